Context: an optimization exercise on an open-source flow, tuned for small area. The choices shown serve that exercise and are no tape-out recipe. At most, simulation tests tie the RTL to the original design; equivalence was not proved. Order is by start time. A run may have started before the one above it ended, and the first run may already hold edits. Some runs may be left out. An edit can pass the tests and still lose a function that they never use. Function not checked in runs 1 to 3: the RTL went through the layout flow alone.

==> flow/run.sh <==
#!/bin/bash
# synth_recipe.tcl (not shown) runs the flow's synth.tcl, then flattens the netlist and writes it again
# the make line also repeats each setting of config.mk as NAME=value (left out here)
make -C /OpenROAD-flow-scripts/flow DESIGN_CONFIG=/design/flow/config.mk WORK_HOME=/design/flow/orfs CLKGATE_MAP_FILE= SYNTH_SCRIPT=/design/flow/synth_recipe.tcl finish
==> flow/config.mk <==
export PLATFORM = sky130hd
export DESIGN_NAME = sht20_codec
export DESIGN_NICKNAME = sht20_codec
export VERILOG_FILES = /design/flow/design.v
export SDC_FILE = /design/flow/constraint.sdc
export NUM_CORES = 4
export LEC_CHECK = 0
export ABC_AREA = 1
export CAP_MARGIN = 20
export CORE_MARGIN = 2
export CORE_UTILIZATION = 40
export CTS_CLUSTER_DIAMETER = 40
export CTS_CLUSTER_SIZE = 10
export SLEW_MARGIN = 20
==> flow/constraint.sdc <==
create_clock -name core_clock -period 60.0 [get_ports {clk}]
set_input_delay 12.0000 -clock core_clock [delete_from_list [all_inputs] [get_ports {clk}]]
set_output_delay 12.0000 -clock core_clock [all_outputs]
set_load 0.01 [all_outputs]
==> flow/design.v <==
module sht20_cconv (
    input  wire [13:0] n,
    input  wire        rh,
    output wire [29:0] v
);
    integer i;
    wire q_s_1 = n[10] ^ n[7];
    wire q_c_2 = n[10] & n[7];
    wire q_s_3 = n[11] ^ n[8];
    wire q_c_4 = n[11] & n[8];
    wire q_s_5 = n[12] ^ n[9];
    wire q_c_6 = n[12] & n[9];
    wire q_s_7 = n[13] ^ n[10] ^ n[8];
    wire q_c_8 = (n[13] & n[10]) | (n[13] & n[8]) | (n[10] & n[8]);
    wire q_s_9 = ~(n[3]) ^ ~(n[0]);
    wire q_c_10 = ~(n[3]) & ~(n[0]);
    wire q_s_11 = n[11] ^ n[9] ^ ~(n[4]);
    wire q_c_12 = (n[11] & n[9]) | (n[11] & ~(n[4])) | (n[9] & ~(n[4]));
    wire q_s_13 = n[12] ^ n[10];
    wire q_c_14 = n[12] & n[10];
    wire q_s_15 = n[13] ^ n[11];
    wire q_c_16 = n[13] & n[11];
    wire q_s_17 = ~(n[11]) ^ ~(n[8]);
    wire q_c_18 = ~(n[11]) & ~(n[8]);
    wire q_s_19 = ~(n[12]) ^ ~(n[9]);
    wire q_c_20 = ~(n[12]) & ~(n[9]);
    wire q_s_21 = ~(n[13]) ^ ~(n[10]) ^ ~(n[4]);
    wire q_c_22 = (~(n[13]) & ~(n[10])) | (~(n[13]) & ~(n[4])) | (~(n[10]) & ~(n[4]));
    wire q_s_23 = ~(n[11]) ^ ~(n[5]) ^ ~(n[3]);
    wire q_c_24 = (~(n[11]) & ~(n[5])) | (~(n[11]) & ~(n[3])) | (~(n[5]) & ~(n[3]));
    wire q_s_25 = ~(n[12]) ^ ~(n[6]) ^ ~(n[4]);
    wire q_c_26 = (~(n[12]) & ~(n[6])) | (~(n[12]) & ~(n[4])) | (~(n[6]) & ~(n[4]));
    wire q_s_27 = ~(n[13]) ^ ~(n[7]) ^ ~(n[5]);
    wire q_c_28 = (~(n[13]) & ~(n[7])) | (~(n[13]) & ~(n[5])) | (~(n[7]) & ~(n[5]));
    wire q_s_29 = n[5] ^ ~(n[0]);
    wire q_c_30 = n[5] & ~(n[0]);
    wire q_s_31 = n[6] ^ ~(n[1]) ^ q_c_2;
    wire q_c_32 = (n[6] & ~(n[1])) | (n[6] & q_c_2) | (~(n[1]) & q_c_2);
    wire q_s_33 = n[7] ^ ~(n[2]) ^ q_c_4;
    wire q_c_34 = (n[7] & ~(n[2])) | (n[7] & q_c_4) | (~(n[2]) & q_c_4);
    wire q_s_35 = 1'b1 ^ q_c_6 ^ q_s_7;
    wire q_c_36 = (1'b1 & q_c_6) | (1'b1 & q_s_7) | (q_c_6 & q_s_7);
    wire q_s_37 = ~(n[1]) ^ q_c_8 ^ q_c_10;
    wire q_c_38 = (~(n[1]) & q_c_8) | (~(n[1]) & q_c_10) | (q_c_8 & q_c_10);
    wire q_s_39 = ~(n[5]) ^ ~(n[2]) ^ q_c_12;
    wire q_c_40 = (~(n[5]) & ~(n[2])) | (~(n[5]) & q_c_12) | (~(n[2]) & q_c_12);
    wire q_s_41 = ~(n[6]) ^ ~(n[3]) ^ q_c_14;
    wire q_c_42 = (~(n[6]) & ~(n[3])) | (~(n[6]) & q_c_14) | (~(n[3]) & q_c_14);
    wire q_s_43 = n[12] ^ ~(n[7]) ^ ~(n[4]);
    wire q_c_44 = (n[12] & ~(n[7])) | (n[12] & ~(n[4])) | (~(n[7]) & ~(n[4]));
    wire q_s_45 = n[13] ^ ~(n[8]);
    wire q_c_46 = n[13] & ~(n[8]);
    wire q_s_47 = ~(n[9]) ^ ~(n[6]) ^ ~(n[0]);
    wire q_c_48 = (~(n[9]) & ~(n[6])) | (~(n[9]) & ~(n[0])) | (~(n[6]) & ~(n[0]));
    wire q_s_49 = ~(n[10]) ^ ~(n[7]);
    wire q_c_50 = ~(n[10]) & ~(n[7]);
    wire q_s_51 = ~(n[2]) ^ ~(n[0]) ^ 1'b1;
    wire q_c_52 = (~(n[2]) & ~(n[0])) | (~(n[2]) & 1'b1) | (~(n[0]) & 1'b1);
    wire q_s_53 = ~(n[3]) ^ ~(n[1]) ^ q_c_18;
    wire q_c_54 = (~(n[3]) & ~(n[1])) | (~(n[3]) & q_c_18) | (~(n[1]) & q_c_18);
    wire q_s_55 = ~(n[2]) ^ n[0] ^ q_c_20;
    wire q_c_56 = (~(n[2]) & n[0]) | (~(n[2]) & q_c_20) | (n[0] & q_c_20);
    wire q_s_57 = n[1] ^ 1'b1 ^ q_c_22;
    wire q_c_58 = (n[1] & 1'b1) | (n[1] & q_c_22) | (1'b1 & q_c_22);
    wire q_s_59 = n[2] ^ 1'b1 ^ q_c_24;
    wire q_c_60 = (n[2] & 1'b1) | (n[2] & q_c_24) | (1'b1 & q_c_24);
    wire q_s_61 = n[3] ^ 1'b1 ^ q_c_26;
    wire q_c_62 = (n[3] & 1'b1) | (n[3] & q_c_26) | (1'b1 & q_c_26);
    wire q_s_63 = ~(n[8]) ^ ~(n[6]) ^ n[4];
    wire q_c_64 = (~(n[8]) & ~(n[6])) | (~(n[8]) & n[4]) | (~(n[6]) & n[4]);
    wire q_s_65 = ~(n[9]) ^ ~(n[7]) ^ n[5];
    wire q_c_66 = (~(n[9]) & ~(n[7])) | (~(n[9]) & n[5]) | (~(n[7]) & n[5]);
    wire q_s_67 = ~(n[10]) ^ ~(n[8]) ^ n[6];
    wire q_c_68 = (~(n[10]) & ~(n[8])) | (~(n[10]) & n[6]) | (~(n[8]) & n[6]);
    wire q_s_69 = ~(n[11]) ^ ~(n[9]) ^ n[7];
    wire q_c_70 = (~(n[11]) & ~(n[9])) | (~(n[11]) & n[7]) | (~(n[9]) & n[7]);
    wire q_s_71 = ~(n[12]) ^ ~(n[10]) ^ n[8];
    wire q_c_72 = (~(n[12]) & ~(n[10])) | (~(n[12]) & n[8]) | (~(n[10]) & n[8]);
    wire q_s_73 = ~(n[13]) ^ ~(n[11]) ^ n[9];
    wire q_c_74 = (~(n[13]) & ~(n[11])) | (~(n[13]) & n[9]) | (~(n[11]) & n[9]);
    wire q_s_75 = n[5] ^ n[2];
    wire q_c_76 = n[5] & n[2];
    wire q_s_77 = n[6] ^ n[3] ^ n[1];
    wire q_c_78 = (n[6] & n[3]) | (n[6] & n[1]) | (n[3] & n[1]);
    wire q_s_79 = n[7] ^ n[4] ^ n[2];
    wire q_c_80 = (n[7] & n[4]) | (n[7] & n[2]) | (n[4] & n[2]);
    wire q_s_81 = n[8] ^ n[5] ^ n[3];
    wire q_c_82 = (n[8] & n[5]) | (n[8] & n[3]) | (n[5] & n[3]);
    wire q_s_83 = n[9] ^ n[6] ^ n[4];
    wire q_c_84 = (n[9] & n[6]) | (n[9] & n[4]) | (n[6] & n[4]);
    wire q_s_85 = 1'b1 ^ q_s_1 ^ q_s_29;
    wire q_c_86 = (1'b1 & q_s_1) | (1'b1 & q_s_29) | (q_s_1 & q_s_29);
    wire q_s_87 = q_s_3 ^ q_c_30 ^ q_s_31;
    wire q_c_88 = (q_s_3 & q_c_30) | (q_s_3 & q_s_31) | (q_c_30 & q_s_31);
    wire q_s_89 = q_s_5 ^ q_c_32 ^ q_s_33;
    wire q_c_90 = (q_s_5 & q_c_32) | (q_s_5 & q_s_33) | (q_c_32 & q_s_33);
    wire q_s_91 = q_s_9 ^ q_c_34 ^ q_s_35;
    wire q_c_92 = (q_s_9 & q_c_34) | (q_s_9 & q_s_35) | (q_c_34 & q_s_35);
    wire q_s_93 = q_s_11 ^ q_c_36 ^ q_s_37;
    wire q_c_94 = (q_s_11 & q_c_36) | (q_s_11 & q_s_37) | (q_c_36 & q_s_37);
    wire q_s_95 = q_s_13 ^ q_c_38 ^ q_s_39;
    wire q_c_96 = (q_s_13 & q_c_38) | (q_s_13 & q_s_39) | (q_c_38 & q_s_39);
    wire q_s_97 = q_s_15 ^ q_c_40 ^ q_s_41;
    wire q_c_98 = (q_s_15 & q_c_40) | (q_s_15 & q_s_41) | (q_c_40 & q_s_41);
    wire q_s_99 = q_c_16 ^ q_c_42 ^ q_s_43;
    wire q_c_100 = (q_c_16 & q_c_42) | (q_c_16 & q_s_43) | (q_c_42 & q_s_43);
    wire q_s_101 = ~(n[5]) ^ q_c_44 ^ q_s_45;
    wire q_c_102 = (~(n[5]) & q_c_44) | (~(n[5]) & q_s_45) | (q_c_44 & q_s_45);
    wire q_s_103 = 1'b1 ^ q_c_46 ^ q_s_47;
    wire q_c_104 = (1'b1 & q_c_46) | (1'b1 & q_s_47) | (q_c_46 & q_s_47);
    wire q_s_105 = ~(n[1]) ^ q_c_48 ^ q_s_49;
    wire q_c_106 = (~(n[1]) & q_c_48) | (~(n[1]) & q_s_49) | (q_c_48 & q_s_49);
    wire q_s_107 = q_s_17 ^ q_c_50 ^ q_s_51;
    wire q_c_108 = (q_s_17 & q_c_50) | (q_s_17 & q_s_51) | (q_c_50 & q_s_51);
    wire q_s_109 = q_s_19 ^ q_c_52 ^ q_s_53;
    wire q_c_110 = (q_s_19 & q_c_52) | (q_s_19 & q_s_53) | (q_c_52 & q_s_53);
    wire q_s_111 = q_s_21 ^ q_c_54 ^ q_s_55;
    wire q_c_112 = (q_s_21 & q_c_54) | (q_s_21 & q_s_55) | (q_c_54 & q_s_55);
    wire q_s_113 = q_s_23 ^ q_c_56 ^ q_s_57;
    wire q_c_114 = (q_s_23 & q_c_56) | (q_s_23 & q_s_57) | (q_c_56 & q_s_57);
    wire q_s_115 = q_s_25 ^ q_c_58 ^ q_s_59;
    wire q_c_116 = (q_s_25 & q_c_58) | (q_s_25 & q_s_59) | (q_c_58 & q_s_59);
    wire q_s_117 = q_s_27 ^ q_c_60 ^ q_s_61;
    wire q_c_118 = (q_s_27 & q_c_60) | (q_s_27 & q_s_61) | (q_c_60 & q_s_61);
    wire q_s_119 = q_c_28 ^ q_c_62 ^ q_s_63;
    wire q_c_120 = (q_c_28 & q_c_62) | (q_c_28 & q_s_63) | (q_c_62 & q_s_63);
    wire q_s_121 = 1'b1 ^ q_c_64 ^ q_s_65;
    wire q_c_122 = (1'b1 & q_c_64) | (1'b1 & q_s_65) | (q_c_64 & q_s_65);
    wire q_s_123 = 1'b1 ^ q_c_66 ^ q_s_67;
    wire q_c_124 = (1'b1 & q_c_66) | (1'b1 & q_s_67) | (q_c_66 & q_s_67);
    wire q_s_125 = 1'b1 ^ q_c_68 ^ q_s_69;
    wire q_c_126 = (1'b1 & q_c_68) | (1'b1 & q_s_69) | (q_c_68 & q_s_69);
    wire q_s_127 = 1'b1 ^ q_c_70 ^ q_s_71;
    wire q_c_128 = (1'b1 & q_c_70) | (1'b1 & q_s_71) | (q_c_70 & q_s_71);
    wire q_s_129 = 1'b1 ^ q_c_72 ^ q_s_73;
    wire q_c_130 = (1'b1 & q_c_72) | (1'b1 & q_s_73) | (q_c_72 & q_s_73);
    wire q_s_131 = ~(n[12]) ^ n[10] ^ q_c_74;
    wire q_c_132 = (~(n[12]) & n[10]) | (~(n[12]) & q_c_74) | (n[10] & q_c_74);
    wire q_s_133 = ~(n[13]) ^ n[11] ^ 1'b1;
    wire q_c_134 = (~(n[13]) & n[11]) | (~(n[13]) & 1'b1) | (n[11] & 1'b1);
    wire [37:0] q;
    assign q[0] = 1'b0;
    assign q[1] = n[0];
    assign q[2] = n[1];
    assign q[3] = n[2];
    assign q[4] = n[3] ^ n[0];
    wire q_r_135 = n[3] & n[0];
    assign q[5] = n[4] ^ n[1] ^ q_r_135;
    wire q_r_136 = (n[4] & n[1]) | (n[4] & q_r_135) | (n[1] & q_r_135);
    assign q[6] = n[0] ^ q_s_75 ^ q_r_136;
    wire q_r_137 = (n[0] & q_s_75) | (n[0] & q_r_136) | (q_s_75 & q_r_136);
    assign q[7] = q_c_76 ^ q_s_77 ^ q_r_137;
    wire q_r_138 = (q_c_76 & q_s_77) | (q_c_76 & q_r_137) | (q_s_77 & q_r_137);
    assign q[8] = q_c_78 ^ q_s_79 ^ q_r_138;
    wire q_r_139 = (q_c_78 & q_s_79) | (q_c_78 & q_r_138) | (q_s_79 & q_r_138);
    assign q[9] = q_c_80 ^ q_s_81 ^ q_r_139;
    wire q_r_140 = (q_c_80 & q_s_81) | (q_c_80 & q_r_139) | (q_s_81 & q_r_139);
    assign q[10] = q_c_82 ^ q_s_83 ^ q_r_140;
    wire q_r_141 = (q_c_82 & q_s_83) | (q_c_82 & q_r_140) | (q_s_83 & q_r_140);
    assign q[11] = q_c_84 ^ q_s_85 ^ q_r_141;
    wire q_r_142 = (q_c_84 & q_s_85) | (q_c_84 & q_r_141) | (q_s_85 & q_r_141);
    assign q[12] = q_c_86 ^ q_s_87 ^ q_r_142;
    wire q_r_143 = (q_c_86 & q_s_87) | (q_c_86 & q_r_142) | (q_s_87 & q_r_142);
    assign q[13] = q_c_88 ^ q_s_89 ^ q_r_143;
    wire q_r_144 = (q_c_88 & q_s_89) | (q_c_88 & q_r_143) | (q_s_89 & q_r_143);
    assign q[14] = q_c_90 ^ q_s_91 ^ q_r_144;
    wire q_r_145 = (q_c_90 & q_s_91) | (q_c_90 & q_r_144) | (q_s_91 & q_r_144);
    assign q[15] = q_c_92 ^ q_s_93 ^ q_r_145;
    wire q_r_146 = (q_c_92 & q_s_93) | (q_c_92 & q_r_145) | (q_s_93 & q_r_145);
    assign q[16] = q_c_94 ^ q_s_95 ^ q_r_146;
    wire q_r_147 = (q_c_94 & q_s_95) | (q_c_94 & q_r_146) | (q_s_95 & q_r_146);
    assign q[17] = q_c_96 ^ q_s_97 ^ q_r_147;
    wire q_r_148 = (q_c_96 & q_s_97) | (q_c_96 & q_r_147) | (q_s_97 & q_r_147);
    assign q[18] = q_c_98 ^ q_s_99 ^ q_r_148;
    wire q_r_149 = (q_c_98 & q_s_99) | (q_c_98 & q_r_148) | (q_s_99 & q_r_148);
    assign q[19] = q_c_100 ^ q_s_101 ^ q_r_149;
    wire q_r_150 = (q_c_100 & q_s_101) | (q_c_100 & q_r_149) | (q_s_101 & q_r_149);
    assign q[20] = q_c_102 ^ q_s_103 ^ q_r_150;
    wire q_r_151 = (q_c_102 & q_s_103) | (q_c_102 & q_r_150) | (q_s_103 & q_r_150);
    assign q[21] = q_c_104 ^ q_s_105 ^ q_r_151;
    wire q_r_152 = (q_c_104 & q_s_105) | (q_c_104 & q_r_151) | (q_s_105 & q_r_151);
    assign q[22] = q_c_106 ^ q_s_107 ^ q_r_152;
    wire q_r_153 = (q_c_106 & q_s_107) | (q_c_106 & q_r_152) | (q_s_107 & q_r_152);
    assign q[23] = q_c_108 ^ q_s_109 ^ q_r_153;
    wire q_r_154 = (q_c_108 & q_s_109) | (q_c_108 & q_r_153) | (q_s_109 & q_r_153);
    assign q[24] = q_c_110 ^ q_s_111 ^ q_r_154;
    wire q_r_155 = (q_c_110 & q_s_111) | (q_c_110 & q_r_154) | (q_s_111 & q_r_154);
    assign q[25] = q_c_112 ^ q_s_113 ^ q_r_155;
    wire q_r_156 = (q_c_112 & q_s_113) | (q_c_112 & q_r_155) | (q_s_113 & q_r_155);
    assign q[26] = q_c_114 ^ q_s_115 ^ q_r_156;
    wire q_r_157 = (q_c_114 & q_s_115) | (q_c_114 & q_r_156) | (q_s_115 & q_r_156);
    assign q[27] = q_c_116 ^ q_s_117 ^ q_r_157;
    wire q_r_158 = (q_c_116 & q_s_117) | (q_c_116 & q_r_157) | (q_s_117 & q_r_157);
    assign q[28] = q_c_118 ^ q_s_119 ^ q_r_158;
    wire q_r_159 = (q_c_118 & q_s_119) | (q_c_118 & q_r_158) | (q_s_119 & q_r_158);
    assign q[29] = q_c_120 ^ q_s_121 ^ q_r_159;
    wire q_r_160 = (q_c_120 & q_s_121) | (q_c_120 & q_r_159) | (q_s_121 & q_r_159);
    assign q[30] = q_c_122 ^ q_s_123 ^ q_r_160;
    wire q_r_161 = (q_c_122 & q_s_123) | (q_c_122 & q_r_160) | (q_s_123 & q_r_160);
    assign q[31] = q_c_124 ^ q_s_125 ^ q_r_161;
    wire q_r_162 = (q_c_124 & q_s_125) | (q_c_124 & q_r_161) | (q_s_125 & q_r_161);
    assign q[32] = q_c_126 ^ q_s_127 ^ q_r_162;
    wire q_r_163 = (q_c_126 & q_s_127) | (q_c_126 & q_r_162) | (q_s_127 & q_r_162);
    assign q[33] = q_c_128 ^ q_s_129 ^ q_r_163;
    wire q_r_164 = (q_c_128 & q_s_129) | (q_c_128 & q_r_163) | (q_s_129 & q_r_163);
    assign q[34] = q_c_130 ^ q_s_131 ^ q_r_164;
    wire q_r_165 = (q_c_130 & q_s_131) | (q_c_130 & q_r_164) | (q_s_131 & q_r_164);
    assign q[35] = q_c_132 ^ q_s_133 ^ q_r_165;
    wire q_r_166 = (q_c_132 & q_s_133) | (q_c_132 & q_r_165) | (q_s_133 & q_r_165);
    assign q[36] = n[12] ^ q_c_134 ^ q_r_166;
    wire q_r_167 = (n[12] & q_c_134) | (n[12] & q_r_166) | (q_c_134 & q_r_166);
    assign q[37] = n[13] ^ 1'b1 ^ q_r_167;
    reg [3:0] d;
    always @(*) begin
        d = 4'd0;
        for (i = 24; i < 38; i = i + 1)
            if (q[i]) d = i - 23;
    end
    wire [14:0] dec = 15'd1 << d;                  
    wire [14:0] mask = dec - 15'd1;                
    wire        gbit = |(q[13:0] & dec[14:1]);     
    wire        sbit = |(q[13:0] & mask[14:1]);    
    wire        lbit = |(q[14:0] & dec);           
    wire        rnd  = gbit & (sbit | lbit);
    wire [14:0] rhot = dec & {15{rnd}};
    wire s_s_168 = q[13] & ~mask[13] ^ rhot[13];
    wire s_c_169 = q[13] & ~mask[13] & rhot[13];
    wire s_s_170 = q[14] & ~mask[14] ^ rhot[14];
    wire s_c_171 = q[14] & ~mask[14] & rhot[14];
    wire s_s_172 = q[15] ^ 1'b1;
    wire s_c_173 = q[15] & 1'b1;
    wire s_s_174 = q[16] ^ 1'b1;
    wire s_c_175 = q[16] & 1'b1;
    wire [38:0] s;
    assign s[0] = q[0] & ~mask[0] ^ rhot[0];
    wire s_r_176 = q[0] & ~mask[0] & rhot[0];
    assign s[1] = q[1] & ~mask[1] ^ rhot[1] ^ s_r_176;
    wire s_r_177 = (q[1] & ~mask[1] & rhot[1]) | (q[1] & ~mask[1] & s_r_176) | (rhot[1] & s_r_176);
    assign s[2] = q[2] & ~mask[2] ^ rhot[2] ^ s_r_177;
    wire s_r_178 = (q[2] & ~mask[2] & rhot[2]) | (q[2] & ~mask[2] & s_r_177) | (rhot[2] & s_r_177);
    assign s[3] = q[3] & ~mask[3] ^ rhot[3] ^ s_r_178;
    wire s_r_179 = (q[3] & ~mask[3] & rhot[3]) | (q[3] & ~mask[3] & s_r_178) | (rhot[3] & s_r_178);
    assign s[4] = q[4] & ~mask[4] ^ rhot[4] ^ s_r_179;
    wire s_r_180 = (q[4] & ~mask[4] & rhot[4]) | (q[4] & ~mask[4] & s_r_179) | (rhot[4] & s_r_179);
    assign s[5] = q[5] & ~mask[5] ^ rhot[5] ^ s_r_180;
    wire s_r_181 = (q[5] & ~mask[5] & rhot[5]) | (q[5] & ~mask[5] & s_r_180) | (rhot[5] & s_r_180);
    assign s[6] = q[6] & ~mask[6] ^ rhot[6] ^ s_r_181;
    wire s_r_182 = (q[6] & ~mask[6] & rhot[6]) | (q[6] & ~mask[6] & s_r_181) | (rhot[6] & s_r_181);
    assign s[7] = q[7] & ~mask[7] ^ rhot[7] ^ s_r_182;
    wire s_r_183 = (q[7] & ~mask[7] & rhot[7]) | (q[7] & ~mask[7] & s_r_182) | (rhot[7] & s_r_182);
    assign s[8] = q[8] & ~mask[8] ^ rhot[8] ^ s_r_183;
    wire s_r_184 = (q[8] & ~mask[8] & rhot[8]) | (q[8] & ~mask[8] & s_r_183) | (rhot[8] & s_r_183);
    assign s[9] = q[9] & ~mask[9] ^ rhot[9] ^ s_r_184;
    wire s_r_185 = (q[9] & ~mask[9] & rhot[9]) | (q[9] & ~mask[9] & s_r_184) | (rhot[9] & s_r_184);
    assign s[10] = q[10] & ~mask[10] ^ rhot[10] ^ s_r_185;
    wire s_r_186 = (q[10] & ~mask[10] & rhot[10]) | (q[10] & ~mask[10] & s_r_185) | (rhot[10] & s_r_185);
    assign s[11] = q[11] & ~mask[11] ^ rhot[11] ^ s_r_186;
    wire s_r_187 = (q[11] & ~mask[11] & rhot[11]) | (q[11] & ~mask[11] & s_r_186) | (rhot[11] & s_r_186);
    assign s[12] = q[12] & ~mask[12] ^ rhot[12] ^ s_r_187;
    wire s_r_188 = (q[12] & ~mask[12] & rhot[12]) | (q[12] & ~mask[12] & s_r_187) | (rhot[12] & s_r_187);
    assign s[13] = 1'b1 ^ s_s_168 ^ s_r_188;
    wire s_r_189 = (1'b1 & s_s_168) | (1'b1 & s_r_188) | (s_s_168 & s_r_188);
    assign s[14] = s_c_169 ^ s_s_170 ^ s_r_189;
    wire s_r_190 = (s_c_169 & s_s_170) | (s_c_169 & s_r_189) | (s_s_170 & s_r_189);
    assign s[15] = s_c_171 ^ s_s_172 ^ s_r_190;
    wire s_r_191 = (s_c_171 & s_s_172) | (s_c_171 & s_r_190) | (s_s_172 & s_r_190);
    assign s[16] = s_c_173 ^ s_s_174 ^ s_r_191;
    wire s_r_192 = (s_c_173 & s_s_174) | (s_c_173 & s_r_191) | (s_s_174 & s_r_191);
    assign s[17] = q[17] ^ s_c_175 ^ s_r_192;
    wire s_r_193 = (q[17] & s_c_175) | (q[17] & s_r_192) | (s_c_175 & s_r_192);
    assign s[18] = q[18] ^ s_r_193;
    wire s_r_194 = q[18] & s_r_193;
    assign s[19] = q[19] ^ 1'b1 ^ s_r_194;
    wire s_r_195 = (q[19] & 1'b1) | (q[19] & s_r_194) | (1'b1 & s_r_194);
    assign s[20] = q[20] ^ 1'b1 ^ s_r_195;
    wire s_r_196 = (q[20] & 1'b1) | (q[20] & s_r_195) | (1'b1 & s_r_195);
    assign s[21] = q[21] ^ s_r_196;
    wire s_r_197 = q[21] & s_r_196;
    assign s[22] = q[22] ^ s_r_197;
    wire s_r_198 = q[22] & s_r_197;
    assign s[23] = q[23] ^ 1'b1 ^ s_r_198;
    wire s_r_199 = (q[23] & 1'b1) | (q[23] & s_r_198) | (1'b1 & s_r_198);
    assign s[24] = q[24] ^ 1'b1 ^ s_r_199;
    wire s_r_200 = (q[24] & 1'b1) | (q[24] & s_r_199) | (1'b1 & s_r_199);
    assign s[25] = q[25] ^ s_r_200;
    wire s_r_201 = q[25] & s_r_200;
    assign s[26] = q[26] ^ s_r_201;
    wire s_r_202 = q[26] & s_r_201;
    assign s[27] = q[27] ^ 1'b1 ^ s_r_202;
    wire s_r_203 = (q[27] & 1'b1) | (q[27] & s_r_202) | (1'b1 & s_r_202);
    assign s[28] = q[28] ^ s_r_203;
    wire s_r_204 = q[28] & s_r_203;
    assign s[29] = q[29] ^ s_r_204;
    wire s_r_205 = q[29] & s_r_204;
    assign s[30] = q[30] ^ 1'b1 ^ s_r_205;
    wire s_r_206 = (q[30] & 1'b1) | (q[30] & s_r_205) | (1'b1 & s_r_205);
    assign s[31] = q[31] ^ s_r_206;
    wire s_r_207 = q[31] & s_r_206;
    assign s[32] = q[32] ^ s_r_207;
    wire s_r_208 = q[32] & s_r_207;
    assign s[33] = q[33] ^ s_r_208;
    wire s_r_209 = q[33] & s_r_208;
    assign s[34] = q[34] ^ 1'b1 ^ s_r_209;
    wire s_r_210 = (q[34] & 1'b1) | (q[34] & s_r_209) | (1'b1 & s_r_209);
    assign s[35] = q[35] ^ s_r_210;
    wire s_r_211 = q[35] & s_r_210;
    assign s[36] = q[36] ^ 1'b1 ^ s_r_211;
    wire s_r_212 = (q[36] & 1'b1) | (q[36] & s_r_211) | (1'b1 & s_r_211);
    assign s[37] = q[37] ^ 1'b1 ^ s_r_212;
    wire s_r_213 = (q[37] & 1'b1) | (q[37] & s_r_212) | (1'b1 & s_r_212);
    assign s[38] = 1'b1 ^ s_r_213;
    wire hv_s_214 = ~(n[0]) ^ ~(n[1]);
    wire hv_c_215 = ~(n[0]) & ~(n[1]);
    wire hv_s_216 = ~(n[1]) ^ ~(n[2]);
    wire hv_c_217 = ~(n[1]) & ~(n[2]);
    wire hv_s_218 = ~(n[2]) ^ ~(n[3]);
    wire hv_c_219 = ~(n[2]) & ~(n[3]);
    wire hv_s_220 = ~(n[3]) ^ ~(n[4]);
    wire hv_c_221 = ~(n[3]) & ~(n[4]);
    wire hv_s_222 = ~(n[4]) ^ ~(n[5]);
    wire hv_c_223 = ~(n[4]) & ~(n[5]);
    wire hv_s_224 = ~(n[5]) ^ ~(n[6]);
    wire hv_c_225 = ~(n[5]) & ~(n[6]);
    wire hv_s_226 = n[0] ^ ~(n[6]) ^ ~(n[7]);
    wire hv_c_227 = (n[0] & ~(n[6])) | (n[0] & ~(n[7])) | (~(n[6]) & ~(n[7]));
    wire hv_s_228 = n[1] ^ ~(n[7]) ^ ~(n[8]);
    wire hv_c_229 = (n[1] & ~(n[7])) | (n[1] & ~(n[8])) | (~(n[7]) & ~(n[8]));
    wire hv_s_230 = n[2] ^ ~(n[8]) ^ ~(n[9]);
    wire hv_c_231 = (n[2] & ~(n[8])) | (n[2] & ~(n[9])) | (~(n[8]) & ~(n[9]));
    wire hv_s_232 = n[3] ^ ~(n[9]) ^ ~(n[10]);
    wire hv_c_233 = (n[3] & ~(n[9])) | (n[3] & ~(n[10])) | (~(n[9]) & ~(n[10]));
    wire hv_s_234 = n[4] ^ ~(n[10]) ^ ~(n[11]);
    wire hv_c_235 = (n[4] & ~(n[10])) | (n[4] & ~(n[11])) | (~(n[10]) & ~(n[11]));
    wire hv_s_236 = n[5] ^ ~(n[11]) ^ ~(n[12]);
    wire hv_c_237 = (n[5] & ~(n[11])) | (n[5] & ~(n[12])) | (~(n[11]) & ~(n[12]));
    wire hv_s_238 = n[6] ^ ~(n[12]) ^ ~(n[13]);
    wire hv_c_239 = (n[6] & ~(n[12])) | (n[6] & ~(n[13])) | (~(n[12]) & ~(n[13]));
    wire hv_s_240 = n[7] ^ ~(n[13]) ^ 1'b1;
    wire hv_c_241 = (n[7] & ~(n[13])) | (n[7] & 1'b1) | (~(n[13]) & 1'b1);
    wire hv_s_242 = n[8] ^ 1'b1;
    wire hv_c_243 = n[8] & 1'b1;
    wire hv_s_244 = n[9] ^ 1'b1;
    wire hv_c_245 = n[9] & 1'b1;
    wire [21:0] hv;
    assign hv[0] = ~(n[0]) ^ 1'b1;
    wire hv_r_246 = ~(n[0]) & 1'b1;
    assign hv[1] = 1'b1 ^ hv_s_214 ^ hv_r_246;
    wire hv_r_247 = (1'b1 & hv_s_214) | (1'b1 & hv_r_246) | (hv_s_214 & hv_r_246);
    assign hv[2] = hv_c_215 ^ hv_s_216 ^ hv_r_247;
    wire hv_r_248 = (hv_c_215 & hv_s_216) | (hv_c_215 & hv_r_247) | (hv_s_216 & hv_r_247);
    assign hv[3] = hv_c_217 ^ hv_s_218 ^ hv_r_248;
    wire hv_r_249 = (hv_c_217 & hv_s_218) | (hv_c_217 & hv_r_248) | (hv_s_218 & hv_r_248);
    assign hv[4] = hv_c_219 ^ hv_s_220 ^ hv_r_249;
    wire hv_r_250 = (hv_c_219 & hv_s_220) | (hv_c_219 & hv_r_249) | (hv_s_220 & hv_r_249);
    assign hv[5] = hv_c_221 ^ hv_s_222 ^ hv_r_250;
    wire hv_r_251 = (hv_c_221 & hv_s_222) | (hv_c_221 & hv_r_250) | (hv_s_222 & hv_r_250);
    assign hv[6] = hv_c_223 ^ hv_s_224 ^ hv_r_251;
    wire hv_r_252 = (hv_c_223 & hv_s_224) | (hv_c_223 & hv_r_251) | (hv_s_224 & hv_r_251);
    assign hv[7] = hv_c_225 ^ hv_s_226 ^ hv_r_252;
    wire hv_r_253 = (hv_c_225 & hv_s_226) | (hv_c_225 & hv_r_252) | (hv_s_226 & hv_r_252);
    assign hv[8] = hv_c_227 ^ hv_s_228 ^ hv_r_253;
    wire hv_r_254 = (hv_c_227 & hv_s_228) | (hv_c_227 & hv_r_253) | (hv_s_228 & hv_r_253);
    assign hv[9] = hv_c_229 ^ hv_s_230 ^ hv_r_254;
    wire hv_r_255 = (hv_c_229 & hv_s_230) | (hv_c_229 & hv_r_254) | (hv_s_230 & hv_r_254);
    assign hv[10] = hv_c_231 ^ hv_s_232 ^ hv_r_255;
    wire hv_r_256 = (hv_c_231 & hv_s_232) | (hv_c_231 & hv_r_255) | (hv_s_232 & hv_r_255);
    assign hv[11] = hv_c_233 ^ hv_s_234 ^ hv_r_256;
    wire hv_r_257 = (hv_c_233 & hv_s_234) | (hv_c_233 & hv_r_256) | (hv_s_234 & hv_r_256);
    assign hv[12] = hv_c_235 ^ hv_s_236 ^ hv_r_257;
    wire hv_r_258 = (hv_c_235 & hv_s_236) | (hv_c_235 & hv_r_257) | (hv_s_236 & hv_r_257);
    assign hv[13] = hv_c_237 ^ hv_s_238 ^ hv_r_258;
    wire hv_r_259 = (hv_c_237 & hv_s_238) | (hv_c_237 & hv_r_258) | (hv_s_238 & hv_r_258);
    assign hv[14] = hv_c_239 ^ hv_s_240 ^ hv_r_259;
    wire hv_r_260 = (hv_c_239 & hv_s_240) | (hv_c_239 & hv_r_259) | (hv_s_240 & hv_r_259);
    assign hv[15] = hv_c_241 ^ hv_s_242 ^ hv_r_260;
    wire hv_r_261 = (hv_c_241 & hv_s_242) | (hv_c_241 & hv_r_260) | (hv_s_242 & hv_r_260);
    assign hv[16] = hv_c_243 ^ hv_s_244 ^ hv_r_261;
    wire hv_r_262 = (hv_c_243 & hv_s_244) | (hv_c_243 & hv_r_261) | (hv_s_244 & hv_r_261);
    assign hv[17] = n[10] ^ hv_c_245 ^ hv_r_262;
    wire hv_r_263 = (n[10] & hv_c_245) | (n[10] & hv_r_262) | (hv_c_245 & hv_r_262);
    assign hv[18] = n[11] ^ 1'b1 ^ hv_r_263;
    wire hv_r_264 = (n[11] & 1'b1) | (n[11] & hv_r_263) | (1'b1 & hv_r_263);
    assign hv[19] = n[12] ^ 1'b1 ^ hv_r_264;
    wire hv_r_265 = (n[12] & 1'b1) | (n[12] & hv_r_264) | (1'b1 & hv_r_264);
    assign hv[20] = n[13] ^ 1'b1 ^ hv_r_265;
    wire hv_r_266 = (n[13] & 1'b1) | (n[13] & hv_r_265) | (1'b1 & hv_r_265);
    assign hv[21] = 1'b1 ^ hv_r_266;
    wire [38:0] sv = rh ? {hv[21], hv, 16'd0} : s;
    wire        sg = sv[38];
    wire [37:0] vx = sv[37:0] ^ {38{sg}};
    wire [37:0] aa;
    assign aa[0] = vx[0] ^ sg;
    wire aa_r_267 = vx[0] & sg;
    assign aa[1] = vx[1] ^ aa_r_267;
    wire aa_r_268 = vx[1] & aa_r_267;
    assign aa[2] = vx[2] ^ aa_r_268;
    wire aa_r_269 = vx[2] & aa_r_268;
    assign aa[3] = vx[3] ^ aa_r_269;
    wire aa_r_270 = vx[3] & aa_r_269;
    assign aa[4] = vx[4] ^ aa_r_270;
    wire aa_r_271 = vx[4] & aa_r_270;
    assign aa[5] = vx[5] ^ aa_r_271;
    wire aa_r_272 = vx[5] & aa_r_271;
    assign aa[6] = vx[6] ^ aa_r_272;
    wire aa_r_273 = vx[6] & aa_r_272;
    assign aa[7] = vx[7] ^ aa_r_273;
    wire aa_r_274 = vx[7] & aa_r_273;
    assign aa[8] = vx[8] ^ aa_r_274;
    wire aa_r_275 = vx[8] & aa_r_274;
    assign aa[9] = vx[9] ^ aa_r_275;
    wire aa_r_276 = vx[9] & aa_r_275;
    assign aa[10] = vx[10] ^ aa_r_276;
    wire aa_r_277 = vx[10] & aa_r_276;
    assign aa[11] = vx[11] ^ aa_r_277;
    wire aa_r_278 = vx[11] & aa_r_277;
    assign aa[12] = vx[12] ^ aa_r_278;
    wire aa_r_279 = vx[12] & aa_r_278;
    assign aa[13] = vx[13] ^ aa_r_279;
    wire aa_r_280 = vx[13] & aa_r_279;
    assign aa[14] = vx[14] ^ aa_r_280;
    wire aa_r_281 = vx[14] & aa_r_280;
    assign aa[15] = vx[15] ^ aa_r_281;
    wire aa_r_282 = vx[15] & aa_r_281;
    assign aa[16] = vx[16] ^ aa_r_282;
    wire aa_r_283 = vx[16] & aa_r_282;
    assign aa[17] = vx[17] ^ aa_r_283;
    wire aa_r_284 = vx[17] & aa_r_283;
    assign aa[18] = vx[18] ^ aa_r_284;
    wire aa_r_285 = vx[18] & aa_r_284;
    assign aa[19] = vx[19] ^ aa_r_285;
    wire aa_r_286 = vx[19] & aa_r_285;
    assign aa[20] = vx[20] ^ aa_r_286;
    wire aa_r_287 = vx[20] & aa_r_286;
    assign aa[21] = vx[21] ^ aa_r_287;
    wire aa_r_288 = vx[21] & aa_r_287;
    assign aa[22] = vx[22] ^ aa_r_288;
    wire aa_r_289 = vx[22] & aa_r_288;
    assign aa[23] = vx[23] ^ aa_r_289;
    wire aa_r_290 = vx[23] & aa_r_289;
    assign aa[24] = vx[24] ^ aa_r_290;
    wire aa_r_291 = vx[24] & aa_r_290;
    assign aa[25] = vx[25] ^ aa_r_291;
    wire aa_r_292 = vx[25] & aa_r_291;
    assign aa[26] = vx[26] ^ aa_r_292;
    wire aa_r_293 = vx[26] & aa_r_292;
    assign aa[27] = vx[27] ^ aa_r_293;
    wire aa_r_294 = vx[27] & aa_r_293;
    assign aa[28] = vx[28] ^ aa_r_294;
    wire aa_r_295 = vx[28] & aa_r_294;
    assign aa[29] = vx[29] ^ aa_r_295;
    wire aa_r_296 = vx[29] & aa_r_295;
    assign aa[30] = vx[30] ^ aa_r_296;
    wire aa_r_297 = vx[30] & aa_r_296;
    assign aa[31] = vx[31] ^ aa_r_297;
    wire aa_r_298 = vx[31] & aa_r_297;
    assign aa[32] = vx[32] ^ aa_r_298;
    wire aa_r_299 = vx[32] & aa_r_298;
    assign aa[33] = vx[33] ^ aa_r_299;
    wire aa_r_300 = vx[33] & aa_r_299;
    assign aa[34] = vx[34] ^ aa_r_300;
    wire aa_r_301 = vx[34] & aa_r_300;
    assign aa[35] = vx[35] ^ aa_r_301;
    wire aa_r_302 = vx[35] & aa_r_301;
    assign aa[36] = vx[36] ^ aa_r_302;
    wire aa_r_303 = vx[36] & aa_r_302;
    assign aa[37] = vx[37] ^ aa_r_303;
    reg  [5:0]  b;
    always @(*) begin
        b = 6'd0;
        for (i = 21; i < 38; i = i + 1)
            if (aa[i]) b = i + 1;
    end
    wire [4:0]  lsh = 6'd38 - b;
    wire [37:0] nn  = aa << lsh;
    wire        up0 = nn[13] & ((|nn[12:0]) | nn[14]);
    wire [24:0] mr0;
    assign mr0[0] = nn[14] ^ up0;
    wire mr0_r_304 = nn[14] & up0;
    assign mr0[1] = nn[15] ^ mr0_r_304;
    wire mr0_r_305 = nn[15] & mr0_r_304;
    assign mr0[2] = nn[16] ^ mr0_r_305;
    wire mr0_r_306 = nn[16] & mr0_r_305;
    assign mr0[3] = nn[17] ^ mr0_r_306;
    wire mr0_r_307 = nn[17] & mr0_r_306;
    assign mr0[4] = nn[18] ^ mr0_r_307;
    wire mr0_r_308 = nn[18] & mr0_r_307;
    assign mr0[5] = nn[19] ^ mr0_r_308;
    wire mr0_r_309 = nn[19] & mr0_r_308;
    assign mr0[6] = nn[20] ^ mr0_r_309;
    wire mr0_r_310 = nn[20] & mr0_r_309;
    assign mr0[7] = nn[21] ^ mr0_r_310;
    wire mr0_r_311 = nn[21] & mr0_r_310;
    assign mr0[8] = nn[22] ^ mr0_r_311;
    wire mr0_r_312 = nn[22] & mr0_r_311;
    assign mr0[9] = nn[23] ^ mr0_r_312;
    wire mr0_r_313 = nn[23] & mr0_r_312;
    assign mr0[10] = nn[24] ^ mr0_r_313;
    wire mr0_r_314 = nn[24] & mr0_r_313;
    assign mr0[11] = nn[25] ^ mr0_r_314;
    wire mr0_r_315 = nn[25] & mr0_r_314;
    assign mr0[12] = nn[26] ^ mr0_r_315;
    wire mr0_r_316 = nn[26] & mr0_r_315;
    assign mr0[13] = nn[27] ^ mr0_r_316;
    wire mr0_r_317 = nn[27] & mr0_r_316;
    assign mr0[14] = nn[28] ^ mr0_r_317;
    wire mr0_r_318 = nn[28] & mr0_r_317;
    assign mr0[15] = nn[29] ^ mr0_r_318;
    wire mr0_r_319 = nn[29] & mr0_r_318;
    assign mr0[16] = nn[30] ^ mr0_r_319;
    wire mr0_r_320 = nn[30] & mr0_r_319;
    assign mr0[17] = nn[31] ^ mr0_r_320;
    wire mr0_r_321 = nn[31] & mr0_r_320;
    assign mr0[18] = nn[32] ^ mr0_r_321;
    wire mr0_r_322 = nn[32] & mr0_r_321;
    assign mr0[19] = nn[33] ^ mr0_r_322;
    wire mr0_r_323 = nn[33] & mr0_r_322;
    assign mr0[20] = nn[34] ^ mr0_r_323;
    wire mr0_r_324 = nn[34] & mr0_r_323;
    assign mr0[21] = nn[35] ^ mr0_r_324;
    wire mr0_r_325 = nn[35] & mr0_r_324;
    assign mr0[22] = nn[36] ^ mr0_r_325;
    wire mr0_r_326 = nn[36] & mr0_r_325;
    assign mr0[23] = nn[37] ^ mr0_r_326;
    wire mr0_r_327 = nn[37] & mr0_r_326;
    assign mr0[24] = mr0_r_327;
    wire [7:0] ce;
    assign ce[0] = b[0] ^ mr0[24];
    wire ce_r_328 = b[0] & mr0[24];
    assign ce[1] = b[1] ^ ce_r_328;
    wire ce_r_329 = b[1] & ce_r_328;
    assign ce[2] = b[2] ^ ce_r_329;
    wire ce_r_330 = b[2] & ce_r_329;
    assign ce[3] = b[3] ^ ce_r_330;
    wire ce_r_331 = b[3] & ce_r_330;
    assign ce[4] = b[4] ^ ce_r_331;
    wire ce_r_332 = b[4] & ce_r_331;
    assign ce[5] = b[5] ^ 1'b1 ^ ce_r_332;
    wire ce_r_333 = (b[5] & 1'b1) | (b[5] & ce_r_332) | (1'b1 & ce_r_332);
    assign ce[6] = 1'b1 ^ ce_r_333;
    wire ce_r_334 = 1'b1 & ce_r_333;
    assign ce[7] = ce_r_334;
    assign v = {sg, ce[7], ce[4:0], mr0[22:0]};
endmodule
module sht20_fconv (
    input  wire [29:0] c,
    output wire [31:0] f
);
    integer i;
    wire        sg = c[29];
    wire [7:0]  ce = {c[28], ~c[28], ~c[28], c[27:23]};
    wire [23:0] cm = {1'b1, c[22:0]};
    wire [25:0] y3;
    assign y3[0] = cm[0];
    assign y3[1] = cm[1] ^ cm[0];
    wire y3_r_335 = cm[1] & cm[0];
    assign y3[2] = cm[2] ^ cm[1] ^ y3_r_335;
    wire y3_r_336 = (cm[2] & cm[1]) | (cm[2] & y3_r_335) | (cm[1] & y3_r_335);
    assign y3[3] = cm[3] ^ cm[2] ^ y3_r_336;
    wire y3_r_337 = (cm[3] & cm[2]) | (cm[3] & y3_r_336) | (cm[2] & y3_r_336);
    assign y3[4] = cm[4] ^ cm[3] ^ y3_r_337;
    wire y3_r_338 = (cm[4] & cm[3]) | (cm[4] & y3_r_337) | (cm[3] & y3_r_337);
    assign y3[5] = cm[5] ^ cm[4] ^ y3_r_338;
    wire y3_r_339 = (cm[5] & cm[4]) | (cm[5] & y3_r_338) | (cm[4] & y3_r_338);
    assign y3[6] = cm[6] ^ cm[5] ^ y3_r_339;
    wire y3_r_340 = (cm[6] & cm[5]) | (cm[6] & y3_r_339) | (cm[5] & y3_r_339);
    assign y3[7] = cm[7] ^ cm[6] ^ y3_r_340;
    wire y3_r_341 = (cm[7] & cm[6]) | (cm[7] & y3_r_340) | (cm[6] & y3_r_340);
    assign y3[8] = cm[8] ^ cm[7] ^ y3_r_341;
    wire y3_r_342 = (cm[8] & cm[7]) | (cm[8] & y3_r_341) | (cm[7] & y3_r_341);
    assign y3[9] = cm[9] ^ cm[8] ^ y3_r_342;
    wire y3_r_343 = (cm[9] & cm[8]) | (cm[9] & y3_r_342) | (cm[8] & y3_r_342);
    assign y3[10] = cm[10] ^ cm[9] ^ y3_r_343;
    wire y3_r_344 = (cm[10] & cm[9]) | (cm[10] & y3_r_343) | (cm[9] & y3_r_343);
    assign y3[11] = cm[11] ^ cm[10] ^ y3_r_344;
    wire y3_r_345 = (cm[11] & cm[10]) | (cm[11] & y3_r_344) | (cm[10] & y3_r_344);
    assign y3[12] = cm[12] ^ cm[11] ^ y3_r_345;
    wire y3_r_346 = (cm[12] & cm[11]) | (cm[12] & y3_r_345) | (cm[11] & y3_r_345);
    assign y3[13] = cm[13] ^ cm[12] ^ y3_r_346;
    wire y3_r_347 = (cm[13] & cm[12]) | (cm[13] & y3_r_346) | (cm[12] & y3_r_346);
    assign y3[14] = cm[14] ^ cm[13] ^ y3_r_347;
    wire y3_r_348 = (cm[14] & cm[13]) | (cm[14] & y3_r_347) | (cm[13] & y3_r_347);
    assign y3[15] = cm[15] ^ cm[14] ^ y3_r_348;
    wire y3_r_349 = (cm[15] & cm[14]) | (cm[15] & y3_r_348) | (cm[14] & y3_r_348);
    assign y3[16] = cm[16] ^ cm[15] ^ y3_r_349;
    wire y3_r_350 = (cm[16] & cm[15]) | (cm[16] & y3_r_349) | (cm[15] & y3_r_349);
    assign y3[17] = cm[17] ^ cm[16] ^ y3_r_350;
    wire y3_r_351 = (cm[17] & cm[16]) | (cm[17] & y3_r_350) | (cm[16] & y3_r_350);
    assign y3[18] = cm[18] ^ cm[17] ^ y3_r_351;
    wire y3_r_352 = (cm[18] & cm[17]) | (cm[18] & y3_r_351) | (cm[17] & y3_r_351);
    assign y3[19] = cm[19] ^ cm[18] ^ y3_r_352;
    wire y3_r_353 = (cm[19] & cm[18]) | (cm[19] & y3_r_352) | (cm[18] & y3_r_352);
    assign y3[20] = cm[20] ^ cm[19] ^ y3_r_353;
    wire y3_r_354 = (cm[20] & cm[19]) | (cm[20] & y3_r_353) | (cm[19] & y3_r_353);
    assign y3[21] = cm[21] ^ cm[20] ^ y3_r_354;
    wire y3_r_355 = (cm[21] & cm[20]) | (cm[21] & y3_r_354) | (cm[20] & y3_r_354);
    assign y3[22] = cm[22] ^ cm[21] ^ y3_r_355;
    wire y3_r_356 = (cm[22] & cm[21]) | (cm[22] & y3_r_355) | (cm[21] & y3_r_355);
    assign y3[23] = cm[23] ^ cm[22] ^ y3_r_356;
    wire y3_r_357 = (cm[23] & cm[22]) | (cm[23] & y3_r_356) | (cm[22] & y3_r_356);
    assign y3[24] = cm[23] ^ y3_r_357;
    wire y3_r_358 = cm[23] & y3_r_357;
    assign y3[25] = y3_r_358;
    wire z_s_359 = y3[8] ^ y3[4];
    wire z_c_360 = y3[8] & y3[4];
    wire z_s_361 = y3[9] ^ y3[5] ^ y3[1];
    wire z_c_362 = (y3[9] & y3[5]) | (y3[9] & y3[1]) | (y3[5] & y3[1]);
    wire z_s_363 = y3[10] ^ y3[6] ^ y3[2];
    wire z_c_364 = (y3[10] & y3[6]) | (y3[10] & y3[2]) | (y3[6] & y3[2]);
    wire z_s_365 = y3[11] ^ y3[7] ^ y3[3];
    wire z_c_366 = (y3[11] & y3[7]) | (y3[11] & y3[3]) | (y3[7] & y3[3]);
    wire z_s_367 = y3[12] ^ y3[8] ^ y3[4];
    wire z_c_368 = (y3[12] & y3[8]) | (y3[12] & y3[4]) | (y3[8] & y3[4]);
    wire z_s_369 = y3[13] ^ y3[9] ^ y3[5];
    wire z_c_370 = (y3[13] & y3[9]) | (y3[13] & y3[5]) | (y3[9] & y3[5]);
    wire z_s_371 = y3[14] ^ y3[10] ^ y3[6];
    wire z_c_372 = (y3[14] & y3[10]) | (y3[14] & y3[6]) | (y3[10] & y3[6]);
    wire z_s_373 = y3[15] ^ y3[11] ^ y3[7];
    wire z_c_374 = (y3[15] & y3[11]) | (y3[15] & y3[7]) | (y3[11] & y3[7]);
    wire z_s_375 = y3[16] ^ y3[12] ^ y3[8];
    wire z_c_376 = (y3[16] & y3[12]) | (y3[16] & y3[8]) | (y3[12] & y3[8]);
    wire z_s_377 = y3[17] ^ y3[13] ^ y3[9];
    wire z_c_378 = (y3[17] & y3[13]) | (y3[17] & y3[9]) | (y3[13] & y3[9]);
    wire z_s_379 = y3[18] ^ y3[14] ^ y3[10];
    wire z_c_380 = (y3[18] & y3[14]) | (y3[18] & y3[10]) | (y3[14] & y3[10]);
    wire z_s_381 = y3[19] ^ y3[15] ^ y3[11];
    wire z_c_382 = (y3[19] & y3[15]) | (y3[19] & y3[11]) | (y3[15] & y3[11]);
    wire z_s_383 = y3[20] ^ y3[16] ^ y3[12];
    wire z_c_384 = (y3[20] & y3[16]) | (y3[20] & y3[12]) | (y3[16] & y3[12]);
    wire z_s_385 = y3[21] ^ y3[17] ^ y3[13];
    wire z_c_386 = (y3[21] & y3[17]) | (y3[21] & y3[13]) | (y3[17] & y3[13]);
    wire z_s_387 = y3[22] ^ y3[18] ^ y3[14];
    wire z_c_388 = (y3[22] & y3[18]) | (y3[22] & y3[14]) | (y3[18] & y3[14]);
    wire z_s_389 = y3[23] ^ y3[19] ^ y3[15];
    wire z_c_390 = (y3[23] & y3[19]) | (y3[23] & y3[15]) | (y3[19] & y3[15]);
    wire z_s_391 = y3[24] ^ y3[20] ^ y3[16];
    wire z_c_392 = (y3[24] & y3[20]) | (y3[24] & y3[16]) | (y3[20] & y3[16]);
    wire z_s_393 = y3[25] ^ y3[21] ^ y3[17];
    wire z_c_394 = (y3[25] & y3[21]) | (y3[25] & y3[17]) | (y3[21] & y3[17]);
    wire z_s_395 = y3[22] ^ y3[18];
    wire z_c_396 = y3[22] & y3[18];
    wire z_s_397 = y3[23] ^ y3[19];
    wire z_c_398 = y3[23] & y3[19];
    wire z_s_399 = y3[24] ^ y3[20];
    wire z_c_400 = y3[24] & y3[20];
    wire z_s_401 = y3[25] ^ y3[21];
    wire z_c_402 = y3[25] & y3[21];
    wire [33:0] z;
    assign z[0] = y3[0];
    assign z[1] = y3[1];
    assign z[2] = y3[2];
    assign z[3] = y3[3];
    assign z[4] = y3[4] ^ y3[0];
    wire z_r_403 = y3[4] & y3[0];
    assign z[5] = y3[5] ^ y3[1] ^ z_r_403;
    wire z_r_404 = (y3[5] & y3[1]) | (y3[5] & z_r_403) | (y3[1] & z_r_403);
    assign z[6] = y3[6] ^ y3[2] ^ z_r_404;
    wire z_r_405 = (y3[6] & y3[2]) | (y3[6] & z_r_404) | (y3[2] & z_r_404);
    assign z[7] = y3[7] ^ y3[3] ^ z_r_405;
    wire z_r_406 = (y3[7] & y3[3]) | (y3[7] & z_r_405) | (y3[3] & z_r_405);
    assign z[8] = y3[0] ^ z_s_359 ^ z_r_406;
    wire z_r_407 = (y3[0] & z_s_359) | (y3[0] & z_r_406) | (z_s_359 & z_r_406);
    assign z[9] = z_c_360 ^ z_s_361 ^ z_r_407;
    wire z_r_408 = (z_c_360 & z_s_361) | (z_c_360 & z_r_407) | (z_s_361 & z_r_407);
    assign z[10] = z_c_362 ^ z_s_363 ^ z_r_408;
    wire z_r_409 = (z_c_362 & z_s_363) | (z_c_362 & z_r_408) | (z_s_363 & z_r_408);
    assign z[11] = z_c_364 ^ z_s_365 ^ z_r_409;
    wire z_r_410 = (z_c_364 & z_s_365) | (z_c_364 & z_r_409) | (z_s_365 & z_r_409);
    assign z[12] = z_c_366 ^ z_s_367 ^ z_r_410;
    wire z_r_411 = (z_c_366 & z_s_367) | (z_c_366 & z_r_410) | (z_s_367 & z_r_410);
    assign z[13] = z_c_368 ^ z_s_369 ^ z_r_411;
    wire z_r_412 = (z_c_368 & z_s_369) | (z_c_368 & z_r_411) | (z_s_369 & z_r_411);
    assign z[14] = z_c_370 ^ z_s_371 ^ z_r_412;
    wire z_r_413 = (z_c_370 & z_s_371) | (z_c_370 & z_r_412) | (z_s_371 & z_r_412);
    assign z[15] = z_c_372 ^ z_s_373 ^ z_r_413;
    wire z_r_414 = (z_c_372 & z_s_373) | (z_c_372 & z_r_413) | (z_s_373 & z_r_413);
    assign z[16] = z_c_374 ^ z_s_375 ^ z_r_414;
    wire z_r_415 = (z_c_374 & z_s_375) | (z_c_374 & z_r_414) | (z_s_375 & z_r_414);
    assign z[17] = z_c_376 ^ z_s_377 ^ z_r_415;
    wire z_r_416 = (z_c_376 & z_s_377) | (z_c_376 & z_r_415) | (z_s_377 & z_r_415);
    assign z[18] = z_c_378 ^ z_s_379 ^ z_r_416;
    wire z_r_417 = (z_c_378 & z_s_379) | (z_c_378 & z_r_416) | (z_s_379 & z_r_416);
    assign z[19] = z_c_380 ^ z_s_381 ^ z_r_417;
    wire z_r_418 = (z_c_380 & z_s_381) | (z_c_380 & z_r_417) | (z_s_381 & z_r_417);
    assign z[20] = z_c_382 ^ z_s_383 ^ z_r_418;
    wire z_r_419 = (z_c_382 & z_s_383) | (z_c_382 & z_r_418) | (z_s_383 & z_r_418);
    assign z[21] = z_c_384 ^ z_s_385 ^ z_r_419;
    wire z_r_420 = (z_c_384 & z_s_385) | (z_c_384 & z_r_419) | (z_s_385 & z_r_419);
    assign z[22] = z_c_386 ^ z_s_387 ^ z_r_420;
    wire z_r_421 = (z_c_386 & z_s_387) | (z_c_386 & z_r_420) | (z_s_387 & z_r_420);
    assign z[23] = z_c_388 ^ z_s_389 ^ z_r_421;
    wire z_r_422 = (z_c_388 & z_s_389) | (z_c_388 & z_r_421) | (z_s_389 & z_r_421);
    assign z[24] = z_c_390 ^ z_s_391 ^ z_r_422;
    wire z_r_423 = (z_c_390 & z_s_391) | (z_c_390 & z_r_422) | (z_s_391 & z_r_422);
    assign z[25] = z_c_392 ^ z_s_393 ^ z_r_423;
    wire z_r_424 = (z_c_392 & z_s_393) | (z_c_392 & z_r_423) | (z_s_393 & z_r_423);
    assign z[26] = z_c_394 ^ z_s_395 ^ z_r_424;
    wire z_r_425 = (z_c_394 & z_s_395) | (z_c_394 & z_r_424) | (z_s_395 & z_r_424);
    assign z[27] = z_c_396 ^ z_s_397 ^ z_r_425;
    wire z_r_426 = (z_c_396 & z_s_397) | (z_c_396 & z_r_425) | (z_s_397 & z_r_425);
    assign z[28] = z_c_398 ^ z_s_399 ^ z_r_426;
    wire z_r_427 = (z_c_398 & z_s_399) | (z_c_398 & z_r_426) | (z_s_399 & z_r_426);
    assign z[29] = z_c_400 ^ z_s_401 ^ z_r_427;
    wire z_r_428 = (z_c_400 & z_s_401) | (z_c_400 & z_r_427) | (z_s_401 & z_r_427);
    assign z[30] = y3[22] ^ z_c_402 ^ z_r_428;
    wire z_r_429 = (y3[22] & z_c_402) | (y3[22] & z_r_428) | (z_c_402 & z_r_428);
    assign z[31] = y3[23] ^ z_r_429;
    wire z_r_430 = y3[23] & z_r_429;
    assign z[32] = y3[24] ^ z_r_430;
    wire z_r_431 = y3[24] & z_r_430;
    assign z[33] = y3[25] ^ z_r_431;
    wire [45:0] zz;
    assign zz[0] = z[0];
    assign zz[1] = z[1];
    assign zz[2] = z[2];
    assign zz[3] = z[3];
    assign zz[4] = z[4];
    assign zz[5] = z[5];
    assign zz[6] = z[6];
    assign zz[7] = z[7];
    assign zz[8] = z[8];
    assign zz[9] = z[9];
    assign zz[10] = z[10];
    assign zz[11] = z[11];
    assign zz[12] = z[12] ^ z[0];
    wire zz_r_432 = z[12] & z[0];
    assign zz[13] = z[13] ^ z[1] ^ zz_r_432;
    wire zz_r_433 = (z[13] & z[1]) | (z[13] & zz_r_432) | (z[1] & zz_r_432);
    assign zz[14] = z[14] ^ z[2] ^ zz_r_433;
    wire zz_r_434 = (z[14] & z[2]) | (z[14] & zz_r_433) | (z[2] & zz_r_433);
    assign zz[15] = z[15] ^ z[3] ^ zz_r_434;
    wire zz_r_435 = (z[15] & z[3]) | (z[15] & zz_r_434) | (z[3] & zz_r_434);
    assign zz[16] = z[16] ^ z[4] ^ zz_r_435;
    wire zz_r_436 = (z[16] & z[4]) | (z[16] & zz_r_435) | (z[4] & zz_r_435);
    assign zz[17] = z[17] ^ z[5] ^ zz_r_436;
    wire zz_r_437 = (z[17] & z[5]) | (z[17] & zz_r_436) | (z[5] & zz_r_436);
    assign zz[18] = z[18] ^ z[6] ^ zz_r_437;
    wire zz_r_438 = (z[18] & z[6]) | (z[18] & zz_r_437) | (z[6] & zz_r_437);
    assign zz[19] = z[19] ^ z[7] ^ zz_r_438;
    wire zz_r_439 = (z[19] & z[7]) | (z[19] & zz_r_438) | (z[7] & zz_r_438);
    assign zz[20] = z[20] ^ z[8] ^ zz_r_439;
    wire zz_r_440 = (z[20] & z[8]) | (z[20] & zz_r_439) | (z[8] & zz_r_439);
    assign zz[21] = z[21] ^ z[9] ^ zz_r_440;
    wire zz_r_441 = (z[21] & z[9]) | (z[21] & zz_r_440) | (z[9] & zz_r_440);
    assign zz[22] = z[22] ^ z[10] ^ zz_r_441;
    wire zz_r_442 = (z[22] & z[10]) | (z[22] & zz_r_441) | (z[10] & zz_r_441);
    assign zz[23] = z[23] ^ z[11] ^ zz_r_442;
    wire zz_r_443 = (z[23] & z[11]) | (z[23] & zz_r_442) | (z[11] & zz_r_442);
    assign zz[24] = z[24] ^ z[12] ^ zz_r_443;
    wire zz_r_444 = (z[24] & z[12]) | (z[24] & zz_r_443) | (z[12] & zz_r_443);
    assign zz[25] = z[25] ^ z[13] ^ zz_r_444;
    wire zz_r_445 = (z[25] & z[13]) | (z[25] & zz_r_444) | (z[13] & zz_r_444);
    assign zz[26] = z[26] ^ z[14] ^ zz_r_445;
    wire zz_r_446 = (z[26] & z[14]) | (z[26] & zz_r_445) | (z[14] & zz_r_445);
    assign zz[27] = z[27] ^ z[15] ^ zz_r_446;
    wire zz_r_447 = (z[27] & z[15]) | (z[27] & zz_r_446) | (z[15] & zz_r_446);
    assign zz[28] = z[28] ^ z[16] ^ zz_r_447;
    wire zz_r_448 = (z[28] & z[16]) | (z[28] & zz_r_447) | (z[16] & zz_r_447);
    assign zz[29] = z[29] ^ z[17] ^ zz_r_448;
    wire zz_r_449 = (z[29] & z[17]) | (z[29] & zz_r_448) | (z[17] & zz_r_448);
    assign zz[30] = z[30] ^ z[18] ^ zz_r_449;
    wire zz_r_450 = (z[30] & z[18]) | (z[30] & zz_r_449) | (z[18] & zz_r_449);
    assign zz[31] = z[31] ^ z[19] ^ zz_r_450;
    wire zz_r_451 = (z[31] & z[19]) | (z[31] & zz_r_450) | (z[19] & zz_r_450);
    assign zz[32] = z[32] ^ z[20] ^ zz_r_451;
    wire zz_r_452 = (z[32] & z[20]) | (z[32] & zz_r_451) | (z[20] & zz_r_451);
    assign zz[33] = z[33] ^ z[21] ^ zz_r_452;
    wire zz_r_453 = (z[33] & z[21]) | (z[33] & zz_r_452) | (z[21] & zz_r_452);
    assign zz[34] = z[22] ^ zz_r_453;
    wire zz_r_454 = z[22] & zz_r_453;
    assign zz[35] = z[23] ^ zz_r_454;
    wire zz_r_455 = z[23] & zz_r_454;
    assign zz[36] = z[24] ^ zz_r_455;
    wire zz_r_456 = z[24] & zz_r_455;
    assign zz[37] = z[25] ^ zz_r_456;
    wire zz_r_457 = z[25] & zz_r_456;
    assign zz[38] = z[26] ^ zz_r_457;
    wire zz_r_458 = z[26] & zz_r_457;
    assign zz[39] = z[27] ^ zz_r_458;
    wire zz_r_459 = z[27] & zz_r_458;
    assign zz[40] = z[28] ^ zz_r_459;
    wire zz_r_460 = z[28] & zz_r_459;
    assign zz[41] = z[29] ^ zz_r_460;
    wire zz_r_461 = z[29] & zz_r_460;
    assign zz[42] = z[30] ^ zz_r_461;
    wire zz_r_462 = z[30] & zz_r_461;
    assign zz[43] = z[31] ^ zz_r_462;
    wire zz_r_463 = z[31] & zz_r_462;
    assign zz[44] = z[32] ^ zz_r_463;
    wire zz_r_464 = z[32] & zz_r_463;
    assign zz[45] = z[33] ^ zz_r_464;
    wire [46:0] ph;
    assign ph[0] = zz[0];
    assign ph[1] = zz[1];
    assign ph[2] = zz[2];
    assign ph[3] = zz[3];
    assign ph[4] = zz[4];
    assign ph[5] = zz[5];
    assign ph[6] = zz[6];
    assign ph[7] = zz[7];
    assign ph[8] = zz[8];
    assign ph[9] = zz[9];
    assign ph[10] = zz[10];
    assign ph[11] = zz[11];
    assign ph[12] = zz[12];
    assign ph[13] = zz[13];
    assign ph[14] = zz[14];
    assign ph[15] = zz[15];
    assign ph[16] = zz[16];
    assign ph[17] = zz[17];
    assign ph[18] = zz[18];
    assign ph[19] = zz[19];
    assign ph[20] = zz[20];
    assign ph[21] = zz[21];
    assign ph[22] = zz[22] ^ cm[0];
    wire ph_r_465 = zz[22] & cm[0];
    assign ph[23] = zz[23] ^ cm[1] ^ ph_r_465;
    wire ph_r_466 = (zz[23] & cm[1]) | (zz[23] & ph_r_465) | (cm[1] & ph_r_465);
    assign ph[24] = zz[24] ^ cm[2] ^ ph_r_466;
    wire ph_r_467 = (zz[24] & cm[2]) | (zz[24] & ph_r_466) | (cm[2] & ph_r_466);
    assign ph[25] = zz[25] ^ cm[3] ^ ph_r_467;
    wire ph_r_468 = (zz[25] & cm[3]) | (zz[25] & ph_r_467) | (cm[3] & ph_r_467);
    assign ph[26] = zz[26] ^ cm[4] ^ ph_r_468;
    wire ph_r_469 = (zz[26] & cm[4]) | (zz[26] & ph_r_468) | (cm[4] & ph_r_468);
    assign ph[27] = zz[27] ^ cm[5] ^ ph_r_469;
    wire ph_r_470 = (zz[27] & cm[5]) | (zz[27] & ph_r_469) | (cm[5] & ph_r_469);
    assign ph[28] = zz[28] ^ cm[6] ^ ph_r_470;
    wire ph_r_471 = (zz[28] & cm[6]) | (zz[28] & ph_r_470) | (cm[6] & ph_r_470);
    assign ph[29] = zz[29] ^ cm[7] ^ ph_r_471;
    wire ph_r_472 = (zz[29] & cm[7]) | (zz[29] & ph_r_471) | (cm[7] & ph_r_471);
    assign ph[30] = zz[30] ^ cm[8] ^ ph_r_472;
    wire ph_r_473 = (zz[30] & cm[8]) | (zz[30] & ph_r_472) | (cm[8] & ph_r_472);
    assign ph[31] = zz[31] ^ cm[9] ^ ph_r_473;
    wire ph_r_474 = (zz[31] & cm[9]) | (zz[31] & ph_r_473) | (cm[9] & ph_r_473);
    assign ph[32] = zz[32] ^ cm[10] ^ ph_r_474;
    wire ph_r_475 = (zz[32] & cm[10]) | (zz[32] & ph_r_474) | (cm[10] & ph_r_474);
    assign ph[33] = zz[33] ^ cm[11] ^ ph_r_475;
    wire ph_r_476 = (zz[33] & cm[11]) | (zz[33] & ph_r_475) | (cm[11] & ph_r_475);
    assign ph[34] = zz[34] ^ cm[12] ^ ph_r_476;
    wire ph_r_477 = (zz[34] & cm[12]) | (zz[34] & ph_r_476) | (cm[12] & ph_r_476);
    assign ph[35] = zz[35] ^ cm[13] ^ ph_r_477;
    wire ph_r_478 = (zz[35] & cm[13]) | (zz[35] & ph_r_477) | (cm[13] & ph_r_477);
    assign ph[36] = zz[36] ^ cm[14] ^ ph_r_478;
    wire ph_r_479 = (zz[36] & cm[14]) | (zz[36] & ph_r_478) | (cm[14] & ph_r_478);
    assign ph[37] = zz[37] ^ cm[15] ^ ph_r_479;
    wire ph_r_480 = (zz[37] & cm[15]) | (zz[37] & ph_r_479) | (cm[15] & ph_r_479);
    assign ph[38] = zz[38] ^ cm[16] ^ ph_r_480;
    wire ph_r_481 = (zz[38] & cm[16]) | (zz[38] & ph_r_480) | (cm[16] & ph_r_480);
    assign ph[39] = zz[39] ^ cm[17] ^ ph_r_481;
    wire ph_r_482 = (zz[39] & cm[17]) | (zz[39] & ph_r_481) | (cm[17] & ph_r_481);
    assign ph[40] = zz[40] ^ cm[18] ^ ph_r_482;
    wire ph_r_483 = (zz[40] & cm[18]) | (zz[40] & ph_r_482) | (cm[18] & ph_r_482);
    assign ph[41] = zz[41] ^ cm[19] ^ ph_r_483;
    wire ph_r_484 = (zz[41] & cm[19]) | (zz[41] & ph_r_483) | (cm[19] & ph_r_483);
    assign ph[42] = zz[42] ^ cm[20] ^ ph_r_484;
    wire ph_r_485 = (zz[42] & cm[20]) | (zz[42] & ph_r_484) | (cm[20] & ph_r_484);
    assign ph[43] = zz[43] ^ cm[21] ^ ph_r_485;
    wire ph_r_486 = (zz[43] & cm[21]) | (zz[43] & ph_r_485) | (cm[21] & ph_r_485);
    assign ph[44] = zz[44] ^ cm[22] ^ ph_r_486;
    wire ph_r_487 = (zz[44] & cm[22]) | (zz[44] & ph_r_486) | (cm[22] & ph_r_486);
    assign ph[45] = zz[45] ^ cm[23] ^ ph_r_487;
    wire ph_r_488 = (zz[45] & cm[23]) | (zz[45] & ph_r_487) | (cm[23] & ph_r_487);
    assign ph[46] = ph_r_488;
    wire [47:0] pr  = {ph, 1'b0};
    wire        top = pr[47];
    wire [23:0] gm0 = top ? pr[47:24] : pr[46:23];
    wire        gg  = top ? pr[23] : pr[22];
    wire        gs  = top ? (|cm[21:0]) : (|cm[20:0]);
    wire        up1 = gg & (gs | gm0[0]);
    wire [24:0] gr;
    assign gr[0] = gm0[0] ^ up1;
    wire gr_r_489 = gm0[0] & up1;
    assign gr[1] = gm0[1] ^ gr_r_489;
    wire gr_r_490 = gm0[1] & gr_r_489;
    assign gr[2] = gm0[2] ^ gr_r_490;
    wire gr_r_491 = gm0[2] & gr_r_490;
    assign gr[3] = gm0[3] ^ gr_r_491;
    wire gr_r_492 = gm0[3] & gr_r_491;
    assign gr[4] = gm0[4] ^ gr_r_492;
    wire gr_r_493 = gm0[4] & gr_r_492;
    assign gr[5] = gm0[5] ^ gr_r_493;
    wire gr_r_494 = gm0[5] & gr_r_493;
    assign gr[6] = gm0[6] ^ gr_r_494;
    wire gr_r_495 = gm0[6] & gr_r_494;
    assign gr[7] = gm0[7] ^ gr_r_495;
    wire gr_r_496 = gm0[7] & gr_r_495;
    assign gr[8] = gm0[8] ^ gr_r_496;
    wire gr_r_497 = gm0[8] & gr_r_496;
    assign gr[9] = gm0[9] ^ gr_r_497;
    wire gr_r_498 = gm0[9] & gr_r_497;
    assign gr[10] = gm0[10] ^ gr_r_498;
    wire gr_r_499 = gm0[10] & gr_r_498;
    assign gr[11] = gm0[11] ^ gr_r_499;
    wire gr_r_500 = gm0[11] & gr_r_499;
    assign gr[12] = gm0[12] ^ gr_r_500;
    wire gr_r_501 = gm0[12] & gr_r_500;
    assign gr[13] = gm0[13] ^ gr_r_501;
    wire gr_r_502 = gm0[13] & gr_r_501;
    assign gr[14] = gm0[14] ^ gr_r_502;
    wire gr_r_503 = gm0[14] & gr_r_502;
    assign gr[15] = gm0[15] ^ gr_r_503;
    wire gr_r_504 = gm0[15] & gr_r_503;
    assign gr[16] = gm0[16] ^ gr_r_504;
    wire gr_r_505 = gm0[16] & gr_r_504;
    assign gr[17] = gm0[17] ^ gr_r_505;
    wire gr_r_506 = gm0[17] & gr_r_505;
    assign gr[18] = gm0[18] ^ gr_r_506;
    wire gr_r_507 = gm0[18] & gr_r_506;
    assign gr[19] = gm0[19] ^ gr_r_507;
    wire gr_r_508 = gm0[19] & gr_r_507;
    assign gr[20] = gm0[20] ^ gr_r_508;
    wire gr_r_509 = gm0[20] & gr_r_508;
    assign gr[21] = gm0[21] ^ gr_r_509;
    wire gr_r_510 = gm0[21] & gr_r_509;
    assign gr[22] = gm0[22] ^ gr_r_510;
    wire gr_r_511 = gm0[22] & gr_r_510;
    assign gr[23] = gm0[23] ^ gr_r_511;
    wire gr_r_512 = gm0[23] & gr_r_511;
    assign gr[24] = gr_r_512;
    wire [23:0] gm  = {1'b1, gr[22:0]};
    wire sha_s_513 = ~(ce[0]) ^ ~top;
    wire sha_c_514 = ~(ce[0]) & ~top;
    wire sha_s_515 = ~gr[24] ^ 1'b1;
    wire sha_c_516 = ~gr[24] & 1'b1;
    wire sha_s_517 = ~(ce[1]) ^ sha_c_514;
    wire sha_c_518 = ~(ce[1]) & sha_c_514;
    wire sha_s_519 = ~(ce[2]) ^ 1'b1;
    wire sha_c_520 = ~(ce[2]) & 1'b1;
    wire [7:0] sha;
    assign sha[0] = sha_s_513 ^ sha_s_515;
    wire sha_r_521 = sha_s_513 & sha_s_515;
    assign sha[1] = sha_c_516 ^ sha_s_517 ^ sha_r_521;
    wire sha_r_522 = (sha_c_516 & sha_s_517) | (sha_c_516 & sha_r_521) | (sha_s_517 & sha_r_521);
    assign sha[2] = sha_c_518 ^ sha_s_519 ^ sha_r_522;
    wire sha_r_523 = (sha_c_518 & sha_s_519) | (sha_c_518 & sha_r_522) | (sha_s_519 & sha_r_522);
    assign sha[3] = ~(ce[3]) ^ sha_c_520 ^ sha_r_523;
    wire sha_r_524 = (~(ce[3]) & sha_c_520) | (~(ce[3]) & sha_r_523) | (sha_c_520 & sha_r_523);
    assign sha[4] = ~(ce[4]) ^ sha_r_524;
    wire sha_r_525 = ~(ce[4]) & sha_r_524;
    assign sha[5] = ~(ce[5]) ^ sha_r_525;
    wire sha_r_526 = ~(ce[5]) & sha_r_525;
    assign sha[6] = ~(ce[6]) ^ sha_r_526;
    wire sha_r_527 = ~(ce[6]) & sha_r_526;
    assign sha[7] = ~(ce[7]) ^ 1'b1 ^ sha_r_527;
    wire [29:0] w   = {gm, 6'd0};
    wire [4:0]  sh  = sha[4:0];
    wire [29:0] gf0 = w >> sh;
    wire [29:0] lost = w & ~(30'h3FFFFFFF << sh);
    wire [30:0] gf  = {1'b0, gf0[29:1], gf0[0] | (|lost)};
    wire [30:0] gx  = gf ^ {31{sg}};
    wire [31:0] fs;
    assign fs[0] = gx[0] ^ sg;
    wire fs_r_528 = gx[0] & sg;
    assign fs[1] = gx[1] ^ fs_r_528;
    wire fs_r_529 = gx[1] & fs_r_528;
    assign fs[2] = gx[2] ^ fs_r_529;
    wire fs_r_530 = gx[2] & fs_r_529;
    assign fs[3] = gx[3] ^ fs_r_530;
    wire fs_r_531 = gx[3] & fs_r_530;
    assign fs[4] = gx[4] ^ fs_r_531;
    wire fs_r_532 = gx[4] & fs_r_531;
    assign fs[5] = gx[5] ^ fs_r_532;
    wire fs_r_533 = gx[5] & fs_r_532;
    assign fs[6] = gx[6] ^ fs_r_533;
    wire fs_r_534 = gx[6] & fs_r_533;
    assign fs[7] = gx[7] ^ fs_r_534;
    wire fs_r_535 = gx[7] & fs_r_534;
    assign fs[8] = gx[8] ^ fs_r_535;
    wire fs_r_536 = gx[8] & fs_r_535;
    assign fs[9] = gx[9] ^ fs_r_536;
    wire fs_r_537 = gx[9] & fs_r_536;
    assign fs[10] = gx[10] ^ fs_r_537;
    wire fs_r_538 = gx[10] & fs_r_537;
    assign fs[11] = gx[11] ^ fs_r_538;
    wire fs_r_539 = gx[11] & fs_r_538;
    assign fs[12] = gx[12] ^ fs_r_539;
    wire fs_r_540 = gx[12] & fs_r_539;
    assign fs[13] = gx[13] ^ fs_r_540;
    wire fs_r_541 = gx[13] & fs_r_540;
    assign fs[14] = gx[14] ^ fs_r_541;
    wire fs_r_542 = gx[14] & fs_r_541;
    assign fs[15] = gx[15] ^ fs_r_542;
    wire fs_r_543 = gx[15] & fs_r_542;
    assign fs[16] = gx[16] ^ fs_r_543;
    wire fs_r_544 = gx[16] & fs_r_543;
    assign fs[17] = gx[17] ^ fs_r_544;
    wire fs_r_545 = gx[17] & fs_r_544;
    assign fs[18] = gx[18] ^ fs_r_545;
    wire fs_r_546 = gx[18] & fs_r_545;
    assign fs[19] = gx[19] ^ fs_r_546;
    wire fs_r_547 = gx[19] & fs_r_546;
    assign fs[20] = gx[20] ^ fs_r_547;
    wire fs_r_548 = gx[20] & fs_r_547;
    assign fs[21] = gx[21] ^ fs_r_548;
    wire fs_r_549 = gx[21] & fs_r_548;
    assign fs[22] = gx[22] ^ fs_r_549;
    wire fs_r_550 = gx[22] & fs_r_549;
    assign fs[23] = gx[23] ^ fs_r_550;
    wire fs_r_551 = gx[23] & fs_r_550;
    assign fs[24] = gx[24] ^ fs_r_551;
    wire fs_r_552 = gx[24] & fs_r_551;
    assign fs[25] = gx[25] ^ fs_r_552;
    wire fs_r_553 = gx[25] & fs_r_552;
    assign fs[26] = gx[26] ^ fs_r_553;
    wire fs_r_554 = gx[26] & fs_r_553;
    assign fs[27] = gx[27] ^ 1'b1 ^ fs_r_554;
    wire fs_r_555 = (gx[27] & 1'b1) | (gx[27] & fs_r_554) | (1'b1 & fs_r_554);
    assign fs[28] = gx[28] ^ fs_r_555;
    wire fs_r_556 = gx[28] & fs_r_555;
    assign fs[29] = gx[29] ^ fs_r_556;
    wire fs_r_557 = gx[29] & fs_r_556;
    assign fs[30] = gx[30] ^ fs_r_557;
    wire fs_r_558 = gx[30] & fs_r_557;
    assign fs[31] = sg ^ fs_r_558;
    wire        fsg = fs[31];         
    wire [3:0] gt;
    assign gt[0] = gf[27] ^ 1'b1;
    wire gt_r_559 = gf[27] & 1'b1;
    assign gt[1] = gf[28] ^ 1'b1 ^ gt_r_559;
    wire gt_r_560 = (gf[28] & 1'b1) | (gf[28] & gt_r_559) | (1'b1 & gt_r_559);
    assign gt[2] = gf[29] ^ 1'b1 ^ gt_r_560;
    wire gt_r_561 = (gf[29] & 1'b1) | (gf[29] & gt_r_560) | (1'b1 & gt_r_560);
    assign gt[3] = gf[30] ^ 1'b1 ^ gt_r_561;
    wire [30:0] a2  = fsg ? {gt, gf[26:0]} : fs[30:0];
    reg  [4:0]  b2;
    always @(*) begin
        b2 = 5'd0;
        for (i = 14; i < 31; i = i + 1)
            if (a2[i]) b2 = i + 1;
    end
    wire [4:0]  lsh2 = 5'd31 - b2;
    wire [30:0] n2  = a2 << lsh2;
    wire        up2 = n2[6] & ((|n2[5:0]) | n2[7]);
    wire [24:0] mr2;
    assign mr2[0] = n2[7] ^ up2;
    wire mr2_r_562 = n2[7] & up2;
    assign mr2[1] = n2[8] ^ mr2_r_562;
    wire mr2_r_563 = n2[8] & mr2_r_562;
    assign mr2[2] = n2[9] ^ mr2_r_563;
    wire mr2_r_564 = n2[9] & mr2_r_563;
    assign mr2[3] = n2[10] ^ mr2_r_564;
    wire mr2_r_565 = n2[10] & mr2_r_564;
    assign mr2[4] = n2[11] ^ mr2_r_565;
    wire mr2_r_566 = n2[11] & mr2_r_565;
    assign mr2[5] = n2[12] ^ mr2_r_566;
    wire mr2_r_567 = n2[12] & mr2_r_566;
    assign mr2[6] = n2[13] ^ mr2_r_567;
    wire mr2_r_568 = n2[13] & mr2_r_567;
    assign mr2[7] = n2[14] ^ mr2_r_568;
    wire mr2_r_569 = n2[14] & mr2_r_568;
    assign mr2[8] = n2[15] ^ mr2_r_569;
    wire mr2_r_570 = n2[15] & mr2_r_569;
    assign mr2[9] = n2[16] ^ mr2_r_570;
    wire mr2_r_571 = n2[16] & mr2_r_570;
    assign mr2[10] = n2[17] ^ mr2_r_571;
    wire mr2_r_572 = n2[17] & mr2_r_571;
    assign mr2[11] = n2[18] ^ mr2_r_572;
    wire mr2_r_573 = n2[18] & mr2_r_572;
    assign mr2[12] = n2[19] ^ mr2_r_573;
    wire mr2_r_574 = n2[19] & mr2_r_573;
    assign mr2[13] = n2[20] ^ mr2_r_574;
    wire mr2_r_575 = n2[20] & mr2_r_574;
    assign mr2[14] = n2[21] ^ mr2_r_575;
    wire mr2_r_576 = n2[21] & mr2_r_575;
    assign mr2[15] = n2[22] ^ mr2_r_576;
    wire mr2_r_577 = n2[22] & mr2_r_576;
    assign mr2[16] = n2[23] ^ mr2_r_577;
    wire mr2_r_578 = n2[23] & mr2_r_577;
    assign mr2[17] = n2[24] ^ mr2_r_578;
    wire mr2_r_579 = n2[24] & mr2_r_578;
    assign mr2[18] = n2[25] ^ mr2_r_579;
    wire mr2_r_580 = n2[25] & mr2_r_579;
    assign mr2[19] = n2[26] ^ mr2_r_580;
    wire mr2_r_581 = n2[26] & mr2_r_580;
    assign mr2[20] = n2[27] ^ mr2_r_581;
    wire mr2_r_582 = n2[27] & mr2_r_581;
    assign mr2[21] = n2[28] ^ mr2_r_582;
    wire mr2_r_583 = n2[28] & mr2_r_582;
    assign mr2[22] = n2[29] ^ mr2_r_583;
    wire mr2_r_584 = n2[29] & mr2_r_583;
    assign mr2[23] = n2[30] ^ mr2_r_584;
    wire mr2_r_585 = n2[30] & mr2_r_584;
    assign mr2[24] = mr2_r_585;
    wire [7:0] fe;
    assign fe[0] = b2[0] ^ mr2[24];
    wire fe_r_586 = b2[0] & mr2[24];
    assign fe[1] = b2[1] ^ fe_r_586;
    wire fe_r_587 = b2[1] & fe_r_586;
    assign fe[2] = b2[2] ^ fe_r_587;
    wire fe_r_588 = b2[2] & fe_r_587;
    assign fe[3] = b2[3] ^ 1'b1 ^ fe_r_588;
    wire fe_r_589 = (b2[3] & 1'b1) | (b2[3] & fe_r_588) | (1'b1 & fe_r_588);
    assign fe[4] = b2[4] ^ fe_r_589;
    wire fe_r_590 = b2[4] & fe_r_589;
    assign fe[5] = 1'b1 ^ fe_r_590;
    wire fe_r_591 = 1'b1 & fe_r_590;
    assign fe[6] = 1'b1 ^ fe_r_591;
    wire fe_r_592 = 1'b1 & fe_r_591;
    assign fe[7] = fe_r_592;
    assign f = {fsg, fe, mr2[22:0]};
endmodule
module sht20_codec (
    input  wire        clk,
    input  wire        rst,
    input  wire        in_valid,
    input  wire [2:0]  op,
    input  wire [7:0]  a,
    input  wire [7:0]  b,
    output wire        out_valid,
    output wire        err,
    output wire [15:0] raw_masked,
    output wire [31:0] val0,
    output wire [31:0] val1,
    output wire [7:0]  ureg_out,
    output wire        otp_dis,
    output wire        htr_en,
    output wire        eob,
    output wire        res_valid,
    output wire [1:0]  res
);
    wire [1:0] cls = (op == 3'd0) ? 2'd0 :
                     (op == 3'd1) ? 2'd1 :
                     (op[2] & op[1]) ? 2'd3 : 2'd2;
    reg [7:0] u;
    always @(*) begin
        case (op)
            3'd3: u = (a & 8'h7E) | {b[1], 6'b000000, b[0]};
            3'd4: u = (a & 8'hFB) | {5'b00000, b[0], 2'b00};
            3'd5: u = (a & 8'hBF) | {1'b0, b[0], 6'b000000};
            default: u = a;
        endcase
    end
    wire [13:0] dat = op[2] | op[1] ? {6'd0, u} : {a, b[7:2]};
    reg        r1_valid;
    reg [1:0]  r1_cls;
    reg [13:0] r1_dat;
    always @(posedge clk) begin
        r1_valid <= ~rst & in_valid;
        r1_cls   <= cls;
        r1_dat   <= dat;
    end
    wire [29:0] c_v;
    sht20_cconv u_c (.n(r1_dat), .rh(r1_cls[0]), .v(c_v));
    reg        r2_valid;
    reg [1:0]  r2_cls;
    reg [13:0] r2_dat;
    reg [29:0] r2_v;
    always @(posedge clk) begin
        r2_valid <= ~rst & r1_valid;
        r2_cls   <= r1_cls;
        r2_dat   <= r1_dat;
        r2_v     <= c_v;
    end
    assign out_valid = r2_valid;
    wire [31:0] f_v;
    sht20_fconv u_f (.c(r2_v), .f(f_v));
    wire is_t = (r2_cls == 2'd0);
    wire is_m = ~r2_cls[1];
    wire is_u = (r2_cls == 2'd2);
    wire [7:0] ru = r2_dat[7:0];
    assign err        = (r2_cls == 2'd3);
    assign raw_masked = is_m ? {r2_dat, 2'b00} : 16'd0;
    assign val0       = is_m ? {r2_v[29:28], ~r2_v[28], ~r2_v[28], r2_v[27:0]} : 32'd0;
    assign val1       = is_t ? f_v : 32'd0;
    assign ureg_out   = is_u ? ru : 8'd0;
    assign otp_dis    = is_u & ru[1];
    assign htr_en     = is_u & ru[2];
    assign eob        = is_u & ru[6];
    assign res_valid  = is_u;
    assign res        = is_u ? {ru[7], ru[0]} : 2'b00;
endmodule
==> results of run 1 <==
[synth_stat cells, drive strengths merged (2+ instances only)]
cell    instances
nand2         684
inv           485
o21ai         267
ha            250
nor2          226
fa            211
nand3         165
buf            64
dfxtp          64
clkbuf         61
a21oi          59
xor2           46
o211ai         24
or2            19
nand4          16
nor3           15
xnor2          15
a31oi          10
o22ai          10
mux2i           9
o221ai          6
a22oi           4
clkinv          4
o311ai          4
a221oi          3
o21bai          3
and2            2
conb            2
o21a            2
[area by class of cell]
type / count / share of cell area, %
clock buffer: 9 / 1.10
timing repair buffer: 137 / 6.44
clock inverter: 7 / 0.379
inverter: 489 / 8.98
multi-input combinational: 2069 / 73.1
sequential: 64 / 6.27
antenna: 2 / 0.0245
tap: 607 / 3.72
[worst max-delay path, delay by kind of cell (launching register included)]
kind / cells / cell delay (ns)
buffers and inverters: 20 / 3.18
flip-flops: 1 / 0.48
AO/OA/AOI/OAI: 5 / 0.72
adder cells (fa/ha/maj): 129 / 33.98
AND/OR/NAND/NOR: 29 / 3.65
[per-stage QoR]
stage | instance area, sq um | setup WS (ns) | std cells | util, %
after floorplan | 18700 | 10.44 | 2747 | -
after global placement | 20100 | 7.02 | 3366 | 43.5
after detailed placement | 20100 | 6.04 | 3366 | 43.5
after CTS | 20400 | 5.58 | 3382 | 44.2
after global routing | 20400 | 3.15 | 3382 | 44.2
final | 20400 | 5.57 | 3384 | 44.2
[per-layer routing]
metal  global-route usage, %  wire (um)  up-vias
met1                    31.3      24600     8320
li1                        -          -     8657
met3                    3.06       2630       51
met5                       0          0        -
met4                    5.53        879        0
met2                    37.8      25800      412
[registers in the layout (all words and copies together) (netlist names)]
register  flops
r2_dat       14
r1_cls        2
r2_valid      1
r1_dat       14
r1_valid      1
r2_v         30
r2_cls        2
[final timing paths]
| kind | startpoint | endpoint |
|---|---|---|
| setup reg to reg | r1_dat[5] | r2_v[28] |
| setup / recovery | r2_v[0] | val1[27] |
| hold reg to reg | r1_cls[1] | r2_cls[1] |
| hold / removal | r1_cls[1] | r2_cls[1] |
[kinds of logic (layout without fill, tap and decap cells)]
group           Yosys count  count (layout)  share of synthesized area (%)
xor+xnor                 61              61                           2.86
mux                       9               9                          0.503
flops                    64              64                           6.87
fa+ha+maj               461             461                           39.4
other cells               2               6                         0.0402
compound gates          403             403                           12.2
simple gates           1131            1131                           24.9
buf+inv                 614             642                           13.2
==> results.txt, run 1 <==
- Area of the mapped netlist: 18700 sq um
- Syn Area/Cell: 6.80 sq um
- Row cnt: 79
- Yosys cell types: 59
- RSZ-0062 raised after global routing: no
- Total Nets Final: 3253
- Core Footprint: 46300 sq um
- First-pass GRT wire length: 87400 um
- Pin count of the biggest net entering global routing: 64
- Final slew viol count: 0
- Die span in y: 220 um
- Post CTS Setup Buffer Count: 0
- R2R setup slack: 19.41 ns
- Final setup vio count: 0
- CP required: 48.00 ns
- Multi-input gate area: 14900 sq um
- Cell taking the most area after synthesis: fa_1
- Register bit total from synthesis: 64
- Clock sink count: 64
- Most frequent cells in the layout: 671 x nand2_1, 468 x inv_1, 250 x ha_1, 219 x nor2_1, 211 x fa_1
- DRT iter0 DRCs: 1283
- Outcome: timing/DRC/antenna clean
- Final hold violations: 0
- Cells after synthesis: 2745
- Ys Warns: 3
- F_max: 18.4 MHz
- Tightest Pin Transition: 0.873 ns
- Die area: 48400 sq um
- Hold Slack: 0.332 ns
- Gates resized, CTS repair: 0
- Dominant synthesized flop cell: dfxtp_1
- Number of synthesized flops with an enable pin: 0
- Share of layout cells above drive strength 1: 4.11%
- Io pins: 118
- GRT Resource Usage Total: 22.8%
- Setup TNS: 0 ns
- CTS tree: built
- CTS Buffer Depth: 2
- Post-Route WL: 53900 um
- CTS root buffer: clkbuf_16
- Worst Reg-to-Reg Cells: 196
- Max-Cap Viols: 0
- CTS Buf Count: 9
- Worst Path Arrival: 42.43 ns
- Crit path time final: 54.43 ns
- Most used cell, CP: ha_1
- Remaining Overflow, GRT: 0
- Vias in the first global route: 16919
- Reg clk slew, reported paths: 0.06 ns
- Port bufs: 115
- Hold Crit Class: reg -> reg
- # H-tree levels: 3
- Fill cells: 4884
- Register area: 1280 sq um
- Setup crit start kind: flop
- Worst hold path depth: 0
- Setup CP Type: reg -> out
- Antenna violations before repair: 2
- Fin crit share: 90.7%
- Yosys top cell area share: 22.6%
- Register area share after synthesis: 6.87%
- Width of the die: 220 um
- Routed Antenna Nets: 0
- Initial core utilization: 40.3%
- CTS Hold Buffers Added: 0
- Crit-path max cell delay: 1.10 ns
- DRC Markers: 0
- Slowest CP cell: fa_1
- Final RePlAce weighted congestion: 0.943
- Avg WL per Cell: 15.9 um
- Dpl hpwl: 45400 um
- Commonest non-fill, non-tap cell in the layout: nand2_1
- Area Overhead vs Synth: 9.56%
- Clock latency (worst-skew pair): 0.36 ns
- Endpoint type of the worst setup path: primary output
- Total iterations of the first detailed-routing run: 6
- Post-synth ARST share: 0%
- Max-slew headroom: 41.7%
- Worst-path maximum fanout: 47
- Vias per cell: 5.15
- Clk_skew: 0.00752 ns
- Synth top area cells: fa_1 23%, ha_1 17%, nand2_1 13%
- Via count: 17440
Power of run 1 is left out: the tool's default activity adds up to more than one toggle a clock period on the data nets, which glitch-free logic cannot reach.
==> inputs of run 2 (changes only) <==
==> flow/design.v (replaced) <==
module sht20_cconv (
    input  wire [13:0] n,
    input  wire        rh,
    output wire [29:0] v
);
    integer i;
    wire q_s_1 = n[10] ^ n[7];
    wire q_c_2 = n[10] & n[7];
    wire q_s_3 = n[11] ^ n[8];
    wire q_c_4 = n[11] & n[8];
    wire q_s_5 = n[12] ^ n[9];
    wire q_c_6 = n[12] & n[9];
    wire q_s_7 = n[13] ^ n[10] ^ n[8];
    wire q_c_8 = (n[13] & n[10]) | (n[13] & n[8]) | (n[10] & n[8]);
    wire q_s_9 = ~(n[3]) ^ ~(n[0]);
    wire q_c_10 = ~(n[3]) & ~(n[0]);
    wire q_s_11 = n[11] ^ n[9] ^ ~(n[4]);
    wire q_c_12 = (n[11] & n[9]) | (n[11] & ~(n[4])) | (n[9] & ~(n[4]));
    wire q_s_13 = n[12] ^ n[10];
    wire q_c_14 = n[12] & n[10];
    wire q_s_15 = n[13] ^ n[11];
    wire q_c_16 = n[13] & n[11];
    wire q_s_17 = ~(n[11]) ^ ~(n[8]);
    wire q_c_18 = ~(n[11]) & ~(n[8]);
    wire q_s_19 = ~(n[12]) ^ ~(n[9]);
    wire q_c_20 = ~(n[12]) & ~(n[9]);
    wire q_s_21 = ~(n[13]) ^ ~(n[10]) ^ ~(n[4]);
    wire q_c_22 = (~(n[13]) & ~(n[10])) | (~(n[13]) & ~(n[4])) | (~(n[10]) & ~(n[4]));
    wire q_s_23 = ~(n[11]) ^ ~(n[5]) ^ ~(n[3]);
    wire q_c_24 = (~(n[11]) & ~(n[5])) | (~(n[11]) & ~(n[3])) | (~(n[5]) & ~(n[3]));
    wire q_s_25 = ~(n[12]) ^ ~(n[6]) ^ ~(n[4]);
    wire q_c_26 = (~(n[12]) & ~(n[6])) | (~(n[12]) & ~(n[4])) | (~(n[6]) & ~(n[4]));
    wire q_s_27 = ~(n[13]) ^ ~(n[7]) ^ ~(n[5]);
    wire q_c_28 = (~(n[13]) & ~(n[7])) | (~(n[13]) & ~(n[5])) | (~(n[7]) & ~(n[5]));
    wire q_s_29 = n[5] ^ ~(n[0]);
    wire q_c_30 = n[5] & ~(n[0]);
    wire q_s_31 = n[6] ^ ~(n[1]) ^ q_c_2;
    wire q_c_32 = (n[6] & ~(n[1])) | (n[6] & q_c_2) | (~(n[1]) & q_c_2);
    wire q_s_33 = n[7] ^ ~(n[2]) ^ q_c_4;
    wire q_c_34 = (n[7] & ~(n[2])) | (n[7] & q_c_4) | (~(n[2]) & q_c_4);
    wire q_s_35 = 1'b1 ^ q_c_6 ^ q_s_7;
    wire q_c_36 = (1'b1 & q_c_6) | (1'b1 & q_s_7) | (q_c_6 & q_s_7);
    wire q_s_37 = ~(n[1]) ^ q_c_8 ^ q_c_10;
    wire q_c_38 = (~(n[1]) & q_c_8) | (~(n[1]) & q_c_10) | (q_c_8 & q_c_10);
    wire q_s_39 = ~(n[5]) ^ ~(n[2]) ^ q_c_12;
    wire q_c_40 = (~(n[5]) & ~(n[2])) | (~(n[5]) & q_c_12) | (~(n[2]) & q_c_12);
    wire q_s_41 = ~(n[6]) ^ ~(n[3]) ^ q_c_14;
    wire q_c_42 = (~(n[6]) & ~(n[3])) | (~(n[6]) & q_c_14) | (~(n[3]) & q_c_14);
    wire q_s_43 = n[12] ^ ~(n[7]) ^ ~(n[4]);
    wire q_c_44 = (n[12] & ~(n[7])) | (n[12] & ~(n[4])) | (~(n[7]) & ~(n[4]));
    wire q_s_45 = n[13] ^ ~(n[8]);
    wire q_c_46 = n[13] & ~(n[8]);
    wire q_s_47 = ~(n[9]) ^ ~(n[6]) ^ ~(n[0]);
    wire q_c_48 = (~(n[9]) & ~(n[6])) | (~(n[9]) & ~(n[0])) | (~(n[6]) & ~(n[0]));
    wire q_s_49 = ~(n[10]) ^ ~(n[7]);
    wire q_c_50 = ~(n[10]) & ~(n[7]);
    wire q_s_51 = ~(n[2]) ^ ~(n[0]) ^ 1'b1;
    wire q_c_52 = (~(n[2]) & ~(n[0])) | (~(n[2]) & 1'b1) | (~(n[0]) & 1'b1);
    wire q_s_53 = ~(n[3]) ^ ~(n[1]) ^ q_c_18;
    wire q_c_54 = (~(n[3]) & ~(n[1])) | (~(n[3]) & q_c_18) | (~(n[1]) & q_c_18);
    wire q_s_55 = ~(n[2]) ^ n[0] ^ q_c_20;
    wire q_c_56 = (~(n[2]) & n[0]) | (~(n[2]) & q_c_20) | (n[0] & q_c_20);
    wire q_s_57 = n[1] ^ 1'b1 ^ q_c_22;
    wire q_c_58 = (n[1] & 1'b1) | (n[1] & q_c_22) | (1'b1 & q_c_22);
    wire q_s_59 = n[2] ^ 1'b1 ^ q_c_24;
    wire q_c_60 = (n[2] & 1'b1) | (n[2] & q_c_24) | (1'b1 & q_c_24);
    wire q_s_61 = n[3] ^ 1'b1 ^ q_c_26;
    wire q_c_62 = (n[3] & 1'b1) | (n[3] & q_c_26) | (1'b1 & q_c_26);
    wire q_s_63 = ~(n[8]) ^ ~(n[6]) ^ n[4];
    wire q_c_64 = (~(n[8]) & ~(n[6])) | (~(n[8]) & n[4]) | (~(n[6]) & n[4]);
    wire q_s_65 = ~(n[9]) ^ ~(n[7]) ^ n[5];
    wire q_c_66 = (~(n[9]) & ~(n[7])) | (~(n[9]) & n[5]) | (~(n[7]) & n[5]);
    wire q_s_67 = ~(n[10]) ^ ~(n[8]) ^ n[6];
    wire q_c_68 = (~(n[10]) & ~(n[8])) | (~(n[10]) & n[6]) | (~(n[8]) & n[6]);
    wire q_s_69 = ~(n[11]) ^ ~(n[9]) ^ n[7];
    wire q_c_70 = (~(n[11]) & ~(n[9])) | (~(n[11]) & n[7]) | (~(n[9]) & n[7]);
    wire q_s_71 = ~(n[12]) ^ ~(n[10]) ^ n[8];
    wire q_c_72 = (~(n[12]) & ~(n[10])) | (~(n[12]) & n[8]) | (~(n[10]) & n[8]);
    wire q_s_73 = ~(n[13]) ^ ~(n[11]) ^ n[9];
    wire q_c_74 = (~(n[13]) & ~(n[11])) | (~(n[13]) & n[9]) | (~(n[11]) & n[9]);
    wire q_s_75 = n[5] ^ n[2];
    wire q_c_76 = n[5] & n[2];
    wire q_s_77 = n[6] ^ n[3] ^ n[1];
    wire q_c_78 = (n[6] & n[3]) | (n[6] & n[1]) | (n[3] & n[1]);
    wire q_s_79 = n[7] ^ n[4] ^ n[2];
    wire q_c_80 = (n[7] & n[4]) | (n[7] & n[2]) | (n[4] & n[2]);
    wire q_s_81 = n[8] ^ n[5] ^ n[3];
    wire q_c_82 = (n[8] & n[5]) | (n[8] & n[3]) | (n[5] & n[3]);
    wire q_s_83 = n[9] ^ n[6] ^ n[4];
    wire q_c_84 = (n[9] & n[6]) | (n[9] & n[4]) | (n[6] & n[4]);
    wire q_s_85 = 1'b1 ^ q_s_1 ^ q_s_29;
    wire q_c_86 = (1'b1 & q_s_1) | (1'b1 & q_s_29) | (q_s_1 & q_s_29);
    wire q_s_87 = q_s_3 ^ q_c_30 ^ q_s_31;
    wire q_c_88 = (q_s_3 & q_c_30) | (q_s_3 & q_s_31) | (q_c_30 & q_s_31);
    wire q_s_89 = q_s_5 ^ q_c_32 ^ q_s_33;
    wire q_c_90 = (q_s_5 & q_c_32) | (q_s_5 & q_s_33) | (q_c_32 & q_s_33);
    wire q_s_91 = q_s_9 ^ q_c_34 ^ q_s_35;
    wire q_c_92 = (q_s_9 & q_c_34) | (q_s_9 & q_s_35) | (q_c_34 & q_s_35);
    wire q_s_93 = q_s_11 ^ q_c_36 ^ q_s_37;
    wire q_c_94 = (q_s_11 & q_c_36) | (q_s_11 & q_s_37) | (q_c_36 & q_s_37);
    wire q_s_95 = q_s_13 ^ q_c_38 ^ q_s_39;
    wire q_c_96 = (q_s_13 & q_c_38) | (q_s_13 & q_s_39) | (q_c_38 & q_s_39);
    wire q_s_97 = q_s_15 ^ q_c_40 ^ q_s_41;
    wire q_c_98 = (q_s_15 & q_c_40) | (q_s_15 & q_s_41) | (q_c_40 & q_s_41);
    wire q_s_99 = q_c_16 ^ q_c_42 ^ q_s_43;
    wire q_c_100 = (q_c_16 & q_c_42) | (q_c_16 & q_s_43) | (q_c_42 & q_s_43);
    wire q_s_101 = ~(n[5]) ^ q_c_44 ^ q_s_45;
    wire q_c_102 = (~(n[5]) & q_c_44) | (~(n[5]) & q_s_45) | (q_c_44 & q_s_45);
    wire q_s_103 = 1'b1 ^ q_c_46 ^ q_s_47;
    wire q_c_104 = (1'b1 & q_c_46) | (1'b1 & q_s_47) | (q_c_46 & q_s_47);
    wire q_s_105 = ~(n[1]) ^ q_c_48 ^ q_s_49;
    wire q_c_106 = (~(n[1]) & q_c_48) | (~(n[1]) & q_s_49) | (q_c_48 & q_s_49);
    wire q_s_107 = q_s_17 ^ q_c_50 ^ q_s_51;
    wire q_c_108 = (q_s_17 & q_c_50) | (q_s_17 & q_s_51) | (q_c_50 & q_s_51);
    wire q_s_109 = q_s_19 ^ q_c_52 ^ q_s_53;
    wire q_c_110 = (q_s_19 & q_c_52) | (q_s_19 & q_s_53) | (q_c_52 & q_s_53);
    wire q_s_111 = q_s_21 ^ q_c_54 ^ q_s_55;
    wire q_c_112 = (q_s_21 & q_c_54) | (q_s_21 & q_s_55) | (q_c_54 & q_s_55);
    wire q_s_113 = q_s_23 ^ q_c_56 ^ q_s_57;
    wire q_c_114 = (q_s_23 & q_c_56) | (q_s_23 & q_s_57) | (q_c_56 & q_s_57);
    wire q_s_115 = q_s_25 ^ q_c_58 ^ q_s_59;
    wire q_c_116 = (q_s_25 & q_c_58) | (q_s_25 & q_s_59) | (q_c_58 & q_s_59);
    wire q_s_117 = q_s_27 ^ q_c_60 ^ q_s_61;
    wire q_c_118 = (q_s_27 & q_c_60) | (q_s_27 & q_s_61) | (q_c_60 & q_s_61);
    wire q_s_119 = q_c_28 ^ q_c_62 ^ q_s_63;
    wire q_c_120 = (q_c_28 & q_c_62) | (q_c_28 & q_s_63) | (q_c_62 & q_s_63);
    wire q_s_121 = 1'b1 ^ q_c_64 ^ q_s_65;
    wire q_c_122 = (1'b1 & q_c_64) | (1'b1 & q_s_65) | (q_c_64 & q_s_65);
    wire q_s_123 = 1'b1 ^ q_c_66 ^ q_s_67;
    wire q_c_124 = (1'b1 & q_c_66) | (1'b1 & q_s_67) | (q_c_66 & q_s_67);
    wire q_s_125 = 1'b1 ^ q_c_68 ^ q_s_69;
    wire q_c_126 = (1'b1 & q_c_68) | (1'b1 & q_s_69) | (q_c_68 & q_s_69);
    wire q_s_127 = 1'b1 ^ q_c_70 ^ q_s_71;
    wire q_c_128 = (1'b1 & q_c_70) | (1'b1 & q_s_71) | (q_c_70 & q_s_71);
    wire q_s_129 = 1'b1 ^ q_c_72 ^ q_s_73;
    wire q_c_130 = (1'b1 & q_c_72) | (1'b1 & q_s_73) | (q_c_72 & q_s_73);
    wire q_s_131 = ~(n[12]) ^ n[10] ^ q_c_74;
    wire q_c_132 = (~(n[12]) & n[10]) | (~(n[12]) & q_c_74) | (n[10] & q_c_74);
    wire q_s_133 = ~(n[13]) ^ n[11] ^ 1'b1;
    wire q_c_134 = (~(n[13]) & n[11]) | (~(n[13]) & 1'b1) | (n[11] & 1'b1);
    wire [37:0] q;
    assign q[0] = 1'b0;
    assign q[1] = n[0];
    assign q[2] = n[1];
    assign q[3] = n[2];
    assign q[4] = n[3] ^ n[0];
    wire q_r_135 = n[3] & n[0];
    assign q[5] = n[4] ^ n[1] ^ q_r_135;
    wire q_r_136 = (n[4] & n[1]) | (n[4] & q_r_135) | (n[1] & q_r_135);
    assign q[6] = n[0] ^ q_s_75 ^ q_r_136;
    wire q_r_137 = (n[0] & q_s_75) | (n[0] & q_r_136) | (q_s_75 & q_r_136);
    assign q[7] = q_c_76 ^ q_s_77 ^ q_r_137;
    wire q_r_138 = (q_c_76 & q_s_77) | (q_c_76 & q_r_137) | (q_s_77 & q_r_137);
    assign q[8] = q_c_78 ^ q_s_79 ^ q_r_138;
    wire q_r_139 = (q_c_78 & q_s_79) | (q_c_78 & q_r_138) | (q_s_79 & q_r_138);
    assign q[9] = q_c_80 ^ q_s_81 ^ q_r_139;
    wire q_r_140 = (q_c_80 & q_s_81) | (q_c_80 & q_r_139) | (q_s_81 & q_r_139);
    assign q[10] = q_c_82 ^ q_s_83 ^ q_r_140;
    wire q_r_141 = (q_c_82 & q_s_83) | (q_c_82 & q_r_140) | (q_s_83 & q_r_140);
    assign q[11] = q_c_84 ^ q_s_85 ^ q_r_141;
    wire q_r_142 = (q_c_84 & q_s_85) | (q_c_84 & q_r_141) | (q_s_85 & q_r_141);
    assign q[12] = q_c_86 ^ q_s_87 ^ q_r_142;
    wire q_r_143 = (q_c_86 & q_s_87) | (q_c_86 & q_r_142) | (q_s_87 & q_r_142);
    assign q[13] = q_c_88 ^ q_s_89 ^ q_r_143;
    wire q_r_144 = (q_c_88 & q_s_89) | (q_c_88 & q_r_143) | (q_s_89 & q_r_143);
    assign q[14] = q_c_90 ^ q_s_91 ^ q_r_144;
    wire q_r_145 = (q_c_90 & q_s_91) | (q_c_90 & q_r_144) | (q_s_91 & q_r_144);
    assign q[15] = q_c_92 ^ q_s_93 ^ q_r_145;
    wire q_r_146 = (q_c_92 & q_s_93) | (q_c_92 & q_r_145) | (q_s_93 & q_r_145);
    assign q[16] = q_c_94 ^ q_s_95 ^ q_r_146;
    wire q_r_147 = (q_c_94 & q_s_95) | (q_c_94 & q_r_146) | (q_s_95 & q_r_146);
    assign q[17] = q_c_96 ^ q_s_97 ^ q_r_147;
    wire q_r_148 = (q_c_96 & q_s_97) | (q_c_96 & q_r_147) | (q_s_97 & q_r_147);
    assign q[18] = q_c_98 ^ q_s_99 ^ q_r_148;
    wire q_r_149 = (q_c_98 & q_s_99) | (q_c_98 & q_r_148) | (q_s_99 & q_r_148);
    assign q[19] = q_c_100 ^ q_s_101 ^ q_r_149;
    wire q_r_150 = (q_c_100 & q_s_101) | (q_c_100 & q_r_149) | (q_s_101 & q_r_149);
    assign q[20] = q_c_102 ^ q_s_103 ^ q_r_150;
    wire q_r_151 = (q_c_102 & q_s_103) | (q_c_102 & q_r_150) | (q_s_103 & q_r_150);
    assign q[21] = q_c_104 ^ q_s_105 ^ q_r_151;
    wire q_r_152 = (q_c_104 & q_s_105) | (q_c_104 & q_r_151) | (q_s_105 & q_r_151);
    assign q[22] = q_c_106 ^ q_s_107 ^ q_r_152;
    wire q_r_153 = (q_c_106 & q_s_107) | (q_c_106 & q_r_152) | (q_s_107 & q_r_152);
    assign q[23] = q_c_108 ^ q_s_109 ^ q_r_153;
    wire q_r_154 = (q_c_108 & q_s_109) | (q_c_108 & q_r_153) | (q_s_109 & q_r_153);
    assign q[24] = q_c_110 ^ q_s_111 ^ q_r_154;
    wire q_r_155 = (q_c_110 & q_s_111) | (q_c_110 & q_r_154) | (q_s_111 & q_r_154);
    assign q[25] = q_c_112 ^ q_s_113 ^ q_r_155;
    wire q_r_156 = (q_c_112 & q_s_113) | (q_c_112 & q_r_155) | (q_s_113 & q_r_155);
    assign q[26] = q_c_114 ^ q_s_115 ^ q_r_156;
    wire q_r_157 = (q_c_114 & q_s_115) | (q_c_114 & q_r_156) | (q_s_115 & q_r_156);
    assign q[27] = q_c_116 ^ q_s_117 ^ q_r_157;
    wire q_r_158 = (q_c_116 & q_s_117) | (q_c_116 & q_r_157) | (q_s_117 & q_r_157);
    assign q[28] = q_c_118 ^ q_s_119 ^ q_r_158;
    wire q_r_159 = (q_c_118 & q_s_119) | (q_c_118 & q_r_158) | (q_s_119 & q_r_158);
    assign q[29] = q_c_120 ^ q_s_121 ^ q_r_159;
    wire q_r_160 = (q_c_120 & q_s_121) | (q_c_120 & q_r_159) | (q_s_121 & q_r_159);
    assign q[30] = q_c_122 ^ q_s_123 ^ q_r_160;
    wire q_r_161 = (q_c_122 & q_s_123) | (q_c_122 & q_r_160) | (q_s_123 & q_r_160);
    assign q[31] = q_c_124 ^ q_s_125 ^ q_r_161;
    wire q_r_162 = (q_c_124 & q_s_125) | (q_c_124 & q_r_161) | (q_s_125 & q_r_161);
    assign q[32] = q_c_126 ^ q_s_127 ^ q_r_162;
    wire q_r_163 = (q_c_126 & q_s_127) | (q_c_126 & q_r_162) | (q_s_127 & q_r_162);
    assign q[33] = q_c_128 ^ q_s_129 ^ q_r_163;
    wire q_r_164 = (q_c_128 & q_s_129) | (q_c_128 & q_r_163) | (q_s_129 & q_r_163);
    assign q[34] = q_c_130 ^ q_s_131 ^ q_r_164;
    wire q_r_165 = (q_c_130 & q_s_131) | (q_c_130 & q_r_164) | (q_s_131 & q_r_164);
    assign q[35] = q_c_132 ^ q_s_133 ^ q_r_165;
    wire q_r_166 = (q_c_132 & q_s_133) | (q_c_132 & q_r_165) | (q_s_133 & q_r_165);
    assign q[36] = n[12] ^ q_c_134 ^ q_r_166;
    wire q_r_167 = (n[12] & q_c_134) | (n[12] & q_r_166) | (q_c_134 & q_r_166);
    assign q[37] = n[13] ^ 1'b1 ^ q_r_167;
    reg [3:0] d;
    always @(*) begin
        d = 4'd0;
        for (i = 24; i < 38; i = i + 1)
            if (q[i]) d = i - 23;
    end
    wire [14:0] dec = 15'd1 << d;                  
    wire [14:0] mask = dec - 15'd1;                
    wire        gbit = |(q[13:0] & dec[14:1]);     
    wire        sbit = |(q[13:0] & mask[14:1]);    
    wire        lbit = |(q[14:0] & dec);           
    wire        rnd  = gbit & (sbit | lbit);
    wire [14:0] rhot = dec & {15{rnd}};
    wire s_s_168 = q[13] & ~mask[13] ^ rhot[13];
    wire s_c_169 = q[13] & ~mask[13] & rhot[13];
    wire s_s_170 = q[14] & ~mask[14] ^ rhot[14];
    wire s_c_171 = q[14] & ~mask[14] & rhot[14];
    wire s_s_172 = q[15] ^ 1'b1;
    wire s_c_173 = q[15] & 1'b1;
    wire s_s_174 = q[16] ^ 1'b1;
    wire s_c_175 = q[16] & 1'b1;
    wire [38:0] s;
    assign s[0] = q[0] & ~mask[0] ^ rhot[0];
    wire s_r_176 = q[0] & ~mask[0] & rhot[0];
    assign s[1] = q[1] & ~mask[1] ^ rhot[1] ^ s_r_176;
    wire s_r_177 = (q[1] & ~mask[1] & rhot[1]) | (q[1] & ~mask[1] & s_r_176) | (rhot[1] & s_r_176);
    assign s[2] = q[2] & ~mask[2] ^ rhot[2] ^ s_r_177;
    wire s_r_178 = (q[2] & ~mask[2] & rhot[2]) | (q[2] & ~mask[2] & s_r_177) | (rhot[2] & s_r_177);
    assign s[3] = q[3] & ~mask[3] ^ rhot[3] ^ s_r_178;
    wire s_r_179 = (q[3] & ~mask[3] & rhot[3]) | (q[3] & ~mask[3] & s_r_178) | (rhot[3] & s_r_178);
    assign s[4] = q[4] & ~mask[4] ^ rhot[4] ^ s_r_179;
    wire s_r_180 = (q[4] & ~mask[4] & rhot[4]) | (q[4] & ~mask[4] & s_r_179) | (rhot[4] & s_r_179);
    assign s[5] = q[5] & ~mask[5] ^ rhot[5] ^ s_r_180;
    wire s_r_181 = (q[5] & ~mask[5] & rhot[5]) | (q[5] & ~mask[5] & s_r_180) | (rhot[5] & s_r_180);
    assign s[6] = q[6] & ~mask[6] ^ rhot[6] ^ s_r_181;
    wire s_r_182 = (q[6] & ~mask[6] & rhot[6]) | (q[6] & ~mask[6] & s_r_181) | (rhot[6] & s_r_181);
    assign s[7] = q[7] & ~mask[7] ^ rhot[7] ^ s_r_182;
    wire s_r_183 = (q[7] & ~mask[7] & rhot[7]) | (q[7] & ~mask[7] & s_r_182) | (rhot[7] & s_r_182);
    assign s[8] = q[8] & ~mask[8] ^ rhot[8] ^ s_r_183;
    wire s_r_184 = (q[8] & ~mask[8] & rhot[8]) | (q[8] & ~mask[8] & s_r_183) | (rhot[8] & s_r_183);
    assign s[9] = q[9] & ~mask[9] ^ rhot[9] ^ s_r_184;
    wire s_r_185 = (q[9] & ~mask[9] & rhot[9]) | (q[9] & ~mask[9] & s_r_184) | (rhot[9] & s_r_184);
    assign s[10] = q[10] & ~mask[10] ^ rhot[10] ^ s_r_185;
    wire s_r_186 = (q[10] & ~mask[10] & rhot[10]) | (q[10] & ~mask[10] & s_r_185) | (rhot[10] & s_r_185);
    assign s[11] = q[11] & ~mask[11] ^ rhot[11] ^ s_r_186;
    wire s_r_187 = (q[11] & ~mask[11] & rhot[11]) | (q[11] & ~mask[11] & s_r_186) | (rhot[11] & s_r_186);
    assign s[12] = q[12] & ~mask[12] ^ rhot[12] ^ s_r_187;
    wire s_r_188 = (q[12] & ~mask[12] & rhot[12]) | (q[12] & ~mask[12] & s_r_187) | (rhot[12] & s_r_187);
    assign s[13] = 1'b1 ^ s_s_168 ^ s_r_188;
    wire s_r_189 = (1'b1 & s_s_168) | (1'b1 & s_r_188) | (s_s_168 & s_r_188);
    assign s[14] = s_c_169 ^ s_s_170 ^ s_r_189;
    wire s_r_190 = (s_c_169 & s_s_170) | (s_c_169 & s_r_189) | (s_s_170 & s_r_189);
    assign s[15] = s_c_171 ^ s_s_172 ^ s_r_190;
    wire s_r_191 = (s_c_171 & s_s_172) | (s_c_171 & s_r_190) | (s_s_172 & s_r_190);
    assign s[16] = s_c_173 ^ s_s_174 ^ s_r_191;
    wire s_r_192 = (s_c_173 & s_s_174) | (s_c_173 & s_r_191) | (s_s_174 & s_r_191);
    assign s[17] = q[17] ^ s_c_175 ^ s_r_192;
    wire s_r_193 = (q[17] & s_c_175) | (q[17] & s_r_192) | (s_c_175 & s_r_192);
    assign s[18] = q[18] ^ s_r_193;
    wire s_r_194 = q[18] & s_r_193;
    assign s[19] = q[19] ^ 1'b1 ^ s_r_194;
    wire s_r_195 = (q[19] & 1'b1) | (q[19] & s_r_194) | (1'b1 & s_r_194);
    assign s[20] = q[20] ^ 1'b1 ^ s_r_195;
    wire s_r_196 = (q[20] & 1'b1) | (q[20] & s_r_195) | (1'b1 & s_r_195);
    assign s[21] = q[21] ^ s_r_196;
    wire s_r_197 = q[21] & s_r_196;
    assign s[22] = q[22] ^ s_r_197;
    wire s_r_198 = q[22] & s_r_197;
    assign s[23] = q[23] ^ 1'b1 ^ s_r_198;
    wire s_r_199 = (q[23] & 1'b1) | (q[23] & s_r_198) | (1'b1 & s_r_198);
    assign s[24] = q[24] ^ 1'b1 ^ s_r_199;
    wire s_r_200 = (q[24] & 1'b1) | (q[24] & s_r_199) | (1'b1 & s_r_199);
    assign s[25] = q[25] ^ s_r_200;
    wire s_r_201 = q[25] & s_r_200;
    assign s[26] = q[26] ^ s_r_201;
    wire s_r_202 = q[26] & s_r_201;
    assign s[27] = q[27] ^ 1'b1 ^ s_r_202;
    wire s_r_203 = (q[27] & 1'b1) | (q[27] & s_r_202) | (1'b1 & s_r_202);
    assign s[28] = q[28] ^ s_r_203;
    wire s_r_204 = q[28] & s_r_203;
    assign s[29] = q[29] ^ s_r_204;
    wire s_r_205 = q[29] & s_r_204;
    assign s[30] = q[30] ^ 1'b1 ^ s_r_205;
    wire s_r_206 = (q[30] & 1'b1) | (q[30] & s_r_205) | (1'b1 & s_r_205);
    assign s[31] = q[31] ^ s_r_206;
    wire s_r_207 = q[31] & s_r_206;
    assign s[32] = q[32] ^ s_r_207;
    wire s_r_208 = q[32] & s_r_207;
    assign s[33] = q[33] ^ s_r_208;
    wire s_r_209 = q[33] & s_r_208;
    assign s[34] = q[34] ^ 1'b1 ^ s_r_209;
    wire s_r_210 = (q[34] & 1'b1) | (q[34] & s_r_209) | (1'b1 & s_r_209);
    assign s[35] = q[35] ^ s_r_210;
    wire s_r_211 = q[35] & s_r_210;
    assign s[36] = q[36] ^ 1'b1 ^ s_r_211;
    wire s_r_212 = (q[36] & 1'b1) | (q[36] & s_r_211) | (1'b1 & s_r_211);
    assign s[37] = q[37] ^ 1'b1 ^ s_r_212;
    wire s_r_213 = (q[37] & 1'b1) | (q[37] & s_r_212) | (1'b1 & s_r_212);
    assign s[38] = 1'b1 ^ s_r_213;
    wire hv_s_214 = ~(n[0]) ^ ~(n[1]);
    wire hv_c_215 = ~(n[0]) & ~(n[1]);
    wire hv_s_216 = ~(n[1]) ^ ~(n[2]);
    wire hv_c_217 = ~(n[1]) & ~(n[2]);
    wire hv_s_218 = ~(n[2]) ^ ~(n[3]);
    wire hv_c_219 = ~(n[2]) & ~(n[3]);
    wire hv_s_220 = ~(n[3]) ^ ~(n[4]);
    wire hv_c_221 = ~(n[3]) & ~(n[4]);
    wire hv_s_222 = ~(n[4]) ^ ~(n[5]);
    wire hv_c_223 = ~(n[4]) & ~(n[5]);
    wire hv_s_224 = ~(n[5]) ^ ~(n[6]);
    wire hv_c_225 = ~(n[5]) & ~(n[6]);
    wire hv_s_226 = n[0] ^ ~(n[6]) ^ ~(n[7]);
    wire hv_c_227 = (n[0] & ~(n[6])) | (n[0] & ~(n[7])) | (~(n[6]) & ~(n[7]));
    wire hv_s_228 = n[1] ^ ~(n[7]) ^ ~(n[8]);
    wire hv_c_229 = (n[1] & ~(n[7])) | (n[1] & ~(n[8])) | (~(n[7]) & ~(n[8]));
    wire hv_s_230 = n[2] ^ ~(n[8]) ^ ~(n[9]);
    wire hv_c_231 = (n[2] & ~(n[8])) | (n[2] & ~(n[9])) | (~(n[8]) & ~(n[9]));
    wire hv_s_232 = n[3] ^ ~(n[9]) ^ ~(n[10]);
    wire hv_c_233 = (n[3] & ~(n[9])) | (n[3] & ~(n[10])) | (~(n[9]) & ~(n[10]));
    wire hv_s_234 = n[4] ^ ~(n[10]) ^ ~(n[11]);
    wire hv_c_235 = (n[4] & ~(n[10])) | (n[4] & ~(n[11])) | (~(n[10]) & ~(n[11]));
    wire hv_s_236 = n[5] ^ ~(n[11]) ^ ~(n[12]);
    wire hv_c_237 = (n[5] & ~(n[11])) | (n[5] & ~(n[12])) | (~(n[11]) & ~(n[12]));
    wire hv_s_238 = n[6] ^ ~(n[12]) ^ ~(n[13]);
    wire hv_c_239 = (n[6] & ~(n[12])) | (n[6] & ~(n[13])) | (~(n[12]) & ~(n[13]));
    wire hv_s_240 = n[7] ^ ~(n[13]) ^ 1'b1;
    wire hv_c_241 = (n[7] & ~(n[13])) | (n[7] & 1'b1) | (~(n[13]) & 1'b1);
    wire hv_s_242 = n[8] ^ 1'b1;
    wire hv_c_243 = n[8] & 1'b1;
    wire hv_s_244 = n[9] ^ 1'b1;
    wire hv_c_245 = n[9] & 1'b1;
    wire [21:0] hv;
    assign hv[0] = ~(n[0]) ^ 1'b1;
    wire hv_r_246 = ~(n[0]) & 1'b1;
    assign hv[1] = 1'b1 ^ hv_s_214 ^ hv_r_246;
    wire hv_r_247 = (1'b1 & hv_s_214) | (1'b1 & hv_r_246) | (hv_s_214 & hv_r_246);
    assign hv[2] = hv_c_215 ^ hv_s_216 ^ hv_r_247;
    wire hv_r_248 = (hv_c_215 & hv_s_216) | (hv_c_215 & hv_r_247) | (hv_s_216 & hv_r_247);
    assign hv[3] = hv_c_217 ^ hv_s_218 ^ hv_r_248;
    wire hv_r_249 = (hv_c_217 & hv_s_218) | (hv_c_217 & hv_r_248) | (hv_s_218 & hv_r_248);
    assign hv[4] = hv_c_219 ^ hv_s_220 ^ hv_r_249;
    wire hv_r_250 = (hv_c_219 & hv_s_220) | (hv_c_219 & hv_r_249) | (hv_s_220 & hv_r_249);
    assign hv[5] = hv_c_221 ^ hv_s_222 ^ hv_r_250;
    wire hv_r_251 = (hv_c_221 & hv_s_222) | (hv_c_221 & hv_r_250) | (hv_s_222 & hv_r_250);
    assign hv[6] = hv_c_223 ^ hv_s_224 ^ hv_r_251;
    wire hv_r_252 = (hv_c_223 & hv_s_224) | (hv_c_223 & hv_r_251) | (hv_s_224 & hv_r_251);
    assign hv[7] = hv_c_225 ^ hv_s_226 ^ hv_r_252;
    wire hv_r_253 = (hv_c_225 & hv_s_226) | (hv_c_225 & hv_r_252) | (hv_s_226 & hv_r_252);
    assign hv[8] = hv_c_227 ^ hv_s_228 ^ hv_r_253;
    wire hv_r_254 = (hv_c_227 & hv_s_228) | (hv_c_227 & hv_r_253) | (hv_s_228 & hv_r_253);
    assign hv[9] = hv_c_229 ^ hv_s_230 ^ hv_r_254;
    wire hv_r_255 = (hv_c_229 & hv_s_230) | (hv_c_229 & hv_r_254) | (hv_s_230 & hv_r_254);
    assign hv[10] = hv_c_231 ^ hv_s_232 ^ hv_r_255;
    wire hv_r_256 = (hv_c_231 & hv_s_232) | (hv_c_231 & hv_r_255) | (hv_s_232 & hv_r_255);
    assign hv[11] = hv_c_233 ^ hv_s_234 ^ hv_r_256;
    wire hv_r_257 = (hv_c_233 & hv_s_234) | (hv_c_233 & hv_r_256) | (hv_s_234 & hv_r_256);
    assign hv[12] = hv_c_235 ^ hv_s_236 ^ hv_r_257;
    wire hv_r_258 = (hv_c_235 & hv_s_236) | (hv_c_235 & hv_r_257) | (hv_s_236 & hv_r_257);
    assign hv[13] = hv_c_237 ^ hv_s_238 ^ hv_r_258;
    wire hv_r_259 = (hv_c_237 & hv_s_238) | (hv_c_237 & hv_r_258) | (hv_s_238 & hv_r_258);
    assign hv[14] = hv_c_239 ^ hv_s_240 ^ hv_r_259;
    wire hv_r_260 = (hv_c_239 & hv_s_240) | (hv_c_239 & hv_r_259) | (hv_s_240 & hv_r_259);
    assign hv[15] = hv_c_241 ^ hv_s_242 ^ hv_r_260;
    wire hv_r_261 = (hv_c_241 & hv_s_242) | (hv_c_241 & hv_r_260) | (hv_s_242 & hv_r_260);
    assign hv[16] = hv_c_243 ^ hv_s_244 ^ hv_r_261;
    wire hv_r_262 = (hv_c_243 & hv_s_244) | (hv_c_243 & hv_r_261) | (hv_s_244 & hv_r_261);
    assign hv[17] = n[10] ^ hv_c_245 ^ hv_r_262;
    wire hv_r_263 = (n[10] & hv_c_245) | (n[10] & hv_r_262) | (hv_c_245 & hv_r_262);
    assign hv[18] = n[11] ^ 1'b1 ^ hv_r_263;
    wire hv_r_264 = (n[11] & 1'b1) | (n[11] & hv_r_263) | (1'b1 & hv_r_263);
    assign hv[19] = n[12] ^ 1'b1 ^ hv_r_264;
    wire hv_r_265 = (n[12] & 1'b1) | (n[12] & hv_r_264) | (1'b1 & hv_r_264);
    assign hv[20] = n[13] ^ 1'b1 ^ hv_r_265;
    wire hv_r_266 = (n[13] & 1'b1) | (n[13] & hv_r_265) | (1'b1 & hv_r_265);
    assign hv[21] = 1'b1 ^ hv_r_266;
    wire [38:0] sv = rh ? {hv[21], hv, 16'd0} : s;
    wire        sg = sv[38];
    wire [37:0] t  = sv[37:0] ^ {38{sg}};
    reg  [5:0]  b;
    always @(*) begin
        b = 6'd0;
        for (i = 20; i < 38; i = i + 1)
            if (t[i]) b = i + 1;
    end
    wire [4:0]  lsh = 6'd38 - b;
    wire [37:0] nn  = (t << lsh) | ({38{sg}} & ~(38'h3FFFFFFFFF << lsh));
    wire [12:0] lm;
    genvar k;
    for (k = 0; k < 13; k = k + 1) begin : g_lm
        assign lm[k] = (b > k + 25);
    end
    wire        any1 = |(t[12:0] & lm);
    wire        all1 = &(t[12:0] | ~lm);
    wire        gd  = nn[13];
    wire        up0 = sg ? (gd | (all1 & nn[14])) : (gd & (any1 | nn[14]));
    wire [24:0] mr0;
    assign mr0[0] = nn[14] ^ up0;
    wire mr0_r_267 = nn[14] & up0;
    assign mr0[1] = nn[15] ^ mr0_r_267;
    wire mr0_r_268 = nn[15] & mr0_r_267;
    assign mr0[2] = nn[16] ^ mr0_r_268;
    wire mr0_r_269 = nn[16] & mr0_r_268;
    assign mr0[3] = nn[17] ^ mr0_r_269;
    wire mr0_r_270 = nn[17] & mr0_r_269;
    assign mr0[4] = nn[18] ^ mr0_r_270;
    wire mr0_r_271 = nn[18] & mr0_r_270;
    assign mr0[5] = nn[19] ^ mr0_r_271;
    wire mr0_r_272 = nn[19] & mr0_r_271;
    assign mr0[6] = nn[20] ^ mr0_r_272;
    wire mr0_r_273 = nn[20] & mr0_r_272;
    assign mr0[7] = nn[21] ^ mr0_r_273;
    wire mr0_r_274 = nn[21] & mr0_r_273;
    assign mr0[8] = nn[22] ^ mr0_r_274;
    wire mr0_r_275 = nn[22] & mr0_r_274;
    assign mr0[9] = nn[23] ^ mr0_r_275;
    wire mr0_r_276 = nn[23] & mr0_r_275;
    assign mr0[10] = nn[24] ^ mr0_r_276;
    wire mr0_r_277 = nn[24] & mr0_r_276;
    assign mr0[11] = nn[25] ^ mr0_r_277;
    wire mr0_r_278 = nn[25] & mr0_r_277;
    assign mr0[12] = nn[26] ^ mr0_r_278;
    wire mr0_r_279 = nn[26] & mr0_r_278;
    assign mr0[13] = nn[27] ^ mr0_r_279;
    wire mr0_r_280 = nn[27] & mr0_r_279;
    assign mr0[14] = nn[28] ^ mr0_r_280;
    wire mr0_r_281 = nn[28] & mr0_r_280;
    assign mr0[15] = nn[29] ^ mr0_r_281;
    wire mr0_r_282 = nn[29] & mr0_r_281;
    assign mr0[16] = nn[30] ^ mr0_r_282;
    wire mr0_r_283 = nn[30] & mr0_r_282;
    assign mr0[17] = nn[31] ^ mr0_r_283;
    wire mr0_r_284 = nn[31] & mr0_r_283;
    assign mr0[18] = nn[32] ^ mr0_r_284;
    wire mr0_r_285 = nn[32] & mr0_r_284;
    assign mr0[19] = nn[33] ^ mr0_r_285;
    wire mr0_r_286 = nn[33] & mr0_r_285;
    assign mr0[20] = nn[34] ^ mr0_r_286;
    wire mr0_r_287 = nn[34] & mr0_r_286;
    assign mr0[21] = nn[35] ^ mr0_r_287;
    wire mr0_r_288 = nn[35] & mr0_r_287;
    assign mr0[22] = nn[36] ^ mr0_r_288;
    wire mr0_r_289 = nn[36] & mr0_r_288;
    assign mr0[23] = nn[37] ^ mr0_r_289;
    wire mr0_r_290 = nn[37] & mr0_r_289;
    assign mr0[24] = mr0_r_290;
    wire [7:0] ce;
    assign ce[0] = b[0] ^ mr0[24];
    wire ce_r_291 = b[0] & mr0[24];
    assign ce[1] = b[1] ^ ce_r_291;
    wire ce_r_292 = b[1] & ce_r_291;
    assign ce[2] = b[2] ^ ce_r_292;
    wire ce_r_293 = b[2] & ce_r_292;
    assign ce[3] = b[3] ^ ce_r_293;
    wire ce_r_294 = b[3] & ce_r_293;
    assign ce[4] = b[4] ^ ce_r_294;
    wire ce_r_295 = b[4] & ce_r_294;
    assign ce[5] = b[5] ^ 1'b1 ^ ce_r_295;
    wire ce_r_296 = (b[5] & 1'b1) | (b[5] & ce_r_295) | (1'b1 & ce_r_295);
    assign ce[6] = 1'b1 ^ ce_r_296;
    wire ce_r_297 = 1'b1 & ce_r_296;
    assign ce[7] = ce_r_297;
    assign v = {sg, ce[7], ce[4:0], mr0[22:0]};
endmodule
module sht20_fconv (
    input  wire [29:0] c,
    output wire [31:0] f
);
    integer i;
    wire        sg = c[29];
    wire [7:0]  ce = {c[28], ~c[28], ~c[28], c[27:23]};
    wire [23:0] cm = {1'b1, c[22:0]};
    wire [25:0] y3;
    assign y3[0] = cm[0];
    assign y3[1] = cm[1] ^ cm[0];
    wire y3_r_298 = cm[1] & cm[0];
    assign y3[2] = cm[2] ^ cm[1] ^ y3_r_298;
    wire y3_r_299 = (cm[2] & cm[1]) | (cm[2] & y3_r_298) | (cm[1] & y3_r_298);
    assign y3[3] = cm[3] ^ cm[2] ^ y3_r_299;
    wire y3_r_300 = (cm[3] & cm[2]) | (cm[3] & y3_r_299) | (cm[2] & y3_r_299);
    assign y3[4] = cm[4] ^ cm[3] ^ y3_r_300;
    wire y3_r_301 = (cm[4] & cm[3]) | (cm[4] & y3_r_300) | (cm[3] & y3_r_300);
    assign y3[5] = cm[5] ^ cm[4] ^ y3_r_301;
    wire y3_r_302 = (cm[5] & cm[4]) | (cm[5] & y3_r_301) | (cm[4] & y3_r_301);
    assign y3[6] = cm[6] ^ cm[5] ^ y3_r_302;
    wire y3_r_303 = (cm[6] & cm[5]) | (cm[6] & y3_r_302) | (cm[5] & y3_r_302);
    assign y3[7] = cm[7] ^ cm[6] ^ y3_r_303;
    wire y3_r_304 = (cm[7] & cm[6]) | (cm[7] & y3_r_303) | (cm[6] & y3_r_303);
    assign y3[8] = cm[8] ^ cm[7] ^ y3_r_304;
    wire y3_r_305 = (cm[8] & cm[7]) | (cm[8] & y3_r_304) | (cm[7] & y3_r_304);
    assign y3[9] = cm[9] ^ cm[8] ^ y3_r_305;
    wire y3_r_306 = (cm[9] & cm[8]) | (cm[9] & y3_r_305) | (cm[8] & y3_r_305);
    assign y3[10] = cm[10] ^ cm[9] ^ y3_r_306;
    wire y3_r_307 = (cm[10] & cm[9]) | (cm[10] & y3_r_306) | (cm[9] & y3_r_306);
    assign y3[11] = cm[11] ^ cm[10] ^ y3_r_307;
    wire y3_r_308 = (cm[11] & cm[10]) | (cm[11] & y3_r_307) | (cm[10] & y3_r_307);
    assign y3[12] = cm[12] ^ cm[11] ^ y3_r_308;
    wire y3_r_309 = (cm[12] & cm[11]) | (cm[12] & y3_r_308) | (cm[11] & y3_r_308);
    assign y3[13] = cm[13] ^ cm[12] ^ y3_r_309;
    wire y3_r_310 = (cm[13] & cm[12]) | (cm[13] & y3_r_309) | (cm[12] & y3_r_309);
    assign y3[14] = cm[14] ^ cm[13] ^ y3_r_310;
    wire y3_r_311 = (cm[14] & cm[13]) | (cm[14] & y3_r_310) | (cm[13] & y3_r_310);
    assign y3[15] = cm[15] ^ cm[14] ^ y3_r_311;
    wire y3_r_312 = (cm[15] & cm[14]) | (cm[15] & y3_r_311) | (cm[14] & y3_r_311);
    assign y3[16] = cm[16] ^ cm[15] ^ y3_r_312;
    wire y3_r_313 = (cm[16] & cm[15]) | (cm[16] & y3_r_312) | (cm[15] & y3_r_312);
    assign y3[17] = cm[17] ^ cm[16] ^ y3_r_313;
    wire y3_r_314 = (cm[17] & cm[16]) | (cm[17] & y3_r_313) | (cm[16] & y3_r_313);
    assign y3[18] = cm[18] ^ cm[17] ^ y3_r_314;
    wire y3_r_315 = (cm[18] & cm[17]) | (cm[18] & y3_r_314) | (cm[17] & y3_r_314);
    assign y3[19] = cm[19] ^ cm[18] ^ y3_r_315;
    wire y3_r_316 = (cm[19] & cm[18]) | (cm[19] & y3_r_315) | (cm[18] & y3_r_315);
    assign y3[20] = cm[20] ^ cm[19] ^ y3_r_316;
    wire y3_r_317 = (cm[20] & cm[19]) | (cm[20] & y3_r_316) | (cm[19] & y3_r_316);
    assign y3[21] = cm[21] ^ cm[20] ^ y3_r_317;
    wire y3_r_318 = (cm[21] & cm[20]) | (cm[21] & y3_r_317) | (cm[20] & y3_r_317);
    assign y3[22] = cm[22] ^ cm[21] ^ y3_r_318;
    wire y3_r_319 = (cm[22] & cm[21]) | (cm[22] & y3_r_318) | (cm[21] & y3_r_318);
    assign y3[23] = cm[23] ^ cm[22] ^ y3_r_319;
    wire y3_r_320 = (cm[23] & cm[22]) | (cm[23] & y3_r_319) | (cm[22] & y3_r_319);
    assign y3[24] = cm[23] ^ y3_r_320;
    wire y3_r_321 = cm[23] & y3_r_320;
    assign y3[25] = y3_r_321;
    wire z_s_322 = y3[8] ^ y3[4];
    wire z_c_323 = y3[8] & y3[4];
    wire z_s_324 = y3[9] ^ y3[5] ^ y3[1];
    wire z_c_325 = (y3[9] & y3[5]) | (y3[9] & y3[1]) | (y3[5] & y3[1]);
    wire z_s_326 = y3[10] ^ y3[6] ^ y3[2];
    wire z_c_327 = (y3[10] & y3[6]) | (y3[10] & y3[2]) | (y3[6] & y3[2]);
    wire z_s_328 = y3[11] ^ y3[7] ^ y3[3];
    wire z_c_329 = (y3[11] & y3[7]) | (y3[11] & y3[3]) | (y3[7] & y3[3]);
    wire z_s_330 = y3[12] ^ y3[8] ^ y3[4];
    wire z_c_331 = (y3[12] & y3[8]) | (y3[12] & y3[4]) | (y3[8] & y3[4]);
    wire z_s_332 = y3[13] ^ y3[9] ^ y3[5];
    wire z_c_333 = (y3[13] & y3[9]) | (y3[13] & y3[5]) | (y3[9] & y3[5]);
    wire z_s_334 = y3[14] ^ y3[10] ^ y3[6];
    wire z_c_335 = (y3[14] & y3[10]) | (y3[14] & y3[6]) | (y3[10] & y3[6]);
    wire z_s_336 = y3[15] ^ y3[11] ^ y3[7];
    wire z_c_337 = (y3[15] & y3[11]) | (y3[15] & y3[7]) | (y3[11] & y3[7]);
    wire z_s_338 = y3[16] ^ y3[12] ^ y3[8];
    wire z_c_339 = (y3[16] & y3[12]) | (y3[16] & y3[8]) | (y3[12] & y3[8]);
    wire z_s_340 = y3[17] ^ y3[13] ^ y3[9];
    wire z_c_341 = (y3[17] & y3[13]) | (y3[17] & y3[9]) | (y3[13] & y3[9]);
    wire z_s_342 = y3[18] ^ y3[14] ^ y3[10];
    wire z_c_343 = (y3[18] & y3[14]) | (y3[18] & y3[10]) | (y3[14] & y3[10]);
    wire z_s_344 = y3[19] ^ y3[15] ^ y3[11];
    wire z_c_345 = (y3[19] & y3[15]) | (y3[19] & y3[11]) | (y3[15] & y3[11]);
    wire z_s_346 = y3[20] ^ y3[16] ^ y3[12];
    wire z_c_347 = (y3[20] & y3[16]) | (y3[20] & y3[12]) | (y3[16] & y3[12]);
    wire z_s_348 = y3[21] ^ y3[17] ^ y3[13];
    wire z_c_349 = (y3[21] & y3[17]) | (y3[21] & y3[13]) | (y3[17] & y3[13]);
    wire z_s_350 = y3[22] ^ y3[18] ^ y3[14];
    wire z_c_351 = (y3[22] & y3[18]) | (y3[22] & y3[14]) | (y3[18] & y3[14]);
    wire z_s_352 = y3[23] ^ y3[19] ^ y3[15];
    wire z_c_353 = (y3[23] & y3[19]) | (y3[23] & y3[15]) | (y3[19] & y3[15]);
    wire z_s_354 = y3[24] ^ y3[20] ^ y3[16];
    wire z_c_355 = (y3[24] & y3[20]) | (y3[24] & y3[16]) | (y3[20] & y3[16]);
    wire z_s_356 = y3[25] ^ y3[21] ^ y3[17];
    wire z_c_357 = (y3[25] & y3[21]) | (y3[25] & y3[17]) | (y3[21] & y3[17]);
    wire z_s_358 = y3[22] ^ y3[18];
    wire z_c_359 = y3[22] & y3[18];
    wire z_s_360 = y3[23] ^ y3[19];
    wire z_c_361 = y3[23] & y3[19];
    wire z_s_362 = y3[24] ^ y3[20];
    wire z_c_363 = y3[24] & y3[20];
    wire z_s_364 = y3[25] ^ y3[21];
    wire z_c_365 = y3[25] & y3[21];
    wire [33:0] z;
    assign z[0] = y3[0];
    assign z[1] = y3[1];
    assign z[2] = y3[2];
    assign z[3] = y3[3];
    assign z[4] = y3[4] ^ y3[0];
    wire z_r_366 = y3[4] & y3[0];
    assign z[5] = y3[5] ^ y3[1] ^ z_r_366;
    wire z_r_367 = (y3[5] & y3[1]) | (y3[5] & z_r_366) | (y3[1] & z_r_366);
    assign z[6] = y3[6] ^ y3[2] ^ z_r_367;
    wire z_r_368 = (y3[6] & y3[2]) | (y3[6] & z_r_367) | (y3[2] & z_r_367);
    assign z[7] = y3[7] ^ y3[3] ^ z_r_368;
    wire z_r_369 = (y3[7] & y3[3]) | (y3[7] & z_r_368) | (y3[3] & z_r_368);
    assign z[8] = y3[0] ^ z_s_322 ^ z_r_369;
    wire z_r_370 = (y3[0] & z_s_322) | (y3[0] & z_r_369) | (z_s_322 & z_r_369);
    assign z[9] = z_c_323 ^ z_s_324 ^ z_r_370;
    wire z_r_371 = (z_c_323 & z_s_324) | (z_c_323 & z_r_370) | (z_s_324 & z_r_370);
    assign z[10] = z_c_325 ^ z_s_326 ^ z_r_371;
    wire z_r_372 = (z_c_325 & z_s_326) | (z_c_325 & z_r_371) | (z_s_326 & z_r_371);
    assign z[11] = z_c_327 ^ z_s_328 ^ z_r_372;
    wire z_r_373 = (z_c_327 & z_s_328) | (z_c_327 & z_r_372) | (z_s_328 & z_r_372);
    assign z[12] = z_c_329 ^ z_s_330 ^ z_r_373;
    wire z_r_374 = (z_c_329 & z_s_330) | (z_c_329 & z_r_373) | (z_s_330 & z_r_373);
    assign z[13] = z_c_331 ^ z_s_332 ^ z_r_374;
    wire z_r_375 = (z_c_331 & z_s_332) | (z_c_331 & z_r_374) | (z_s_332 & z_r_374);
    assign z[14] = z_c_333 ^ z_s_334 ^ z_r_375;
    wire z_r_376 = (z_c_333 & z_s_334) | (z_c_333 & z_r_375) | (z_s_334 & z_r_375);
    assign z[15] = z_c_335 ^ z_s_336 ^ z_r_376;
    wire z_r_377 = (z_c_335 & z_s_336) | (z_c_335 & z_r_376) | (z_s_336 & z_r_376);
    assign z[16] = z_c_337 ^ z_s_338 ^ z_r_377;
    wire z_r_378 = (z_c_337 & z_s_338) | (z_c_337 & z_r_377) | (z_s_338 & z_r_377);
    assign z[17] = z_c_339 ^ z_s_340 ^ z_r_378;
    wire z_r_379 = (z_c_339 & z_s_340) | (z_c_339 & z_r_378) | (z_s_340 & z_r_378);
    assign z[18] = z_c_341 ^ z_s_342 ^ z_r_379;
    wire z_r_380 = (z_c_341 & z_s_342) | (z_c_341 & z_r_379) | (z_s_342 & z_r_379);
    assign z[19] = z_c_343 ^ z_s_344 ^ z_r_380;
    wire z_r_381 = (z_c_343 & z_s_344) | (z_c_343 & z_r_380) | (z_s_344 & z_r_380);
    assign z[20] = z_c_345 ^ z_s_346 ^ z_r_381;
    wire z_r_382 = (z_c_345 & z_s_346) | (z_c_345 & z_r_381) | (z_s_346 & z_r_381);
    assign z[21] = z_c_347 ^ z_s_348 ^ z_r_382;
    wire z_r_383 = (z_c_347 & z_s_348) | (z_c_347 & z_r_382) | (z_s_348 & z_r_382);
    assign z[22] = z_c_349 ^ z_s_350 ^ z_r_383;
    wire z_r_384 = (z_c_349 & z_s_350) | (z_c_349 & z_r_383) | (z_s_350 & z_r_383);
    assign z[23] = z_c_351 ^ z_s_352 ^ z_r_384;
    wire z_r_385 = (z_c_351 & z_s_352) | (z_c_351 & z_r_384) | (z_s_352 & z_r_384);
    assign z[24] = z_c_353 ^ z_s_354 ^ z_r_385;
    wire z_r_386 = (z_c_353 & z_s_354) | (z_c_353 & z_r_385) | (z_s_354 & z_r_385);
    assign z[25] = z_c_355 ^ z_s_356 ^ z_r_386;
    wire z_r_387 = (z_c_355 & z_s_356) | (z_c_355 & z_r_386) | (z_s_356 & z_r_386);
    assign z[26] = z_c_357 ^ z_s_358 ^ z_r_387;
    wire z_r_388 = (z_c_357 & z_s_358) | (z_c_357 & z_r_387) | (z_s_358 & z_r_387);
    assign z[27] = z_c_359 ^ z_s_360 ^ z_r_388;
    wire z_r_389 = (z_c_359 & z_s_360) | (z_c_359 & z_r_388) | (z_s_360 & z_r_388);
    assign z[28] = z_c_361 ^ z_s_362 ^ z_r_389;
    wire z_r_390 = (z_c_361 & z_s_362) | (z_c_361 & z_r_389) | (z_s_362 & z_r_389);
    assign z[29] = z_c_363 ^ z_s_364 ^ z_r_390;
    wire z_r_391 = (z_c_363 & z_s_364) | (z_c_363 & z_r_390) | (z_s_364 & z_r_390);
    assign z[30] = y3[22] ^ z_c_365 ^ z_r_391;
    wire z_r_392 = (y3[22] & z_c_365) | (y3[22] & z_r_391) | (z_c_365 & z_r_391);
    assign z[31] = y3[23] ^ z_r_392;
    wire z_r_393 = y3[23] & z_r_392;
    assign z[32] = y3[24] ^ z_r_393;
    wire z_r_394 = y3[24] & z_r_393;
    assign z[33] = y3[25] ^ z_r_394;
    wire [45:0] zz;
    assign zz[0] = z[0];
    assign zz[1] = z[1];
    assign zz[2] = z[2];
    assign zz[3] = z[3];
    assign zz[4] = z[4];
    assign zz[5] = z[5];
    assign zz[6] = z[6];
    assign zz[7] = z[7];
    assign zz[8] = z[8];
    assign zz[9] = z[9];
    assign zz[10] = z[10];
    assign zz[11] = z[11];
    assign zz[12] = z[12] ^ z[0];
    wire zz_r_395 = z[12] & z[0];
    assign zz[13] = z[13] ^ z[1] ^ zz_r_395;
    wire zz_r_396 = (z[13] & z[1]) | (z[13] & zz_r_395) | (z[1] & zz_r_395);
    assign zz[14] = z[14] ^ z[2] ^ zz_r_396;
    wire zz_r_397 = (z[14] & z[2]) | (z[14] & zz_r_396) | (z[2] & zz_r_396);
    assign zz[15] = z[15] ^ z[3] ^ zz_r_397;
    wire zz_r_398 = (z[15] & z[3]) | (z[15] & zz_r_397) | (z[3] & zz_r_397);
    assign zz[16] = z[16] ^ z[4] ^ zz_r_398;
    wire zz_r_399 = (z[16] & z[4]) | (z[16] & zz_r_398) | (z[4] & zz_r_398);
    assign zz[17] = z[17] ^ z[5] ^ zz_r_399;
    wire zz_r_400 = (z[17] & z[5]) | (z[17] & zz_r_399) | (z[5] & zz_r_399);
    assign zz[18] = z[18] ^ z[6] ^ zz_r_400;
    wire zz_r_401 = (z[18] & z[6]) | (z[18] & zz_r_400) | (z[6] & zz_r_400);
    assign zz[19] = z[19] ^ z[7] ^ zz_r_401;
    wire zz_r_402 = (z[19] & z[7]) | (z[19] & zz_r_401) | (z[7] & zz_r_401);
    assign zz[20] = z[20] ^ z[8] ^ zz_r_402;
    wire zz_r_403 = (z[20] & z[8]) | (z[20] & zz_r_402) | (z[8] & zz_r_402);
    assign zz[21] = z[21] ^ z[9] ^ zz_r_403;
    wire zz_r_404 = (z[21] & z[9]) | (z[21] & zz_r_403) | (z[9] & zz_r_403);
    assign zz[22] = z[22] ^ z[10] ^ zz_r_404;
    wire zz_r_405 = (z[22] & z[10]) | (z[22] & zz_r_404) | (z[10] & zz_r_404);
    assign zz[23] = z[23] ^ z[11] ^ zz_r_405;
    wire zz_r_406 = (z[23] & z[11]) | (z[23] & zz_r_405) | (z[11] & zz_r_405);
    assign zz[24] = z[24] ^ z[12] ^ zz_r_406;
    wire zz_r_407 = (z[24] & z[12]) | (z[24] & zz_r_406) | (z[12] & zz_r_406);
    assign zz[25] = z[25] ^ z[13] ^ zz_r_407;
    wire zz_r_408 = (z[25] & z[13]) | (z[25] & zz_r_407) | (z[13] & zz_r_407);
    assign zz[26] = z[26] ^ z[14] ^ zz_r_408;
    wire zz_r_409 = (z[26] & z[14]) | (z[26] & zz_r_408) | (z[14] & zz_r_408);
    assign zz[27] = z[27] ^ z[15] ^ zz_r_409;
    wire zz_r_410 = (z[27] & z[15]) | (z[27] & zz_r_409) | (z[15] & zz_r_409);
    assign zz[28] = z[28] ^ z[16] ^ zz_r_410;
    wire zz_r_411 = (z[28] & z[16]) | (z[28] & zz_r_410) | (z[16] & zz_r_410);
    assign zz[29] = z[29] ^ z[17] ^ zz_r_411;
    wire zz_r_412 = (z[29] & z[17]) | (z[29] & zz_r_411) | (z[17] & zz_r_411);
    assign zz[30] = z[30] ^ z[18] ^ zz_r_412;
    wire zz_r_413 = (z[30] & z[18]) | (z[30] & zz_r_412) | (z[18] & zz_r_412);
    assign zz[31] = z[31] ^ z[19] ^ zz_r_413;
    wire zz_r_414 = (z[31] & z[19]) | (z[31] & zz_r_413) | (z[19] & zz_r_413);
    assign zz[32] = z[32] ^ z[20] ^ zz_r_414;
    wire zz_r_415 = (z[32] & z[20]) | (z[32] & zz_r_414) | (z[20] & zz_r_414);
    assign zz[33] = z[33] ^ z[21] ^ zz_r_415;
    wire zz_r_416 = (z[33] & z[21]) | (z[33] & zz_r_415) | (z[21] & zz_r_415);
    assign zz[34] = z[22] ^ zz_r_416;
    wire zz_r_417 = z[22] & zz_r_416;
    assign zz[35] = z[23] ^ zz_r_417;
    wire zz_r_418 = z[23] & zz_r_417;
    assign zz[36] = z[24] ^ zz_r_418;
    wire zz_r_419 = z[24] & zz_r_418;
    assign zz[37] = z[25] ^ zz_r_419;
    wire zz_r_420 = z[25] & zz_r_419;
    assign zz[38] = z[26] ^ zz_r_420;
    wire zz_r_421 = z[26] & zz_r_420;
    assign zz[39] = z[27] ^ zz_r_421;
    wire zz_r_422 = z[27] & zz_r_421;
    assign zz[40] = z[28] ^ zz_r_422;
    wire zz_r_423 = z[28] & zz_r_422;
    assign zz[41] = z[29] ^ zz_r_423;
    wire zz_r_424 = z[29] & zz_r_423;
    assign zz[42] = z[30] ^ zz_r_424;
    wire zz_r_425 = z[30] & zz_r_424;
    assign zz[43] = z[31] ^ zz_r_425;
    wire zz_r_426 = z[31] & zz_r_425;
    assign zz[44] = z[32] ^ zz_r_426;
    wire zz_r_427 = z[32] & zz_r_426;
    assign zz[45] = z[33] ^ zz_r_427;
    wire [46:0] ph;
    assign ph[0] = zz[0];
    assign ph[1] = zz[1];
    assign ph[2] = zz[2];
    assign ph[3] = zz[3];
    assign ph[4] = zz[4];
    assign ph[5] = zz[5];
    assign ph[6] = zz[6];
    assign ph[7] = zz[7];
    assign ph[8] = zz[8];
    assign ph[9] = zz[9];
    assign ph[10] = zz[10];
    assign ph[11] = zz[11];
    assign ph[12] = zz[12];
    assign ph[13] = zz[13];
    assign ph[14] = zz[14];
    assign ph[15] = zz[15];
    assign ph[16] = zz[16];
    assign ph[17] = zz[17];
    assign ph[18] = zz[18];
    assign ph[19] = zz[19];
    assign ph[20] = zz[20];
    assign ph[21] = zz[21];
    assign ph[22] = zz[22] ^ cm[0];
    wire ph_r_428 = zz[22] & cm[0];
    assign ph[23] = zz[23] ^ cm[1] ^ ph_r_428;
    wire ph_r_429 = (zz[23] & cm[1]) | (zz[23] & ph_r_428) | (cm[1] & ph_r_428);
    assign ph[24] = zz[24] ^ cm[2] ^ ph_r_429;
    wire ph_r_430 = (zz[24] & cm[2]) | (zz[24] & ph_r_429) | (cm[2] & ph_r_429);
    assign ph[25] = zz[25] ^ cm[3] ^ ph_r_430;
    wire ph_r_431 = (zz[25] & cm[3]) | (zz[25] & ph_r_430) | (cm[3] & ph_r_430);
    assign ph[26] = zz[26] ^ cm[4] ^ ph_r_431;
    wire ph_r_432 = (zz[26] & cm[4]) | (zz[26] & ph_r_431) | (cm[4] & ph_r_431);
    assign ph[27] = zz[27] ^ cm[5] ^ ph_r_432;
    wire ph_r_433 = (zz[27] & cm[5]) | (zz[27] & ph_r_432) | (cm[5] & ph_r_432);
    assign ph[28] = zz[28] ^ cm[6] ^ ph_r_433;
    wire ph_r_434 = (zz[28] & cm[6]) | (zz[28] & ph_r_433) | (cm[6] & ph_r_433);
    assign ph[29] = zz[29] ^ cm[7] ^ ph_r_434;
    wire ph_r_435 = (zz[29] & cm[7]) | (zz[29] & ph_r_434) | (cm[7] & ph_r_434);
    assign ph[30] = zz[30] ^ cm[8] ^ ph_r_435;
    wire ph_r_436 = (zz[30] & cm[8]) | (zz[30] & ph_r_435) | (cm[8] & ph_r_435);
    assign ph[31] = zz[31] ^ cm[9] ^ ph_r_436;
    wire ph_r_437 = (zz[31] & cm[9]) | (zz[31] & ph_r_436) | (cm[9] & ph_r_436);
    assign ph[32] = zz[32] ^ cm[10] ^ ph_r_437;
    wire ph_r_438 = (zz[32] & cm[10]) | (zz[32] & ph_r_437) | (cm[10] & ph_r_437);
    assign ph[33] = zz[33] ^ cm[11] ^ ph_r_438;
    wire ph_r_439 = (zz[33] & cm[11]) | (zz[33] & ph_r_438) | (cm[11] & ph_r_438);
    assign ph[34] = zz[34] ^ cm[12] ^ ph_r_439;
    wire ph_r_440 = (zz[34] & cm[12]) | (zz[34] & ph_r_439) | (cm[12] & ph_r_439);
    assign ph[35] = zz[35] ^ cm[13] ^ ph_r_440;
    wire ph_r_441 = (zz[35] & cm[13]) | (zz[35] & ph_r_440) | (cm[13] & ph_r_440);
    assign ph[36] = zz[36] ^ cm[14] ^ ph_r_441;
    wire ph_r_442 = (zz[36] & cm[14]) | (zz[36] & ph_r_441) | (cm[14] & ph_r_441);
    assign ph[37] = zz[37] ^ cm[15] ^ ph_r_442;
    wire ph_r_443 = (zz[37] & cm[15]) | (zz[37] & ph_r_442) | (cm[15] & ph_r_442);
    assign ph[38] = zz[38] ^ cm[16] ^ ph_r_443;
    wire ph_r_444 = (zz[38] & cm[16]) | (zz[38] & ph_r_443) | (cm[16] & ph_r_443);
    assign ph[39] = zz[39] ^ cm[17] ^ ph_r_444;
    wire ph_r_445 = (zz[39] & cm[17]) | (zz[39] & ph_r_444) | (cm[17] & ph_r_444);
    assign ph[40] = zz[40] ^ cm[18] ^ ph_r_445;
    wire ph_r_446 = (zz[40] & cm[18]) | (zz[40] & ph_r_445) | (cm[18] & ph_r_445);
    assign ph[41] = zz[41] ^ cm[19] ^ ph_r_446;
    wire ph_r_447 = (zz[41] & cm[19]) | (zz[41] & ph_r_446) | (cm[19] & ph_r_446);
    assign ph[42] = zz[42] ^ cm[20] ^ ph_r_447;
    wire ph_r_448 = (zz[42] & cm[20]) | (zz[42] & ph_r_447) | (cm[20] & ph_r_447);
    assign ph[43] = zz[43] ^ cm[21] ^ ph_r_448;
    wire ph_r_449 = (zz[43] & cm[21]) | (zz[43] & ph_r_448) | (cm[21] & ph_r_448);
    assign ph[44] = zz[44] ^ cm[22] ^ ph_r_449;
    wire ph_r_450 = (zz[44] & cm[22]) | (zz[44] & ph_r_449) | (cm[22] & ph_r_449);
    assign ph[45] = zz[45] ^ cm[23] ^ ph_r_450;
    wire ph_r_451 = (zz[45] & cm[23]) | (zz[45] & ph_r_450) | (cm[23] & ph_r_450);
    assign ph[46] = ph_r_451;
    wire [47:0] pr  = {ph, 1'b0};
    wire        top = pr[47];
    wire [23:0] gm0 = top ? pr[47:24] : pr[46:23];
    wire        gg  = top ? pr[23] : pr[22];
    wire        gs  = top ? (|cm[21:0]) : (|cm[20:0]);
    wire        up1 = gg & (gs | gm0[0]);
    wire [24:0] gr;
    assign gr[0] = gm0[0] ^ up1;
    wire gr_r_452 = gm0[0] & up1;
    assign gr[1] = gm0[1] ^ gr_r_452;
    wire gr_r_453 = gm0[1] & gr_r_452;
    assign gr[2] = gm0[2] ^ gr_r_453;
    wire gr_r_454 = gm0[2] & gr_r_453;
    assign gr[3] = gm0[3] ^ gr_r_454;
    wire gr_r_455 = gm0[3] & gr_r_454;
    assign gr[4] = gm0[4] ^ gr_r_455;
    wire gr_r_456 = gm0[4] & gr_r_455;
    assign gr[5] = gm0[5] ^ gr_r_456;
    wire gr_r_457 = gm0[5] & gr_r_456;
    assign gr[6] = gm0[6] ^ gr_r_457;
    wire gr_r_458 = gm0[6] & gr_r_457;
    assign gr[7] = gm0[7] ^ gr_r_458;
    wire gr_r_459 = gm0[7] & gr_r_458;
    assign gr[8] = gm0[8] ^ gr_r_459;
    wire gr_r_460 = gm0[8] & gr_r_459;
    assign gr[9] = gm0[9] ^ gr_r_460;
    wire gr_r_461 = gm0[9] & gr_r_460;
    assign gr[10] = gm0[10] ^ gr_r_461;
    wire gr_r_462 = gm0[10] & gr_r_461;
    assign gr[11] = gm0[11] ^ gr_r_462;
    wire gr_r_463 = gm0[11] & gr_r_462;
    assign gr[12] = gm0[12] ^ gr_r_463;
    wire gr_r_464 = gm0[12] & gr_r_463;
    assign gr[13] = gm0[13] ^ gr_r_464;
    wire gr_r_465 = gm0[13] & gr_r_464;
    assign gr[14] = gm0[14] ^ gr_r_465;
    wire gr_r_466 = gm0[14] & gr_r_465;
    assign gr[15] = gm0[15] ^ gr_r_466;
    wire gr_r_467 = gm0[15] & gr_r_466;
    assign gr[16] = gm0[16] ^ gr_r_467;
    wire gr_r_468 = gm0[16] & gr_r_467;
    assign gr[17] = gm0[17] ^ gr_r_468;
    wire gr_r_469 = gm0[17] & gr_r_468;
    assign gr[18] = gm0[18] ^ gr_r_469;
    wire gr_r_470 = gm0[18] & gr_r_469;
    assign gr[19] = gm0[19] ^ gr_r_470;
    wire gr_r_471 = gm0[19] & gr_r_470;
    assign gr[20] = gm0[20] ^ gr_r_471;
    wire gr_r_472 = gm0[20] & gr_r_471;
    assign gr[21] = gm0[21] ^ gr_r_472;
    wire gr_r_473 = gm0[21] & gr_r_472;
    assign gr[22] = gm0[22] ^ gr_r_473;
    wire gr_r_474 = gm0[22] & gr_r_473;
    assign gr[23] = gm0[23] ^ gr_r_474;
    wire gr_r_475 = gm0[23] & gr_r_474;
    assign gr[24] = gr_r_475;
    wire [23:0] gm  = {1'b1, gr[22:0]};
    wire sha_s_476 = ~(ce[0]) ^ ~top;
    wire sha_c_477 = ~(ce[0]) & ~top;
    wire sha_s_478 = ~gr[24] ^ 1'b1;
    wire sha_c_479 = ~gr[24] & 1'b1;
    wire sha_s_480 = ~(ce[1]) ^ sha_c_477;
    wire sha_c_481 = ~(ce[1]) & sha_c_477;
    wire sha_s_482 = ~(ce[2]) ^ 1'b1;
    wire sha_c_483 = ~(ce[2]) & 1'b1;
    wire [7:0] sha;
    assign sha[0] = sha_s_476 ^ sha_s_478;
    wire sha_r_484 = sha_s_476 & sha_s_478;
    assign sha[1] = sha_c_479 ^ sha_s_480 ^ sha_r_484;
    wire sha_r_485 = (sha_c_479 & sha_s_480) | (sha_c_479 & sha_r_484) | (sha_s_480 & sha_r_484);
    assign sha[2] = sha_c_481 ^ sha_s_482 ^ sha_r_485;
    wire sha_r_486 = (sha_c_481 & sha_s_482) | (sha_c_481 & sha_r_485) | (sha_s_482 & sha_r_485);
    assign sha[3] = ~(ce[3]) ^ sha_c_483 ^ sha_r_486;
    wire sha_r_487 = (~(ce[3]) & sha_c_483) | (~(ce[3]) & sha_r_486) | (sha_c_483 & sha_r_486);
    assign sha[4] = ~(ce[4]) ^ sha_r_487;
    wire sha_r_488 = ~(ce[4]) & sha_r_487;
    assign sha[5] = ~(ce[5]) ^ sha_r_488;
    wire sha_r_489 = ~(ce[5]) & sha_r_488;
    assign sha[6] = ~(ce[6]) ^ sha_r_489;
    wire sha_r_490 = ~(ce[6]) & sha_r_489;
    assign sha[7] = ~(ce[7]) ^ 1'b1 ^ sha_r_490;
    wire [29:0] w   = {gm, 6'd0};
    wire [4:0]  sh  = sha[4:0];
    wire [29:0] gf0 = w >> sh;
    wire [29:0] lost = w & ~(30'h3FFFFFFF << sh);
    wire [30:0] gf  = {1'b0, gf0[29:1], gf0[0] | (|lost)};
    wire [30:0] gx  = gf ^ {31{sg}};
    wire [31:0] fs;
    assign fs[0] = gx[0] ^ sg;
    wire fs_r_491 = gx[0] & sg;
    assign fs[1] = gx[1] ^ fs_r_491;
    wire fs_r_492 = gx[1] & fs_r_491;
    assign fs[2] = gx[2] ^ fs_r_492;
    wire fs_r_493 = gx[2] & fs_r_492;
    assign fs[3] = gx[3] ^ fs_r_493;
    wire fs_r_494 = gx[3] & fs_r_493;
    assign fs[4] = gx[4] ^ fs_r_494;
    wire fs_r_495 = gx[4] & fs_r_494;
    assign fs[5] = gx[5] ^ fs_r_495;
    wire fs_r_496 = gx[5] & fs_r_495;
    assign fs[6] = gx[6] ^ fs_r_496;
    wire fs_r_497 = gx[6] & fs_r_496;
    assign fs[7] = gx[7] ^ fs_r_497;
    wire fs_r_498 = gx[7] & fs_r_497;
    assign fs[8] = gx[8] ^ fs_r_498;
    wire fs_r_499 = gx[8] & fs_r_498;
    assign fs[9] = gx[9] ^ fs_r_499;
    wire fs_r_500 = gx[9] & fs_r_499;
    assign fs[10] = gx[10] ^ fs_r_500;
    wire fs_r_501 = gx[10] & fs_r_500;
    assign fs[11] = gx[11] ^ fs_r_501;
    wire fs_r_502 = gx[11] & fs_r_501;
    assign fs[12] = gx[12] ^ fs_r_502;
    wire fs_r_503 = gx[12] & fs_r_502;
    assign fs[13] = gx[13] ^ fs_r_503;
    wire fs_r_504 = gx[13] & fs_r_503;
    assign fs[14] = gx[14] ^ fs_r_504;
    wire fs_r_505 = gx[14] & fs_r_504;
    assign fs[15] = gx[15] ^ fs_r_505;
    wire fs_r_506 = gx[15] & fs_r_505;
    assign fs[16] = gx[16] ^ fs_r_506;
    wire fs_r_507 = gx[16] & fs_r_506;
    assign fs[17] = gx[17] ^ fs_r_507;
    wire fs_r_508 = gx[17] & fs_r_507;
    assign fs[18] = gx[18] ^ fs_r_508;
    wire fs_r_509 = gx[18] & fs_r_508;
    assign fs[19] = gx[19] ^ fs_r_509;
    wire fs_r_510 = gx[19] & fs_r_509;
    assign fs[20] = gx[20] ^ fs_r_510;
    wire fs_r_511 = gx[20] & fs_r_510;
    assign fs[21] = gx[21] ^ fs_r_511;
    wire fs_r_512 = gx[21] & fs_r_511;
    assign fs[22] = gx[22] ^ fs_r_512;
    wire fs_r_513 = gx[22] & fs_r_512;
    assign fs[23] = gx[23] ^ fs_r_513;
    wire fs_r_514 = gx[23] & fs_r_513;
    assign fs[24] = gx[24] ^ fs_r_514;
    wire fs_r_515 = gx[24] & fs_r_514;
    assign fs[25] = gx[25] ^ fs_r_515;
    wire fs_r_516 = gx[25] & fs_r_515;
    assign fs[26] = gx[26] ^ fs_r_516;
    wire fs_r_517 = gx[26] & fs_r_516;
    assign fs[27] = gx[27] ^ 1'b1 ^ fs_r_517;
    wire fs_r_518 = (gx[27] & 1'b1) | (gx[27] & fs_r_517) | (1'b1 & fs_r_517);
    assign fs[28] = gx[28] ^ fs_r_518;
    wire fs_r_519 = gx[28] & fs_r_518;
    assign fs[29] = gx[29] ^ fs_r_519;
    wire fs_r_520 = gx[29] & fs_r_519;
    assign fs[30] = gx[30] ^ fs_r_520;
    wire fs_r_521 = gx[30] & fs_r_520;
    assign fs[31] = sg ^ fs_r_521;
    wire        fsg = fs[31];         
    wire [3:0] gt;
    assign gt[0] = gf[27] ^ 1'b1;
    wire gt_r_522 = gf[27] & 1'b1;
    assign gt[1] = gf[28] ^ 1'b1 ^ gt_r_522;
    wire gt_r_523 = (gf[28] & 1'b1) | (gf[28] & gt_r_522) | (1'b1 & gt_r_522);
    assign gt[2] = gf[29] ^ 1'b1 ^ gt_r_523;
    wire gt_r_524 = (gf[29] & 1'b1) | (gf[29] & gt_r_523) | (1'b1 & gt_r_523);
    assign gt[3] = gf[30] ^ 1'b1 ^ gt_r_524;
    wire [30:0] a2  = fsg ? {gt, gf[26:0]} : fs[30:0];
    reg  [4:0]  b2;
    always @(*) begin
        b2 = 5'd0;
        for (i = 14; i < 31; i = i + 1)
            if (a2[i]) b2 = i + 1;
    end
    wire [4:0]  lsh2 = 5'd31 - b2;
    wire [30:0] n2  = a2 << lsh2;
    wire [5:0]  lm2;
    genvar k;
    for (k = 0; k < 6; k = k + 1) begin : g_lm2
        assign lm2[k] = (b2 > k + 25);
    end
    wire        up2 = n2[6] & ((|(a2[5:0] & lm2)) | n2[7]);
    wire [24:0] mr2;
    assign mr2[0] = n2[7] ^ up2;
    wire mr2_r_525 = n2[7] & up2;
    assign mr2[1] = n2[8] ^ mr2_r_525;
    wire mr2_r_526 = n2[8] & mr2_r_525;
    assign mr2[2] = n2[9] ^ mr2_r_526;
    wire mr2_r_527 = n2[9] & mr2_r_526;
    assign mr2[3] = n2[10] ^ mr2_r_527;
    wire mr2_r_528 = n2[10] & mr2_r_527;
    assign mr2[4] = n2[11] ^ mr2_r_528;
    wire mr2_r_529 = n2[11] & mr2_r_528;
    assign mr2[5] = n2[12] ^ mr2_r_529;
    wire mr2_r_530 = n2[12] & mr2_r_529;
    assign mr2[6] = n2[13] ^ mr2_r_530;
    wire mr2_r_531 = n2[13] & mr2_r_530;
    assign mr2[7] = n2[14] ^ mr2_r_531;
    wire mr2_r_532 = n2[14] & mr2_r_531;
    assign mr2[8] = n2[15] ^ mr2_r_532;
    wire mr2_r_533 = n2[15] & mr2_r_532;
    assign mr2[9] = n2[16] ^ mr2_r_533;
    wire mr2_r_534 = n2[16] & mr2_r_533;
    assign mr2[10] = n2[17] ^ mr2_r_534;
    wire mr2_r_535 = n2[17] & mr2_r_534;
    assign mr2[11] = n2[18] ^ mr2_r_535;
    wire mr2_r_536 = n2[18] & mr2_r_535;
    assign mr2[12] = n2[19] ^ mr2_r_536;
    wire mr2_r_537 = n2[19] & mr2_r_536;
    assign mr2[13] = n2[20] ^ mr2_r_537;
    wire mr2_r_538 = n2[20] & mr2_r_537;
    assign mr2[14] = n2[21] ^ mr2_r_538;
    wire mr2_r_539 = n2[21] & mr2_r_538;
    assign mr2[15] = n2[22] ^ mr2_r_539;
    wire mr2_r_540 = n2[22] & mr2_r_539;
    assign mr2[16] = n2[23] ^ mr2_r_540;
    wire mr2_r_541 = n2[23] & mr2_r_540;
    assign mr2[17] = n2[24] ^ mr2_r_541;
    wire mr2_r_542 = n2[24] & mr2_r_541;
    assign mr2[18] = n2[25] ^ mr2_r_542;
    wire mr2_r_543 = n2[25] & mr2_r_542;
    assign mr2[19] = n2[26] ^ mr2_r_543;
    wire mr2_r_544 = n2[26] & mr2_r_543;
    assign mr2[20] = n2[27] ^ mr2_r_544;
    wire mr2_r_545 = n2[27] & mr2_r_544;
    assign mr2[21] = n2[28] ^ mr2_r_545;
    wire mr2_r_546 = n2[28] & mr2_r_545;
    assign mr2[22] = n2[29] ^ mr2_r_546;
    wire mr2_r_547 = n2[29] & mr2_r_546;
    assign mr2[23] = n2[30] ^ mr2_r_547;
    wire mr2_r_548 = n2[30] & mr2_r_547;
    assign mr2[24] = mr2_r_548;
    wire [7:0] fe;
    assign fe[0] = b2[0] ^ mr2[24];
    wire fe_r_549 = b2[0] & mr2[24];
    assign fe[1] = b2[1] ^ fe_r_549;
    wire fe_r_550 = b2[1] & fe_r_549;
    assign fe[2] = b2[2] ^ fe_r_550;
    wire fe_r_551 = b2[2] & fe_r_550;
    assign fe[3] = b2[3] ^ 1'b1 ^ fe_r_551;
    wire fe_r_552 = (b2[3] & 1'b1) | (b2[3] & fe_r_551) | (1'b1 & fe_r_551);
    assign fe[4] = b2[4] ^ fe_r_552;
    wire fe_r_553 = b2[4] & fe_r_552;
    assign fe[5] = 1'b1 ^ fe_r_553;
    wire fe_r_554 = 1'b1 & fe_r_553;
    assign fe[6] = 1'b1 ^ fe_r_554;
    wire fe_r_555 = 1'b1 & fe_r_554;
    assign fe[7] = fe_r_555;
    assign f = {fsg, fe, mr2[22:0]};
endmodule
module sht20_codec (
    input  wire        clk,
    input  wire        rst,
    input  wire        in_valid,
    input  wire [2:0]  op,
    input  wire [7:0]  a,
    input  wire [7:0]  b,
    output wire        out_valid,
    output wire        err,
    output wire [15:0] raw_masked,
    output wire [31:0] val0,
    output wire [31:0] val1,
    output wire [7:0]  ureg_out,
    output wire        otp_dis,
    output wire        htr_en,
    output wire        eob,
    output wire        res_valid,
    output wire [1:0]  res
);
    wire [1:0] cls = (op == 3'd0) ? 2'd0 :
                     (op == 3'd1) ? 2'd1 :
                     (op[2] & op[1]) ? 2'd3 : 2'd2;
    reg [7:0] u;
    always @(*) begin
        case (op)
            3'd3: u = (a & 8'h7E) | {b[1], 6'b000000, b[0]};
            3'd4: u = (a & 8'hFB) | {5'b00000, b[0], 2'b00};
            3'd5: u = (a & 8'hBF) | {1'b0, b[0], 6'b000000};
            default: u = a;
        endcase
    end
    wire [13:0] dat = op[2] | op[1] ? {6'd0, u} : {a, b[7:2]};
    reg        r1_valid;
    reg [1:0]  r1_cls;
    reg [13:0] r1_dat;
    always @(posedge clk) begin
        r1_valid <= ~rst & in_valid;
        r1_cls   <= cls;
        r1_dat   <= dat;
    end
    wire [29:0] c_v;
    sht20_cconv u_c (.n(r1_dat), .rh(r1_cls[0]), .v(c_v));
    reg        r2_valid;
    reg [1:0]  r2_cls;
    reg [13:0] r2_dat;
    reg [29:0] r2_v;
    always @(posedge clk) begin
        r2_valid <= ~rst & r1_valid;
        r2_cls   <= r1_cls;
        r2_dat   <= r1_dat;
        r2_v     <= c_v;
    end
    assign out_valid = r2_valid;
    wire [31:0] f_v;
    sht20_fconv u_f (.c(r2_v), .f(f_v));
    wire is_t = (r2_cls == 2'd0);
    wire is_m = ~r2_cls[1];
    wire is_u = (r2_cls == 2'd2);
    wire [7:0] ru = r2_dat[7:0];
    assign err        = (r2_cls == 2'd3);
    assign raw_masked = is_m ? {r2_dat, 2'b00} : 16'd0;
    assign val0       = is_m ? {r2_v[29:28], ~r2_v[28], ~r2_v[28], r2_v[27:0]} : 32'd0;
    assign val1       = is_t ? f_v : 32'd0;
    assign ureg_out   = is_u ? ru : 8'd0;
    assign otp_dis    = is_u & ru[1];
    assign htr_en     = is_u & ru[2];
    assign eob        = is_u & ru[6];
    assign res_valid  = is_u;
    assign res        = is_u ? {ru[7], ru[0]} : 2'b00;
endmodule
--- a/flow/config.mk
+++ b/flow/config.mk
@@ -10,3 +10,3 @@
 export CORE_MARGIN = 2
-export CORE_UTILIZATION = 40
+export CORE_UTILIZATION = 65
 export CTS_CLUSTER_DIAMETER = 40
==> run 2 against run 1 <==
Still clean. Wire length rose by 9.6%. Register-to-register slack improved by 5.3 ns. Die area decreased by 37%. Non-clock buffer count is 5 lower. Sequential share of layout area unchanged.
==> results.txt, run 2 <==
- Fin crit share: 92.2% (+1.5 points)
- Dpl hpwl: 46900 um (+3.5%)
- Final RePlAce weighted congestion: 0.992 (+5.2%)
- Most frequent cells in the layout: 733 x nand2_1, 488 x inv_1, 267 x nand3_1, 227 x nor2_1, 221 x ha_1
- DRT iter0 DRCs: 2172 (+69%)
- Total Nets Final: 3325 (+2.2%)
- Setup ws final: 4.65 ns (-0.922 ns)
- Tightest Pin Transition: 1.04 ns (+0.171 ns)
- CTS root buffer: clkbuf_16
- Worst r2r src: r1_dat[5]
- R2R setup slack: 24.75 ns (+5.34 ns)
- Final slew viol count: 0 (unchanged)
- Area of the mapped netlist: 19000 sq um (+1.9%)
- Max-Cap Viols: 0 (unchanged)
- Vias in the first global route: 18907 (+12%)
- Syn Area/Cell: 6.68 sq um (-1.8%)
- Die area: 30600 sq um (-37%)
- Crit path time final: 55.35 ns (+0.922 ns)
- Area Overhead vs Synth: 7.52%
- Top Registers: r2_v (30), r1_dat (14), r2_dat (14)
- Pin count of the biggest net entering global routing: 70 (+9.4%)
- Final hold violations: 0 (unchanged)
- Synth top area cells: fa_1 22%, ha_1 15%, nand2_1 14%
- Clk_skew: 0.0113 ns (+0.00383 ns)
- Worst hold path depth: 0 (unchanged)
- Row cnt: 62 (-22%)
- F_max: 18.1 MHz (-1.7%)
- Worst Reg-to-Reg Cells: 182 (-7.1%)
- Post-synth ARST share: 0% (unchanged)
- Yosys cell types: 67 (+14%)
- Clock latency (worst-skew pair): 0.36 ns (about the same)
- Hold Crit Class: reg -> reg
- CTS tree: built
- Post-Route WL: 59100 um (+9.6%)
- CTS Buffer Depth: 2 (unchanged)
- GRT Resource Usage Total: 39.1% (+16 points)
- # H-tree levels: 3 (unchanged)
- Hold path start: r1_cls[1]
- Gates resized, CTS repair: 0 (unchanged)
- Avg WL per Cell: 18.1 um (+14%)
- Die span in y: 175 um (-20%)
- Width of the die: 175 um (-20%)
- Number of synthesized flops with an enable pin: 0 (unchanged)
- WHS Endpoint: r2_cls[1]
- Register bit total from synthesis: 64 (unchanged)
- Final setup vio count: 0 (unchanged)
- Ant. Diodes: 0 (-2)
- Setup crit start kind: flop
- Core Footprint: 28800 sq um (-38%)
- Share of layout cells above drive strength 1: 3.89% (-0.22 points)
- Dominant synthesized flop cell: dfxtp_1
- Top reg by flops: r2_v
- Clock sink count: 64 (unchanged)
- Remaining Overflow, GRT: 0 (unchanged)
- Cells after synthesis: 2847 (+3.7%)
- Reg clk slew, reported paths: 0.06 ns (about the same)
- Most used cell, CP: ha_1
- Most frequent cell after synthesis: nand2_1
- Total iterations of the first detailed-routing run: 7 (+1)
- First-pass GRT wire length: 95400 um (+9.1%)
- Io pins: 118 (unchanged)
- Max-slew headroom: 30.2% (-12 points)
- Yosys top cell area share: 22.1% (-0.53 points)
- Post-synth top cells: 733 x nand2_1, 488 x inv_1, 267 x nand3_1, 228 x nor2_1, 221 x ha_1
- Post CTS Setup Buffer Count: 0 (unchanged)
- Setup TNS: 0 ns (unchanged)
- DRC Markers: 0 (unchanged)
- CTS Hold Buffers Added: 0 (unchanged)
- Worst slack, placed: 5.41 ns (-0.630 ns)
- CTS Buf Count: 9 (unchanged)
- Ys Warns: 3 (unchanged)
- Setup CP Type: reg -> out
- Via count: 19267 (+10%)
- Antenna violations before repair: 0 (-2)
- Endpoint type of the worst setup path: primary output
- Port bufs: 115 (unchanged)
- Worst Path Arrival: 43.35 ns (+0.92 ns)
- Commonest non-fill, non-tap cell in the layout: nand2_1
- Vias per cell: 5.91 (+15%)
- Register area share after synthesis: 6.74% (-0.13 points)
- Routed Antenna Nets: 0 (unchanged)
- Slowest CP cell: inv_1
- Critical R2R Capture: r2_v[28]
- RSZ-0062 raised after global routing: no
- Cell taking the most area after synthesis: fa_1
- Cell class contributing the biggest share of worst-path delay: adder cells
- Crit-path max cell delay: 0.96 ns (-0.14 ns)
- CP required: 48.00 ns (about the same)
- Worst-path maximum fanout: 40 (-15%)
- Crit path buf inv count: 23 (+15%)
- Outcome: timing/DRC/antenna clean
- Max reg flops: 30 (unchanged)
- Initial core utilization: 66.1% (+26 points)
==> run 2: cell types whose count changed after synthesis, sizes merged, moves of 11 or more <==
cell / previous run / this run
nand2: 684 / 749
buf: 64 / 75
inv: 485 / 502
o21ai: 267 / 213
clkbuf: 61 / 45
nor2: 226 / 238
nand3: 165 / 268
ha: 250 / 221
==> run 2: area by class of cell <==
type	instances	area [sq um]
Inverter	505	1910
Clock buffer	9	225
Tap cell	384	480
Fill cell	2345	8340
Clock inverter	7	95.1
Sequential cell	64	1280
Multi-Input combinational cell	2160	15200
Timing Repair Buffer	132	1280
==> run 2: how the worst max path moves through the flow <==
| stage | start | end | slack [ns] | depth (start not counted) |
|---|---|---|---|---|
| after floorplan | r2_v[0] | val1[29] | 10.59 | 173 |
| after global placement | r2_v[0] | val1[27] | 7.00 | 183 |
| after detailed placement | r2_v[0] | val1[27] | 5.41 | 183 |
| after CTS | r2_v[0] | val1[27] | 4.96 | 183 |
| after global routing | r2_v[0] | val1[27] | 2.79 | 183 |
| final | r2_v[0] | val1[27] | 4.65 | 183 |
==> run 2: layer usage <==
metal,track usage [%],wire [um],vias to the layer above
met4,18.0,2710,0
met3,6.27,5190,225
li1,-,-,8961
met1,50.0,23100,9021
met5,0,0,-
met2,65.1,28100,1060
==> run 2: kinds of logic after synthesis <==
| group | synth area share, % |
|---|---|
| buffers and inverters | 13.5 |
| flip-flops | 6.74 |
| AO/OA/AOI/OAI | 10.9 |
| adder cells (fa/ha/maj) | 36.7 |
| AND/OR/NAND/NOR | 28.9 |
| multiplexers | 0.263 |
| other | 0.0197 |
| XOR/XNOR | 2.98 |
==> run 2: per-stage QoR <==
stage	util, %	hold WS, ns	std cells	cell area (sq um)
after global placement	69.9	0.314	3245	20100
after floorplan	-	0.310	2849	19000
after detailed placement	69.9	0.314	3245	20100
after CTS	71.0	0.335	3261	20400
after global routing	71.0	0.351	3261	20400
final	71.0	0.342	3261	20400
Power of run 2 is left out for the same reason.
==> inputs of run 3 (changes only) <==
--- a/flow/design.v
+++ b/flow/design.v
@@ -407,3 +407,3 @@
     wire        up0 = sg ? (gd | (all1 & nn[14])) : (gd & (any1 | nn[14]));
-    wire [24:0] mr0;
+    wire [23:0] mr0;
     assign mr0[0] = nn[14] ^ up0;
@@ -454,21 +454,19 @@
     wire mr0_r_289 = nn[36] & mr0_r_288;
-    assign mr0[23] = nn[37] ^ mr0_r_289;
-    wire mr0_r_290 = nn[37] & mr0_r_289;
-    assign mr0[24] = mr0_r_290;
+    assign mr0[23] = mr0_r_289;
     wire [7:0] ce;
-    assign ce[0] = b[0] ^ mr0[24];
-    wire ce_r_291 = b[0] & mr0[24];
-    assign ce[1] = b[1] ^ ce_r_291;
-    wire ce_r_292 = b[1] & ce_r_291;
-    assign ce[2] = b[2] ^ ce_r_292;
-    wire ce_r_293 = b[2] & ce_r_292;
-    assign ce[3] = b[3] ^ ce_r_293;
-    wire ce_r_294 = b[3] & ce_r_293;
-    assign ce[4] = b[4] ^ ce_r_294;
-    wire ce_r_295 = b[4] & ce_r_294;
-    assign ce[5] = b[5] ^ 1'b1 ^ ce_r_295;
-    wire ce_r_296 = (b[5] & 1'b1) | (b[5] & ce_r_295) | (1'b1 & ce_r_295);
-    assign ce[6] = 1'b1 ^ ce_r_296;
-    wire ce_r_297 = 1'b1 & ce_r_296;
-    assign ce[7] = ce_r_297;
+    assign ce[0] = b[0] ^ mr0[23];
+    wire ce_r_290 = b[0] & mr0[23];
+    assign ce[1] = b[1] ^ ce_r_290;
+    wire ce_r_291 = b[1] & ce_r_290;
+    assign ce[2] = b[2] ^ ce_r_291;
+    wire ce_r_292 = b[2] & ce_r_291;
+    assign ce[3] = b[3] ^ ce_r_292;
+    wire ce_r_293 = b[3] & ce_r_292;
+    assign ce[4] = b[4] ^ ce_r_293;
+    wire ce_r_294 = b[4] & ce_r_293;
+    assign ce[5] = b[5] ^ 1'b1 ^ ce_r_294;
+    wire ce_r_295 = (b[5] & 1'b1) | (b[5] & ce_r_294) | (1'b1 & ce_r_294);
+    assign ce[6] = 1'b1 ^ ce_r_295;
+    wire ce_r_296 = 1'b1 & ce_r_295;
+    assign ce[7] = ce_r_296;
     assign v = {sg, ce[7], ce[4:0], mr0[22:0]};
@@ -486,94 +484,94 @@
     assign y3[1] = cm[1] ^ cm[0];
-    wire y3_r_298 = cm[1] & cm[0];
-    assign y3[2] = cm[2] ^ cm[1] ^ y3_r_298;
-    wire y3_r_299 = (cm[2] & cm[1]) | (cm[2] & y3_r_298) | (cm[1] & y3_r_298);
-    assign y3[3] = cm[3] ^ cm[2] ^ y3_r_299;
-    wire y3_r_300 = (cm[3] & cm[2]) | (cm[3] & y3_r_299) | (cm[2] & y3_r_299);
-    assign y3[4] = cm[4] ^ cm[3] ^ y3_r_300;
-    wire y3_r_301 = (cm[4] & cm[3]) | (cm[4] & y3_r_300) | (cm[3] & y3_r_300);
-    assign y3[5] = cm[5] ^ cm[4] ^ y3_r_301;
-    wire y3_r_302 = (cm[5] & cm[4]) | (cm[5] & y3_r_301) | (cm[4] & y3_r_301);
-    assign y3[6] = cm[6] ^ cm[5] ^ y3_r_302;
-    wire y3_r_303 = (cm[6] & cm[5]) | (cm[6] & y3_r_302) | (cm[5] & y3_r_302);
-    assign y3[7] = cm[7] ^ cm[6] ^ y3_r_303;
-    wire y3_r_304 = (cm[7] & cm[6]) | (cm[7] & y3_r_303) | (cm[6] & y3_r_303);
-    assign y3[8] = cm[8] ^ cm[7] ^ y3_r_304;
-    wire y3_r_305 = (cm[8] & cm[7]) | (cm[8] & y3_r_304) | (cm[7] & y3_r_304);
-    assign y3[9] = cm[9] ^ cm[8] ^ y3_r_305;
-    wire y3_r_306 = (cm[9] & cm[8]) | (cm[9] & y3_r_305) | (cm[8] & y3_r_305);
-    assign y3[10] = cm[10] ^ cm[9] ^ y3_r_306;
-    wire y3_r_307 = (cm[10] & cm[9]) | (cm[10] & y3_r_306) | (cm[9] & y3_r_306);
-    assign y3[11] = cm[11] ^ cm[10] ^ y3_r_307;
-    wire y3_r_308 = (cm[11] & cm[10]) | (cm[11] & y3_r_307) | (cm[10] & y3_r_307);
-    assign y3[12] = cm[12] ^ cm[11] ^ y3_r_308;
-    wire y3_r_309 = (cm[12] & cm[11]) | (cm[12] & y3_r_308) | (cm[11] & y3_r_308);
-    assign y3[13] = cm[13] ^ cm[12] ^ y3_r_309;
-    wire y3_r_310 = (cm[13] & cm[12]) | (cm[13] & y3_r_309) | (cm[12] & y3_r_309);
-    assign y3[14] = cm[14] ^ cm[13] ^ y3_r_310;
-    wire y3_r_311 = (cm[14] & cm[13]) | (cm[14] & y3_r_310) | (cm[13] & y3_r_310);
-    assign y3[15] = cm[15] ^ cm[14] ^ y3_r_311;
-    wire y3_r_312 = (cm[15] & cm[14]) | (cm[15] & y3_r_311) | (cm[14] & y3_r_311);
-    assign y3[16] = cm[16] ^ cm[15] ^ y3_r_312;
-    wire y3_r_313 = (cm[16] & cm[15]) | (cm[16] & y3_r_312) | (cm[15] & y3_r_312);
-    assign y3[17] = cm[17] ^ cm[16] ^ y3_r_313;
-    wire y3_r_314 = (cm[17] & cm[16]) | (cm[17] & y3_r_313) | (cm[16] & y3_r_313);
-    assign y3[18] = cm[18] ^ cm[17] ^ y3_r_314;
-    wire y3_r_315 = (cm[18] & cm[17]) | (cm[18] & y3_r_314) | (cm[17] & y3_r_314);
-    assign y3[19] = cm[19] ^ cm[18] ^ y3_r_315;
-    wire y3_r_316 = (cm[19] & cm[18]) | (cm[19] & y3_r_315) | (cm[18] & y3_r_315);
-    assign y3[20] = cm[20] ^ cm[19] ^ y3_r_316;
-    wire y3_r_317 = (cm[20] & cm[19]) | (cm[20] & y3_r_316) | (cm[19] & y3_r_316);
-    assign y3[21] = cm[21] ^ cm[20] ^ y3_r_317;
-    wire y3_r_318 = (cm[21] & cm[20]) | (cm[21] & y3_r_317) | (cm[20] & y3_r_317);
-    assign y3[22] = cm[22] ^ cm[21] ^ y3_r_318;
-    wire y3_r_319 = (cm[22] & cm[21]) | (cm[22] & y3_r_318) | (cm[21] & y3_r_318);
-    assign y3[23] = cm[23] ^ cm[22] ^ y3_r_319;
-    wire y3_r_320 = (cm[23] & cm[22]) | (cm[23] & y3_r_319) | (cm[22] & y3_r_319);
-    assign y3[24] = cm[23] ^ y3_r_320;
-    wire y3_r_321 = cm[23] & y3_r_320;
-    assign y3[25] = y3_r_321;
-    wire z_s_322 = y3[8] ^ y3[4];
-    wire z_c_323 = y3[8] & y3[4];
-    wire z_s_324 = y3[9] ^ y3[5] ^ y3[1];
-    wire z_c_325 = (y3[9] & y3[5]) | (y3[9] & y3[1]) | (y3[5] & y3[1]);
-    wire z_s_326 = y3[10] ^ y3[6] ^ y3[2];
-    wire z_c_327 = (y3[10] & y3[6]) | (y3[10] & y3[2]) | (y3[6] & y3[2]);
-    wire z_s_328 = y3[11] ^ y3[7] ^ y3[3];
-    wire z_c_329 = (y3[11] & y3[7]) | (y3[11] & y3[3]) | (y3[7] & y3[3]);
-    wire z_s_330 = y3[12] ^ y3[8] ^ y3[4];
-    wire z_c_331 = (y3[12] & y3[8]) | (y3[12] & y3[4]) | (y3[8] & y3[4]);
-    wire z_s_332 = y3[13] ^ y3[9] ^ y3[5];
-    wire z_c_333 = (y3[13] & y3[9]) | (y3[13] & y3[5]) | (y3[9] & y3[5]);
-    wire z_s_334 = y3[14] ^ y3[10] ^ y3[6];
-    wire z_c_335 = (y3[14] & y3[10]) | (y3[14] & y3[6]) | (y3[10] & y3[6]);
-    wire z_s_336 = y3[15] ^ y3[11] ^ y3[7];
-    wire z_c_337 = (y3[15] & y3[11]) | (y3[15] & y3[7]) | (y3[11] & y3[7]);
-    wire z_s_338 = y3[16] ^ y3[12] ^ y3[8];
-    wire z_c_339 = (y3[16] & y3[12]) | (y3[16] & y3[8]) | (y3[12] & y3[8]);
-    wire z_s_340 = y3[17] ^ y3[13] ^ y3[9];
-    wire z_c_341 = (y3[17] & y3[13]) | (y3[17] & y3[9]) | (y3[13] & y3[9]);
-    wire z_s_342 = y3[18] ^ y3[14] ^ y3[10];
-    wire z_c_343 = (y3[18] & y3[14]) | (y3[18] & y3[10]) | (y3[14] & y3[10]);
-    wire z_s_344 = y3[19] ^ y3[15] ^ y3[11];
-    wire z_c_345 = (y3[19] & y3[15]) | (y3[19] & y3[11]) | (y3[15] & y3[11]);
-    wire z_s_346 = y3[20] ^ y3[16] ^ y3[12];
-    wire z_c_347 = (y3[20] & y3[16]) | (y3[20] & y3[12]) | (y3[16] & y3[12]);
-    wire z_s_348 = y3[21] ^ y3[17] ^ y3[13];
-    wire z_c_349 = (y3[21] & y3[17]) | (y3[21] & y3[13]) | (y3[17] & y3[13]);
-    wire z_s_350 = y3[22] ^ y3[18] ^ y3[14];
-    wire z_c_351 = (y3[22] & y3[18]) | (y3[22] & y3[14]) | (y3[18] & y3[14]);
-    wire z_s_352 = y3[23] ^ y3[19] ^ y3[15];
-    wire z_c_353 = (y3[23] & y3[19]) | (y3[23] & y3[15]) | (y3[19] & y3[15]);
-    wire z_s_354 = y3[24] ^ y3[20] ^ y3[16];
-    wire z_c_355 = (y3[24] & y3[20]) | (y3[24] & y3[16]) | (y3[20] & y3[16]);
-    wire z_s_356 = y3[25] ^ y3[21] ^ y3[17];
-    wire z_c_357 = (y3[25] & y3[21]) | (y3[25] & y3[17]) | (y3[21] & y3[17]);
-    wire z_s_358 = y3[22] ^ y3[18];
-    wire z_c_359 = y3[22] & y3[18];
-    wire z_s_360 = y3[23] ^ y3[19];
-    wire z_c_361 = y3[23] & y3[19];
-    wire z_s_362 = y3[24] ^ y3[20];
-    wire z_c_363 = y3[24] & y3[20];
-    wire z_s_364 = y3[25] ^ y3[21];
-    wire z_c_365 = y3[25] & y3[21];
+    wire y3_r_297 = cm[1] & cm[0];
+    assign y3[2] = cm[2] ^ cm[1] ^ y3_r_297;
+    wire y3_r_298 = (cm[2] & cm[1]) | (cm[2] & y3_r_297) | (cm[1] & y3_r_297);
+    assign y3[3] = cm[3] ^ cm[2] ^ y3_r_298;
+    wire y3_r_299 = (cm[3] & cm[2]) | (cm[3] & y3_r_298) | (cm[2] & y3_r_298);
+    assign y3[4] = cm[4] ^ cm[3] ^ y3_r_299;
+    wire y3_r_300 = (cm[4] & cm[3]) | (cm[4] & y3_r_299) | (cm[3] & y3_r_299);
+    assign y3[5] = cm[5] ^ cm[4] ^ y3_r_300;
+    wire y3_r_301 = (cm[5] & cm[4]) | (cm[5] & y3_r_300) | (cm[4] & y3_r_300);
+    assign y3[6] = cm[6] ^ cm[5] ^ y3_r_301;
+    wire y3_r_302 = (cm[6] & cm[5]) | (cm[6] & y3_r_301) | (cm[5] & y3_r_301);
+    assign y3[7] = cm[7] ^ cm[6] ^ y3_r_302;
+    wire y3_r_303 = (cm[7] & cm[6]) | (cm[7] & y3_r_302) | (cm[6] & y3_r_302);
+    assign y3[8] = cm[8] ^ cm[7] ^ y3_r_303;
+    wire y3_r_304 = (cm[8] & cm[7]) | (cm[8] & y3_r_303) | (cm[7] & y3_r_303);
+    assign y3[9] = cm[9] ^ cm[8] ^ y3_r_304;
+    wire y3_r_305 = (cm[9] & cm[8]) | (cm[9] & y3_r_304) | (cm[8] & y3_r_304);
+    assign y3[10] = cm[10] ^ cm[9] ^ y3_r_305;
+    wire y3_r_306 = (cm[10] & cm[9]) | (cm[10] & y3_r_305) | (cm[9] & y3_r_305);
+    assign y3[11] = cm[11] ^ cm[10] ^ y3_r_306;
+    wire y3_r_307 = (cm[11] & cm[10]) | (cm[11] & y3_r_306) | (cm[10] & y3_r_306);
+    assign y3[12] = cm[12] ^ cm[11] ^ y3_r_307;
+    wire y3_r_308 = (cm[12] & cm[11]) | (cm[12] & y3_r_307) | (cm[11] & y3_r_307);
+    assign y3[13] = cm[13] ^ cm[12] ^ y3_r_308;
+    wire y3_r_309 = (cm[13] & cm[12]) | (cm[13] & y3_r_308) | (cm[12] & y3_r_308);
+    assign y3[14] = cm[14] ^ cm[13] ^ y3_r_309;
+    wire y3_r_310 = (cm[14] & cm[13]) | (cm[14] & y3_r_309) | (cm[13] & y3_r_309);
+    assign y3[15] = cm[15] ^ cm[14] ^ y3_r_310;
+    wire y3_r_311 = (cm[15] & cm[14]) | (cm[15] & y3_r_310) | (cm[14] & y3_r_310);
+    assign y3[16] = cm[16] ^ cm[15] ^ y3_r_311;
+    wire y3_r_312 = (cm[16] & cm[15]) | (cm[16] & y3_r_311) | (cm[15] & y3_r_311);
+    assign y3[17] = cm[17] ^ cm[16] ^ y3_r_312;
+    wire y3_r_313 = (cm[17] & cm[16]) | (cm[17] & y3_r_312) | (cm[16] & y3_r_312);
+    assign y3[18] = cm[18] ^ cm[17] ^ y3_r_313;
+    wire y3_r_314 = (cm[18] & cm[17]) | (cm[18] & y3_r_313) | (cm[17] & y3_r_313);
+    assign y3[19] = cm[19] ^ cm[18] ^ y3_r_314;
+    wire y3_r_315 = (cm[19] & cm[18]) | (cm[19] & y3_r_314) | (cm[18] & y3_r_314);
+    assign y3[20] = cm[20] ^ cm[19] ^ y3_r_315;
+    wire y3_r_316 = (cm[20] & cm[19]) | (cm[20] & y3_r_315) | (cm[19] & y3_r_315);
+    assign y3[21] = cm[21] ^ cm[20] ^ y3_r_316;
+    wire y3_r_317 = (cm[21] & cm[20]) | (cm[21] & y3_r_316) | (cm[20] & y3_r_316);
+    assign y3[22] = cm[22] ^ cm[21] ^ y3_r_317;
+    wire y3_r_318 = (cm[22] & cm[21]) | (cm[22] & y3_r_317) | (cm[21] & y3_r_317);
+    assign y3[23] = cm[23] ^ cm[22] ^ y3_r_318;
+    wire y3_r_319 = (cm[23] & cm[22]) | (cm[23] & y3_r_318) | (cm[22] & y3_r_318);
+    assign y3[24] = cm[23] ^ y3_r_319;
+    wire y3_r_320 = cm[23] & y3_r_319;
+    assign y3[25] = y3_r_320;
+    wire z_s_321 = y3[8] ^ y3[4];
+    wire z_c_322 = y3[8] & y3[4];
+    wire z_s_323 = y3[9] ^ y3[5] ^ y3[1];
+    wire z_c_324 = (y3[9] & y3[5]) | (y3[9] & y3[1]) | (y3[5] & y3[1]);
+    wire z_s_325 = y3[10] ^ y3[6] ^ y3[2];
+    wire z_c_326 = (y3[10] & y3[6]) | (y3[10] & y3[2]) | (y3[6] & y3[2]);
+    wire z_s_327 = y3[11] ^ y3[7] ^ y3[3];
+    wire z_c_328 = (y3[11] & y3[7]) | (y3[11] & y3[3]) | (y3[7] & y3[3]);
+    wire z_s_329 = y3[12] ^ y3[8] ^ y3[4];
+    wire z_c_330 = (y3[12] & y3[8]) | (y3[12] & y3[4]) | (y3[8] & y3[4]);
+    wire z_s_331 = y3[13] ^ y3[9] ^ y3[5];
+    wire z_c_332 = (y3[13] & y3[9]) | (y3[13] & y3[5]) | (y3[9] & y3[5]);
+    wire z_s_333 = y3[14] ^ y3[10] ^ y3[6];
+    wire z_c_334 = (y3[14] & y3[10]) | (y3[14] & y3[6]) | (y3[10] & y3[6]);
+    wire z_s_335 = y3[15] ^ y3[11] ^ y3[7];
+    wire z_c_336 = (y3[15] & y3[11]) | (y3[15] & y3[7]) | (y3[11] & y3[7]);
+    wire z_s_337 = y3[16] ^ y3[12] ^ y3[8];
+    wire z_c_338 = (y3[16] & y3[12]) | (y3[16] & y3[8]) | (y3[12] & y3[8]);
+    wire z_s_339 = y3[17] ^ y3[13] ^ y3[9];
+    wire z_c_340 = (y3[17] & y3[13]) | (y3[17] & y3[9]) | (y3[13] & y3[9]);
+    wire z_s_341 = y3[18] ^ y3[14] ^ y3[10];
+    wire z_c_342 = (y3[18] & y3[14]) | (y3[18] & y3[10]) | (y3[14] & y3[10]);
+    wire z_s_343 = y3[19] ^ y3[15] ^ y3[11];
+    wire z_c_344 = (y3[19] & y3[15]) | (y3[19] & y3[11]) | (y3[15] & y3[11]);
+    wire z_s_345 = y3[20] ^ y3[16] ^ y3[12];
+    wire z_c_346 = (y3[20] & y3[16]) | (y3[20] & y3[12]) | (y3[16] & y3[12]);
+    wire z_s_347 = y3[21] ^ y3[17] ^ y3[13];
+    wire z_c_348 = (y3[21] & y3[17]) | (y3[21] & y3[13]) | (y3[17] & y3[13]);
+    wire z_s_349 = y3[22] ^ y3[18] ^ y3[14];
+    wire z_c_350 = (y3[22] & y3[18]) | (y3[22] & y3[14]) | (y3[18] & y3[14]);
+    wire z_s_351 = y3[23] ^ y3[19] ^ y3[15];
+    wire z_c_352 = (y3[23] & y3[19]) | (y3[23] & y3[15]) | (y3[19] & y3[15]);
+    wire z_s_353 = y3[24] ^ y3[20] ^ y3[16];
+    wire z_c_354 = (y3[24] & y3[20]) | (y3[24] & y3[16]) | (y3[20] & y3[16]);
+    wire z_s_355 = y3[25] ^ y3[21] ^ y3[17];
+    wire z_c_356 = (y3[25] & y3[21]) | (y3[25] & y3[17]) | (y3[21] & y3[17]);
+    wire z_s_357 = y3[22] ^ y3[18];
+    wire z_c_358 = y3[22] & y3[18];
+    wire z_s_359 = y3[23] ^ y3[19];
+    wire z_c_360 = y3[23] & y3[19];
+    wire z_s_361 = y3[24] ^ y3[20];
+    wire z_c_362 = y3[24] & y3[20];
+    wire z_s_363 = y3[25] ^ y3[21];
+    wire z_c_364 = y3[25] & y3[21];
     wire [33:0] z;
@@ -584,60 +582,60 @@
     assign z[4] = y3[4] ^ y3[0];
-    wire z_r_366 = y3[4] & y3[0];
-    assign z[5] = y3[5] ^ y3[1] ^ z_r_366;
-    wire z_r_367 = (y3[5] & y3[1]) | (y3[5] & z_r_366) | (y3[1] & z_r_366);
-    assign z[6] = y3[6] ^ y3[2] ^ z_r_367;
-    wire z_r_368 = (y3[6] & y3[2]) | (y3[6] & z_r_367) | (y3[2] & z_r_367);
-    assign z[7] = y3[7] ^ y3[3] ^ z_r_368;
-    wire z_r_369 = (y3[7] & y3[3]) | (y3[7] & z_r_368) | (y3[3] & z_r_368);
-    assign z[8] = y3[0] ^ z_s_322 ^ z_r_369;
-    wire z_r_370 = (y3[0] & z_s_322) | (y3[0] & z_r_369) | (z_s_322 & z_r_369);
-    assign z[9] = z_c_323 ^ z_s_324 ^ z_r_370;
-    wire z_r_371 = (z_c_323 & z_s_324) | (z_c_323 & z_r_370) | (z_s_324 & z_r_370);
-    assign z[10] = z_c_325 ^ z_s_326 ^ z_r_371;
-    wire z_r_372 = (z_c_325 & z_s_326) | (z_c_325 & z_r_371) | (z_s_326 & z_r_371);
-    assign z[11] = z_c_327 ^ z_s_328 ^ z_r_372;
-    wire z_r_373 = (z_c_327 & z_s_328) | (z_c_327 & z_r_372) | (z_s_328 & z_r_372);
-    assign z[12] = z_c_329 ^ z_s_330 ^ z_r_373;
-    wire z_r_374 = (z_c_329 & z_s_330) | (z_c_329 & z_r_373) | (z_s_330 & z_r_373);
-    assign z[13] = z_c_331 ^ z_s_332 ^ z_r_374;
-    wire z_r_375 = (z_c_331 & z_s_332) | (z_c_331 & z_r_374) | (z_s_332 & z_r_374);
-    assign z[14] = z_c_333 ^ z_s_334 ^ z_r_375;
-    wire z_r_376 = (z_c_333 & z_s_334) | (z_c_333 & z_r_375) | (z_s_334 & z_r_375);
-    assign z[15] = z_c_335 ^ z_s_336 ^ z_r_376;
-    wire z_r_377 = (z_c_335 & z_s_336) | (z_c_335 & z_r_376) | (z_s_336 & z_r_376);
-    assign z[16] = z_c_337 ^ z_s_338 ^ z_r_377;
-    wire z_r_378 = (z_c_337 & z_s_338) | (z_c_337 & z_r_377) | (z_s_338 & z_r_377);
-    assign z[17] = z_c_339 ^ z_s_340 ^ z_r_378;
-    wire z_r_379 = (z_c_339 & z_s_340) | (z_c_339 & z_r_378) | (z_s_340 & z_r_378);
-    assign z[18] = z_c_341 ^ z_s_342 ^ z_r_379;
-    wire z_r_380 = (z_c_341 & z_s_342) | (z_c_341 & z_r_379) | (z_s_342 & z_r_379);
-    assign z[19] = z_c_343 ^ z_s_344 ^ z_r_380;
-    wire z_r_381 = (z_c_343 & z_s_344) | (z_c_343 & z_r_380) | (z_s_344 & z_r_380);
-    assign z[20] = z_c_345 ^ z_s_346 ^ z_r_381;
-    wire z_r_382 = (z_c_345 & z_s_346) | (z_c_345 & z_r_381) | (z_s_346 & z_r_381);
-    assign z[21] = z_c_347 ^ z_s_348 ^ z_r_382;
-    wire z_r_383 = (z_c_347 & z_s_348) | (z_c_347 & z_r_382) | (z_s_348 & z_r_382);
-    assign z[22] = z_c_349 ^ z_s_350 ^ z_r_383;
-    wire z_r_384 = (z_c_349 & z_s_350) | (z_c_349 & z_r_383) | (z_s_350 & z_r_383);
-    assign z[23] = z_c_351 ^ z_s_352 ^ z_r_384;
-    wire z_r_385 = (z_c_351 & z_s_352) | (z_c_351 & z_r_384) | (z_s_352 & z_r_384);
-    assign z[24] = z_c_353 ^ z_s_354 ^ z_r_385;
-    wire z_r_386 = (z_c_353 & z_s_354) | (z_c_353 & z_r_385) | (z_s_354 & z_r_385);
-    assign z[25] = z_c_355 ^ z_s_356 ^ z_r_386;
-    wire z_r_387 = (z_c_355 & z_s_356) | (z_c_355 & z_r_386) | (z_s_356 & z_r_386);
-    assign z[26] = z_c_357 ^ z_s_358 ^ z_r_387;
-    wire z_r_388 = (z_c_357 & z_s_358) | (z_c_357 & z_r_387) | (z_s_358 & z_r_387);
-    assign z[27] = z_c_359 ^ z_s_360 ^ z_r_388;
-    wire z_r_389 = (z_c_359 & z_s_360) | (z_c_359 & z_r_388) | (z_s_360 & z_r_388);
-    assign z[28] = z_c_361 ^ z_s_362 ^ z_r_389;
-    wire z_r_390 = (z_c_361 & z_s_362) | (z_c_361 & z_r_389) | (z_s_362 & z_r_389);
-    assign z[29] = z_c_363 ^ z_s_364 ^ z_r_390;
-    wire z_r_391 = (z_c_363 & z_s_364) | (z_c_363 & z_r_390) | (z_s_364 & z_r_390);
-    assign z[30] = y3[22] ^ z_c_365 ^ z_r_391;
-    wire z_r_392 = (y3[22] & z_c_365) | (y3[22] & z_r_391) | (z_c_365 & z_r_391);
-    assign z[31] = y3[23] ^ z_r_392;
-    wire z_r_393 = y3[23] & z_r_392;
-    assign z[32] = y3[24] ^ z_r_393;
-    wire z_r_394 = y3[24] & z_r_393;
-    assign z[33] = y3[25] ^ z_r_394;
+    wire z_r_365 = y3[4] & y3[0];
+    assign z[5] = y3[5] ^ y3[1] ^ z_r_365;
+    wire z_r_366 = (y3[5] & y3[1]) | (y3[5] & z_r_365) | (y3[1] & z_r_365);
+    assign z[6] = y3[6] ^ y3[2] ^ z_r_366;
+    wire z_r_367 = (y3[6] & y3[2]) | (y3[6] & z_r_366) | (y3[2] & z_r_366);
+    assign z[7] = y3[7] ^ y3[3] ^ z_r_367;
+    wire z_r_368 = (y3[7] & y3[3]) | (y3[7] & z_r_367) | (y3[3] & z_r_367);
+    assign z[8] = y3[0] ^ z_s_321 ^ z_r_368;
+    wire z_r_369 = (y3[0] & z_s_321) | (y3[0] & z_r_368) | (z_s_321 & z_r_368);
+    assign z[9] = z_c_322 ^ z_s_323 ^ z_r_369;
+    wire z_r_370 = (z_c_322 & z_s_323) | (z_c_322 & z_r_369) | (z_s_323 & z_r_369);
+    assign z[10] = z_c_324 ^ z_s_325 ^ z_r_370;
+    wire z_r_371 = (z_c_324 & z_s_325) | (z_c_324 & z_r_370) | (z_s_325 & z_r_370);
+    assign z[11] = z_c_326 ^ z_s_327 ^ z_r_371;
+    wire z_r_372 = (z_c_326 & z_s_327) | (z_c_326 & z_r_371) | (z_s_327 & z_r_371);
+    assign z[12] = z_c_328 ^ z_s_329 ^ z_r_372;
+    wire z_r_373 = (z_c_328 & z_s_329) | (z_c_328 & z_r_372) | (z_s_329 & z_r_372);
+    assign z[13] = z_c_330 ^ z_s_331 ^ z_r_373;
+    wire z_r_374 = (z_c_330 & z_s_331) | (z_c_330 & z_r_373) | (z_s_331 & z_r_373);
+    assign z[14] = z_c_332 ^ z_s_333 ^ z_r_374;
+    wire z_r_375 = (z_c_332 & z_s_333) | (z_c_332 & z_r_374) | (z_s_333 & z_r_374);
+    assign z[15] = z_c_334 ^ z_s_335 ^ z_r_375;
+    wire z_r_376 = (z_c_334 & z_s_335) | (z_c_334 & z_r_375) | (z_s_335 & z_r_375);
+    assign z[16] = z_c_336 ^ z_s_337 ^ z_r_376;
+    wire z_r_377 = (z_c_336 & z_s_337) | (z_c_336 & z_r_376) | (z_s_337 & z_r_376);
+    assign z[17] = z_c_338 ^ z_s_339 ^ z_r_377;
+    wire z_r_378 = (z_c_338 & z_s_339) | (z_c_338 & z_r_377) | (z_s_339 & z_r_377);
+    assign z[18] = z_c_340 ^ z_s_341 ^ z_r_378;
+    wire z_r_379 = (z_c_340 & z_s_341) | (z_c_340 & z_r_378) | (z_s_341 & z_r_378);
+    assign z[19] = z_c_342 ^ z_s_343 ^ z_r_379;
+    wire z_r_380 = (z_c_342 & z_s_343) | (z_c_342 & z_r_379) | (z_s_343 & z_r_379);
+    assign z[20] = z_c_344 ^ z_s_345 ^ z_r_380;
+    wire z_r_381 = (z_c_344 & z_s_345) | (z_c_344 & z_r_380) | (z_s_345 & z_r_380);
+    assign z[21] = z_c_346 ^ z_s_347 ^ z_r_381;
+    wire z_r_382 = (z_c_346 & z_s_347) | (z_c_346 & z_r_381) | (z_s_347 & z_r_381);
+    assign z[22] = z_c_348 ^ z_s_349 ^ z_r_382;
+    wire z_r_383 = (z_c_348 & z_s_349) | (z_c_348 & z_r_382) | (z_s_349 & z_r_382);
+    assign z[23] = z_c_350 ^ z_s_351 ^ z_r_383;
+    wire z_r_384 = (z_c_350 & z_s_351) | (z_c_350 & z_r_383) | (z_s_351 & z_r_383);
+    assign z[24] = z_c_352 ^ z_s_353 ^ z_r_384;
+    wire z_r_385 = (z_c_352 & z_s_353) | (z_c_352 & z_r_384) | (z_s_353 & z_r_384);
+    assign z[25] = z_c_354 ^ z_s_355 ^ z_r_385;
+    wire z_r_386 = (z_c_354 & z_s_355) | (z_c_354 & z_r_385) | (z_s_355 & z_r_385);
+    assign z[26] = z_c_356 ^ z_s_357 ^ z_r_386;
+    wire z_r_387 = (z_c_356 & z_s_357) | (z_c_356 & z_r_386) | (z_s_357 & z_r_386);
+    assign z[27] = z_c_358 ^ z_s_359 ^ z_r_387;
+    wire z_r_388 = (z_c_358 & z_s_359) | (z_c_358 & z_r_387) | (z_s_359 & z_r_387);
+    assign z[28] = z_c_360 ^ z_s_361 ^ z_r_388;
+    wire z_r_389 = (z_c_360 & z_s_361) | (z_c_360 & z_r_388) | (z_s_361 & z_r_388);
+    assign z[29] = z_c_362 ^ z_s_363 ^ z_r_389;
+    wire z_r_390 = (z_c_362 & z_s_363) | (z_c_362 & z_r_389) | (z_s_363 & z_r_389);
+    assign z[30] = y3[22] ^ z_c_364 ^ z_r_390;
+    wire z_r_391 = (y3[22] & z_c_364) | (y3[22] & z_r_390) | (z_c_364 & z_r_390);
+    assign z[31] = y3[23] ^ z_r_391;
+    wire z_r_392 = y3[23] & z_r_391;
+    assign z[32] = y3[24] ^ z_r_392;
+    wire z_r_393 = y3[24] & z_r_392;
+    assign z[33] = y3[25] ^ z_r_393;
     wire [45:0] zz;
@@ -656,68 +654,68 @@
     assign zz[12] = z[12] ^ z[0];
-    wire zz_r_395 = z[12] & z[0];
-    assign zz[13] = z[13] ^ z[1] ^ zz_r_395;
-    wire zz_r_396 = (z[13] & z[1]) | (z[13] & zz_r_395) | (z[1] & zz_r_395);
-    assign zz[14] = z[14] ^ z[2] ^ zz_r_396;
-    wire zz_r_397 = (z[14] & z[2]) | (z[14] & zz_r_396) | (z[2] & zz_r_396);
-    assign zz[15] = z[15] ^ z[3] ^ zz_r_397;
-    wire zz_r_398 = (z[15] & z[3]) | (z[15] & zz_r_397) | (z[3] & zz_r_397);
-    assign zz[16] = z[16] ^ z[4] ^ zz_r_398;
-    wire zz_r_399 = (z[16] & z[4]) | (z[16] & zz_r_398) | (z[4] & zz_r_398);
-    assign zz[17] = z[17] ^ z[5] ^ zz_r_399;
-    wire zz_r_400 = (z[17] & z[5]) | (z[17] & zz_r_399) | (z[5] & zz_r_399);
-    assign zz[18] = z[18] ^ z[6] ^ zz_r_400;
-    wire zz_r_401 = (z[18] & z[6]) | (z[18] & zz_r_400) | (z[6] & zz_r_400);
-    assign zz[19] = z[19] ^ z[7] ^ zz_r_401;
-    wire zz_r_402 = (z[19] & z[7]) | (z[19] & zz_r_401) | (z[7] & zz_r_401);
-    assign zz[20] = z[20] ^ z[8] ^ zz_r_402;
-    wire zz_r_403 = (z[20] & z[8]) | (z[20] & zz_r_402) | (z[8] & zz_r_402);
-    assign zz[21] = z[21] ^ z[9] ^ zz_r_403;
-    wire zz_r_404 = (z[21] & z[9]) | (z[21] & zz_r_403) | (z[9] & zz_r_403);
-    assign zz[22] = z[22] ^ z[10] ^ zz_r_404;
-    wire zz_r_405 = (z[22] & z[10]) | (z[22] & zz_r_404) | (z[10] & zz_r_404);
-    assign zz[23] = z[23] ^ z[11] ^ zz_r_405;
-    wire zz_r_406 = (z[23] & z[11]) | (z[23] & zz_r_405) | (z[11] & zz_r_405);
-    assign zz[24] = z[24] ^ z[12] ^ zz_r_406;
-    wire zz_r_407 = (z[24] & z[12]) | (z[24] & zz_r_406) | (z[12] & zz_r_406);
-    assign zz[25] = z[25] ^ z[13] ^ zz_r_407;
-    wire zz_r_408 = (z[25] & z[13]) | (z[25] & zz_r_407) | (z[13] & zz_r_407);
-    assign zz[26] = z[26] ^ z[14] ^ zz_r_408;
-    wire zz_r_409 = (z[26] & z[14]) | (z[26] & zz_r_408) | (z[14] & zz_r_408);
-    assign zz[27] = z[27] ^ z[15] ^ zz_r_409;
-    wire zz_r_410 = (z[27] & z[15]) | (z[27] & zz_r_409) | (z[15] & zz_r_409);
-    assign zz[28] = z[28] ^ z[16] ^ zz_r_410;
-    wire zz_r_411 = (z[28] & z[16]) | (z[28] & zz_r_410) | (z[16] & zz_r_410);
-    assign zz[29] = z[29] ^ z[17] ^ zz_r_411;
-    wire zz_r_412 = (z[29] & z[17]) | (z[29] & zz_r_411) | (z[17] & zz_r_411);
-    assign zz[30] = z[30] ^ z[18] ^ zz_r_412;
-    wire zz_r_413 = (z[30] & z[18]) | (z[30] & zz_r_412) | (z[18] & zz_r_412);
-    assign zz[31] = z[31] ^ z[19] ^ zz_r_413;
-    wire zz_r_414 = (z[31] & z[19]) | (z[31] & zz_r_413) | (z[19] & zz_r_413);
-    assign zz[32] = z[32] ^ z[20] ^ zz_r_414;
-    wire zz_r_415 = (z[32] & z[20]) | (z[32] & zz_r_414) | (z[20] & zz_r_414);
-    assign zz[33] = z[33] ^ z[21] ^ zz_r_415;
-    wire zz_r_416 = (z[33] & z[21]) | (z[33] & zz_r_415) | (z[21] & zz_r_415);
-    assign zz[34] = z[22] ^ zz_r_416;
-    wire zz_r_417 = z[22] & zz_r_416;
-    assign zz[35] = z[23] ^ zz_r_417;
-    wire zz_r_418 = z[23] & zz_r_417;
-    assign zz[36] = z[24] ^ zz_r_418;
-    wire zz_r_419 = z[24] & zz_r_418;
-    assign zz[37] = z[25] ^ zz_r_419;
-    wire zz_r_420 = z[25] & zz_r_419;
-    assign zz[38] = z[26] ^ zz_r_420;
-    wire zz_r_421 = z[26] & zz_r_420;
-    assign zz[39] = z[27] ^ zz_r_421;
-    wire zz_r_422 = z[27] & zz_r_421;
-    assign zz[40] = z[28] ^ zz_r_422;
-    wire zz_r_423 = z[28] & zz_r_422;
-    assign zz[41] = z[29] ^ zz_r_423;
-    wire zz_r_424 = z[29] & zz_r_423;
-    assign zz[42] = z[30] ^ zz_r_424;
-    wire zz_r_425 = z[30] & zz_r_424;
-    assign zz[43] = z[31] ^ zz_r_425;
-    wire zz_r_426 = z[31] & zz_r_425;
-    assign zz[44] = z[32] ^ zz_r_426;
-    wire zz_r_427 = z[32] & zz_r_426;
-    assign zz[45] = z[33] ^ zz_r_427;
+    wire zz_r_394 = z[12] & z[0];
+    assign zz[13] = z[13] ^ z[1] ^ zz_r_394;
+    wire zz_r_395 = (z[13] & z[1]) | (z[13] & zz_r_394) | (z[1] & zz_r_394);
+    assign zz[14] = z[14] ^ z[2] ^ zz_r_395;
+    wire zz_r_396 = (z[14] & z[2]) | (z[14] & zz_r_395) | (z[2] & zz_r_395);
+    assign zz[15] = z[15] ^ z[3] ^ zz_r_396;
+    wire zz_r_397 = (z[15] & z[3]) | (z[15] & zz_r_396) | (z[3] & zz_r_396);
+    assign zz[16] = z[16] ^ z[4] ^ zz_r_397;
+    wire zz_r_398 = (z[16] & z[4]) | (z[16] & zz_r_397) | (z[4] & zz_r_397);
+    assign zz[17] = z[17] ^ z[5] ^ zz_r_398;
+    wire zz_r_399 = (z[17] & z[5]) | (z[17] & zz_r_398) | (z[5] & zz_r_398);
+    assign zz[18] = z[18] ^ z[6] ^ zz_r_399;
+    wire zz_r_400 = (z[18] & z[6]) | (z[18] & zz_r_399) | (z[6] & zz_r_399);
+    assign zz[19] = z[19] ^ z[7] ^ zz_r_400;
+    wire zz_r_401 = (z[19] & z[7]) | (z[19] & zz_r_400) | (z[7] & zz_r_400);
+    assign zz[20] = z[20] ^ z[8] ^ zz_r_401;
+    wire zz_r_402 = (z[20] & z[8]) | (z[20] & zz_r_401) | (z[8] & zz_r_401);
+    assign zz[21] = z[21] ^ z[9] ^ zz_r_402;
+    wire zz_r_403 = (z[21] & z[9]) | (z[21] & zz_r_402) | (z[9] & zz_r_402);
+    assign zz[22] = z[22] ^ z[10] ^ zz_r_403;
+    wire zz_r_404 = (z[22] & z[10]) | (z[22] & zz_r_403) | (z[10] & zz_r_403);
+    assign zz[23] = z[23] ^ z[11] ^ zz_r_404;
+    wire zz_r_405 = (z[23] & z[11]) | (z[23] & zz_r_404) | (z[11] & zz_r_404);
+    assign zz[24] = z[24] ^ z[12] ^ zz_r_405;
+    wire zz_r_406 = (z[24] & z[12]) | (z[24] & zz_r_405) | (z[12] & zz_r_405);
+    assign zz[25] = z[25] ^ z[13] ^ zz_r_406;
+    wire zz_r_407 = (z[25] & z[13]) | (z[25] & zz_r_406) | (z[13] & zz_r_406);
+    assign zz[26] = z[26] ^ z[14] ^ zz_r_407;
+    wire zz_r_408 = (z[26] & z[14]) | (z[26] & zz_r_407) | (z[14] & zz_r_407);
+    assign zz[27] = z[27] ^ z[15] ^ zz_r_408;
+    wire zz_r_409 = (z[27] & z[15]) | (z[27] & zz_r_408) | (z[15] & zz_r_408);
+    assign zz[28] = z[28] ^ z[16] ^ zz_r_409;
+    wire zz_r_410 = (z[28] & z[16]) | (z[28] & zz_r_409) | (z[16] & zz_r_409);
+    assign zz[29] = z[29] ^ z[17] ^ zz_r_410;
+    wire zz_r_411 = (z[29] & z[17]) | (z[29] & zz_r_410) | (z[17] & zz_r_410);
+    assign zz[30] = z[30] ^ z[18] ^ zz_r_411;
+    wire zz_r_412 = (z[30] & z[18]) | (z[30] & zz_r_411) | (z[18] & zz_r_411);
+    assign zz[31] = z[31] ^ z[19] ^ zz_r_412;
+    wire zz_r_413 = (z[31] & z[19]) | (z[31] & zz_r_412) | (z[19] & zz_r_412);
+    assign zz[32] = z[32] ^ z[20] ^ zz_r_413;
+    wire zz_r_414 = (z[32] & z[20]) | (z[32] & zz_r_413) | (z[20] & zz_r_413);
+    assign zz[33] = z[33] ^ z[21] ^ zz_r_414;
+    wire zz_r_415 = (z[33] & z[21]) | (z[33] & zz_r_414) | (z[21] & zz_r_414);
+    assign zz[34] = z[22] ^ zz_r_415;
+    wire zz_r_416 = z[22] & zz_r_415;
+    assign zz[35] = z[23] ^ zz_r_416;
+    wire zz_r_417 = z[23] & zz_r_416;
+    assign zz[36] = z[24] ^ zz_r_417;
+    wire zz_r_418 = z[24] & zz_r_417;
+    assign zz[37] = z[25] ^ zz_r_418;
+    wire zz_r_419 = z[25] & zz_r_418;
+    assign zz[38] = z[26] ^ zz_r_419;
+    wire zz_r_420 = z[26] & zz_r_419;
+    assign zz[39] = z[27] ^ zz_r_420;
+    wire zz_r_421 = z[27] & zz_r_420;
+    assign zz[40] = z[28] ^ zz_r_421;
+    wire zz_r_422 = z[28] & zz_r_421;
+    assign zz[41] = z[29] ^ zz_r_422;
+    wire zz_r_423 = z[29] & zz_r_422;
+    assign zz[42] = z[30] ^ zz_r_423;
+    wire zz_r_424 = z[30] & zz_r_423;
+    assign zz[43] = z[31] ^ zz_r_424;
+    wire zz_r_425 = z[31] & zz_r_424;
+    assign zz[44] = z[32] ^ zz_r_425;
+    wire zz_r_426 = z[32] & zz_r_425;
+    assign zz[45] = z[33] ^ zz_r_426;
     wire [46:0] ph;
@@ -746,211 +744,119 @@
     assign ph[22] = zz[22] ^ cm[0];
-    wire ph_r_428 = zz[22] & cm[0];
-    assign ph[23] = zz[23] ^ cm[1] ^ ph_r_428;
-    wire ph_r_429 = (zz[23] & cm[1]) | (zz[23] & ph_r_428) | (cm[1] & ph_r_428);
-    assign ph[24] = zz[24] ^ cm[2] ^ ph_r_429;
-    wire ph_r_430 = (zz[24] & cm[2]) | (zz[24] & ph_r_429) | (cm[2] & ph_r_429);
-    assign ph[25] = zz[25] ^ cm[3] ^ ph_r_430;
-    wire ph_r_431 = (zz[25] & cm[3]) | (zz[25] & ph_r_430) | (cm[3] & ph_r_430);
-    assign ph[26] = zz[26] ^ cm[4] ^ ph_r_431;
-    wire ph_r_432 = (zz[26] & cm[4]) | (zz[26] & ph_r_431) | (cm[4] & ph_r_431);
-    assign ph[27] = zz[27] ^ cm[5] ^ ph_r_432;
-    wire ph_r_433 = (zz[27] & cm[5]) | (zz[27] & ph_r_432) | (cm[5] & ph_r_432);
-    assign ph[28] = zz[28] ^ cm[6] ^ ph_r_433;
-    wire ph_r_434 = (zz[28] & cm[6]) | (zz[28] & ph_r_433) | (cm[6] & ph_r_433);
-    assign ph[29] = zz[29] ^ cm[7] ^ ph_r_434;
-    wire ph_r_435 = (zz[29] & cm[7]) | (zz[29] & ph_r_434) | (cm[7] & ph_r_434);
-    assign ph[30] = zz[30] ^ cm[8] ^ ph_r_435;
-    wire ph_r_436 = (zz[30] & cm[8]) | (zz[30] & ph_r_435) | (cm[8] & ph_r_435);
-    assign ph[31] = zz[31] ^ cm[9] ^ ph_r_436;
-    wire ph_r_437 = (zz[31] & cm[9]) | (zz[31] & ph_r_436) | (cm[9] & ph_r_436);
-    assign ph[32] = zz[32] ^ cm[10] ^ ph_r_437;
-    wire ph_r_438 = (zz[32] & cm[10]) | (zz[32] & ph_r_437) | (cm[10] & ph_r_437);
-    assign ph[33] = zz[33] ^ cm[11] ^ ph_r_438;
-    wire ph_r_439 = (zz[33] & cm[11]) | (zz[33] & ph_r_438) | (cm[11] & ph_r_438);
-    assign ph[34] = zz[34] ^ cm[12] ^ ph_r_439;
-    wire ph_r_440 = (zz[34] & cm[12]) | (zz[34] & ph_r_439) | (cm[12] & ph_r_439);
-    assign ph[35] = zz[35] ^ cm[13] ^ ph_r_440;
-    wire ph_r_441 = (zz[35] & cm[13]) | (zz[35] & ph_r_440) | (cm[13] & ph_r_440);
-    assign ph[36] = zz[36] ^ cm[14] ^ ph_r_441;
-    wire ph_r_442 = (zz[36] & cm[14]) | (zz[36] & ph_r_441) | (cm[14] & ph_r_441);
-    assign ph[37] = zz[37] ^ cm[15] ^ ph_r_442;
-    wire ph_r_443 = (zz[37] & cm[15]) | (zz[37] & ph_r_442) | (cm[15] & ph_r_442);
-    assign ph[38] = zz[38] ^ cm[16] ^ ph_r_443;
-    wire ph_r_444 = (zz[38] & cm[16]) | (zz[38] & ph_r_443) | (cm[16] & ph_r_443);
-    assign ph[39] = zz[39] ^ cm[17] ^ ph_r_444;
-    wire ph_r_445 = (zz[39] & cm[17]) | (zz[39] & ph_r_444) | (cm[17] & ph_r_444);
-    assign ph[40] = zz[40] ^ cm[18] ^ ph_r_445;
-    wire ph_r_446 = (zz[40] & cm[18]) | (zz[40] & ph_r_445) | (cm[18] & ph_r_445);
-    assign ph[41] = zz[41] ^ cm[19] ^ ph_r_446;
-    wire ph_r_447 = (zz[41] & cm[19]) | (zz[41] & ph_r_446) | (cm[19] & ph_r_446);
-    assign ph[42] = zz[42] ^ cm[20] ^ ph_r_447;
-    wire ph_r_448 = (zz[42] & cm[20]) | (zz[42] & ph_r_447) | (cm[20] & ph_r_447);
-    assign ph[43] = zz[43] ^ cm[21] ^ ph_r_448;
-    wire ph_r_449 = (zz[43] & cm[21]) | (zz[43] & ph_r_448) | (cm[21] & ph_r_448);
-    assign ph[44] = zz[44] ^ cm[22] ^ ph_r_449;
-    wire ph_r_450 = (zz[44] & cm[22]) | (zz[44] & ph_r_449) | (cm[22] & ph_r_449);
-    assign ph[45] = zz[45] ^ cm[23] ^ ph_r_450;
-    wire ph_r_451 = (zz[45] & cm[23]) | (zz[45] & ph_r_450) | (cm[23] & ph_r_450);
-    assign ph[46] = ph_r_451;
+    wire ph_r_427 = zz[22] & cm[0];
+    assign ph[23] = zz[23] ^ cm[1] ^ ph_r_427;
+    wire ph_r_428 = (zz[23] & cm[1]) | (zz[23] & ph_r_427) | (cm[1] & ph_r_427);
+    assign ph[24] = zz[24] ^ cm[2] ^ ph_r_428;
+    wire ph_r_429 = (zz[24] & cm[2]) | (zz[24] & ph_r_428) | (cm[2] & ph_r_428);
+    assign ph[25] = zz[25] ^ cm[3] ^ ph_r_429;
+    wire ph_r_430 = (zz[25] & cm[3]) | (zz[25] & ph_r_429) | (cm[3] & ph_r_429);
+    assign ph[26] = zz[26] ^ cm[4] ^ ph_r_430;
+    wire ph_r_431 = (zz[26] & cm[4]) | (zz[26] & ph_r_430) | (cm[4] & ph_r_430);
+    assign ph[27] = zz[27] ^ cm[5] ^ ph_r_431;
+    wire ph_r_432 = (zz[27] & cm[5]) | (zz[27] & ph_r_431) | (cm[5] & ph_r_431);
+    assign ph[28] = zz[28] ^ cm[6] ^ ph_r_432;
+    wire ph_r_433 = (zz[28] & cm[6]) | (zz[28] & ph_r_432) | (cm[6] & ph_r_432);
+    assign ph[29] = zz[29] ^ cm[7] ^ ph_r_433;
+    wire ph_r_434 = (zz[29] & cm[7]) | (zz[29] & ph_r_433) | (cm[7] & ph_r_433);
+    assign ph[30] = zz[30] ^ cm[8] ^ ph_r_434;
+    wire ph_r_435 = (zz[30] & cm[8]) | (zz[30] & ph_r_434) | (cm[8] & ph_r_434);
+    assign ph[31] = zz[31] ^ cm[9] ^ ph_r_435;
+    wire ph_r_436 = (zz[31] & cm[9]) | (zz[31] & ph_r_435) | (cm[9] & ph_r_435);
+    assign ph[32] = zz[32] ^ cm[10] ^ ph_r_436;
+    wire ph_r_437 = (zz[32] & cm[10]) | (zz[32] & ph_r_436) | (cm[10] & ph_r_436);
+    assign ph[33] = zz[33] ^ cm[11] ^ ph_r_437;
+    wire ph_r_438 = (zz[33] & cm[11]) | (zz[33] & ph_r_437) | (cm[11] & ph_r_437);
+    assign ph[34] = zz[34] ^ cm[12] ^ ph_r_438;
+    wire ph_r_439 = (zz[34] & cm[12]) | (zz[34] & ph_r_438) | (cm[12] & ph_r_438);
+    assign ph[35] = zz[35] ^ cm[13] ^ ph_r_439;
+    wire ph_r_440 = (zz[35] & cm[13]) | (zz[35] & ph_r_439) | (cm[13] & ph_r_439);
+    assign ph[36] = zz[36] ^ cm[14] ^ ph_r_440;
+    wire ph_r_441 = (zz[36] & cm[14]) | (zz[36] & ph_r_440) | (cm[14] & ph_r_440);
+    assign ph[37] = zz[37] ^ cm[15] ^ ph_r_441;
+    wire ph_r_442 = (zz[37] & cm[15]) | (zz[37] & ph_r_441) | (cm[15] & ph_r_441);
+    assign ph[38] = zz[38] ^ cm[16] ^ ph_r_442;
+    wire ph_r_443 = (zz[38] & cm[16]) | (zz[38] & ph_r_442) | (cm[16] & ph_r_442);
+    assign ph[39] = zz[39] ^ cm[17] ^ ph_r_443;
+    wire ph_r_444 = (zz[39] & cm[17]) | (zz[39] & ph_r_443) | (cm[17] & ph_r_443);
+    assign ph[40] = zz[40] ^ cm[18] ^ ph_r_444;
+    wire ph_r_445 = (zz[40] & cm[18]) | (zz[40] & ph_r_444) | (cm[18] & ph_r_444);
+    assign ph[41] = zz[41] ^ cm[19] ^ ph_r_445;
+    wire ph_r_446 = (zz[41] & cm[19]) | (zz[41] & ph_r_445) | (cm[19] & ph_r_445);
+    assign ph[42] = zz[42] ^ cm[20] ^ ph_r_446;
+    wire ph_r_447 = (zz[42] & cm[20]) | (zz[42] & ph_r_446) | (cm[20] & ph_r_446);
+    assign ph[43] = zz[43] ^ cm[21] ^ ph_r_447;
+    wire ph_r_448 = (zz[43] & cm[21]) | (zz[43] & ph_r_447) | (cm[21] & ph_r_447);
+    assign ph[44] = zz[44] ^ cm[22] ^ ph_r_448;
+    wire ph_r_449 = (zz[44] & cm[22]) | (zz[44] & ph_r_448) | (cm[22] & ph_r_448);
+    assign ph[45] = zz[45] ^ cm[23] ^ ph_r_449;
+    wire ph_r_450 = (zz[45] & cm[23]) | (zz[45] & ph_r_449) | (cm[23] & ph_r_449);
+    assign ph[46] = ph_r_450;
     wire [47:0] pr  = {ph, 1'b0};
     wire        top = pr[47];
-    wire [23:0] gm0 = top ? pr[47:24] : pr[46:23];
     wire        gg  = top ? pr[23] : pr[22];
     wire        gs  = top ? (|cm[21:0]) : (|cm[20:0]);
-    wire        up1 = gg & (gs | gm0[0]);
-    wire [24:0] gr;
-    assign gr[0] = gm0[0] ^ up1;
-    wire gr_r_452 = gm0[0] & up1;
-    assign gr[1] = gm0[1] ^ gr_r_452;
-    wire gr_r_453 = gm0[1] & gr_r_452;
-    assign gr[2] = gm0[2] ^ gr_r_453;
-    wire gr_r_454 = gm0[2] & gr_r_453;
-    assign gr[3] = gm0[3] ^ gr_r_454;
-    wire gr_r_455 = gm0[3] & gr_r_454;
-    assign gr[4] = gm0[4] ^ gr_r_455;
-    wire gr_r_456 = gm0[4] & gr_r_455;
-    assign gr[5] = gm0[5] ^ gr_r_456;
-    wire gr_r_457 = gm0[5] & gr_r_456;
-    assign gr[6] = gm0[6] ^ gr_r_457;
-    wire gr_r_458 = gm0[6] & gr_r_457;
-    assign gr[7] = gm0[7] ^ gr_r_458;
-    wire gr_r_459 = gm0[7] & gr_r_458;
-    assign gr[8] = gm0[8] ^ gr_r_459;
-    wire gr_r_460 = gm0[8] & gr_r_459;
-    assign gr[9] = gm0[9] ^ gr_r_460;
-    wire gr_r_461 = gm0[9] & gr_r_460;
-    assign gr[10] = gm0[10] ^ gr_r_461;
-    wire gr_r_462 = gm0[10] & gr_r_461;
-    assign gr[11] = gm0[11] ^ gr_r_462;
-    wire gr_r_463 = gm0[11] & gr_r_462;
-    assign gr[12] = gm0[12] ^ gr_r_463;
-    wire gr_r_464 = gm0[12] & gr_r_463;
-    assign gr[13] = gm0[13] ^ gr_r_464;
-    wire gr_r_465 = gm0[13] & gr_r_464;
-    assign gr[14] = gm0[14] ^ gr_r_465;
-    wire gr_r_466 = gm0[14] & gr_r_465;
-    assign gr[15] = gm0[15] ^ gr_r_466;
-    wire gr_r_467 = gm0[15] & gr_r_466;
-    assign gr[16] = gm0[16] ^ gr_r_467;
-    wire gr_r_468 = gm0[16] & gr_r_467;
-    assign gr[17] = gm0[17] ^ gr_r_468;
-    wire gr_r_469 = gm0[17] & gr_r_468;
-    assign gr[18] = gm0[18] ^ gr_r_469;
-    wire gr_r_470 = gm0[18] & gr_r_469;
-    assign gr[19] = gm0[19] ^ gr_r_470;
-    wire gr_r_471 = gm0[19] & gr_r_470;
-    assign gr[20] = gm0[20] ^ gr_r_471;
-    wire gr_r_472 = gm0[20] & gr_r_471;
-    assign gr[21] = gm0[21] ^ gr_r_472;
-    wire gr_r_473 = gm0[21] & gr_r_472;
-    assign gr[22] = gm0[22] ^ gr_r_473;
-    wire gr_r_474 = gm0[22] & gr_r_473;
-    assign gr[23] = gm0[23] ^ gr_r_474;
-    wire gr_r_475 = gm0[23] & gr_r_474;
-    assign gr[24] = gr_r_475;
-    wire [23:0] gm  = {1'b1, gr[22:0]};
-    wire sha_s_476 = ~(ce[0]) ^ ~top;
-    wire sha_c_477 = ~(ce[0]) & ~top;
-    wire sha_s_478 = ~gr[24] ^ 1'b1;
-    wire sha_c_479 = ~gr[24] & 1'b1;
-    wire sha_s_480 = ~(ce[1]) ^ sha_c_477;
-    wire sha_c_481 = ~(ce[1]) & sha_c_477;
-    wire sha_s_482 = ~(ce[2]) ^ 1'b1;
-    wire sha_c_483 = ~(ce[2]) & 1'b1;
-    wire [7:0] sha;
-    assign sha[0] = sha_s_476 ^ sha_s_478;
-    wire sha_r_484 = sha_s_476 & sha_s_478;
-    assign sha[1] = sha_c_479 ^ sha_s_480 ^ sha_r_484;
-    wire sha_r_485 = (sha_c_479 & sha_s_480) | (sha_c_479 & sha_r_484) | (sha_s_480 & sha_r_484);
-    assign sha[2] = sha_c_481 ^ sha_s_482 ^ sha_r_485;
-    wire sha_r_486 = (sha_c_481 & sha_s_482) | (sha_c_481 & sha_r_485) | (sha_s_482 & sha_r_485);
-    assign sha[3] = ~(ce[3]) ^ sha_c_483 ^ sha_r_486;
-    wire sha_r_487 = (~(ce[3]) & sha_c_483) | (~(ce[3]) & sha_r_486) | (sha_c_483 & sha_r_486);
-    assign sha[4] = ~(ce[4]) ^ sha_r_487;
-    wire sha_r_488 = ~(ce[4]) & sha_r_487;
-    assign sha[5] = ~(ce[5]) ^ sha_r_488;
-    wire sha_r_489 = ~(ce[5]) & sha_r_488;
-    assign sha[6] = ~(ce[6]) ^ sha_r_489;
-    wire sha_r_490 = ~(ce[6]) & sha_r_489;
-    assign sha[7] = ~(ce[7]) ^ 1'b1 ^ sha_r_490;
-    wire [29:0] w   = {gm, 6'd0};
-    wire [4:0]  sh  = sha[4:0];
-    wire [29:0] gf0 = w >> sh;
-    wire [29:0] lost = w & ~(30'h3FFFFFFF << sh);
-    wire [30:0] gf  = {1'b0, gf0[29:1], gf0[0] | (|lost)};
-    wire [30:0] gx  = gf ^ {31{sg}};
-    wire [31:0] fs;
-    assign fs[0] = gx[0] ^ sg;
-    wire fs_r_491 = gx[0] & sg;
-    assign fs[1] = gx[1] ^ fs_r_491;
-    wire fs_r_492 = gx[1] & fs_r_491;
-    assign fs[2] = gx[2] ^ fs_r_492;
-    wire fs_r_493 = gx[2] & fs_r_492;
-    assign fs[3] = gx[3] ^ fs_r_493;
-    wire fs_r_494 = gx[3] & fs_r_493;
-    assign fs[4] = gx[4] ^ fs_r_494;
-    wire fs_r_495 = gx[4] & fs_r_494;
-    assign fs[5] = gx[5] ^ fs_r_495;
-    wire fs_r_496 = gx[5] & fs_r_495;
-    assign fs[6] = gx[6] ^ fs_r_496;
-    wire fs_r_497 = gx[6] & fs_r_496;
-    assign fs[7] = gx[7] ^ fs_r_497;
-    wire fs_r_498 = gx[7] & fs_r_497;
-    assign fs[8] = gx[8] ^ fs_r_498;
-    wire fs_r_499 = gx[8] & fs_r_498;
-    assign fs[9] = gx[9] ^ fs_r_499;
-    wire fs_r_500 = gx[9] & fs_r_499;
-    assign fs[10] = gx[10] ^ fs_r_500;
-    wire fs_r_501 = gx[10] & fs_r_500;
-    assign fs[11] = gx[11] ^ fs_r_501;
-    wire fs_r_502 = gx[11] & fs_r_501;
-    assign fs[12] = gx[12] ^ fs_r_502;
-    wire fs_r_503 = gx[12] & fs_r_502;
-    assign fs[13] = gx[13] ^ fs_r_503;
-    wire fs_r_504 = gx[13] & fs_r_503;
-    assign fs[14] = gx[14] ^ fs_r_504;
-    wire fs_r_505 = gx[14] & fs_r_504;
-    assign fs[15] = gx[15] ^ fs_r_505;
-    wire fs_r_506 = gx[15] & fs_r_505;
-    assign fs[16] = gx[16] ^ fs_r_506;
-    wire fs_r_507 = gx[16] & fs_r_506;
-    assign fs[17] = gx[17] ^ fs_r_507;
-    wire fs_r_508 = gx[17] & fs_r_507;
-    assign fs[18] = gx[18] ^ fs_r_508;
-    wire fs_r_509 = gx[18] & fs_r_508;
-    assign fs[19] = gx[19] ^ fs_r_509;
-    wire fs_r_510 = gx[19] & fs_r_509;
-    assign fs[20] = gx[20] ^ fs_r_510;
-    wire fs_r_511 = gx[20] & fs_r_510;
-    assign fs[21] = gx[21] ^ fs_r_511;
-    wire fs_r_512 = gx[21] & fs_r_511;
-    assign fs[22] = gx[22] ^ fs_r_512;
-    wire fs_r_513 = gx[22] & fs_r_512;
-    assign fs[23] = gx[23] ^ fs_r_513;
-    wire fs_r_514 = gx[23] & fs_r_513;
-    assign fs[24] = gx[24] ^ fs_r_514;
-    wire fs_r_515 = gx[24] & fs_r_514;
-    assign fs[25] = gx[25] ^ fs_r_515;
-    wire fs_r_516 = gx[25] & fs_r_515;
-    assign fs[26] = gx[26] ^ fs_r_516;
-    wire fs_r_517 = gx[26] & fs_r_516;
-    assign fs[27] = gx[27] ^ 1'b1 ^ fs_r_517;
-    wire fs_r_518 = (gx[27] & 1'b1) | (gx[27] & fs_r_517) | (1'b1 & fs_r_517);
-    assign fs[28] = gx[28] ^ fs_r_518;
-    wire fs_r_519 = gx[28] & fs_r_518;
-    assign fs[29] = gx[29] ^ fs_r_519;
-    wire fs_r_520 = gx[29] & fs_r_519;
-    assign fs[30] = gx[30] ^ fs_r_520;
-    wire fs_r_521 = gx[30] & fs_r_520;
-    assign fs[31] = sg ^ fs_r_521;
-    wire        fsg = fs[31];         
-    wire [3:0] gt;
-    assign gt[0] = gf[27] ^ 1'b1;
-    wire gt_r_522 = gf[27] & 1'b1;
-    assign gt[1] = gf[28] ^ 1'b1 ^ gt_r_522;
-    wire gt_r_523 = (gf[28] & 1'b1) | (gf[28] & gt_r_522) | (1'b1 & gt_r_522);
-    assign gt[2] = gf[29] ^ 1'b1 ^ gt_r_523;
-    wire gt_r_524 = (gf[29] & 1'b1) | (gf[29] & gt_r_523) | (1'b1 & gt_r_523);
-    assign gt[3] = gf[30] ^ 1'b1 ^ gt_r_524;
-    wire [30:0] a2  = fsg ? {gt, gf[26:0]} : fs[30:0];
+    wire        gl  = top ? pr[24] : pr[23];
+    wire        up1 = gg & (gs | gl);
+    wire [25:0] wr;
+    assign wr[0] = ~top & pr[23] ^ up1 & ~top;
+    wire wr_r_451 = ~top & pr[23] & up1 & ~top;
+    assign wr[1] = pr[24] ^ up1 & top ^ wr_r_451;
+    wire wr_r_452 = (pr[24] & up1 & top) | (pr[24] & wr_r_451) | (up1 & top & wr_r_451);
+    assign wr[2] = pr[25] ^ wr_r_452;
+    wire wr_r_453 = pr[25] & wr_r_452;
+    assign wr[3] = pr[26] ^ wr_r_453;
+    wire wr_r_454 = pr[26] & wr_r_453;
+    assign wr[4] = pr[27] ^ wr_r_454;
+    wire wr_r_455 = pr[27] & wr_r_454;
+    assign wr[5] = pr[28] ^ wr_r_455;
+    wire wr_r_456 = pr[28] & wr_r_455;
+    assign wr[6] = pr[29] ^ wr_r_456;
+    wire wr_r_457 = pr[29] & wr_r_456;
+    assign wr[7] = pr[30] ^ wr_r_457;
+    wire wr_r_458 = pr[30] & wr_r_457;
+    assign wr[8] = pr[31] ^ wr_r_458;
+    wire wr_r_459 = pr[31] & wr_r_458;
+    assign wr[9] = pr[32] ^ wr_r_459;
+    wire wr_r_460 = pr[32] & wr_r_459;
+    assign wr[10] = pr[33] ^ wr_r_460;
+    wire wr_r_461 = pr[33] & wr_r_460;
+    assign wr[11] = pr[34] ^ wr_r_461;
+    wire wr_r_462 = pr[34] & wr_r_461;
+    assign wr[12] = pr[35] ^ wr_r_462;
+    wire wr_r_463 = pr[35] & wr_r_462;
+    assign wr[13] = pr[36] ^ wr_r_463;
+    wire wr_r_464 = pr[36] & wr_r_463;
+    assign wr[14] = pr[37] ^ wr_r_464;
+    wire wr_r_465 = pr[37] & wr_r_464;
+    assign wr[15] = pr[38] ^ wr_r_465;
+    wire wr_r_466 = pr[38] & wr_r_465;
+    assign wr[16] = pr[39] ^ wr_r_466;
+    wire wr_r_467 = pr[39] & wr_r_466;
+    assign wr[17] = pr[40] ^ wr_r_467;
+    wire wr_r_468 = pr[40] & wr_r_467;
+    assign wr[18] = pr[41] ^ wr_r_468;
+    wire wr_r_469 = pr[41] & wr_r_468;
+    assign wr[19] = pr[42] ^ wr_r_469;
+    wire wr_r_470 = pr[42] & wr_r_469;
+    assign wr[20] = pr[43] ^ wr_r_470;
+    wire wr_r_471 = pr[43] & wr_r_470;
+    assign wr[21] = pr[44] ^ wr_r_471;
+    wire wr_r_472 = pr[44] & wr_r_471;
+    assign wr[22] = pr[45] ^ wr_r_472;
+    wire wr_r_473 = pr[45] & wr_r_472;
+    assign wr[23] = pr[46] ^ wr_r_473;
+    wire wr_r_474 = pr[46] & wr_r_473;
+    assign wr[24] = pr[47] ^ wr_r_474;
+    wire wr_r_475 = pr[47] & wr_r_474;
+    assign wr[25] = wr_r_475;
+    wire [7:0]  sh8 = 8'd134 - ce;
+    wire [4:0]  sh  = sh8[4:0];
+    wire [31:0] w   = {wr, 6'd0};
+    wire [31:0] gf0 = w >> sh;
+    wire        lost = |(w & ~(32'hFFFFFFFF << sh));
+    wire [30:0] gf  = {gf0[30:1], gf0[0] | lost};
+    wire [3:0]  hi  = gf[30:27];
+    wire        cn  = sg & (hi == 4'd0);    
+    wire        fsg = sg & ~cn;             
+    wire [3:0]  hi1 = sg ? hi - 4'd1 : hi + 4'd1;
+    wire [30:0] a2  = {cn ? 4'd0 : hi1, gf[26:0] ^ {27{cn}}};
     reg  [4:0]  b2;
@@ -958,3 +864,3 @@
         b2 = 5'd0;
-        for (i = 14; i < 31; i = i + 1)
+        for (i = 13; i < 31; i = i + 1)
             if (a2[i]) b2 = i + 1;
@@ -962,3 +868,3 @@
     wire [4:0]  lsh2 = 5'd31 - b2;
-    wire [30:0] n2  = a2 << lsh2;
+    wire [30:0] n2  = (a2 << lsh2) | ({31{cn}} & ~(31'h7FFFFFFF << lsh2));
     wire [5:0]  lm2;
@@ -968,69 +874,69 @@
     end
-    wire        up2 = n2[6] & ((|(a2[5:0] & lm2)) | n2[7]);
-    wire [24:0] mr2;
+    wire        any2 = |(a2[5:0] & lm2);
+    wire        all2 = &(a2[5:0] | ~lm2);
+    wire        up2 = cn ? (n2[6] | (all2 & n2[7])) : (n2[6] & (any2 | n2[7]));
+    wire [23:0] mr2;
     assign mr2[0] = n2[7] ^ up2;
-    wire mr2_r_525 = n2[7] & up2;
-    assign mr2[1] = n2[8] ^ mr2_r_525;
-    wire mr2_r_526 = n2[8] & mr2_r_525;
-    assign mr2[2] = n2[9] ^ mr2_r_526;
-    wire mr2_r_527 = n2[9] & mr2_r_526;
-    assign mr2[3] = n2[10] ^ mr2_r_527;
-    wire mr2_r_528 = n2[10] & mr2_r_527;
-    assign mr2[4] = n2[11] ^ mr2_r_528;
-    wire mr2_r_529 = n2[11] & mr2_r_528;
-    assign mr2[5] = n2[12] ^ mr2_r_529;
-    wire mr2_r_530 = n2[12] & mr2_r_529;
-    assign mr2[6] = n2[13] ^ mr2_r_530;
-    wire mr2_r_531 = n2[13] & mr2_r_530;
-    assign mr2[7] = n2[14] ^ mr2_r_531;
-    wire mr2_r_532 = n2[14] & mr2_r_531;
-    assign mr2[8] = n2[15] ^ mr2_r_532;
-    wire mr2_r_533 = n2[15] & mr2_r_532;
-    assign mr2[9] = n2[16] ^ mr2_r_533;
-    wire mr2_r_534 = n2[16] & mr2_r_533;
-    assign mr2[10] = n2[17] ^ mr2_r_534;
-    wire mr2_r_535 = n2[17] & mr2_r_534;
-    assign mr2[11] = n2[18] ^ mr2_r_535;
-    wire mr2_r_536 = n2[18] & mr2_r_535;
-    assign mr2[12] = n2[19] ^ mr2_r_536;
-    wire mr2_r_537 = n2[19] & mr2_r_536;
-    assign mr2[13] = n2[20] ^ mr2_r_537;
-    wire mr2_r_538 = n2[20] & mr2_r_537;
-    assign mr2[14] = n2[21] ^ mr2_r_538;
-    wire mr2_r_539 = n2[21] & mr2_r_538;
-    assign mr2[15] = n2[22] ^ mr2_r_539;
-    wire mr2_r_540 = n2[22] & mr2_r_539;
-    assign mr2[16] = n2[23] ^ mr2_r_540;
-    wire mr2_r_541 = n2[23] & mr2_r_540;
-    assign mr2[17] = n2[24] ^ mr2_r_541;
-    wire mr2_r_542 = n2[24] & mr2_r_541;
-    assign mr2[18] = n2[25] ^ mr2_r_542;
-    wire mr2_r_543 = n2[25] & mr2_r_542;
-    assign mr2[19] = n2[26] ^ mr2_r_543;
-    wire mr2_r_544 = n2[26] & mr2_r_543;
-    assign mr2[20] = n2[27] ^ mr2_r_544;
-    wire mr2_r_545 = n2[27] & mr2_r_544;
-    assign mr2[21] = n2[28] ^ mr2_r_545;
-    wire mr2_r_546 = n2[28] & mr2_r_545;
-    assign mr2[22] = n2[29] ^ mr2_r_546;
-    wire mr2_r_547 = n2[29] & mr2_r_546;
-    assign mr2[23] = n2[30] ^ mr2_r_547;
-    wire mr2_r_548 = n2[30] & mr2_r_547;
-    assign mr2[24] = mr2_r_548;
+    wire mr2_r_476 = n2[7] & up2;
+    assign mr2[1] = n2[8] ^ mr2_r_476;
+    wire mr2_r_477 = n2[8] & mr2_r_476;
+    assign mr2[2] = n2[9] ^ mr2_r_477;
+    wire mr2_r_478 = n2[9] & mr2_r_477;
+    assign mr2[3] = n2[10] ^ mr2_r_478;
+    wire mr2_r_479 = n2[10] & mr2_r_478;
+    assign mr2[4] = n2[11] ^ mr2_r_479;
+    wire mr2_r_480 = n2[11] & mr2_r_479;
+    assign mr2[5] = n2[12] ^ mr2_r_480;
+    wire mr2_r_481 = n2[12] & mr2_r_480;
+    assign mr2[6] = n2[13] ^ mr2_r_481;
+    wire mr2_r_482 = n2[13] & mr2_r_481;
+    assign mr2[7] = n2[14] ^ mr2_r_482;
+    wire mr2_r_483 = n2[14] & mr2_r_482;
+    assign mr2[8] = n2[15] ^ mr2_r_483;
+    wire mr2_r_484 = n2[15] & mr2_r_483;
+    assign mr2[9] = n2[16] ^ mr2_r_484;
+    wire mr2_r_485 = n2[16] & mr2_r_484;
+    assign mr2[10] = n2[17] ^ mr2_r_485;
+    wire mr2_r_486 = n2[17] & mr2_r_485;
+    assign mr2[11] = n2[18] ^ mr2_r_486;
+    wire mr2_r_487 = n2[18] & mr2_r_486;
+    assign mr2[12] = n2[19] ^ mr2_r_487;
+    wire mr2_r_488 = n2[19] & mr2_r_487;
+    assign mr2[13] = n2[20] ^ mr2_r_488;
+    wire mr2_r_489 = n2[20] & mr2_r_488;
+    assign mr2[14] = n2[21] ^ mr2_r_489;
+    wire mr2_r_490 = n2[21] & mr2_r_489;
+    assign mr2[15] = n2[22] ^ mr2_r_490;
+    wire mr2_r_491 = n2[22] & mr2_r_490;
+    assign mr2[16] = n2[23] ^ mr2_r_491;
+    wire mr2_r_492 = n2[23] & mr2_r_491;
+    assign mr2[17] = n2[24] ^ mr2_r_492;
+    wire mr2_r_493 = n2[24] & mr2_r_492;
+    assign mr2[18] = n2[25] ^ mr2_r_493;
+    wire mr2_r_494 = n2[25] & mr2_r_493;
+    assign mr2[19] = n2[26] ^ mr2_r_494;
+    wire mr2_r_495 = n2[26] & mr2_r_494;
+    assign mr2[20] = n2[27] ^ mr2_r_495;
+    wire mr2_r_496 = n2[27] & mr2_r_495;
+    assign mr2[21] = n2[28] ^ mr2_r_496;
+    wire mr2_r_497 = n2[28] & mr2_r_496;
+    assign mr2[22] = n2[29] ^ mr2_r_497;
+    wire mr2_r_498 = n2[29] & mr2_r_497;
+    assign mr2[23] = mr2_r_498;
     wire [7:0] fe;
-    assign fe[0] = b2[0] ^ mr2[24];
-    wire fe_r_549 = b2[0] & mr2[24];
-    assign fe[1] = b2[1] ^ fe_r_549;
-    wire fe_r_550 = b2[1] & fe_r_549;
-    assign fe[2] = b2[2] ^ fe_r_550;
-    wire fe_r_551 = b2[2] & fe_r_550;
-    assign fe[3] = b2[3] ^ 1'b1 ^ fe_r_551;
-    wire fe_r_552 = (b2[3] & 1'b1) | (b2[3] & fe_r_551) | (1'b1 & fe_r_551);
-    assign fe[4] = b2[4] ^ fe_r_552;
-    wire fe_r_553 = b2[4] & fe_r_552;
-    assign fe[5] = 1'b1 ^ fe_r_553;
-    wire fe_r_554 = 1'b1 & fe_r_553;
-    assign fe[6] = 1'b1 ^ fe_r_554;
-    wire fe_r_555 = 1'b1 & fe_r_554;
-    assign fe[7] = fe_r_555;
+    assign fe[0] = b2[0] ^ mr2[23];
+    wire fe_r_499 = b2[0] & mr2[23];
+    assign fe[1] = b2[1] ^ fe_r_499;
+    wire fe_r_500 = b2[1] & fe_r_499;
+    assign fe[2] = b2[2] ^ fe_r_500;
+    wire fe_r_501 = b2[2] & fe_r_500;
+    assign fe[3] = b2[3] ^ 1'b1 ^ fe_r_501;
+    wire fe_r_502 = (b2[3] & 1'b1) | (b2[3] & fe_r_501) | (1'b1 & fe_r_501);
+    assign fe[4] = b2[4] ^ fe_r_502;
+    wire fe_r_503 = b2[4] & fe_r_502;
+    assign fe[5] = 1'b1 ^ fe_r_503;
+    wire fe_r_504 = 1'b1 & fe_r_503;
+    assign fe[6] = 1'b1 ^ fe_r_504;
+    wire fe_r_505 = 1'b1 & fe_r_504;
+    assign fe[7] = fe_r_505;
     assign f = {fsg, fe, mr2[22:0]};
==> flow/flow/run.sh (new file) <==
#!/bin/bash
# The standard layout (standard.sh), with the input and output port
# buffers made of the smallest buffer cell instead of the one buffer_ports
# picks by default.
set -o pipefail
cp standard.sh standard_sh.txt
export BUFFER_PORTS_ARGS="-buffer_cell sky130_fd_sc_hd__buf_1"
bash standard.sh > standard.log 2>&1
==> flow/standard.sh (new file) <==
#!/bin/bash
# synth_recipe.tcl (not shown) runs the flow's synth.tcl, then flattens the netlist and writes it again
# the make line also repeats each setting of config.mk as NAME=value (left out here)
make -C /OpenROAD-flow-scripts/flow DESIGN_CONFIG=/design/flow/config.mk WORK_HOME=/design/flow/orfs CLKGATE_MAP_FILE= SYNTH_SCRIPT=/design/flow/synth_recipe.tcl "${@:-finish}"
--- a/flow/config.mk
+++ b/flow/config.mk
@@ -10,3 +10,3 @@
 export CORE_MARGIN = 2
-export CORE_UTILIZATION = 65
+export CORE_UTILIZATION = 40
 export CTS_CLUSTER_DIAMETER = 40
removed: flow/run.sh
==> run 3 against run 2 <==
Critical endpoint unchanged. Count of clock-buffer cells in the layout is the same. Critical path depth shrank 48. Core utilization shrank 29 points. Synthesized cell count shrank 5.0%. Flip-flop and latch count is the same. Clock skew shrank 0.0018 ns. First-iteration DRC count shrank 24%. Worst setup slack gained 8.7 ns.
==> results.txt, run 3 <==
- Die span in y: 217 um (+24%)
- Fill cells: 4841 (+110%)
- Width of the die: 217 um (+24%)
- First-pass GRT wire length: 89700 um (-6.0%)
- Area Overhead vs Synth: 5.37%
- DRT iter0 DRCs: 1659 (-24%)
- Worst r2r src: r1_dat[5]
- Yosys top cell area share: 23.2% (+1.0 points)
- Area of the mapped netlist: 18200 sq um (-4.5%)
- Endpoint type of the worst setup path: primary output
- Commonest non-fill, non-tap cell in the layout: nand2_1
- Top reg by flops: r2_v
- Max-Cap Viols: 0 (unchanged)
- Final RePlAce weighted congestion: 0.936 (-5.7%)
- Number of synthesized flops with an enable pin: 0 (unchanged)
- Most frequent cell after synthesis: nand2_1
- Gr busiest metal: met2
- DRC Markers: 0 (unchanged)
- CP startpoint: r2_v[0]
- Cell class contributing the biggest share of worst-path delay: adder cells
- Most frequent cells in the layout: 630 x nand2_1, 494 x inv_1, 267 x nand3_1, 231 x nor2_1, 210 x fa_1
- CP required: 48.00 ns (about the same)
- Tightest Pin Transition: 0.951 ns (-0.0928 ns)
- Crit-path max cell delay: 0.63 ns (-0.33 ns)
- Clock sink count: 64 (unchanged)
- Post-synth ARST share: 0% (unchanged)
- Initial core utilization: 40.3% (-26 points)
- Register bit total from synthesis: 64 (unchanged)
- Total Nets Final: 3164 (-4.8%)
- Ant. Diodes: 0 (unchanged)
- Share of layout cells above drive strength 1: 3.32% (-0.58 points)
- Syn Area/Cell: 6.71 sq um (+0.51%)
- Dpl hpwl: 45800 um (-2.4%)
- GRT Resource Usage Total: 23.8% (-15 points)
- CTS tree: built
- Antenna violations before repair: 0 (unchanged)
- Max reg flops: 30 (unchanged)
- Core Footprint: 45100 sq um (+57%)
- Met2 Use GR: 40.5% (-25 points)
- Vias per cell: 5.25 (-11%)
- CTS Buffer Depth: 2 (unchanged)
- Setup CP Type: reg -> out
- Post CTS Setup Buffer Count: 0 (unchanged)
- Routed Antenna Nets: 0 (unchanged)
- Post-Route WL: 55000 um (-6.9%)
- Setup TNS: 0 ns (unchanged)
- Setup crit start kind: flop
- Clk_skew: 0.00954 ns (-0.00181 ns)
- # H-tree levels: 3 (unchanged)
- Vias in the first global route: 17205 (-9.0%)
- Cells after synthesis: 2705 (-5.0%)
- Most used cell, CP: ha_1
- Final setup vio count: 0 (unchanged)
- Worst Path Arrival: 34.68 ns (-8.67 ns)
- Register area: 1280 sq um (about the same)
- Outcome: timing/DRC/antenna clean
- Fin cells: 3344 (+2.5%)
- Post-synth top cells: 630 x nand2_1, 494 x inv_1, 267 x nand3_1, 232 x nor2_1, 210 x fa_1
- CTS Buf Count: 9 (unchanged)
- Ys Warns: 3 (unchanged)
- Yosys cell types: 59 (-12%)
- CTS Hold Buffers Added: 0 (unchanged)
- Hold Crit Class: reg -> reg
- Dominant synthesized flop cell: dfxtp_1
- Crit path time final: 46.68 ns (-8.67 ns)
- Met3 Usage GRT: 2.88% (-3.4 points)
- F_max: 21.4 MHz (+19%)
- Slowest CP cell: clkinv_1
- Placement-stage cell area: 18800 sq um (-6.3%)
- Synth top area cells: fa_1 23%, ha_1 13%, nand2_1 13%
- Cell taking the most area after synthesis: fa_1
- Final hold violations: 0 (unchanged)
- Clock latency (worst-skew pair): 0.36 ns (about the same)
- Via count: 17553 (-8.9%)
- Worst Reg-to-Reg Cells: 178 (-2.2%)
- Total iterations of the first detailed-routing run: 5 (-2)
- Reg clk slew, reported paths: 0.06 ns (about the same)
- Avg WL per Cell: 16.5 um (-9.2%)
- Port bufs: 115 (unchanged)
- Pin count of the biggest net entering global routing: 65 (-7.1%)
- Io pins: 118 (unchanged)
- Max-slew headroom: 36.4% (+6.1 points)
- CP Capture Point: val1[27]
- Row cnt: 78 (+26%)
- Top Registers: r2_v (30), r1_dat (14), r2_dat (14)
- Multi-input gate area: 14300 sq um (-5.7%)
- Critical R2R Capture: r2_v[28]
- Final slew viol count: 0 (unchanged)
- Met1 Use GR: 31.9% (-18 points)
- Register area share after synthesis: 7.06% (+0.32 points)
- WP depth: 135 (-26%)
- Placed cell count: 3329 (+2.6%)
- Remaining Overflow, GRT: 0 (unchanged)
- Fin crit share: 77.8% (-14 points)
- R2R setup slack: 25.17 ns (+0.42 ns)
- Worst-path maximum fanout: 30 (-25%)
- Crit path buf inv count: 13 (-43%)
- RSZ-0062 raised after global routing: no
- CTS root buffer: clkbuf_16
- Fin area: 19100 sq um (-6.4%)
- Gates resized, CTS repair: 0 (unchanged)
- Die area: 47100 sq um (+54%)
## run 3: changes by cell type in the layout (fill, tap and decap cells not counted), moves of 8 or more
| cell | previous run | this run |
|---|---|---|
| nand4_1 | 9 | 17 |
| ha_1 | 221 | 192 |
| o21ai_1 | 59 | 42 |
| clkdlybuf4s50_1 | 115 | 0 |
| xor2_1 | 44 | 36 |
| buf_1 | 0 | 115 |
| o211ai_1 | 28 | 20 |
| a21oi_1 | 48 | 58 |
| or2_2 | 12 | 3 |
| nand2_1 | 733 | 630 |
## run 3: how the worst min path moves through the flow
stage	depth (start not counted)	endpoint	slack, ns	start
final	0	r2_cls[1]	0.33	r1_cls[1]
after global routing	0	r2_cls[1]	0.33	r1_cls[1]
after CTS	0	r2_cls[1]	0.33	r1_cls[1]
after detailed placement	0	r2_cls[1]	0.32	r1_cls[1]
after global placement	0	r2_cls[1]	0.31	r1_cls[1]
after floorplan	0	r2_cls[1]	0.31	r1_cls[1]
## run 3: logic make-up after synthesis
logic type               count (synthesis)  share of synthesized area, %
AND/OR/NAND/NOR                       1190                          27.5
AO/OA/AOI/OAI                          363                          11.8
buffers and inverters                  624                          14.2
other                                    1                        0.0207
flip-flops                              64                          7.06
XOR/XNOR                                55                          2.74
multiplexers                             6                         0.331
adder cells (fa/ha/maj)                402                          36.4
## run 3: per-layer routing
metal  part of all wire, %  wire length [um]  vias to the layer above
met1                    44             24500                     8434
met5                     0                 0                        -
met2                    48             26600                      487
met3                   5.2              2880                       59
li1                      -                 -                     8573
met4                   2.0              1070                        0
## run 3: cell type report
type	count	share of cell area, %
Tap cell	600	3.92
Sequential cell	64	6.71
Timing Repair Buffer	133	2.96
Clock buffer	9	1.18
Multi-Input combinational cell	2019	74.8
Inverter	513	10.1
Clock inverter	6	0.320
## run 3: stage by stage
stage	setup WS (ns)	utilization (%)	hold WS [ns]
6_report	13.32	42.4	0.328
5_1_grt	11.40	42.4	0.328
4_1_cts	13.31	42.4	0.329
3_5_place_dp	13.82	41.8	0.316
3_3_place_gp	14.22	41.8	0.310
2_1_floorplan	16.86	-	0.310
Power of run 3 is left out for the same reason.
==> inputs of run 4 (changes only) <==
==> flow/design.v (replaced) <==
module sht20_cconv (
    input  wire [13:0] n,
    input  wire        rh,
    output wire [29:0] v
);
    integer i;
    wire [13:0] q_a0 = {~n[13], ~n[12], ~n[11], ~n[13], ~n[12], ~n[11], n[13], n[12], n[11], ~n[3], n[13], n[12], n[11], n[10]};
    wire [13:0] q_b0 = {~n[7], ~n[6], ~n[5], ~n[10], ~n[9], ~n[8], n[11], n[10], n[9], ~n[0], n[10], n[9], n[8], n[7]};
    wire [13:0] q_d0 = {~n[5], ~n[4], ~n[3], ~n[4], 1'b0, 1'b0, 1'b0, 1'b0, ~n[4], 1'b0, n[8], 1'b0, 1'b0, 1'b0};
    wire [13:0] q_s0 = q_a0 ^ q_b0 ^ q_d0;
    wire [13:0] q_c0 = (q_a0 & q_b0) | (q_a0 & q_d0) | (q_b0 & q_d0);
    wire [22:0] q_a1 = {~n[13], ~n[12], ~n[11], ~n[10], ~n[9], ~n[8], n[3], n[2], n[1], ~n[2], ~n[3], ~n[2], ~n[10], ~n[9], n[13], n[12], ~n[6], ~n[5], ~n[1], 1'b1, n[7], n[6], n[5]};
    wire [22:0] q_b1 = {~n[11], ~n[10], ~n[9], ~n[8], ~n[7], ~n[6], 1'b1, 1'b1, 1'b1, n[0], ~n[1], ~n[0], ~n[7], ~n[6], ~n[8], ~n[7], ~n[3], ~n[2], q_c0[3], q_c0[2], ~n[2], ~n[1], ~n[0]};
    wire [22:0] q_d1 = {n[9], n[8], n[7], n[6], n[5], n[4], q_c0[12], q_c0[11], q_c0[10], q_c0[9], q_c0[8], 1'b1, 1'b0, ~n[0], 1'b0, ~n[4], q_c0[6], q_c0[5], q_c0[4], q_s0[3], q_c0[1], q_c0[0], 1'b0};
    wire [22:0] q_s1 = q_a1 ^ q_b1 ^ q_d1;
    wire [22:0] q_c1 = (q_a1 & q_b1) | (q_a1 & q_d1) | (q_b1 & q_d1);
    wire [29:0] q_a2 = {~n[13], ~n[12], 1'b1, 1'b1, 1'b1, 1'b1, 1'b1, q_c0[13], q_s0[13], q_s0[12], q_s0[11], q_s0[10], q_s0[9], q_s0[8], ~n[1], 1'b1, ~n[5], q_c0[7], q_s0[7], q_s0[6], q_s0[5], q_s0[4], q_s0[2], q_s0[1], 1'b1, n[9], n[8], n[7], n[6], n[5]};
    wire [29:0] q_b2 = {n[11], n[10], q_c1[21], q_c1[20], q_c1[19], q_c1[18], q_c1[17], q_c1[16], q_c1[15], q_c1[14], q_c1[13], q_c1[12], q_c1[11], q_c1[10], q_c1[9], q_c1[8], q_c1[7], q_c1[6], q_c1[5], q_c1[4], q_c1[3], q_c1[2], q_c1[1], q_c1[0], q_s0[0], n[6], n[5], n[4], n[3], n[2]};
    wire [29:0] q_d2 = {1'b1, q_c1[22], q_s1[22], q_s1[21], q_s1[20], q_s1[19], q_s1[18], q_s1[17], q_s1[16], q_s1[15], q_s1[14], q_s1[13], q_s1[12], q_s1[11], q_s1[10], q_s1[9], q_s1[8], q_s1[7], q_s1[6], q_s1[5], q_s1[4], q_s1[3], q_s1[2], q_s1[1], q_s1[0], n[4], n[3], n[2], n[1], 1'b0};
    wire [29:0] q_s2 = q_a2 ^ q_b2 ^ q_d2;
    wire [29:0] q_c2 = (q_a2 & q_b2) | (q_a2 & q_d2) | (q_b2 & q_d2);
    wire [37:0] q = {n[13], n[12], q_c2[28], q_c2[27], q_c2[26], q_c2[25], q_c2[24], q_c2[23], q_c2[22], q_c2[21], q_c2[20], q_c2[19], q_c2[18], q_c2[17], q_c2[16], q_c2[15], q_c2[14], q_c2[13], q_c2[12], q_c2[11], q_c2[10], q_c2[9], q_c2[8], q_c2[7], q_c2[6], q_c2[5], q_c2[4], q_c2[3], q_c2[2], q_c2[1], q_c2[0], n[0], n[4], n[3], n[2], n[1], n[0], 1'b0} + {1'b1, q_c2[29], q_s2[29], q_s2[28], q_s2[27], q_s2[26], q_s2[25], q_s2[24], q_s2[23], q_s2[22], q_s2[21], q_s2[20], q_s2[19], q_s2[18], q_s2[17], q_s2[16], q_s2[15], q_s2[14], q_s2[13], q_s2[12], q_s2[11], q_s2[10], q_s2[9], q_s2[8], q_s2[7], q_s2[6], q_s2[5], q_s2[4], q_s2[3], q_s2[2], q_s2[1], q_s2[0], n[1], n[0], 1'b0, 1'b0, 1'b0, 1'b0};
    reg [3:0] d;
    always @(*) begin
        d = 4'd0;
        for (i = 24; i < 38; i = i + 1)
            if (q[i]) d = i - 23;
    end
    wire [14:0] dec = 15'd1 << d;                  
    wire [14:0] mask = dec - 15'd1;                
    wire        gbit = |(q[13:0] & dec[14:1]);     
    wire        sbit = |(q[13:0] & mask[14:1]);    
    wire        lbit = |(q[14:0] & dec);           
    wire        rnd  = gbit & (sbit | lbit);
    wire [14:0] rhot = dec & {15{rnd}};
    wire [3:0] s_a0 = {q[16], q[15], q[14] & ~mask[14], q[13] & ~mask[13]};
    wire [3:0] s_b0 = {1'b1, 1'b1, rhot[14], rhot[13]};
    wire [3:0] s_d0 = {1'b0, 1'b0, 1'b0, 1'b0};
    wire [3:0] s_s0 = s_a0 ^ s_b0 ^ s_d0;
    wire [3:0] s_c0 = (s_a0 & s_b0) | (s_a0 & s_d0) | (s_b0 & s_d0);
    wire [38:0] s = {1'b1, q[37], q[36], q[35], q[34], q[33], q[32], q[31], q[30], q[29], q[28], q[27], q[26], q[25], q[24], q[23], q[22], q[21], q[20], q[19], q[18], q[17], s_c0[2], s_c0[1], s_c0[0], 1'b1, q[12] & ~mask[12], q[11] & ~mask[11], q[10] & ~mask[10], q[9] & ~mask[9], q[8] & ~mask[8], q[7] & ~mask[7], q[6] & ~mask[6], q[5] & ~mask[5], q[4] & ~mask[4], q[3] & ~mask[3], q[2] & ~mask[2], q[1] & ~mask[1], q[0] & ~mask[0]} + {1'b0, 1'b1, 1'b1, 1'b0, 1'b1, 1'b0, 1'b0, 1'b0, 1'b1, 1'b0, 1'b0, 1'b1, 1'b0, 1'b0, 1'b1, 1'b1, 1'b0, 1'b0, 1'b1, 1'b1, 1'b0, s_c0[3], s_s0[3], s_s0[2], s_s0[1], s_s0[0], rhot[12], rhot[11], rhot[10], rhot[9], rhot[8], rhot[7], rhot[6], rhot[5], rhot[4], rhot[3], rhot[2], rhot[1], rhot[0]};
    wire [15:0] hv_a0 = {n[9], n[8], n[7], n[6], n[5], n[4], n[3], n[2], n[1], n[0], ~n[5], ~n[4], ~n[3], ~n[2], ~n[1], ~n[0]};
    wire [15:0] hv_b0 = {1'b1, 1'b1, ~n[13], ~n[12], ~n[11], ~n[10], ~n[9], ~n[8], ~n[7], ~n[6], ~n[6], ~n[5], ~n[4], ~n[3], ~n[2], ~n[1]};
    wire [15:0] hv_d0 = {1'b0, 1'b0, 1'b1, ~n[13], ~n[12], ~n[11], ~n[10], ~n[9], ~n[8], ~n[7], 1'b0, 1'b0, 1'b0, 1'b0, 1'b0, 1'b0};
    wire [15:0] hv_s0 = hv_a0 ^ hv_b0 ^ hv_d0;
    wire [15:0] hv_c0 = (hv_a0 & hv_b0) | (hv_a0 & hv_d0) | (hv_b0 & hv_d0);
    wire [21:0] hv = {1'b1, n[13], n[12], n[11], n[10], hv_c0[14], hv_c0[13], hv_c0[12], hv_c0[11], hv_c0[10], hv_c0[9], hv_c0[8], hv_c0[7], hv_c0[6], hv_c0[5], hv_c0[4], hv_c0[3], hv_c0[2], hv_c0[1], hv_c0[0], 1'b1, ~n[0]} + {1'b0, 1'b1, 1'b1, 1'b1, hv_c0[15], hv_s0[15], hv_s0[14], hv_s0[13], hv_s0[12], hv_s0[11], hv_s0[10], hv_s0[9], hv_s0[8], hv_s0[7], hv_s0[6], hv_s0[5], hv_s0[4], hv_s0[3], hv_s0[2], hv_s0[1], hv_s0[0], 1'b1};
    wire [38:0] sv = rh ? {hv[21], hv, 16'd0} : s;
    wire        sg = sv[38];
    wire [37:0] t  = sv[37:0] ^ {38{sg}};
    reg  [5:0]  b;
    always @(*) begin
        b = 6'd0;
        for (i = 20; i < 38; i = i + 1)
            if (t[i]) b = i + 1;
    end
    wire [4:0]  lsh = 6'd38 - b;
    wire [37:0] nn  = (t << lsh) | ({38{sg}} & ~(38'h3FFFFFFFFF << lsh));
    wire [12:0] lm;
    genvar k;
    for (k = 0; k < 13; k = k + 1) begin : g_lm
        assign lm[k] = (b > k + 25);
    end
    wire        any1 = |(t[12:0] & lm);
    wire        all1 = &(t[12:0] | ~lm);
    wire        gd  = nn[13];
    wire        up0 = sg ? (gd | (all1 & nn[14])) : (gd & (any1 | nn[14]));
    wire [23:0] mr0 = {1'b0, nn[36], nn[35], nn[34], nn[33], nn[32], nn[31], nn[30], nn[29], nn[28], nn[27], nn[26], nn[25], nn[24], nn[23], nn[22], nn[21], nn[20], nn[19], nn[18], nn[17], nn[16], nn[15], nn[14]} + {1'b0, 1'b0, 1'b0, 1'b0, 1'b0, 1'b0, 1'b0, 1'b0, 1'b0, 1'b0, 1'b0, 1'b0, 1'b0, 1'b0, 1'b0, 1'b0, 1'b0, 1'b0, 1'b0, 1'b0, 1'b0, 1'b0, 1'b0, up0};
    wire [7:0] ce = {1'b0, 1'b1, b[5], b[4], b[3], b[2], b[1], b[0]} + {1'b0, 1'b0, 1'b1, 1'b0, 1'b0, 1'b0, 1'b0, mr0[23]};
    assign v = {sg, ce[7], ce[4:0], mr0[22:0]};
endmodule
module sht20_fconv (
    input  wire [29:0] c,
    output wire [31:0] f
);
    integer i;
    wire        sg = c[29];
    wire [7:0]  ce = {c[28], ~c[28], ~c[28], c[27:23]};
    wire [23:0] cm = {1'b1, c[22:0]};
    wire [25:0] y3 = {1'b0, cm[23], cm[23], cm[22], cm[21], cm[20], cm[19], cm[18], cm[17], cm[16], cm[15], cm[14], cm[13], cm[12], cm[11], cm[10], cm[9], cm[8], cm[7], cm[6], cm[5], cm[4], cm[3], cm[2], cm[1], cm[0]} + {1'b0, 1'b0, cm[22], cm[21], cm[20], cm[19], cm[18], cm[17], cm[16], cm[15], cm[14], cm[13], cm[12], cm[11], cm[10], cm[9], cm[8], cm[7], cm[6], cm[5], cm[4], cm[3], cm[2], cm[1], cm[0], 1'b0};
    wire [21:0] z_a0 = {y3[25], y3[24], y3[23], y3[22], y3[25], y3[24], y3[23], y3[22], y3[21], y3[20], y3[19], y3[18], y3[17], y3[16], y3[15], y3[14], y3[13], y3[12], y3[11], y3[10], y3[9], y3[8]};
    wire [21:0] z_b0 = {y3[21], y3[20], y3[19], y3[18], y3[21], y3[20], y3[19], y3[18], y3[17], y3[16], y3[15], y3[14], y3[13], y3[12], y3[11], y3[10], y3[9], y3[8], y3[7], y3[6], y3[5], y3[4]};
    wire [21:0] z_d0 = {1'b0, 1'b0, 1'b0, 1'b0, y3[17], y3[16], y3[15], y3[14], y3[13], y3[12], y3[11], y3[10], y3[9], y3[8], y3[7], y3[6], y3[5], y3[4], y3[3], y3[2], y3[1], 1'b0};
    wire [21:0] z_s0 = z_a0 ^ z_b0 ^ z_d0;
    wire [21:0] z_c0 = (z_a0 & z_b0) | (z_a0 & z_d0) | (z_b0 & z_d0);
    wire [33:0] z = {y3[25], y3[24], y3[23], y3[22], z_c0[20], z_c0[19], z_c0[18], z_c0[17], z_c0[16], z_c0[15], z_c0[14], z_c0[13], z_c0[12], z_c0[11], z_c0[10], z_c0[9], z_c0[8], z_c0[7], z_c0[6], z_c0[5], z_c0[4], z_c0[3], z_c0[2], z_c0[1], z_c0[0], y3[0], y3[7], y3[6], y3[5], y3[4], y3[3], y3[2], y3[1], y3[0]} + {1'b0, 1'b0, 1'b0, z_c0[21], z_s0[21], z_s0[20], z_s0[19], z_s0[18], z_s0[17], z_s0[16], z_s0[15], z_s0[14], z_s0[13], z_s0[12], z_s0[11], z_s0[10], z_s0[9], z_s0[8], z_s0[7], z_s0[6], z_s0[5], z_s0[4], z_s0[3], z_s0[2], z_s0[1], z_s0[0], y3[3], y3[2], y3[1], y3[0], 1'b0, 1'b0, 1'b0, 1'b0};
    wire [45:0] zz = {z[33], z[32], z[31], z[30], z[29], z[28], z[27], z[26], z[25], z[24], z[23], z[22], z[33], z[32], z[31], z[30], z[29], z[28], z[27], z[26], z[25], z[24], z[23], z[22], z[21], z[20], z[19], z[18], z[17], z[16], z[15], z[14], z[13], z[12], z[11], z[10], z[9], z[8], z[7], z[6], z[5], z[4], z[3], z[2], z[1], z[0]} + {1'b0, 1'b0, 1'b0, 1'b0, 1'b0, 1'b0, 1'b0, 1'b0, 1'b0, 1'b0, 1'b0, 1'b0, z[21], z[20], z[19], z[18], z[17], z[16], z[15], z[14], z[13], z[12], z[11], z[10], z[9], z[8], z[7], z[6], z[5], z[4], z[3], z[2], z[1], z[0], 1'b0, 1'b0, 1'b0, 1'b0, 1'b0, 1'b0, 1'b0, 1'b0, 1'b0, 1'b0, 1'b0, 1'b0};
    wire [46:0] ph = {1'b0, zz[45], zz[44], zz[43], zz[42], zz[41], zz[40], zz[39], zz[38], zz[37], zz[36], zz[35], zz[34], zz[33], zz[32], zz[31], zz[30], zz[29], zz[28], zz[27], zz[26], zz[25], zz[24], zz[23], zz[22], zz[21], zz[20], zz[19], zz[18], zz[17], zz[16], zz[15], zz[14], zz[13], zz[12], zz[11], zz[10], zz[9], zz[8], zz[7], zz[6], zz[5], zz[4], zz[3], zz[2], zz[1], zz[0]} + {1'b0, cm[23], cm[22], cm[21], cm[20], cm[19], cm[18], cm[17], cm[16], cm[15], cm[14], cm[13], cm[12], cm[11], cm[10], cm[9], cm[8], cm[7], cm[6], cm[5], cm[4], cm[3], cm[2], cm[1], cm[0], 1'b0, 1'b0, 1'b0, 1'b0, 1'b0, 1'b0, 1'b0, 1'b0, 1'b0, 1'b0, 1'b0, 1'b0, 1'b0, 1'b0, 1'b0, 1'b0, 1'b0, 1'b0, 1'b0, 1'b0, 1'b0, 1'b0};
    wire [47:0] pr  = {ph, 1'b0};
    wire        top = pr[47];
    wire        gg  = top ? pr[23] : pr[22];
    wire        gs  = top ? (|cm[21:0]) : (|cm[20:0]);
    wire        gl  = top ? pr[24] : pr[23];
    wire        up1 = gg & (gs | gl);
    wire [25:0] wr = {1'b0, pr[47], pr[46], pr[45], pr[44], pr[43], pr[42], pr[41], pr[40], pr[39], pr[38], pr[37], pr[36], pr[35], pr[34], pr[33], pr[32], pr[31], pr[30], pr[29], pr[28], pr[27], pr[26], pr[25], pr[24], ~top & pr[23]} + {1'b0, 1'b0, 1'b0, 1'b0, 1'b0, 1'b0, 1'b0, 1'b0, 1'b0, 1'b0, 1'b0, 1'b0, 1'b0, 1'b0, 1'b0, 1'b0, 1'b0, 1'b0, 1'b0, 1'b0, 1'b0, 1'b0, 1'b0, 1'b0, up1 & top, up1 & ~top};
    wire [7:0]  q8  = 8'd134 - ce;                 
    wire [4:0]  q   = q8[4:0];
    wire [16:0] hot = 17'd1 << q;
    wire [16:0] thm = ~((17'd1 << q) - 17'd1);     
    wire [38:0] op2 = {sg, sg ? thm : hot, 21'd0};
    wire [38:0] x = {op2[38], op2[37], op2[36], op2[35], op2[34], op2[33], op2[32], op2[31], op2[30], op2[29], op2[28], op2[27], op2[26], wr[25], wr[24], wr[23], wr[22], wr[21], wr[20], wr[19], wr[18], wr[17], wr[16], wr[15], wr[14], wr[13], wr[12], wr[11], wr[10], wr[9], wr[8], wr[7], wr[6], wr[5], wr[4], wr[3], wr[2], wr[1], wr[0]} + {1'b0, 1'b0, 1'b0, 1'b0, 1'b0, 1'b0, 1'b0, 1'b0, 1'b0, 1'b0, 1'b0, 1'b0, 1'b0, op2[25], op2[24], op2[23], op2[22], op2[21], op2[20], op2[19], op2[18], op2[17], op2[16], op2[15], op2[14], op2[13], op2[12], op2[11], op2[10], op2[9], op2[8], op2[7], op2[6], op2[5], op2[4], op2[3], op2[2], op2[1], op2[0]};
    wire        xs  = x[38];
    wire        fsg = sg & ~xs;
    wire [37:0] t2  = x[37:0] ^ {38{xs}};
    reg  [5:0]  b2;
    always @(*) begin
        b2 = 6'd0;
        for (i = 9; i < 38; i = i + 1)
            if (t2[i]) b2 = i + 1;
    end
    wire [5:0]  lsh2 = 6'd38 - b2;
    wire [37:0] n2  = (t2 << lsh2) | ({38{xs}} & ~(38'h3FFFFFFFFF << lsh2));
    wire [12:0] lm2;
    genvar k;
    for (k = 0; k < 13; k = k + 1) begin : g_lm2
        assign lm2[k] = (b2 > k + 25);
    end
    wire        any2 = |(t2[12:0] & lm2);
    wire        all2 = &(t2[12:0] | ~lm2);
    wire        up2 = xs ? (n2[13] | (all2 & n2[14])) : (n2[13] & (any2 | n2[14]));
    wire [23:0] mr2 = {1'b0, n2[36], n2[35], n2[34], n2[33], n2[32], n2[31], n2[30], n2[29], n2[28], n2[27], n2[26], n2[25], n2[24], n2[23], n2[22], n2[21], n2[20], n2[19], n2[18], n2[17], n2[16], n2[15], n2[14]} + {1'b0, 1'b0, 1'b0, 1'b0, 1'b0, 1'b0, 1'b0, 1'b0, 1'b0, 1'b0, 1'b0, 1'b0, 1'b0, 1'b0, 1'b0, 1'b0, 1'b0, 1'b0, 1'b0, 1'b0, 1'b0, 1'b0, 1'b0, up2};
    wire [7:0] fe_a0 = {ce[7], ce[6], b2[5], b2[4], b2[3], b2[2], b2[1], b2[0]};
    wire [7:0] fe_b0 = {1'b1, 1'b1, ce[5], ce[4], ce[3], ce[2], ce[1], ce[0]};
    wire [7:0] fe_d0 = {1'b0, 1'b0, 1'b1, 1'b0, 1'b1, 1'b0, 1'b0, 1'b0};
    wire [7:0] fe_s0 = fe_a0 ^ fe_b0 ^ fe_d0;
    wire [7:0] fe_c0 = (fe_a0 & fe_b0) | (fe_a0 & fe_d0) | (fe_b0 & fe_d0);
    wire [7:0] fe = {fe_c0[6], fe_c0[5], fe_c0[4], fe_c0[3], fe_c0[2], fe_c0[1], fe_c0[0], mr2[23]} + {fe_s0[7], fe_s0[6], fe_s0[5], fe_s0[4], fe_s0[3], fe_s0[2], fe_s0[1], fe_s0[0]};
    assign f = {fsg, fe, mr2[22:0]};
endmodule
module sht20_codec (
    input  wire        clk,
    input  wire        rst,
    input  wire        in_valid,
    input  wire [2:0]  op,
    input  wire [7:0]  a,
    input  wire [7:0]  b,
    output wire        out_valid,
    output wire        err,
    output wire [15:0] raw_masked,
    output wire [31:0] val0,
    output wire [31:0] val1,
    output wire [7:0]  ureg_out,
    output wire        otp_dis,
    output wire        htr_en,
    output wire        eob,
    output wire        res_valid,
    output wire [1:0]  res
);
    wire [1:0] cls = (op == 3'd0) ? 2'd0 :
                     (op == 3'd1) ? 2'd1 :
                     (op[2] & op[1]) ? 2'd3 : 2'd2;
    reg [7:0] u;
    always @(*) begin
        case (op)
            3'd3: u = (a & 8'h7E) | {b[1], 6'b000000, b[0]};
            3'd4: u = (a & 8'hFB) | {5'b00000, b[0], 2'b00};
            3'd5: u = (a & 8'hBF) | {1'b0, b[0], 6'b000000};
            default: u = a;
        endcase
    end
    wire [13:0] dat = op[2] | op[1] ? {6'd0, u} : {a, b[7:2]};
    reg        r1_valid;
    reg [1:0]  r1_cls;
    reg [13:0] r1_dat;
    always @(posedge clk) begin
        r1_valid <= ~rst & in_valid;
        r1_cls   <= cls;
        r1_dat   <= dat;
    end
    wire [29:0] c_v;
    sht20_cconv u_c (.n(r1_dat), .rh(r1_cls[0]), .v(c_v));
    reg        r2_valid;
    reg [1:0]  r2_cls;
    reg [13:0] r2_dat;
    reg [29:0] r2_v;
    always @(posedge clk) begin
        r2_valid <= ~rst & r1_valid;
        r2_cls   <= r1_cls;
        r2_dat   <= r1_dat;
        r2_v     <= c_v;
    end
    assign out_valid = r2_valid;
    wire [31:0] f_v;
    sht20_fconv u_f (.c(r2_v), .f(f_v));
    wire is_t = (r2_cls == 2'd0);
    wire is_m = ~r2_cls[1];
    wire is_u = (r2_cls == 2'd2);
    wire [7:0] ru = r2_dat[7:0];
    assign err        = (r2_cls == 2'd3);
    assign raw_masked = is_m ? {r2_dat, 2'b00} : 16'd0;
    assign val0       = is_m ? {r2_v[29:28], ~r2_v[28], ~r2_v[28], r2_v[27:0]} : 32'd0;
    assign val1       = is_t ? f_v : 32'd0;
    assign ureg_out   = is_u ? ru : 8'd0;
    assign otp_dis    = is_u & ru[1];
    assign htr_en     = is_u & ru[2];
    assign eob        = is_u & ru[6];
    assign res_valid  = is_u;
    assign res        = is_u ? {ru[7], ru[0]} : 2'b00;
endmodule
==> flow/flow/run.sh (replaced) <==
#!/bin/bash
# The standard layout (standard.sh), with two changes:
#  - yosys maps its carry-lookahead cells ($lcu) to ripple carries
#    (flow/lcu_ripple.v) instead of ORFS's default Kogge-Stone map, so the
#    adders are small; the registers and everything else are as standard;
#  - the input and output port buffers are the smallest buffer cell.
# All tool output goes to standard.log in this folder.
set -o pipefail
export SYNTH_OPERATIONS_ARGS="-extra-map $PWD/flow/lcu_ripple.v"
export BUFFER_PORTS_ARGS="-buffer_cell sky130_fd_sc_hd__buf_1"
bash standard.sh > standard.log 2>&1
==> flow/flow/lcu_ripple.v (new file) <==
// Ripple-carry lookahead unit: a drop-in for yosys's $lcu that keeps adders small.
(* techmap_celltype = "$lcu" *)
module _80_lcu_ripple (P, G, CI, CO);
	parameter WIDTH = 2;

	(* force_downto *)
	input [WIDTH-1:0] P, G;
	input CI;

	(* force_downto *)
	output [WIDTH-1:0] CO;

	wire [1023:0] _TECHMAP_DO_ = "proc; opt -fast";

	integer i;
	(* force_downto *)
	reg [WIDTH-1:0] co;

	always @* begin
		co[0] = G[0] | (P[0] & CI);
		for (i = 1; i < WIDTH; i = i + 1)
			co[i] = G[i] | (P[i] & co[i-1]);
	end

	assign CO = co;
endmodule
==> run 4 against run 3 <==
Via count fell by 2.6%. Still clean. Cell area rose by 2.4%. Critical path depth increased by 49. First-iteration DRC count is 13% lower.
==> results.txt, run 4 <==
- Initial core utilization: 40.6% (+0.31 points)
- Post-Route WL: 56000 um (+1.8%)
- Worst-path maximum fanout: 60 (+100%)
- Vias in the first global route: 17056 (-0.87%)
- CTS root buffer: clkbuf_16
- Post-synthesis simple-gate area fraction: 23.9% (-3.6 points)
- Hold Crit Class: reg -> reg
- Most frequent cell after synthesis: nand2_1
- Final setup vio count: 0 (unchanged)
- Clock latency (worst-skew pair): 0.34 ns (-0.02 ns)
- Final slew viol count: 0 (unchanged)
- Post-synthesis xor/xnor area fraction: 4.28% (+1.5 points)
- Dominant synthesized flop cell: dfxtp_1
- Reg clk slew, reported paths: 0.06 ns (about the same)
- Register bit total from synthesis: 64 (unchanged)
- Compound-Gate Fraction of Synth Area: 11.7% (-0.13 points)
- Top Registers: r2_v (30), r1_dat (14), r2_dat (14)
- Main combinational cell family by area after synthesis: adder cells
- Width of the die: 219 um (+0.80%)
- Ys Warns: 3 (unchanged)
- DRC Markers: 0 (unchanged)
- Clk_skew: 0.00998 ns (+0.000443 ns)
- Routed Antenna Nets: 0 (unchanged)
- Final RePlAce weighted congestion: 0.971 (+3.8%)
- Post-synthesis adder-cell area fraction: 39.7% (+3.4 points)
- Share of layout cells above drive strength 1: 4.22% (+0.90 points)
- CP required: 48.00 ns (about the same)
- Critical R2R Capture: r2_v[28]
- Core Footprint: 45500 sq um (+0.87%)
- Antenna violations before repair: 1 (+1)
- Io pins: 118 (unchanged)
- Total Nets Final: 3162 (-0.063%)
- GRT Resource Usage Total: 24.0% (+0.22 points)
- Row cnt: 78 (unchanged)
- Worst slack, placed: 7.40 ns (-6.42 ns)
- R2R setup slack: 18.67 ns (-6.50 ns)
- First-pass GRT wire length: 90600 um (+1.0%)
- CP Capture Point: val1[29]
- Slowest CP cell: fa_1
- Setup crit start kind: flop
- Max-Cap Viols: 0 (unchanged)
- Number of synthesized flops with an enable pin: 0 (unchanged)
- Setup ws final: 7.11 ns (-6.22 ns)
- CTS Buf Count: 9 (unchanged)
- Area Overhead vs Synth: 6.18%
- Post-layout util: 43.1% (+0.66 points)
- Post-synth top cells: 559 x nand2_1, 478 x inv_1, 263 x ha_1, 232 x nor2_1, 202 x fa_1
- Max-slew headroom: 44.7% (+8.3 points)
- Final hold violations: 0 (unchanged)
- Cell taking the most area after synthesis: fa_1
- Total iterations of the first detailed-routing run: 6 (+1)
- Die span in y: 219 um (+0.80%)
- Synth top area cells: fa_1 22%, ha_1 18%, nand2_1 11%
- Area of the mapped netlist: 18500 sq um (+1.6%)
- Post CTS Setup Buffer Count: 0 (unchanged)
- Syn Area/Cell: 7.05 sq um (+5.0%)
- F_max: 18.9 MHz (-12%)
- Setup CP Type: reg -> out
- Fin crit share: 88.2% (+10 points)
- Multiplexer share of the synthesized area: 0.271% (-0.060 points)
- Top reg by flops: r2_v
- Cells after synthesis: 2618 (-3.2%)
- Dpl hpwl: 47800 um (+4.4%)
- # H-tree levels: 3 (unchanged)
- Avg WL per Cell: 17.1 um (+3.8%)
- Worst Reg-to-Reg Cells: 182 (+2.2%)
- Crit path time final: 52.89 ns (+6.22 ns)
- Yosys top cell area share: 21.9% (-1.2 points)
- Register area share after synthesis: 6.94% (-0.11 points)
- CP startpoint: r2_v[0]
- Max reg flops: 30 (unchanged)
- Tightest Pin Transition: 0.829 ns (-0.122 ns)
- RSZ-0062 raised after global routing: no
- DRT iter0 DRCs: 1438 (-13%)
- Endpoint type of the worst setup path: primary output
- CTS Hold Buffers Added: 0 (unchanged)
- CTS Buffer Depth: 2 (unchanged)
- Die area: 47900 sq um (+1.6%)
- Vias per cell: 5.21 (-0.74%)
- Worst r2r src: r1_dat[2]
- Via count: 17095 (-2.6%)
- Port bufs: 115 (unchanged)
- Post-synth ARST share: 0% (unchanged)
- Crit-path max cell delay: 0.59 ns (-0.04 ns)
- Most used cell, CP: ha_1
- Clock sink count: 64 (unchanged)
- CTS tree: built
- Outcome: timing/DRC/antenna clean
- Gates resized, CTS repair: 0 (unchanged)
- Commonest non-fill, non-tap cell in the layout: nand2_1
- Remaining Overflow, GRT: 0 (unchanged)
- Pin count of the biggest net entering global routing: 67 (+3.1%)
- Most frequent cells in the layout: 559 x nand2_1, 478 x inv_1, 262 x ha_1, 232 x nor2_1, 202 x fa_1
- Worst Path Arrival: 40.89 ns (+6.21 ns)
- Setup TNS: 0 ns (unchanged)
- Yosys cell types: 65 (+10%)
## run 4: critical path: cells and delay by family (launching register included)
kind | cells | cell delay (ns)
flip-flops | 1 | 0.45
XOR/XNOR | 1 | 0.16
buffers and inverters | 18 | 2.41
AND/OR/NAND/NOR | 39 | 3.78
AO/OA/AOI/OAI | 3 | 0.38
adder cells (fa/ha/maj) | 123 | 33.37
## run 4: how the worst min path moves through the flow
stage | cells after the start | slack, ns | endpoint | from
global route | 0 | 0.34 | r2_cls[1] | r1_cls[1]
detailed placement | 0 | 0.32 | r2_cls[1] | r1_cls[1]
finish | 0 | 0.34 | r2_cls[1] | r1_cls[1]
CTS | 0 | 0.34 | r2_cls[1] | r1_cls[1]
floorplan | 0 | 0.31 | r2_cls[1] | r1_cls[1]
global placement | 0 | 0.31 | r2_cls[1] | r1_cls[1]
## run 4: cell families after synthesis
family                     after synthesis
AOI/OAI and AO/OA                      361
buffers and inverters                  590
and+or+nand+nor                       1049
other                                    1
DFF                                     64
xor gates and xnor gates                83
adders and majority gates              465
muxes                                    5
## run 4: routing by layer
layer | track usage [%] | part of all wire, % | wire [um] | vias up
met5 | 0 | 0 | 0 | -
met4 | 5.61 | 2.1 | 1160 | 0
met3 | 3.76 | 7.1 | 3970 | 78
met2 | 38.6 | 45 | 25100 | 626
met1 | 33.8 | 46 | 25800 | 8001
li1 | - | - | - | 8390
## run 4: layout make-up
class	instances	area, sq um
multi-input combinational	1966	14800
tap	600	751
clock inverter	6	91.3
sequential	64	1280
antenna	1	2.50
fill	4830	25900
inverter	496	1870
clock buffer	10	239
timing repair buffer	138	604
## run 4: stage by stage
step / area, sq um / hold slack, ns / cells
floorplan: 18500 / 0.310 / 2620
global placement: 19300 / 0.314 / 3264
detailed placement: 19300 / 0.322 / 3264
CTS: 19600 / 0.337 / 3280
global route: 19600 / 0.337 / 3280
finish: 19600 / 0.337 / 3281
Power of run 4 is left out for the same reason.
==> inputs of run 5 (changes only) <==
==> flow/run.sh (new file) <==
#!/bin/bash
# synth_recipe.tcl (not shown) runs the flow's synth.tcl, then flattens the netlist and writes it again
# the make line also repeats each setting of config.mk as NAME=value (left out here)
make -C /OpenROAD-flow-scripts/flow DESIGN_CONFIG=/design/flow/config.mk WORK_HOME=/design/flow/orfs CLKGATE_MAP_FILE= SYNTH_SCRIPT=/design/flow/synth_recipe.tcl finish
removed: flow/flow/run.sh
removed: flow/flow/lcu_ripple.v
removed: flow/standard.sh
==> run 5 against run 4 <==
Maximum frequency grew 50%. Non-clock buffer count shrank 4. Synthesized cell count grew 60%. Flip-flop and latch count is the same. Register-to-register slack gained 25 ns. Critical endpoint unchanged. Still clean. Cell count grew 52%.
==> results.txt, run 5 <==
- Main combinational cell family by area after synthesis: simple AND/OR/NAND/NOR gates
- Most frequent cell after synthesis: nand2_1
- Max-slew headroom: 26.9% (-18 points)
- Slowest CP cell: clkdlybuf4s50_1
- Remaining Overflow, GRT: 0 (unchanged)
- Commonest non-fill, non-tap cell in the layout: nand2_1
- F_max: 28.4 MHz (+50%)
- Post-Route WL: 84000 um (+50%)
- Clock latency (worst-skew pair): 0.37 ns (+0.03 ns)
- Pin count of the biggest net entering global routing: 49 (-27%)
- Cell taking the most area after synthesis: nand2_1
- CTS Hold Buffers Added: 0 (unchanged)
- Total iterations of the first detailed-routing run: 6 (unchanged)
- Row cnt: 89 (+14%)
- CTS Buf Count: 9 (unchanged)
- Crit path buf inv count: 20 (+2)
- Initial core utilization: 40.7% (+0.11 points)
- Post-layout util: 44.1% (+0.98 points)
- CP required: 48.00 ns (about the same)
- Die span in y: 249 um (+14%)
- Fin crit share: 58.7% (-29 points)
- Post-synthesis adder-cell area fraction: 18.4% (-21 points)
- Number of synthesized flops with an enable pin: 0 (unchanged)
- Antenna violations before repair: 1 (unchanged)
- Worst Path Arrival: 23.20 ns (-17.69 ns)
- Cells after synthesis: 4181 (+60%)
- Final setup vio count: 0 (unchanged)
- Setup TNS: 0 ns (unchanged)
- DRT iter0 DRCs: 2067 (+44%)
- Vias per cell: 5.33 (+2.3%)
- Worst-path maximum fanout: 45 (-25%)
- Dominant synthesized flop cell: dfxtp_1
- CTS tree: built
- Post-synth ARST share: 0% (unchanged)
- Avg WL per Cell: 16.8 um (-1.7%)
- Most used cell, CP: nand2_1
- CTS Buffer Depth: 2 (unchanged)
- Area of the mapped netlist: 24100 sq um (+31%)
- Syn Area/Cell: 5.76 sq um (-18%)
- RSZ-0062 raised after global routing: no
- Area Overhead vs Synth: 8.31%
- Vias in the first global route: 25077 (+47%)
- Share of layout cells above drive strength 1: 4.90% (+0.68 points)
- Top Registers: r2_v (30), r1_dat (14), r2_dat (14)
- Register area share after synthesis: 5.32% (-1.6 points)
- Final hold violations: 0 (unchanged)
- First-pass GRT wire length: 134000 um (+48%)
- Setup CP Type: reg -> out
- Outcome: timing/DRC/antenna clean
- Multiplexer share of the synthesized area: 0% (-0.27 points)
- Via count: 26639 (+56%)
- Post-synthesis simple-gate area fraction: 41.1% (+17 points)
- Endpoint type of the worst setup path: primary output
- Post-synthesis xor/xnor area fraction: 10.3% (+6.1 points)
- Width of the die: 249 um (+14%)
- Total Nets Final: 4563 (+44%)
- Top reg by flops: r2_v
- Final RePlAce weighted congestion: 0.975 (+0.44%)
- Crit-path max cell delay: 0.56 ns (-0.03 ns)
- Synth top area cells: nand2_1 17%, ha_1 14%, nand3_1 11%
- Post CTS Setup Buffer Count: 0 (unchanged)
- Most frequent cells in the layout: 1074 x nand2_1, 556 x inv_1, 542 x nand3_1, 434 x nor2_1, 260 x ha_1
- Yosys cell types: 73 (+12%)
- Routed Antenna Nets: 0 (unchanged)
- Compound-Gate Fraction of Synth Area: 13.0% (+1.3 points)
- Ys Warns: 3 (unchanged)
- # H-tree levels: 3 (unchanged)
- Max reg flops: 30 (unchanged)
- Max-Cap Viols: 0 (unchanged)
- Core Footprint: 59200 sq um (+30%)
- Register bit total from synthesis: 64 (unchanged)
- Crit path time final: 35.20 ns (-17.69 ns)
- Post-synth top cells: 1074 x nand2_1, 556 x inv_1, 542 x nand3_1, 435 x nor2_1, 261 x ha_1
- Tightest Pin Transition: 1.07 ns (+0.240 ns)
- Clk_skew: 0.0190 ns (+0.00905 ns)
- Hold Crit Class: reg -> reg
- Die area: 62200 sq um (+30%)
- Port bufs: 115 (unchanged)
- Cell class contributing the biggest share of worst-path delay: simple AND/OR/NAND/NOR gates
- Final slew viol count: 0 (unchanged)
- DRC Markers: 0 (unchanged)
- Reg clk slew, reported paths: 0.07 ns (about the same)
- Yosys top cell area share: 16.7% (-5.2 points)
- Gates resized, CTS repair: 0 (unchanged)
- Dpl hpwl: 70200 um (+47%)
- CTS root buffer: clkbuf_16
- GRT Resource Usage Total: 26.4% (+2.4 points)
- Setup crit start kind: flop
- Io pins: 118 (unchanged)
- Clock sink count: 64 (unchanged)
==> run 5: final timing paths <==
path	slack, ns	start	cells past startpoint	endpoint
worst max-delay path	24.80	r2_v[0]	143	val1[29]
worst min-delay path	0.32	r1_cls[1]	0	r2_cls[1]
worst max register to register	43.23	r1_dat[9]	82	r2_v[28]
worst min register to register	0.32	r1_cls[1]	0	r2_cls[1]
==> run 5: logic make-up (layout without fill, tap and decap cells) <==
kind of cell	Yosys count	count (layout)
flip-flops	64	64
AND/OR/NAND/NOR	2269	2269
other	1	4
adder cells (fa/ha/maj)	320	320
buffers and inverters	702	745
AO/OA/AOI/OAI	558	558
XOR/XNOR	267	267
==> run 5: per-stage QoR <==
stage          hold slack, ns  setup slack (ns)  cell area [sq um]  cells
6_report                0.316             24.80              26100   5000
5_1_grt                 0.334             22.06              26100   4999
4_1_cts                 0.317             24.88              26100   4999
3_5_place_dp            0.312             25.34              25800   4983
3_3_place_gp            0.310             25.57              25800   4983
2_1_floorplan           0.310             29.99              24100   4183
==> run 5: metal layers <==
layer / part of all wire [%] / track usage (%) / vias to the layer above
met5: 0 / 0 / -
met4: 2.1 / 5.54 / 0
met3: 5.0 / 2.29 / 97
met2: 46 / 44.7 / 731
met1: 47 / 36.5 / 12173
li1: - / - / 13638
==> run 5: worst reg2reg max path, delay by kind of cell (launching register included) <==
| family | cells | cell delay (ns) |
|---|---|---|
| DFF | 1 | 0.68 |
| AOI/OAI and AO/OA | 7 | 1.81 |
| buffers and inverters | 9 | 1.63 |
| adders and majority gates | 10 | 3.70 |
| xor gates and xnor gates | 1 | 0.49 |
| and+or+nand+nor | 55 | 8.32 |
==> run 5: area by class of cell <==
cell class | instances | area (sq um)
multi-input combinational | 3417 | 20000
clock inverter | 6 | 67.6
sequential | 64 | 1280
antenna | 1 | 2.50
fill | 6612 | 33100
timing repair buffer | 134 | 1290
tap | 773 | 967
inverter | 595 | 2230
clock buffer | 10 | 239
Power of run 5 is left out for the same reason.
==> inputs of run 6 (changes only) <==
--- a/flow/design.v
+++ b/flow/design.v
@@ -22,10 +22,9 @@
     wire [37:0] q = {n[13], n[12], q_c2[28], q_c2[27], q_c2[26], q_c2[25], q_c2[24], q_c2[23], q_c2[22], q_c2[21], q_c2[20], q_c2[19], q_c2[18], q_c2[17], q_c2[16], q_c2[15], q_c2[14], q_c2[13], q_c2[12], q_c2[11], q_c2[10], q_c2[9], q_c2[8], q_c2[7], q_c2[6], q_c2[5], q_c2[4], q_c2[3], q_c2[2], q_c2[1], q_c2[0], n[0], n[4], n[3], n[2], n[1], n[0], 1'b0} + {1'b1, q_c2[29], q_s2[29], q_s2[28], q_s2[27], q_s2[26], q_s2[25], q_s2[24], q_s2[23], q_s2[22], q_s2[21], q_s2[20], q_s2[19], q_s2[18], q_s2[17], q_s2[16], q_s2[15], q_s2[14], q_s2[13], q_s2[12], q_s2[11], q_s2[10], q_s2[9], q_s2[8], q_s2[7], q_s2[6], q_s2[5], q_s2[4], q_s2[3], q_s2[2], q_s2[1], q_s2[0], n[1], n[0], 1'b0, 1'b0, 1'b0, 1'b0};
-    reg [3:0] d;
-    always @(*) begin
-        d = 4'd0;
-        for (i = 24; i < 38; i = i + 1)
-            if (q[i]) d = i - 23;
-    end
-    wire [14:0] dec = 15'd1 << d;                  
-    wire [14:0] mask = dec - 15'd1;                
+    wire [14:0] mask;
+    assign mask[14] = 1'b0;
+    genvar j;
+    for (j = 13; j >= 0; j = j - 1) begin : g_mask
+        assign mask[j] = mask[j + 1] | q[j + 24];
+    end
+    wire [14:0] dec = {mask[13:0], 1'b1} & ~mask;    
     wire        gbit = |(q[13:0] & dec[14:1]);     
@@ -50,15 +49,16 @@
     wire [37:0] t  = sv[37:0] ^ {38{sg}};
-    reg  [5:0]  b;
-    always @(*) begin
-        b = 6'd0;
-        for (i = 20; i < 38; i = i + 1)
-            if (t[i]) b = i + 1;
-    end
-    wire [4:0]  lsh = 6'd38 - b;
-    wire [37:0] nn  = (t << lsh) | ({38{sg}} & ~(38'h3FFFFFFFFF << lsh));
+    wire        nz_s16 = ~|t[37:22];
+    wire [37:0] nz_x16 = nz_s16 ? {t[21:0], {16{sg}}} : t;
+    wire        nz_s8 = ~|nz_x16[37:30];
+    wire [37:0] nz_x8 = nz_s8 ? {nz_x16[29:0], {8{sg}}} : nz_x16;
+    wire        nz_s4 = ~|nz_x8[37:34];
+    wire [37:0] nz_x4 = nz_s4 ? {nz_x8[33:0], {4{sg}}} : nz_x8;
+    wire        nz_s2 = ~|nz_x4[37:36];
+    wire [37:0] nz_x2 = nz_s2 ? {nz_x4[35:0], {2{sg}}} : nz_x4;
+    wire        nz_s1 = ~|nz_x2[37:37];
+    wire [37:0] nz_x1 = nz_s1 ? {nz_x2[36:0], {1{sg}}} : nz_x2;
+    wire [4:0]  lsh = {nz_s16, nz_s8, nz_s4, nz_s2, nz_s1};
+    wire [37:0] nn  = nz_x1;
     wire [12:0] lm;
-    genvar k;
-    for (k = 0; k < 13; k = k + 1) begin : g_lm
-        assign lm[k] = (b > k + 25);
-    end
+    assign lm = 13'h1FFF >> lsh;
     wire        any1 = |(t[12:0] & lm);
@@ -68,3 +68,8 @@
     wire [23:0] mr0 = {1'b0, nn[36], nn[35], nn[34], nn[33], nn[32], nn[31], nn[30], nn[29], nn[28], nn[27], nn[26], nn[25], nn[24], nn[23], nn[22], nn[21], nn[20], nn[19], nn[18], nn[17], nn[16], nn[15], nn[14]} + {1'b0, 1'b0, 1'b0, 1'b0, 1'b0, 1'b0, 1'b0, 1'b0, 1'b0, 1'b0, 1'b0, 1'b0, 1'b0, 1'b0, 1'b0, 1'b0, 1'b0, 1'b0, 1'b0, 1'b0, 1'b0, 1'b0, 1'b0, up0};
-    wire [7:0] ce = {1'b0, 1'b1, b[5], b[4], b[3], b[2], b[1], b[0]} + {1'b0, 1'b0, 1'b1, 1'b0, 1'b0, 1'b0, 1'b0, mr0[23]};
+    wire [2:0] ce_a0 = {~lsh[2], ~lsh[1], ~lsh[0]};
+    wire [2:0] ce_b0 = {1'b1, 1'b1, mr0[23]};
+    wire [2:0] ce_d0 = {1'b0, 1'b0, 1'b0};
+    wire [2:0] ce_s0 = ce_a0 ^ ce_b0 ^ ce_d0;
+    wire [2:0] ce_c0 = (ce_a0 & ce_b0) | (ce_a0 & ce_d0) | (ce_b0 & ce_d0);
+    wire [7:0] ce = {1'b0, 1'b1, 1'b1, ~lsh[4], ~lsh[3], ce_c0[1], ce_c0[0], 1'b1} + {1'b0, 1'b0, 1'b0, 1'b0, ce_c0[2], ce_s0[2], ce_s0[1], ce_s0[0]};
     assign v = {sg, ce[7], ce[4:0], mr0[22:0]};
@@ -104,15 +109,16 @@
     wire [37:0] t2  = x[37:0] ^ {38{xs}};
-    reg  [5:0]  b2;
-    always @(*) begin
-        b2 = 6'd0;
-        for (i = 9; i < 38; i = i + 1)
-            if (t2[i]) b2 = i + 1;
-    end
-    wire [5:0]  lsh2 = 6'd38 - b2;
-    wire [37:0] n2  = (t2 << lsh2) | ({38{xs}} & ~(38'h3FFFFFFFFF << lsh2));
+    wire        nf_s16 = ~|t2[37:22];
+    wire [37:0] nf_x16 = nf_s16 ? {t2[21:0], {16{xs}}} : t2;
+    wire        nf_s8 = ~|nf_x16[37:30];
+    wire [37:0] nf_x8 = nf_s8 ? {nf_x16[29:0], {8{xs}}} : nf_x16;
+    wire        nf_s4 = ~|nf_x8[37:34];
+    wire [37:0] nf_x4 = nf_s4 ? {nf_x8[33:0], {4{xs}}} : nf_x8;
+    wire        nf_s2 = ~|nf_x4[37:36];
+    wire [37:0] nf_x2 = nf_s2 ? {nf_x4[35:0], {2{xs}}} : nf_x4;
+    wire        nf_s1 = ~|nf_x2[37:37];
+    wire [37:0] nf_x1 = nf_s1 ? {nf_x2[36:0], {1{xs}}} : nf_x2;
+    wire [4:0]  lsh2 = {nf_s16, nf_s8, nf_s4, nf_s2, nf_s1};
+    wire [37:0] n2  = nf_x1;
     wire [12:0] lm2;
-    genvar k;
-    for (k = 0; k < 13; k = k + 1) begin : g_lm2
-        assign lm2[k] = (b2 > k + 25);
-    end
+    assign lm2 = 13'h1FFF >> lsh2;
     wire        any2 = |(t2[12:0] & lm2);
@@ -121,8 +127,13 @@
     wire [23:0] mr2 = {1'b0, n2[36], n2[35], n2[34], n2[33], n2[32], n2[31], n2[30], n2[29], n2[28], n2[27], n2[26], n2[25], n2[24], n2[23], n2[22], n2[21], n2[20], n2[19], n2[18], n2[17], n2[16], n2[15], n2[14]} + {1'b0, 1'b0, 1'b0, 1'b0, 1'b0, 1'b0, 1'b0, 1'b0, 1'b0, 1'b0, 1'b0, 1'b0, 1'b0, 1'b0, 1'b0, 1'b0, 1'b0, 1'b0, 1'b0, 1'b0, 1'b0, 1'b0, 1'b0, up2};
-    wire [7:0] fe_a0 = {ce[7], ce[6], b2[5], b2[4], b2[3], b2[2], b2[1], b2[0]};
-    wire [7:0] fe_b0 = {1'b1, 1'b1, ce[5], ce[4], ce[3], ce[2], ce[1], ce[0]};
-    wire [7:0] fe_d0 = {1'b0, 1'b0, 1'b1, 1'b0, 1'b1, 1'b0, 1'b0, 1'b0};
-    wire [7:0] fe_s0 = fe_a0 ^ fe_b0 ^ fe_d0;
-    wire [7:0] fe_c0 = (fe_a0 & fe_b0) | (fe_a0 & fe_d0) | (fe_b0 & fe_d0);
-    wire [7:0] fe = {fe_c0[6], fe_c0[5], fe_c0[4], fe_c0[3], fe_c0[2], fe_c0[1], fe_c0[0], mr2[23]} + {fe_s0[7], fe_s0[6], fe_s0[5], fe_s0[4], fe_s0[3], fe_s0[2], fe_s0[1], fe_s0[0]};
+    wire [3:0] fe_a0 = {~lsh2[3], ~lsh2[2], ~lsh2[1], ~lsh2[0]};
+    wire [3:0] fe_b0 = {ce[3], ce[2], ce[1], ce[0]};
+    wire [3:0] fe_d0 = {1'b0, 1'b0, 1'b0, 1'b0};
+    wire [3:0] fe_s0 = fe_a0 ^ fe_b0 ^ fe_d0;
+    wire [3:0] fe_c0 = (fe_a0 & fe_b0) | (fe_a0 & fe_d0) | (fe_b0 & fe_d0);
+    wire [7:0] fe_a1 = {ce[7], ce[6], ce[5], ~lsh2[4], 1'b1, 1'b1, 1'b1, mr2[23]};
+    wire [7:0] fe_b1 = {1'b1, 1'b1, 1'b1, ce[4], fe_c0[2], fe_c0[1], fe_c0[0], 1'b1};
+    wire [7:0] fe_d1 = {1'b0, 1'b0, 1'b0, fe_c0[3], fe_s0[3], fe_s0[2], fe_s0[1], 1'b0};
+    wire [7:0] fe_s1 = fe_a1 ^ fe_b1 ^ fe_d1;
+    wire [7:0] fe_c1 = (fe_a1 & fe_b1) | (fe_a1 & fe_d1) | (fe_b1 & fe_d1);
+    wire [7:0] fe = {fe_c1[6], fe_c1[5], fe_c1[4], fe_c1[3], fe_c1[2], fe_c1[1], fe_c1[0], fe_s0[0]} + {fe_s1[7], fe_s1[6], fe_s1[5], fe_s1[4], fe_s1[3], fe_s1[2], fe_s1[1], fe_s1[0]};
     assign f = {fsg, fe, mr2[22:0]};
==> flow/flow/run.sh (new file) <==
#!/bin/bash
# The standard layout (standard.sh), with two changes:
#  - yosys maps its carry-lookahead cells ($lcu) to ripple carries
#    (flow/lcu_ripple.v) instead of ORFS's default Kogge-Stone map, so the
#    adders are small; the registers and everything else are as standard;
#  - the input and output port buffers are the smallest buffer cell.
# All tool output goes to standard.log in this folder.
set -o pipefail
export SYNTH_OPERATIONS_ARGS="-extra-map $PWD/flow/lcu_ripple.v"
export BUFFER_PORTS_ARGS="-buffer_cell sky130_fd_sc_hd__buf_1"
bash standard.sh > standard.log 2>&1
==> flow/flow/lcu_ripple.v (new file) <==
// Ripple-carry lookahead unit: a drop-in for yosys's $lcu that keeps adders small.
(* techmap_celltype = "$lcu" *)
module _80_lcu_ripple (P, G, CI, CO);
	parameter WIDTH = 2;

	(* force_downto *)
	input [WIDTH-1:0] P, G;
	input CI;

	(* force_downto *)
	output [WIDTH-1:0] CO;

	wire [1023:0] _TECHMAP_DO_ = "proc; opt -fast";

	integer i;
	(* force_downto *)
	reg [WIDTH-1:0] co;

	always @* begin
		co[0] = G[0] | (P[0] & CI);
		for (i = 1; i < WIDTH; i = i + 1)
			co[i] = G[i] | (P[i] & co[i-1]);
	end

	assign CO = co;
endmodule
==> flow/standard.sh (new file) <==
#!/bin/bash
# synth_recipe.tcl (not shown) runs the flow's synth.tcl, then flattens the netlist and writes it again
# the make line also repeats each setting of config.mk as NAME=value (left out here)
make -C /OpenROAD-flow-scripts/flow DESIGN_CONFIG=/design/flow/config.mk WORK_HOME=/design/flow/orfs CLKGATE_MAP_FILE= SYNTH_SCRIPT=/design/flow/synth_recipe.tcl "${@:-finish}"
removed: flow/run.sh
==> run 6 against run 5 <==
Die area is 29% lower. Highest routed layer unchanged. Largest cell class unchanged. Maximum frequency is 36% lower. Still clean. Critical path depth is 20 higher.
==> results.txt, run 6 <==
- Outcome: timing/DRC/antenna clean
- Yosys cell types: 56 (-23%)
- Post-synth ARST share: 0% (unchanged)
- GRT Resource Usage Total: 23.1% (-3.3 points)
- Ys Warns: 1 (-2)
- Vias per cell: 5.11 (-4.1%)
- Post-synth top cells: 526 x nand2_1, 447 x inv_1, 239 x nor2_1, 233 x ha_1, 206 x fa_1
- Port bufs: 115 (unchanged)
- Register bit total from synthesis: 64 (unchanged)
- Ant. Diodes: 0 (-1)
- Dominant synthesized flop cell: dfxtp_1
- Die span in y: 211 um (-16%)
- F_max: 18.1 MHz (-36%)
- Area of the mapped netlist: 17100 sq um (-29%)
- Hold Crit Class: reg -> reg
- Endpoint type of the worst setup path: primary output
- Worst-path maximum fanout: 42 (-6.7%)
- Most frequent cell after synthesis: nand2_1
- Max reg flops: 30 (unchanged)
- Most used cell, CP: ha_1
- Max-slew headroom: 37.0% (+10 points)
- Initial core utilization: 40.6% (-0.10 points)
- DRT iter0 DRCs: 906 (-56%)
- Slowest CP cell: ha_4
- Dpl hpwl: 43600 um (-38%)
- Yosys top cell area share: 24.2% (+7.4 points)
- CTS Buffer Depth: 2 (unchanged)
- WHS Endpoint: r2_cls[1]
- Worst Reg-to-Reg Cells: 177 (+120%)
- Total iterations of the first detailed-routing run: 5 (-1)
- Die area: 44300 sq um (-29%)
- Final RePlAce weighted congestion: 0.982 (+0.66%)
- Setup TNS: 0 ns (unchanged)
- Setup CP Type: reg -> out
- Critical R2R Capture: r2_v[27]
- Tightest Pin Transition: 0.942 ns (-0.127 ns)
- Post-Route WL: 50800 um (-39%)
- Synth top area cells: fa_1 24%, ha_1 17%, nand2_1 12%
- Clock latency (worst-skew pair): 0.34 ns (-0.03 ns)
- CTS Buf Count: 9 (unchanged)
- Top reg by flops: r2_v
- Width of the die: 211 um (-16%)
- Clock sink count: 64 (unchanged)
- Syn Area/Cell: 7.08 sq um (+23%)
- Gates resized, CTS repair: 0 (unchanged)
- Cell taking the most area after synthesis: fa_1
- Max-Cap Viols: 0 (unchanged)
- Final setup vio count: 0 (unchanged)
- Crit path time final: 55.31 ns (+20.10 ns)
- Area Overhead vs Synth: 5.93%
- Cells after synthesis: 2409 (-42%)
- Share of layout cells above drive strength 1: 4.66% (-0.24 points)
- Clk_skew: 0.0117 ns (-0.00730 ns)
- Setup crit start kind: flop
- Avg WL per Cell: 16.9 um (+0.66%)
- Worst r2r src: r1_dat[3]
- Vias in the first global route: 15423 (-38%)
- Pin count of the biggest net entering global routing: 59 (+20%)
- Register area share after synthesis: 7.51% (+2.2 points)
- RSZ-0062 raised after global routing: no
- Row cnt: 75 (-16%)
- R2R setup slack: 19.47 ns (-23.76 ns)
- Most frequent cells in the layout: 526 x nand2_1, 447 x inv_1, 239 x nor2_1, 232 x ha_1, 206 x fa_1
- Antenna violations before repair: 0 (-1)
- Final slew viol count: 0 (unchanged)
- Post CTS Setup Buffer Count: 0 (unchanged)
- Core Footprint: 42000 sq um (-29%)
- CTS tree: built
- Worst hold path depth: 0 (unchanged)
- Hold path start: r1_cls[1]
- Final hold violations: 0 (unchanged)
- Remaining Overflow, GRT: 0 (unchanged)
- Commonest non-fill, non-tap cell in the layout: nand2_1
- First-pass GRT wire length: 80300 um (-40%)
- Worst slack, placed: 4.61 ns (-20.73 ns)
- Number of synthesized flops with an enable pin: 0 (unchanged)
- # H-tree levels: 3 (unchanged)
- CTS root buffer: clkbuf_16
- Routed Antenna Nets: 0 (unchanged)
- Via count: 15361 (-42%)
- Io pins: 118 (unchanged)
- CP required: 48.00 ns (about the same)
- DRC Markers: 0 (unchanged)
- Total Nets Final: 2925 (-36%)
- Top Registers: r2_v (30), r1_dat (14), r2_dat (14)
- Worst Path Arrival: 43.31 ns (+20.11 ns)
- CTS Hold Buffers Added: 0 (unchanged)
- Fin crit share: 92.2% (+34 points)
- Reg clk slew, reported paths: 0.06 ns (about the same)
- Setup ws final: 4.69 ns (-20.10 ns)
- Crit-path max cell delay: 0.69 ns (+0.13 ns)
==> run 6: metrics by stage <==
step	instances	hold slack [ns]	instance area, sq um	util (%)
global placement	2992	0.313	17700	42.2
global route	3008	0.334	18100	43.0
detailed placement	2992	0.316	17700	42.2
floorplan	2411	0.310	17100	-
finish	3008	0.331	18100	43.0
CTS	3008	0.334	18100	43.0
==> run 6: cells by family (layout without fill, tap and decap cells) <==
family	Yosys count	after routing	share of synthesized area (%)
fa+ha+maj	439	439	41.3
compound gates	342	342	11.1
flops	64	64	7.51
buf+inv	554	612	13.3
simple gates	935	935	22.9
other cells	1	3	0.0220
xor+xnor	68	68	3.49
mux	6	6	0.352
==> run 6: worst max-delay path by stage <==
stage,from,end,slack (ns),depth (start not counted)
after detailed placement,r2_v[0],val1[28],4.61,163
after floorplan,r2_v[0],val1[28],9.28,162
after CTS,r2_v[0],val1[28],4.11,163
after global routing,r2_v[0],val1[28],2.20,163
after global placement,r2_v[0],val1[28],5.39,163
final,r2_v[0],val1[28],4.69,163
==> run 6: critical path, delay by kind of cell (launching register included) <==
family | cells | cell delay [ns]
xor+xnor | 2 | 0.41
simple gates | 25 | 4.01
flops | 1 | 0.44
fa+ha+maj | 118 | 35.80
buf+inv | 15 | 1.60
compound gates | 3 | 0.62
==> run 6: layout make-up <==
class | instances | area [sq um]
multi-input cells | 1793 | 13500
repair buffers | 124 | 499
clock buffers | 11 | 233
fillers | 4494 | 24000
inverters | 472 | 1780
flip-flops and latches | 64 | 1280
clock inverters | 5 | 81.3
well taps | 539 | 674
==> run 6: routing by layer <==
metal / global-route usage, % / up-vias / wire [um]
met5: 0 / - / 0
met1: 27.4 / 7302 / 20900
met2: 42.7 / 400 / 26000
li1: - / 7559 / -
met4: 8.43 / 0 / 1970
met3: 2.56 / 100 / 2000
Power of run 6 is left out for the same reason.
==> inputs of run 7 (changes only) <==
--- a/flow/config.mk
+++ b/flow/config.mk
@@ -11,4 +11,5 @@
 export CORE_UTILIZATION = 40
-export CTS_CLUSTER_DIAMETER = 40
-export CTS_CLUSTER_SIZE = 10
+export CTS_BUF_LIST = sky130_fd_sc_hd__clkbuf_8
+export CTS_CLUSTER_DIAMETER = 60
+export CTS_CLUSTER_SIZE = 16
 export SLEW_MARGIN = 20
==> run 7 against run 6 <==
Via count fell by 0.15%. Worst setup slack got worse by 0.035 ns. Flip-flop and latch count did not move. Cell area fell by 0.56%. Register-to-register slack got worse by 0.06 ns. Die area did not move. Cell count did not move. Clock skew rose by 0.0081 ns. Critical path type unchanged. Worst hold slack improved by 0.013 ns. Highest routed layer unchanged. Maximum frequency barely moved. Count of clock-buffer cells in the layout fell by 2.
==> results.txt, run 7 <==
- Top Registers: r2_v (30), r1_dat (14), r2_dat (14)
- Post-synthesis adder-cell area fraction: 41.3% (unchanged)
- Gr busiest metal: met2
- Remaining Overflow, GRT: 0 (unchanged)
- Dominant synthesized flop cell: dfxtp_1
- CTS Buffer Depth: 2 (unchanged)
- Slowest CP cell: ha_4
- Row cnt: 75 (unchanged)
- CTS Buf Count: 9 (unchanged)
- DRT iter0 DRCs: 875 (-3.4%)
- Antenna violations before repair: 0 (unchanged)
- Register bit total from synthesis: 64 (unchanged)
- Compound-Gate Fraction of Synth Area: 11.1% (unchanged)
- Most used cell, CP: ha_1
- Area Overhead vs Synth: 5.33%
- Endpoint type of the worst setup path: primary output
- Worst-path maximum fanout: 42 (unchanged)
- Total iterations of the first detailed-routing run: 5 (unchanged)
- DRC Markers: 0 (unchanged)
- Post-synthesis xor/xnor area fraction: 3.49% (unchanged)
- Avg WL per Cell: 16.9 um (about the same)
- First-pass GRT wire length: 80300 um (about the same)
- Syn Area/Cell: 7.08 sq um (unchanged)
- Final RePlAce weighted congestion: 0.982 (unchanged)
- Initial core utilization: 40.6% (unchanged)
- Worst Path Arrival: 43.34 ns (+0.03 ns)
- Post CTS Setup Buffer Count: 0 (unchanged)
- Area of the mapped netlist: 17100 sq um (unchanged)
- Setup CP Type: reg -> out
- Reg clk slew, reported paths: 0.09 ns (+0.03 ns)
- Max-slew headroom: 37.2% (+0.13 points)
- Crit path buf inv count: 15 (unchanged)
- Routed Antenna Nets: 0 (unchanged)
- Register area share after synthesis: 7.51% (unchanged)
- Yosys cell types: 56 (unchanged)
- F_max: 18.1 MHz (about the same)
- Io pins: 118 (unchanged)
- Width of the die: 211 um (unchanged)
- Multi-input gate area: 13500 sq um (unchanged)
- Most frequent cells in the layout: 526 x nand2_1, 449 x inv_1, 239 x nor2_1, 232 x ha_1, 206 x fa_1
- Crit-path max cell delay: 0.69 ns (about the same)
- Port bufs: 115 (unchanged)
- CTS Hold Buffers Added: 0 (unchanged)
- Register area: 1280 sq um (unchanged)
- Cell taking the most area after synthesis: fa_1
- Total Nets Final: 2925 (unchanged)
- Core Footprint: 42000 sq um (unchanged)
- Final hold violations: 0 (unchanged)
- CTS tree: built
- Fin crit share: 92.2% (about the same)
- Share of layout cells above drive strength 1: 4.66% (unchanged)
- Crit path time final: 55.34 ns (+0.0349 ns)
- Clock sink count: 64 (unchanged)
- Met3 Usage GRT: 2.85% (+0.28 points)
- Post-synthesis simple-gate area fraction: 22.9% (unchanged)
- RSZ-0062 raised after global routing: no
- # H-tree levels: 3 (unchanged)
- Hold Crit Class: reg -> reg
- Dpl hpwl: 43600 um (unchanged)
- Clk_skew: 0.0199 ns (+0.00812 ns)
- Final slew viol count: 0 (unchanged)
- Met2 Use GR: 42.6% (-0.11 points)
- Final setup vio count: 0 (unchanged)
- Post-Route WL: 50800 um (about the same)
- GRT Resource Usage Total: 23.1% (about the same)
- CTS root buffer: clkbuf_8
- Max-Cap Viols: 0 (unchanged)
- Cells after synthesis: 2409 (unchanged)
- Die area: 44300 sq um (unchanged)
- Synth top area cells: fa_1 24%, ha_1 17%, nand2_1 12%
- Setup crit start kind: flop
- Main combinational cell family by area after synthesis: adder cells
- Setup TNS: 0 ns (unchanged)
- Top reg by flops: r2_v
- Via count: 15338 (-0.15%)
- Number of synthesized flops with an enable pin: 0 (unchanged)
- Pin count of the biggest net entering global routing: 59 (unchanged)
- Clock latency (worst-skew pair): 0.37 ns (+0.03 ns)
- Ys Warns: 1 (unchanged)
- Max reg flops: 30 (unchanged)
- Vias in the first global route: 15400 (-0.15%)
- Tightest Pin Transition: 0.940 ns (-0.00196 ns)
- Die span in y: 211 um (unchanged)
- Multiplexer share of the synthesized area: 0.352% (unchanged)
- Post-synth ARST share: 0% (unchanged)
- Most frequent cell after synthesis: nand2_1
- Commonest non-fill, non-tap cell in the layout: nand2_1
- CP required: 48.00 ns (about the same)
- Outcome: timing/DRC/antenna clean
- Met1 Use GR: 27.2% (-0.24 points)
- Cell class contributing the biggest share of worst-path delay: adder cells
- Vias per cell: 5.10 (-0.15%)
- Post-synth top cells: 526 x nand2_1, 447 x inv_1, 239 x nor2_1, 233 x ha_1, 206 x fa_1
- Fill cells: 4515 (+0.47%)
- Yosys top cell area share: 24.2% (unchanged)
- Ant. Diodes: 0 (unchanged)
- Gates resized, CTS repair: 0 (unchanged)
## run 7: worst reg2reg max path, delay by kind of cell, from the launching register on
family,cells,cell delay [ns]
DFF,1,0.66
and+or+nand+nor,43,6.85
AOI/OAI and AO/OA,2,0.29
adders and majority gates,98,30.33
buffers and inverters,34,2.38
## run 7: metal layers
| layer | vias to the layer above | share of wire, % |
|---|---|---|
| met5 | - | 0 |
| met4 | 0 | 3.9 |
| met3 | 101 | 4.1 |
| met2 | 382 | 51 |
| met1 | 7297 | 41 |
| li1 | 7558 | - |
## run 7: cell type report
type / count / share of cell area, %
inverters: 472 / 9.89
clock buffers: 9 / 0.689
multi-input cells: 1793 / 75.3
well taps: 539 / 3.75
clock inverters: 7 / 0.494
flip-flops and latches: 64 / 7.14
repair buffers: 124 / 2.78
## run 7: worst paths after layout
check        cells past startpoint  slack (ns)        end      start
max                            163        4.66   val1[28]    r2_v[0]
min                              0        0.34  r2_cls[1]  r1_cls[1]
max reg2reg                    177       19.41   r2_v[27]  r1_dat[3]
min reg2reg                      0        0.34  r2_cls[1]  r1_cls[1]
## run 7: logic make-up (layout without fill, tap and decap cells)
kind of cell | count (synthesis) | count (layout)
xor+xnor | 68 | 68
compound gates | 342 | 342
flops | 64 | 64
fa+ha+maj | 439 | 439
buf+inv | 554 | 612
simple gates | 935 | 935
other cells | 1 | 3
mux | 6 | 6
## run 7: stage by stage
| step | cells | instance area, sq um | hold WS (ns) | util, % | setup slack, ns |
|---|---|---|---|---|---|
| after floorplan | 2411 | 17100 | 0.310 | - | 9.28 |
| after global placement | 2992 | 17700 | 0.313 | 42.2 | 5.39 |
| after detailed placement | 2992 | 17700 | 0.316 | 42.2 | 4.61 |
| after CTS | 3008 | 18000 | 0.346 | 42.7 | 4.07 |
| after global routing | 3008 | 18000 | 0.347 | 42.7 | 2.17 |
| final | 3008 | 18000 | 0.344 | 42.7 | 4.66 |
Power of run 7 is left out for the same reason.
==> inputs of run 8 (changes only) <==
==> flow/flow/run.sh (replaced) <==
#!/bin/bash
# The standard layout (standard.sh), with these changes:
#  - yosys maps its carry-lookahead cells ($lcu) to ripple carries
#    (flow/lcu_ripple.v) instead of ORFS's Kogge-Stone map, so adders are small;
#  - the cells listed in flow/dont_use.txt are added to the platform's
#    don't-use list (half-adder cells and large drive strengths), for the
#    whole flow; the registers and everything else are as standard;
#  - the input and output port buffers are the smallest buffer cell.
# All tool output goes to standard.log in this folder.
set -o pipefail
export SYNTH_OPERATIONS_ARGS="-extra-map $PWD/flow/lcu_ripple.v"
export BUFFER_PORTS_ARGS="-buffer_cell sky130_fd_sc_hd__buf_1"
{
  echo "include $PWD/config.mk"
  echo "export DONT_USE_CELLS += $(cat flow/dont_use.txt)"
} > flow_config.mk
sed "s#DESIGN_CONFIG=[^ ]*#DESIGN_CONFIG=$PWD/flow_config.mk#g" standard.sh > flow_standard.sh
bash flow_standard.sh > standard.log 2>&1
==> flow/flow/dont_use.txt (new file) <==
sky130_fd_sc_hd__ha_1 sky130_fd_sc_hd__ha_2 sky130_fd_sc_hd__ha_4
==> run 8 against run 7 <==
Still clean on timing, DRC and antenna. Critical path depth decreased by 35. Worst setup slack improved by 8.3 ns. Via count increased by 1.4%. Clock skew increased by 0.00078 ns. Count of clock-buffer cells in the layout unchanged. Critical endpoint unchanged.
==> results.txt, run 8 <==
- Clock latency (worst-skew pair): 0.37 ns (about the same)
- Final setup vio count: 0 (unchanged)
- Fin area: 17200 sq um (-4.1%)
- Die area: 42400 sq um (-4.4%)
- DRC Markers: 0 (unchanged)
- Commonest non-fill, non-tap cell in the layout: nand2_1
- Synth top area cells: fa_1 25%, nand2_1 13%, inv_1 9.7%
- Die span in y: 206 um (-2.2%)
- Io pins: 118 (unchanged)
- Placement-stage cell area: 17000 sq um (-4.2%)
- CP required: 48.00 ns (about the same)
- Post-Route WL: 49200 um (-3.2%)
- Tightest Pin Transition: 0.871 ns (-0.0697 ns)
- Post-synth ARST share: 0% (unchanged)
- Register bit total from synthesis: 64 (unchanged)
- Hold Slack: 0.328 ns (-0.0157 ns)
- Outcome: timing/DRC/antenna clean
- Max-Cap Viols: 0 (unchanged)
- DRT iter0 DRCs: 998 (+14%)
- Fin crit share: 78.4% (-14 points)
- Row cnt: 73 (-2.7%)
- Slowest CP cell: nand2_2
- Yosys cell types: 66 (+18%)
- Remaining Overflow, GRT: 0 (unchanged)
- Area Overhead vs Synth: 5.76%
- Setup crit start kind: flop
- Crit-path max cell delay: 0.64 ns (-0.05 ns)
- Initial core utilization: 40.7% (+0.16 points)
- Clock sink count: 64 (unchanged)
- CTS Buf Count: 9 (unchanged)
- Reg clk slew, reported paths: 0.08 ns (about the same)
- CTS Hold Buffers Added: 0 (unchanged)
- Post CTS Setup Buffer Count: 0 (unchanged)
- Core Footprint: 40000 sq um (-4.8%)
- Setup TNS: 0 ns (unchanged)
- Most frequent cells in the layout: 583 x nand2_1, 421 x inv_1, 284 x nor2_1, 235 x o21ai_0, 206 x fa_1
- Cell taking the most area after synthesis: fa_1
- Post-layout util: 43.1% (+0.34 points)
- Final RePlAce weighted congestion: 0.924 (-5.8%)
- Cells after synthesis: 2480 (+2.9%)
- Crit path time final: 47.02 ns (-8.32 ns)
- Total Nets Final: 2757 (-5.7%)
- Post-synth top cells: 583 x nand2_1, 421 x inv_1, 285 x nor2_1, 235 x o21ai_0, 206 x fa_1
- Routed Antenna Nets: 0 (unchanged)
- Crit path buf inv count: 14 (-1)
- RSZ-0062 raised after global routing: no
- Share of layout cells above drive strength 1: 7.42% (+2.8 points)
- Register area share after synthesis: 7.86% (+0.35 points)
- Avg WL per Cell: 16.1 um (-4.9%)
- CTS Buffer Depth: 2 (unchanged)
- Final slew viol count: 0 (unchanged)
- Worst-path maximum fanout: 40 (-4.8%)
- F_max: 21.3 MHz (+18%)
- Number of synthesized flops with an enable pin: 0 (unchanged)
- Max reg flops: 30 (unchanged)
- Ant. Diodes: 0 (unchanged)
- GRT Resource Usage Total: 23.8% (+0.72 points)
- Worst Path Arrival: 35.02 ns (-8.32 ns)
- Pin count of the biggest net entering global routing: 50 (-15%)
- Top Registers: r2_v (30), r1_dat (14), r2_dat (14)
- Setup CP Type: reg -> out
- Antenna violations before repair: 0 (unchanged)
- Most used cell, CP: fa_1
- Clk_skew: 0.0206 ns (+0.000778 ns)
- Final hold violations: 0 (unchanged)
- CTS root buffer: clkbuf_8
- Top reg by flops: r2_v
- Max-slew headroom: 41.7% (+4.6 points)
- CTS tree: built
- Gates resized, CTS repair: 0 (unchanged)
- Cell class contributing the biggest share of worst-path delay: adder cells
- Dominant synthesized flop cell: dfxtp_1
- Area of the mapped netlist: 16300 sq um (-4.5%)
- Total iterations of the first detailed-routing run: 8 (+3)
- # H-tree levels: 3 (unchanged)
- First-pass GRT wire length: 80200 um (-0.11%)
- Vias in the first global route: 15295 (-0.68%)
- Fill cells: 4310 (-4.5%)
- Ys Warns: 1 (unchanged)
- Endpoint type of the worst setup path: primary output
- Syn Area/Cell: 6.57 sq um (-7.2%)
- Port bufs: 115 (unchanged)
- Yosys top cell area share: 25.3% (+1.1 points)
- Via count: 15557 (+1.4%)
- Hold Crit Class: reg -> reg
- Most frequent cell after synthesis: nand2_1
- Dpl hpwl: 41400 um (-5.0%)
- Vias per cell: 5.09 (-0.26%)
- Width of the die: 206 um (-2.2%)
==> run 8: routing by layer <==
metal / GRT usage (%) / vias to the layer above / routed length (um) / share of wire [%]
li1: - / 7726 / - / -
met1: 32.3 / 7323 / 22700 / 46
met2: 40.5 / 446 / 22800 / 46
met3: 2.82 / 62 / 2590 / 5.3
met4: 5.38 / 0 / 1040 / 2.1
met5: 0 / - / 0 / 0
==> run 8: area by class of cell <==
class / instances / area [sq um] / share of cell area (%)
clock buffers: 9 / 124 / 0.719
clock inverters: 7 / 100 / 0.581
inverters: 440 / 1660 / 9.63
multi-input cells: 1886 / 12900 / 74.8
flip-flops and latches: 64 / 1280 / 7.44
well taps: 525 / 657 / 3.81
repair buffers: 128 / 529 / 3.07
==> run 8: final timing paths <==
check | from | end | slack (ns) | cells past startpoint
worst max-delay path | r2_v[0] | val1[28] | 12.98 | 128
worst min-delay path | r1_cls[1] | r2_cls[1] | 0.33 | 0
worst max register to register | r1_dat[0] | r2_v[26] | 27.13 | 139
worst min register to register | r1_cls[1] | r2_cls[1] | 0.33 | 0
==> run 8: cell families (layout without fill, tap and decap cells) <==
logic type | after synthesis | in the layout | synth area share, %
and+or+nand+nor | 1146 | 1146 | 32.9
DFF | 64 | 64 | 7.86
adders and majority gates | 207 | 207 | 25.4
xor gates and xnor gates | 120 | 120 | 6.49
AOI/OAI and AO/OA | 395 | 395 | 13.3
muxes | 15 | 15 | 0.921
other | 2 | 3 | 0.0461
buffers and inverters | 531 | 584 | 13.2
==> run 8: per-stage QoR <==
step                      std cells  setup slack (ns)
after floorplan                2481             16.97
after global placement         3043             13.95
after detailed placement       3043             13.31
after CTS                      3059             12.88
after global routing           3059             10.52
final                          3059             12.98
Power of run 8 is left out for the same reason.
==> inputs of run 9 (changes only) <==
==> flow/flow/dont_use.txt (replaced) <==
sky130_fd_sc_hd__ha_1 sky130_fd_sc_hd__ha_2 sky130_fd_sc_hd__ha_4 sky130_fd_sc_hd__a2111o_2 sky130_fd_sc_hd__a2111o_4 sky130_fd_sc_hd__a2111oi_2 sky130_fd_sc_hd__a2111oi_4 sky130_fd_sc_hd__a211o_2 sky130_fd_sc_hd__a211o_4 sky130_fd_sc_hd__a211oi_2 sky130_fd_sc_hd__a211oi_4 sky130_fd_sc_hd__a21bo_2 sky130_fd_sc_hd__a21bo_4 sky130_fd_sc_hd__a21boi_2 sky130_fd_sc_hd__a21boi_4 sky130_fd_sc_hd__a21o_2 sky130_fd_sc_hd__a21o_4 sky130_fd_sc_hd__a21oi_2 sky130_fd_sc_hd__a21oi_4 sky130_fd_sc_hd__a221o_2 sky130_fd_sc_hd__a221o_4 sky130_fd_sc_hd__a221oi_2 sky130_fd_sc_hd__a221oi_4 sky130_fd_sc_hd__a22o_2 sky130_fd_sc_hd__a22o_4 sky130_fd_sc_hd__a22oi_2 sky130_fd_sc_hd__a22oi_4 sky130_fd_sc_hd__a2bb2o_2 sky130_fd_sc_hd__a2bb2o_4 sky130_fd_sc_hd__a2bb2oi_2 sky130_fd_sc_hd__a2bb2oi_4 sky130_fd_sc_hd__a311o_2 sky130_fd_sc_hd__a311o_4 sky130_fd_sc_hd__a311oi_2 sky130_fd_sc_hd__a311oi_4 sky130_fd_sc_hd__a31o_2 sky130_fd_sc_hd__a31o_4 sky130_fd_sc_hd__a31oi_2 sky130_fd_sc_hd__a31oi_4 sky130_fd_sc_hd__a32o_2 sky130_fd_sc_hd__a32o_4 sky130_fd_sc_hd__a32oi_2 sky130_fd_sc_hd__a32oi_4 sky130_fd_sc_hd__a41o_2 sky130_fd_sc_hd__a41o_4 sky130_fd_sc_hd__a41oi_2 sky130_fd_sc_hd__a41oi_4 sky130_fd_sc_hd__and2_2 sky130_fd_sc_hd__and2_4 sky130_fd_sc_hd__and2b_2 sky130_fd_sc_hd__and2b_4 sky130_fd_sc_hd__and3_2 sky130_fd_sc_hd__and3_4 sky130_fd_sc_hd__and3b_2 sky130_fd_sc_hd__and3b_4 sky130_fd_sc_hd__and4_2 sky130_fd_sc_hd__and4_4 sky130_fd_sc_hd__and4b_2 sky130_fd_sc_hd__and4b_4 sky130_fd_sc_hd__and4bb_2 sky130_fd_sc_hd__and4bb_4 sky130_fd_sc_hd__dfbbn_2 sky130_fd_sc_hd__dfrbp_2 sky130_fd_sc_hd__dfrtp_2 sky130_fd_sc_hd__dfrtp_4 sky130_fd_sc_hd__dfsbp_2 sky130_fd_sc_hd__dfstp_2 sky130_fd_sc_hd__dfstp_4 sky130_fd_sc_hd__dfxbp_2 sky130_fd_sc_hd__dfxtp_2 sky130_fd_sc_hd__dfxtp_4 sky130_fd_sc_hd__dlclkp_2 sky130_fd_sc_hd__dlclkp_4 sky130_fd_sc_hd__dlrbn_2 sky130_fd_sc_hd__dlrbp_2 sky130_fd_sc_hd__dlrtn_2 sky130_fd_sc_hd__dlrtn_4 sky130_fd_sc_hd__dlrtp_2 sky130_fd_sc_hd__dlrtp_4 sky130_fd_sc_hd__dlxbn_2 sky130_fd_sc_hd__dlxtn_2 sky130_fd_sc_hd__dlxtn_4 sky130_fd_sc_hd__ebufn_2 sky130_fd_sc_hd__ebufn_4 sky130_fd_sc_hd__ebufn_8 sky130_fd_sc_hd__einvn_2 sky130_fd_sc_hd__einvn_4 sky130_fd_sc_hd__einvn_8 sky130_fd_sc_hd__einvp_2 sky130_fd_sc_hd__einvp_4 sky130_fd_sc_hd__einvp_8 sky130_fd_sc_hd__fa_2 sky130_fd_sc_hd__fa_4 sky130_fd_sc_hd__ha_2 sky130_fd_sc_hd__ha_4 sky130_fd_sc_hd__maj3_2 sky130_fd_sc_hd__maj3_4 sky130_fd_sc_hd__mux2_2 sky130_fd_sc_hd__mux2_4 sky130_fd_sc_hd__mux2_8 sky130_fd_sc_hd__mux2i_2 sky130_fd_sc_hd__mux2i_4 sky130_fd_sc_hd__mux4_2 sky130_fd_sc_hd__mux4_4 sky130_fd_sc_hd__nand2_2 sky130_fd_sc_hd__nand2_4 sky130_fd_sc_hd__nand2_8 sky130_fd_sc_hd__nand2b_2 sky130_fd_sc_hd__nand2b_4 sky130_fd_sc_hd__nand3_2 sky130_fd_sc_hd__nand3_4 sky130_fd_sc_hd__nand3b_2 sky130_fd_sc_hd__nand3b_4 sky130_fd_sc_hd__nand4_2 sky130_fd_sc_hd__nand4_4 sky130_fd_sc_hd__nand4b_2 sky130_fd_sc_hd__nand4b_4 sky130_fd_sc_hd__nand4bb_2 sky130_fd_sc_hd__nand4bb_4 sky130_fd_sc_hd__nor2_2 sky130_fd_sc_hd__nor2_4 sky130_fd_sc_hd__nor2_8 sky130_fd_sc_hd__nor2b_2 sky130_fd_sc_hd__nor2b_4 sky130_fd_sc_hd__nor3_2 sky130_fd_sc_hd__nor3_4 sky130_fd_sc_hd__nor3b_2 sky130_fd_sc_hd__nor3b_4 sky130_fd_sc_hd__nor4_2 sky130_fd_sc_hd__nor4_4 sky130_fd_sc_hd__nor4b_2 sky130_fd_sc_hd__nor4b_4 sky130_fd_sc_hd__nor4bb_2 sky130_fd_sc_hd__nor4bb_4 sky130_fd_sc_hd__o2111a_2 sky130_fd_sc_hd__o2111a_4 sky130_fd_sc_hd__o2111ai_2 sky130_fd_sc_hd__o2111ai_4 sky130_fd_sc_hd__o211a_2 sky130_fd_sc_hd__o211a_4 sky130_fd_sc_hd__o211ai_2 sky130_fd_sc_hd__o211ai_4 sky130_fd_sc_hd__o21a_2 sky130_fd_sc_hd__o21a_4 sky130_fd_sc_hd__o21ai_2 sky130_fd_sc_hd__o21ai_4 sky130_fd_sc_hd__o21ba_2 sky130_fd_sc_hd__o21ba_4 sky130_fd_sc_hd__o21bai_2 sky130_fd_sc_hd__o21bai_4 sky130_fd_sc_hd__o221a_2 sky130_fd_sc_hd__o221a_4 sky130_fd_sc_hd__o221ai_2 sky130_fd_sc_hd__o221ai_4 sky130_fd_sc_hd__o22a_2 sky130_fd_sc_hd__o22a_4 sky130_fd_sc_hd__o22ai_2 sky130_fd_sc_hd__o22ai_4 sky130_fd_sc_hd__o2bb2a_2 sky130_fd_sc_hd__o2bb2a_4 sky130_fd_sc_hd__o2bb2ai_2 sky130_fd_sc_hd__o2bb2ai_4 sky130_fd_sc_hd__o311a_2 sky130_fd_sc_hd__o311a_4 sky130_fd_sc_hd__o311ai_2 sky130_fd_sc_hd__o311ai_4 sky130_fd_sc_hd__o31a_2 sky130_fd_sc_hd__o31a_4 sky130_fd_sc_hd__o31ai_2 sky130_fd_sc_hd__o31ai_4 sky130_fd_sc_hd__o32a_2 sky130_fd_sc_hd__o32a_4 sky130_fd_sc_hd__o32ai_2 sky130_fd_sc_hd__o32ai_4 sky130_fd_sc_hd__o41a_2 sky130_fd_sc_hd__o41a_4 sky130_fd_sc_hd__o41ai_2 sky130_fd_sc_hd__o41ai_4 sky130_fd_sc_hd__or2_2 sky130_fd_sc_hd__or2_4 sky130_fd_sc_hd__or2b_2 sky130_fd_sc_hd__or2b_4 sky130_fd_sc_hd__or3_2 sky130_fd_sc_hd__or3_4 sky130_fd_sc_hd__or3b_2 sky130_fd_sc_hd__or3b_4 sky130_fd_sc_hd__or4_2 sky130_fd_sc_hd__or4_4 sky130_fd_sc_hd__or4b_2 sky130_fd_sc_hd__or4b_4 sky130_fd_sc_hd__or4bb_2 sky130_fd_sc_hd__or4bb_4 sky130_fd_sc_hd__sdfbbn_2 sky130_fd_sc_hd__sdfrbp_2 sky130_fd_sc_hd__sdfrtp_2 sky130_fd_sc_hd__sdfrtp_4 sky130_fd_sc_hd__sdfsbp_2 sky130_fd_sc_hd__sdfstp_2 sky130_fd_sc_hd__sdfstp_4 sky130_fd_sc_hd__sdfxbp_2 sky130_fd_sc_hd__sdfxtp_2 sky130_fd_sc_hd__sdfxtp_4 sky130_fd_sc_hd__sdlclkp_2 sky130_fd_sc_hd__sdlclkp_4 sky130_fd_sc_hd__sedfxbp_2 sky130_fd_sc_hd__sedfxtp_2 sky130_fd_sc_hd__sedfxtp_4 sky130_fd_sc_hd__xnor2_2 sky130_fd_sc_hd__xnor2_4 sky130_fd_sc_hd__xnor3_2 sky130_fd_sc_hd__xnor3_4 sky130_fd_sc_hd__xor2_2 sky130_fd_sc_hd__xor2_4 sky130_fd_sc_hd__xor3_2 sky130_fd_sc_hd__xor3_4 
==> run 9 against run 8 <==
Worst setup slack worse by 2.4 ns. Count of clock-buffer cells in the layout is 2 higher. Flip-flop and latch count stayed put. Cell count is 1.3% higher. Global-route usage is 0.79 points higher. Core utilization is 0.12 points higher. Non-clock buffer count is 14 higher. Critical endpoint unchanged. Highest routed layer unchanged.
==> results.txt, run 9 <==
- Outcome: timing/DRC/antenna clean
- Fin crit share: 82.4% (+4.0 points)
- Max reg flops: 30 (unchanged)
- Most frequent cell after synthesis: nand2_1
- CTS root buffer: clkbuf_8
- Tightest Pin Transition: 0.953 ns (+0.0826 ns)
- Share of layout cells above drive strength 1: 2.13% (-5.3 points)
- Setup crit start kind: flop
- Worst hold path depth: 0 (unchanged)
- RSZ-0062 raised after global routing: no
- Multi-input gate area: 12200 sq um (-5.0%)
- Crit path time final: 49.44 ns (+2.43 ns)
- Register bit total from synthesis: 64 (unchanged)
- Vias per cell: 5.06 (-0.59%)
- CTS Buf Count: 9 (unchanged)
- Die span in y: 201 um (-2.2%)
- Total iterations of the first detailed-routing run: 6 (-2)
- Dominant synthesized flop cell: dfxtp_1
- Post CTS Setup Buffer Count: 0 (unchanged)
- Row cnt: 72 (-1.4%)
- WHS Endpoint: r2_cls[1]
- Port bufs: 115 (unchanged)
- Gates resized, CTS repair: 0 (unchanged)
- Setup TNS: 0 ns (unchanged)
- F_max: 20.2 MHz (-4.9%)
- Register area: 1280 sq um (about the same)
- Final hold violations: 0 (unchanged)
- Worst Path Arrival: 37.44 ns (+2.42 ns)
- Final setup vio count: 0 (unchanged)
- CP required: 48.00 ns (about the same)
- # H-tree levels: 3 (unchanged)
- Clk_skew: 0.0195 ns (-0.00112 ns)
- Final RePlAce weighted congestion: 0.936 (+1.2%)
- Most frequent cells in the layout: 664 x nand2_1, 411 x inv_1, 340 x nor2_1, 206 x o21ai_0, 206 x fa_1
- CTS tree: built
- Via count: 15673 (+0.75%)
- Fill cells: 4268 (-0.97%)
- Yosys top cell area share: 26.5% (+1.2 points)
- R2R setup slack: 23.42 ns (-3.71 ns)
- Antenna violations before repair: 0 (unchanged)
- Top reg by flops: r2_v
- DRC Markers: 0 (unchanged)
- Max-Cap Viols: 0 (unchanged)
- Ys Warns: 1 (unchanged)
- Number of synthesized flops with an enable pin: 0 (unchanged)
- Post-synth ARST share: 0% (unchanged)
- Cells after synthesis: 2520 (+1.6%)
- Die area: 40500 sq um (-4.3%)
- Clock sink count: 64 (unchanged)
- Pin count of the biggest net entering global routing: 47 (-6.0%)
- Area Overhead vs Synth: 6.92%
- Post-Route WL: 49400 um (+0.46%)
- Io pins: 118 (unchanged)
- Worst Reg-to-Reg Cells: 141 (+1.4%)
- Top Registers: r2_v (30), r1_dat (14), r2_dat (14)
- Routed Antenna Nets: 0 (unchanged)
- Hold path start: r1_cls[1]
- Endpoint type of the worst setup path: primary output
- Final slew viol count: 0 (unchanged)
- Clock latency (worst-skew pair): 0.36 ns (about the same)
- First-pass GRT wire length: 80500 um (+0.47%)
- Cell class contributing the biggest share of worst-path delay: adder cells
- CTS Buffer Depth: 2 (unchanged)
- Reg clk slew, reported paths: 0.08 ns (about the same)
- Critical R2R Capture: r2_v[26]
- Initial core utilization: 40.4% (-0.33 points)
- Hold Crit Class: reg -> reg
- CTS Hold Buffers Added: 0 (unchanged)
- Avg WL per Cell: 15.9 um (-0.87%)
- Dpl hpwl: 42000 um (+1.2%)
- Post-synth top cells: 664 x nand2_1, 411 x inv_1, 340 x nor2_1, 206 x fa_1, 206 x o21ai_0
- GRT Resource Usage Total: 24.6% (+0.79 points)
- Slowest CP cell: fa_1
- Crit-path max cell delay: 0.59 ns (-0.05 ns)
- Yosys cell types: 49 (-26%)
- Max-slew headroom: 36.2% (-5.5 points)
- Register area share after synthesis: 8.22% (+0.36 points)
- Worst r2r src: r1_dat[0]
- Crit path buf inv count: 16 (+2)
- Setup CP Type: reg -> out
- Vias in the first global route: 15341 (+0.30%)
- Area of the mapped netlist: 15600 sq um (-4.4%)
- Synth top area cells: fa_1 26%, nand2_1 16%, inv_1 9.9%
- Most used cell, CP: fa_1
- Worst-path maximum fanout: 46 (+15%)
- DRT iter0 DRCs: 1158 (+16%)
- Total Nets Final: 2805 (+1.7%)
- Ant. Diodes: 0 (unchanged)
- Remaining Overflow, GRT: 0 (unchanged)
- Core Footprint: 38600 sq um (-3.6%)
- Syn Area/Cell: 6.18 sq um (-5.9%)
- Commonest non-fill, non-tap cell in the layout: nand2_1
- Cell taking the most area after synthesis: fa_1
- Width of the die: 201 um (-2.2%)
## run 9: area by class of cell
cell class                 count  share of cell area [%]
timing repair buffer         142                    3.81
clock buffer                  11                   0.909
multi-input combinational   1931                    73.5
clock inverter                 5                   0.518
inverter                     429                    9.70
tap                          518                    3.89
sequential                    64                    7.69
## run 9: worst max path at each step
| stage | from | end | cells past startpoint |
|---|---|---|---|
| detailed placement | r2_v[0] | val1[28] | 130 |
| global placement | r2_v[0] | val1[28] | 130 |
| finish | r2_v[0] | val1[28] | 129 |
| global route | r2_v[0] | val1[28] | 129 |
| floorplan | r2_v[0] | val1[28] | 126 |
| CTS | r2_v[0] | val1[28] | 130 |
## run 9: logic make-up (layout without fill, tap and decap cells)
kind of cell               Yosys count  after routing  share of synthesized area, %
xor gates and xnor gates           119            119                          6.69
buffers and inverters              526            587                          13.2
adders and majority gates          208            208                          26.6
DFF                                 64             64                          8.22
AOI/OAI and AO/OA                  384            384                          13.2
muxes                                3              3                         0.193
and+or+nand+nor                   1214           1214                          31.8
other                                2              3                        0.0482
## run 9: layer usage
layer	vias to the layer above	routed length, um	track usage [%]	part of all wire (%)
met5	-	0	0	0
met4	0	1240	6.12	2.5
met3	82	2460	2.58	5.0
met2	472	22200	40.8	45
met1	7269	23500	34.3	48
li1	7850	-	-	-
## run 9: per-stage QoR
step                instance area, sq um  setup WS, ns  utilization [%]  cells  hold slack [ns]
global route                       16700          7.85             43.2   3100            0.339
floorplan                          15600         15.36                -   2521            0.310
detailed placement                 16400         10.82             42.6   3083            0.314
finish                             16700         10.56             43.2   3100            0.331
CTS                                16700         10.35             43.2   3099            0.331
global placement                   16400         11.73             42.6   3083            0.311
Power of run 9 is left out for the same reason.
==> inputs of run 10 (changes only) <==
--- a/flow/design.v
+++ b/flow/design.v
@@ -6,18 +6,18 @@
     integer i;
-    wire [13:0] q_a0 = {~n[13], ~n[12], ~n[11], ~n[13], ~n[12], ~n[11], n[13], n[12], n[11], ~n[3], n[13], n[12], n[11], n[10]};
-    wire [13:0] q_b0 = {~n[7], ~n[6], ~n[5], ~n[10], ~n[9], ~n[8], n[11], n[10], n[9], ~n[0], n[10], n[9], n[8], n[7]};
-    wire [13:0] q_d0 = {~n[5], ~n[4], ~n[3], ~n[4], 1'b0, 1'b0, 1'b0, 1'b0, ~n[4], 1'b0, n[8], 1'b0, 1'b0, 1'b0};
-    wire [13:0] q_s0 = q_a0 ^ q_b0 ^ q_d0;
-    wire [13:0] q_c0 = (q_a0 & q_b0) | (q_a0 & q_d0) | (q_b0 & q_d0);
-    wire [22:0] q_a1 = {~n[13], ~n[12], ~n[11], ~n[10], ~n[9], ~n[8], n[3], n[2], n[1], ~n[2], ~n[3], ~n[2], ~n[10], ~n[9], n[13], n[12], ~n[6], ~n[5], ~n[1], 1'b1, n[7], n[6], n[5]};
-    wire [22:0] q_b1 = {~n[11], ~n[10], ~n[9], ~n[8], ~n[7], ~n[6], 1'b1, 1'b1, 1'b1, n[0], ~n[1], ~n[0], ~n[7], ~n[6], ~n[8], ~n[7], ~n[3], ~n[2], q_c0[3], q_c0[2], ~n[2], ~n[1], ~n[0]};
-    wire [22:0] q_d1 = {n[9], n[8], n[7], n[6], n[5], n[4], q_c0[12], q_c0[11], q_c0[10], q_c0[9], q_c0[8], 1'b1, 1'b0, ~n[0], 1'b0, ~n[4], q_c0[6], q_c0[5], q_c0[4], q_s0[3], q_c0[1], q_c0[0], 1'b0};
-    wire [22:0] q_s1 = q_a1 ^ q_b1 ^ q_d1;
-    wire [22:0] q_c1 = (q_a1 & q_b1) | (q_a1 & q_d1) | (q_b1 & q_d1);
-    wire [29:0] q_a2 = {~n[13], ~n[12], 1'b1, 1'b1, 1'b1, 1'b1, 1'b1, q_c0[13], q_s0[13], q_s0[12], q_s0[11], q_s0[10], q_s0[9], q_s0[8], ~n[1], 1'b1, ~n[5], q_c0[7], q_s0[7], q_s0[6], q_s0[5], q_s0[4], q_s0[2], q_s0[1], 1'b1, n[9], n[8], n[7], n[6], n[5]};
-    wire [29:0] q_b2 = {n[11], n[10], q_c1[21], q_c1[20], q_c1[19], q_c1[18], q_c1[17], q_c1[16], q_c1[15], q_c1[14], q_c1[13], q_c1[12], q_c1[11], q_c1[10], q_c1[9], q_c1[8], q_c1[7], q_c1[6], q_c1[5], q_c1[4], q_c1[3], q_c1[2], q_c1[1], q_c1[0], q_s0[0], n[6], n[5], n[4], n[3], n[2]};
-    wire [29:0] q_d2 = {1'b1, q_c1[22], q_s1[22], q_s1[21], q_s1[20], q_s1[19], q_s1[18], q_s1[17], q_s1[16], q_s1[15], q_s1[14], q_s1[13], q_s1[12], q_s1[11], q_s1[10], q_s1[9], q_s1[8], q_s1[7], q_s1[6], q_s1[5], q_s1[4], q_s1[3], q_s1[2], q_s1[1], q_s1[0], n[4], n[3], n[2], n[1], 1'b0};
-    wire [29:0] q_s2 = q_a2 ^ q_b2 ^ q_d2;
-    wire [29:0] q_c2 = (q_a2 & q_b2) | (q_a2 & q_d2) | (q_b2 & q_d2);
-    wire [37:0] q = {n[13], n[12], q_c2[28], q_c2[27], q_c2[26], q_c2[25], q_c2[24], q_c2[23], q_c2[22], q_c2[21], q_c2[20], q_c2[19], q_c2[18], q_c2[17], q_c2[16], q_c2[15], q_c2[14], q_c2[13], q_c2[12], q_c2[11], q_c2[10], q_c2[9], q_c2[8], q_c2[7], q_c2[6], q_c2[5], q_c2[4], q_c2[3], q_c2[2], q_c2[1], q_c2[0], n[0], n[4], n[3], n[2], n[1], n[0], 1'b0} + {1'b1, q_c2[29], q_s2[29], q_s2[28], q_s2[27], q_s2[26], q_s2[25], q_s2[24], q_s2[23], q_s2[22], q_s2[21], q_s2[20], q_s2[19], q_s2[18], q_s2[17], q_s2[16], q_s2[15], q_s2[14], q_s2[13], q_s2[12], q_s2[11], q_s2[10], q_s2[9], q_s2[8], q_s2[7], q_s2[6], q_s2[5], q_s2[4], q_s2[3], q_s2[2], q_s2[1], q_s2[0], n[1], n[0], 1'b0, 1'b0, 1'b0, 1'b0};
+    wire [29:0] q_a0 = {~(~rh & n[13]), ~(~rh & n[12]), ~(rh ? n[13] : n[11]), ~(rh ? n[12] : n[10]), (rh & n[13]), (rh & n[12]), ~(~rh & n[5]), (rh & n[11]), ~(~rh & n[4]), (rh & n[10]), ~(~rh & n[3]), (rh & n[9]), ~(rh ? n[6] : n[4]), (rh & n[8]), ~(rh ? n[5] : n[3]), (rh & n[7]), ~(rh ? n[4] : n[2]), (rh & n[6]), (rh & n[5]), (rh & n[4]), (rh ? n[3] : n[13]), (rh ? n[2] : n[12]), (~rh & n[13]), (~rh & n[12]), (~rh & n[11]), ~(~rh & n[3]), (~rh & n[13]), (~rh & n[12]), (~rh & n[11]), (~rh & n[10])};
+    wire [29:0] q_b0 = {~(~rh & n[11]), ~(~rh & n[10]), ~(~rh & n[9]), ~(~rh & n[8]), ~(rh ? n[11] : n[9]), ~(rh ? n[10] : n[8]), (rh ? n[4] : n[3]), ~(~rh & n[13]), (rh ? n[3] : n[2]), ~(~rh & n[12]), (rh ? n[2] : n[1]), ~(~rh & n[11]), ~(~rh & n[2]), ~(~rh & n[13]), ~(~rh & n[1]), ~(~rh & n[12]), ~(~rh & n[0]), ~(~rh & n[11]), ~(~rh & n[10]), ~(~rh & n[9]), ~(~rh & n[8]), ~(~rh & n[7]), (rh ? n[1] : n[11]), (rh ? n[0] : n[10]), (~rh & n[9]), ~(~rh & n[0]), (~rh & n[10]), (~rh & n[9]), (~rh & n[8]), (~rh & n[7])};
+    wire [29:0] q_d0 = {1'b0, 1'b0, 1'b0, 1'b0, ~(~rh & n[7]), ~(~rh & n[6]), 1'b1, ~(rh ? n[9] : n[7]), 1'b1, ~(rh ? n[8] : n[6]), 1'b1, ~(rh ? n[7] : n[5]), (rh ? n[1] : n[0]), ~(~rh & n[10]), (rh & n[0]), ~(~rh & n[9]), 1'b0, ~(~rh & n[8]), 1'b0, 1'b0, 1'b0, ~(~rh & n[4]), 1'b0, 1'b0, ~(~rh & n[4]), 1'b0, (~rh & n[8]), 1'b0, 1'b0, 1'b0};
+    wire [29:0] q_s0 = q_a0 ^ q_b0 ^ q_d0;
+    wire [29:0] q_c0 = (q_a0 & q_b0) | (q_a0 & q_d0) | (q_b0 & q_d0);
+    wire [24:0] q_a1 = {~(~rh & n[13]), ~(~rh & n[12]), (rh ? n[10] : n[9]), (rh ? n[9] : n[8]), (rh ? n[8] : n[7]), (rh ? n[7] : n[6]), (rh ? n[6] : n[5]), (rh ? n[5] : n[4]), q_c0[20], q_c0[18], q_c0[16], q_c0[14], q_c0[12], 1'b1, ~(~rh & n[7]), ~(~rh & n[6]), ~(~rh & n[5]), ~(rh & n[0]), ~(~rh & n[6]), ~(~rh & n[5]), ~(~rh & n[1]), 1'b1, (~rh & n[7]), (~rh & n[6]), (~rh & n[5])};
+    wire [24:0] q_b1 = {(rh ? n[12] : n[11]), (rh ? n[11] : n[10]), 1'b1, 1'b1, 1'b1, 1'b1, 1'b1, q_c0[22], q_c0[21], q_c0[19], q_c0[17], q_c0[15], q_c0[13], q_c0[11], ~(rh ? n[3] : n[1]), ~(rh ? n[2] : n[0]), ~(rh & n[1]), 1'b1, ~(~rh & n[3]), ~(~rh & n[2]), q_c0[3], q_c0[2], ~(~rh & n[2]), ~(~rh & n[1]), ~(~rh & n[0])};
+    wire [24:0] q_d1 = {1'b0, 1'b0, q_c0[28], q_c0[27], q_c0[26], q_c0[25], q_c0[24], q_c0[23], q_s0[22], q_s0[20], q_s0[18], q_s0[16], q_s0[14], q_s0[12], q_c0[10], q_c0[9], q_c0[8], q_c0[7], q_c0[6], q_c0[5], q_c0[4], q_s0[3], q_c0[1], q_c0[0], 1'b0};
+    wire [24:0] q_s1 = q_a1 ^ q_b1 ^ q_d1;
+    wire [24:0] q_c1 = (q_a1 & q_b1) | (q_a1 & q_d1) | (q_b1 & q_d1);
+    wire [31:0] q_a2 = {(~rh & n[13]), (rh ? n[13] : n[12]), 1'b1, q_c0[29], q_s0[29], q_s0[28], q_s0[27], q_s0[26], q_s0[25], q_s0[24], q_s0[23], q_s0[21], q_s0[19], q_s0[17], q_s0[15], q_s0[13], q_s0[11], q_s0[10], q_s0[9], q_s0[8], q_s0[7], q_s0[6], q_s0[5], q_s0[4], q_s0[2], q_s0[1], 1'b1, (~rh & n[9]), (~rh & n[8]), (~rh & n[7]), (~rh & n[6]), (~rh & n[5])};
+    wire [31:0] q_b2 = {1'b1, q_c1[24], q_c1[23], q_c1[22], q_c1[21], q_c1[20], q_c1[19], q_c1[18], q_c1[17], q_c1[16], q_c1[15], q_c1[14], q_c1[13], q_c1[12], q_c1[11], q_c1[10], q_c1[9], q_c1[8], q_c1[7], q_c1[6], q_c1[5], q_c1[4], q_c1[3], q_c1[2], q_c1[1], q_c1[0], q_s0[0], (~rh & n[6]), (~rh & n[5]), (~rh & n[4]), (~rh & n[3]), (~rh & n[2])};
+    wire [31:0] q_d2 = {1'b0, 1'b0, q_s1[24], q_s1[23], q_s1[22], q_s1[21], q_s1[20], q_s1[19], q_s1[18], q_s1[17], q_s1[16], q_s1[15], q_s1[14], q_s1[13], q_s1[12], q_s1[11], q_s1[10], q_s1[9], q_s1[8], q_s1[7], q_s1[6], q_s1[5], q_s1[4], q_s1[3], q_s1[2], q_s1[1], q_s1[0], (~rh & n[4]), (~rh & n[3]), (~rh & n[2]), (~rh & n[1]), 1'b0};
+    wire [31:0] q_s2 = q_a2 ^ q_b2 ^ q_d2;
+    wire [31:0] q_c2 = (q_a2 & q_b2) | (q_a2 & q_d2) | (q_b2 & q_d2);
+    wire [37:0] q = {q_c2[30], q_c2[29], q_c2[28], q_c2[27], q_c2[26], q_c2[25], q_c2[24], q_c2[23], q_c2[22], q_c2[21], q_c2[20], q_c2[19], q_c2[18], q_c2[17], q_c2[16], q_c2[15], q_c2[14], q_c2[13], q_c2[12], q_c2[11], q_c2[10], q_c2[9], q_c2[8], q_c2[7], q_c2[6], q_c2[5], q_c2[4], q_c2[3], q_c2[2], q_c2[1], q_c2[0], (~rh & n[0]), (~rh & n[4]), (~rh & n[3]), (~rh & n[2]), (~rh & n[1]), (~rh & n[0]), 1'b0} + {q_s2[31], q_s2[30], q_s2[29], q_s2[28], q_s2[27], q_s2[26], q_s2[25], q_s2[24], q_s2[23], q_s2[22], q_s2[21], q_s2[20], q_s2[19], q_s2[18], q_s2[17], q_s2[16], q_s2[15], q_s2[14], q_s2[13], q_s2[12], q_s2[11], q_s2[10], q_s2[9], q_s2[8], q_s2[7], q_s2[6], q_s2[5], q_s2[4], q_s2[3], q_s2[2], q_s2[1], q_s2[0], (~rh & n[1]), (~rh & n[0]), 1'b0, 1'b0, 1'b0, 1'b0};
     wire [14:0] mask;
@@ -26,3 +26,3 @@
     for (j = 13; j >= 0; j = j - 1) begin : g_mask
-        assign mask[j] = mask[j + 1] | q[j + 24];
+        assign mask[j] = mask[j + 1] | (q[j + 24] & ~rh);    
     end
@@ -35,3 +35,3 @@
     wire [3:0] s_a0 = {q[16], q[15], q[14] & ~mask[14], q[13] & ~mask[13]};
-    wire [3:0] s_b0 = {1'b1, 1'b1, rhot[14], rhot[13]};
+    wire [3:0] s_b0 = {~rh, ~rh, rhot[14], rhot[13]};
     wire [3:0] s_d0 = {1'b0, 1'b0, 1'b0, 1'b0};
@@ -39,10 +39,4 @@
     wire [3:0] s_c0 = (s_a0 & s_b0) | (s_a0 & s_d0) | (s_b0 & s_d0);
-    wire [38:0] s = {1'b1, q[37], q[36], q[35], q[34], q[33], q[32], q[31], q[30], q[29], q[28], q[27], q[26], q[25], q[24], q[23], q[22], q[21], q[20], q[19], q[18], q[17], s_c0[2], s_c0[1], s_c0[0], 1'b1, q[12] & ~mask[12], q[11] & ~mask[11], q[10] & ~mask[10], q[9] & ~mask[9], q[8] & ~mask[8], q[7] & ~mask[7], q[6] & ~mask[6], q[5] & ~mask[5], q[4] & ~mask[4], q[3] & ~mask[3], q[2] & ~mask[2], q[1] & ~mask[1], q[0] & ~mask[0]} + {1'b0, 1'b1, 1'b1, 1'b0, 1'b1, 1'b0, 1'b0, 1'b0, 1'b1, 1'b0, 1'b0, 1'b1, 1'b0, 1'b0, 1'b1, 1'b1, 1'b0, 1'b0, 1'b1, 1'b1, 1'b0, s_c0[3], s_s0[3], s_s0[2], s_s0[1], s_s0[0], rhot[12], rhot[11], rhot[10], rhot[9], rhot[8], rhot[7], rhot[6], rhot[5], rhot[4], rhot[3], rhot[2], rhot[1], rhot[0]};
-    wire [15:0] hv_a0 = {n[9], n[8], n[7], n[6], n[5], n[4], n[3], n[2], n[1], n[0], ~n[5], ~n[4], ~n[3], ~n[2], ~n[1], ~n[0]};
-    wire [15:0] hv_b0 = {1'b1, 1'b1, ~n[13], ~n[12], ~n[11], ~n[10], ~n[9], ~n[8], ~n[7], ~n[6], ~n[6], ~n[5], ~n[4], ~n[3], ~n[2], ~n[1]};
-    wire [15:0] hv_d0 = {1'b0, 1'b0, 1'b1, ~n[13], ~n[12], ~n[11], ~n[10], ~n[9], ~n[8], ~n[7], 1'b0, 1'b0, 1'b0, 1'b0, 1'b0, 1'b0};
-    wire [15:0] hv_s0 = hv_a0 ^ hv_b0 ^ hv_d0;
-    wire [15:0] hv_c0 = (hv_a0 & hv_b0) | (hv_a0 & hv_d0) | (hv_b0 & hv_d0);
-    wire [21:0] hv = {1'b1, n[13], n[12], n[11], n[10], hv_c0[14], hv_c0[13], hv_c0[12], hv_c0[11], hv_c0[10], hv_c0[9], hv_c0[8], hv_c0[7], hv_c0[6], hv_c0[5], hv_c0[4], hv_c0[3], hv_c0[2], hv_c0[1], hv_c0[0], 1'b1, ~n[0]} + {1'b0, 1'b1, 1'b1, 1'b1, hv_c0[15], hv_s0[15], hv_s0[14], hv_s0[13], hv_s0[12], hv_s0[11], hv_s0[10], hv_s0[9], hv_s0[8], hv_s0[7], hv_s0[6], hv_s0[5], hv_s0[4], hv_s0[3], hv_s0[2], hv_s0[1], hv_s0[0], 1'b1};
-    wire [38:0] sv = rh ? {hv[21], hv, 16'd0} : s;
+    wire [38:0] s = {1'b1, q[37], q[36], q[35], q[34], q[33], q[32], q[31], q[30], q[29], q[28], q[27], q[26], q[25], q[24], q[23], q[22], q[21], q[20], q[19], q[18], q[17], s_c0[2], s_c0[1], s_c0[0], ~rh, q[12] & ~mask[12], q[11] & ~mask[11], q[10] & ~mask[10], q[9] & ~mask[9], q[8] & ~mask[8], q[7] & ~mask[7], q[6] & ~mask[6], q[5] & ~mask[5], q[4] & ~mask[4], q[3] & ~mask[3], q[2] & ~mask[2], q[1] & ~mask[1], q[0] & ~mask[0]} + {1'b0, 1'b1, 1'b1, rh, 1'b1, rh, 1'b0, rh, ~rh, 1'b0, 1'b0, ~rh, 1'b0, 1'b0, ~rh, ~rh, 1'b0, 1'b0, ~rh, ~rh, 1'b0, s_c0[3], s_s0[3], s_s0[2], s_s0[1], s_s0[0], rhot[12], rhot[11], rhot[10], rhot[9], rhot[8], rhot[7], rhot[6], rhot[5], rhot[4], rhot[3], rhot[2], rhot[1], rhot[0]};
+    wire [38:0] sv = s;
     wire        sg = sv[38];
@@ -174,3 +168,3 @@
     reg [1:0]  r1_cls;
-    reg [13:0] r1_dat;
+    reg [13:0] r1_datn;      
     always @(posedge clk) begin
@@ -178,4 +172,5 @@
         r1_cls   <= cls;
-        r1_dat   <= dat;
-    end
+        r1_datn  <= ~dat;
+    end
+    wire [13:0] r1_dat = ~r1_datn;
     wire [29:0] c_v;
@@ -184,4 +179,4 @@
     reg [1:0]  r2_cls;
-    reg [13:0] r2_dat;
-    reg [29:0] r2_v;
+    reg [13:0] r2_datn;      
+    reg [29:0] r2_vn;
     always @(posedge clk) begin
@@ -189,4 +184,4 @@
         r2_cls   <= r1_cls;
-        r2_dat   <= r1_dat;
-        r2_v     <= c_v;
+        r2_datn  <= r1_datn;
+        r2_vn    <= ~c_v;
     end
@@ -194,2 +189,4 @@
     wire [31:0] f_v;
+    wire [13:0] r2_dat = ~r2_datn;
+    wire [29:0] r2_v = ~r2_vn;
     sht20_fconv u_f (.c(r2_v), .f(f_v));
==> run 10 against run 9 <==
Still clean. Count of clock-buffer cells in the layout fell by 1. Sequential share of layout area rose by 0.49 points. First-iteration DRC count fell by 17%. Synthesized cell count fell by 11%. Area after synthesis fell by 5.8%. Flip-flop and latch count did not move. Critical endpoint unchanged.
==> results.txt, run 10 <==
- Post-synthesis simple-gate area fraction: 29.1% (-2.6 points)
- CTS Buffer Depth: 2 (unchanged)
- Setup crit start kind: flop
- Io pins: 118 (unchanged)
- Clock latency (worst-skew pair): 0.38 ns (+0.02 ns)
- Fin crit share: 80.4% (-2.0 points)
- CTS Buf Count: 9 (unchanged)
- Remaining Overflow, GRT: 0 (unchanged)
- Total iterations of the first detailed-routing run: 6 (unchanged)
- RSZ-0062 raised after global routing: no
- Vias in the first global route: 14175 (-7.6%)
- Tightest Pin Transition: 0.918 ns (-0.0354 ns)
- Dominant synthesized flop cell: dfxtp_1
- Final hold violations: 0 (unchanged)
- Reg clk slew, reported paths: 0.08 ns (about the same)
- Yosys cell types: 47 (-4.1%)
- Ys Warns: 1 (unchanged)
- Initial core utilization: 40.4% (-0.042 points)
- CTS tree: built
- Gates resized, CTS repair: 0 (unchanged)
- # H-tree levels: 3 (unchanged)
- Final slew viol count: 0 (unchanged)
- Port bufs: 115 (unchanged)
- Top Registers: r2_vn (30), r1_datn (14), r2_datn (14)
- Hold Crit Class: reg -> reg
- Crit path buf inv count: 20 (+4)
- Pin count of the biggest net entering global routing: 47 (unchanged)
- GRT Resource Usage Total: 24.0% (-0.62 points)
- Via count: 14391 (-8.2%)
- Clk_skew: 0.0231 ns (+0.00356 ns)
- Worst-path maximum fanout: 44 (-4.3%)
- Synth top area cells: fa_1 29%, nand2_1 13%, dfxtp_1 8.7%
- Max reg flops: 30 (unchanged)
- F_max: 20.7 MHz (+2.4%)
- Share of layout cells above drive strength 1: 1.56% (-0.57 points)
- Total Nets Final: 2538 (-9.5%)
- Compound-Gate Fraction of Synth Area: 13.7% (+0.49 points)
- Avg WL per Cell: 16.2 um (+1.8%)
- Register area share after synthesis: 8.73% (+0.51 points)
- Commonest non-fill, non-tap cell in the layout: nand2_1
- Ant. Diodes: 0 (unchanged)
- Top reg by flops: r2_vn
- Cells after synthesis: 2254 (-11%)
- CP required: 48.00 ns (about the same)
- Routed Antenna Nets: 0 (unchanged)
- Max-slew headroom: 38.6% (+2.4 points)
- Multiplexer share of the synthesized area: 0.827% (+0.63 points)
- Endpoint type of the worst setup path: primary output
- Row cnt: 70 (-2.8%)
- Post-synthesis adder-cell area fraction: 28.7% (+2.1 points)
- Die area: 38200 sq um (-5.7%)
- CTS Hold Buffers Added: 0 (unchanged)
- Setup CP Type: reg -> out
- Post-synth top cells: 501 x nand2_1, 338 x nor2_1, 329 x inv_1, 210 x fa_1, 188 x o21ai_0
- Clock sink count: 64 (unchanged)
- Cell taking the most area after synthesis: fa_1
- Final RePlAce weighted congestion: 0.972 (+3.9%)
- Crit path time final: 48.26 ns (-1.18 ns)
- Syn Area/Cell: 6.51 sq um (+5.3%)
- Most frequent cell after synthesis: nand2_1
- Most used cell, CP: fa_1
- Number of synthesized flops with an enable pin: 0 (unchanged)
- Register bit total from synthesis: 64 (unchanged)
- Cell class contributing the biggest share of worst-path delay: adder cells
- Antenna violations before repair: 0 (unchanged)
- Width of the die: 196 um (-2.9%)
- DRC Markers: 0 (unchanged)
- Outcome: timing/DRC/antenna clean
- Yosys top cell area share: 28.7% (+2.2 points)
- Area Overhead vs Synth: 6.79%
- Vias per cell: 5.18 (+2.4%)
- Setup TNS: 0 ns (unchanged)
- CTS root buffer: clkbuf_8
- Post-Route WL: 45100 um (-8.8%)
- Post-synthesis xor/xnor area fraction: 7.46% (+0.77 points)
- Max-Cap Viols: 0 (unchanged)
- Area of the mapped netlist: 14700 sq um (-5.8%)
- DRT iter0 DRCs: 958 (-17%)
- Main combinational cell family by area after synthesis: simple AND/OR/NAND/NOR gates
- Crit-path max cell delay: 0.59 ns (about the same)
- Worst Path Arrival: 36.26 ns (-1.18 ns)
- Die span in y: 196 um (-2.9%)
- Most frequent cells in the layout: 501 x nand2_1, 338 x nor2_1, 329 x inv_1, 210 x fa_1, 188 x o21ai_0
- Post CTS Setup Buffer Count: 0 (unchanged)
- Final setup vio count: 0 (unchanged)
- Dpl hpwl: 38200 um (-9.1%)
- Slowest CP cell: fa_1
- First-pass GRT wire length: 73100 um (-9.3%)
- Post-synth ARST share: 0% (unchanged)
- Core Footprint: 36300 sq um (-5.7%)
-- run 10: changes by cell type after synthesis, sizes merged, moves of 8 or more --
cell / previous run / this run
o21ai: 219 / 194
a21oi: 109 / 120
nand2: 664 / 501
and2: 23 / 15
nor3: 19 / 32
inv: 422 / 333
nand3: 88 / 69
mux2i: 3 / 11
-- run 10: final timing paths --
| kind | start | end | slack, ns | cells after the start |
|---|---|---|---|---|
| hold reg to reg | r1_cls[1] | r2_cls[1] | 0.33 | 0 |
| hold / removal | r1_cls[1] | r2_cls[1] | 0.33 | 0 |
| setup reg to reg | r1_cls[0] | r2_vn[28] | 19.11 | 142 |
| setup / recovery | r2_vn[0] | val1[28] | 11.74 | 126 |
-- run 10: logic make-up after synthesis --
kind of cell	after synthesis
xor gates and xnor gates	125
other	1
and+or+nand+nor	1039
buffers and inverters	429
muxes	12
DFF	64
AOI/OAI and AO/OA	373
adders and majority gates	211
-- run 10: worst reg2reg max path: cells and delay by family (launching register included) --
| family | cells | cell delay, ns |
|---|---|---|
| compound gates | 8 | 1.25 |
| xor+xnor | 1 | 0.48 |
| flops | 1 | 0.30 |
| simple gates | 54 | 10.42 |
| buf+inv | 20 | 3.35 |
| fa+ha+maj | 59 | 24.99 |
-- run 10: final cells by class --
cell class / instances / area [sq um]
timing repair buffer: 131 / 552
sequential: 64 / 1280
clock inverter: 6 / 115
fill: 3916 / 20700
tap: 468 / 586
clock buffer: 10 / 138
multi-input combinational: 1763 / 11700
inverter: 337 / 1260
-- run 10: layer usage --
layer | vias up | track usage, % | share of wire (%)
li1 | 7130 | - | -
met1 | 6771 | 31.5 | 44
met2 | 426 | 42.1 | 48
met3 | 64 | 1.83 | 4.7
met4 | 0 | 7.21 | 2.6
met5 | - | 0 | 0
-- run 10: through the flow --
| step | instances | setup slack [ns] | utilization, % | area (sq um) | hold slack [ns] |
|---|---|---|---|---|---|
| after floorplan | 2256 | 15.89 | - | 14700 | 0.310 |
| after global placement | 2762 | 12.96 | 42.4 | 15400 | 0.312 |
| after detailed placement | 2762 | 12.13 | 42.4 | 15400 | 0.321 |
| after CTS | 2778 | 11.68 | 43.1 | 15700 | 0.338 |
| after global routing | 2779 | 9.09 | 43.1 | 15700 | 0.354 |
| final | 2779 | 11.74 | 43.1 | 15700 | 0.335 |
Power of run 10 is left out for the same reason.
==> inputs of run 11 (changes only) <==
--- a/flow/config.mk
+++ b/flow/config.mk
@@ -12,4 +12,4 @@
 export CTS_BUF_LIST = sky130_fd_sc_hd__clkbuf_8
-export CTS_CLUSTER_DIAMETER = 60
-export CTS_CLUSTER_SIZE = 16
+export CTS_CLUSTER_DIAMETER = 150
+export CTS_CLUSTER_SIZE = 32
 export SLEW_MARGIN = 20
==> run 11 against run 10 <==
Global-route usage unchanged. Cell area unchanged. Die area unchanged. Synthesized cell count unchanged. First-iteration DRC count unchanged. Critical path type unchanged. Critical endpoint unchanged.
==> results.txt, run 11 <==
- Final slew viol count: 0 (unchanged)
- Met2 Use GR: 42.1% (unchanged)
- Outcome: timing/DRC/antenna clean
- Setup CP Type: reg -> out
- Yosys top cell area share: 28.7% (unchanged)
- Die area: 38200 sq um (unchanged)
- Most frequent cells in the layout: 501 x nand2_1, 338 x nor2_1, 329 x inv_1, 210 x fa_1, 188 x o21ai_0
- Endpoint type of the worst setup path: primary output
- Antenna violations before repair: 0 (unchanged)
- Yosys cell types: 47 (unchanged)
- Avg WL per Cell: 16.2 um (unchanged)
- Routed Antenna Nets: 0 (unchanged)
- Syn Area/Cell: 6.51 sq um (unchanged)
- Met1 Use GR: 31.5% (unchanged)
- Max reg flops: 30 (unchanged)
- Die span in y: 196 um (unchanged)
- GRT Resource Usage Total: 24.0% (unchanged)
- Crit-path max cell delay: 0.59 ns (about the same)
- Pin count of the biggest net entering global routing: 47 (unchanged)
- Area Overhead vs Synth: 6.79% (unchanged)
- Setup TNS: 0 ns (unchanged)
- Share of layout cells above drive strength 1: 1.56% (unchanged)
- Multi-input gate area: 11700 sq um (unchanged)
- Final RePlAce weighted congestion: 0.972 (unchanged)
- Top Registers: r2_vn (30), r1_datn (14), r2_datn (14)
- Via count: 14391 (unchanged)
- First-pass GRT wire length: 73100 um (unchanged)
- Fill cells: 3916 (unchanged)
- Cell taking the most area after synthesis: fa_1
- Slowest CP cell: fa_1
- Cell class contributing the biggest share of worst-path delay: adder cells
- Post CTS Setup Buffer Count: 0 (unchanged)
- Area of the mapped netlist: 14700 sq um (unchanged)
- Total iterations of the first detailed-routing run: 6 (unchanged)
- Vias in the first global route: 14175 (unchanged)
- Post-Route WL: 45100 um (unchanged)
- Max-slew headroom: 38.6% (unchanged)
- Top reg by flops: r2_vn
- CP required: 48.00 ns (about the same)
- Total Nets Final: 2538 (unchanged)
- Met3 Usage GRT: 1.83% (unchanged)
- Post-synth ARST share: 0% (unchanged)
- CTS tree: built
- Clock latency (worst-skew pair): 0.38 ns (about the same)
- Gr busiest metal: met2
- Register area: 1280 sq um (unchanged)
- Ant. Diodes: 0 (unchanged)
- Reg clk slew, reported paths: 0.08 ns (about the same)
- Crit path time final: 48.26 ns (unchanged)
- Synth top area cells: fa_1 29%, nand2_1 13%, dfxtp_1 8.7%
- Row cnt: 70 (unchanged)
- Most used cell, CP: fa_1
- Number of synthesized flops with an enable pin: 0 (unchanged)
- Worst-path maximum fanout: 44 (unchanged)
- Core Footprint: 36300 sq um (unchanged)
- Tightest Pin Transition: 0.918 ns (unchanged)
- Setup crit start kind: flop
- Register area share after synthesis: 8.73% (unchanged)
- Final hold violations: 0 (unchanged)
- F_max: 20.7 MHz (unchanged)
- Vias per cell: 5.18 (unchanged)
- DRT iter0 DRCs: 958 (unchanged)
- Initial core utilization: 40.4% (unchanged)
- Clock sink count: 64 (unchanged)
- CTS Buffer Depth: 2 (unchanged)
- Fin crit share: 80.4% (unchanged)
- Gates resized, CTS repair: 0 (unchanged)
- Clk_skew: 0.0231 ns (unchanged)
- Worst Path Arrival: 36.26 ns (about the same)
- Post-synth top cells: 501 x nand2_1, 338 x nor2_1, 329 x inv_1, 210 x fa_1, 188 x o21ai_0
- Width of the die: 196 um (unchanged)
- Dpl hpwl: 38200 um (unchanged)
- # H-tree levels: 3 (unchanged)
- CTS Hold Buffers Added: 0 (unchanged)
- Commonest non-fill, non-tap cell in the layout: nand2_1
- CTS root buffer: clkbuf_8
- Dominant synthesized flop cell: dfxtp_1
- Final setup vio count: 0 (unchanged)
- Register bit total from synthesis: 64 (unchanged)
- Remaining Overflow, GRT: 0 (unchanged)
- Io pins: 118 (unchanged)
- Crit path buf inv count: 20 (unchanged)
- Port bufs: 115 (unchanged)
- RSZ-0062 raised after global routing: no
- Hold Crit Class: reg -> reg
- Most frequent cell after synthesis: nand2_1
- Ys Warns: 1 (unchanged)
- Max-Cap Viols: 0 (unchanged)
- CTS Buf Count: 9 (unchanged)
- DRC Markers: 0 (unchanged)
- Cells after synthesis: 2254 (unchanged)
[run 11: cell counts after synthesis]
No cell type changed its count.
[run 11: final timing paths]
kind                  start         to  slack [ns]  depth (start not counted)
setup reg to reg  r1_cls[0]  r2_vn[28]       19.11                        142
setup / recovery   r2_vn[0]   val1[28]       11.74                        126
hold reg to reg   r1_cls[1]  r2_cls[1]        0.33                          0
hold / removal    r1_cls[1]  r2_cls[1]        0.33                          0
[run 11: layer usage]
| metal | part of all wire [%] | routed length [um] |
|---|---|---|
| met3 | 4.7 | 2120 |
| met1 | 44 | 19900 |
| met2 | 48 | 21800 |
| met5 | 0 | 0 |
| met4 | 2.6 | 1190 |
[run 11: final cells by class]
type	count	area share [%]
multi-input cells	1763	74.9
flip-flops and latches	64	8.18
inverters	337	8.07
well taps	468	3.74
repair buffers	131	3.52
clock buffers	10	0.878
clock inverters	6	0.735
[run 11: kinds of logic (layout without fill, tap and decap cells)]
group                    count (synthesis)  after routing  synth area share, %
AND/OR/NAND/NOR                       1039           1039                 29.1
buffers and inverters                  429            484                 11.4
AO/OA/AOI/OAI                          373            373                 13.7
adder cells (fa/ha/maj)                211            211                 28.7
XOR/XNOR                               125            125                 7.46
flip-flops                              64             64                 8.73
multiplexers                            12             12                0.827
other                                    1              3               0.0256
[run 11: through the flow]
step / setup WS (ns) / instance area (sq um) / hold slack [ns] / cells / utilization, %
detailed placement: 12.13 / 15400 / 0.321 / 2762 / 42.4
floorplan: 15.89 / 14700 / 0.310 / 2256 / -
global route: 9.09 / 15700 / 0.354 / 2779 / 43.1
CTS: 11.68 / 15700 / 0.338 / 2778 / 43.1
global placement: 12.96 / 15400 / 0.312 / 2762 / 42.4
finish: 11.74 / 15700 / 0.335 / 2779 / 43.1
Power of run 11 is left out for the same reason.
==> inputs of run 12 (changes only) <==
==> flow/flow/run.sh (replaced) <==
#!/bin/bash
# The standard layout (standard.sh), with these changes:
#  - synthesis: yosys maps its carry-lookahead cells ($lcu) to ripple carries
#    (flow/lcu_ripple.v) instead of ORFS's Kogge-Stone map, and abc maps the
#    logic with flow/abc_area.script (area-oriented mapping, repeated with
#    don't-care optimisation) instead of ORFS's abc_area.script.  Otherwise
#    synthesis is the standard flow's synth_recipe.tcl and ORFS's synth.tcl unchanged
#    (fsm and share passes skipped, design flattened, nets renamed), so the
#    registers are the standard synthesis's;
#  - the cells listed in flow/dont_use.txt are added to the platform's
#    don't-use list (half-adder cells and large drive strengths), for the
#    whole flow;
#  - the input and output port buffers are the smallest buffer cell.
# All tool output goes to standard.log in this folder.
set -o pipefail
W=$PWD
export SYNTH_OPERATIONS_ARGS="-extra-map $W/flow/lcu_ripple.v"
export BUFFER_PORTS_ARGS="-buffer_cell sky130_fd_sc_hd__buf_1"
{
  echo "include $W/config.mk"
  echo "export DONT_USE_CELLS += $(cat flow/dont_use.txt)"
} > flow_config.mk
sed "s#\$::env(SCRIPTS_DIR)/abc_area.script#$W/flow/abc_area.script#" \
    "$FLOW_HOME/scripts/synth_preamble.tcl" > flow_synth_preamble.tcl
sed "s#source \$::env(SCRIPTS_DIR)/synth_preamble.tcl#source $W/flow_synth_preamble.tcl#" \
    "$FLOW_HOME/scripts/synth.tcl" > flow_synth.tcl
sed "s#source \$::env(SCRIPTS_DIR)/synth.tcl#source $W/flow_synth.tcl#" \
    synth_recipe.tcl > flow_synth_recipe.tcl
sed -e "s#DESIGN_CONFIG=[^ ]*#DESIGN_CONFIG=$W/flow_config.mk#g" \
    -e "s#SYNTH_SCRIPT=[^ ]*#SYNTH_SCRIPT=$W/flow_synth_recipe.tcl#g" standard.sh > flow_standard.sh
grep -q "flow/abc_area.script" flow_synth_preamble.tcl || { echo "preamble edit failed"; exit 1; }
grep -q "flow_synth_preamble.tcl" flow_synth.tcl || { echo "synth edit failed"; exit 1; }
grep -q "flow_synth.tcl" flow_synth_recipe.tcl || { echo "synth_recipe edit failed"; exit 1; }
bash flow_standard.sh > standard.log 2>&1
==> flow/flow/abc_area.script (new file) <==
strash
dch
map -a
mfs2
strash
dch
map -a
mfs2
strash
dch
map -a
mfs2
strash
dch
map -a
topo
dnsize -c
--- a/flow/config.mk
+++ b/flow/config.mk
@@ -12,4 +12,4 @@
 export CTS_BUF_LIST = sky130_fd_sc_hd__clkbuf_8
-export CTS_CLUSTER_DIAMETER = 150
-export CTS_CLUSTER_SIZE = 32
+export CTS_CLUSTER_DIAMETER = 60
+export CTS_CLUSTER_SIZE = 16
 export SLEW_MARGIN = 20
==> run 12 against run 11 <==
Flip-flop and latch count stayed put. Non-clock buffer count stayed put. Register-to-register slack worse by 3.7 ns. Critical path depth is 18 higher. Die area is 6.8% lower. Wire length is 6.3% lower. Sequential share of layout area is 0.38 points higher. Critical endpoint unchanged. Highest routed layer unchanged.
==> results.txt, run 12 <==
- Outcome: timing/DRC/antenna clean
- Share of layout cells above drive strength 1: 1.50% (-0.054 points)
- Most frequent cell after synthesis: nor2_1
- Yosys cell types: 46 (-2.1%)
- Yosys top cell area share: 30.8% (+2.1 points)
- Row cnt: 67 (-4.3%)
- Dominant synthesized flop cell: dfxtp_1
- Pin count of the biggest net entering global routing: 48 (+2.1%)
- Via count: 13540 (-5.9%)
- Hold Crit Class: reg -> reg
- Post-synth top cells: 386 x nor2_1, 320 x clkinv_1, 316 x nand2_1, 210 x fa_1, 168 x o21ai_0
- Area of the mapped netlist: 13700 sq um (-6.9%)
- Width of the die: 189 um (-3.5%)
- Remaining Overflow, GRT: 0 (unchanged)
- CTS Hold Buffers Added: 0 (unchanged)
- Dpl hpwl: 36000 um (-5.7%)
- Top reg by flops: r2_vn
- Io pins: 118 (unchanged)
- Crit-path max cell delay: 0.70 ns (+0.11 ns)
- Post-Route WL: 42200 um (-6.3%)
- Top Registers: r2_vn (30), r1_datn (14), r2_datn (14)
- F_max: 19.6 MHz (-5.6%)
- CTS Buf Count: 9 (unchanged)
- Ant. Diodes: 0 (unchanged)
- Initial core utilization: 40.6% (+0.25 points)
- Gates resized, CTS repair: 0 (unchanged)
- Register bit total from synthesis: 64 (unchanged)
- Max-Cap Viols: 0 (unchanged)
- Fill cells: 3656 (-6.6%)
- Crit path time final: 51.13 ns (+2.87 ns)
- Die area: 35600 sq um (-6.8%)
- Cells after synthesis: 1987 (-12%)
- Max-slew headroom: 29.6% (-9.0 points)
- Total iterations of the first detailed-routing run: 6 (unchanged)
- Number of synthesized flops with an enable pin: 0 (unchanged)
- Endpoint type of the worst setup path: primary output
- DR WL met3: 2310 um (+8.9%)
- Max reg flops: 30 (unchanged)
- Tightest Pin Transition: 1.05 ns (+0.134 ns)
- Syn Area/Cell: 6.87 sq um (+5.6%)
- Setup CP Type: reg -> out
- CTS root buffer: clkbuf_8
- Register area share after synthesis: 9.38% (+0.65 points)
- Antenna violations before repair: 0 (unchanged)
- DRT met1 WL: 18300 um (-7.9%)
- Area Overhead vs Synth: 9.58%
- CTS tree: built
- Core Footprint: 33600 sq um (-7.5%)
- Port bufs: 115 (unchanged)
- Worst Path Arrival: 39.13 ns (+2.87 ns)
- DR top layer: met4
- Total Nets Final: 2355 (-7.2%)
- Die span in y: 189 um (-3.5%)
- Avg WL per Cell: 16.4 um (+1.1%)
- Final setup vio count: 0 (unchanged)
- Vias per cell: 5.26 (+1.5%)
- DRC Markers: 0 (unchanged)
- Reg clk slew, reported paths: 0.08 ns (about the same)
- Hold Slack: 0.381 ns (+0.0461 ns)
- DRT iter0 DRCs: 969 (+1.1%)
- Worst-path maximum fanout: 32 (-27%)
- Register area: 1280 sq um (unchanged)
- CP required: 48.00 ns (about the same)
- Clock latency (worst-skew pair): 0.37 ns (about the same)
- Commonest non-fill, non-tap cell in the layout: nor2_1
- Cell taking the most area after synthesis: fa_1
- Final slew viol count: 0 (unchanged)
- # H-tree levels: 3 (unchanged)
- CTS Buffer Depth: 2 (unchanged)
- Ys Warns: 1 (unchanged)
- Most frequent cells in the layout: 386 x nor2_1, 320 x clkinv_1, 316 x nand2_1, 210 x fa_1, 168 x o21ai_0
- GRT Resource Usage Total: 24.4% (+0.45 points)
- Setup crit start kind: flop
- Post CTS Setup Buffer Count: 0 (unchanged)
- Vias in the first global route: 13409 (-5.4%)
- Synth top area cells: fa_1 31%, nor2_1 11%, dfxtp_1 9.4%
- Multi-input gate area: 11100 sq um (-5.2%)
- Final RePlAce weighted congestion: 1.01 (+3.4%)
- Fin crit share: 85.2% (+4.8 points)
- Clock sink count: 64 (unchanged)
- Clk_skew: 0.0181 ns (-0.00495 ns)
- DR WL met2: 20400 um (-6.4%)
- Post-synth ARST share: 0% (unchanged)
- Routed Antenna Nets: 0 (unchanged)
- Slowest CP cell: nand3_1
- First-pass GRT wire length: 69700 um (-4.6%)
- Final hold violations: 0 (unchanged)
- RSZ-0062 raised after global routing: no
- Most used cell, CP: fa_1
- Setup TNS: 0 ns (unchanged)
run 12: cells by family (layout without fill, tap and decap cells):
kind of cell | count (synthesis) | count (layout) | synth area share [%]
adders and majority gates | 210 | 210 | 30.8
buffers and inverters | 328 | 467 | 9.24
and+or+nand+nor | 842 | 842 | 25.1
muxes | 13 | 13 | 0.953
DFF | 64 | 64 | 9.38
xor gates and xnor gates | 118 | 118 | 7.57
AOI/OAI and AO/OA | 411 | 411 | 16.9
other | 1 | 3 | 0.0275
run 12: worst paths after layout:
| kind | start | to | slack, ns | cells after the start |
|---|---|---|---|---|
| min | r1_cls[1] | r2_cls[1] | 0.38 | 0 |
| max | r2_vn[0] | val1[28] | 8.87 | 144 |
| min reg2reg | r1_cls[1] | r2_cls[1] | 0.38 | 0 |
| max reg2reg | r1_cls[0] | r2_vn[27] | 15.41 | 163 |
run 12: stage by stage:
stage	instance area, sq um	cells	setup WS (ns)	util, %
final	15000	2576	8.87	44.5
after global routing	15000	2576	5.54	44.5
after CTS	15000	2575	8.92	44.5
after detailed placement	14700	2559	9.40	43.8
after global placement	14700	2559	10.16	43.8
after floorplan	13700	1989	9.65	-
run 12: per-layer routing:
metal,track usage [%],vias to the layer above
met5,0,-
met4,7.15,0
met3,2.53,74
met2,42.4,416
met1,32.2,6386
li1,-,6664
run 12: critical path: cells and delay by family (launching register included):
kind / cells / cell delay [ns]
fa+ha+maj: 57 / 24.51
flops: 1 / 0.41
buf+inv: 28 / 4.41
xor+xnor: 1 / 0.25
compound gates: 6 / 1.74
simple gates: 52 / 7.44
run 12: final cells by class:
class	count	share of cell area, %
Multi-Input combinational cell	1597	74.3
Sequential cell	64	8.56
Inverter	320	8.03
Tap cell	448	3.75
Timing Repair Buffer	131	3.69
Clock inverter	7	0.836
Clock buffer	9	0.828
Power of run 12 is left out for the same reason.
==> inputs of run 13 (changes only) <==
--- a/flow/config.mk
+++ b/flow/config.mk
@@ -10,3 +10,3 @@
 export CORE_MARGIN = 2
-export CORE_UTILIZATION = 40
+export CORE_UTILIZATION = 60
 export CTS_BUF_LIST = sky130_fd_sc_hd__clkbuf_8
@@ -14,2 +14,3 @@
 export CTS_CLUSTER_SIZE = 16
+export GPL_TIMING_DRIVEN = 0
 export SLEW_MARGIN = 20
==> run 13 against run 12 <==
Largest cell class unchanged. Worst setup slack got worse by 1.9 ns. Critical endpoint unchanged. Clock skew fell by 0.0068 ns. Die area fell by 33%. Still clean.
==> results.txt, run 13 <==
- Post-synth ARST share: 0% (unchanged)
- Worst slack, placed: 7.43 ns (-1.98 ns)
- Total iterations of the first detailed-routing run: 7 (+1)
- Most used cell, CP: fa_1
- CTS root buffer: clkbuf_8
- Post CTS Setup Buffer Count: 0 (unchanged)
- Reg clk slew, reported paths: 0.08 ns (about the same)
- Vias in the first global route: 13181 (-1.7%)
- Ant. Diodes: 0 (unchanged)
- Final slew viol count: 0 (unchanged)
- Avg WL per Cell: 16.6 um (+1.2%)
- Port bufs: 115 (unchanged)
- Clock sink count: 64 (unchanged)
- Fin area: 14800 sq um (-0.94%)
- Post-Route WL: 40100 um (-4.9%)
- Setup ws final: 6.97 ns (-1.90 ns)
- Worst Path Arrival: 41.03 ns (+1.90 ns)
- Synth top area cells: fa_1 31%, nor2_1 11%, dfxtp_1 9.4%
- Crit-path max cell delay: 0.71 ns (about the same)
- Final RePlAce weighted congestion: 1.01 (+0.80%)
- Placed cell count: 2403 (-6.1%)
- Row cnt: 55 (-18%)
- CTS Buf Count: 9 (unchanged)
- Ys Warns: 1 (unchanged)
- RSZ-0062 raised after global routing: no
- Clk_skew: 0.0113 ns (-0.00682 ns)
- Share of layout cells above drive strength 1: 1.83% (+0.32 points)
- Max-Cap Viols: 0 (unchanged)
- Clock latency (worst-skew pair): 0.35 ns (-0.02 ns)
- Remaining Overflow, GRT: 0 (unchanged)
- Placement-stage cell area: 14600 sq um (-0.71%)
- Cells after synthesis: 1987 (unchanged)
- Crit path time final: 53.03 ns (+1.90 ns)
- Number of synthesized flops with an enable pin: 0 (unchanged)
- Setup TNS: 0 ns (unchanged)
- Vias per cell: 5.69 (+8.2%)
- Die area: 24000 sq um (-33%)
- Outcome: timing/DRC/antenna clean
- CTS Buffer Depth: 2 (unchanged)
- Slowest CP cell: nand3_1
- Pin count of the biggest net entering global routing: 38 (-21%)
- Via count: 13768 (+1.7%)
- Tightest Pin Transition: 1.06 ns (+0.00825 ns)
- Register bit total from synthesis: 64 (unchanged)
- CTS Hold Buffers Added: 0 (unchanged)
- Commonest non-fill, non-tap cell in the layout: nor2_1
- Top Registers: r2_vn (30), r1_datn (14), r2_datn (14)
- Yosys top cell area share: 30.8% (unchanged)
- First-pass GRT wire length: 65300 um (-6.4%)
- Cell taking the most area after synthesis: fa_1
- Final hold violations: 0 (unchanged)
- Setup crit start kind: flop
- Gates resized, CTS repair: 0 (unchanged)
- Area of the mapped netlist: 13700 sq um (unchanged)
- Routed Antenna Nets: 0 (unchanged)
- Die span in y: 155 um (-18%)
- DRC Markers: 0 (unchanged)
- Area Overhead vs Synth: 8.55%
- Register area share after synthesis: 9.38% (unchanged)
- Most frequent cell after synthesis: nor2_1
- Final setup vio count: 0 (unchanged)
- Width of the die: 155 um (-18%)
- Max reg flops: 30 (unchanged)
- # H-tree levels: 3 (unchanged)
- Post-synth top cells: 386 x nor2_1, 320 x clkinv_1, 316 x nand2_1, 210 x fa_1, 168 x o21ai_0
- Fin cells: 2420 (-6.1%)
- Most frequent cells in the layout: 386 x nor2_1, 320 x clkinv_1, 316 x nand2_1, 210 x fa_1, 168 x o21ai_0
- Setup CP Type: reg -> out
- Max-slew headroom: 29.0% (-0.55 points)
- CTS tree: built
- CP required: 48.00 ns (about the same)
- Initial core utilization: 60.7% (+20 points)
- Fin crit share: 88.4% (+3.2 points)
- F_max: 18.9 MHz (-3.6%)
- DRT iter0 DRCs: 1313 (+36%)
- GRT Resource Usage Total: 34.1% (+9.7 points)
- Syn Area/Cell: 6.87 sq um (unchanged)
- Dpl hpwl: 33600 um (-6.6%)
- Hold Crit Class: reg -> reg
- Top reg by flops: r2_vn
- Io pins: 118 (unchanged)
- Total Nets Final: 2362 (+0.30%)
- Dominant synthesized flop cell: dfxtp_1
- Endpoint type of the worst setup path: primary output
- Yosys cell types: 46 (unchanged)
- Core Footprint: 22500 sq um (-33%)
- Antenna violations before repair: 0 (unchanged)
- Worst-path maximum fanout: 32 (unchanged)
run 13: cell count changes in the layout (fill, tap and decap cells not counted):
cell / delta
buf_8: +6
clkbuf_8: +1
bufinv_16: -2
clkdlybuf4s18_2: +1
clkinv_4: +1
run 13: layer usage:
layer	share of wire [%]	global-route usage, %	vias to the layer above
li1	-	-	6683
met3	6.6	4.09	113
met4	3.5	12.0	0
met1	42	45.2	6422
met5	0	0	-
met2	48	58.1	550
run 13: worst paths after layout:
path	cells past startpoint	slack, ns	endpoint	start
setup / recovery	145	6.97	val1[28]	r2_vn[0]
hold / removal	0	0.34	r2_cls[1]	r1_cls[1]
setup reg to reg	164	13.82	r2_vn[28]	r1_cls[0]
hold reg to reg	0	0.34	r2_cls[1]	r1_cls[1]
run 13: cell type report:
cell class | instances | area [sq um]
clock buffer | 10 | 138
sequential | 64 | 1280
timing repair buffer | 130 | 592
tap | 285 | 357
clock inverter | 6 | 73.8
buffer | 8 | 60.1
fill | 2081 | 7680
multi-input combinational | 1597 | 11100
inverter | 320 | 1200
run 13: critical path, delay by kind of cell (launching register included):
family,cells,cell delay (ns)
compound gates,5,1.60
xor+xnor,1,0.22
fa+ha+maj,57,24.61
buf+inv,29,4.84
flops,1,0.48
simple gates,53,8.83
run 13: cells by family (layout without fill, tap and decap cells):
group | after synthesis | in the layout | share of synthesized area, %
adders and majority gates | 210 | 210 | 30.8
xor gates and xnor gates | 118 | 118 | 7.57
buffers and inverters | 328 | 474 | 9.24
muxes | 13 | 13 | 0.953
and+or+nand+nor | 842 | 842 | 25.1
other | 1 | 3 | 0.0275
AOI/OAI and AO/OA | 411 | 411 | 16.9
DFF | 64 | 64 | 9.38
run 13: per-stage QoR:
| step | hold slack, ns | util, % |
|---|---|---|
| final | 0.338 | 65.9 |
| after CTS | 0.338 | 65.8 |
| after floorplan | 0.310 | - |
| after detailed placement | 0.318 | 64.9 |
| after global routing | 0.351 | 65.9 |
| after global placement | 0.312 | 64.2 |
Power of run 13 is left out for the same reason.
==> inputs of run 14 (changes only) <==
--- a/flow/config.mk
+++ b/flow/config.mk
@@ -8,5 +8,5 @@
 export ABC_AREA = 1
-export CAP_MARGIN = 20
+export CAP_MARGIN = 0
 export CORE_MARGIN = 2
-export CORE_UTILIZATION = 60
+export CORE_UTILIZATION = 40
 export CTS_BUF_LIST = sky130_fd_sc_hd__clkbuf_8
@@ -15,2 +15,2 @@
 export GPL_TIMING_DRIVEN = 0
-export SLEW_MARGIN = 20
+export SLEW_MARGIN = 0
==> run 14 against run 13 <==
Still clean on timing, DRC and antenna. Sequential share of layout area down 0.15 points. Via count down 1.9%. Worst setup slack better by 0.38 ns. Die area up 49%. Maximum frequency up 0.72%. Wire length up 4.9%. Synthesized cell count unchanged. Clock skew up 0.0034 ns. Cell count up 6.6%.
==> results.txt, run 14 <==
- Most frequent cell after synthesis: nor2_1
- Reg clk slew, reported paths: 0.09 ns (about the same)
- DRC Markers: 0 (unchanged)
- Max-Cap Viols: 0 (unchanged)
- Routed Antenna Nets: 0 (unchanged)
- Gates resized, CTS repair: 0 (unchanged)
- Width of the die: 189 um (+22%)
- Commonest non-fill, non-tap cell in the layout: nor2_1
- Yosys cell types: 46 (unchanged)
- CP required: 48.00 ns (about the same)
- Final setup vio count: 0 (unchanged)
- Share of layout cells above drive strength 1: 1.64% (-0.18 points)
- Via count: 13508 (-1.9%)
- Endpoint type of the worst setup path: primary output
- # H-tree levels: 3 (unchanged)
- Clock latency (worst-skew pair): 0.37 ns (+0.02 ns)
- First-pass GRT wire length: 68100 um (+4.3%)
- GRT Resource Usage Total: 24.1% (-10 points)
- Fin crit share: 87.7% (-0.63 points)
- Register bit total from synthesis: 64 (unchanged)
- Post-synth top cells: 386 x nor2_1, 320 x clkinv_1, 316 x nand2_1, 210 x fa_1, 168 x o21ai_0
- Setup crit start kind: flop
- F_max: 19.0 MHz (+0.72%)
- Syn Area/Cell: 6.87 sq um (unchanged)
- CTS tree: built
- Multi-input gate area: 11100 sq um (unchanged)
- Worst-path maximum fanout: 32 (unchanged)
- Tightest Pin Transition: 1.18 ns (+0.121 ns)
- Io pins: 118 (unchanged)
- Number of synthesized flops with an enable pin: 0 (unchanged)
- Cells after synthesis: 1987 (unchanged)
- Core Footprint: 33600 sq um (+49%)
- Die area: 35600 sq um (+49%)
- Ant. Diodes: 0 (unchanged)
- Row cnt: 67 (+22%)
- Top Registers: r2_vn (30), r1_datn (14), r2_datn (14)
- Dpl hpwl: 35700 um (+6.1%)
- Slowest CP cell: nand2_1
- Avg WL per Cell: 16.3 um (-1.6%)
- Setup TNS: 0 ns (unchanged)
- Post CTS Setup Buffer Count: 0 (unchanged)
- Post-synth ARST share: 0% (unchanged)
- DRT iter0 DRCs: 866 (-34%)
- Dominant synthesized flop cell: dfxtp_1
- Antenna violations before repair: 1 (+1)
- Crit path time final: 52.65 ns (-0.378 ns)
- Register area: 1280 sq um (unchanged)
- Total Nets Final: 2358 (-0.17%)
- R2R setup slack: 13.59 ns (-0.23 ns)
- Top reg by flops: r2_vn
- Initial core utilization: 40.6% (-20 points)
- Outcome: timing/DRC/antenna clean
- Hold Crit Class: reg -> reg
- Setup CP Type: reg -> out
- Worst Path Arrival: 40.65 ns (-0.38 ns)
- Max-slew headroom: 21.0% (-8.1 points)
- Clk_skew: 0.0147 ns (+0.00342 ns)
- Cell taking the most area after synthesis: fa_1
- RSZ-0062 raised after global routing: no
- Final RePlAce weighted congestion: 0.986 (-2.7%)
- CTS Buf Count: 9 (unchanged)
- Fill cells: 3602 (+73%)
- Final hold violations: 0 (unchanged)
- Area Overhead vs Synth: 10.4%
- Post-Route WL: 42100 um (+4.9%)
- Vias in the first global route: 13203 (+0.17%)
- Final slew viol count: 0 (unchanged)
- Most used cell, CP: fa_1
- CTS root buffer: clkbuf_8
- Vias per cell: 5.24 (-7.9%)
- Pin count of the biggest net entering global routing: 38 (unchanged)
- CTS Buffer Depth: 2 (unchanged)
- Remaining Overflow, GRT: 0 (unchanged)
- Cell class contributing the biggest share of worst-path delay: adder cells
- Most frequent cells in the layout: 386 x nor2_1, 320 x clkinv_1, 316 x nand2_1, 210 x fa_1, 168 x o21ai_0
- Ys Warns: 1 (unchanged)
- Synth top area cells: fa_1 31%, nor2_1 11%, dfxtp_1 9.4%
- Clock sink count: 64 (unchanged)
- CTS Hold Buffers Added: 0 (unchanged)
- Total iterations of the first detailed-routing run: 5 (-2)
- Area of the mapped netlist: 13700 sq um (unchanged)
- Max reg flops: 30 (unchanged)
- Port bufs: 115 (unchanged)
- Crit path buf inv count: 26 (-10%)
- Yosys top cell area share: 30.8% (unchanged)
- Register area share after synthesis: 9.38% (unchanged)
- Crit-path max cell delay: 0.75 ns (+0.04 ns)
- Die span in y: 189 um (+22%)
==> run 14: layout make-up <==
type                    count  share of cell area, %
well taps                 448                   3.72
repair buffers            126                   4.02
clock inverters             7                  0.830
inverters                 320                   7.97
clock buffers               9                  0.821
flip-flops and latches     64                   8.50
multi-input cells        1597                   73.7
plain buffers               8                  0.398
==> run 14: cell families (layout without fill, tap and decap cells) <==
| kind of cell | count (synthesis) | count (layout) | share of synthesized area [%] |
|---|---|---|---|
| compound gates | 411 | 411 | 16.9 |
| mux | 13 | 13 | 0.953 |
| xor+xnor | 118 | 118 | 7.57 |
| fa+ha+maj | 210 | 210 | 30.8 |
| flops | 64 | 64 | 9.38 |
| buf+inv | 328 | 470 | 9.24 |
| other cells | 1 | 3 | 0.0275 |
| simple gates | 842 | 842 | 25.1 |
==> run 14: worst paths after layout <==
path              from         to  depth (start not counted)
min          r1_cls[1]  r2_cls[1]                          0
max           r2_vn[0]   val1[28]                        142
max reg2reg  r1_cls[0]  r2_vn[28]                        164
min reg2reg  r1_cls[1]  r2_cls[1]                          0
==> run 14: routing by layer <==
| layer | up-vias | global-route usage [%] | wire length, um |
|---|---|---|---|
| met5 | - | 0 | 9 |
| met2 | 372 | 41.2 | 20300 |
| li1 | 6688 | - | - |
| met1 | 6370 | 31.4 | 18500 |
| met4 | 2 | 8.98 | 1390 |
| met3 | 76 | 2.48 | 1830 |
==> run 14: through the flow <==
stage | instance area [sq um] | worst slack (ns) | hold slack (ns) | utilization [%] | std cells
2_1_floorplan | 13700 | 9.65 | 0.310 | - | 1989
3_3_place_gp | 14700 | 5.81 | 0.310 | 43.6 | 2552
3_5_place_dp | 14800 | 7.83 | 0.313 | 44.1 | 2563
4_1_cts | 15100 | 7.31 | 0.330 | 44.9 | 2579
5_1_grt | 15100 | 3.63 | 0.349 | 44.9 | 2579
6_report | 15100 | 7.35 | 0.330 | 44.9 | 2579
Power of run 14 is left out for the same reason.
==> inputs of run 15 (changes only) <==
--- a/flow/flow/run.sh
+++ b/flow/flow/run.sh
@@ -12,3 +12,5 @@
 #    whole flow;
-#  - the input and output port buffers are the smallest buffer cell.
+#  - the input and output port buffers are the smallest buffer cell;
+#  - clock tree synthesis with config.mk's clustering and buffer settings,
+#    without dummy load cells on the clock tree's leaves.
 # All tool output goes to standard.log in this folder.
@@ -18,2 +20,3 @@
 export BUFFER_PORTS_ARGS="-buffer_cell sky130_fd_sc_hd__buf_1"
+export CTS_ARGS="-sink_clustering_enable -repair_clock_nets -sink_clustering_size 16 -sink_clustering_max_diameter 60 -buf_list sky130_fd_sc_hd__clkbuf_8 -dont_use_dummy_load"
 {
--- a/flow/config.mk
+++ b/flow/config.mk
@@ -8,3 +8,3 @@
 export ABC_AREA = 1
-export CAP_MARGIN = 0
+export CAP_MARGIN = 20
 export CORE_MARGIN = 2
@@ -14,3 +14,2 @@
 export CTS_CLUSTER_SIZE = 16
-export GPL_TIMING_DRIVEN = 0
-export SLEW_MARGIN = 0
+export SLEW_MARGIN = 20
==> run 15 against run 14 <==
Global-route usage increased by 0.28 points. Sequential share of layout area increased by 0.14 points. Synthesized cell count unchanged. Via count decreased by 0.33%. Worst hold slack improved by 0.051 ns. Die area unchanged. Cell count decreased by 0.39%. Non-clock buffer count decreased by 3. Worst setup slack improved by 1.5 ns. Critical endpoint unchanged.
==> results.txt, run 15 <==
- Outcome: timing/DRC/antenna clean
- Core Footprint: 33600 sq um (unchanged)
- Final setup vio count: 0 (unchanged)
- Yosys cell types: 46 (unchanged)
- CTS Buffer Depth: 2 (unchanged)
- # H-tree levels: 3 (unchanged)
- Area Overhead vs Synth: 8.67%
- Most frequent cell after synthesis: nor2_1
- Final RePlAce weighted congestion: 1.01 (+2.0%)
- Worst-path maximum fanout: 32 (unchanged)
- CTS root buffer: clkbuf_8
- Dominant synthesized flop cell: dfxtp_1
- Reg clk slew, reported paths: 0.08 ns (about the same)
- GRT Resource Usage Total: 24.3% (+0.28 points)
- Crit-path max cell delay: 0.71 ns (-0.04 ns)
- Gates resized, CTS repair: 0 (unchanged)
- Ys Warns: 1 (unchanged)
- Final slew viol count: 0 (unchanged)
- Top Registers: r2_vn (30), r1_datn (14), r2_datn (14)
- Clk_skew: 0.0308 ns (+0.0161 ns)
- F_max: 19.6 MHz (+3.0%)
- Setup ws final: 8.88 ns (+1.53 ns)
- Clock latency (worst-skew pair): 0.37 ns (about the same)
- Setup crit start kind: flop
- Row cnt: 67 (unchanged)
- Vias per cell: 5.24 (about the same)
- Multi-input gate area: 11100 sq um (unchanged)
- Most frequent cells in the layout: 386 x nor2_1, 320 x clkinv_1, 316 x nand2_1, 210 x fa_1, 168 x o21ai_0
- Post-synth ARST share: 0% (unchanged)
- Worst slack, placed: 9.40 ns (+1.58 ns)
- Slowest CP cell: nand3_1
- RSZ-0062 raised after global routing: no
- Register bit total from synthesis: 64 (unchanged)
- Fill cells: 3668 (+1.8%)
- Setup TNS: 0 ns (unchanged)
- Top reg by flops: r2_vn
- Io pins: 118 (unchanged)
- Synth top area cells: fa_1 31%, nor2_1 11%, dfxtp_1 9.4%
- Fin crit share: 85.2% (-2.6 points)
- Avg WL per Cell: 16.4 um (+0.46%)
- Initial core utilization: 40.6% (unchanged)
- Crit path time final: 51.12 ns (-1.53 ns)
- DRC Markers: 0 (unchanged)
- Post-Route WL: 42100 um (about the same)
- Number of synthesized flops with an enable pin: 0 (unchanged)
- Clock sink count: 64 (unchanged)
- Remaining Overflow, GRT: 0 (unchanged)
- Fin cells: 2569 (-0.39%)
- Port bufs: 115 (unchanged)
- Via count: 13463 (-0.33%)
- Register area: 1280 sq um (unchanged)
- Setup CP Type: reg -> out
- Cells after synthesis: 1987 (unchanged)
- Post CTS Setup Buffer Count: 0 (unchanged)
- Max-slew headroom: 30.6% (+9.7 points)
- Die span in y: 189 um (unchanged)
- Hold Crit Class: reg -> reg
- Post-synth top cells: 386 x nor2_1, 320 x clkinv_1, 316 x nand2_1, 210 x fa_1, 168 x o21ai_0
- Ant. Diodes: 0 (unchanged)
- Final hold violations: 0 (unchanged)
- Yosys top cell area share: 30.8% (unchanged)
- Die area: 35600 sq um (unchanged)
- Share of layout cells above drive strength 1: 1.18% (-0.46 points)
- Placed cell count: 2559 (-0.16%)
- Register area share after synthesis: 9.38% (unchanged)
- CTS Hold Buffers Added: 0 (unchanged)
- Area of the mapped netlist: 13700 sq um (unchanged)
- First-pass GRT wire length: 69400 um (+1.9%)
- Endpoint type of the worst setup path: primary output
- CTS tree: built
- CP required: 48.00 ns (about the same)
- Most used cell, CP: fa_1
- CTS Buf Count: 9 (unchanged)
- Syn Area/Cell: 6.87 sq um (unchanged)
- DRT iter0 DRCs: 972 (+12%)
- Vias in the first global route: 13368 (+1.2%)
- Pin count of the biggest net entering global routing: 48 (+26%)
- Antenna violations before repair: 0 (-1)
- Commonest non-fill, non-tap cell in the layout: nor2_1
- Max reg flops: 30 (unchanged)
- Tightest Pin Transition: 1.04 ns (-0.145 ns)
- Cell taking the most area after synthesis: fa_1
- Dpl hpwl: 36000 um (+0.91%)
- Worst Path Arrival: 39.12 ns (-1.53 ns)
- Routed Antenna Nets: 0 (unchanged)
- Total Nets Final: 2355 (-0.13%)
- Width of the die: 189 um (unchanged)
- Total iterations of the first detailed-routing run: 5 (unchanged)
- Max-Cap Viols: 0 (unchanged)
- Hold Slack: 0.382 ns (+0.0514 ns)
[run 15: cell count changes in the layout (fill, tap and decap cells not counted)]
cell	before	now
bufinv_16	3	0
buf_6	2	0
clkinv_4	1	0
buf_8	1	0
buf_4	11	16
buf_16	4	0
buf_2	1	0
inv_6	3	0
[run 15: per-stage QoR]
| stage | util, % | area, sq um |
|---|---|---|
| after global routing | 44.1 | 14800 |
| after CTS | 44.1 | 14800 |
| after detailed placement | 43.8 | 14700 |
| final | 44.1 | 14800 |
| after global placement | 43.8 | 14700 |
| after floorplan | - | 13700 |
[run 15: area by class of cell]
cell class	instances	share of cell area (%)
Timing Repair Buffer	131	3.72
Sequential cell	64	8.63
Clock buffer	9	0.835
Tap cell	448	3.78
Multi-Input combinational cell	1597	74.9
Inverter	320	8.09
[run 15: path summary, 6_finish.rpt]
| check | from | endpoint | slack (ns) | cells past startpoint |
|---|---|---|---|---|
| setup / recovery | r2_vn[1] | val1[28] | 8.88 | 144 |
| hold / removal | r1_datn[11] | r2_datn[11] | 0.38 | 0 |
| setup reg to reg | r1_cls[0] | r2_vn[27] | 15.37 | 163 |
| hold reg to reg | r1_datn[11] | r2_datn[11] | 0.38 | 0 |
[run 15: worst max-delay path: cells and delay by family, from the launching register on]
| family | cells | cell delay, ns |
|---|---|---|
| fa+ha+maj | 57 | 24.53 |
| xor+xnor | 1 | 0.26 |
| buf+inv | 28 | 4.40 |
| simple gates | 52 | 7.42 |
| compound gates | 6 | 1.74 |
| flops | 1 | 0.40 |
[run 15: cell families (layout without fill, tap and decap cells)]
logic type | count (synthesis) | after routing | synth area share [%]
and+or+nand+nor | 842 | 842 | 25.1
adders and majority gates | 210 | 210 | 30.8
muxes | 13 | 13 | 0.953
buffers and inverters | 328 | 460 | 9.24
DFF | 64 | 64 | 9.38
other | 1 | 3 | 0.0275
AOI/OAI and AO/OA | 411 | 411 | 16.9
xor gates and xnor gates | 118 | 118 | 7.57
[run 15: metal layers]
metal  part of all wire (%)  GRT usage (%)  vias to the layer above
met1                     43           32.1                     6347
met4                    2.6           6.97                        0
met5                      0              0                        -
met3                    5.6           2.59                       73
met2                     48           42.3                      402
li1                       -              -                     6641
Power of run 15 is left out for the same reason.
==> inputs of run 16 (changes only) <==
--- a/flow/flow/run.sh
+++ b/flow/flow/run.sh
@@ -20,3 +20,3 @@
 export BUFFER_PORTS_ARGS="-buffer_cell sky130_fd_sc_hd__buf_1"
-export CTS_ARGS="-sink_clustering_enable -repair_clock_nets -sink_clustering_size 16 -sink_clustering_max_diameter 60 -buf_list sky130_fd_sc_hd__clkbuf_8 -dont_use_dummy_load"
+export CTS_ARGS="-sink_clustering_enable -repair_clock_nets -sink_clustering_size 10 -sink_clustering_max_diameter 40 -buf_list {sky130_fd_sc_hd__clkbuf_4 sky130_fd_sc_hd__clkbuf_8} -dont_use_dummy_load"
 {
==> run 16 against run 15 <==
Still clean. Count of clock-buffer cells in the layout unchanged. First-iteration DRC count stayed put. Critical path depth stayed put. Register-to-register slack about the same. Core utilization stayed put. Clock skew stayed put. Cell area did not move. Non-clock buffer count unchanged. Flip-flop and latch count unchanged. Critical path type unchanged. Critical endpoint unchanged.
==> results.txt, run 16 <==
- Via count: 13463 (unchanged)
- Register area share after synthesis: 9.38% (unchanged)
- Final slew viol count: 0 (unchanged)
- Multi-input gate area: 11100 sq um (unchanged)
- CTS root buffer: clkbuf_8
- Final RePlAce weighted congestion: 1.01 (unchanged)
- Port bufs: 115 (unchanged)
- Endpoint type of the worst setup path: primary output
- Area Overhead vs Synth: 8.67% (unchanged)
- Ys Warns: 1 (unchanged)
- Setup crit start kind: flop
- Tightest Pin Transition: 1.04 ns (unchanged)
- Initial core utilization: 40.6% (unchanged)
- Width of the die: 189 um (unchanged)
- Met1 Use GR: 32.1% (unchanged)
- Commonest non-fill, non-tap cell in the layout: nor2_1
- Vias in the first global route: 13368 (unchanged)
- Setup CP Type: reg -> out
- Outcome: timing/DRC/antenna clean
- CTS Hold Buffers Added: 0 (unchanged)
- Max-Cap Viols: 0 (unchanged)
- Met3 Usage GRT: 2.59% (unchanged)
- Vias per cell: 5.24 (unchanged)
- Syn Area/Cell: 6.87 sq um (unchanged)
- Clock sink count: 64 (unchanged)
- Setup ws final: 8.88 ns (unchanged)
- Slowest CP cell: nand3_1
- Crit path time final: 51.12 ns (unchanged)
- Final hold violations: 0 (unchanged)
- Avg WL per Cell: 16.4 um (unchanged)
- RSZ-0062 raised after global routing: no
- Max-slew headroom: 30.6% (unchanged)
- Post-synth top cells: 386 x nor2_1, 320 x clkinv_1, 316 x nand2_1, 210 x fa_1, 168 x o21ai_0
- GRT Resource Usage Total: 24.3% (unchanged)
- Share of layout cells above drive strength 1: 1.18% (unchanged)
- Ant. Diodes: 0 (unchanged)
- Met2 Use GR: 42.3% (unchanged)
- Top reg by flops: r2_vn
- Yosys cell types: 46 (unchanged)
- CTS Buffer Depth: 2 (unchanged)
- DRC Markers: 0 (unchanged)
- Crit-path max cell delay: 0.71 ns (about the same)
- Register area: 1280 sq um (unchanged)
- Remaining Overflow, GRT: 0 (unchanged)
- Area of the mapped netlist: 13700 sq um (unchanged)
- Worst slack, placed: 9.40 ns (unchanged)
- Dpl hpwl: 36000 um (unchanged)
- Clk_skew: 0.0308 ns (unchanged)
- Post-layout util: 44.1% (unchanged)
- Post-synth ARST share: 0% (unchanged)
- Total iterations of the first detailed-routing run: 5 (unchanged)
- CP required: 48.00 ns (about the same)
- Core Footprint: 33600 sq um (unchanged)
- Final setup vio count: 0 (unchanged)
- Setup TNS: 0 ns (unchanged)
- Most frequent cells in the layout: 386 x nor2_1, 320 x clkinv_1, 316 x nand2_1, 210 x fa_1, 168 x o21ai_0
- Hold Crit Class: reg -> reg
- Gates resized, CTS repair: 0 (unchanged)
- Register bit total from synthesis: 64 (unchanged)
- Io pins: 118 (unchanged)
- F_max: 19.6 MHz (unchanged)
- Max reg flops: 30 (unchanged)
- Clock latency (worst-skew pair): 0.37 ns (about the same)
- Routed Antenna Nets: 0 (unchanged)
- Worst Reg-to-Reg Cells: 163 (unchanged)
- Most frequent cell after synthesis: nor2_1
- CTS tree: built
- Number of synthesized flops with an enable pin: 0 (unchanged)
- Fill cells: 3668 (unchanged)
- Synth top area cells: fa_1 31%, nor2_1 11%, dfxtp_1 9.4%
- Top Registers: r2_vn (30), r1_datn (14), r2_datn (14)
- Yosys top cell area share: 30.8% (unchanged)
- Die span in y: 189 um (unchanged)
- Worst hold path depth: 0 (unchanged)
- Antenna violations before repair: 0 (unchanged)
- Post-Route WL: 42100 um (unchanged)
- # H-tree levels: 3 (unchanged)
- CTS Buf Count: 9 (unchanged)
- Gr busiest metal: met2
- Row cnt: 67 (unchanged)
- DRT iter0 DRCs: 972 (unchanged)
- First-pass GRT wire length: 69400 um (unchanged)
- Post CTS Setup Buffer Count: 0 (unchanged)
- Pin count of the biggest net entering global routing: 48 (unchanged)
- Fin crit share: 85.2% (unchanged)
- Worst Path Arrival: 39.12 ns (about the same)
- Reg clk slew, reported paths: 0.08 ns (about the same)
- Dominant synthesized flop cell: dfxtp_1
- Cell taking the most area after synthesis: fa_1
- Total Nets Final: 2355 (unchanged)
- Cells after synthesis: 1987 (unchanged)
- Die area: 35600 sq um (unchanged)
- Worst-path maximum fanout: 32 (unchanged)
- Most used cell, CP: fa_1
run 16: stage by stage:
stage | instances | hold slack [ns] | area (sq um)
6_report | 2569 | 0.382 | 14800
5_1_grt | 2569 | 0.396 | 14800
4_1_cts | 2568 | 0.380 | 14800
3_5_place_dp | 2559 | 0.351 | 14700
3_3_place_gp | 2559 | 0.352 | 14700
2_1_floorplan | 1989 | 0.310 | 13700
run 16: path summary, 6_finish.rpt:
kind / start / end / slack [ns]
min: r1_datn[11] / r2_datn[11] / 0.38
max reg2reg: r1_cls[0] / r2_vn[27] / 15.37
max: r2_vn[1] / val1[28] / 8.88
min reg2reg: r1_datn[11] / r2_datn[11] / 0.38
run 16: cell families (layout without fill, tap and decap cells):
kind of cell	count (synthesis)	after routing	synth area share, %
AOI/OAI and AO/OA	411	411	16.9
DFF	64	64	9.38
other	1	3	0.0275
muxes	13	13	0.953
buffers and inverters	328	460	9.24
adders and majority gates	210	210	30.8
and+or+nand+nor	842	842	25.1
xor gates and xnor gates	118	118	7.57
run 16: layout make-up:
cell class | count | area share [%]
Clock buffer | 9 | 0.835
Multi-Input combinational cell | 1597 | 74.9
Timing Repair Buffer | 131 | 3.72
Sequential cell | 64 | 8.63
Inverter | 320 | 8.09
Tap cell | 448 | 3.78
run 16: routing by layer:
metal	vias up	part of all wire (%)	routed length [um]
met2	402	48	20400
li1	6641	-	-
met4	0	2.6	1110
met3	73	5.6	2340
met5	-	0	0
met1	6347	43	18300
run 16: worst max-delay path: cells and delay by family, from the launching register on:
kind	cells	cell delay, ns
AO/OA/AOI/OAI	6	1.74
AND/OR/NAND/NOR	52	7.42
XOR/XNOR	1	0.26
flip-flops	1	0.40
buffers and inverters	28	4.40
adder cells (fa/ha/maj)	57	24.53
Power of run 16 is left out for the same reason.
==> inputs of run 17 (changes only) <==
--- a/flow/flow/run.sh
+++ b/flow/flow/run.sh
@@ -20,3 +20,3 @@
 export BUFFER_PORTS_ARGS="-buffer_cell sky130_fd_sc_hd__buf_1"
-export CTS_ARGS="-sink_clustering_enable -repair_clock_nets -sink_clustering_size 10 -sink_clustering_max_diameter 40 -buf_list {sky130_fd_sc_hd__clkbuf_4 sky130_fd_sc_hd__clkbuf_8} -dont_use_dummy_load"
+export CTS_ARGS="-sink_clustering_enable -repair_clock_nets -sink_clustering_size 16 -sink_clustering_max_diameter 60 -buf_list sky130_fd_sc_hd__clkbuf_8 -dont_use_dummy_load"
 {
==> flow/flow/dont_use.txt (replaced) <==
sky130_fd_sc_hd__ha_1 sky130_fd_sc_hd__ha_2 sky130_fd_sc_hd__ha_4 sky130_fd_sc_hd__a2111o_2 sky130_fd_sc_hd__a2111o_4 sky130_fd_sc_hd__a2111oi_2 sky130_fd_sc_hd__a2111oi_4 sky130_fd_sc_hd__a211o_2 sky130_fd_sc_hd__a211o_4 sky130_fd_sc_hd__a211oi_2 sky130_fd_sc_hd__a211oi_4 sky130_fd_sc_hd__a21bo_2 sky130_fd_sc_hd__a21bo_4 sky130_fd_sc_hd__a21boi_2 sky130_fd_sc_hd__a21boi_4 sky130_fd_sc_hd__a21o_2 sky130_fd_sc_hd__a21o_4 sky130_fd_sc_hd__a21oi_2 sky130_fd_sc_hd__a21oi_4 sky130_fd_sc_hd__a221o_2 sky130_fd_sc_hd__a221o_4 sky130_fd_sc_hd__a221oi_2 sky130_fd_sc_hd__a221oi_4 sky130_fd_sc_hd__a22o_2 sky130_fd_sc_hd__a22o_4 sky130_fd_sc_hd__a22oi_2 sky130_fd_sc_hd__a22oi_4 sky130_fd_sc_hd__a2bb2o_2 sky130_fd_sc_hd__a2bb2o_4 sky130_fd_sc_hd__a2bb2oi_2 sky130_fd_sc_hd__a2bb2oi_4 sky130_fd_sc_hd__a311o_2 sky130_fd_sc_hd__a311o_4 sky130_fd_sc_hd__a311oi_2 sky130_fd_sc_hd__a311oi_4 sky130_fd_sc_hd__a31o_2 sky130_fd_sc_hd__a31o_4 sky130_fd_sc_hd__a31oi_2 sky130_fd_sc_hd__a31oi_4 sky130_fd_sc_hd__a32o_2 sky130_fd_sc_hd__a32o_4 sky130_fd_sc_hd__a32oi_2 sky130_fd_sc_hd__a32oi_4 sky130_fd_sc_hd__a41o_2 sky130_fd_sc_hd__a41o_4 sky130_fd_sc_hd__a41oi_2 sky130_fd_sc_hd__a41oi_4 sky130_fd_sc_hd__and2_2 sky130_fd_sc_hd__and2_4 sky130_fd_sc_hd__and2b_2 sky130_fd_sc_hd__and2b_4 sky130_fd_sc_hd__and3_2 sky130_fd_sc_hd__and3_4 sky130_fd_sc_hd__and3b_2 sky130_fd_sc_hd__and3b_4 sky130_fd_sc_hd__and4_2 sky130_fd_sc_hd__and4_4 sky130_fd_sc_hd__and4b_2 sky130_fd_sc_hd__and4b_4 sky130_fd_sc_hd__and4bb_2 sky130_fd_sc_hd__and4bb_4 sky130_fd_sc_hd__dfbbn_2 sky130_fd_sc_hd__dfrbp_2 sky130_fd_sc_hd__dfrtp_2 sky130_fd_sc_hd__dfrtp_4 sky130_fd_sc_hd__dfsbp_2 sky130_fd_sc_hd__dfstp_2 sky130_fd_sc_hd__dfstp_4 sky130_fd_sc_hd__dfxbp_2 sky130_fd_sc_hd__dfxtp_2 sky130_fd_sc_hd__dfxtp_4 sky130_fd_sc_hd__dlclkp_2 sky130_fd_sc_hd__dlclkp_4 sky130_fd_sc_hd__dlrbn_2 sky130_fd_sc_hd__dlrbp_2 sky130_fd_sc_hd__dlrtn_2 sky130_fd_sc_hd__dlrtn_4 sky130_fd_sc_hd__dlrtp_2 sky130_fd_sc_hd__dlrtp_4 sky130_fd_sc_hd__dlxbn_2 sky130_fd_sc_hd__dlxtn_2 sky130_fd_sc_hd__dlxtn_4 sky130_fd_sc_hd__ebufn_2 sky130_fd_sc_hd__ebufn_4 sky130_fd_sc_hd__ebufn_8 sky130_fd_sc_hd__einvn_2 sky130_fd_sc_hd__einvn_4 sky130_fd_sc_hd__einvn_8 sky130_fd_sc_hd__einvp_2 sky130_fd_sc_hd__einvp_4 sky130_fd_sc_hd__einvp_8 sky130_fd_sc_hd__fa_2 sky130_fd_sc_hd__fa_4 sky130_fd_sc_hd__ha_2 sky130_fd_sc_hd__ha_4 sky130_fd_sc_hd__maj3_2 sky130_fd_sc_hd__maj3_4 sky130_fd_sc_hd__mux2_2 sky130_fd_sc_hd__mux2_4 sky130_fd_sc_hd__mux2_8 sky130_fd_sc_hd__mux2i_2 sky130_fd_sc_hd__mux2i_4 sky130_fd_sc_hd__mux4_2 sky130_fd_sc_hd__mux4_4 sky130_fd_sc_hd__nand2_2 sky130_fd_sc_hd__nand2_4 sky130_fd_sc_hd__nand2_8 sky130_fd_sc_hd__nand2b_2 sky130_fd_sc_hd__nand2b_4 sky130_fd_sc_hd__nand3_2 sky130_fd_sc_hd__nand3_4 sky130_fd_sc_hd__nand3b_2 sky130_fd_sc_hd__nand3b_4 sky130_fd_sc_hd__nand4_2 sky130_fd_sc_hd__nand4_4 sky130_fd_sc_hd__nand4b_2 sky130_fd_sc_hd__nand4b_4 sky130_fd_sc_hd__nand4bb_2 sky130_fd_sc_hd__nand4bb_4 sky130_fd_sc_hd__nor2_2 sky130_fd_sc_hd__nor2_4 sky130_fd_sc_hd__nor2_8 sky130_fd_sc_hd__nor2b_2 sky130_fd_sc_hd__nor2b_4 sky130_fd_sc_hd__nor3_2 sky130_fd_sc_hd__nor3_4 sky130_fd_sc_hd__nor3b_2 sky130_fd_sc_hd__nor3b_4 sky130_fd_sc_hd__nor4_2 sky130_fd_sc_hd__nor4_4 sky130_fd_sc_hd__nor4b_2 sky130_fd_sc_hd__nor4b_4 sky130_fd_sc_hd__nor4bb_2 sky130_fd_sc_hd__nor4bb_4 sky130_fd_sc_hd__o2111a_2 sky130_fd_sc_hd__o2111a_4 sky130_fd_sc_hd__o2111ai_2 sky130_fd_sc_hd__o2111ai_4 sky130_fd_sc_hd__o211a_2 sky130_fd_sc_hd__o211a_4 sky130_fd_sc_hd__o211ai_2 sky130_fd_sc_hd__o211ai_4 sky130_fd_sc_hd__o21a_2 sky130_fd_sc_hd__o21a_4 sky130_fd_sc_hd__o21ai_2 sky130_fd_sc_hd__o21ai_4 sky130_fd_sc_hd__o21ba_2 sky130_fd_sc_hd__o21ba_4 sky130_fd_sc_hd__o21bai_2 sky130_fd_sc_hd__o21bai_4 sky130_fd_sc_hd__o221a_2 sky130_fd_sc_hd__o221a_4 sky130_fd_sc_hd__o221ai_2 sky130_fd_sc_hd__o221ai_4 sky130_fd_sc_hd__o22a_2 sky130_fd_sc_hd__o22a_4 sky130_fd_sc_hd__o22ai_2 sky130_fd_sc_hd__o22ai_4 sky130_fd_sc_hd__o2bb2a_2 sky130_fd_sc_hd__o2bb2a_4 sky130_fd_sc_hd__o2bb2ai_2 sky130_fd_sc_hd__o2bb2ai_4 sky130_fd_sc_hd__o311a_2 sky130_fd_sc_hd__o311a_4 sky130_fd_sc_hd__o311ai_2 sky130_fd_sc_hd__o311ai_4 sky130_fd_sc_hd__o31a_2 sky130_fd_sc_hd__o31a_4 sky130_fd_sc_hd__o31ai_2 sky130_fd_sc_hd__o31ai_4 sky130_fd_sc_hd__o32a_2 sky130_fd_sc_hd__o32a_4 sky130_fd_sc_hd__o32ai_2 sky130_fd_sc_hd__o32ai_4 sky130_fd_sc_hd__o41a_2 sky130_fd_sc_hd__o41a_4 sky130_fd_sc_hd__o41ai_2 sky130_fd_sc_hd__o41ai_4 sky130_fd_sc_hd__or2_2 sky130_fd_sc_hd__or2_4 sky130_fd_sc_hd__or2b_2 sky130_fd_sc_hd__or2b_4 sky130_fd_sc_hd__or3_2 sky130_fd_sc_hd__or3_4 sky130_fd_sc_hd__or3b_2 sky130_fd_sc_hd__or3b_4 sky130_fd_sc_hd__or4_2 sky130_fd_sc_hd__or4_4 sky130_fd_sc_hd__or4b_2 sky130_fd_sc_hd__or4b_4 sky130_fd_sc_hd__or4bb_2 sky130_fd_sc_hd__or4bb_4 sky130_fd_sc_hd__sdfbbn_2 sky130_fd_sc_hd__sdfrbp_2 sky130_fd_sc_hd__sdfrtp_2 sky130_fd_sc_hd__sdfrtp_4 sky130_fd_sc_hd__sdfsbp_2 sky130_fd_sc_hd__sdfstp_2 sky130_fd_sc_hd__sdfstp_4 sky130_fd_sc_hd__sdfxbp_2 sky130_fd_sc_hd__sdfxtp_2 sky130_fd_sc_hd__sdfxtp_4 sky130_fd_sc_hd__sdlclkp_2 sky130_fd_sc_hd__sdlclkp_4 sky130_fd_sc_hd__sedfxbp_2 sky130_fd_sc_hd__sedfxtp_2 sky130_fd_sc_hd__sedfxtp_4 sky130_fd_sc_hd__xnor2_2 sky130_fd_sc_hd__xnor2_4 sky130_fd_sc_hd__xnor3_2 sky130_fd_sc_hd__xnor3_4 sky130_fd_sc_hd__xor2_2 sky130_fd_sc_hd__xor2_4 sky130_fd_sc_hd__xor3_2 sky130_fd_sc_hd__xor3_4   sky130_fd_sc_hd__buf_4 sky130_fd_sc_hd__buf_6 sky130_fd_sc_hd__buf_8 sky130_fd_sc_hd__buf_12 sky130_fd_sc_hd__buf_16 sky130_fd_sc_hd__inv_4 sky130_fd_sc_hd__inv_6 sky130_fd_sc_hd__inv_8 sky130_fd_sc_hd__inv_12 sky130_fd_sc_hd__inv_16 sky130_fd_sc_hd__bufinv_8 sky130_fd_sc_hd__bufinv_16 sky130_fd_sc_hd__bufbuf_8 sky130_fd_sc_hd__bufbuf_16 
==> run 17 against run 16 <==
The flow now stops in synthesis (1_2_yosys).
==> results.txt, run 17 <==
- Ys Warns: 1 (unchanged)
- Stopped at: synthesis (1_2_yosys)
- Error msg: ERROR: TCL interpreter returned an error: The step that buffers pass-through wires placed cells that are on DONT_USE_CELLS: 8 sky130_fd_sc_hd__buf_4 (a module's cells ...
- Outcome: stopped before the end
==> inputs of run 18 (changes only) <==
--- a/flow/flow/run.sh
+++ b/flow/flow/run.sh
@@ -11,3 +11,3 @@
 #    don't-use list (half-adder cells and large drive strengths), for the
-#    whole flow;
+#    whole flow, and the buffers yosys puts on pass-through wires are buf_1;
 #  - the input and output port buffers are the smallest buffer cell;
@@ -24,2 +24,4 @@
   echo "export DONT_USE_CELLS += $(cat flow/dont_use.txt)"
+  echo "override MIN_BUF_CELL_AND_PORTS = sky130_fd_sc_hd__buf_1 A X"
+  echo "export MIN_BUF_CELL_AND_PORTS"
 } > flow_config.mk
==> run 18 against run 17 <==
The run now finishes clean.
==> results.txt, run 18 <==
- Slowest CP cell: clkinv_1
- Ys Warns: 1 (unchanged)
- Clock latency (worst-skew pair): 0.37 ns
- Number of synthesized flops with an enable pin: 0
- Fill cells: 3675
- Io pins: 118
- DRC Markers: 0
- GRT Resource Usage Total: 24.6%
- Routed Antenna Nets: 0
- Max-slew headroom: 29.9%
- CP Capture Point: val1[28]
- Most used cell, CP: fa_1
- Placement-stage cell area: 14700 sq um
- Fin area: 14800 sq um
- CTS root buffer: clkbuf_8
- Initial core utilization: 40.7%
- Row cnt: 67
- Crit-path max cell delay: 0.68 ns
- Post-synth ARST share: 0%
- Post-synth top cells: 385 x nor2_1, 335 x nand2_1, 331 x clkinv_1, 210 x fa_1, 176 x o21ai_0
- Gates resized, CTS repair: 0
- Cell taking the most area after synthesis: fa_1
- Final hold violations: 0
- Worst-path maximum fanout: 27
- Syn Area/Cell: 6.79 sq um
- CTS Buf Count: 9
- Final RePlAce weighted congestion: 0.961
- CP startpoint: r2_vn[0]
- Setup TNS: 0 ns
- Area Overhead vs Synth: 8.56%
- CTS Buffer Depth: 2
- DRT iter0 DRCs: 1011
- CTS Hold Buffers Added: 0
- Avg WL per Cell: 16.5 um
- Die span in y: 189 um
- CP required: 48.00 ns
- Setup crit start kind: flop
- Area of the mapped netlist: 13600 sq um
- Total Nets Final: 2377
- Post CTS Setup Buffer Count: 0
- First-pass GRT wire length: 69600 um
- Final slew viol count: 0
- Register area share after synthesis: 9.39%
- Clock sink count: 64
- Total iterations of the first detailed-routing run: 5
- Vias in the first global route: 13499
- Fin crit share: 88.7%
- Ant. Diodes: 0
- CTS tree: built
- RSZ-0062 raised after global routing: no
- # H-tree levels: 3
- Clk_skew: 0.0327 ns
- Most frequent cell after synthesis: nor2_1
- Endpoint type of the worst setup path: primary output
- Dominant synthesized flop cell: dfxtp_1
- Top reg by flops: r2_vn
- Register bit total from synthesis: 64
- Reg clk slew, reported paths: 0.08 ns
- Max reg flops: 30
- Worst Reg-to-Reg Cells: 161
- Final setup vio count: 0
- Share of layout cells above drive strength 1: 0.793%
- Most frequent cells in the layout: 385 x nor2_1, 335 x nand2_1, 331 x clkinv_1, 210 x fa_1, 176 x o21ai_0
- Critical R2R Capture: r2_vn[28]
- Hold Crit Class: reg -> reg
- Yosys cell types: 45
- Antenna violations before repair: 0
- Tightest Pin Transition: 1.05 ns
- Width of the die: 189 um
- Hold Slack: 0.313 ns
- Crit path time final: 53.21 ns
- Synth top area cells: fa_1 31%, nor2_1 11%, dfxtp_1 9.4%
- Top Registers: r2_vn (30), r1_datn (14), r2_datn (14)
- Worst r2r src: r1_cls[0]
- Via count: 13570
- Post-Route WL: 42800 um
- Yosys top cell area share: 30.8%
- Remaining Overflow, GRT: 0
- Setup CP Type: reg -> out
- Cells after synthesis: 2008
- Pin count of the biggest net entering global routing: 46
- Worst Path Arrival: 41.21 ns
- Vias per cell: 5.24
- Max-Cap Viols: 0
- Port bufs: 115
- Dpl hpwl: 37000 um
- Die area: 35600 sq um
- F_max: 18.8 MHz
- Core Footprint: 33500 sq um
- R2R setup slack: 15.27 ns
- Outcome: timing/DRC/antenna clean
- Commonest non-fill, non-tap cell in the layout: nor2_1
-- run 18: metal layers --
metal  track usage, %  up-vias  routed length (um)
li1                 -     6710                   -
met2             42.2      394               20500
met1             31.7     6377               18600
met4             9.44        0                1600
met5                0        -                   0
met3             2.87       89                2050
-- run 18: final cells by class --
class	count	area [sq um]	share of cell area [%]
repair buffers	132	505	3.41
well taps	448	561	3.78
clock buffers	9	124	0.836
inverters	331	1240	8.39
multi-input cells	1607	11100	74.9
flip-flops and latches	64	1280	8.65
-- run 18: stage by stage --
step	std cells	setup slack (ns)	utilization, %
after detailed placement	2581	6.80	43.8
after floorplan	2010	8.84	-
after CTS	2590	6.30	44.1
final	2591	6.79	44.2
after global routing	2591	3.62	44.2
after global placement	2581	7.91	43.8
-- run 18: cells by family (layout without fill, tap and decap cells) --
| logic type | Yosys count | in the layout | synth area share [%] |
|---|---|---|---|
| compound gates | 394 | 394 | 16.0 |
| xor+xnor | 107 | 107 | 6.87 |
| fa+ha+maj | 210 | 210 | 30.8 |
| buf+inv | 339 | 472 | 9.33 |
| flops | 64 | 64 | 9.39 |
| mux | 20 | 20 | 1.47 |
| other cells | 1 | 3 | 0.0275 |
| simple gates | 873 | 873 | 26.1 |
-- run 18: how the worst min path moves through the flow --
stage / startpoint / endpoint / slack [ns] / depth (start not counted)
final: r1_cls[1] / r2_cls[1] / 0.31 / 0
after global routing: r1_cls[1] / r2_cls[1] / 0.34 / 0
after global placement: r1_cls[1] / r2_cls[1] / 0.31 / 0
after CTS: r1_cls[1] / r2_cls[1] / 0.32 / 0
after detailed placement: r1_cls[1] / r2_cls[1] / 0.31 / 0
after floorplan: r1_cls[1] / r2_cls[1] / 0.31 / 0
-- run 18: critical path: cells and delay by family (launching register included) --
family,cells,cell delay (ns)
adder cells (fa/ha/maj),57,24.47
buffers and inverters,36,5.78
flip-flops,1,0.40
AND/OR/NAND/NOR,52,8.60
XOR/XNOR,1,0.19
AO/OA/AOI/OAI,4,1.37
Power of run 18 is left out for the same reason.

[afterwards: timing with drivers on the ports]
How much do the figures lean on ideal ports? The routed layouts below were timed once more, with nothing changed but the port constraints. Step 1 sets driving cells, clkbuf_16 on the clock port and buf_2 on the other inputs (assumed; they add their load-dependent delay and slew). Step 2, shift: input delay + t, output delay - t, t = (earliest + latest rising clock arrival at the registers) / 2. This alone moves slack from input paths to output paths. Slacks: ideal / step 1 / step 2; pairs: ideal / step 1.
run | shift t [ns] | setup WS [ns] | worst hold slack (ns) | worst setup path after step 2 | worst register clock-pin slew, ns
run 1 | 0.403 | 5.574 / 5.524 / 5.927 | 0.332 / 0.332 / 0.332 | register to output | 0.06 / 0.06
run 2 | 0.403 | 4.652 / 4.600 / 5.003 | 0.342 / 0.342 / 0.342 | register to output | 0.06 / 0.06
run 3 | 0.409 | 13.322 / 13.268 / 13.677 | 0.328 / 0.328 / 0.328 | register to output | 0.06 / 0.06
run 4 | 0.376 | 7.105 / 7.066 / 7.441 | 0.337 / 0.337 / 0.337 | register to output | 0.06 / 0.06
run 5 | 0.421 | 24.797 / 24.739 / 25.160 | 0.316 / 0.316 / 0.316 | register to output | 0.07 / 0.07
run 6 | 0.372 | 4.695 / 4.657 / 5.030 | 0.331 / 0.331 / 0.331 | register to output | 0.06 / 0.06
run 7 | 0.393 | 4.660 / 4.625 / 5.017 | 0.344 / 0.344 / 0.344 | register to output | 0.09 / 0.09
run 8 | 0.399 | 12.983 / 12.940 / 13.340 | 0.328 / 0.328 / 0.328 | register to output | 0.10 / 0.10
run 9 | 0.394 | 10.555 / 10.514 / 10.908 | 0.331 / 0.331 / 0.331 | register to output | 0.08 / 0.08
run 10 | 0.416 | 11.736 / 11.688 / 12.104 | 0.335 / 0.335 / 0.335 | register to output | 0.09 / 0.09
run 11 | 0.416 | 11.736 / 11.688 / 12.104 | 0.335 / 0.335 / 0.335 | register to output | 0.09 / 0.09
run 12 | 0.409 | 8.871 / 8.827 / 9.236 | 0.381 / 0.381 / 0.381 | register to output | 0.09 / 0.09
run 13 | 0.386 | 6.973 / 6.932 / 7.317 | 0.338 / 0.338 / 0.338 | register to output | 0.08 / 0.08
run 14 | 0.401 | 7.350 / 7.308 / 7.710 | 0.330 / 0.330 / 0.330 | register to output | 0.09 / 0.09
run 15 | 0.395 | 8.884 / 8.843 / 9.238 | 0.382 / 0.382 / 0.382 | register to output | 0.08 / 0.08
run 16 | 0.395 | 8.884 / 8.843 / 9.238 | 0.382 / 0.382 / 0.382 | register to output | 0.08 / 0.08
run 18 | 0.392 | 6.792 / 6.755 / 7.147 | 0.313 / 0.313 / 0.313 | register to output | 0.08 / 0.08
After both steps setup and hold are still met in every run listed.
